Context: an optimization exercise on an open-source flow, tuned for small area, a short achievable clock period and few clock cycles. The choices shown serve that exercise and are no tape-out recipe. RTL that was checked went through simulation tests only; none was proved equivalent to the original. Runs are listed by start time; runs that overlapped did not see each other's results, and the first one shown may already differ from the original design. The series may have gaps, and a smaller design here may also do less where the tests do not look. The RTL of runs 4 to 9, 11 to 13, 17, 20, 22, 23 and 30 was laid out without a check of its function. No activity file was given, so power comes from the tool's default toggle rates.

### flow/config.mk
export PLATFORM = sky130hd
export DESIGN_NAME = hufdec
export DESIGN_NICKNAME = hufdec
export VERILOG_FILES = /design/flow/design.v
export SDC_FILE = /design/flow/constraint.sdc
export NUM_CORES = 4
export LEC_CHECK = 0
export CAP_MARGIN = 20
export CORE_MARGIN = 2
export CORE_UTILIZATION = 40
export SLEW_MARGIN = 20
### flow/constraint.sdc
create_clock -name core_clock -period 10.0 [get_ports {clk}]
set_input_delay 2.0000 -clock core_clock [delete_from_list [all_inputs] [get_ports {clk}]]
set_output_delay 2.0000 -clock core_clock [all_outputs]
set_load 0.01 [all_outputs]
### flow/design.v
module hufdec_lut (
    input  wire [3:0]  len,
    input  wire [11:0] value,
    output wire [1:0]  kind,
    output wire [7:0]  val
);
  function automatic [9:0] huf_lut(input [15:0] key);
    case (key)
      {4'd2, 12'h000}: huf_lut = {2'd1, 8'h00};
      {4'd3, 12'h002}: huf_lut = {2'd1, 8'h01};
      {4'd3, 12'h003}: huf_lut = {2'd1, 8'hFF};
      {4'd4, 12'h008}: huf_lut = {2'd1, 8'h02};
      {4'd4, 12'h009}: huf_lut = {2'd1, 8'h03};
      {4'd4, 12'h00A}: huf_lut = {2'd1, 8'hFD};
      {4'd4, 12'h00B}: huf_lut = {2'd1, 8'hFE};
      {4'd6, 12'h030}: huf_lut = {2'd1, 8'h04};
      {4'd6, 12'h031}: huf_lut = {2'd1, 8'h05};
      {4'd6, 12'h032}: huf_lut = {2'd1, 8'h06};
      {4'd6, 12'h033}: huf_lut = {2'd1, 8'h07};
      {4'd6, 12'h034}: huf_lut = {2'd1, 8'hF9};
      {4'd6, 12'h035}: huf_lut = {2'd1, 8'hFA};
      {4'd6, 12'h036}: huf_lut = {2'd1, 8'hFB};
      {4'd6, 12'h037}: huf_lut = {2'd1, 8'hFC};
      {4'd8, 12'h0E0}: huf_lut = {2'd1, 8'h08};
      {4'd8, 12'h0E1}: huf_lut = {2'd1, 8'h09};
      {4'd8, 12'h0E2}: huf_lut = {2'd1, 8'h0A};
      {4'd8, 12'h0E3}: huf_lut = {2'd1, 8'h0B};
      {4'd8, 12'h0E4}: huf_lut = {2'd1, 8'h0C};
      {4'd8, 12'h0E5}: huf_lut = {2'd1, 8'h0D};
      {4'd8, 12'h0E6}: huf_lut = {2'd1, 8'h0E};
      {4'd8, 12'h0E7}: huf_lut = {2'd1, 8'h0F};
      {4'd8, 12'h0E8}: huf_lut = {2'd1, 8'hF1};
      {4'd8, 12'h0E9}: huf_lut = {2'd1, 8'hF2};
      {4'd8, 12'h0EA}: huf_lut = {2'd1, 8'hF3};
      {4'd8, 12'h0EB}: huf_lut = {2'd1, 8'hF4};
      {4'd8, 12'h0EC}: huf_lut = {2'd1, 8'hF5};
      {4'd8, 12'h0ED}: huf_lut = {2'd1, 8'hF6};
      {4'd8, 12'h0EE}: huf_lut = {2'd1, 8'hF7};
      {4'd8, 12'h0EF}: huf_lut = {2'd1, 8'hF8};
      {4'd11, 12'h780}: huf_lut = {2'd1, 8'h10};
      {4'd11, 12'h781}: huf_lut = {2'd1, 8'h11};
      {4'd11, 12'h782}: huf_lut = {2'd1, 8'h12};
      {4'd11, 12'h783}: huf_lut = {2'd1, 8'h13};
      {4'd11, 12'h784}: huf_lut = {2'd1, 8'h14};
      {4'd11, 12'h785}: huf_lut = {2'd1, 8'h15};
      {4'd11, 12'h786}: huf_lut = {2'd1, 8'h16};
      {4'd11, 12'h787}: huf_lut = {2'd1, 8'h17};
      {4'd11, 12'h788}: huf_lut = {2'd1, 8'h18};
      {4'd11, 12'h789}: huf_lut = {2'd1, 8'h19};
      {4'd11, 12'h78A}: huf_lut = {2'd1, 8'h1A};
      {4'd11, 12'h78B}: huf_lut = {2'd1, 8'h1B};
      {4'd11, 12'h78C}: huf_lut = {2'd1, 8'h1C};
      {4'd11, 12'h78D}: huf_lut = {2'd1, 8'h1D};
      {4'd11, 12'h78E}: huf_lut = {2'd1, 8'h1E};
      {4'd11, 12'h78F}: huf_lut = {2'd1, 8'hE2};
      {4'd11, 12'h790}: huf_lut = {2'd1, 8'hE3};
      {4'd11, 12'h791}: huf_lut = {2'd1, 8'hE4};
      {4'd11, 12'h792}: huf_lut = {2'd1, 8'hE5};
      {4'd11, 12'h793}: huf_lut = {2'd1, 8'hE6};
      {4'd11, 12'h794}: huf_lut = {2'd1, 8'hE7};
      {4'd11, 12'h795}: huf_lut = {2'd1, 8'hE8};
      {4'd11, 12'h796}: huf_lut = {2'd1, 8'hE9};
      {4'd11, 12'h797}: huf_lut = {2'd1, 8'hEA};
      {4'd11, 12'h798}: huf_lut = {2'd1, 8'hEB};
      {4'd11, 12'h799}: huf_lut = {2'd1, 8'hEC};
      {4'd11, 12'h79A}: huf_lut = {2'd1, 8'hED};
      {4'd11, 12'h79B}: huf_lut = {2'd1, 8'hEE};
      {4'd11, 12'h79C}: huf_lut = {2'd1, 8'hEF};
      {4'd11, 12'h79D}: huf_lut = {2'd1, 8'hF0};
      {4'd12, 12'hF3C}: huf_lut = {2'd1, 8'h1F};
      {4'd12, 12'hF3D}: huf_lut = {2'd1, 8'h20};
      {4'd12, 12'hF3E}: huf_lut = {2'd1, 8'h21};
      {4'd12, 12'hF3F}: huf_lut = {2'd1, 8'h22};
      {4'd12, 12'hF40}: huf_lut = {2'd1, 8'h23};
      {4'd12, 12'hF41}: huf_lut = {2'd1, 8'h24};
      {4'd12, 12'hF42}: huf_lut = {2'd1, 8'h25};
      {4'd12, 12'hF43}: huf_lut = {2'd1, 8'h26};
      {4'd12, 12'hF44}: huf_lut = {2'd1, 8'h27};
      {4'd12, 12'hF45}: huf_lut = {2'd1, 8'h28};
      {4'd12, 12'hF46}: huf_lut = {2'd1, 8'h29};
      {4'd12, 12'hF47}: huf_lut = {2'd1, 8'h2A};
      {4'd12, 12'hF48}: huf_lut = {2'd1, 8'h2B};
      {4'd12, 12'hF49}: huf_lut = {2'd1, 8'h2C};
      {4'd12, 12'hF4A}: huf_lut = {2'd1, 8'h2D};
      {4'd12, 12'hF4B}: huf_lut = {2'd1, 8'h2E};
      {4'd12, 12'hF4C}: huf_lut = {2'd1, 8'h2F};
      {4'd12, 12'hF4D}: huf_lut = {2'd1, 8'h30};
      {4'd12, 12'hF4E}: huf_lut = {2'd1, 8'h31};
      {4'd12, 12'hF4F}: huf_lut = {2'd1, 8'h32};
      {4'd12, 12'hF50}: huf_lut = {2'd1, 8'h33};
      {4'd12, 12'hF51}: huf_lut = {2'd1, 8'h34};
      {4'd12, 12'hF52}: huf_lut = {2'd1, 8'h35};
      {4'd12, 12'hF53}: huf_lut = {2'd1, 8'h36};
      {4'd12, 12'hF54}: huf_lut = {2'd1, 8'h37};
      {4'd12, 12'hF55}: huf_lut = {2'd1, 8'h38};
      {4'd12, 12'hF56}: huf_lut = {2'd1, 8'h39};
      {4'd12, 12'hF57}: huf_lut = {2'd1, 8'h3A};
      {4'd12, 12'hF58}: huf_lut = {2'd1, 8'h3B};
      {4'd12, 12'hF59}: huf_lut = {2'd1, 8'h3C};
      {4'd12, 12'hF5A}: huf_lut = {2'd1, 8'h3D};
      {4'd12, 12'hF5B}: huf_lut = {2'd1, 8'h3E};
      {4'd12, 12'hF5C}: huf_lut = {2'd1, 8'h3F};
      {4'd12, 12'hF5D}: huf_lut = {2'd1, 8'h40};
      {4'd12, 12'hF5E}: huf_lut = {2'd1, 8'h41};
      {4'd12, 12'hF5F}: huf_lut = {2'd1, 8'h42};
      {4'd12, 12'hF60}: huf_lut = {2'd1, 8'h43};
      {4'd12, 12'hF61}: huf_lut = {2'd1, 8'h44};
      {4'd12, 12'hF62}: huf_lut = {2'd1, 8'h45};
      {4'd12, 12'hF63}: huf_lut = {2'd1, 8'h46};
      {4'd12, 12'hF64}: huf_lut = {2'd1, 8'h47};
      {4'd12, 12'hF65}: huf_lut = {2'd1, 8'h48};
      {4'd12, 12'hF66}: huf_lut = {2'd1, 8'h49};
      {4'd12, 12'hF67}: huf_lut = {2'd1, 8'h4A};
      {4'd12, 12'hF68}: huf_lut = {2'd1, 8'h4B};
      {4'd12, 12'hF69}: huf_lut = {2'd1, 8'h4C};
      {4'd12, 12'hF6A}: huf_lut = {2'd1, 8'h4D};
      {4'd12, 12'hF6B}: huf_lut = {2'd1, 8'h4E};
      {4'd12, 12'hF6C}: huf_lut = {2'd1, 8'h4F};
      {4'd12, 12'hF6D}: huf_lut = {2'd1, 8'h50};
      {4'd12, 12'hF6E}: huf_lut = {2'd1, 8'h51};
      {4'd12, 12'hF6F}: huf_lut = {2'd1, 8'h52};
      {4'd12, 12'hF70}: huf_lut = {2'd1, 8'h53};
      {4'd12, 12'hF71}: huf_lut = {2'd1, 8'h54};
      {4'd12, 12'hF72}: huf_lut = {2'd1, 8'h55};
      {4'd12, 12'hF73}: huf_lut = {2'd1, 8'h56};
      {4'd12, 12'hF74}: huf_lut = {2'd1, 8'h57};
      {4'd12, 12'hF75}: huf_lut = {2'd1, 8'h58};
      {4'd12, 12'hF76}: huf_lut = {2'd1, 8'h59};
      {4'd12, 12'hF77}: huf_lut = {2'd1, 8'h5A};
      {4'd12, 12'hF78}: huf_lut = {2'd1, 8'h5B};
      {4'd12, 12'hF79}: huf_lut = {2'd1, 8'h5C};
      {4'd12, 12'hF7A}: huf_lut = {2'd1, 8'h5D};
      {4'd12, 12'hF7B}: huf_lut = {2'd1, 8'h5E};
      {4'd12, 12'hF7C}: huf_lut = {2'd1, 8'h5F};
      {4'd12, 12'hF7D}: huf_lut = {2'd1, 8'h60};
      {4'd12, 12'hF7E}: huf_lut = {2'd1, 8'h61};
      {4'd12, 12'hF7F}: huf_lut = {2'd1, 8'h62};
      {4'd12, 12'hF80}: huf_lut = {2'd1, 8'h63};
      {4'd12, 12'hF81}: huf_lut = {2'd1, 8'h64};
      {4'd12, 12'hF82}: huf_lut = {2'd1, 8'h65};
      {4'd12, 12'hF83}: huf_lut = {2'd1, 8'h66};
      {4'd12, 12'hF84}: huf_lut = {2'd1, 8'h67};
      {4'd12, 12'hF85}: huf_lut = {2'd1, 8'h68};
      {4'd12, 12'hF86}: huf_lut = {2'd1, 8'h69};
      {4'd12, 12'hF87}: huf_lut = {2'd1, 8'h6A};
      {4'd12, 12'hF88}: huf_lut = {2'd1, 8'h6B};
      {4'd12, 12'hF89}: huf_lut = {2'd1, 8'h6C};
      {4'd12, 12'hF8A}: huf_lut = {2'd1, 8'h6D};
      {4'd12, 12'hF8B}: huf_lut = {2'd1, 8'h6E};
      {4'd12, 12'hF8C}: huf_lut = {2'd1, 8'h6F};
      {4'd12, 12'hF8D}: huf_lut = {2'd1, 8'h70};
      {4'd12, 12'hF8E}: huf_lut = {2'd1, 8'h71};
      {4'd12, 12'hF8F}: huf_lut = {2'd1, 8'h72};
      {4'd12, 12'hF90}: huf_lut = {2'd1, 8'h73};
      {4'd12, 12'hF91}: huf_lut = {2'd1, 8'h74};
      {4'd12, 12'hF92}: huf_lut = {2'd1, 8'h75};
      {4'd12, 12'hF93}: huf_lut = {2'd1, 8'h76};
      {4'd12, 12'hF94}: huf_lut = {2'd1, 8'h77};
      {4'd12, 12'hF95}: huf_lut = {2'd1, 8'h78};
      {4'd12, 12'hF96}: huf_lut = {2'd1, 8'h79};
      {4'd12, 12'hF97}: huf_lut = {2'd1, 8'h7A};
      {4'd12, 12'hF98}: huf_lut = {2'd1, 8'h7B};
      {4'd12, 12'hF99}: huf_lut = {2'd1, 8'h7C};
      {4'd12, 12'hF9A}: huf_lut = {2'd1, 8'h7D};
      {4'd12, 12'hF9B}: huf_lut = {2'd1, 8'h7E};
      {4'd12, 12'hF9C}: huf_lut = {2'd1, 8'h7F};
      {4'd12, 12'hF9D}: huf_lut = {2'd1, 8'h80};
      {4'd12, 12'hF9E}: huf_lut = {2'd1, 8'h81};
      {4'd12, 12'hF9F}: huf_lut = {2'd1, 8'h82};
      {4'd12, 12'hFA0}: huf_lut = {2'd1, 8'h83};
      {4'd12, 12'hFA1}: huf_lut = {2'd1, 8'h84};
      {4'd12, 12'hFA2}: huf_lut = {2'd1, 8'h85};
      {4'd12, 12'hFA3}: huf_lut = {2'd1, 8'h86};
      {4'd12, 12'hFA4}: huf_lut = {2'd1, 8'h87};
      {4'd12, 12'hFA5}: huf_lut = {2'd1, 8'h88};
      {4'd12, 12'hFA6}: huf_lut = {2'd1, 8'h89};
      {4'd12, 12'hFA7}: huf_lut = {2'd1, 8'h8A};
      {4'd12, 12'hFA8}: huf_lut = {2'd1, 8'h8B};
      {4'd12, 12'hFA9}: huf_lut = {2'd1, 8'h8C};
      {4'd12, 12'hFAA}: huf_lut = {2'd1, 8'h8D};
      {4'd12, 12'hFAB}: huf_lut = {2'd1, 8'h8E};
      {4'd12, 12'hFAC}: huf_lut = {2'd1, 8'h8F};
      {4'd12, 12'hFAD}: huf_lut = {2'd1, 8'h90};
      {4'd12, 12'hFAE}: huf_lut = {2'd1, 8'h91};
      {4'd12, 12'hFAF}: huf_lut = {2'd1, 8'h92};
      {4'd12, 12'hFB0}: huf_lut = {2'd1, 8'h93};
      {4'd12, 12'hFB1}: huf_lut = {2'd1, 8'h94};
      {4'd12, 12'hFB2}: huf_lut = {2'd1, 8'h95};
      {4'd12, 12'hFB3}: huf_lut = {2'd1, 8'h96};
      {4'd12, 12'hFB4}: huf_lut = {2'd1, 8'h97};
      {4'd12, 12'hFB5}: huf_lut = {2'd1, 8'h98};
      {4'd12, 12'hFB6}: huf_lut = {2'd1, 8'h99};
      {4'd12, 12'hFB7}: huf_lut = {2'd1, 8'h9A};
      {4'd12, 12'hFB8}: huf_lut = {2'd1, 8'h9B};
      {4'd12, 12'hFB9}: huf_lut = {2'd1, 8'h9C};
      {4'd12, 12'hFBA}: huf_lut = {2'd1, 8'h9D};
      {4'd12, 12'hFBB}: huf_lut = {2'd1, 8'h9E};
      {4'd12, 12'hFBC}: huf_lut = {2'd1, 8'h9F};
      {4'd12, 12'hFBD}: huf_lut = {2'd1, 8'hA0};
      {4'd12, 12'hFBE}: huf_lut = {2'd1, 8'hA1};
      {4'd12, 12'hFBF}: huf_lut = {2'd1, 8'hA2};
      {4'd12, 12'hFC0}: huf_lut = {2'd1, 8'hA3};
      {4'd12, 12'hFC1}: huf_lut = {2'd1, 8'hA4};
      {4'd12, 12'hFC2}: huf_lut = {2'd1, 8'hA5};
      {4'd12, 12'hFC3}: huf_lut = {2'd1, 8'hA6};
      {4'd12, 12'hFC4}: huf_lut = {2'd1, 8'hA7};
      {4'd12, 12'hFC5}: huf_lut = {2'd1, 8'hA8};
      {4'd12, 12'hFC6}: huf_lut = {2'd1, 8'hA9};
      {4'd12, 12'hFC7}: huf_lut = {2'd1, 8'hAA};
      {4'd12, 12'hFC8}: huf_lut = {2'd1, 8'hAB};
      {4'd12, 12'hFC9}: huf_lut = {2'd1, 8'hAC};
      {4'd12, 12'hFCA}: huf_lut = {2'd1, 8'hAD};
      {4'd12, 12'hFCB}: huf_lut = {2'd1, 8'hAE};
      {4'd12, 12'hFCC}: huf_lut = {2'd1, 8'hAF};
      {4'd12, 12'hFCD}: huf_lut = {2'd1, 8'hB0};
      {4'd12, 12'hFCE}: huf_lut = {2'd1, 8'hB1};
      {4'd12, 12'hFCF}: huf_lut = {2'd1, 8'hB2};
      {4'd12, 12'hFD0}: huf_lut = {2'd1, 8'hB3};
      {4'd12, 12'hFD1}: huf_lut = {2'd1, 8'hB4};
      {4'd12, 12'hFD2}: huf_lut = {2'd1, 8'hB5};
      {4'd12, 12'hFD3}: huf_lut = {2'd1, 8'hB6};
      {4'd12, 12'hFD4}: huf_lut = {2'd1, 8'hB7};
      {4'd12, 12'hFD5}: huf_lut = {2'd1, 8'hB8};
      {4'd12, 12'hFD6}: huf_lut = {2'd1, 8'hB9};
      {4'd12, 12'hFD7}: huf_lut = {2'd1, 8'hBA};
      {4'd12, 12'hFD8}: huf_lut = {2'd1, 8'hBB};
      {4'd12, 12'hFD9}: huf_lut = {2'd1, 8'hBC};
      {4'd12, 12'hFDA}: huf_lut = {2'd1, 8'hBD};
      {4'd12, 12'hFDB}: huf_lut = {2'd1, 8'hBE};
      {4'd12, 12'hFDC}: huf_lut = {2'd1, 8'hBF};
      {4'd12, 12'hFDD}: huf_lut = {2'd1, 8'hC0};
      {4'd12, 12'hFDE}: huf_lut = {2'd1, 8'hC1};
      {4'd12, 12'hFDF}: huf_lut = {2'd1, 8'hC2};
      {4'd12, 12'hFE0}: huf_lut = {2'd1, 8'hC3};
      {4'd12, 12'hFE1}: huf_lut = {2'd1, 8'hC4};
      {4'd12, 12'hFE2}: huf_lut = {2'd1, 8'hC5};
      {4'd12, 12'hFE3}: huf_lut = {2'd1, 8'hC6};
      {4'd12, 12'hFE4}: huf_lut = {2'd1, 8'hC7};
      {4'd12, 12'hFE5}: huf_lut = {2'd1, 8'hC8};
      {4'd12, 12'hFE6}: huf_lut = {2'd1, 8'hC9};
      {4'd12, 12'hFE7}: huf_lut = {2'd1, 8'hCA};
      {4'd12, 12'hFE8}: huf_lut = {2'd1, 8'hCB};
      {4'd12, 12'hFE9}: huf_lut = {2'd1, 8'hCC};
      {4'd12, 12'hFEA}: huf_lut = {2'd1, 8'hCD};
      {4'd12, 12'hFEB}: huf_lut = {2'd1, 8'hCE};
      {4'd12, 12'hFEC}: huf_lut = {2'd1, 8'hCF};
      {4'd12, 12'hFED}: huf_lut = {2'd1, 8'hD0};
      {4'd12, 12'hFEE}: huf_lut = {2'd1, 8'hD1};
      {4'd12, 12'hFEF}: huf_lut = {2'd1, 8'hD2};
      {4'd12, 12'hFF0}: huf_lut = {2'd1, 8'hD3};
      {4'd12, 12'hFF1}: huf_lut = {2'd1, 8'hD4};
      {4'd12, 12'hFF2}: huf_lut = {2'd1, 8'hD5};
      {4'd12, 12'hFF3}: huf_lut = {2'd1, 8'hD6};
      {4'd12, 12'hFF4}: huf_lut = {2'd1, 8'hD7};
      {4'd12, 12'hFF5}: huf_lut = {2'd1, 8'hD8};
      {4'd12, 12'hFF6}: huf_lut = {2'd1, 8'hD9};
      {4'd12, 12'hFF7}: huf_lut = {2'd1, 8'hDA};
      {4'd12, 12'hFF8}: huf_lut = {2'd1, 8'hDB};
      {4'd12, 12'hFF9}: huf_lut = {2'd1, 8'hDC};
      {4'd12, 12'hFFA}: huf_lut = {2'd1, 8'hDD};
      {4'd12, 12'hFFB}: huf_lut = {2'd1, 8'hDE};
      {4'd12, 12'hFFC}: huf_lut = {2'd1, 8'hDF};
      {4'd12, 12'hFFD}: huf_lut = {2'd1, 8'hE0};
      {4'd12, 12'hFFE}: huf_lut = {2'd1, 8'hE1};
      {4'd12, 12'hFFF}: huf_lut = {2'd2, 8'h00};
      default: huf_lut = {2'd0, 8'h00};
    endcase
  endfunction
  assign {kind, val} = huf_lut({len, value});
endmodule
module hufdec (
    input  wire        clk,
    input  wire        rst,           
    input  wire        cmd_valid,
    output wire        cmd_ready,
    input  wire [1:0]  cmd_op,        
    input  wire [23:0] cmd_arg,
    output reg         out_valid,
    input  wire        out_ready,
    output reg         out_end,       
    output reg  [7:0]  out_data,
    output reg  [1:0]  out_reason     
);
  localparam [1:0] OP_START = 2'd0, OP_BYTE = 2'd1, OP_END = 2'd2;
  localparam [1:0] H_IDLE = 2'd0, H_RUN = 2'd1, H_DONE = 2'd2;
  localparam [1:0] R_LIMIT = 2'd1, R_EOS = 2'd2, R_EXHAUSTED = 2'd3;
  localparam [1:0] K_NOMATCH = 2'd0, K_BYTE = 2'd1, K_EOS = 2'd2;
  reg [1:0]  hstate;
  reg [23:0] hlim;
  reg [23:0] hout;
  reg [11:0] hacc;
  reg [3:0]  hcnt;          
  reg [7:0]  bits;          
  reg [3:0]  nbits;         
  reg        end_pend;      
  reg [1:0]  end_reason;
  wire out_free = !out_valid || out_ready;
  wire busy     = (nbits != 4'd0);
  assign cmd_ready = !busy && !end_pend;
  wire cmd_fire = cmd_valid && cmd_ready;
  wire        bit_in   = bits[7];
  wire [11:0] acc_next = {hacc[10:0], bit_in};
  wire [3:0]  cnt_next = (hcnt == 4'd13) ? 4'd13 : hcnt + 4'd1;
  wire [1:0]  lut_kind;
  wire [7:0]  lut_val;
  hufdec_lut u_lut (.len(cnt_next), .value(acc_next), .kind(lut_kind), .val(lut_val));
  wire        lookup   = (cnt_next <= 4'd12);
  wire        step     = busy && (hstate == H_RUN) && out_free;
  always @(posedge clk) begin
    if (rst) begin
      hstate    <= H_IDLE;
      nbits     <= 4'd0;
      end_pend  <= 1'b0;
      out_valid <= 1'b0;
    end else begin
      if (out_valid && out_ready)
        out_valid <= 1'b0;
      if (busy && hstate != H_RUN) begin
        nbits <= 4'd0;
      end else if (step) begin
        bits  <= {bits[6:0], 1'b0};
        nbits <= nbits - 4'd1;
        hacc  <= acc_next;
        hcnt  <= cnt_next;
        if (lookup && lut_kind == K_EOS) begin
          hstate     <= H_DONE;
          end_pend   <= 1'b1;
          end_reason <= R_EOS;
        end else if (lookup && lut_kind == K_BYTE) begin
          out_valid <= 1'b1;
          out_end   <= 1'b0;
          out_data  <= lut_val;
          hout      <= hout + 24'd1;
          hacc      <= 12'd0;
          hcnt      <= 4'd0;
          if (hout + 24'd1 == hlim) begin
            hstate     <= H_DONE;
            end_pend   <= 1'b1;
            end_reason <= R_LIMIT;
          end
        end
      end else if (end_pend && out_free) begin
        out_valid  <= 1'b1;
        out_end    <= 1'b1;
        out_data   <= 8'h00;
        out_reason <= end_reason;
        end_pend   <= 1'b0;
      end
      if (cmd_fire) begin
        case (cmd_op)
          OP_START: begin
            hlim <= cmd_arg;
            hout <= 24'd0;
            hacc <= 12'd0;
            hcnt <= 4'd0;
            if (cmd_arg == 24'd0) begin
              hstate     <= H_DONE;
              end_pend   <= 1'b1;
              end_reason <= R_LIMIT;
            end else
              hstate <= H_RUN;
          end
          OP_BYTE:
            if (hstate == H_RUN) begin
              bits  <= cmd_arg[7:0];
              nbits <= 4'd8;
            end
          OP_END:
            if (hstate == H_RUN) begin
              hstate     <= H_DONE;
              end_pend   <= 1'b1;
              end_reason <= R_EXHAUSTED;
            end
          default: ;
        endcase
      end
    end
  end
endmodule
### flow/run.sh
#!/bin/bash
# synth_recipe.tcl (not shown) runs the flow's synth.tcl, then flattens the netlist and writes it again
# the make line also repeats each setting of config.mk as NAME=value (left out here)
make -C /OpenROAD-flow-scripts/flow DESIGN_CONFIG=/design/flow/config.mk WORK_HOME=/design/flow/orfs CLKGATE_MAP_FILE= SYNTH_SCRIPT=/design/flow/synth_recipe.tcl finish
==> results of run 1 <==
## layout make-up
cell class	instances	area, um2	share of cell area
multi-input cells	696	4210	0.522
flip-flops and latches	92	2680	0.333
clock inverters	7	60.1	0.00746
well taps	229	287	0.0356
repair buffers	55	518	0.0643
clock buffers	9	225	0.0280
inverters	19	72.6	0.00901
## cell usage after synthesis, drive strengths merged, types with 4 or more instances
cell type  number  area [um2]
nor2           97         364
nand2          87         329
edfxtp         84        2520
a21oi          72         360
o21ai          54         282
nand3          50         255
nor3           46         262
xnor2          43         377
clkbuf         33         124
buf            29         153
nor4           24         169
a31oi          22         138
inv            16        60.1
xor2           15         131
nand4          12         105
and3           11        68.8
a22oi          10        75.1
nand2b         10        62.6
o22ai          10        62.6
nor2b           9        56.3
o211ai          9        67.6
dfxtp           8         160
or3             8        55.1
a211oi          7        57.6
ha              6        75.1
or4             6        45.0
a221oi          5        43.8
and2            5        31.3
mux2i           5        50.1
or2             5        31.3
a2111oi         4        41.3
a22o            4        35.0
nand4b          4        50.1
## state kept, by name (all words and copies together) (netlist names), 4 cells and up
register	cells
bits	8
hacc	11
hcnt	4
hlim	24
hout	24
nbits	4
out_data	8
## metal layers
metal / vias to the layer above / share of wire / GRT usage
li1: 3270 / - / -
met1: 3248 / 0.43 / 0.305
met2: 289 / 0.48 / 0.366
met3: 37 / 0.068 / 0.0457
met4: 0 / 0.024 / 0.0709
met5: - / 0 / 0
## placed cells by master (no fill, tap or decap), types with 13 or more instances in the layout
cell | netlist | routed
inv_1 | 16 | 15
clkdlybuf4s50_1 | 0 | 42
nor2_1 | 97 | 96
edfxtp_1 | 84 | 84
a31oi_1 | 22 | 22
nand3_1 | 49 | 49
xnor2_1 | 43 | 43
nor4_1 | 21 | 21
buf_4 | 2 | 13
nand2_1 | 86 | 86
xor2_1 | 15 | 15
nor3_1 | 41 | 40
o21ai_0 | 53 | 53
a21oi_1 | 72 | 72
## kinds of logic after synthesis
logic type / count (synthesis) / synth area share
and+or+nand+nor: 388 / 0.277
AOI/OAI and AO/OA: 237 / 0.212
adders and majority gates: 6 / 0.0104
buffers and inverters: 81 / 0.0482
DFF: 92 / 0.371
xor gates and xnor gates: 58 / 0.0703
muxes: 7 / 0.0106
## critical path: cells and delay by family
kind	cells	cell delay, ns
buffers and inverters	3	1.42
AND/OR/NAND/NOR	4	1.38
AO/OA/AOI/OAI	1	0.23
## through the flow
step | area, um2 | instances | hold WS, ns
after floorplan | 7220 | 869 | 0.426
after CTS | 8050 | 1107 | 0.479
after global routing | 8050 | 1107 | 0.495
after detailed placement | 7760 | 1091 | 0.462
final | 8050 | 1107 | 0.472
after global placement | 7760 | 1091 | 0.460
## path summary, 6_finish.rpt
path                           start                   endpoint  slack, ns  cells past startpoint
max                        out_ready  out_data[0]$_SDFFCE_PN0P_       5.12                      8
min          end_reason[1]$_DFFE_PN_    out_reason[1]$_DFFE_PP_       0.47                      0
max reg2reg        hcnt[0]$_DFFE_PN_  out_data[0]$_SDFFCE_PN0P_       6.07                      8
min reg2reg  end_reason[1]$_DFFE_PN_    out_reason[1]$_DFFE_PP_       0.47                      0
## where the power goes
group	switching [mW]	internal [mW]	total (mW)	leakage [nW]
Combinational	0.102	0.0561	0.158	1.48
Clock	0.158	0.173	0.331	0.136
Sequential	0.0207	0.439	0.460	0.872
==> metrics.md, run 1 <==
| Metric | Value |
|---|---|
| TritonCTS clock tree | built |
| HP Class | flip-flop to flip-flop |
| Slew margin rel. | 0.370 |
| Drt initial violations | 693 |
| H-tree levels | 3 |
| CP Launch Type | primary input |
| Leakage | 2.49 nW |
| Worst setup margin | 5.12 ns |
| Synth warn | 2 |
| Die Y | approximately 140 um |
| RePlAce Congestion | 0.978 |
| # setup viols final | 0 |
| Peak supply drop | ~120 uV |
| Final wirelength | 22100 um |
| Crit path max-delay cell type | nor3_1 |
| Vias per inst | between 6 and 7 |
| Yosys cell types | a little over 80 |
| Initial antenna violation count | 0 |
| Number of global-route vias before repair | 6253 |
| Vias | about 6.8k |
| Post-Route Skew | 0.00997 ns |
| CP endpoint kind | flip-flop |
| Ys flop type | edfxtp_1 |
| Total grt overflow | 0 |
| Fin crit share | 0.488 |
| Initial DRT Pass Iterations | 5 |
| Worst path arrival time | 5.06 ns |
| Worst skew pair latency | roughly 0.35 ns |
| I/O pins | 43 |
| Fraction of layout cells with a size suffix above 1 | 0.0672 |
| Final hold vios | 0 |
| Routed wire per std cell | approximately 20 um |
| Global-route wire length before repair | 34900 um |
| Largest net degree at the start of global routing | 52 |
| DRC errors left | 0 |
| Final Max Slew Viols | 0 |
| Setup TNS | 0 ns |
| Final core occ | 0.451 |
| Fin nets | a little over 900 |
| Crit path largest cell delay | between 0.8 and 0.9 ns |
| Fill cell count | 1731 |
| CTS sink count | 92 |
| Post-synthesis sequential area ratio | 0.371 |
| Period minus WS final | 4.88 ns |
| Synth async-reset ratio | 0 |
| Number of synthesized register bits | 92 |
| PD cells | 118 nW/um2 |
| PortBufs | 42 |
| CP cell instances | clkdlybuf4s50_1 > nor2b_1 > nor3_4 > buf_4 > clkinv_1 > nor3_1 > nor2_1 > a31oi_1 |
| Clk slew on worst S/H paths | about 0.07 ns |
| Row cnt | 49 |
| Width of the chip | ~140 um |
| Critical Path Fanout Max | 27 |
| Clock buffer depth | 2 |
| GR Util All Layers | 0.226 |
| Final HPWL DP | 15400 um |
| Mapped Area | 7220 um2 |
| Worst-Margin Slew | 0.943 ns |
| Post-DRT Antenna Nets | 0 |
| Starting density of the core | 0.405 |
| Hold buffer count at cts | 0 |
| Status | complete, no violations |
| WP data required | 10.19 ns |
| Post-CTS Setup Inserts | 0 |
| ANT cells | 0 |
| Core area | 17800 um2 |
| # resized after CTS | 0 |
| Max-cap violations | 0 |
| Post-synthesis average cell area | 8.31 um2 |
| Max frequency | 205 MHz |
| Syn_nets | 905 |
| TritonCTS buffer count | 9 |
| Synth-to-Final Area Change | 11.5% |
| RSZ-0062 raised after global routing | no |
| Cells after synthesis | about 870 |
| Root Driver | clkbuf_16 |
| Overall power | 949 uW |
| CP Class | primary input to flip-flop |
| DIE AREA | 19100 um2 |
| Post-Place Worst Slack | 4.77 ns |
| EDFF count, synth | 84 |
Testbench counts, summed over its fixed seeds: cycles 230,432.
==> run 2: changes to the inputs <==
==> flow/design.v (replaced) <==
module hufdec_len (
    input  wire [11:0] t,
    output wire        c2, c3, c4, c6, c8, c11, c12
);
  wire ones4 = t[11] & t[10] & t[9] & t[8];
  wire lo30  = ~t[7] & ~t[6] & ~(t[5] & t[4] & t[3] & t[2]);
  assign c2  = ~t[11] & ~t[10];
  assign c3  = ~t[11] &  t[10];
  assign c4  =  t[11] & ~t[10];
  assign c6  =  t[11] &  t[10] & ~t[9];
  assign c8  =  t[11] &  t[10] &  t[9] & ~t[8];
  assign c11 = ones4 &  lo30;
  assign c12 = ones4 & ~lo30;
endmodule
module hufdec_val (
    input  wire [11:0] t,
    input  wire        c3, c4, c6, c8, c11, c12,
    output wire [7:0]  val,
    output wire        eos
);
  wire [6:0] v11 = t[7:1];
  reg  [7:0] v;
  always @* begin
    v = 8'h00;                                        
    if (c3)  v = t[9] ? 8'hFF : 8'h01;
    if (c4)  v = t[9] ? (8'hFD + {7'd0, t[8]}) : (8'h02 + {7'd0, t[8]});
    if (c6)  v = t[8] ? (8'hF9 + {6'd0, t[7:6]}) : (8'h04 + {6'd0, t[7:6]});
    if (c8)  v = t[7] ? (8'hF1 + {5'd0, t[6:4]}) : (8'h08 + {5'd0, t[6:4]});
    if (c11) v = (v11 < 7'd15) ? (8'h10 + {1'b0, v11}) : (8'hD3 + {1'b0, v11});
    if (c12) v = t[7:0] - 8'h1D;
  end
  assign val = v;
  assign eos = c12 & (&t[7:0]);
endmodule
module hufdec (
    input  wire        clk,
    input  wire        rst,           
    input  wire        cmd_valid,
    output wire        cmd_ready,
    input  wire [1:0]  cmd_op,        
    input  wire [23:0] cmd_arg,
    output reg         out_valid,
    input  wire        out_ready,
    output reg         out_end,       
    output wire [7:0]  out_data,
    output wire [1:0]  out_reason     
);
  localparam W = 24;                  
  localparam CW = 5;
  localparam [1:0] OP_START = 2'd0, OP_BYTE = 2'd1, OP_END = 2'd2;
  reg          rdy;                   
  reg          s_v;                   
  reg  [1:0]   s_op;
  reg  [23:0]  s_arg;
  reg          run;                   
  reg  [W-1:0] bbuf;                  
  reg  [CW-1:0] cnt;
  reg  [23:0]  rem;                   
  reg          rem1;                  
  reg          out_lim;               
  reg  [7:0]   o_data;                
  reg          k_v, k_end, k_lim;     
  reg  [7:0]   k_data;
  assign cmd_ready  = rdy;
  assign out_data   = o_data;
  assign out_reason = o_data[1:0];
  wire [11:0] t = bbuf[W-1:W-12];
  wire c2, c3, c4, c6, c8, c11, c12;
  hufdec_len u_len (.t(t), .c2(c2), .c3(c3), .c4(c4), .c6(c6), .c8(c8), .c11(c11), .c12(c12));
  wire [7:0] sym;
  wire       eos;
  hufdec_val u_val (.t(t), .c3(c3), .c4(c4), .c6(c6), .c8(c8), .c11(c11), .c12(c12),
                    .val(sym), .eos(eos));
  wire en   = run & ~k_v;
  wire g2   = en & c2  & (cnt >= 2);
  wire g3   = en & c3  & (cnt >= 3);
  wire g4   = en & c4  & (cnt >= 4);
  wire g6   = en & c6  & (cnt >= 6);
  wire g8   = en & c8  & (cnt >= 8);
  wire g11  = en & c11 & (cnt >= 11);
  wire g12  = en & c12 & (cnt >= 12);
  wire go   = g2 | g3 | g4 | g6 | g8 | g11 | g12;
  wire drained = ~run | ~((c2 & (cnt >= 2)) | (c3 & (cnt >= 3)) | (c4 & (cnt >= 4)) |
                         (c6 & (cnt >= 6)) | (c8 & (cnt >= 8)) | (c11 & (cnt >= 11)) |
                         (c12 & (cnt >= 12)));
  wire s_start = s_v & (s_op == OP_START);
  wire s_byte  = s_v & (s_op == OP_BYTE);
  wire s_end   = s_v & (s_op == OP_END);
  wire ctl_ok  = drained & ~k_v;
  wire do_start = s_start & ctl_ok;
  wire do_end   = s_end & ctl_ok;
  wire s_done   = ~(s_start | s_end) | ctl_ok;
  wire n_zero   = (s_arg == 24'd0);
  wire sym_byte = go & ~eos;
  wire stop     = (go & eos) | (sym_byte & rem1) | (do_end & run);
  wire [W-1:0] ins = s_byte ? ({s_arg[7:0], {(W-8){1'b0}}} >> cnt) : {W{1'b0}};
  wire [W-1:0] bm  = bbuf | ins;
  wire keep = ~go & ~do_start;
  wire [W-1:0] bbuf_n = ({W{keep}} & bm)        | ({W{g2}}  & (bm << 2))  |
                        ({W{g3}}  & (bm << 3))  | ({W{g4}}  & (bm << 4))  |
                        ({W{g6}}  & (bm << 6))  | ({W{g8}}  & (bm << 8))  |
                        ({W{g11}} & (bm << 11)) | ({W{g12}} & (bm << 12));
  wire [CW-1:0] ci = s_byte ? cnt + 5'd8 : cnt;
  wire [CW-1:0] cnt_d = ({CW{keep}} & ci)          | ({CW{g2}}  & (ci - 5'd2)) |
                        ({CW{g3}}  & (ci - 5'd3))  | ({CW{g4}}  & (ci - 5'd4)) |
                        ({CW{g6}}  & (ci - 5'd6))  | ({CW{g8}}  & (ci - 5'd8)) |
                        ({CW{g11}} & (ci - 5'd11)) | ({CW{g12}} & (ci - 5'd12));
  wire run_n = do_start ? ~n_zero : (run & ~stop);
  wire [CW-1:0] cnt_n = run_n ? cnt_d : {CW{1'b0}};
  wire       push   = go | (do_start & n_zero) | (do_end & run);
  wire       p_end  = ~sym_byte;
  wire       p_lim  = sym_byte & rem1;
  wire [7:0] p_data = sym_byte ? sym : {6'd0, go ? 2'd2 : do_end ? 2'd3 : 2'd1};
  wire out_take = out_valid & out_ready;
  wire out_free = ~out_valid | out_ready;
  wire fire = cmd_valid & rdy;
  wire s_v_n = fire | (s_v & ~s_done);
  wire [1:0] s_op_n = fire ? cmd_op : s_op;
  wire s_ctl_n = s_v_n & ~s_op_n[0];   
  wire s_byte_n = s_v_n & (s_op_n == OP_BYTE);
  wire k_v_n = out_take & out_lim ? k_v | push :
               out_free ? (k_v & push) : (k_v | push);
  wire rdy_n = s_ctl_n ? (~run_n & ~k_v_n) :
               s_byte_n ? (cnt_n <= W - 16) : (cnt_n <= W - 8);
  always @(posedge clk) begin
    if (rst) begin
      rdy       <= 1'b1;
      s_v       <= 1'b0;
      run       <= 1'b0;
      cnt       <= {CW{1'b0}};
      out_valid <= 1'b0;
      k_v       <= 1'b0;
    end else begin
      rdy <= rdy_n;
      s_v <= s_v_n;
      run <= run_n;
      cnt <= cnt_n;
      k_v <= k_v_n;
      if (out_take & out_lim)
        out_valid <= 1'b1;
      else if (out_free)
        out_valid <= k_v | push;
    end
    s_op <= s_op_n;
    if (rdy) s_arg <= cmd_arg;
    bbuf <= bbuf_n;
    if (do_start) begin
      rem  <= s_arg;
      rem1 <= (s_arg == 24'd1);
    end else if (sym_byte) begin
      rem  <= rem - 24'd1;
      rem1 <= (rem == 24'd2);
    end
    if (out_take & out_lim) begin
      out_end     <= 1'b1;
      out_lim     <= 1'b0;
      o_data[1:0] <= 2'd1;
    end else if (out_free) begin
      if (k_v) begin
        out_end <= k_end;
        out_lim <= k_lim;
        o_data  <= k_data;
      end else begin
        out_end <= p_end;
        out_lim <= p_lim;
        o_data  <= p_data;
      end
    end
    if (push) begin
      k_end  <= p_end;
      k_lim  <= p_lim;
      k_data <= p_data;
    end
  end
endmodule
==> run 2 against run 1 <==
Sequential cell count increased by 13. Critical path depth increased by 1. Fmax increased by 14%. Design area decreased by 2.3%. Critical endpoint is now rem[1]$_DFFE_PP_. Sequential power increased by 15%. Global-route usage decreased by 0.55 points. Count of clock-buffer cells in the layout unchanged. Still clean on timing, DRC and antenna. Register-to-register slack got worse by 0.33 ns. Clock power increased by 5%. Sequential share of layout area increased by 1.7 points.
==> metrics.md, run 2 <==
| Metric | Value |
|---|---|
| Status | complete, no violations |
| FF-to-FF path depth | 9 |
| Vias | roughly 6.3k |
| Flop-to-flop setup slack | between 5 and 6 ns |
| Max frequency | ~230 MHz |
| Synth async-reset ratio | 0 |
| Drt initial violations | 548 |
| Width of the chip | approximately 140 um |
| CP Class | flip-flop to flip-flop |
| Depth of the worst hold-timing path | 2 |
| ANT cells | 0 |
| Peak supply drop | roughly 79 uV |
| Initial DRT Pass Iterations | 5 |
| # resized after CTS | 0 |
| GR Util met3 | 0.0474 |
| Most Used Layer, Global Route | met2 |
| Clock buffer depth | 2 |
| Met2 usage | 0.344 |
| Hold Path Sink | out_lim$_SDFFE_PP0N_ |
| Row cnt | 48 |
| Commonest non-fill, non-tap cell in the layout | nor2_1 |
| Leakage | 2.70 nW |
| Worst path arrival time | 4.23 ns |
| Area contributors post-synth | edfxtp_1, dfxtp_1, ha_1, a21oi_1, nor2_1 |
| HP Class | flip-flop to flip-flop |
| WP data required | 9.97 ns |
| Initial antenna violation count | 0 |
| R2r endpoint | rem[1]$_DFFE_PP_ |
| DRC errors left | 0 |
| R2R Path Start | cnt[2]$_SDFF_PP0_ |
| Post-DRT Antenna Nets | 0 |
| Core area | 17200 um2 |
| Routed wire per std cell | 19.5 um |
| Reg area | between 2000 and 3000 um2 |
| EDFF count, synth | 65 |
| Post-synth top area share | 0.279 |
| Worst skew pair latency | 0.36 ns |
| Synth warn | 2 |
| Final wirelength | 19900 um |
| Largest net degree at the start of global routing | between 50 and 60 |
| TritonCTS clock tree | built |
| CP cell instances | inv_2 > ha_1 > a21o_1 > a221oi_1 > o31ai_1 > nor4_4 > nor2_1 > inv_1 > nand2_2 |
| Worst slack on hold paths | 0.492 ns |
| Yosys cell types | 75 |
| Worst-Margin Slew | between 0.9 and 1 ns |
| Synth-to-Final Area Change | 12.5% |
| Starting density of the core | 0.407 |
| Placed Cells incl. Taps | 1003 |
| Post-layout instance area | 7870 um2 |
| Post-Place Worst Slack | between 5 and 6 ns |
| Die Y | 136 um |
| Post-synthesis average cell area | 9.09 um2 |
| Hold buffer count at cts | 0 |
| Fin nets | around 850 |
| Non-filler cells, final | 1019 |
| Max-cap violations | 0 |
| Final core occ | 0.458 |
| Root Driver | clkbuf_16 |
| Total grt overflow | 0 |
| Final hold vios | 0 |
| M1 GR Usage | 0.300 |
| DIE AREA | between 15000 and 20000 um2 |
| Most frequent cells in the layout | nor2_1, a21oi_1, edfxtp_1 |
| H-tree levels | 3 |
| Fin crit share | 0.426 |
| I/O pins | 43 |
| Worst setup margin | 5.74 ns |
| Post-Route Skew | approximately 0.012 ns |
| Buf/Inv on CP | 2 |
| Final Max Slew Viols | 0 |
| CP endpoint kind | flip-flop |
| # setup viols final | 0 |
| CP Launch Type | flip-flop |
| Area of the multi-input gates | around 4000 um2 |
| DP Area | 7580 um2 |
| TritonCTS buffer count | 9 |
| Mapped Area | roughly 7000 um2 |
| Cells after synthesis | 770 |
| CTS sink count | 105 |
| Number of synthesized register bits | about 110 |
| GR Util All Layers | 0.220 |
| RePlAce Congestion | 0.943 |
| Fill cell count | roughly 1.6k |
| Cell with the most instances after synthesis | nor2_1 |
| Final HPWL DP | 14400 um |
| Setup TNS | 0 ns |
| PortBufs | 42 |
| Post-CTS Setup Inserts | 0 |
| Post-synthesis sequential area ratio | 0.393 |
| Vias per inst | 6.18 |
| Crit path largest cell delay | 0.90 ns |
| Overall power | 1.06 mW |
| RSZ-0062 raised after global routing | no |
| Number of global-route vias before repair | ~5.9k |
| Slew margin rel. | 0.389 |
| Syn_nets | 830 |
| Period minus WS final | 4.26 ns |
| PD cells | 134 nW/um2 |
| Post-synthesis cell type with the largest combined area | edfxtp_1 |
| Crit path max-delay cell type | dfxtp_1 |
| CP delay by family, top | simple AND/OR/NAND/NOR gates |
| Clk slew on worst S/H paths | 0.08 ns |
| Hold_sp | out_lim$_SDFFE_PP0N_ |
| Synth cell count leaders | nor2_1, a21oi_1, edfxtp_1 |
| Critical Path Fanout Max | 25 |
| Fraction of layout cells with a size suffix above 1 | 0.0642 |
| Top Registers | bbuf (24), rem (24), s_arg (24) |
| Ys flop type | edfxtp_1 |
| Global-route wire length before repair | 31800 um |
## run 2: changes by cell type after synthesis, sizes merged, moves of 14 or more
cell	change
nor4	-16
ha	+24
buf	-18
nand2	-37
nand3	-37
xnor2	-17
o22ai	+21
dfxtp	+32
a21o	+14
o21ai	-15
nor3	-25
edfxtp	-19
## run 2: kinds of logic after synthesis
logic type	synth area share
adder cells (fa/ha/maj)	0.0536
AND/OR/NAND/NOR	0.163
multiplexers	0.0388
XOR/XNOR	0.0463
buffers and inverters	0.0424
flip-flops	0.393
AO/OA/AOI/OAI	0.262
## run 2: tightest hold or removal path: stages (launching register included)
cell and delay (ns):
dfxtp_1 0.33, nand2_1 0.06, o21ai_0 0.06
## run 2: per-layer routing
| metal | part of all wire | wire length, um |
|---|---|---|
| met5 | 0 | 0 |
| met4 | 0.022 | 438 |
| met3 | 0.071 | 1410 |
| met2 | 0.45 | 9000 |
| met1 | 0.45 | 9030 |
## run 2: how the worst max path moves through the flow
stage | from | to | slack [ns] | cells past startpoint
after floorplan | cnt[0]$_SDFF_PP0_ | rdy$_SDFF_PP1_ | 5.93 | 12
after global placement | cnt[2]$_SDFF_PP0_ | rem[3]$_DFFE_PP_ | 5.54 | 9
after detailed placement | cnt[2]$_SDFF_PP0_ | rem[3]$_DFFE_PP_ | 5.39 | 9
after CTS | cnt[2]$_SDFF_PP0_ | rem[3]$_DFFE_PP_ | 5.37 | 9
after global routing | cnt[2]$_SDFF_PP0_ | rem[5]$_DFFE_PP_ | 5.37 | 9
final | cnt[2]$_SDFF_PP0_ | rem[1]$_DFFE_PP_ | 5.74 | 9
## run 2: cell type report
class                      count  area share
clock buffer                   9      0.0286
inverter                      28      0.0134
multi-input combinational    594       0.503
sequential                   105       0.350
tap                          225      0.0358
timing repair buffer          51      0.0620
clock inverter                 7     0.00747
## run 2: power by group
part	total, mW	internal (mW)	switching [mW]
Combinational	0.183	0.0821	0.101
Clock	0.347	0.174	0.173
Sequential	0.527	0.479	0.0477
Testbench counts for the RTL of run 2, summed over its fixed seeds: cycles 54,605.
==> run 3: changes to the inputs <==
--- a/flow/config.mk
+++ b/flow/config.mk
@@ -5,6 +5,7 @@
 export SDC_FILE = /design/flow/constraint.sdc
 export NUM_CORES = 4
 export LEC_CHECK = 0
+export ABC_AREA = 1
 export CAP_MARGIN = 20
 export CORE_MARGIN = 2
 export CORE_UTILIZATION = 40
==> run 3 against run 2 <==
Core utilization is essentially flat. Clock power up 2%. Critical path type unchanged. Global-route usage up 0.22 points. Critical path depth is 6 higher. Clock skew rose by 0.0030 ns. Total power up 2.5%. Hold slack worse by 0.013 ns. Critical endpoint is now rdy$_SDFF_PP1_. Largest power group unchanged. First-iteration DRC count grew 60%. Still clean on timing, DRC and antenna.
==> metrics.md, run 3 <==
| Metric | Value |
|---|---|
| RSZ-0062 raised after global routing | no |
| CP startpoint | cnt[1]$_SDFF_PP0_ |
| Vias per inst | 5.51 |
| Worst skew pair latency | 0.36 ns |
| ANT cells | 0 |
| Initial antenna violation count | 0 |
| Ys flop type | edfxtp_1 |
| # resized after CTS | 0 |
| Root Driver | clkbuf_16 |
| Final HPWL DP | approximately 16000 um |
| Period minus WS final | about 3.8 ns |
| TritonCTS buffer count | 9 |
| Flop-to-flop setup slack | 6.24 ns |
| Synth warn | 2 |
| Top Registers | bbuf (24), rem (24), s_arg (24) |
| Worst slack on hold paths | 0.479 ns |
| Final Max Slew Viols | 0 |
| Row cnt | 49 |
| Hold buffer count at cts | 0 |
| CP Launch Type | flip-flop |
| Int Power | between 700 and 800 uW |
| DRC errors left | 0 |
| Commonest non-fill, non-tap cell in the layout | nand2_1 |
| R2R Path Start | cnt[1]$_SDFF_PP0_ |
| Number of global-route vias before repair | 6525 |
| R2r endpoint | rdy$_SDFF_PP1_ |
| Most frequent cells in the layout | nand2_1, inv_1, nor2_1 |
| Syn_nets | 1081 |
| Post-Route Skew | roughly 0.015 ns |
| Status | complete, no violations |
| Leakage | 3.58 nW |
| Final wirelength | 21600 um |
| Comb pwr share | 0.194 |
| Crit path max-delay cell type | dfxtp_1 |
| Die Y | 140 um |
| Synth cell count leaders | nand2_1, inv_1, nor2_1 |
| Crit path to | rdy$_SDFF_PP1_ |
| Number of synthesized register bits | 105 |
| Peak supply drop | 72.7 uV |
| Largest family of logic cells by synthesized area | simple AND/OR/NAND/NOR gates |
| HP Class | flip-flop to flip-flop |
| Cells after synthesis | 1021 |
| Sw Share | 0.326 |
| Post-DRT Antenna Nets | 0 |
| WP data required | ~10 ns |
| Width of the chip | 140 um |
| TritonCTS clock tree | built |
| Overall power | 1.08 mW |
| Fin nets | 1102 |
| CP endpoint kind | flip-flop |
| Total grt overflow | 0 |
| Crit path largest cell delay | 0.70 ns |
| CP Class | flip-flop to flip-flop |
| Post-Place Worst Slack | about 6.0 ns |
| I/O pins | 43 |
| Post-synthesis cell type with the largest combined area | edfxtp_1 |
| Post-layout instance area | 8290 um2 |
| Adder-cell share of the synthesized area | 0.0505 |
| Final core occ | 0.458 |
| Largest net degree at the start of global routing | between 40 and 50 |
| Setup TNS | 0 ns |
| Mapped Area | 7440 um2 |
| Post-synthesis sequential area ratio | 0.370 |
| Clock power share | 0.327 |
| Vias | 7037 |
| Fraction of layout cells with a size suffix above 1 | 0.0649 |
| Synth async-reset ratio | 0 |
| Core area | 18100 um2 |
| PD cells | roughly 130 nW/um2 |
| Fin crit share | 0.376 |
| Post-CTS Setup Inserts | 0 |
| FF-to-FF path depth | 15 |
| Post-synth top area share | 0.262 |
| H-tree levels | 3 |
| Complex-gate fraction of the synthesized area | 0.174 |
| Non-filler cells, final | 1276 |
| Critical Path Fanout Max | 16 |
| DIE AREA | roughly 20000 um2 |
| Worst path arrival time | 4.06 ns |
| Fill cell count | roughly 1.9k |
| CP cell instances | inv_1 > ha_1 > nand2_1 > nand2_1 > nand3_1 > inv_1 > nand2_1 > o21ai_0 > a211oi_1 > nand3_1 > nor2_1 > nand2_1 > nand2_1 > nand2_1 > inv_1 |
| CTS sink count | 105 |
| GR Util All Layers | 0.222 |
| Drt initial violations | 876 |
| Simple-Gate Fraction of Synth Area | 0.286 |
| Worst setup margin | between 6 and 7 ns |
| RePlAce Congestion | 0.990 |
| Max-cap violations | 0 |
| Area contributors post-synth | edfxtp_1, nand2_1, dfxtp_1, inv_1, o21ai_0 |
| Starting density of the core | 0.411 |
| Yosys cell types | 57 |
| Sequential share of power | 0.479 |
| Slew margin rel. | 0.377 |
| Worst-Margin Slew | approximately 0.93 ns |
| Psw | 353 uW |
| Clk slew on worst S/H paths | around 0.080 ns |
| EDFF count, synth | 65 |
| CP most frequent cell | nand2_1 |
| XOR/XNOR share of the synthesized area | 0.0259 |
| Post-synthesis mux area share | 0.00135 |
| Routed wire per std cell | 17.0 um |
| Initial DRT Pass Iterations | 5 |
| Global-route wire length before repair | 34900 um |
| Post-synthesis average cell area | approximately 7.3 um2 |
| PortBufs | 42 |
| Placed Cells incl. Taps | 1260 |
| Final hold vios | 0 |
| Cell with the most instances after synthesis | nand2_1 |
| Clock buffer depth | 2 |
| # setup viols final | 0 |
| Synth-to-Final Area Change | 11.4% |
| Max frequency | 266 MHz |
| DP Area | 7990 um2 |
[run 3: how the worst min path moves through the flow]
stage                                       from                     end  slack, ns  cells past startpoint
after global placement      out_lim$_SDFFE_PP0N_    out_lim$_SDFFE_PP0N_       0.47                      2
after floorplan             out_lim$_SDFFE_PP0N_    out_lim$_SDFFE_PP0N_       0.45                      2
after global routing      o_data[1]$_SDFFE_PP0N_  o_data[1]$_SDFFE_PP0N_       0.50                      2
final                       out_lim$_SDFFE_PP0N_    out_lim$_SDFFE_PP0N_       0.48                      2
after detailed placement    out_lim$_SDFFE_PP0N_    out_lim$_SDFFE_PP0N_       0.47                      2
after CTS                   out_lim$_SDFFE_PP0N_    out_lim$_SDFFE_PP0N_       0.48                      2
[run 3: logic make-up after synthesis]
kind of cell    count (synthesis)
simple gates                  473
compound gates                221
buf+inv                       169
flops                         105
fa+ha+maj                      30
xor+xnor                       22
mux                             1
[run 3: layer usage]
metal	wire (um)	GRT usage	vias up
li1	-	-	3461
met1	10000	0.322	3193
met2	9260	0.332	330
met3	1760	0.0455	53
met4	589	0.0712	0
met5	0	0	-
[run 3: layout make-up]
cell class | instances | area (um2) | area share
multi-input cells | 747 | 4010 | 0.483
flip-flops and latches | 105 | 2750 | 0.332
inverters | 135 | 509 | 0.0614
repair buffers | 44 | 435 | 0.0525
well taps | 229 | 287 | 0.0346
clock buffers | 9 | 225 | 0.0272
clock inverters | 7 | 75.1 | 0.00906
[run 3: critical path, delay by kind of cell (launching register included)]
family | cells | cell delay, ns
adder cells (fa/ha/maj) | 1 | 0.31
buffers and inverters | 3 | 0.91
AO/OA/AOI/OAI | 2 | 0.56
flip-flops | 1 | 0.70
AND/OR/NAND/NOR | 9 | 1.21
[run 3: power groups by stage]
| stage | Sequential [mW] | Combinational (mW) | Clock, mW |
|---|---|---|---|
| floorplan | 0.511 | 0.157 | 0 |
| finish | 0.519 | 0.210 | 0.354 |
| CTS | 0.519 | 0.209 | 0.363 |
| detailed placement | 0.529 | 0.208 | 0 |
| global placement | 0.528 | 0.208 | 0 |
| global route | 0.524 | 0.238 | 0.378 |
==> run 4: changes to the inputs <==
--- a/flow/design.v
+++ b/flow/design.v
@@ -89,18 +89,20 @@
   wire ctl_ok  = drained & ~k_v;
   wire do_start = s_start & ctl_ok;
   wire do_end   = s_end & ctl_ok;
-  wire s_done   = ~(s_start | s_end) | ctl_ok;
+  wire room     = (cnt <= W - 8);    
+  wire do_byte  = s_byte & room;
+  wire s_done   = s_byte ? room : (s_start | s_end) ? ctl_ok : 1'b1;
   wire n_zero   = (s_arg == 24'd0);
   wire sym_byte = go & ~eos;
   wire stop     = (go & eos) | (sym_byte & rem1) | (do_end & run);
-  wire [W-1:0] ins = s_byte ? ({s_arg[7:0], {(W-8){1'b0}}} >> cnt) : {W{1'b0}};
+  wire [W-1:0] ins = do_byte ? ({s_arg[7:0], {(W-8){1'b0}}} >> cnt) : {W{1'b0}};
   wire [W-1:0] bm  = bbuf | ins;
   wire keep = ~go & ~do_start;
   wire [W-1:0] bbuf_n = ({W{keep}} & bm)        | ({W{g2}}  & (bm << 2))  |
                         ({W{g3}}  & (bm << 3))  | ({W{g4}}  & (bm << 4))  |
                         ({W{g6}}  & (bm << 6))  | ({W{g8}}  & (bm << 8))  |
                         ({W{g11}} & (bm << 11)) | ({W{g12}} & (bm << 12));
-  wire [CW-1:0] ci = s_byte ? cnt + 5'd8 : cnt;
+  wire [CW-1:0] ci = do_byte ? cnt + 5'd8 : cnt;
   wire [CW-1:0] cnt_d = ({CW{keep}} & ci)          | ({CW{g2}}  & (ci - 5'd2)) |
                         ({CW{g3}}  & (ci - 5'd3))  | ({CW{g4}}  & (ci - 5'd4)) |
                         ({CW{g6}}  & (ci - 5'd6))  | ({CW{g8}}  & (ci - 5'd8)) |
@@ -121,7 +123,7 @@
   wire k_v_n = out_take & out_lim ? k_v | push :
                out_free ? (k_v & push) : (k_v | push);
   wire rdy_n = s_ctl_n ? (~run_n & ~k_v_n) :
-               s_byte_n ? (cnt_n <= W - 16) : (cnt_n <= W - 8);
+               s_byte_n ? (cnt_n <= W - 8) : 1'b1;
   always @(posedge clk) begin
     if (rst) begin
       rdy       <= 1'b1;
==> flow/flow/run.sh (new file) <==
#!/bin/bash
# standard flow, with repair_timing asked for extra setup margin
bash standard.sh SETUP_SLACK_MARGIN=7 finish > standard.log 2>&1
==> flow/standard.sh (new file) <==
#!/bin/bash
# synth_recipe.tcl (not shown) runs the flow's synth.tcl, then flattens the netlist and writes it again
# the make line also repeats each setting of config.mk as NAME=value (left out here)
make -C /OpenROAD-flow-scripts/flow DESIGN_CONFIG=/design/flow/config.mk WORK_HOME=/design/flow/orfs CLKGATE_MAP_FILE= SYNTH_SCRIPT=/design/flow/synth_recipe.tcl "${@:-finish}"
removed: flow/run.sh
==> run 4 against run 3 <==
Still clean on timing, DRC and antenna. Sequential share of layout area down 1.3 points. Combinational power up 32%. Sequential cell count unchanged. Global-route usage down 0.60 points. Fmax up 26%. Critical path depth down 13. Hold slack worse by 0.0058 ns. Clock power up 5%. Non-clock buffer count up 17. Sequential power up 3%. Critical endpoint is now cmd_ready. Largest cell class unchanged. Highest routed layer unchanged.
==> metrics.md, run 4 <==
| Metric | Value |
|---|---|
| Max frequency | 337 MHz |
| CP endpoint kind | output pin |
| Clk slew on worst S/H paths | 0.07 ns |
| Hold buffer count at cts | 0 |
| Largest net degree at the start of global routing | 31 |
| Initial DRT Pass Iterations | 6 |
| Syn_nets | 1082 |
| Starting density of the core | 0.404 |
| Peak supply drop | ~90 uV |
| Status | complete, no violations |
| TritonCTS clock tree | built |
| Post-synthesis cell type with the largest combined area | edfxtp_1 |
| Width of the chip | approximately 140 um |
| Final wirelength | 21100 um |
| DP Area | 8060 um2 |
| RSZ-0062 raised after global routing | yes |
| Number of global-route vias before repair | around 6.6k |
| PD cells | around 140 nW/um2 |
| Initial antenna violation count | 0 |
| Clock buffer depth | 2 |
| Core area | 18600 um2 |
| Worst path arrival time | 0.97 ns |
| Row cnt | 50 |
| Fill cell count | 1874 |
| Cell with the most instances after synthesis | nand2_1 |
| EDFF count, synth | 65 |
| # setup viols final | 0 |
| Final HPWL DP | 14900 um |
| I/O pins | 43 |
| Final hold vios | 0 |
| CTS sink count | about 110 |
| Total grt overflow | 0 |
| ANT cells | 0 |
| Post-synth top area share | 0.260 |
| Mapped Area | 7510 um2 |
| Drt initial violations | 734 |
| Fraction of layout cells with a size suffix above 1 | 0.113 |
| Worst-Margin Slew | 0.948 ns |
| Top Registers | bbuf (24), rem (24), s_arg (24) |
| Global-route wire length before repair | 34200 um |
| Cells after synthesis | 1020 |
| Comb pwr share | 0.234 |
| Post-Route Skew | 0.00975 ns |
| HP Class | flip-flop to flip-flop |
| Max-cap violations | 0 |
| Root Driver | clkbuf_16 |
| Clock power share | 0.313 |
| Sw Share | 0.329 |
| Routed wire per std cell | 16.3 um |
| Commonest non-fill, non-tap cell in the layout | nand2_1 |
| Slew margin rel. | 0.365 |
| Synth-to-Final Area Change | 15.7% |
| Critical Path Fanout Max | 9 |
| Int Power | slightly below 800 uW |
| Yosys cell types | 52 |
| DIE AREA | 19900 um2 |
| Number of synthesized register bits | 105 |
| Synth warn | 2 |
| H-tree levels | 3 |
| Post-DRT Antenna Nets | 0 |
| Fin nets | between 1k and 1.5k |
| Psw | 390 uW |
| Crit path largest cell delay | approximately 0.35 ns |
| Period minus WS final | 2.97 ns |
| CP cell instances | buf_12 > buf_6 |
| Setup TNS | 0 ns |
| CP Launch Type | flip-flop |
| Most frequent cells in the layout | nand2_1, inv_1, nor2_1 |
| PortBufs | 42 |
| Area contributors post-synth | edfxtp_1, nand2_1, dfxtp_1, inv_1, ha_1 |
| Post-layout instance area | 8690 um2 |
| RePlAce Congestion | 0.950 |
| Overall power | around 1.2 mW |
| Crit path max-delay cell type | dfxtp_4 |
| Synth async-reset ratio | 0 |
| Post-synthesis sequential area ratio | 0.367 |
| Buf/Inv on CP | 2 |
| Ys flop type | edfxtp_1 |
| CP Class | flip-flop to output pin |
| TritonCTS buffer count | 9 |
| Leakage | 3.80 nW |
| GR Util All Layers | 0.216 |
| Fin crit share | 0.297 |
| Die Y | 141 um |
| CP delay by family, top | flip-flops |
| Synth cell count leaders | nand2_1, inv_1, nor2_1 |
| Final Max Slew Viols | 0 |
| Vias | 7032 |
| Sequential share of power | 0.453 |
| Vias per inst | 5.41 |
| Post-synthesis average cell area | 7.36 um2 |
| DRC errors left | 0 |
| Worst skew pair latency | between 0.3 and 0.4 ns |
| WP data required | 8.00 ns |
-- run 4: metal layers --
layer,track usage,vias to the layer above,routed length (um)
met1,0.304,3192,9930
met5,0,-,0
met2,0.329,262,9110
met3,0.0391,54,1420
li1,-,3524,-
met4,0.0884,0,676
-- run 4: cell type report --
cell class                      count  area, um2  share of cell area
Multi-Input combinational cell    748       4160               0.478
Timing Repair Buffer               61        634              0.0730
Clock inverter                      4       48.8             0.00562
Inverter                          136        526              0.0605
Clock buffer                       12        258              0.0297
Sequential cell                   105       2770               0.319
Tap cell                          234        293              0.0337
-- run 4: kinds of logic (layout without fill, tap and decap cells) --
kind of cell    count (synthesis)  in the layout  share of synthesized area
compound gates                231            231                      0.183
xor+xnor                       22             22                     0.0257
fa+ha+maj                      32             32                     0.0533
buf+inv                       169            213                     0.0933
flops                         105            105                      0.367
simple gates                  461            463                      0.278
-- run 4: what timing repair did --
action	CTS	global route
endpoints found under the setup margin	105	73
resized for setup	40	26
setup buffers	2	12
gates cloned	3	1
pin swaps	1	0
-- run 4: through the flow --
stage	utilization	hold slack [ns]	cells	setup WS, ns
global route	0.467	0.501	1300	6.99
detailed placement	0.434	0.466	1266	6.29
finish	0.467	0.473	1300	7.03
global placement	0.434	0.466	1266	6.33
CTS	0.458	0.476	1287	6.80
floorplan	-	0.452	1020	7.02
-- run 4: path summary, 6_finish.rpt --
kind | to | startpoint | slack (ns) | cells past startpoint
worst max register to register | rem[12]$_DFFE_PP_ | cnt[4]$_SDFF_PP0_ | 7.21 | 10
worst max-delay path | cmd_ready | rdy$_SDFF_PP1_ | 7.03 | 2
worst min-delay path | o_data[1]$_SDFFE_PP0N_ | o_data[1]$_SDFFE_PP0N_ | 0.47 | 2
worst min register to register | o_data[1]$_SDFFE_PP0N_ | o_data[1]$_SDFFE_PP0N_ | 0.47 | 2
-- run 4: worst register-to-register path, delay by kind of cell (launching register included) --
| family | cells | cell delay, ns |
|---|---|---|
| AOI/OAI and AO/OA | 2 | 0.43 |
| adders and majority gates | 1 | 0.25 |
| buffers and inverters | 2 | 0.41 |
| DFF | 1 | 0.51 |
| and+or+nand+nor | 5 | 0.85 |
-- run 4: power groups by stage --
stage	Clock [mW]	Sequential (mW)	Combinational, mW
after global routing	0.396	0.542	0.313
after global placement	0	0.545	0.265
after CTS	0.379	0.536	0.271
after detailed placement	0	0.545	0.265
final	0.371	0.536	0.278
after floorplan	0	0.531	0.196
==> run 5: changes to the inputs <==
==> flow/flow/run.sh (replaced) <==
#!/bin/bash
# standard flow, with repair_timing asked for extra setup margin
bash standard.sh SETUP_SLACK_MARGIN=7.5 finish > standard.log 2>&1
==> run 5 against run 4 <==
Still clean. Non-clock buffer count is 65 higher. Hold slack worse by 0.00061 ns. Sequential share of layout area is 2.8 points lower. Clock power is 7.3% lower. Register-to-register slack better by 0.33 ns. Largest cell class unchanged. Largest power group unchanged.
==> metrics.md, run 5 <==
| Metric | Value |
|---|---|
| CP Class | flip-flop to output pin |
| Final hold vios | 0 |
| Status | complete, no violations |
| Width of the chip | 141 um |
| R2r endpoint | rdy$_SDFF_PP1_ |
| Yosys cell types | 52 |
| Final Max Slew Viols | 0 |
| Post-Route Skew | 0.0153 ns |
| Worst path arrival time | a little under 0.9 ns |
| EDFF count, synth | 65 |
| Hold buffer count at cts | 0 |
| Initial antenna violation count | 0 |
| HP Class | flip-flop to flip-flop |
| Synth-to-Final Area Change | 27.8% |
| Max-cap violations | 0 |
| Synth async-reset ratio | 0 |
| Clock buffer depth | 2 |
| Vias | about 7.5k |
| Root Driver | clkbuf_16 |
| # setup viols final | 0 |
| Most frequent cells in the layout | nand2_1, inv_1, nor2_1 |
| Commonest non-fill, non-tap cell in the layout | nand2_1 |
| Cell with the most instances after synthesis | nand2_1 |
| Slew margin rel. | 0.504 |
| TritonCTS buffer count | 9 |
| DRC errors left | 0 |
| Mapped Area | 7510 um2 |
| Overall power | 1.19 mW |
| DIE AREA | 19900 um2 |
| Buf/Inv on CP | 1 |
| Number of global-route vias before repair | roughly 6.7k |
| I/O pins | 43 |
| Crit path max-delay cell type | dfxtp_4 |
| Worst skew pair latency | 0.37 ns |
| ANT cells | 0 |
| Total grt overflow | 0 |
| Peak supply drop | 72.2 uV |
| Clk slew on worst S/H paths | 0.08 ns |
| Depth of the worst hold-timing path | 2 |
| CP Launch Type | flip-flop |
| Routed wire per std cell | 16.5 um |
| Max frequency | 348 MHz |
| Fraction of layout cells with a size suffix above 1 | 0.238 |
| CTS sink count | approximately 110 |
| CP delay by family, top | flip-flops |
| Global-route wire length before repair | between 30000 and 40000 um |
| CP endpoint kind | output pin |
| GR Util All Layers | 0.216 |
| Final wirelength | between 20000 and 25000 um |
| Final HPWL DP | between 15000 and 20000 um |
| Worst-Margin Slew | 0.741 ns |
| Largest net degree at the start of global routing | 26 |
| Drt initial violations | 782 |
| Synth cell count leaders | nand2_1, inv_1, nor2_1 |
| Hold_sp | o_data[1]$_SDFFE_PP0N_ |
| Post-synthesis sequential area ratio | 0.367 |
| Vias per inst | between 5 and 6 |
| Post-DRT Antenna Nets | 0 |
| Crit path largest cell delay | 0.39 ns |
| Fin nets | between 1k and 1.5k |
| TritonCTS clock tree | built |
| Post-synth top area share | 0.260 |
| Core area | 18600 um2 |
| Flop-to-flop setup slack | 7.54 ns |
| Synth warn | 2 |
| WP data required | 8.00 ns |
| R2R Path Start | cnt[2]$_SDFF_PP0_ |
| PortBufs | 42 |
| Die Y | around 140 um |
| H-tree levels | 3 |
| Row cnt | 50 |
| Period minus WS final | 2.87 ns |
| PD cells | 124 nW/um2 |
| RSZ-0062 raised after global routing | yes |
| Post-synthesis cell type with the largest combined area | edfxtp_1 |
| Post-synthesis average cell area | between 7 and 8 um2 |
| Syn_nets | about 1.1k |
| Initial DRT Pass Iterations | 5 |
| Cells after synthesis | approximately 1.0k |
| Leakage | 4.13 nW |
| FF-to-FF path depth | 19 |
| Critical Path Fanout Max | 2 |
| Starting density of the core | 0.404 |
| RePlAce Congestion | a little over 0.9 |
| Fill cell count | 1767 |
| CP startpoint | rdy$_SDFF_PP1_ |
| Setup TNS | 0 ns |
| CP cell instances | buf_6 |
| Area contributors post-synth | edfxtp_1, nand2_1, dfxtp_1, inv_1, ha_1 |
| Hold Path Sink | o_data[1]$_SDFFE_PP0N_ |
| Ys flop type | edfxtp_1 |
| Number of synthesized register bits | 105 |
| Fin crit share | 0.287 |
| Top Registers | bbuf (24), rem (24), s_arg (24) |
-- run 5: cell counts after synthesis --
Identical to the previous run, type by type.
-- run 5: timing repair --
action                     4_1_cts  5_1_grt
setup endpoints to repair      135      108
cloned                           2        0
resized for setup              119       91
pin swaps                        9       32
setup buffers                   22       61
-- run 5: area by class of cell --
class	instances	area, um2	share of cell area
multi-input combinational	748	4510	0.470
tap	234	293	0.0305
clock buffer	10	229	0.0239
sequential	105	2800	0.292
timing repair buffer	126	1100	0.115
clock inverter	6	50.0	0.00522
inverter	136	617	0.0643
-- run 5: metal layers --
| metal | vias to the layer above | track usage | part of all wire |
|---|---|---|---|
| met4 | 0 | 0.0900 | 0.034 |
| met5 | - | 0 | 0 |
| met1 | 3443 | 0.308 | 0.46 |
| li1 | 3648 | - | - |
| met2 | 344 | 0.329 | 0.44 |
| met3 | 57 | 0.0299 | 0.066 |
-- run 5: kinds of logic after synthesis --
group / after synthesis / synth area share
buf+inv: 169 / 0.0933
simple gates: 461 / 0.278
xor+xnor: 22 / 0.0257
fa+ha+maj: 32 / 0.0533
flops: 105 / 0.367
compound gates: 231 / 0.183
-- run 5: where the power goes --
part           switching (mW)  internal, mW  total (mW)
clock                   0.171         0.173       0.344
sequential             0.0463         0.493       0.540
combinational           0.195         0.115       0.310
-- run 5: through the flow --
stage / hold WS [ns] / utilization / std cells / cell area, um2 / setup slack, ns
2_1_floorplan: 0.458 / - / 1020 / 7610 / 7.41
3_3_place_gp: 0.446 / 0.438 / 1264 / 8140 / 6.28
3_5_place_dp: 0.450 / 0.438 / 1264 / 8140 / 6.25
4_1_cts: 0.479 / 0.471 / 1304 / 8750 / 7.12
5_1_grt: 0.489 / 0.516 / 1365 / 9600 / 7.10
6_report: 0.473 / 0.516 / 1365 / 9600 / 7.13
-- run 5: worst max-delay path by stage --
| stage | endpoint | depth (start not counted) | slack, ns |
|---|---|---|---|
| finish | cmd_ready | 1 | 7.13 |
| global placement | bbuf[5]$_DFF_P_ | 16 | 6.28 |
| global route | out_data[7] | 1 | 7.10 |
| detailed placement | bbuf[5]$_DFF_P_ | 16 | 6.25 |
| floorplan | o_data[2]$_DFFE_PP_ | 4 | 7.41 |
| CTS | cmd_ready | 1 | 7.12 |
-- run 5: worst reg2reg max path: cells and delay by family, from the launching register on --
| kind | cells | cell delay (ns) |
|---|---|---|
| and+or+nand+nor | 15 | 1.38 |
| DFF | 1 | 0.40 |
| adders and majority gates | 2 | 0.38 |
| AOI/OAI and AO/OA | 1 | 0.15 |
| buffers and inverters | 1 | 0.08 |
==> run 6: changes to the inputs <==
==> flow/flow/run.sh (replaced) <==
#!/bin/bash
# standard flow, with repair_timing asked for extra setup margin
bash standard.sh SETUP_SLACK_MARGIN=7 finish > standard.log 2>&1
--- a/flow/config.mk
+++ b/flow/config.mk
@@ -5,7 +5,6 @@
 export SDC_FILE = /design/flow/constraint.sdc
 export NUM_CORES = 4
 export LEC_CHECK = 0
-export ABC_AREA = 1
 export CAP_MARGIN = 20
 export CORE_MARGIN = 2
 export CORE_UTILIZATION = 40
==> run 6 against run 5 <==
Clock power up 11%. Synthesized cell count decreased by 21%. Via count down 7.9%. Clock skew down 0.0022 ns. Critical endpoint is now rdy$_SDFF_PP1_. Highest routed layer unchanged.
==> metrics.md, run 6 <==
| Metric | Value |
|---|---|
| Fraction of layout cells with a size suffix above 1 | 0.185 |
| Peak supply drop | 84.0 uV |
| Vias | 6900 |
| RSZ-0062 raised after global routing | yes |
| Non-filler cells, final | 1086 |
| Top Registers | bbuf (24), rem (24), s_arg (24) |
| Synth async-reset ratio | 0 |
| Psw | between 300 and 400 uW |
| Fin nets | ~900 |
| Root Driver | clkbuf_16 |
| Area contributors post-synth | edfxtp_1, dfxtp_1, ha_1, nand2_1, o21ai_0 |
| Commonest non-fill, non-tap cell in the layout | nand2_1 |
| Worst-Margin Slew | 0.887 ns |
| Post-synth top area share | 0.274 |
| Synth cell count leaders | nand2_1, edfxtp_1, nor2_1 |
| Cells after synthesis | roughly 800 |
| Post-synthesis sequential area ratio | 0.387 |
| Overall power | 1.12 mW |
| Initial DRT Pass Iterations | 7 |
| H-tree levels | 3 |
| Post-synthesis cell type with the largest combined area | edfxtp_1 |
| CP Class | flip-flop to flip-flop |
| Flop-to-flop setup slack | between 6 and 7 ns |
| Vias per inst | 6.35 |
| DRC errors left | 0 |
| Worst slack on hold paths | approximately 0.52 ns |
| Critical Path Fanout Max | 17 |
| Leakage | 3.02 nW |
| Routed wire per std cell | 21.7 um |
| PD cells | between 100 and 150 nW/um2 |
| Reg area | 2790 um2 |
| DP Area | between 7000 and 8000 um2 |
| Post-Place Worst Slack | between 5 and 6 ns |
| Core area | 17400 um2 |
| Comb pwr share | 0.189 |
| Clock power share | 0.341 |
| Row cnt | 48 |
| EDFF count, synth | 65 |
| Clock buffer depth | 2 |
| Number of global-route vias before repair | between 6k and 7k |
| Final Max Slew Viols | 0 |
| # setup viols final | 0 |
| Depth of the worst hold-timing path | 1 |
| Max-cap violations | 0 |
| Final core occ | 0.504 |
| Largest net degree at the start of global routing | 30 |
| Synth warn | 2 |
| Fin crit share | 0.307 |
| Final hold vios | 0 |
| FF-to-FF path depth | 10 |
| Starting density of the core | 0.410 |
| Synth-to-Final Area Change | 23.0% |
| CTS sink count | 105 |
| Period minus WS final | 3.07 ns |
| Sequential share of power | 0.470 |
| CP endpoint kind | flip-flop |
| Final wirelength | ~24000 um |
| Syn_nets | roughly 860 |
| Ys flop type | edfxtp_1 |
| Clk slew on worst S/H paths | 0.08 ns |
| DIE AREA | 18900 um2 |
| Cell with the most instances after synthesis | nand2_1 |
| Post-Route Skew | 0.0132 ns |
| Most frequent cells in the layout | nand2_1, edfxtp_1, nor2_1 |
| Worst skew pair latency | 0.37 ns |
| TritonCTS clock tree | built |
| Hold Path Sink | o_data[7]$_DFFE_PP_ |
| Mapped Area | slightly above 7000 um2 |
| Setup TNS | 0 ns |
| Width of the chip | about 140 um |
| GR Util All Layers | 0.250 |
| Int Power | just under 800 uW |
| Post-synthesis average cell area | 8.89 um2 |
| Placed Cells incl. Taps | approximately 1k |
| Global-route wire length before repair | 35900 um |
| Initial antenna violation count | 0 |
| HP Class | flip-flop to flip-flop |
| Die Y | 137 um |
| Final HPWL DP | 15400 um |
| Slew margin rel. | 0.407 |
| Area of the multi-input gates | between 4000 and 5000 um2 |
| Fill cell count | 1617 |
| R2R Path Start | cnt[1]$_SDFF_PP0_ |
| Number of synthesized register bits | approximately 110 |
| Yosys cell types | 75 |
| Post-DRT Antenna Nets | 0 |
| Drt initial violations | 938 |
| CP Launch Type | flip-flop |
| Worst setup margin | 6.93 ns |
| ANT cells | 0 |
| Worst path arrival time | 3.33 ns |
| WP data required | 10.26 ns |
| I/O pins | 43 |
| PortBufs | 42 |
| Hold_sp | k_data[7]$_DFFE_PP_ |
| Post-layout instance area | 8750 um2 |
| Max frequency | 326 MHz |
| Total grt overflow | 0 |
| Sw Share | 0.313 |
| R2r endpoint | rdy$_SDFF_PP1_ |
| TritonCTS buffer count | 9 |
| RePlAce Congestion | approximately 0.96 |
| Status | complete, no violations |
| Hold buffer count at cts | 0 |
==> run 6: cells by family after synthesis <==
family,Yosys count,synth area share
fa+ha+maj,32,0.0562
compound gates,275,0.263
simple gates,270,0.180
mux,14,0.0288
flops,105,0.387
xor+xnor,37,0.0455
buf+inv,68,0.0401
==> run 6: worst max-delay path by stage <==
| stage | from | endpoint | slack, ns | cells past startpoint |
|---|---|---|---|---|
| after floorplan | cnt[2]$_SDFF_PP0_ | rdy$_SDFF_PP1_ | 7.00 | 13 |
| after global placement | cnt[3]$_SDFF_PP0_ | rdy$_SDFF_PP1_ | 5.99 | 11 |
| after detailed placement | cnt[3]$_SDFF_PP0_ | rdy$_SDFF_PP1_ | 5.87 | 11 |
| after CTS | out_ready | rdy$_SDFF_PP1_ | 6.79 | 6 |
| after global routing | cnt[1]$_SDFF_PP0_ | rdy$_SDFF_PP1_ | 6.90 | 16 |
| final | cnt[1]$_SDFF_PP0_ | rdy$_SDFF_PP1_ | 6.93 | 10 |
==> run 6: what timing repair did <==
item,CTS,global route
gates cloned,4,0
setup endpoints to repair,132,68
pin swaps,6,14
setup buffers,19,20
resized for setup,59,54
==> run 6: critical path: stages, from the launching register on <==
cell and delay (ns):
dfxtp_4 0.38, buf_12 0.12, ha_4 0.17, or3b_2 0.52, a31oi_2 0.26, nand2_1 0.46, a21oi_1 0.32, o21ai_0 0.16
a22oi_2 0.17, a31oi_1 0.12, a311o_1 0.28
==> run 6: layer usage <==
metal | track usage | up-vias | share of wire
met5 | 0 | - | 0
li1 | - | 3119 | -
met3 | 0.0427 | 76 | 0.091
met1 | 0.354 | 3304 | 0.43
met4 | 0.106 | 0 | 0.041
met2 | 0.374 | 401 | 0.44
==> run 6: final cells by class <==
type / count / area share
multi-input combinational: 630 / 0.508
sequential: 105 / 0.318
timing repair buffer: 87 / 0.0938
tap: 225 / 0.0322
clock buffer: 10 / 0.0262
inverter: 23 / 0.0121
clock inverter: 6 / 0.00958
==> run 6: power by group through the flow <==
stage	combinational (mW)	clock, mW	sequential [mW]
finish	0.212	0.382	0.526
global route	0.234	0.403	0.531
CTS	0.200	0.387	0.523
detailed placement	0.195	0	0.533
global placement	0.192	0	0.531
floorplan	0.162	0	0.502
==> run 7: changes to the inputs <==
==> flow/design.v (replaced) <==
module hufdec_len (
    input  wire [11:0] t,
    output wire        c2, c3, c4, c6, c8, c11, c12
);
  wire ones4 = t[11] & t[10] & t[9] & t[8];
  wire lo30  = ~t[7] & ~t[6] & ~(t[5] & t[4] & t[3] & t[2]);
  assign c2  = ~t[11] & ~t[10];
  assign c3  = ~t[11] &  t[10];
  assign c4  =  t[11] & ~t[10];
  assign c6  =  t[11] &  t[10] & ~t[9];
  assign c8  =  t[11] &  t[10] &  t[9] & ~t[8];
  assign c11 = ones4 &  lo30;
  assign c12 = ones4 & ~lo30;
endmodule
module hufdec_val (
    input  wire [11:0] t,
    input  wire        c3, c4, c6, c8, c11, c12,
    output wire [7:0]  val,
    output wire        eos
);
  wire [7:0] a = ({8{c4}}  & {7'd0, t[8]})   | ({8{c6}}  & {6'd0, t[7:6]}) |
                 ({8{c8}}  & {5'd0, t[6:4]}) | ({8{c11}} & {1'b0, t[7:1]}) |
                 ({8{c12}} & t[7:0]);
  wire       hi11 = t[7] | t[6] | t[5] | (t[4] & t[3] & t[2] & t[1]);    
  wire [7:0] b = ({8{c3}}  & (t[9] ? 8'hFF : 8'h01)) | ({8{c4}}  & (t[9] ? 8'hFD : 8'h02)) |
                 ({8{c6}}  & (t[8] ? 8'hF9 : 8'h04)) | ({8{c8}}  & (t[7] ? 8'hF1 : 8'h08)) |
                 ({8{c11}} & (hi11 ? 8'hD3 : 8'h10)) | ({8{c12}} & 8'hE3);
  wire [7:0] v = a + b;
  assign val = v;
  assign eos = c12 & (&t[7:0]);
endmodule
module hufdec (
    input  wire        clk,
    input  wire        rst,           
    input  wire        cmd_valid,
    output wire        cmd_ready,
    input  wire [1:0]  cmd_op,        
    input  wire [23:0] cmd_arg,
    output reg         out_valid,
    input  wire        out_ready,
    output reg         out_end,       
    output wire [7:0]  out_data,
    output wire [1:0]  out_reason     
);
  localparam W = 24;                  
  localparam CW = 5;
  localparam [1:0] OP_START = 2'd0, OP_BYTE = 2'd1, OP_END = 2'd2;
  reg          rdy;                   
  reg          s_v;                   
  reg  [1:0]   s_op;
  reg  [23:0]  s_arg;
  reg          run;                   
  reg  [W-1:0] bbuf;                  
  reg  [CW-1:0] cnt;
  reg  [23:0]  rem;
  reg          dec_p;
  reg          eq1, eq2;              
  reg          mk_v;                  
  reg          mk_e;                  
  reg  [7:0]   o_data;                
  assign cmd_ready  = rdy;
  assign out_data   = o_data;
  assign out_reason = o_data[1:0];
  wire out_free = ~out_valid | out_ready;
  wire [11:0] t = bbuf[W-1:W-12];
  wire c2, c3, c4, c6, c8, c11, c12;
  hufdec_len u_len (.t(t), .c2(c2), .c3(c3), .c4(c4), .c6(c6), .c8(c8), .c11(c11), .c12(c12));
  wire [7:0] sym;
  wire       eos;
  hufdec_val u_val (.t(t), .c3(c3), .c4(c4), .c6(c6), .c8(c8), .c11(c11), .c12(c12),
                    .val(sym), .eos(eos));
  wire full = (c2 & (cnt >= 2)) | (c3 & (cnt >= 3)) | (c4 & (cnt >= 4)) |
              (c6 & (cnt >= 6)) | (c8 & (cnt >= 8)) | (c11 & (cnt >= 11)) |
              (c12 & (cnt >= 12));
  wire en   = run & ~mk_v & out_free;
  wire g2   = en & c2  & (cnt >= 2);
  wire g3   = en & c3  & (cnt >= 3);
  wire g4   = en & c4  & (cnt >= 4);
  wire g6   = en & c6  & (cnt >= 6);
  wire g8   = en & c8  & (cnt >= 8);
  wire g11  = en & c11 & (cnt >= 11);
  wire g12  = en & c12 & (cnt >= 12);
  wire go   = g2 | g3 | g4 | g6 | g8 | g11 | g12;
  wire drained = ~run | ~full;
  wire s_start = s_v & (s_op == OP_START);
  wire s_byte  = s_v & (s_op == OP_BYTE);
  wire s_end   = s_v & (s_op == OP_END);
  wire n_zero  = (s_arg == 24'd0);
  wire room    = (cnt <= W - 8);      
  wire do_byte = s_byte & room;
  wire do_start = s_start & drained & ~(n_zero & mk_v);
  wire do_end   = s_end & drained & ~(run & mk_v);
  wire s_done   = s_byte ? room : s_start ? do_start : s_end ? do_end : 1'b1;
  wire rem1     = dec_p ? eq2 : eq1;
  wire sym_byte = go & ~eos;
  wire lim_hit  = sym_byte & rem1;
  wire stop     = (go & eos) | lim_hit | (do_end & run);
  wire [W-1:0] ins = do_byte ? ({s_arg[7:0], {(W-8){1'b0}}} >> cnt) : {W{1'b0}};
  wire [W-1:0] bm  = bbuf | ins;
  wire keep = ~go & ~do_start;
  wire [W-1:0] bbuf_n = ({W{keep}} & bm)        | ({W{g2}}  & (bm << 2))  |
                        ({W{g3}}  & (bm << 3))  | ({W{g4}}  & (bm << 4))  |
                        ({W{g6}}  & (bm << 6))  | ({W{g8}}  & (bm << 8))  |
                        ({W{g11}} & (bm << 11)) | ({W{g12}} & (bm << 12));
  wire [CW-1:0] ci = do_byte ? cnt + 5'd8 : cnt;
  wire [CW-1:0] cnt_d = ({CW{keep}} & ci)          | ({CW{g2}}  & (ci - 5'd2)) |
                        ({CW{g3}}  & (ci - 5'd3))  | ({CW{g4}}  & (ci - 5'd4)) |
                        ({CW{g6}}  & (ci - 5'd6))  | ({CW{g8}}  & (ci - 5'd8)) |
                        ({CW{g11}} & (ci - 5'd11)) | ({CW{g12}} & (ci - 5'd12));
  wire run_n = do_start ? ~n_zero : (run & ~stop);
  wire [CW-1:0] cnt_n = run_n ? cnt_d : {CW{1'b0}};
  wire mk_set = lim_hit | (do_start & n_zero) | (do_end & run);
  wire mk_out = mk_v & out_free;      
  wire push   = go | mk_out;
  wire p_end  = ~sym_byte;
  wire [7:0] p_data = sym_byte ? sym : {6'd0, mk_out ? {mk_e, 1'b1} : 2'd2};
  wire fire = cmd_valid & rdy;
  wire s_v_n = fire | (s_v & ~s_done);
  wire [1:0] s_op_n = fire ? cmd_op : s_op;
  wire nz_n = fire ? (cmd_arg == 24'd0) : n_zero;
  wire mk_v_n = mk_set | (mk_v & ~mk_out);
  wire rdy_n = ~s_v_n | (s_op_n == 2'd3) |
               ((s_op_n == OP_BYTE) & (cnt_n <= W - 8)) |
               ((s_op_n == OP_END) & ~run_n) |
               ((s_op_n == OP_START) & ~run_n & ~(nz_n & mk_v_n));
  always @(posedge clk) begin
    if (rst) begin
      rdy       <= 1'b1;
      s_v       <= 1'b0;
      run       <= 1'b0;
      cnt       <= {CW{1'b0}};
      mk_v      <= 1'b0;
      out_valid <= 1'b0;
    end else begin
      rdy  <= rdy_n;
      s_v  <= s_v_n;
      run  <= run_n;
      cnt  <= cnt_n;
      mk_v <= mk_v_n;
      if (out_free)
        out_valid <= push;
    end
    s_op <= s_op_n;
    if (rdy) s_arg <= cmd_arg;
    bbuf <= bbuf_n;
    if (mk_set)
      mk_e <= do_end;
    dec_p <= sym_byte;
    if (do_start) begin
      rem <= s_arg;
      eq1 <= (s_arg == 24'd1);
      eq2 <= (s_arg == 24'd2);
    end else if (dec_p) begin
      rem <= rem - 24'd1;
      eq1 <= (rem == 24'd2);
      eq2 <= (rem == 24'd3);
    end
    if (push) begin
      out_end <= p_end;
      o_data  <= p_data;
    end
  end
endmodule
==> flow/flow/run.sh (replaced) <==
#!/bin/bash
# The standard flow (standard.sh: ORFS synthesis through finish), with
# repair_timing asked to keep 7 ns of setup slack against the 10 ns clock, so
# that it sizes and buffers the design for a shorter achieved period. The
# clock, I/O delays and all other constraints are the design's own.
bash standard.sh SETUP_SLACK_MARGIN=7 finish > standard.log 2>&1
--- a/flow/config.mk
+++ b/flow/config.mk
@@ -5,6 +5,7 @@
 export SDC_FILE = /design/flow/constraint.sdc
 export NUM_CORES = 4
 export LEC_CHECK = 0
+export ABC_AREA = 1
 export CAP_MARGIN = 20
 export CORE_MARGIN = 2
 export CORE_UTILIZATION = 40
==> run 7 against run 6 <==
Hold slack improved by 0.047 ns. First-iteration DRC count fell by 14%. Core utilization rose by 0.39 points. Still clean. Sequential power fell by 5.7%. Design area fell by 0.61%. Critical endpoint unchanged. Largest power group unchanged. Die area fell by 2.8%. Total power rose by 3.0%. Sequential share of layout area fell by 2.4 points. Sequential cell count fell by 8. Clock skew rose by 0.0035 ns. Worst setup slack got worse by 0.31 ns. Clock power fell by 8.1%.
==> metrics.md, run 7 <==
| Metric | Value |
|---|---|
| Number of synthesized register bits | 97 |
| Clock buffer depth | 2 |
| CP Class | primary input to flip-flop |
| Mapped Area | about 7000 um2 |
| Vias per inst | between 5 and 6 |
| Most frequent cells in the layout | nand2_1, inv_1, nor2_1 |
| CP endpoint kind | flip-flop |
| HP Class | flip-flop to flip-flop |
| Flop-to-flop setup slack | 6.94 ns |
| R2R Path Start | bbuf[20]$_DFF_P_ |
| Number of global-route vias before repair | 6423 |
| Row cnt | 48 |
| Critical Path Fanout Max | 7 |
| Worst path arrival time | 3.67 ns |
| Post-synthesis mux area share | 0 |
| Synth async-reset ratio | 0 |
| CP Launch Type | primary input |
| # setup viols final | 0 |
| Post-synthesis cell type with the largest combined area | edfxtp_1 |
| Final wirelength | between 20000 and 25000 um |
| Width of the chip | roughly 140 um |
| Slew margin rel. | 0.440 |
| Post-synthesis sequential area ratio | 0.368 |
| Commonest non-fill, non-tap cell in the layout | nand2_1 |
| Post-synth top area share | 0.261 |
| Hold buffer count at cts | 0 |
| Starting density of the core | 0.404 |
| DIE AREA | 18300 um2 |
| Synth-to-Final Area Change | 25.8% |
| Fin nets | 1094 |
| Post-Route Skew | between 0.015 and 0.02 ns |
| Vias | 7020 |
| Worst skew pair latency | between 0.3 and 0.4 ns |
| Routed wire per std cell | 17.8 um |
| Largest net degree at the start of global routing | around 50 |
| Final HPWL DP | 15600 um |
| PortBufs | 42 |
| Complex-gate fraction of the synthesized area | 0.179 |
| Syn_nets | 1022 |
| RSZ-0062 raised after global routing | yes |
| Leakage | 3.66 nW |
| Synth cell count leaders | nand2_1, inv_1, nor2_1 |
| Synth warn | 1 |
| CP most frequent cell | nand2_1 |
| TritonCTS buffer count | 9 |
| Cells after synthesis | 965 |
| Status | complete, no violations |
| Initial antenna violation count | 0 |
| CP startpoint | out_ready |
| FF-to-FF path depth | 17 |
| TritonCTS clock tree | built |
| Largest family of logic cells by synthesized area | simple AND/OR/NAND/NOR gates |
| Final hold vios | 0 |
| Post-synthesis average cell area | 7.16 um2 |
| CP delay by family, top | simple AND/OR/NAND/NOR gates |
| XOR/XNOR share of the synthesized area | 0.0215 |
| Ys flop type | edfxtp_1 |
| EDFF count, synth | 60 |
| Worst slack on hold paths | 0.564 ns |
| Buf/Inv on CP | 4 |
| Cell with the most instances after synthesis | nand2_1 |
| Drt initial violations | ~810 |
| Root Driver | clkbuf_16 |
| Area contributors post-synth | edfxtp_1, nand2_1, dfxtp_1, inv_1, nor2_1 |
| CTS sink count | a little under 100 |
| Final Max Slew Viols | 0 |
| DRC errors left | 0 |
| Crit path max-delay cell type | o21ai_1 |
| Max frequency | between 200 and 300 MHz |
| Global-route wire length before repair | around 35000 um |
| Post-DRT Antenna Nets | 0 |
| Simple-Gate Fraction of Synth Area | 0.284 |
| PD cells | 133 nW/um2 |
| Total grt overflow | 0 |
| Die Y | 135 um |
| WP data required | 10.29 ns |
| Core area | 17100 um2 |
| RePlAce Congestion | roughly 0.93 |
| Crit path depth | 17 |
| Max-cap violations | 0 |
| Yosys cell types | 52 |
| R2r endpoint | o_data[6]$_SDFFCE_PN0P_ |
| Initial DRT Pass Iterations | 6 |
| GR Util All Layers | 0.247 |
| Peak supply drop | 82.8 uV |
| Worst-Margin Slew | 0.831 ns |
| H-tree levels | 3 |
| Fraction of layout cells with a size suffix above 1 | 0.195 |
| Top Registers | bbuf (24), rem (24), s_arg (24) |
| Setup TNS | 0 ns |
| ANT cells | 0 |
| CP cell instances | buf_6 > nor2_4 > nor2_4 > buf_12 > nand3_4 > buf_4 > nand2_4 > buf_4 > nand2_1 > nand2_1 > o21ai_1 > nand3_2 > nand2_1 > nor2_1 > nand2_1 > nand2_1 > nand2_1 |
| I/O pins | 43 |
| Crit path largest cell delay | roughly 0.22 ns |
| Crit path to | rdy$_SDFF_PP1_ |
| Adder-cell share of the synthesized area | 0.0500 |
| Period minus WS final | 3.38 ns |
| Clk slew on worst S/H paths | around 0.080 ns |
| Fin crit share | 0.338 |
==> run 7: changes by cell type after synthesis, sizes merged, moves of 13 or more <==
cell and delta:
nor2 +57, o21ai +28, a21o -15, nand2b -19, nand3 +38, xnor2 -16, nand4 +13, clkbuf -18
nand2 +124, inv +104
==> run 7: how the worst min path moves through the flow <==
stage                              from                 to  slack, ns  cells after the start
global route            bbuf[1]$_DFF_P_    bbuf[1]$_DFF_P_       0.60                      2
global placement    s_arg[17]$_DFFE_PP_  rem[17]$_DFFE_PP_       0.54                      2
CTS                     bbuf[1]$_DFF_P_    bbuf[1]$_DFF_P_       0.55                      2
detailed placement      bbuf[2]$_DFF_P_    bbuf[2]$_DFF_P_       0.54                      2
finish              s_arg[17]$_DFFE_PP_  rem[17]$_DFFE_PP_       0.56                      2
floorplan               bbuf[2]$_DFF_P_    bbuf[2]$_DFF_P_       0.48                      2
==> run 7: cells by family (layout without fill, tap and decap cells) <==
group / after synthesis / after routing
AOI/OAI and AO/OA: 216 / 216
xor gates and xnor gates: 17 / 17
adders and majority gates: 27 / 27
buffers and inverters: 162 / 237
DFF: 97 / 97
and+or+nand+nor: 446 / 448
==> run 7: area by class of cell <==
class | count | area (um2)
multi-input cells | 708 | 4160
well taps | 225 | 282
inverters | 128 | 536
repair buffers | 91 | 855
fillers | 1667 | 8420
flip-flops and latches | 97 | 2560
clock inverters | 7 | 76.3
clock buffers | 9 | 225
repair inverters | 2 | 10.0
==> run 7: worst register-to-register path, stage by stage, from the launching register on <==
cell,delay [ns]
dfxtp_1,0.43
inv_1,0.15
nor2_4,0.21
nand3_4,0.16
a31oi_2,0.27
nor2_1,0.07
nand3_1,0.07
ha_1,0.17
inv_1,0.06
fa_1,0.41
o31ai_2,0.32
inv_1,0.07
nor2_1,0.11
o21ai_0,0.09
nand2_1,0.08
xor2_1,0.14
inv_1,0.05
nor2_1,0.09
==> run 7: power breakdown <==
part	switching, mW	internal, mW	total (mW)
clock network	0.173	0.177	0.351
registers	0.0360	0.460	0.496
logic	0.204	0.103	0.306
total	0.413	0.740	1.15
==> run 7: metal layers <==
metal,part of all wire,GRT usage,wire [um]
met2,0.46,0.395,10400
met1,0.44,0.345,9850
met3,0.084,0.0479,1900
met4,0.019,0.0596,429
met5,0,0,0
==> run 7: what timing repair did <==
action | in CTS | in global routing
cloned | 5 | 1
setup buffers | 32 | 13
pin swaps | 30 | 26
resized for setup | 140 | 43
endpoints found under the setup margin | 119 | 111
==> run 7: metrics by stage <==
| stage | instances | worst slack [ns] | instance area [um2] | power (mW) | utilization |
|---|---|---|---|---|---|
| after floorplan | 965 | 6.64 | 6940 | 0.674 | - |
| after global placement | 1200 | 5.36 | 7460 | 0.760 | 0.436 |
| after detailed placement | 1200 | 5.31 | 7460 | 0.758 | 0.436 |
| after CTS | 1253 | 6.71 | 8500 | 1.14 | 0.497 |
| after global routing | 1267 | 6.56 | 8700 | 1.21 | 0.508 |
| final | 1267 | 6.62 | 8700 | 1.15 | 0.508 |
==> run 8: changes to the inputs <==
--- a/flow/design.v
+++ b/flow/design.v
@@ -52,16 +52,15 @@
   reg          run;                   
   reg  [W-1:0] bbuf;                  
   reg  [CW-1:0] cnt;
-  reg  [23:0]  rem;
-  reg          dec_p;
-  reg          eq1, eq2;              
-  reg          mk_v;                  
-  reg          mk_e;                  
+  reg  [23:0]  rem;                   
+  reg          rem1;                  
+  reg          out_lim;               
   reg  [7:0]   o_data;                
+  reg          k_v, k_end, k_lim;     
+  reg  [7:0]   k_data;
   assign cmd_ready  = rdy;
   assign out_data   = o_data;
   assign out_reason = o_data[1:0];
-  wire out_free = ~out_valid | out_ready;
   wire [11:0] t = bbuf[W-1:W-12];
   wire c2, c3, c4, c6, c8, c11, c12;
   hufdec_len u_len (.t(t), .c2(c2), .c3(c3), .c4(c4), .c6(c6), .c8(c8), .c11(c11), .c12(c12));
@@ -69,10 +68,7 @@
   wire       eos;
   hufdec_val u_val (.t(t), .c3(c3), .c4(c4), .c6(c6), .c8(c8), .c11(c11), .c12(c12),
                     .val(sym), .eos(eos));
-  wire full = (c2 & (cnt >= 2)) | (c3 & (cnt >= 3)) | (c4 & (cnt >= 4)) |
-              (c6 & (cnt >= 6)) | (c8 & (cnt >= 8)) | (c11 & (cnt >= 11)) |
-              (c12 & (cnt >= 12));
-  wire en   = run & ~mk_v & out_free;
+  wire en   = run & ~k_v;
   wire g2   = en & c2  & (cnt >= 2);
   wire g3   = en & c3  & (cnt >= 3);
   wire g4   = en & c4  & (cnt >= 4);
@@ -81,20 +77,21 @@
   wire g11  = en & c11 & (cnt >= 11);
   wire g12  = en & c12 & (cnt >= 12);
   wire go   = g2 | g3 | g4 | g6 | g8 | g11 | g12;
-  wire drained = ~run | ~full;
+  wire drained = ~run | ~((c2 & (cnt >= 2)) | (c3 & (cnt >= 3)) | (c4 & (cnt >= 4)) |
+                         (c6 & (cnt >= 6)) | (c8 & (cnt >= 8)) | (c11 & (cnt >= 11)) |
+                         (c12 & (cnt >= 12)));
   wire s_start = s_v & (s_op == OP_START);
   wire s_byte  = s_v & (s_op == OP_BYTE);
   wire s_end   = s_v & (s_op == OP_END);
-  wire n_zero  = (s_arg == 24'd0);
-  wire room    = (cnt <= W - 8);      
-  wire do_byte = s_byte & room;
-  wire do_start = s_start & drained & ~(n_zero & mk_v);
-  wire do_end   = s_end & drained & ~(run & mk_v);
-  wire s_done   = s_byte ? room : s_start ? do_start : s_end ? do_end : 1'b1;
-  wire rem1     = dec_p ? eq2 : eq1;
+  wire ctl_ok  = drained & ~k_v;
+  wire do_start = s_start & ctl_ok;
+  wire do_end   = s_end & ctl_ok;
+  wire room     = (cnt <= W - 8);    
+  wire do_byte  = s_byte & room;
+  wire s_done   = s_byte ? room : (s_start | s_end) ? ctl_ok : 1'b1;
+  wire n_zero   = (s_arg == 24'd0);
   wire sym_byte = go & ~eos;
-  wire lim_hit  = sym_byte & rem1;
-  wire stop     = (go & eos) | lim_hit | (do_end & run);
+  wire stop     = (go & eos) | (sym_byte & rem1) | (do_end & run);
   wire [W-1:0] ins = do_byte ? ({s_arg[7:0], {(W-8){1'b0}}} >> cnt) : {W{1'b0}};
   wire [W-1:0] bm  = bbuf | ins;
   wire keep = ~go & ~do_start;
@@ -109,55 +106,69 @@
                         ({CW{g11}} & (ci - 5'd11)) | ({CW{g12}} & (ci - 5'd12));
   wire run_n = do_start ? ~n_zero : (run & ~stop);
   wire [CW-1:0] cnt_n = run_n ? cnt_d : {CW{1'b0}};
-  wire mk_set = lim_hit | (do_start & n_zero) | (do_end & run);
-  wire mk_out = mk_v & out_free;      
-  wire push   = go | mk_out;
-  wire p_end  = ~sym_byte;
-  wire [7:0] p_data = sym_byte ? sym : {6'd0, mk_out ? {mk_e, 1'b1} : 2'd2};
+  wire       push   = go | (do_start & n_zero) | (do_end & run);
+  wire       p_end  = ~sym_byte;
+  wire       p_lim  = sym_byte & rem1;
+  wire [7:0] p_data = sym_byte ? sym : {6'd0, go ? 2'd2 : do_end ? 2'd3 : 2'd1};
+  wire out_take = out_valid & out_ready;
+  wire out_free = ~out_valid | out_ready;
   wire fire = cmd_valid & rdy;
   wire s_v_n = fire | (s_v & ~s_done);
   wire [1:0] s_op_n = fire ? cmd_op : s_op;
-  wire nz_n = fire ? (cmd_arg == 24'd0) : n_zero;
-  wire mk_v_n = mk_set | (mk_v & ~mk_out);
-  wire rdy_n = ~s_v_n | (s_op_n == 2'd3) |
-               ((s_op_n == OP_BYTE) & (cnt_n <= W - 8)) |
-               ((s_op_n == OP_END) & ~run_n) |
-               ((s_op_n == OP_START) & ~run_n & ~(nz_n & mk_v_n));
+  wire s_ctl_n = s_v_n & ~s_op_n[0];   
+  wire s_byte_n = s_v_n & (s_op_n == OP_BYTE);
+  wire k_v_n = out_take & out_lim ? k_v | push :
+               out_free ? (k_v & push) : (k_v | push);
+  wire rdy_n = s_ctl_n ? (~run_n & ~k_v_n) :
+               s_byte_n ? (cnt_n <= W - 8) : 1'b1;
   always @(posedge clk) begin
     if (rst) begin
       rdy       <= 1'b1;
       s_v       <= 1'b0;
       run       <= 1'b0;
       cnt       <= {CW{1'b0}};
-      mk_v      <= 1'b0;
       out_valid <= 1'b0;
+      k_v       <= 1'b0;
     end else begin
-      rdy  <= rdy_n;
-      s_v  <= s_v_n;
-      run  <= run_n;
-      cnt  <= cnt_n;
-      mk_v <= mk_v_n;
-      if (out_free)
-        out_valid <= push;
+      rdy <= rdy_n;
+      s_v <= s_v_n;
+      run <= run_n;
+      cnt <= cnt_n;
+      k_v <= k_v_n;
+      if (out_take & out_lim)
+        out_valid <= 1'b1;
+      else if (out_free)
+        out_valid <= k_v | push;
     end
     s_op <= s_op_n;
     if (rdy) s_arg <= cmd_arg;
     bbuf <= bbuf_n;
-    if (mk_set)
-      mk_e <= do_end;
-    dec_p <= sym_byte;
     if (do_start) begin
-      rem <= s_arg;
-      eq1 <= (s_arg == 24'd1);
-      eq2 <= (s_arg == 24'd2);
-    end else if (dec_p) begin
-      rem <= rem - 24'd1;
-      eq1 <= (rem == 24'd2);
-      eq2 <= (rem == 24'd3);
+      rem  <= s_arg;
+      rem1 <= (s_arg == 24'd1);
+    end else if (sym_byte) begin
+      rem  <= rem - 24'd1;
+      rem1 <= (rem == 24'd2);
+    end
+    if (out_take & out_lim) begin
+      out_end     <= 1'b1;
+      out_lim     <= 1'b0;
+      o_data[1:0] <= 2'd1;
+    end else if (out_free) begin
+      if (k_v) begin
+        out_end <= k_end;
+        out_lim <= k_lim;
+        o_data  <= k_data;
+      end else begin
+        out_end <= p_end;
+        out_lim <= p_lim;
+        o_data  <= p_data;
+      end
     end
     if (push) begin
-      out_end <= p_end;
-      o_data  <= p_data;
+      k_end  <= p_end;
+      k_lim  <= p_lim;
+      k_data <= p_data;
     end
   end
 endmodule
==> run 8 against run 7 <==
Critical path depth decreased by 10. First-iteration DRC count rose by 11%. Sequential cell count rose by 8. Clock power up 3%. Global-route usage decreased by 2.5 points. Die area grew 3.8%. Synthesized area grew 3.9%. Via count rose by 0.51%. Largest cell class unchanged. Core utilization down 2.4 points. Design area decreased by 1.1%. Sequential power grew 6.0%. Critical path type unchanged. Non-clock buffer count down 12.
==> metrics.md, run 8 <==
| Metric | Value |
|---|---|
| Synth cell count leaders | nand2_1, inv_1, nor2_1 |
| RePlAce Congestion | 0.947 |
| Leakage | 3.79 nW |
| PortBufs | 42 |
| Placed Cells incl. Taps | between 1k and 1.5k |
| Synth async-reset ratio | 0 |
| Initial DRT Pass Iterations | 7 |
| GR Util All Layers | 0.222 |
| TritonCTS clock tree | built |
| Commonest non-fill, non-tap cell in the layout | nand2_1 |
| H-tree levels | 3 |
| CP cell instances | clkdlybuf4s50_1 > nand2_1 > o21ai_0 > nand2_1 > o21ai_0 > nand2_1 > nand2_1 |
| Vias per inst | between 5 and 6 |
| Global-route wire length before repair | 34000 um |
| Yosys cell types | 48 |
| Root Driver | clkbuf_16 |
| Peak supply drop | 82.7 uV |
| Initial antenna violation count | 0 |
| Period minus WS final | roughly 3 ns |
| Crit path max-delay cell type | clkdlybuf4s50_1 |
| Routed wire per std cell | 16.7 um |
| RSZ-0062 raised after global routing | yes |
| Width of the chip | approximately 140 um |
| Total grt overflow | 0 |
| Post-synthesis average cell area | 7.15 um2 |
| Die Y | 138 um |
| Clock buffer depth | 2 |
| CTS sink count | 105 |
| Max-cap violations | 0 |
| CP most frequent cell | nand2_1 |
| M1 GR Usage | 0.325 |
| Buf/Inv on CP | 1 |
| CP delay by family, top | buffers and inverters |
| Final HPWL DP | 15200 um |
| PD cells | 137 nW/um2 |
| ANT cells | 0 |
| Fraction of layout cells with a size suffix above 1 | 0.139 |
| Clk slew on worst S/H paths | 0.08 ns |
| CP endpoint kind | flip-flop |
| Post-synthesis sequential area ratio | 0.383 |
| EDFF count, synth | between 60 and 70 |
| Flop-to-flop setup slack | a little over 7 ns |
| Syn_nets | around 1.1k |
| Worst-Margin Slew | between 0.9 and 1 ns |
| Number of global-route vias before repair | 6363 |
| Critical Path Fanout Max | 5 |
| Non-filler cells, final | 1300 |
| Core area | 17800 um2 |
| Max frequency | roughly 330 MHz |
| # setup viols final | 0 |
| DIE AREA | 19100 um2 |
| Post-synthesis cell type with the largest combined area | edfxtp_1 |
| Cell with the most instances after synthesis | nand2_1 |
| Mapped Area | 7190 um2 |
| CP Launch Type | primary input |
| Final hold vios | 0 |
| Ys flop type | edfxtp_1 |
| HP Class | flip-flop to flip-flop |
| Top Registers | bbuf (24), rem (24), s_arg (24) |
| Met2 usage | 0.332 |
| Post-synth top area share | 0.272 |
| Status | complete, no violations |
| Fill cell count | 1799 |
| Worst skew pair latency | 0.36 ns |
| Synth-to-Final Area Change | 19.7% |
| Setup TNS | 0 ns |
| Worst path arrival time | approximately 3.3 ns |
| Most Used Layer, Global Route | met2 |
| Starting density of the core | 0.404 |
| Vias | 7056 |
| Slew margin rel. | 0.359 |
| Cells after synthesis | 1005 |
| Post-DRT Antenna Nets | 0 |
| Final wirelength | around 22000 um |
| Overall power | roughly 1.2 mW |
| GR Util met3 | 0.0471 |
| CP Class | primary input to flip-flop |
| DRC errors left | 0 |
| Post-Route Skew | 0.00979 ns |
| Synth warn | 1 |
| Fin crit share | 0.302 |
| Number of synthesized register bits | 105 |
| Fin nets | 1122 |
| Area contributors post-synth | edfxtp_1, nand2_1, dfxtp_1, inv_1, o21ai_0 |
| Largest net degree at the start of global routing | 32 |
| TritonCTS buffer count | 9 |
| Crit path largest cell delay | 0.49 ns |
| Drt initial violations | approximately 900 |
| I/O pins | 43 |
| Most frequent cells in the layout | nand2_1, inv_1, nor2_1 |
| Final Max Slew Viols | 0 |
| WP data required | 10.31 ns |
| Row cnt | 49 |
[run 8: layout make-up]
| class | count | area, um2 | share of cell area |
|---|---|---|---|
| Tap cell | 229 | 287 | 0.0333 |
| Multi-Input combinational cell | 718 | 3860 | 0.449 |
| Inverter | 153 | 606 | 0.0704 |
| Clock buffer | 9 | 225 | 0.0262 |
| Sequential cell | 105 | 2780 | 0.323 |
| Timing Repair Buffer | 79 | 772 | 0.0897 |
| Clock inverter | 7 | 70.1 | 0.00814 |
[run 8: path summary, 6_finish.rpt]
path / start / endpoint / depth (start not counted)
worst max register to register: k_v$_SDFF_PP0_ / rdy$_SDFF_PP1_ / 14
worst min register to register: o_data[1]$_SDFFE_PP0N_ / o_data[1]$_SDFFE_PP0N_ / 2
worst min-delay path: o_data[1]$_SDFFE_PP0N_ / o_data[1]$_SDFFE_PP0N_ / 2
worst max-delay path: cmd_valid / rdy$_SDFF_PP1_ / 7
[run 8: repair_timing]
item                                    in CTS  in global routing
resized for setup                           67                 38
endpoints found under the setup margin     126                 97
gates cloned                                 3                  1
pin swaps                                    7                  6
hold buffers                                 0                  0
setup buffers                               11                 22
endpoints found under the hold margin        0                  0
[run 8: kinds of logic (layout without fill, tap and decap cells)]
logic type      after synthesis  after routing  share of synthesized area
compound gates              209            209                      0.167
buf+inv                     185            248                      0.105
xor+xnor                     15             15                     0.0183
simple gates                465            468                      0.281
flops                       105            105                      0.383
fa+ha+maj                    26             26                     0.0463
[run 8: power breakdown]
part | switching, mW | total [mW] | internal (mW)
Sequential | 0.0297 | 0.526 | 0.496
Clock | 0.185 | 0.362 | 0.177
Combinational | 0.184 | 0.288 | 0.104
[run 8: stage by stage]
step | utilization | area [um2] | hold slack (ns) | setup slack [ns]
after floorplan | - | 7190 | 0.450 | 7.08
after global placement | 0.436 | 7740 | 0.458 | 6.07
after detailed placement | 0.436 | 7740 | 0.463 | 5.94
after CTS | 0.467 | 8310 | 0.473 | 6.98
after global routing | 0.484 | 8600 | 0.516 | 6.85
final | 0.484 | 8600 | 0.474 | 6.98
[run 8: worst register-to-register path, stage by stage, from the launching register on]
cell,delay (ns)
dfxtp_1,0.41
inv_2,0.28
nand2_2,0.17
inv_2,0.16
nand3_1,0.47
inv_1,0.65
nand3_1,0.14
nand4_1,0.11
nor2_1,0.07
nand2_1,0.07
inv_1,0.05
nor2_1,0.10
nand2_1,0.05
nand2_1,0.05
nand2_1,0.04
[run 8: per-layer routing]
layer,share of wire,routed length [um]
met1,0.46,9940
met2,0.43,9380
met3,0.088,1920
met4,0.024,513
met5,0,0
==> run 9: changes to the inputs <==
--- a/flow/design.v
+++ b/flow/design.v
@@ -52,8 +52,9 @@
   reg          run;                   
   reg  [W-1:0] bbuf;                  
   reg  [CW-1:0] cnt;
-  reg  [23:0]  rem;                   
-  reg          rem1;                  
+  reg  [23:0]  rem;
+  reg          dec_p;
+  reg          eq1, eq2;              
   reg          out_lim;               
   reg  [7:0]   o_data;                
   reg          k_v, k_end, k_lim;     
@@ -90,6 +91,7 @@
   wire do_byte  = s_byte & room;
   wire s_done   = s_byte ? room : (s_start | s_end) ? ctl_ok : 1'b1;
   wire n_zero   = (s_arg == 24'd0);
+  wire rem1     = dec_p ? eq2 : eq1;
   wire sym_byte = go & ~eos;
   wire stop     = (go & eos) | (sym_byte & rem1) | (do_end & run);
   wire [W-1:0] ins = do_byte ? ({s_arg[7:0], {(W-8){1'b0}}} >> cnt) : {W{1'b0}};
@@ -119,8 +121,11 @@
   wire s_byte_n = s_v_n & (s_op_n == OP_BYTE);
   wire k_v_n = out_take & out_lim ? k_v | push :
                out_free ? (k_v & push) : (k_v | push);
+  wire fits_n = ~run_n | do_start | (keep & (ci <= W - 8)) | (g2 & (ci <= W - 6)) |
+                (g3 & (ci <= W - 5)) | (g4 & (ci <= W - 4)) | (g6 & (ci <= W - 2)) |
+                g8 | g11 | g12;
   wire rdy_n = s_ctl_n ? (~run_n & ~k_v_n) :
-               s_byte_n ? (cnt_n <= W - 8) : 1'b1;
+               s_byte_n ? fits_n : 1'b1;
   always @(posedge clk) begin
     if (rst) begin
       rdy       <= 1'b1;
@@ -143,12 +148,15 @@
     s_op <= s_op_n;
     if (rdy) s_arg <= cmd_arg;
     bbuf <= bbuf_n;
+    dec_p <= sym_byte;
     if (do_start) begin
-      rem  <= s_arg;
-      rem1 <= (s_arg == 24'd1);
-    end else if (sym_byte) begin
-      rem  <= rem - 24'd1;
-      rem1 <= (rem == 24'd2);
+      rem <= s_arg;
+      eq1 <= (s_arg == 24'd1);
+      eq2 <= (s_arg == 24'd2);
+    end else if (dec_p) begin
+      rem <= rem - 24'd1;
+      eq1 <= (rem == 24'd2);
+      eq2 <= (rem == 24'd3);
     end
     if (out_take & out_lim) begin
       out_end     <= 1'b1;
==> run 9 against run 8 <==
First-iteration DRC count down 27%. Synthesized cell count rose by 4.6%. Critical path type is now flip-flop to output pin. Clock power down 3%. Sequential share of layout area down 0.39 points. Largest cell class unchanged.
==> metrics.md, run 9 <==
| Metric | Value |
|---|---|
| Psw | 368 uW |
| Post-synthesis sequential area ratio | 0.373 |
| Final HPWL DP | 16400 um |
| Ys flop type | edfxtp_1 |
| Cells after synthesis | between 1k and 1.5k |
| Most frequent cells in the layout | nand2_1, inv_1, nor2_1 |
| Int Power | ~770 uW |
| H-tree levels | 3 |
| Final hold vios | 0 |
| Sw Share | 0.322 |
| Sequential share of power | 0.473 |
| Period minus WS final | 2.96 ns |
| Starting density of the core | 0.404 |
| Worst path arrival time | 0.96 ns |
| Buf/Inv on CP | 1 |
| Die Y | 141 um |
| Non-filler cells, final | 1356 |
| Flop-to-flop setup slack | 7.08 ns |
| Largest net degree at the start of global routing | 29 |
| I/O pins | 43 |
| Width of the chip | 141 um |
| CTS sink count | 107 |
| Worst skew pair latency | 0.36 ns |
| Max-cap violations | 0 |
| Number of global-route vias before repair | 6616 |
| Hold Path Sink | out_end$_SDFFE_PP1N_ |
| Post-synth top area share | 0.264 |
| Final wirelength | 23000 um |
| WP data required | 8.00 ns |
| Commonest non-fill, non-tap cell in the layout | nand2_1 |
| FF-to-FF path depth | 18 |
| Fin crit share | 0.296 |
| Total grt overflow | 0 |
| Row cnt | 50 |
| Post-synthesis average cell area | just over 7 um2 |
| PD cells | 129 nW/um2 |
| DIE AREA | 19900 um2 |
| Yosys cell types | 54 |
| TritonCTS buffer count | 9 |
| Mapped Area | 7510 um2 |
| Vias per inst | about 5.3 |
| Post-synthesis cell type with the largest combined area | edfxtp_1 |
| Worst setup margin | between 7 and 8 ns |
| CP cell instances | clkdlybuf4s15_1 |
| PortBufs | 42 |
| HP Class | flip-flop to flip-flop |
| CP endpoint kind | output pin |
| Post-Place Worst Slack | approximately 6.3 ns |
| Final core occ | 0.478 |
| Cell with the most instances after synthesis | nand2_1 |
| Syn_nets | approximately 1.1k |
| Fin nets | 1176 |
| Clk slew on worst S/H paths | about 0.080 ns |
| Crit path largest cell delay | 0.37 ns |
| # setup viols final | 0 |
| Synth async-reset ratio | 0 |
| R2r endpoint | k_data[6]$_DFFE_PP_ |
| Area contributors post-synth | edfxtp_1, nand2_1, dfxtp_1, inv_1, nor2_1 |
| Critical Path Fanout Max | 1 |
| Comb pwr share | 0.220 |
| Setup TNS | 0 ns |
| Placed Cells incl. Taps | 1303 |
| Global-route wire length before repair | approximately 36000 um |
| Synth warn | 1 |
| Status | complete, no violations |
| Depth of the worst hold-timing path | 2 |
| Final Max Slew Viols | 0 |
| Routed wire per std cell | 17.0 um |
| Synth-to-Final Area Change | 18.1% |
| CP Class | flip-flop to output pin |
| Initial DRT Pass Iterations | 6 |
| RSZ-0062 raised after global routing | yes |
| Drt initial violations | 658 |
| Root Driver | clkbuf_16 |
| Initial antenna violation count | 0 |
| Clock power share | 0.308 |
| Core area | 18600 um2 |
| Post-Route Skew | 0.0151 ns |
| Top Registers | bbuf (24), rem (24), s_arg (24) |
| Hold_sp | out_end$_SDFFE_PP1N_ |
| Hold buffer count at cts | 0 |
| Fraction of layout cells with a size suffix above 1 | 0.151 |
| Clock buffer depth | 2 |
| TritonCTS clock tree | built |
| Slew margin rel. | 0.500 |
| R2R Path Start | bbuf[21]$_DFF_P_ |
| Leakage | 3.83 nW |
| RePlAce Congestion | between 0.9 and 1 |
| Post-DRT Antenna Nets | 0 |
| Number of synthesized register bits | 107 |
| Crit path max-delay cell type | edfxtp_1 |
| ANT cells | 0 |
| CP Launch Type | flip-flop |
| DRC errors left | 0 |
| Synth cell count leaders | nand2_1, inv_1, nor2_1 |
| CP delay by family, top | flip-flops |
| GR Util All Layers | 0.231 |
| Max frequency | 338 MHz |
| Vias | ~7.2k |
| EDFF count, synth | 66 |
| Peak supply drop | about 68 uV |
| Worst-Margin Slew | 0.745 ns |
[run 9: cell types whose count changed after synthesis, moves of 9 or more]
cell,delta
o21ai_0,-9
inv_2,-10
nand2_1,+81
inv_1,-24
o22ai_1,-18
nor3_1,-9
a21oi_1,-14
[run 9: repair_timing]
action / in CTS / in global routing
endpoints found under the setup margin: 99 / 78
pin swaps: 9 / 27
setup buffers: 5 / 29
cloned: 3 / 0
gates resized for setup: 59 / 66
[run 9: worst max path at each step]
stage	startpoint	to	slack (ns)	cells after the start
after detailed placement	out_ready	out_valid$_SDFFE_PP0P_	6.28	8
after floorplan	cmd_valid	rdy$_SDFF_PP1_	7.03	14
after global routing	bbuf[16]$_DFF_P_	o_data[6]$_DFFE_PP_	6.91	18
after global placement	out_ready	out_valid$_SDFFE_PP0P_	6.35	8
final	o_data[6]$_DFFE_PP_	out_data[6]	7.04	1
after CTS	o_data[0]$_SDFFE_PP1N_	out_data[0]	6.99	1
[run 9: power groups by stage]
stage	registers (mW)	clock network (mW)	logic [mW]
after global placement	0.544	0	0.206
after CTS	0.535	0.360	0.219
final	0.540	0.351	0.251
after floorplan	0.536	0	0.147
after global routing	0.544	0.380	0.278
after detailed placement	0.544	0	0.207
[run 9: per-stage QoR]
stage	hold WS, ns	area [um2]	power [mW]
after floorplan	0.452	7520	0.684
after global placement	0.471	8100	0.751
after detailed placement	0.468	8100	0.751
after CTS	0.484	8530	1.11
after global routing	0.503	8870	1.20
final	0.473	8870	1.14
[run 9: per-layer routing]
metal  GRT usage  vias up  part of all wire
met2       0.355      242              0.44
met1       0.334     3330              0.48
li1            -     3623                 -
met4      0.0726        0             0.023
met5           0        -                 0
met3      0.0387       32             0.057
[run 9: area by class of cell]
cell class / instances / area (um2)
clock buffers: 11 / 233
clock inverters: 5 / 50.0
fillers: 1892 / 9710
inverters: 120 / 474
multi-input cells: 799 / 4300
flip-flops and latches: 107 / 2840
well taps: 234 / 293
repair buffers: 80 / 692
[run 9: logic make-up after synthesis]
kind of cell	synth area share
and+or+nand+nor	0.341
AOI/OAI and AO/OA	0.129
buffers and inverters	0.0808
DFF	0.373
adders and majority gates	0.0493
xor gates and xnor gates	0.0256
muxes	0.00150
==> run 10: changes to the inputs <==
--- a/flow/design.v
+++ b/flow/design.v
@@ -53,8 +53,7 @@
   reg  [W-1:0] bbuf;                  
   reg  [CW-1:0] cnt;
   reg  [23:0]  rem;
-  reg          dec_p;
-  reg          eq1, eq2;              
+  reg          rem1;
   reg          out_lim;               
   reg  [7:0]   o_data;                
   reg          k_v, k_end, k_lim;     
@@ -91,7 +90,6 @@
   wire do_byte  = s_byte & room;
   wire s_done   = s_byte ? room : (s_start | s_end) ? ctl_ok : 1'b1;
   wire n_zero   = (s_arg == 24'd0);
-  wire rem1     = dec_p ? eq2 : eq1;
   wire sym_byte = go & ~eos;
   wire stop     = (go & eos) | (sym_byte & rem1) | (do_end & run);
   wire [W-1:0] ins = do_byte ? ({s_arg[7:0], {(W-8){1'b0}}} >> cnt) : {W{1'b0}};
@@ -148,15 +146,12 @@
     s_op <= s_op_n;
     if (rdy) s_arg <= cmd_arg;
     bbuf <= bbuf_n;
-    dec_p <= sym_byte;
     if (do_start) begin
-      rem <= s_arg;
-      eq1 <= (s_arg == 24'd1);
-      eq2 <= (s_arg == 24'd2);
-    end else if (dec_p) begin
-      rem <= rem - 24'd1;
-      eq1 <= (rem == 24'd2);
-      eq2 <= (rem == 24'd3);
+      rem  <= s_arg;
+      rem1 <= (s_arg == 24'd1);
+    end else if (sym_byte) begin
+      rem  <= rem - 24'd1;
+      rem1 <= (rem == 24'd2);
     end
     if (out_take & out_lim) begin
       out_end     <= 1'b1;
==> flow/flow/run.sh (replaced) <==
#!/bin/bash
# Layout flow: the standard flow (standard.sh, ORFS synthesis to finish)
# with these changes, all inside synthesis mapping and timing repair:
#  - ABC maps the logic with flow/abc_area.script, an area-oriented script
#    (amap), in place of ORFS's abc_area.script; yosys's passes and the
#    flip-flop mapping are the standard ones, so the registers are the same
#  - no full-adder extraction before ABC (ADDER_MAP_FILE empty)
#  - repair_timing keeps SETUP_SLACK_MARGIN ns of setup slack on the 10 ns
#    clock, so it sizes and buffers for a shorter achieved period
# The clock, I/O delays and all other constraints are the design's own.
# Logs: standard.log here, each ORFS step's log under orfs/logs.
set -euo pipefail
W=$PWD
F=$W/flow
MARGIN=${MARGIN:-7}
# ORFS's synth.tcl with the abc call given our script
sed "s#log_cmd abc {\*}\$abc_args#lset abc_args 1 $F/abc_area.script; log_cmd abc {*}\$abc_args#" \
  "$FLOW_HOME/scripts/synth.tcl" > "$W/synth_abc.tcl"
grep -q "lset abc_args 1" "$W/synth_abc.tcl"
# The standard flow's synthesis script, sourcing that copy
sed "s#source \$::env(SCRIPTS_DIR)/synth.tcl#source $W/synth_abc.tcl#" "$W/synth_recipe.tcl" > "$W/synth_top.tcl"
grep -q "synth_abc.tcl" "$W/synth_top.tcl"
bash standard.sh SYNTH_SCRIPT="$W/synth_top.tcl" ADDER_MAP_FILE= \
  SETUP_SLACK_MARGIN=$MARGIN finish > standard.log 2>&1
==> flow/flow/abc_area.script (new file) <==
strash
dc2
dch -f
amap
strash
dc2
dch -f
amap
topo
stime -c
==> run 10 against run 9 <==
Via count fell by 7.4%. Core utilization increased by 14 points. First-iteration DRC count rose by 6.7%. Critical endpoint is now rem[23]$_DFFE_PP_. Largest cell class unchanged. Largest power group unchanged.
==> metrics.md, run 10 <==
| Metric | Value |
|---|---|
| Status | complete, no violations |
| PortBufs | 42 |
| Synth warn | 1 |
| Post-DRT Antenna Nets | 0 |
| Number of synthesized register bits | 105 |
| CP startpoint | rem[0]$_DFFE_PP_ |
| FF-to-FF path depth | 36 |
| Most frequent cells in the layout | nor2_1, buf_4, edfxtp_1 |
| TritonCTS clock tree | built |
| Drt initial violations | 702 |
| Final hold vios | 0 |
| Total grt overflow | 0 |
| CP delay by family, top | simple AND/OR/NAND/NOR gates |
| Synth-to-Final Area Change | 51.0% |
| Initial antenna violation count | 0 |
| Buf/Inv on CP | 15 |
| Crit path max-delay cell type | edfxtp_1 |
| CP most frequent cell | nor2_4 |
| Root Driver | clkbuf_16 |
| Yosys cell types | 36 |
| WP data required | 10.11 ns |
| Slew margin rel. | 0.454 |
| Post-Route Skew | between 0.009 and 0.01 ns |
| Final HPWL DP | 12500 um |
| Fin nets | roughly 940 |
| Post-synthesis sequential area ratio | 0.470 |
| Initial DRT Pass Iterations | 5 |
| Final core occ | 0.614 |
| Clock buffer depth | 2 |
| TritonCTS buffer count | 9 |
| DP Area | 6760 um2 |
| GR Util All Layers | 0.257 |
| Crit path largest cell delay | approximately 0.40 ns |
| Cell with the most instances after synthesis | nor2_1 |
| Syn_nets | 746 |
| HP Class | flip-flop to flip-flop |
| Placed Cells incl. Taps | 945 |
| Leakage | 3.01 nW |
| Vias | 6694 |
| DRC errors left | 0 |
| Post-synthesis average cell area | approximately 8.2 um2 |
| Starting density of the core | 0.406 |
| CP endpoint kind | flip-flop |
| Synth cell count leaders | nor2_1, clkinv_1, o21ai_0 |
| Number of global-route vias before repair | between 6k and 7k |
| Area of the multi-input gates | 3590 um2 |
| Crit path depth | 36 |
| Fin crit share | 0.449 |
| CP Class | flip-flop to flip-flop |
| RSZ-0062 raised after global routing | yes |
| # setup viols final | 0 |
| Post-synth top area share | 0.333 |
| Reg area | 2810 um2 |
| Die Y | 125 um |
| Worst-Margin Slew | 0.815 ns |
| Final wirelength | between 20000 and 25000 um |
| Core area | 14400 um2 |
| Worst setup margin | 5.51 ns |
| PD cells | 129 nW/um2 |
| CP Launch Type | flip-flop |
| CTS sink count | 105 |
| Post-synthesis cell type with the largest combined area | edfxtp_1 |
| Worst skew pair latency | about 0.36 ns |
| Top Registers | bbuf (24), rem (24), s_arg (24) |
| Width of the chip | 125 um |
| Worst path arrival time | between 4 and 5 ns |
| ANT cells | 0 |
| R2r endpoint | rem[23]$_DFFE_PP_ |
| Largest net degree at the start of global routing | 24 |
| Routed wire per std cell | about 20 um |
| Flop-to-flop setup slack | roughly 5.5 ns |
| Worst slack on hold paths | 0.453 ns |
| Crit path to | rem[23]$_DFFE_PP_ |
| Hold_sp | out_lim$_SDFFE_PP0N_ |
| EDFF count, synth | 65 |
| DIE AREA | 15600 um2 |
| Fill cell count | 1178 |
| H-tree levels | 3 |
| Cells after synthesis | between 700 and 800 |
| R2R Path Start | rem[0]$_DFFE_PP_ |
| Post-Place Worst Slack | 5.17 ns |
| Period minus WS final | approximately 4.5 ns |
| Clk slew on worst S/H paths | 0.07 ns |
| Critical Path Fanout Max | 3 |
| Mapped Area | 5860 um2 |
| Max-cap violations | 0 |
| Post-layout instance area | about 8800 um2 |
| RePlAce Congestion | 0.954 |
| Row cnt | 44 |
| Commonest non-fill, non-tap cell in the layout | nor2_1 |
| Fraction of layout cells with a size suffix above 1 | 0.348 |
| Overall power | 1.14 mW |
| Vias per inst | 6.11 |
| Non-filler cells, final | 1095 |
| Peak supply drop | 82.1 uV |
| Ys flop type | edfxtp_1 |
| I/O pins | 43 |
| Final Max Slew Viols | 0 |
| Global-route wire length before repair | 32600 um |
| Max frequency | 223 MHz |
| Synth async-reset ratio | 0 |
| Setup TNS | 0 ns |
| Area contributors post-synth | edfxtp_1, dfxtp_1, nor2_1, o21ai_0, o22ai_1 |
[run 10: cells by family after synthesis]
kind of cell           share of synthesized area
AOI/OAI and AO/OA                          0.257
buffers and inverters                     0.0480
DFF                                        0.470
and+or+nand+nor                            0.225
[run 10: repair_timing]
action	in CTS	in global routing
resized for setup	169	95
gates cloned	6	1
pin swaps	54	62
setup buffers	89	38
endpoints found under the setup margin	132	108
hold buffers	0	0
[run 10: power breakdown]
group | total, mW | switching (mW) | internal, mW
Clock | 0.381 | 0.160 | 0.221
Sequential | 0.511 | 0.0268 | 0.484
Combinational | 0.251 | 0.145 | 0.106
[run 10: layer usage]
| metal | vias to the layer above | GRT usage | routed length, um |
|---|---|---|---|
| met5 | - | 0 | 0 |
| met4 | 0 | 0.0974 | 709 |
| met3 | 77 | 0.0509 | 1780 |
| met2 | 382 | 0.411 | 10100 |
| met1 | 3165 | 0.346 | 8800 |
| li1 | 3070 | - | - |
[run 10: area by class of cell]
class,count,share of cell area
Tap cell,184,0.0260
Multi-Input combinational cell,541,0.405
Clock inverter,4,0.00862
Sequential cell,105,0.317
Clock buffer,12,0.0267
Timing Repair inverter,3,0.00226
Inverter,71,0.0459
Timing Repair Buffer,175,0.168
[run 10: worst min path at each step]
stage	end	depth (start not counted)
after global placement	out_lim$_SDFFE_PP0N_	2
after global routing	out_lim$_SDFFE_PP0N_	2
final	out_lim$_SDFFE_PP0N_	2
after floorplan	out_lim$_SDFFE_PP0N_	2
after CTS	out_lim$_SDFFE_PP0N_	2
after detailed placement	out_lim$_SDFFE_PP0N_	2
[run 10: worst register-to-register path, delay by kind of cell (launching register included)]
family / cells / cell delay [ns]
and+or+nand+nor: 19 / 2.87
buffers and inverters: 15 / 0.83
DFF: 1 / 0.40
AOI/OAI and AO/OA: 2 / 0.16
Testbench counts for the RTL of run 10, summed over its fixed seeds: cycles 52,153.
==> run 11: changes to the inputs <==
--- a/flow/design.v
+++ b/flow/design.v
@@ -48,12 +48,15 @@
   reg          rdy;                   
   reg          s_v;                   
   reg  [1:0]   s_op;
-  reg  [23:0]  s_arg;
+  reg  [7:0]   s_b;                   
+  reg          nz;                    
   reg          run;                   
   reg  [W-1:0] bbuf;                  
   reg  [CW-1:0] cnt;
   reg  [23:0]  rem;
-  reg          rem1;
+  reg          dec_p;
+  reg          eq1, eq2;              
+  reg  [3:0]   ocnt;
   reg          out_lim;               
   reg  [7:0]   o_data;                
   reg          k_v, k_end, k_lim;     
@@ -89,10 +92,11 @@
   wire room     = (cnt <= W - 8);    
   wire do_byte  = s_byte & room;
   wire s_done   = s_byte ? room : (s_start | s_end) ? ctl_ok : 1'b1;
-  wire n_zero   = (s_arg == 24'd0);
+  wire n_zero   = nz;
+  wire rem1     = s_start ? (ocnt == 4'd1) : dec_p ? eq2 : eq1;
   wire sym_byte = go & ~eos;
   wire stop     = (go & eos) | (sym_byte & rem1) | (do_end & run);
-  wire [W-1:0] ins = do_byte ? ({s_arg[7:0], {(W-8){1'b0}}} >> cnt) : {W{1'b0}};
+  wire [W-1:0] ins = do_byte ? ({s_b, {(W-8){1'b0}}} >> cnt) : {W{1'b0}};
   wire [W-1:0] bm  = bbuf | ins;
   wire keep = ~go & ~do_start;
   wire [W-1:0] bbuf_n = ({W{keep}} & bm)        | ({W{g2}}  & (bm << 2))  |
@@ -113,6 +117,9 @@
   wire out_take = out_valid & out_ready;
   wire out_free = ~out_valid | out_ready;
   wire fire = cmd_valid & rdy;
+  wire fire_start = fire & (cmd_op == OP_START);
+  wire [5:0] rem_c   = {|rem[23:5], rem[4:0]} - {5'd0, dec_p} - {5'd0, sym_byte};
+  wire [3:0] ocnt_ld = (rem_c >= 6'd15) ? 4'd15 : rem_c[3:0];
   wire s_v_n = fire | (s_v & ~s_done);
   wire [1:0] s_op_n = fire ? cmd_op : s_op;
   wire s_ctl_n = s_v_n & ~s_op_n[0];   
@@ -144,14 +151,23 @@
         out_valid <= k_v | push;
     end
     s_op <= s_op_n;
-    if (rdy) s_arg <= cmd_arg;
+    if (rdy) s_b <= cmd_arg[7:0];
     bbuf <= bbuf_n;
-    if (do_start) begin
-      rem  <= s_arg;
-      rem1 <= (s_arg == 24'd1);
-    end else if (sym_byte) begin
-      rem  <= rem - 24'd1;
-      rem1 <= (rem == 24'd2);
+    dec_p <= sym_byte & ~s_start & ~fire_start;
+    if (fire_start) begin
+      nz   <= (cmd_arg == 24'd0);
+      rem  <= cmd_arg;
+      eq1  <= (cmd_arg == 24'd1);
+      eq2  <= (cmd_arg == 24'd2);
+      ocnt <= ocnt_ld;
+    end else begin
+      if (s_start & sym_byte)
+        ocnt <= ocnt - 4'd1;
+      if (dec_p) begin
+        rem <= rem - 24'd1;
+        eq1 <= (rem == 24'd2);
+        eq2 <= (rem == 24'd3);
+      end
     end
     if (out_take & out_lim) begin
       out_end     <= 1'b1;
==> run 11 against run 10 <==
Via count increased by 3.8%. Core utilization increased by 0.88 points. Die area decreased by 1.4%. Highest routed layer unchanged.
==> metrics.md, run 11 <==
| Metric | Value |
|---|---|
| Fill cell count | 1134 |
| Core area | 14000 um2 |
| Slew margin rel. | 0.435 |
| DIE AREA | 15400 um2 |
| Initial antenna violation count | 0 |
| Cells after synthesis | 738 |
| Clock buffer depth | 2 |
| CP endpoint kind | flip-flop |
| Final hold vios | 0 |
| Post-synth top area share | 0.286 |
| FF-to-FF path depth | 18 |
| Most frequent cells in the layout | nor2_1, buf_4, edfxtp_1 |
| R2r endpoint | cnt[0]$_SDFF_PP0_ |
| Vias | 6951 |
| GR Util All Layers | 0.271 |
| Ys flop type | edfxtp_1 |
| Root Driver | clkbuf_16 |
| CP Class | flip-flop to flip-flop |
| EDFF count, synth | 55 |
| Leakage | 3.05 nW |
| Initial DRT Pass Iterations | 5 |
| Starting density of the core | 0.413 |
| Synth async-reset ratio | 0 |
| I/O pins | 43 |
| CTS sink count | 96 |
| Total grt overflow | 0 |
| TritonCTS buffer count | 9 |
| Crit path largest cell delay | 0.40 ns |
| Syn_nets | 768 |
| H-tree levels | 3 |
| Number of global-route vias before repair | 6173 |
| Row cnt | 43 |
| Synth warn | 1 |
| Post-DRT Antenna Nets | 0 |
| CP Launch Type | flip-flop |
| Post-layout instance area | 8710 um2 |
| Mapped Area | just under 6000 um2 |
| TritonCTS clock tree | built |
| Number of synthesized register bits | 96 |
| Worst-Margin Slew | 0.843 ns |
| Die Y | 124 um |
| Largest net degree at the start of global routing | 28 |
| PD cells | 118 nW/um2 |
| Vias per inst | 6.29 |
| Status | complete, no violations |
| Post-synthesis average cell area | 7.83 um2 |
| Final wirelength | 22100 um |
| Post-synthesis cell type with the largest combined area | edfxtp_1 |
| Max frequency | 303 MHz |
| Fraction of layout cells with a size suffix above 1 | 0.351 |
| Critical Path Fanout Max | 7 |
| Width of the chip | 124 um |
| Hold buffer count at cts | 0 |
| DP Area | 6570 um2 |
| Worst skew pair latency | around 0.36 ns |
| Setup TNS | 0 ns |
| Crit path max-delay cell type | dfxtp_2 |
| Fin crit share | 0.330 |
| Routed wire per std cell | about 20 um |
| Peak supply drop | 108 uV |
| Crit path to | cnt[0]$_SDFF_PP0_ |
| Period minus WS final | around 3.3 ns |
| Post-Route Skew | 0.0105 ns |
| Max-cap violations | 0 |
| Fin nets | 950 |
| Top Registers | bbuf (24), rem (24) |
| Post-synthesis sequential area ratio | 0.428 |
| Yosys cell types | 37 |
| Worst path arrival time | 3.56 ns |
| Final Max Slew Viols | 0 |
| CP startpoint | cnt[4]$_SDFF_PP0_ |
| ANT cells | 0 |
| # setup viols final | 0 |
| Global-route wire length before repair | 32200 um |
| Commonest non-fill, non-tap cell in the layout | nor2_1 |
| Synth-to-Final Area Change | 50.7% |
| Final HPWL DP | 12700 um |
| Synth cell count leaders | nor2_1, clkinv_1, nand2_1 |
| HP Class | flip-flop to flip-flop |
| CP cell instances | nor2_4 > inv_4 > nor2_4 > nor3_1 > nor2_2 > nand4_1 > nor3_4 > clkinv_2 > nand2_4 > clkinv_4 > buf_6 > nand2_4 > o32ai_4 > nor3_2 > nor2_1 > nor3_2 > clkinv_2 > a221oi_2 |
| Drt initial violations | 905 |
| R2R Path Start | cnt[4]$_SDFF_PP0_ |
| RePlAce Congestion | 0.946 |
| Clk slew on worst S/H paths | 0.07 ns |
| Cell with the most instances after synthesis | nor2_1 |
| DRC errors left | 0 |
| RSZ-0062 raised after global routing | yes |
| Flop-to-flop setup slack | about 6.7 ns |
| Area contributors post-synth | edfxtp_1, dfxtp_1, nor2_1, o22ai_1, o21ai_0 |
| WP data required | 10.26 ns |
| PortBufs | 42 |
-- run 11: repair_timing --
item,4_1_cts,5_1_grt
cloned,6,0
endpoints found under the setup margin,132,73
gates resized for setup,233,116
endpoints found under the hold margin,0,0
setup buffers,91,31
pin swaps,68,61
-- run 11: power breakdown --
part           switching (mW)  leakage, nW  internal (mW)  total, mW
logic                   0.123         2.04         0.0904      0.213
clock network           0.168        0.146          0.187      0.355
registers              0.0213        0.867          0.436      0.457
total                   0.312         3.05          0.713       1.03
-- run 11: layout make-up --
cell class | instances | area, um2 | share of cell area
sequential | 96 | 2520 | 0.290
tap | 180 | 225 | 0.0259
clock inverter | 5 | 50.0 | 0.00575
inverter | 65 | 368 | 0.0423
multi-input combinational | 578 | 3860 | 0.443
timing repair inverter | 2 | 8.76 | 0.00101
timing repair buffer | 168 | 1420 | 0.163
clock buffer | 11 | 253 | 0.0290
-- run 11: how the worst min path moves through the flow --
stage,start,end,slack [ns],depth (start not counted)
detailed placement,o_data[1]$_SDFFE_PP0N_,o_data[1]$_SDFFE_PP0N_,0.47,2
CTS,o_data[1]$_SDFFE_PP0N_,o_data[1]$_SDFFE_PP0N_,0.48,2
floorplan,out_lim$_SDFFE_PP0N_,out_lim$_SDFFE_PP0N_,0.44,2
global route,o_data[1]$_SDFFE_PP0N_,o_data[1]$_SDFFE_PP0N_,0.51,2
global placement,out_lim$_SDFFE_PP0N_,out_lim$_SDFFE_PP0N_,0.46,2
finish,out_lim$_SDFFE_PP0N_,out_lim$_SDFFE_PP0N_,0.48,2
-- run 11: cell families after synthesis --
family / Yosys count / synth area share
AOI/OAI and AO/OA: 239 / 0.275
buffers and inverters: 67 / 0.0448
DFF: 96 / 0.428
and+or+nand+nor: 336 / 0.252
-- run 11: metrics by stage --
stage | util | hold slack, ns | power [mW] | instances | worst slack (ns)
after floorplan | - | 0.437 | 0.543 | 738 | 6.31
after global placement | 0.470 | 0.458 | 0.592 | 961 | 5.93
after detailed placement | 0.470 | 0.470 | 0.590 | 961 | 5.87
after CTS | 0.586 | 0.483 | 0.991 | 1074 | 6.77
after global routing | 0.622 | 0.507 | 1.06 | 1105 | 6.55
final | 0.622 | 0.477 | 1.03 | 1105 | 6.70
-- run 11: worst max-delay path: cells and delay by family (launching register included) --
kind	cells	cell delay (ns)
flip-flops	1	0.40
buffers and inverters	5	0.56
AND/OR/NAND/NOR	11	1.92
AO/OA/AOI/OAI	2	0.31
-- run 11: metal layers --
metal  global-route usage  vias up  routed length, um
met2                0.430      425              10300
met3               0.0545       75               1980
met4               0.0864        0                732
li1                     -     3150                  -
met1                0.371     3301               9050
met5                    0        -                  0
==> run 12: changes to the inputs <==
--- a/flow/design.v
+++ b/flow/design.v
@@ -42,7 +42,7 @@
     output wire [7:0]  out_data,
     output wire [1:0]  out_reason     
 );
-  localparam W = 24;                  
+  localparam W = 22;                  
   localparam CW = 5;
   localparam [1:0] OP_START = 2'd0, OP_BYTE = 2'd1, OP_END = 2'd2;
   reg          rdy;                   
==> flow/flow/abc_area.script (replaced) <==
strash
dc2
dch -f
amap
strash
dc2
dch -f
amap
topo
stime -c
buffer -c
upsize -c
dnsize -c
==> run 12 against run 11 <==
Critical path depth up 9. Sequential cell count shrank 2. Design area rose by 1.0%. Non-clock buffer count increased by 28. Synthesized cell count fell by 1.8%. Hold slack improved by 0.041 ns. Worst setup slack worse by 0.068 ns.
==> metrics.md, run 12 <==
| Metric | Value |
|---|---|
| Post-synthesis mux area share | 0 |
| Leakage | 3.26 nW |
| Initial DRT Pass Iterations | 7 |
| Yosys cell types | 61 |
| CP Class | flip-flop to flip-flop |
| Fin nets | slightly above 900 |
| Max frequency | 297 MHz |
| Synth async-reset ratio | 0 |
| Number of global-route vias before repair | 6251 |
| Psw | 315 uW |
| Post-synthesis cell type with the largest combined area | edfxtp_1 |
| RSZ-0062 raised after global routing | yes |
| Post-synthesis average cell area | 8.13 um2 |
| Overall power | 1.01 mW |
| Adder-cell share of the synthesized area | 0 |
| Drt initial violations | 655 |
| Clock buffer depth | 2 |
| CP endpoint kind | flip-flop |
| Final wirelength | ~21000 um |
| Syn_nets | ~760 |
| Simple-Gate Fraction of Synth Area | 0.247 |
| Slew margin rel. | 0.446 |
| Commonest non-fill, non-tap cell in the layout | nor2_1 |
| EDFF count, synth | 55 |
| Worst skew pair latency | 0.37 ns |
| Top Registers | rem (24), bbuf (22) |
| Vias | 6616 |
| PD cells | 115 nW/um2 |
| Ys flop type | edfxtp_1 |
| CTS sink count | 94 |
| Mapped Area | 5890 um2 |
| Top reg by flops | rem |
| Most frequent cells in the layout | nor2_1, buf_4, edfxtp_1 |
| Fin crit share | 0.337 |
| TritonCTS clock tree | built |
| DRC errors left | 0 |
| Root Driver | clkbuf_16 |
| Post-Route Skew | 0.0120 ns |
| Vias per inst | 6.04 |
| Comb pwr share | 0.216 |
| Worst slack on hold paths | 0.518 ns |
| RePlAce Congestion | 0.902 |
| Post-synth top area share | 0.280 |
| DP Area | about 6500 um2 |
| Period minus WS final | 3.37 ns |
| Fraction of layout cells with a size suffix above 1 | 0.393 |
| Global-route wire length before repair | 32000 um |
| Starting density of the core | 0.407 |
| Complex-gate fraction of the synthesized area | 0.275 |
| PortBufs | 42 |
| Sw Share | 0.312 |
| Sequential share of power | 0.447 |
| Int Power | approximately 690 uW |
| Worst path arrival time | 3.49 ns |
| Row cnt | 44 |
| Synth-to-Final Area Change | 49.3% |
| Core area | 14500 um2 |
| # setup viols final | 0 |
| HP Class | flip-flop to flip-flop |
| CP Launch Type | flip-flop |
| Die Y | 125 um |
| WP data required | 10.12 ns |
| Worst setup margin | 6.63 ns |
| Worst-Margin Slew | 0.830 ns |
| Post-layout instance area | 8800 um2 |
| Initial antenna violation count | 1 |
| Total grt overflow | 0 |
| Post-Place Worst Slack | approximately 5.6 ns |
| Post-DRT Antenna Nets | 0 |
| Width of the chip | 125 um |
| Setup TNS | 0 ns |
| Post-synthesis sequential area ratio | 0.413 |
| TritonCTS buffer count | 9 |
| I/O pins | 43 |
| Number of synthesized register bits | 94 |
| Cells after synthesis | 725 |
| Clk slew on worst S/H paths | 0.07 ns |
| Cell with the most instances after synthesis | nor2_1 |
| Final hold vios | 0 |
| H-tree levels | 3 |
| Largest register FFs | 24 |
| DIE AREA | about 16000 um2 |
| Clock power share | 0.337 |
| Largest family of logic cells by synthesized area | compound AO/OA/AOI/OAI gates |
| Final HPWL DP | between 10000 and 15000 um |
| Synth warn | 1 |
| Status | complete, no violations |
| XOR/XNOR share of the synthesized area | 0 |
| GR Util All Layers | 0.254 |
| Routed wire per std cell | 19.4 um |
| Largest net degree at the start of global routing | 27 |
| Critical Path Fanout Max | 2 |
| Final Max Slew Viols | 0 |
| Synth cell count leaders | nor2_1, edfxtp_1, inv_1 |
| Max-cap violations | 0 |
| Area contributors post-synth | edfxtp_1, dfxtp_1, nor2_1, o21ai_0, o22ai_1 |
| Peak supply drop | 82.2 uV |
==> run 12: what timing repair did <==
item                       in CTS  in global routing
pin swaps                      56                 45
resized for setup             229                 81
setup buffers                 111                 40
hold buffers                    0                  0
cloned                          3                  1
setup endpoints to repair     143                 60
==> run 12: cell families after synthesis <==
logic type | Yosys count
compound gates | 236
buf+inv | 95
flops | 94
simple gates | 300
==> run 12: per-layer routing <==
layer	share of wire	vias to the layer above	global-route usage
li1	-	3055	-
met1	0.43	3182	0.334
met2	0.47	309	0.418
met3	0.070	70	0.0509
met4	0.031	0	0.0908
met5	0	-	0
==> run 12: final timing paths <==
| check | startpoint | end | cells past startpoint | slack (ns) |
|---|---|---|---|---|
| worst max register to register | rem[0]$_DFFE_PP_ | rem[4]$_DFFE_PP_ | 27 | 6.63 |
| worst min-delay path | o_data[1]$_SDFFE_PP0N_ | o_data[1]$_SDFFE_PP0N_ | 2 | 0.52 |
| worst min register to register | o_data[1]$_SDFFE_PP0N_ | o_data[1]$_SDFFE_PP0N_ | 2 | 0.52 |
| worst max-delay path | rem[0]$_DFFE_PP_ | rem[4]$_DFFE_PP_ | 27 | 6.63 |
==> run 12: power by group through the flow <==
stage | Clock (mW) | Combinational, mW | Sequential, mW
floorplan | 0 | 0.0921 | 0.451
global placement | 0 | 0.132 | 0.459
detailed placement | 0 | 0.133 | 0.459
CTS | 0.338 | 0.185 | 0.451
global route | 0.355 | 0.233 | 0.453
finish | 0.340 | 0.218 | 0.451
==> run 12: worst max-delay path: stages, from the launching register on <==
cell and delay [ns]:
edfxtp_1 0.42, nor2_2 0.16, inv_2 0.06, nor2_4 0.09, inv_2 0.06, nor2_4 0.11, inv_2 0.07, buf_4 0.13
buf_6 0.10, buf_6 0.10, buf_6 0.10, buf_6 0.10, buf_6 0.10, buf_6 0.10, buf_6 0.10, buf_6 0.10
buf_6 0.10, buf_6 0.10, buf_6 0.10, buf_6 0.11, buf_6 0.11, buf_6 0.11, buf_6 0.10, buf_6 0.10
buf_6 0.10, buf_6 0.10, a21oi_2 0.12, o21ai_1 0.06
==> run 12: through the flow <==
step / cells / util
2_1_floorplan: 725 / -
3_3_place_gp: 923 / 0.452
3_5_place_dp: 923 / 0.452
4_1_cts: 1053 / 0.569
5_1_grt: 1094 / 0.607
6_report: 1095 / 0.608
==> run 12: final cells by class <==
cell class                 instances  area [um2]
multi-input combinational        537        3740
timing repair buffer             196        1710
clock inverter                     7        57.6
antenna                            1        2.50
fill                            1224        5680
tap                              184         230
timing repair inverter             1        5.00
clock buffer                       9         225
inverter                          66         333
sequential                        94        2490
==> run 13: changes to the inputs <==
==> flow/flow/abc_area.script (replaced) <==
strash
dc2
dch -f
map -a -B 0.9
topo
stime -c
buffer -c
upsize -c
dnsize -c
==> run 13 against run 12 <==
Die area is 4.4% higher. Hold slack worse by 0.038 ns. Synthesized area up 4.5%. Fmax grew 3.8%. Register-to-register slack improved by 0.12 ns. Critical endpoint is now o_data[7]$_DFFE_PP_. Largest cell class unchanged.
==> metrics.md, run 13 <==
| Metric | Value |
|---|---|
| Area contributors post-synth | edfxtp_1, dfxtp_1, nand2_1, nor2_1, inv_1 |
| Width of the chip | 128 um |
| Die Y | 128 um |
| Post-synth top area share | 0.268 |
| Top reg by flops | rem |
| Post-DRT Antenna Nets | 0 |
| Syn_nets | 876 |
| Number of synthesized register bits | between 90 and 100 |
| EDFF count, synth | 55 |
| PD cells | ~120 nW/um2 |
| RSZ-0062 raised after global routing | yes |
| Status | complete, no violations |
| Synth cell count leaders | nand2_1, nor2_1, inv_1 |
| Synth-to-Final Area Change | 39.9% |
| Flop-to-flop setup slack | 6.75 ns |
| Period minus WS final | 3.25 ns |
| Setup TNS | 0 ns |
| HP Class | flip-flop to flip-flop |
| Peak supply drop | 86.8 uV |
| Fraction of layout cells with a size suffix above 1 | 0.325 |
| Final HPWL DP | around 13000 um |
| Vias | 6810 |
| Core area | approximately 15000 um2 |
| Fin nets | 1021 |
| Yosys cell types | between 50 and 60 |
| Initial DRT Pass Iterations | 5 |
| Number of global-route vias before repair | 6278 |
| Max-cap violations | 0 |
| R2r endpoint | o_data[7]$_DFFE_PP_ |
| PortBufs | 42 |
| DRC errors left | 0 |
| Synth async-reset ratio | 0 |
| Routed wire per std cell | 17.8 um |
| Worst-Margin Slew | 0.768 ns |
| Clk slew on worst S/H paths | 0.08 ns |
| Cells after synthesis | 846 |
| Cell with the most instances after synthesis | nand2_1 |
| Worst path arrival time | 3.37 ns |
| Most frequent cells in the layout | nand2_1, nor2_1, buf_4 |
| Row cnt | 45 |
| RePlAce Congestion | between 0.9 and 1 |
| Final Max Slew Viols | 0 |
| Largest register FFs | 24 |
| CP endpoint kind | flip-flop |
| Root Driver | clkbuf_16 |
| Mapped Area | just over 6000 um2 |
| GR Util All Layers | 0.249 |
| FF-to-FF path depth | 23 |
| # setup viols final | 0 |
| Fin crit share | 0.325 |
| Post-synthesis sequential area ratio | 0.395 |
| CTS sink count | 94 |
| Max frequency | 308 MHz |
| Post-synthesis average cell area | 7.28 um2 |
| Global-route wire length before repair | about 32000 um |
| Final hold vios | 0 |
| TritonCTS buffer count | 9 |
| Vias per inst | 5.75 |
| Top Registers | rem (24), bbuf (22) |
| DP Area | 6810 um2 |
| DIE AREA | 16400 um2 |
| Drt initial violations | 900 |
| CP Launch Type | flip-flop |
| Depth of the worst hold-timing path | 2 |
| I/O pins | 43 |
| H-tree levels | 3 |
| Synth warn | 1 |
| Clock buffer depth | 2 |
| Starting density of the core | 0.407 |
| Critical Path Fanout Max | 4 |
| Post-synthesis cell type with the largest combined area | edfxtp_1 |
| Slew margin rel. | 0.483 |
| Hold Path Sink | out_end$_SDFFE_PP1N_ |
| Commonest non-fill, non-tap cell in the layout | nand2_1 |
| R2R Path Start | bbuf[21]$_DFF_P_ |
| Post-layout instance area | between 8000 and 9000 um2 |
| ANT cells | 0 |
| Ys flop type | edfxtp_1 |
| Final wirelength | 21000 um |
| Leakage | about 3.4 nW |
| CP Class | flip-flop to flip-flop |
| Hold_sp | out_end$_SDFFE_PP1N_ |
| Total grt overflow | 0 |
| Worst skew pair latency | 0.36 ns |
| TritonCTS clock tree | built |
| Largest net degree at the start of global routing | 27 |
| WP data required | 10.12 ns |
| Post-Route Skew | 0.0121 ns |
| Initial antenna violation count | 0 |
==> run 13: changes by cell type in the layout (fill, tap and decap cells not counted), moves of 10 or more <==
cell | previous run | this run
nand2_1 | 39 | 124
inv_1 | 39 | 94
o22a_1 | 25 | 0
o21ai_0 | 38 | 61
nor2_1 | 122 | 102
buf_4 | 116 | 97
inv_2 | 11 | 29
buf_6 | 34 | 17
o22ai_1 | 39 | 23
nand3_1 | 4 | 19
nor2_2 | 11 | 22
a31oi_1 | 6 | 16
nor4_1 | 14 | 4
==> run 13: logic make-up (layout without fill, tap and decap cells) <==
| kind of cell | count (synthesis) | count (layout) | synth area share |
|---|---|---|---|
| XOR/XNOR | 12 | 12 | 0.0171 |
| multiplexers | 2 | 2 | 0.00325 |
| AND/OR/NAND/NOR | 349 | 349 | 0.250 |
| AO/OA/AOI/OAI | 224 | 224 | 0.231 |
| buffers and inverters | 165 | 315 | 0.104 |
| flip-flops | 94 | 94 | 0.395 |
==> run 13: worst max path at each step <==
stage,slack [ns],from,to
CTS,6.69,bbuf[19]$_DFF_P_,ocnt[0]$_DFFE_PP_
detailed placement,5.04,cmd_valid,rem[11]$_DFFE_PP_
global route,6.57,rem[0]$_DFFE_PP_,rem[23]$_DFFE_PP_
floorplan,6.69,cmd_arg[22],eq1$_DFFE_PP_
global placement,5.08,cmd_valid,rem[11]$_DFFE_PP_
finish,6.75,bbuf[21]$_DFF_P_,o_data[7]$_DFFE_PP_
==> run 13: cell type report <==
class	instances	area, um2
Tap cell	188	235
Timing Repair inverter	1	16.3
Clock inverter	6	51.3
Fill cell	1348	6530
Inverter	140	601
Sequential cell	94	2470
Timing Repair Buffer	158	1320
Clock buffer	10	239
Multi-Input combinational cell	587	3680
==> run 13: metal layers <==
metal  up-vias  global-route usage  wire length, um  part of all wire
met4         0              0.0899              594             0.028
li1       3212                   -                -                 -
met2       379               0.394             9750              0.46
met3        60              0.0351             1750             0.083
met5         -                   0                0                 0
met1      3159               0.349             8950              0.43
==> run 13: metrics by stage <==
stage / setup slack [ns] / power, mW / cells / hold slack (ns) / util
3_5_place_dp: 5.04 / 0.612 / 1054 / 0.458 / 0.449
6_report: 6.75 / 1.05 / 1184 / 0.480 / 0.569
4_1_cts: 6.69 / 1.01 / 1156 / 0.475 / 0.535
3_3_place_gp: 5.08 / 0.613 / 1054 / 0.464 / 0.449
2_1_floorplan: 6.69 / 0.562 / 846 / 0.458 / -
5_1_grt: 6.57 / 1.09 / 1184 / 0.524 / 0.569
==> run 13: repair_timing <==
item,in CTS,in global routing
setup buffers,85,28
cloned,1,0
pin swaps,49,55
resized for setup,161,111
endpoints found under the setup margin,143,100
hold buffers,0,0
hold endpoints to repair,0,0
==> run 13: report_power, final <==
part | switching [mW] | internal (mW) | total [mW] | leakage, nW
logic | 0.144 | 0.104 | 0.248 | 2.42
registers | 0.0165 | 0.430 | 0.447 | 0.848
clock network | 0.171 | 0.181 | 0.352 | 0.148
==> run 13: worst max-delay path, cell delays in order (launching register included) <==
cell and delay [ns]:
dfxtp_2 0.34, inv_2 0.05, nor3_2 0.18, inv_2 0.08, nor2_4 0.13, inv_4 0.07, nor2_4 0.16, inv_4 0.07
buf_4 0.14, buf_4 0.13, o221ai_4 0.20, xnor2_2 0.17, o21ai_2 0.09, nand2_1 0.08, nor2_1 0.06, inv_1 0.11
or2_4 0.15, a21oi_4 0.06, buf_6 0.12, nor3_4 0.16, inv_1 0.08, or2_4 0.24, nand3_2 0.09, nand2_1 0.05
==> run 14: changes to the inputs <==
--- a/flow/design.v
+++ b/flow/design.v
@@ -48,15 +48,12 @@
   reg          rdy;                   
   reg          s_v;                   
   reg  [1:0]   s_op;
-  reg  [7:0]   s_b;                   
-  reg          nz;                    
+  reg  [23:0]  s_arg;
   reg          run;                   
   reg  [W-1:0] bbuf;                  
   reg  [CW-1:0] cnt;
   reg  [23:0]  rem;
-  reg          dec_p;
-  reg          eq1, eq2;              
-  reg  [3:0]   ocnt;
+  reg          rem1;
   reg          out_lim;               
   reg  [7:0]   o_data;                
   reg          k_v, k_end, k_lim;     
@@ -92,11 +89,10 @@
   wire room     = (cnt <= W - 8);    
   wire do_byte  = s_byte & room;
   wire s_done   = s_byte ? room : (s_start | s_end) ? ctl_ok : 1'b1;
-  wire n_zero   = nz;
-  wire rem1     = s_start ? (ocnt == 4'd1) : dec_p ? eq2 : eq1;
+  wire n_zero   = (s_arg == 24'd0);
   wire sym_byte = go & ~eos;
   wire stop     = (go & eos) | (sym_byte & rem1) | (do_end & run);
-  wire [W-1:0] ins = do_byte ? ({s_b, {(W-8){1'b0}}} >> cnt) : {W{1'b0}};
+  wire [W-1:0] ins = do_byte ? ({s_arg[7:0], {(W-8){1'b0}}} >> cnt) : {W{1'b0}};
   wire [W-1:0] bm  = bbuf | ins;
   wire keep = ~go & ~do_start;
   wire [W-1:0] bbuf_n = ({W{keep}} & bm)        | ({W{g2}}  & (bm << 2))  |
@@ -117,9 +113,6 @@
   wire out_take = out_valid & out_ready;
   wire out_free = ~out_valid | out_ready;
   wire fire = cmd_valid & rdy;
-  wire fire_start = fire & (cmd_op == OP_START);
-  wire [5:0] rem_c   = {|rem[23:5], rem[4:0]} - {5'd0, dec_p} - {5'd0, sym_byte};
-  wire [3:0] ocnt_ld = (rem_c >= 6'd15) ? 4'd15 : rem_c[3:0];
   wire s_v_n = fire | (s_v & ~s_done);
   wire [1:0] s_op_n = fire ? cmd_op : s_op;
   wire s_ctl_n = s_v_n & ~s_op_n[0];   
@@ -151,23 +144,14 @@
         out_valid <= k_v | push;
     end
     s_op <= s_op_n;
-    if (rdy) s_b <= cmd_arg[7:0];
+    if (rdy) s_arg <= cmd_arg;
     bbuf <= bbuf_n;
-    dec_p <= sym_byte & ~s_start & ~fire_start;
-    if (fire_start) begin
-      nz   <= (cmd_arg == 24'd0);
-      rem  <= cmd_arg;
-      eq1  <= (cmd_arg == 24'd1);
-      eq2  <= (cmd_arg == 24'd2);
-      ocnt <= ocnt_ld;
-    end else begin
-      if (s_start & sym_byte)
-        ocnt <= ocnt - 4'd1;
-      if (dec_p) begin
-        rem <= rem - 24'd1;
-        eq1 <= (rem == 24'd2);
-        eq2 <= (rem == 24'd3);
-      end
+    if (do_start) begin
+      rem  <= s_arg;
+      rem1 <= (s_arg == 24'd1);
+    end else if (sym_byte) begin
+      rem  <= rem - 24'd1;
+      rem1 <= (rem == 24'd2);
     end
     if (out_take & out_lim) begin
       out_end     <= 1'b1;
==> flow/flow/run.sh (replaced) <==
#!/bin/bash
# The standard flow (standard.sh: ORFS synthesis through finish), with
# repair_timing asked to keep 7 ns of setup slack against the 10 ns clock, so
# that it sizes and buffers the design for a shorter achieved period. The
# clock, I/O delays and all other constraints are the design's own.
bash standard.sh SETUP_SLACK_MARGIN=7 finish > standard.log 2>&1
removed: flow/flow/abc_area.script
==> run 14 against run 13 <==
Still clean on timing, DRC and antenna. Die area rose by 18%. Clock skew rose by 0.0023 ns. Worst setup slack improved by 0.29 ns. Core utilization fell by 7.6 points. Design area rose by 2.7%. Combinational power rose by 13%. Critical path type is now flip-flop to output pin. Critical endpoint is now out_data[4]. Largest cell class unchanged.
==> metrics.md, run 14 <==
| Metric | Value |
|---|---|
| PD cells | 133 nW/um2 |
| Global-route wire length before repair | 33600 um |
| Crit path to | out_data[4] |
| Crit path largest cell delay | 0.37 ns |
| Simple-Gate Fraction of Synth Area | 0.328 |
| Max frequency | approximately 340 MHz |
| Routed wire per std cell | 16.9 um |
| Final wirelength | between 20000 and 25000 um |
| XOR/XNOR share of the synthesized area | 0.0216 |
| RSZ-0062 raised after global routing | yes |
| R2R Path Start | bbuf[12]$_DFF_P_ |
| Total grt overflow | 0 |
| Clock buffer depth | 2 |
| ANT cells | 0 |
| Post-synthesis cell type with the largest combined area | edfxtp_1 |
| Number of synthesized register bits | around 100 |
| CTS sink count | 103 |
| Most frequent cells in the layout | nand2_1, nor2_1, inv_1 |
| Number of global-route vias before repair | 6372 |
| Vias | 7072 |
| Worst path arrival time | 0.96 ns |
| Synth-to-Final Area Change | 21.0% |
| Cells after synthesis | about 1k |
| Die Y | 139 um |
| Cell with the most instances after synthesis | nand2_1 |
| DRC errors left | 0 |
| GR Util All Layers | 0.220 |
| I/O pins | between 40 and 50 |
| Initial DRT Pass Iterations | 5 |
| Slew margin rel. | 0.546 |
| Crit path depth | 1 |
| Commonest non-fill, non-tap cell in the layout | nand2_1 |
| EDFF count, synth | 65 |
| Complex-gate fraction of the synthesized area | 0.141 |
| Largest family of logic cells by synthesized area | simple AND/OR/NAND/NOR gates |
| Root Driver | clkbuf_16 |
| Post-DRT Antenna Nets | 0 |
| Setup TNS | 0 ns |
| Ys flop type | edfxtp_1 |
| Status | complete, no violations |
| Post-Place Worst Slack | 6.30 ns |
| Flop-to-flop setup slack | between 7 and 8 ns |
| Fraction of layout cells with a size suffix above 1 | 0.188 |
| FF-to-FF path depth | 19 |
| Peak supply drop | 90.3 uV |
| Hold buffer count at cts | 0 |
| Area contributors post-synth | edfxtp_1, nand2_1, dfxtp_1, nor2_1, ha_1 |
| Fin nets | 1128 |
| Critical Path Fanout Max | 1 |
| DIE AREA | just under 20000 um2 |
| HP Class | flip-flop to flip-flop |
| Starting density of the core | 0.407 |
| Core area | 18000 um2 |
| Post-synthesis mux area share | 0.00137 |
| Crit path max-delay cell type | edfxtp_1 |
| Fill cell count | 1780 |
| Top Registers | rem (24), s_arg (24), bbuf (22) |
| R2r endpoint | o_data[7]$_DFFE_PP_ |
| Row cnt | 49 |
| Synth cell count leaders | nand2_1, nor2_1, inv_1 |
| Post-synthesis sequential area ratio | 0.371 |
| Final HPWL DP | approximately 15000 um |
| Adder-cell share of the synthesized area | 0.0507 |
| Final hold vios | 0 |
| Initial antenna violation count | 0 |
| Fin crit share | 0.296 |
| Final Max Slew Viols | 0 |
| Worst setup margin | 7.04 ns |
| TritonCTS buffer count | 9 |
| CP startpoint | o_data[4]$_DFFE_PP_ |
| Synth warn | 1 |
| Worst slack on hold paths | 0.493 ns |
| H-tree levels | 3 |
| Clk slew on worst S/H paths | 0.07 ns |
| # setup viols final | 0 |
| WP data required | approximately 8.0 ns |
| Post-synthesis average cell area | 7.30 um2 |
| Drt initial violations | roughly 580 |
| Period minus WS final | 2.96 ns |
| Syn_nets | 1060 |
| Mapped Area | between 7000 and 8000 um2 |
| RePlAce Congestion | 0.935 |
| Synth async-reset ratio | 0 |
| Leakage | between 3 and 4 nW |
| TritonCTS clock tree | built |
| CP Launch Type | flip-flop |
| Worst skew pair latency | 0.37 ns |
| PortBufs | between 40 and 50 |
| Vias per inst | 5.43 |
| CP endpoint kind | output pin |
| CP delay by family, top | flip-flops |
| Worst-Margin Slew | around 0.67 ns |
| Buf/Inv on CP | 1 |
| Post-Route Skew | between 0.01 and 0.015 ns |
| Post-synth top area share | 0.267 |
| Largest net degree at the start of global routing | 29 |
| CP cell instances | clkdlybuf4s15_1 |
| Max-cap violations | 0 |
| Yosys cell types | 57 |
| Width of the chip | 139 um |
| CP Class | flip-flop to output pin |
[run 14: changes by cell type in the layout (fill, tap and decap cells not counted), moves of 16 or more]
cell,before,now
nand2_1,124,276
buf_4,97,41
nand3_1,19,58
ha_1,0,23
clkdlybuf4s50_1,6,27
o21ai_1,6,24
buf_6,17,1
[run 14: cell families (layout without fill, tap and decap cells)]
kind of cell / count (synthesis) / after routing
flip-flops: 103 / 103
multiplexers: 1 / 1
AND/OR/NAND/NOR: 535 / 537
AO/OA/AOI/OAI: 170 / 170
XOR/XNOR: 18 / 18
adder cells (fa/ha/maj): 29 / 29
buffers and inverters: 145 / 216
[run 14: cell type report]
type,count,area [um2],share of cell area
Inverter,114,465,0.0526
Timing Repair Buffer,86,779,0.0881
Sequential cell,103,2750,0.311
Clock inverter,6,68.8,0.00778
Multi-Input combinational cell,755,4250,0.481
Tap cell,229,287,0.0324
Clock buffer,10,239,0.0270
[run 14: worst register-to-register path, stage by stage (launching register included)]
cell      delay [ns]
dfxtp_4         0.37
nand2_4         0.08
nor2_4          0.04
buf_4           0.14
o21ai_4         0.19
nor2_2          0.08
nor3_2          0.23
inv_1           0.12
ha_4            0.25
a21oi_2         0.13
o21bai_2        0.08
nand2_1         0.06
nand2_1         0.06
a21oi_2         0.16
nor2_2          0.06
o21ai_1         0.12
nand2_1         0.07
or2_0           0.19
nand3_1         0.10
nand2_1         0.06
[run 14: worst min path at each step]
stage / from / end / slack, ns / depth (start not counted)
3_5_place_dp: out_lim$_SDFFE_PP0N_ / out_lim$_SDFFE_PP0N_ / 0.47 / 1
5_1_grt: out_lim$_SDFFE_PP0N_ / out_lim$_SDFFE_PP0N_ / 0.51 / 1
2_1_floorplan: out_lim$_SDFFE_PP0N_ / out_lim$_SDFFE_PP0N_ / 0.45 / 1
3_3_place_gp: out_lim$_SDFFE_PP0N_ / out_lim$_SDFFE_PP0N_ / 0.48 / 1
4_1_cts: out_lim$_SDFFE_PP0N_ / out_lim$_SDFFE_PP0N_ / 0.49 / 1
6_report: out_lim$_SDFFE_PP0N_ / out_lim$_SDFFE_PP0N_ / 0.49 / 1
[run 14: per-stage QoR]
step	total power [mW]	cell area (um2)	util	instances
floorplan	0.654	7310	-	1001
global placement	0.723	7880	0.439	1247
detailed placement	0.722	7880	0.439	1247
CTS	1.12	8530	0.475	1282
global route	1.23	8850	0.492	1303
finish	1.17	8850	0.492	1303
[run 14: power breakdown]
group          switching (mW)  leakage, nW  internal (mW)  total, mW
Clock                   0.170        0.144          0.203      0.373
Combinational           0.172         2.61          0.108      0.280
Sequential             0.0333        0.974          0.487      0.520
Total                   0.375         3.73          0.797       1.17
[run 14: metal layers]
metal	vias up	share of wire	track usage
met5	-	0	0
met4	0	0.020	0.0643
met3	37	0.070	0.0521
met2	259	0.45	0.343
met1	3295	0.46	0.305
li1	3481	-	-
[run 14: timing repair]
action / CTS / global route
pin swaps: 15 / 24
setup endpoints to repair: 125 / 81
cloned: 2 / 1
setup buffers: 17 / 20
resized for setup: 82 / 61
Testbench counts for the RTL of run 14, summed over its fixed seeds: cycles 52,649.
==> run 15: changes to the inputs <==
==> flow/flow/run.sh (replaced) <==
#!/bin/bash
# Layout flow: the standard flow (standard.sh, ORFS synthesis to finish)
# with these changes, all inside synthesis mapping and timing repair:
#  - ABC maps the logic with flow/abc_area.script, an area-oriented script
#    (amap), in place of ORFS's abc_area.script; yosys's passes and the
#    flip-flop mapping are the standard ones, so the registers are the same
#  - no full-adder extraction before ABC (ADDER_MAP_FILE empty)
#  - repair_timing keeps SETUP_SLACK_MARGIN ns of setup slack on the 10 ns
#    clock, so it sizes and buffers for a shorter achieved period
# The clock, I/O delays and all other constraints are the design's own.
# Logs: standard.log here, each ORFS step's log under orfs/logs.
set -euo pipefail
W=$PWD
F=$W/flow
MARGIN=${MARGIN:-7}
# ORFS's synth.tcl with the abc call given our script
sed "s#log_cmd abc {\*}\$abc_args#lset abc_args 1 $F/abc_area.script; log_cmd abc {*}\$abc_args#" \
  "$FLOW_HOME/scripts/synth.tcl" > "$W/synth_abc.tcl"
grep -q "lset abc_args 1" "$W/synth_abc.tcl"
# The standard flow's synthesis script, sourcing that copy
sed "s#source \$::env(SCRIPTS_DIR)/synth.tcl#source $W/synth_abc.tcl#" "$W/synth_recipe.tcl" > "$W/synth_top.tcl"
grep -q "synth_abc.tcl" "$W/synth_top.tcl"
bash standard.sh SYNTH_SCRIPT="$W/synth_top.tcl" ADDER_MAP_FILE= \
  SETUP_SLACK_MARGIN=$MARGIN finish > standard.log 2>&1
==> flow/flow/abc_area.script (new file) <==
strash
dc2
dch -f
map -a -B 0.9
topo
stime -c
buffer -c
upsize -c
dnsize -c
==> run 15 against run 14 <==
Die area decreased by 17%. Largest power group unchanged. Synthesized cell count decreased by 20%. Global-route usage increased by 1.4 points. Sequential power decreased by 2%. Still clean. Highest routed layer unchanged. Hold slack got worse by 0.0018 ns. Register-to-register slack got worse by 0.21 ns. Clock skew decreased by 0.0046 ns. Worst setup slack got worse by 0.11 ns. Critical path depth increased by 22.
==> metrics.md, run 15 <==
| Metric | Value |
|---|---|
| PD cells | approximately 150 nW/um2 |
| Synth async-reset ratio | 0 |
| Synth-to-Final Area Change | 33.8% |
| Syn_nets | 829 |
| Period minus WS final | 3.07 ns |
| Post-Route Skew | 0.00973 ns |
| WP data required | 10.11 ns |
| M1 GR Usage | 0.331 |
| Crit path largest cell delay | approximately 0.34 ns |
| FF-to-FF path depth | 23 |
| DIE AREA | 16100 um2 |
| Vias per inst | 5.78 |
| Vias | 6344 |
| Sw Share | 0.312 |
| Number of global-route vias before repair | between 5k and 6k |
| Synth cell count leaders | nor2_1, nand2_1, inv_1 |
| Max frequency | roughly 330 MHz |
| Synth warn | 1 |
| I/O pins | 43 |
| Drt initial violations | 719 |
| TritonCTS buffer count | 9 |
| Top Registers | rem (24), s_arg (24), bbuf (22) |
| Psw | about 400 uW |
| Int Power | 863 uW |
| Post-Place Worst Slack | 5.98 ns |
| CP most frequent cell | inv_2 |
| R2R Path Start | bbuf[19]$_DFF_P_ |
| Worst skew pair latency | 0.36 ns |
| Sequential share of power | 0.407 |
| Clk slew on worst S/H paths | 0.07 ns |
| Crit path depth | 23 |
| Flop-to-flop setup slack | 6.93 ns |
| Fill cell count | 1345 |
| Core area | about 15000 um2 |
| CP endpoint kind | flip-flop |
| R2r endpoint | o_data[7]$_DFFE_PP_ |
| Slew margin rel. | 0.433 |
| Clock power share | 0.292 |
| HP Class | flip-flop to flip-flop |
| Global-route wire length before repair | approximately 30000 um |
| Cell with the most instances after synthesis | nor2_1 |
| Fraction of layout cells with a size suffix above 1 | 0.235 |
| Hold buffer count at cts | 0 |
| Die Y | 127 um |
| Met2 usage | 0.353 |
| Post-synthesis sequential area ratio | 0.448 |
| Worst path arrival time | 3.18 ns |
| Commonest non-fill, non-tap cell in the layout | nand2_1 |
| Crit path to | o_data[7]$_DFFE_PP_ |
| Total grt overflow | 0 |
| Setup TNS | 0 ns |
| Initial DRT Pass Iterations | 10 |
| Most Used Layer, Global Route | met2 |
| Crit path max-delay cell type | dfxtp_2 |
| CP delay by family, top | simple AND/OR/NAND/NOR gates |
| Final HPWL DP | 13100 um |
| H-tree levels | 3 |
| EDFF count, synth | 65 |
| Post-DRT Antenna Nets | 0 |
| Non-filler cells, final | 1098 |
| CP Class | flip-flop to flip-flop |
| # setup viols final | 0 |
| Post-synthesis cell type with the largest combined area | edfxtp_1 |
| Width of the chip | 127 um |
| Peak supply drop | about 94 uV |
| Clock buffer depth | 2 |
| Starting density of the core | 0.413 |
| CP startpoint | bbuf[19]$_DFF_P_ |
| Mapped Area | 6050 um2 |
| DRC errors left | 0 |
| CP cell instances | inv_2 > nor3_2 > inv_2 > nor2_8 > inv_2 > nor2_4 > inv_4 > buf_4 > buf_6 > o221ai_4 > xnor2_2 > or2_1 > nand2_2 > nand2_2 > nor2_2 > inv_2 > or2_4 > nand2_4 > nand2_4 > o221ai_2 > nand2_1 > nand3_2 > nand2_1 |
| GR Util met3 | 0.0444 |
| Max-cap violations | 0 |
| Largest net degree at the start of global routing | 26 |
| Buf/Inv on CP | 7 |
| ANT cells | 0 |
| Initial antenna violation count | 0 |
| Worst-Margin Slew | 0.846 ns |
| Routed wire per std cell | 17.9 um |
| Final Max Slew Viols | 0 |
| Fin crit share | 0.307 |
| CTS sink count | ~100 |
| Cells after synthesis | 799 |
| Depth of the worst hold-timing path | 2 |
| Yosys cell types | 48 |
| Fin nets | 939 |
| Placed Cells incl. Taps | between 1k and 1.5k |
| Post-synth top area share | 0.323 |
| PortBufs | 42 |
| Area contributors post-synth | edfxtp_1, dfxtp_1, nor2_1, nand2_1, inv_1 |
| Status | complete, no violations |
| Worst setup margin | 6.93 ns |
| Final wirelength | 19700 um |
| Critical Path Fanout Max | 4 |
| Final core occ | 0.553 |
| CP Launch Type | flip-flop |
| Number of synthesized register bits | around 100 |
| Post-synthesis average cell area | 7.57 um2 |
| Root Driver | clkbuf_16 |
| RSZ-0062 raised after global routing | yes |
| GR Util All Layers | 0.234 |
| Final hold vios | 0 |
| RePlAce Congestion | 1.06 |
| Row cnt | 44 |
| Ys flop type | edfxtp_1 |
| TritonCTS clock tree | built |
| Leakage | 3.26 nW |
| Most frequent cells in the layout | nand2_1, inv_1, nor2_1 |
| Comb pwr share | 0.301 |
[run 15: worst min-delay path by stage]
stage	end	from	slack [ns]
4_1_cts	o_data[0]$_SDFFE_PP1N_	o_data[0]$_SDFFE_PP1N_	0.49
3_3_place_gp	o_data[0]$_SDFFE_PP1N_	k_data[0]$_DFFE_PP_	0.47
2_1_floorplan	o_data[0]$_SDFFE_PP1N_	k_data[0]$_DFFE_PP_	0.45
6_report	o_data[1]$_SDFFE_PP0N_	o_data[1]$_SDFFE_PP0N_	0.49
3_5_place_dp	out_lim$_SDFFE_PP0N_	out_lim$_SDFFE_PP0N_	0.48
5_1_grt	o_data[1]$_SDFFE_PP0N_	o_data[1]$_SDFFE_PP0N_	0.52
[run 15: cell type report]
type                       instances  area, um2  area share
timing repair buffer             123       1160       0.143
multi-input combinational        541       3140       0.387
clock inverter                     4       51.3     0.00634
inverter                         131        528      0.0652
clock buffer                      12        256      0.0317
tap                              184        230      0.0284
sequential                       103       2730       0.338
[run 15: tightest hold or removal path: stages, from the launching register on]
cell	delay, ns
dfxtp_1	0.33
nand2_1	0.06
a21oi_1	0.05
[run 15: logic make-up after synthesis]
| logic type | share of synthesized area |
|---|---|
| buf+inv | 0.0999 |
| mux | 0.00165 |
| flops | 0.448 |
| compound gates | 0.217 |
| simple gates | 0.229 |
| xor+xnor | 0.00434 |
[run 15: per-layer routing]
metal  up-vias  wire, um
li1       2982         -
met1      2913      8620
met2       379      8690
met3        70      1650
met4         0       750
met5         -         0
[run 15: per-stage QoR]
| step | cell area [um2] | hold WS (ns) | total power [mW] |
|---|---|---|---|
| final | 8100 | 0.491 | 1.25 |
| after global routing | 8100 | 0.523 | 1.31 |
| after CTS | 7490 | 0.494 | 1.18 |
| after detailed placement | 6640 | 0.483 | 0.735 |
| after global placement | 6640 | 0.470 | 0.734 |
| after floorplan | 6070 | 0.448 | 0.666 |
[run 15: power by group through the flow]
| stage | Sequential, mW | Combinational (mW) | Clock (mW) |
|---|---|---|---|
| 2_1_floorplan | 0.509 | 0.156 | 0 |
| 3_3_place_gp | 0.515 | 0.220 | 0 |
| 3_5_place_dp | 0.516 | 0.218 | 0 |
| 4_1_cts | 0.507 | 0.297 | 0.373 |
| 5_1_grt | 0.514 | 0.405 | 0.390 |
| 6_report | 0.510 | 0.377 | 0.366 |
[run 15: timing repair]
item	4_1_cts	5_1_grt
cloned	2	1
pin swaps	17	34
endpoints found under the setup margin	116	87
gates resized for setup	95	100
setup buffers	40	34
==> run 16: changes to the inputs <==
--- a/flow/design.v
+++ b/flow/design.v
@@ -42,7 +42,7 @@
     output wire [7:0]  out_data,
     output wire [1:0]  out_reason     
 );
-  localparam W = 22;                  
+  localparam W = 24;                  
   localparam CW = 5;
   localparam [1:0] OP_START = 2'd0, OP_BYTE = 2'd1, OP_END = 2'd2;
   reg          rdy;                   
==> flow/flow/run.sh (replaced) <==
#!/bin/bash
# The standard flow (standard.sh: ORFS synthesis through finish), with
# repair_timing asked to keep 7 ns of setup slack against the 10 ns clock, so
# that it sizes and buffers the design for a shorter achieved period. The
# clock, I/O delays and all other constraints are the design's own.
bash standard.sh SETUP_SLACK_MARGIN=7 finish > standard.log 2>&1
removed: flow/flow/abc_area.script
==> run 16 against run 15 <==
Still clean on timing, DRC and antenna. First-iteration DRC count decreased by 2.8%. Combinational power shrank 13%. Synthesized area up 22%. Die area up 21%. Sequential power up 3%. Final cell count up 21%. Critical path type is now flip-flop to output pin. Critical endpoint is now out_valid. Highest routed layer unchanged.
==> metrics.md, run 16 <==
| Metric | Value |
|---|---|
| Status | complete, no violations |
| Final wirelength | 21900 um |
| Synth cell count leaders | nand2_1, inv_1, nor2_1 |
| Row cnt | 49 |
| Flop-to-flop setup slack | 7.09 ns |
| Fin nets | around 1.1k |
| Ys flop type | edfxtp_1 |
| Crit path depth | 1 |
| Fraction of layout cells with a size suffix above 1 | 0.140 |
| Slew margin rel. | 0.452 |
| Area contributors post-synth | edfxtp_1, nand2_1, dfxtp_1, inv_1, nor2_1 |
| EDFF count, synth | 65 |
| Post-DRT Antenna Nets | 0 |
| Final core occ | 0.481 |
| Width of the chip | ~140 um |
| Critical Path Fanout Max | 3 |
| Crit path max-delay cell type | dfxtp_1 |
| Worst skew pair latency | between 0.3 and 0.4 ns |
| Drt initial violations | roughly 700 |
| Initial antenna violation count | 0 |
| Core area | between 15000 and 20000 um2 |
| Post-synthesis average cell area | 7.10 um2 |
| WP data required | 8.00 ns |
| Post-Route Skew | ~0.016 ns |
| Worst slack on hold paths | 0.480 ns |
| Period minus WS final | 2.95 ns |
| Die Y | 140 um |
| Synth async-reset ratio | 0 |
| RePlAce Congestion | approximately 0.95 |
| Number of global-route vias before repair | ~6.4k |
| Total grt overflow | 0 |
| Vias | 7068 |
| DP Area | approximately 8000 um2 |
| Synth-to-Final Area Change | 17.3% |
| HP Class | flip-flop to flip-flop |
| Cells after synthesis | 1040 |
| Yosys cell types | 57 |
| I/O pins | 43 |
| Global-route wire length before repair | 34500 um |
| H-tree levels | 3 |
| Top Registers | bbuf (24), rem (24), s_arg (24) |
| Post-layout instance area | 8670 um2 |
| Largest net degree at the start of global routing | 30 |
| ANT cells | 0 |
| CP Class | flip-flop to output pin |
| Syn_nets | 1098 |
| Commonest non-fill, non-tap cell in the layout | nand2_1 |
| Setup TNS | 0 ns |
| Mapped Area | 7390 um2 |
| Initial DRT Pass Iterations | 5 |
| FF-to-FF path depth | 19 |
| Final Max Slew Viols | 0 |
| Routed wire per std cell | approximately 17 um |
| Final HPWL DP | ~15000 um |
| Vias per inst | approximately 5.3 |
| Buf/Inv on CP | 1 |
| Most frequent cells in the layout | nand2_1, inv_1, nor2_1 |
| GR Util All Layers | 0.222 |
| DIE AREA | roughly 20000 um2 |
| Most Used Layer, Global Route | met2 |
| CP endpoint kind | output pin |
| Clock buffer depth | 2 |
| Post-synth top area share | 0.264 |
| Post-synthesis cell type with the largest combined area | edfxtp_1 |
| RSZ-0062 raised after global routing | yes |
| Leakage | 3.78 nW |
| PD cells | ~150 nW/um2 |
| CTS sink count | 105 |
| Depth of the worst hold-timing path | 2 |
| Cell with the most instances after synthesis | nand2_1 |
| Fin crit share | 0.295 |
| Crit path largest cell delay | 0.36 ns |
| Worst path arrival time | 0.95 ns |
| Root Driver | clkbuf_16 |
| # setup viols final | 0 |
| GR Util met3 | 0.0365 |
| Max-cap violations | 0 |
| Clk slew on worst S/H paths | 0.07 ns |
| CP delay by family, top | flip-flops |
| Synth warn | 1 |
| Number of synthesized register bits | 105 |
| Worst-Margin Slew | 0.821 ns |
| CP Launch Type | flip-flop |
| Met2 usage | 0.345 |
| DRC errors left | 0 |
| Placed Cells incl. Taps | 1287 |
| Max frequency | 338 MHz |
| TritonCTS clock tree | built |
| TritonCTS buffer count | 9 |
| PortBufs | 42 |
| M1 GR Usage | 0.312 |
| Post-synthesis sequential area ratio | 0.373 |
| CP cell instances | clkdlybuf4s15_1 |
| Starting density of the core | 0.410 |
| Peak supply drop | 119 uV |
| Non-filler cells, final | 1325 |
| Final hold vios | 0 |
## run 16: cell types whose count changed in the layout (fill, tap and decap cells not counted), sizes merged, moves of 32 or more
cell   delta
nand2   +190
buf      -54
nand3    +47
o21ai    +36
o22ai    -32
## run 16: layout make-up
cell class / count / area [um2]
fill: 1867 / 9360
multi-input combinational: 776 / 4140
sequential: 105 / 2790
timing repair buffer: 67 / 582
inverter: 132 / 515
tap: 229 / 287
clock buffer: 10 / 229
clock inverter: 6 / 124
## run 16: path summary, 6_finish.rpt
kind	start	endpoint
worst max-delay path	out_valid$_SDFFE_PP0P_	out_valid
worst min-delay path	o_data[1]$_SDFFE_PP0N_	o_data[1]$_SDFFE_PP0N_
worst max register to register	bbuf[22]$_DFF_P_	o_data[6]$_DFFE_PP_
worst min register to register	o_data[1]$_SDFFE_PP0N_	o_data[1]$_SDFFE_PP0N_
## run 16: metal layers
layer | wire (um) | part of all wire
met5 | 0 | 0
met4 | 528 | 0.024
met3 | 1310 | 0.060
met2 | 9940 | 0.45
met1 | 10100 | 0.46
## run 16: through the flow
stage / total power, mW / setup WS (ns)
floorplan: 0.715 / 6.93
global placement: 0.793 / 6.30
detailed placement: 0.793 / 6.23
CTS: 1.23 / 7.00
global route: 1.35 / 6.90
finish: 1.28 / 7.05
## run 16: report_power, final
part | switching, mW | internal [mW] | leakage, nW
Sequential | 0.0289 | 0.497 | 0.997
Clock | 0.178 | 0.249 | 0.170
Combinational | 0.209 | 0.120 | 2.61
Total | 0.416 | 0.867 | 3.78
## run 16: cell families after synthesis
kind of cell | after synthesis | share of synthesized area
and+or+nand+nor | 541 | 0.318
AOI/OAI and AO/OA | 183 | 0.141
buffers and inverters | 161 | 0.0932
DFF | 105 | 0.373
adders and majority gates | 28 | 0.0484
xor gates and xnor gates | 22 | 0.0261
## run 16: timing repair
action                                  CTS  global route
gates cloned                              1             1
resized for setup                        52            59
setup buffers                             6            14
hold buffers                              0             0
pin swaps                                 8            18
endpoints found under the setup margin   85            52
Testbench counts for the RTL of run 16, summed over its fixed seeds: cycles 52,153.
==> run 17: changes to the inputs <==
--- a/flow/design.v
+++ b/flow/design.v
@@ -42,18 +42,21 @@
     output wire [7:0]  out_data,
     output wire [1:0]  out_reason     
 );
-  localparam W = 24;                  
+  localparam W = 22;                  
   localparam CW = 5;
   localparam [1:0] OP_START = 2'd0, OP_BYTE = 2'd1, OP_END = 2'd2;
   reg          rdy;                   
   reg          s_v;                   
   reg  [1:0]   s_op;
-  reg  [23:0]  s_arg;
+  reg  [7:0]   s_b;                   
+  reg          nz;                    
   reg          run;                   
   reg  [W-1:0] bbuf;                  
   reg  [CW-1:0] cnt;
   reg  [23:0]  rem;
-  reg          rem1;
+  reg          dec_p;
+  reg          eq1, eq2;              
+  reg  [3:0]   ocnt;
   reg          out_lim;               
   reg  [7:0]   o_data;                
   reg          k_v, k_end, k_lim;     
@@ -89,10 +92,11 @@
   wire room     = (cnt <= W - 8);    
   wire do_byte  = s_byte & room;
   wire s_done   = s_byte ? room : (s_start | s_end) ? ctl_ok : 1'b1;
-  wire n_zero   = (s_arg == 24'd0);
+  wire n_zero   = nz;
+  wire rem1     = s_start ? (ocnt == 4'd1) : dec_p ? eq2 : eq1;
   wire sym_byte = go & ~eos;
   wire stop     = (go & eos) | (sym_byte & rem1) | (do_end & run);
-  wire [W-1:0] ins = do_byte ? ({s_arg[7:0], {(W-8){1'b0}}} >> cnt) : {W{1'b0}};
+  wire [W-1:0] ins = do_byte ? ({s_b, {(W-8){1'b0}}} >> cnt) : {W{1'b0}};
   wire [W-1:0] bm  = bbuf | ins;
   wire keep = ~go & ~do_start;
   wire [W-1:0] bbuf_n = ({W{keep}} & bm)        | ({W{g2}}  & (bm << 2))  |
@@ -113,6 +117,13 @@
   wire out_take = out_valid & out_ready;
   wire out_free = ~out_valid | out_ready;
   wire fire = cmd_valid & rdy;
+  wire fire_start = fire & (cmd_op == OP_START);
+  wire [4:0] rem_c  = (|rem[23:5]) ? 5'd31 : rem[4:0];
+  wire [4:0] rem_c0 = rem_c - {4'd0, dec_p};
+  wire [4:0] rem_c1 = rem_c0 - 5'd1;
+  wire [3:0] ocnt0  = (rem_c0 >= 5'd15) ? 4'd15 : rem_c0[3:0];
+  wire [3:0] ocnt1  = (rem_c1 >= 5'd15) ? 4'd15 : rem_c1[3:0];
+  wire [3:0] ocnt_ld = sym_byte ? ocnt1 : ocnt0;
   wire s_v_n = fire | (s_v & ~s_done);
   wire [1:0] s_op_n = fire ? cmd_op : s_op;
   wire s_ctl_n = s_v_n & ~s_op_n[0];   
@@ -144,14 +155,23 @@
         out_valid <= k_v | push;
     end
     s_op <= s_op_n;
-    if (rdy) s_arg <= cmd_arg;
+    if (rdy) s_b <= cmd_arg[7:0];
     bbuf <= bbuf_n;
-    if (do_start) begin
-      rem  <= s_arg;
-      rem1 <= (s_arg == 24'd1);
-    end else if (sym_byte) begin
-      rem  <= rem - 24'd1;
-      rem1 <= (rem == 24'd2);
+    dec_p <= sym_byte & ~s_start & ~fire_start;
+    if (fire_start) begin
+      nz   <= (cmd_arg == 24'd0);
+      rem  <= cmd_arg;
+      eq1  <= (cmd_arg == 24'd1);
+      eq2  <= (cmd_arg == 24'd2);
+      ocnt <= ocnt_ld;
+    end else begin
+      if (s_start & sym_byte)
+        ocnt <= ocnt - 4'd1;
+      if (dec_p) begin
+        rem <= rem - 24'd1;
+        eq1 <= (rem == 24'd2);
+        eq2 <= (rem == 24'd3);
+      end
     end
     if (out_take & out_lim) begin
       out_end     <= 1'b1;
==> flow/flow/run.sh (replaced) <==
#!/bin/bash
# Layout flow: the standard flow (standard.sh, ORFS synthesis to finish)
# with these changes, all inside synthesis mapping and timing repair:
#  - ABC maps the logic with flow/abc_area.script, an area-oriented script
#    (amap), in place of ORFS's abc_area.script; yosys's passes and the
#    flip-flop mapping are the standard ones, so the registers are the same
#  - no full-adder extraction before ABC (ADDER_MAP_FILE empty)
#  - repair_timing keeps SETUP_SLACK_MARGIN ns of setup slack on the 10 ns
#    clock, so it sizes and buffers for a shorter achieved period
# The clock, I/O delays and all other constraints are the design's own.
# Logs: standard.log here, each ORFS step's log under orfs/logs.
set -euo pipefail
W=$PWD
F=$W/flow
MARGIN=${MARGIN:-7}
# ORFS's synth.tcl with the abc call given our script
sed "s#log_cmd abc {\*}\$abc_args#lset abc_args 1 $F/abc_area.script; log_cmd abc {*}\$abc_args#" \
  "$FLOW_HOME/scripts/synth.tcl" > "$W/synth_abc.tcl"
grep -q "lset abc_args 1" "$W/synth_abc.tcl"
# The standard flow's synthesis script, sourcing that copy
sed "s#source \$::env(SCRIPTS_DIR)/synth.tcl#source $W/synth_abc.tcl#" "$W/synth_recipe.tcl" > "$W/synth_top.tcl"
grep -q "synth_abc.tcl" "$W/synth_top.tcl"
bash standard.sh SYNTH_SCRIPT="$W/synth_top.tcl" ADDER_MAP_FILE= \
  SETUP_SLACK_MARGIN=$MARGIN finish > standard.log 2>&1
==> flow/flow/abc_area.script (new file) <==
strash
dc2
dch -f
map -a -B 0.9
topo
stime -c
buffer -c
upsize -c
dnsize -c
==> run 17 against run 16 <==
Via count decreased by 4.9%. Synthesized area is 17% lower. Clock power down 8.2%. Design area is 2.2% lower. Critical path type is now primary input to flip-flop.
==> metrics.md, run 17 <==
| Metric | Value |
|---|---|
| Slew margin rel. | 0.305 |
| Number of global-route vias before repair | 5846 |
| Core area | about 15000 um2 |
| DRC errors left | 0 |
| Ys flop type | edfxtp_1 |
| Area contributors post-synth | edfxtp_1, dfxtp_1, nor2_1, nand2_1, inv_1 |
| FF-to-FF path depth | 26 |
| CP endpoint kind | flip-flop |
| Mapped Area | around 6100 um2 |
| Initial DRT Pass Iterations | 5 |
| Post-synthesis sequential area ratio | 0.397 |
| Largest register FFs | 24 |
| Die Y | 128 um |
| CP Launch Type | primary input |
| Total grt overflow | 0 |
| Synth-to-Final Area Change | 38.3% |
| EDFF count, synth | 55 |
| Largest net degree at the start of global routing | 27 |
| H-tree levels | 3 |
| Final wirelength | between 20000 and 25000 um |
| Post-Place Worst Slack | 5.38 ns |
| Leakage | 3.28 nW |
| Comb pwr share | 0.238 |
| Clk slew on worst S/H paths | approximately 0.07 ns |
| Status | complete, no violations |
| # setup viols final | 0 |
| Clock power share | 0.354 |
| Post-synthesis cell type with the largest combined area | edfxtp_1 |
| Setup TNS | 0 ns |
| DIE AREA | approximately 16000 um2 |
| Post-Route Skew | 0.00930 ns |
| Worst path arrival time | 3.37 ns |
| Row cnt | 45 |
| Clock buffer depth | 2 |
| Root Driver | clkbuf_16 |
| Fill cell count | 1414 |
| Most frequent cells in the layout | nor2_1, nand2_1, inv_1 |
| Commonest non-fill, non-tap cell in the layout | nor2_1 |
| Global-route wire length before repair | ~30000 um |
| Reg area | 2460 um2 |
| RSZ-0062 raised after global routing | yes |
| Worst-Margin Slew | 1.04 ns |
| Max frequency | around 310 MHz |
| Vias | 6724 |
| Cells after synthesis | between 800 and 900 |
| Syn_nets | 875 |
| Cell with the most instances after synthesis | nor2_1 |
| Worst skew pair latency | between 0.3 and 0.4 ns |
| Initial antenna violation count | 0 |
| Area of the multi-input gates | 3720 um2 |
| ANT cells | 0 |
| CTS sink count | 94 |
| Sequential share of power | 0.408 |
| Vias per inst | 5.75 |
| Flop-to-flop setup slack | 6.86 ns |
| WP data required | 10.18 ns |
| Int Power | 768 uW |
| Worst slack on hold paths | 0.471 ns |
| Hold buffer count at cts | 0 |
| Top Registers | rem (24), bbuf (22) |
| Peak supply drop | 81.8 uV |
| Width of the chip | 128 um |
| Top reg by flops | rem |
| Sw Share | 0.307 |
| Synth warn | 1 |
| GR Util All Layers | 0.236 |
| Routed wire per std cell | 17.7 um |
| Yosys cell types | 53 |
| I/O pins | 43 |
| Post-synth top area share | 0.270 |
| PD cells | 131 nW/um2 |
| Starting density of the core | 0.406 |
| Final HPWL DP | 13000 um |
| Max-cap violations | 0 |
| TritonCTS buffer count | 9 |
| Synth async-reset ratio | 0 |
| Final Max Slew Viols | 0 |
| Fin crit share | 0.318 |
| Synth cell count leaders | nor2_1, nand2_1, inv_1 |
| RePlAce Congestion | 0.947 |
| HP Class | flip-flop to flip-flop |
| Post-DRT Antenna Nets | 0 |
| Depth of the worst hold-timing path | 2 |
| Final core occ | 0.562 |
| Post-synthesis average cell area | 7.25 um2 |
| Fraction of layout cells with a size suffix above 1 | 0.295 |
| Fin nets | about 1k |
| Psw | 340 uW |
| Period minus WS final | 3.18 ns |
| Worst setup margin | 6.82 ns |
| PortBufs | 42 |
| Final hold vios | 0 |
| Drt initial violations | 767 |
| Critical Path Fanout Max | 2 |
| Number of synthesized register bits | 94 |
| TritonCTS clock tree | built |
| CP Class | primary input to flip-flop |
run 17: changes by cell type in the layout (fill, tap and decap cells not counted), moves of 13 or more:
cell	before	now
buf_4	24	82
o22ai_1	5	29
nand3_1	63	6
dlygate4sd2_1	0	13
buf_6	1	17
nor2_4	6	24
nand2_1	296	113
ha_1	25	0
clkdlybuf4s50_1	27	6
nor2_1	86	114
a31oi_1	3	20
o21ai_1	43	6
run 17: worst max-delay path, cell delays in order:
cell	delay, ns
clkdlybuf4s15_2	0.20
or4_4	0.43
nor4_4	0.17
inv_2	0.08
or2_4	0.24
o32ai_2	0.25
run 17: final cells by class:
type | instances | area share
Clock buffer | 10 | 0.0282
Clock inverter | 6 | 0.0106
Inverter | 137 | 0.0659
Multi-Input combinational cell | 594 | 0.439
Sequential cell | 94 | 0.290
Tap cell | 188 | 0.0278
Timing Repair Buffer | 138 | 0.137
Timing Repair inverter | 2 | 0.00148
run 17: path summary, 6_finish.rpt:
check                          from                endpoint
max                     cmd_arg[10]           eq1$_DFFE_PP_
max reg2reg        bbuf[14]$_DFF_P_       cnt[2]$_SDFF_PP0_
min reg2reg  o_data[1]$_SDFFE_PP0N_  o_data[1]$_SDFFE_PP0N_
min          o_data[1]$_SDFFE_PP0N_  o_data[1]$_SDFFE_PP0N_
run 17: cells by family after synthesis:
logic type,count (synthesis),share of synthesized area
flip-flops,94,0.397
AO/OA/AOI/OAI,231,0.237
XOR/XNOR,10,0.0143
multiplexers,3,0.00490
buffers and inverters,159,0.0994
AND/OR/NAND/NOR,348,0.247
run 17: metal layers:
metal	vias up	wire length, um	track usage
met5	-	0	0
met4	0	567	0.0905
met3	62	1710	0.0396
met2	351	9150	0.345
met1	3118	9250	0.346
li1	3193	-	-
run 17: repair_timing:
item	4_1_cts	5_1_grt
pin swaps	29	63
setup buffers	42	51
cloned	3	1
endpoints found under the setup margin	143	103
gates resized for setup	130	129
run 17: through the flow:
stage	total power [mW]	instance area (um2)	instances
global placement	0.637	6790	1056
detailed placement	0.636	6790	1056
CTS	1.05	7670	1117
finish	1.11	8470	1169
global route	1.15	8470	1169
floorplan	0.583	6260	845
run 17: power groups by stage:
stage | Sequential [mW] | Combinational, mW | Clock, mW
global route | 0.455 | 0.289 | 0.405
floorplan | 0.451 | 0.132 | 0
finish | 0.452 | 0.264 | 0.392
global placement | 0.459 | 0.178 | 0
CTS | 0.451 | 0.203 | 0.395
detailed placement | 0.459 | 0.178 | 0
==> run 18: changes to the inputs <==
==> flow/design.v: back to that of run 14 <==
==> flow/flow/abc_area.script (replaced) <==
strash
dc2
dch -f
map
topo
stime -c
buffer -c
upsize -c
dnsize -c
==> run 18 against run 17 <==
Die area is 4.2% higher. Fmax rose by 6.9%. Sequential share of layout area rose by 8.0 points. Combinational power is 39% lower. Sequential power increased by 13%. Final cell count decreased by 13%. Worst setup slack better by 0.20 ns. Design area fell by 13%. Non-clock buffer count is 89 lower. Synthesized cell count is 9.2% lower. Sequential cell count is 9 higher. Core utilization fell by 9.5 points.
==> metrics.md, run 18 <==
| Metric | Value |
|---|---|
| Status | complete, no violations |
| Post-synthesis average cell area | 8.34 um2 |
| Clock buffer depth | 2 |
| Synth warn | 1 |
| TritonCTS buffer count | 9 |
| Worst slack on hold paths | 0.482 ns |
| Post-Route Skew | 0.00979 ns |
| Crit path largest cell delay | 0.35 ns |
| Mapped Area | 6390 um2 |
| Top Registers | rem (24), s_arg (24), bbuf (22) |
| H-tree levels | 3 |
| ANT cells | 0 |
| Period minus WS final | 2.98 ns |
| Worst skew pair latency | 0.37 ns |
| Setup TNS | 0 ns |
| Core area | 15800 um2 |
| Post-DRT Antenna Nets | 0 |
| Synth-to-Final Area Change | 15.0% |
| Cell with the most instances after synthesis | nand2_1 |
| RePlAce Congestion | 1.07 |
| I/O pins | 43 |
| Row cnt | 46 |
| DRC errors left | 0 |
| Initial DRT Pass Iterations | 8 |
| Number of synthesized register bits | 103 |
| CP endpoint kind | output pin |
| Worst-Margin Slew | approximately 0.74 ns |
| Width of the chip | 130 um |
| Root Driver | clkbuf_16 |
| Largest net degree at the start of global routing | 54 |
| Post-synth top area share | 0.305 |
| Synth async-reset ratio | 0 |
| Area contributors post-synth | edfxtp_1, dfxtp_1, nand2_1, nor2_1, o21ai_0 |
| Post-synthesis sequential area ratio | 0.424 |
| Total grt overflow | 0 |
| Fin nets | between 800 and 900 |
| Routed wire per std cell | 19.0 um |
| TritonCTS clock tree | built |
| Post-synthesis cell type with the largest combined area | edfxtp_1 |
| Hold buffer count at cts | 0 |
| WP data required | 8.00 ns |
| CP cell instances | dlygate4sd2_1 |
| Vias | 6202 |
| Most frequent cells in the layout | nand2_1, nor2_1, edfxtp_1 |
| GR Util All Layers | 0.229 |
| Fin crit share | 0.298 |
| Final hold vios | 0 |
| Critical Path Fanout Max | 3 |
| Final wirelength | 19400 um |
| Number of global-route vias before repair | between 5k and 6k |
| DIE AREA | 17000 um2 |
| CP Launch Type | flip-flop |
| Slew margin rel. | 0.504 |
| Leakage | approximately 2.8 nW |
| Worst path arrival time | 0.98 ns |
| Crit path max-delay cell type | dfxtp_1 |
| PortBufs | 42 |
| Ys flop type | edfxtp_1 |
| Final Max Slew Viols | 0 |
| Commonest non-fill, non-tap cell in the layout | nand2_1 |
| HP Class | flip-flop to flip-flop |
| Max frequency | 336 MHz |
| Yosys cell types | 69 |
| Buf/Inv on CP | 1 |
| Peak supply drop | 90.2 uV |
| Max-cap violations | 0 |
| Drt initial violations | roughly 760 |
| Starting density of the core | 0.405 |
| Die Y | about 130 um |
| EDFF count, synth | 65 |
| Cells after synthesis | about 770 |
| RSZ-0062 raised after global routing | yes |
| Vias per inst | 6.07 |
| CTS sink count | 103 |
| Synth cell count leaders | nand2_1, nor2_1, edfxtp_1 |
| Clk slew on worst S/H paths | 0.07 ns |
| Fraction of layout cells with a size suffix above 1 | 0.140 |
| PD cells | 143 nW/um2 |
| Initial antenna violation count | 0 |
| CP Class | flip-flop to output pin |
| Syn_nets | 797 |
| Final HPWL DP | between 10000 and 15000 um |
| Global-route wire length before repair | 30100 um |
| # setup viols final | 0 |
| CP delay by family, top | flip-flops |
==> run 18: cell count changes after synthesis, moves of 7 or more <==
cell / previous run / this run
nor2_1: 149 / 90
nand2_1: 120 / 113
o21ai_0: 68 / 52
o21ai_1: 3 / 14
inv_1: 116 / 64
inv_2: 18 / 7
nand4_1: 9 / 17
o221ai_1: 13 / 6
clkbuf_1: 17 / 8
edfxtp_1: 55 / 65
a221oi_1: 5 / 12
nand3_1: 13 / 29
buf_2: 2 / 11
==> run 18: kinds of logic (layout without fill, tap and decap cells) <==
kind of cell / Yosys count / in the layout / synth area share
buffers and inverters: 102 / 140 / 0.0675
AOI/OAI and AO/OA: 233 / 233 / 0.247
muxes: 1 / 1 / 0.00176
xor gates and xnor gates: 8 / 8 / 0.0110
and+or+nand+nor: 320 / 320 / 0.249
DFF: 103 / 103 / 0.424
==> run 18: final cells by class <==
class | instances | area (um2)
repair buffers | 49 | 452
clock inverters | 7 | 88.8
well taps | 216 | 270
multi-input cells | 562 | 3310
flip-flops and latches | 103 | 2730
fillers | 1533 | 8420
inverters | 75 | 284
clock buffers | 9 | 225
==> run 18: metrics by stage <==
stage / util / total power, mW / area (um2) / std cells / worst slack [ns]
after CTS: 0.466 / 1.05 / 7350 / 1020 / 6.75
after global routing: 0.466 / 1.09 / 7350 / 1021 / 6.96
after detailed placement: 0.441 / 0.675 / 6950 / 999 / 6.14
final: 0.466 / 1.05 / 7350 / 1021 / 7.02
after global placement: 0.441 / 0.673 / 6950 / 999 / 6.25
after floorplan: - / 0.621 / 6400 / 767 / 7.02
==> run 18: power breakdown <==
| group | internal, mW | leakage (nW) | switching, mW |
|---|---|---|---|
| Combinational | 0.0588 | 1.65 | 0.101 |
| Sequential | 0.473 | 0.973 | 0.0399 |
| Clock | 0.201 | 0.152 | 0.181 |
| Total | 0.732 | 2.78 | 0.323 |
==> run 18: timing repair <==
action,4_1_cts,5_1_grt
hold endpoints to repair,0,0
pin swaps,2,3
setup endpoints to repair,92,69
resized for setup,36,20
setup buffers,5,1
==> run 18: path summary, 6_finish.rpt <==
path	start	to	slack, ns	cells past startpoint
min	o_data[1]$_SDFFE_PP0N_	o_data[1]$_SDFFE_PP0N_	0.48	2
max reg2reg	k_v$_SDFF_PP0_	cnt[1]$_SDFF_PP0_	7.14	10
max	o_data[1]$_SDFFE_PP0N_	out_reason[1]	7.02	1
min reg2reg	o_data[1]$_SDFFE_PP0N_	o_data[1]$_SDFFE_PP0N_	0.48	2
==> run 18: metal layers <==
| layer | vias to the layer above | wire, um | global-route usage |
|---|---|---|---|
| li1 | 2866 | - | - |
| met1 | 2953 | 8560 | 0.310 |
| met2 | 312 | 8770 | 0.353 |
| met3 | 71 | 1530 | 0.0582 |
| met4 | 0 | 519 | 0.0876 |
| met5 | - | 0 | 0 |
Testbench counts for the RTL of run 18, summed over its fixed seeds: cycles 52,649.
==> run 19: changes to the inputs <==
==> flow/flow/run.sh (replaced) <==
#!/bin/bash
# Layout flow: the standard flow (standard.sh, ORFS synthesis to finish)
# with these changes, all inside synthesis mapping and timing repair:
#  - ABC maps the logic with flow/abc_area.script in place of ORFS's
#    abc_area.script; yosys's passes and the flip-flop mapping are the
#    standard ones, so the registers are the same
#  - no full-adder extraction before ABC (ADDER_MAP_FILE empty)
#  - repair_timing keeps MARGIN ns of setup slack on the 10 ns clock, so it
#    sizes and buffers for a shorter achieved period
# The clock, I/O delays and all other constraints are the design's own.
# Logs: standard.log here, each ORFS step's log under orfs/logs.
set -euo pipefail
W=$PWD
F=$W/flow
MARGIN=7.2
# ORFS's synth.tcl with the abc call given our script
sed "s#log_cmd abc {\*}\$abc_args#lset abc_args 1 $F/abc_area.script; log_cmd abc {*}\$abc_args#" \
  "$FLOW_HOME/scripts/synth.tcl" > "$W/synth_abc.tcl"
grep -q "lset abc_args 1" "$W/synth_abc.tcl"
# The standard flow's synthesis script, sourcing that copy
sed "s#source \$::env(SCRIPTS_DIR)/synth.tcl#source $W/synth_abc.tcl#" "$W/synth_recipe.tcl" > "$W/synth_top.tcl"
grep -q "synth_abc.tcl" "$W/synth_top.tcl"
bash standard.sh SYNTH_SCRIPT="$W/synth_top.tcl" ADDER_MAP_FILE= \
  SETUP_SLACK_MARGIN=$MARGIN finish > standard.log 2>&1
==> run 19 against run 18 <==
Design area up 1.6%. Register-to-register slack improved by 0.18 ns. Synthesized area did not move. Clock power down 3%. Largest power group unchanged.
==> metrics.md, run 19 <==
| Metric | Value |
|---|---|
| Max layer used | met4 |
| Synth-to-Final Area Change | 16.9% |
| Total grt overflow | 0 |
| Top Registers | rem (24), s_arg (24), bbuf (22) |
| Synth warn | 1 |
| CP endpoint kind | output pin |
| # setup viols final | 0 |
| Post-DRT Antenna Nets | 0 |
| Post-synthesis average cell area | 8.34 um2 |
| H-tree levels | 3 |
| RePlAce Congestion | ~1.0 |
| Post-Route Skew | 0.0101 ns |
| Buf/Inv on CP | 1 |
| Global-route wire length before repair | 30300 um |
| TritonCTS clock tree | built |
| Fraction of layout cells with a size suffix above 1 | 0.164 |
| Post-synthesis cell type with the largest combined area | edfxtp_1 |
| R2R Path Start | cnt[2]$_SDFF_PP0_ |
| Leakage | 2.81 nW |
| Max-cap violations | 0 |
| Worst skew pair latency | between 0.3 and 0.4 ns |
| Simple-Gate Fraction of Synth Area | 0.249 |
| Most frequent cells in the layout | nand2_1, nor2_1, edfxtp_1 |
| Starting density of the core | 0.405 |
| DRC errors left | 0 |
| Final Max Slew Viols | 0 |
| Row cnt | 46 |
| Clock power share | 0.355 |
| PD cells | roughly 140 nW/um2 |
| Initial DRT Pass Iterations | 6 |
| Final HPWL DP | 13800 um |
| Worst-Margin Slew | 0.708 ns |
| Non-filler cells, final | slightly above 1k |
| Crit path max-delay cell type | edfxtp_1 |
| DIE AREA | 17000 um2 |
| Synth async-reset ratio | 0 |
| XOR/XNOR share of the synthesized area | 0.0110 |
| Psw | roughly 320 uW |
| Crit path depth | 1 |
| Initial antenna violation count | 0 |
| Sequential share of power | 0.490 |
| Mapped Area | ~6400 um2 |
| Post-synth top area share | 0.305 |
| Clock buffer depth | 2 |
| Critical Path Fanout Max | 1 |
| Yosys cell types | 69 |
| Hold buffer count at cts | 0 |
| Die Y | 130 um |
| Wire length on met3 | 1630 um |
| RSZ-0062 raised after global routing | yes |
| Worst setup margin | between 7 and 8 ns |
| Final wirelength | 19100 um |
| DR WL met2 | 8570 um |
| Cells after synthesis | 767 |
| Largest net degree at the start of global routing | 54 |
| Number of synthesized register bits | between 100 and 150 |
| Metal-1 WL | 8460 um |
| Int Power | 731 uW |
| FF-to-FF path depth | 8 |
| Fin nets | about 830 |
| Post-synthesis sequential area ratio | 0.424 |
| Adder-cell share of the synthesized area | 0 |
| Flop-to-flop setup slack | approximately 7.3 ns |
| Ys flop type | edfxtp_1 |
| Final hold vios | 0 |
| Period minus WS final | 2.88 ns |
| Number of global-route vias before repair | about 5.8k |
| Status | complete, no violations |
| R2r endpoint | bbuf[16]$_DFF_P_ |
| CP startpoint | o_data[4]$_DFFE_PP_ |
| CP Launch Type | flip-flop |
| Area contributors post-synth | edfxtp_1, dfxtp_1, nand2_1, nor2_1, o21ai_0 |
| Setup TNS | 0 ns |
| GR Util All Layers | 0.228 |
| PortBufs | 42 |
| CP delay by family, top | flip-flops |
| Post-Place Worst Slack | about 6 ns |
| Clk slew on worst S/H paths | 0.07 ns |
| EDFF count, synth | 65 |
| Placed Cells incl. Taps | 999 |
| CTS sink count | about 100 |
| Cell with the most instances after synthesis | nand2_1 |
| Comb pwr share | 0.155 |
| Routed wire per std cell | 18.7 um |
| Vias per inst | 6.04 |
| Fin crit share | 0.288 |
| TritonCTS buffer count | 9 |
| Commonest non-fill, non-tap cell in the layout | nand2_1 |
| ANT cells | 0 |
| Largest family of logic cells by synthesized area | simple AND/OR/NAND/NOR gates |
| Vias | 6172 |
| Post-synthesis mux area share | 0.00176 |
| Sw Share | 0.302 |
| Peak supply drop | between 70 and 80 uV |
| Width of the chip | 130 um |
| Syn_nets | 797 |
| Max frequency | 347 MHz |
| WP data required | ~8.0 ns |
| Core area | 15800 um2 |
| Drt initial violations | 740 |
| Complex-gate fraction of the synthesized area | 0.247 |
| Synth cell count leaders | nand2_1, nor2_1, edfxtp_1 |
| I/O pins | 43 |
| HP Class | flip-flop to flip-flop |
| CP Class | flip-flop to output pin |
| Slew margin rel. | 0.526 |
| Crit path largest cell delay | 0.37 ns |
| Crit path to | out_data[4] |
| CP cell instances | buf_2 |
| Worst path arrival time | 0.88 ns |
| Root Driver | clkbuf_16 |
run 19: cell types whose count changed in the layout (fill, tap and decap cells not counted), moves of 5 or more:
cell | before | now
clkbuf_2 | 6 | 0
buf_6 | 1 | 9
dfxtp_1 | 32 | 25
dfxtp_2 | 4 | 10
clkdlybuf4s15_1 | 5 | 0
buf_2 | 0 | 7
run 19: how the worst min path moves through the flow:
stage / startpoint / to / slack [ns] / depth (start not counted)
floorplan: out_lim$_SDFFE_PP0N_ / out_lim$_SDFFE_PP0N_ / 0.47 / 2
finish: out_end$_SDFFE_PP1N_ / out_end$_SDFFE_PP1N_ / 0.48 / 2
global route: out_end$_SDFFE_PP1N_ / out_end$_SDFFE_PP1N_ / 0.51 / 2
global placement: o_data[1]$_SDFFE_PP0N_ / o_data[1]$_SDFFE_PP0N_ / 0.48 / 2
detailed placement: out_end$_SDFFE_PP1N_ / out_end$_SDFFE_PP1N_ / 0.47 / 2
CTS: out_end$_SDFFE_PP1N_ / out_end$_SDFFE_PP1N_ / 0.49 / 2
run 19: repair_timing:
item | CTS | global route
pin swaps | 5 | 3
setup buffers | 6 | 1
gates resized for setup | 94 | 16
setup endpoints to repair | 124 | 74
run 19: metal layers:
layer / track usage / vias to the layer above
met5: 0 / -
met4: 0.0920 / 0
met3: 0.0558 / 55
met2: 0.342 / 346
met1: 0.318 / 2900
li1: - / 2871
run 19: tightest hold or removal path: stages, from the launching register on:
cell     delay (ns)
dfxtp_2        0.34
a21oi_1        0.06
o21ai_0        0.05
run 19: area by class of cell:
cell class | instances | area, um2
Fill cell | 1596 | 8300
Multi-Input combinational cell | 562 | 3380
Sequential cell | 103 | 2740
Timing Repair Buffer | 50 | 490
Inverter | 75 | 288
Tap cell | 216 | 270
Clock buffer | 10 | 229
Clock inverter | 6 | 80.1
run 19: kinds of logic (layout without fill, tap and decap cells):
kind of cell           after synthesis  count (layout)
AO/OA/AOI/OAI                      233             233
XOR/XNOR                             8               8
buffers and inverters              102             141
flip-flops                         103             103
multiplexers                         1               1
AND/OR/NAND/NOR                    320             320
run 19: power groups by stage:
stage,clock [mW],sequential [mW],combinational (mW)
2_1_floorplan,0,0.505,0.117
4_1_cts,0.381,0.512,0.157
6_report,0.372,0.514,0.162
3_5_place_dp,0,0.522,0.153
3_3_place_gp,0,0.520,0.154
5_1_grt,0.393,0.517,0.179
run 19: per-stage QoR:
step	hold slack (ns)	util	area, um2	power (mW)
after CTS	0.487	0.470	7410	1.05
after floorplan	0.472	-	6420	0.622
after detailed placement	0.474	0.442	6970	0.675
after global routing	0.511	0.474	7470	1.09
after global placement	0.476	0.442	6970	0.674
final	0.478	0.474	7470	1.05
==> run 20: changes to the inputs <==
--- a/flow/design.v
+++ b/flow/design.v
@@ -48,12 +48,14 @@
   reg          rdy;                   
   reg          s_v;                   
   reg  [1:0]   s_op;
-  reg  [23:0]  s_arg;
+  reg  [7:0]   s_b;                   
+  reg          nz;                    
   reg          run;                   
   reg  [W-1:0] bbuf;                  
   reg  [CW-1:0] cnt;
   reg  [23:0]  rem;
-  reg          rem1;
+  reg          rem_one;               
+  reg  [3:0]   ocnt;
   reg          out_lim;               
   reg  [7:0]   o_data;                
   reg          k_v, k_end, k_lim;     
@@ -89,10 +91,11 @@
   wire room     = (cnt <= W - 8);    
   wire do_byte  = s_byte & room;
   wire s_done   = s_byte ? room : (s_start | s_end) ? ctl_ok : 1'b1;
-  wire n_zero   = (s_arg == 24'd0);
+  wire n_zero   = nz;
+  wire rem1     = s_start ? (ocnt == 4'd1) : rem_one;
   wire sym_byte = go & ~eos;
   wire stop     = (go & eos) | (sym_byte & rem1) | (do_end & run);
-  wire [W-1:0] ins = do_byte ? ({s_arg[7:0], {(W-8){1'b0}}} >> cnt) : {W{1'b0}};
+  wire [W-1:0] ins = do_byte ? ({s_b, {(W-8){1'b0}}} >> cnt) : {W{1'b0}};
   wire [W-1:0] bm  = bbuf | ins;
   wire keep = ~go & ~do_start;
   wire [W-1:0] bbuf_n = ({W{keep}} & bm)        | ({W{g2}}  & (bm << 2))  |
@@ -113,6 +116,13 @@
   wire out_take = out_valid & out_ready;
   wire out_free = ~out_valid | out_ready;
   wire fire = cmd_valid & rdy;
+  wire fire_start = fire & (cmd_op == OP_START);
+  wire [4:0] rem_c  = (|rem[23:5]) ? 5'd31 : rem[4:0];
+  wire [4:0] rem_c0 = rem_c;
+  wire [4:0] rem_c1 = rem_c - 5'd1;
+  wire [3:0] ocnt0  = (rem_c0 >= 5'd15) ? 4'd15 : rem_c0[3:0];
+  wire [3:0] ocnt1  = (rem_c1 >= 5'd15) ? 4'd15 : rem_c1[3:0];
+  wire [3:0] ocnt_ld = sym_byte ? ocnt1 : ocnt0;
   wire s_v_n = fire | (s_v & ~s_done);
   wire [1:0] s_op_n = fire ? cmd_op : s_op;
   wire s_ctl_n = s_v_n & ~s_op_n[0];   
@@ -144,14 +154,20 @@
         out_valid <= k_v | push;
     end
     s_op <= s_op_n;
-    if (rdy) s_arg <= cmd_arg;
+    if (rdy) s_b <= cmd_arg[7:0];
     bbuf <= bbuf_n;
-    if (do_start) begin
-      rem  <= s_arg;
-      rem1 <= (s_arg == 24'd1);
+    if (fire_start) begin
+      nz      <= (cmd_arg == 24'd0);
+      rem     <= cmd_arg;
+      rem_one <= (cmd_arg == 24'd1);
+      ocnt    <= ocnt_ld;
     end else if (sym_byte) begin
-      rem  <= rem - 24'd1;
-      rem1 <= (rem == 24'd2);
+      if (s_start)
+        ocnt <= ocnt - 4'd1;
+      else begin
+        rem     <= rem - 24'd1;
+        rem_one <= (rem == 24'd2);
+      end
     end
     if (out_take & out_lim) begin
       out_end     <= 1'b1;
==> run 20 against run 19 <==
Sequential share of layout area fell by 5.1 points. Critical endpoint is now nz$_DFFE_PP_. First-iteration DRC count rose by 18%. Total power fell by 1.5%. Non-clock buffer count rose by 14. Clock power fell by 6.7%.
==> metrics.md, run 20 <==
| Metric | Value |
|---|---|
| Starting density of the core | 0.408 |
| Final HPWL DP | 14300 um |
| WP data required | roughly 10 ns |
| Syn_nets | between 800 and 900 |
| Synth warn | 1 |
| Post-DRT Antenna Nets | 0 |
| Flop-to-flop setup slack | 7.37 ns |
| Width of the chip | roughly 130 um |
| EDFF count, synth | 54 |
| Row cnt | 45 |
| Routed wire per std cell | a little under 20 um |
| RePlAce Congestion | ~0.96 |
| Initial DRT Pass Iterations | 8 |
| Worst skew pair latency | 0.36 ns |
| Ys flop type | edfxtp_1 |
| Drt initial violations | 873 |
| Commonest non-fill, non-tap cell in the layout | nand2_1 |
| Post-synthesis average cell area | about 7.6 um2 |
| Crit path largest cell delay | 0.54 ns |
| Die Y | around 130 um |
| CP Launch Type | primary input |
| Initial antenna violation count | 0 |
| R2R Path Start | cnt[0]$_SDFF_PP0_ |
| TritonCTS buffer count | 9 |
| Fraction of layout cells with a size suffix above 1 | 0.189 |
| Vias per inst | 6.17 |
| Yosys cell types | 71 |
| Cells after synthesis | around 810 |
| DP Area | 6750 um2 |
| Leakage | 3.01 nW |
| Fin nets | 897 |
| # setup viols final | 0 |
| CP endpoint kind | flip-flop |
| ANT cells | 0 |
| CTS sink count | 92 |
| Synth-to-Final Area Change | 23.2% |
| Clk slew on worst S/H paths | 0.08 ns |
| Number of global-route vias before repair | ~6.3k |
| GR Util All Layers | 0.254 |
| CP delay by family, top | simple AND/OR/NAND/NOR gates |
| Placed Cells incl. Taps | 1015 |
| Root Driver | clkbuf_16 |
| Mapped Area | between 6000 and 7000 um2 |
| Clock buffer depth | 2 |
| Area contributors post-synth | edfxtp_1, dfxtp_1, nand2_1, nor2_1, inv_1 |
| Global-route wire length before repair | around 33000 um |
| Largest register FFs | 24 |
| Hold buffer count at cts | 0 |
| Buf/Inv on CP | 1 |
| Max-cap violations | 0 |
| Most frequent cells in the layout | nand2_1, nor2_1, inv_1 |
| PD cells | between 100 and 150 nW/um2 |
| Max frequency | 347 MHz |
| Largest net degree at the start of global routing | 25 |
| Period minus WS final | between 2 and 3 ns |
| Hold Path Sink | out_lim$_SDFFE_PP0N_ |
| Fin crit share | 0.288 |
| Non-filler cells, final | approximately 1.1k |
| Core area | 15200 um2 |
| Critical Path Fanout Max | 2 |
| Final wirelength | 20800 um |
| CP Class | primary input to flip-flop |
| Synth async-reset ratio | 0 |
| Hold_sp | out_lim$_SDFFE_PP0N_ |
| Crit path max-delay cell type | or4_4 |
| H-tree levels | 3 |
| Final hold vios | 0 |
| Vias | 6538 |
| Worst slack on hold paths | 0.525 ns |
| Post-layout instance area | 7640 um2 |
| Top reg by flops | rem |
| Post-synthesis sequential area ratio | 0.384 |
| HP Class | flip-flop to flip-flop |
| Worst path arrival time | 3.09 ns |
| DRC errors left | 0 |
| Cell with the most instances after synthesis | nand2_1 |
| Final Max Slew Viols | 0 |
| Worst-Margin Slew | slightly below 0.9 ns |
| Peak supply drop | 97.9 uV |
| Fill cell count | 1477 |
| Slew margin rel. | 0.407 |
| Post-synthesis cell type with the largest combined area | edfxtp_1 |
| Setup TNS | 0 ns |
| TritonCTS clock tree | built |
| PortBufs | 42 |
| Post-synth top area share | 0.261 |
| Post-Route Skew | between 0.01 and 0.015 ns |
| CP cell instances | buf_6 > or4_4 > nor4_4 > nand4_1 > nor2_2 |
| Top Registers | rem (24), bbuf (22) |
| Depth of the worst hold-timing path | 2 |
| R2r endpoint | bbuf[12]$_DFF_P_ |
| Overall power | 1.03 mW |
| Total grt overflow | 0 |
| I/O pins | 43 |
| DIE AREA | between 15000 and 20000 um2 |
| Synth cell count leaders | nand2_1, nor2_1, inv_1 |
| FF-to-FF path depth | 7 |
| Status | complete, no violations |
| RSZ-0062 raised after global routing | yes |
| Number of synthesized register bits | 92 |
-- run 20: final cells by class --
cell class | instances | area [um2] | area share
clock buffer | 9 | 225 | 0.0295
tap | 188 | 235 | 0.0308
inverter | 81 | 340 | 0.0445
clock inverter | 7 | 65.1 | 0.00852
timing repair buffer | 64 | 629 | 0.0824
multi-input combinational | 614 | 3670 | 0.481
sequential | 92 | 2410 | 0.315
timing repair inverter | 5 | 62.6 | 0.00819
-- run 20: report_power, final --
group	total, mW	internal (mW)	switching, mW
logic	0.222	0.0793	0.142
clock network	0.347	0.175	0.172
registers	0.463	0.424	0.0386
total	1.03	0.679	0.353
-- run 20: logic make-up (layout without fill, tap and decap cells) --
logic type	count (synthesis)	in the layout	share of synthesized area
flip-flops	92	92	0.384
AO/OA/AOI/OAI	243	246	0.261
XOR/XNOR	5	5	0.00706
AND/OR/NAND/NOR	362	362	0.272
multiplexers	1	1	0.00161
buffers and inverters	110	166	0.0744
-- run 20: metrics by stage --
stage / util / setup slack, ns
6_report: 0.503 / 7.12
5_1_grt: 0.503 / 7.06
4_1_cts: 0.485 / 7.00
3_5_place_dp: 0.444 / 5.56
3_3_place_gp: 0.444 / 5.58
2_1_floorplan: - / 6.73
-- run 20: tightest hold or removal path, stage by stage, from the launching register on --
cell and delay, ns:
dfxtp_1 0.30, nand2_1 0.11, a21oi_1 0.07
-- run 20: worst max path at each step --
stage	from	endpoint	slack, ns	cells past startpoint
after floorplan	cmd_valid	rem[0]$_DFFE_PP_	6.73	7
after global placement	cmd_valid	rem[8]$_DFFE_PP_	5.58	7
after detailed placement	cmd_valid	rem[13]$_DFFE_PP_	5.56	7
after CTS	cmd_arg[4]	nz$_DFFE_PP_	7.00	5
after global routing	cmd_arg[4]	nz$_DFFE_PP_	7.06	5
final	cmd_arg[4]	nz$_DFFE_PP_	7.12	5
-- run 20: layer usage --
layer / track usage / part of all wire / vias to the layer above / wire length [um]
met3: 0.0520 / 0.096 / 48 / 2000
li1: - / - / 3083 / -
met1: 0.356 / 0.43 / 3033 / 8990
met5: 0 / 0 / - / 0
met4: 0.0703 / 0.020 / 0 / 411
met2: 0.401 / 0.45 / 374 / 9410
-- run 20: repair_timing --
item	CTS	global route
pin swaps	16	21
setup buffers	10	11
cloned	7	1
resized for setup	159	50
setup endpoints to repair	140	117
==> run 21: changes to the inputs <==
==> flow/design.v: back to that of run 14 <==
--- a/flow/flow/run.sh
+++ b/flow/flow/run.sh
@@ -12,7 +12,7 @@
 set -euo pipefail
 W=$PWD
 F=$W/flow
-MARGIN=7.2
+MARGIN=7.4
 # ORFS's synth.tcl with the abc call given our script
 sed "s#log_cmd abc {\*}\$abc_args#lset abc_args 1 $F/abc_area.script; log_cmd abc {*}\$abc_args#" \
   "$FLOW_HOME/scripts/synth.tcl" > "$W/synth_abc.tcl"
==> run 21 against run 20 <==
Sequential share of layout area rose by 3.7 points. Via count shrank 3.4%. Global-route usage shrank 1.3 points. Non-clock buffer count up 3. Clock skew down 0.0038 ns. Register-to-register slack better by 0.07 ns. Highest routed layer unchanged.
==> metrics.md, run 21 <==
| Metric | Value |
|---|---|
| Status | complete, no violations |
| Starting density of the core | 0.405 |
| DRC errors left | 0 |
| Slew margin rel. | 0.268 |
| Mapped Area | 6390 um2 |
| Initial antenna violation count | 0 |
| Post-synthesis average cell area | 8.34 um2 |
| Final hold vios | 0 |
| CTS sink count | 103 |
| Root Driver | clkbuf_16 |
| Core area | roughly 16000 um2 |
| Number of global-route vias before repair | 5796 |
| Initial DRT Pass Iterations | 7 |
| Int Power | between 700 and 800 uW |
| Crit path largest cell delay | 0.36 ns |
| Critical Path Fanout Max | 1 |
| Leakage | 2.96 nW |
| Synth warn | 1 |
| CP Class | flip-flop to output pin |
| Global-route wire length before repair | 31300 um |
| Commonest non-fill, non-tap cell in the layout | nand2_1 |
| TritonCTS buffer count | 9 |
| Final wirelength | 20400 um |
| RSZ-0062 raised after global routing | yes |
| XOR/XNOR share of the synthesized area | 0.0110 |
| Post-synth top area share | 0.305 |
| Comb pwr share | 0.168 |
| Worst setup margin | 7.14 ns |
| Yosys cell types | 69 |
| Non-filler cells, final | 1043 |
| Width of the chip | 130 um |
| Worst skew pair latency | 0.36 ns |
| Largest family of logic cells by synthesized area | simple AND/OR/NAND/NOR gates |
| Worst path arrival time | 0.86 ns |
| Most frequent cells in the layout | nand2_1, nor2_1, edfxtp_1 |
| Sequential share of power | 0.501 |
| Post-synthesis mux area share | 0.00176 |
| Complex-gate fraction of the synthesized area | 0.247 |
| Final HPWL DP | approximately 14000 um |
| Top Registers | rem (24), s_arg (24), bbuf (22) |
| Max frequency | between 300 and 400 MHz |
| Vias per inst | 6.06 |
| Setup TNS | 0 ns |
| CP delay by family, top | flip-flops |
| PortBufs | 42 |
| Fin crit share | 0.286 |
| RePlAce Congestion | 0.969 |
| PD cells | 131 nW/um2 |
| Die Y | approximately 130 um |
| GR Util All Layers | 0.240 |
| Psw | 316 uW |
| Cells after synthesis | 767 |
| # setup viols final | 0 |
| Total grt overflow | 0 |
| EDFF count, synth | between 60 and 70 |
| Synth-to-Final Area Change | 22.0% |
| Fin nets | 852 |
| Syn_nets | 797 |
| Post-Route Skew | 0.00836 ns |
| Ys flop type | edfxtp_1 |
| Area contributors post-synth | edfxtp_1, dfxtp_1, nand2_1, nor2_1, o21ai_0 |
| Final Max Slew Viols | 0 |
| Peak supply drop | 80.4 uV |
| H-tree levels | 3 |
| Post-synthesis cell type with the largest combined area | edfxtp_1 |
| Drt initial violations | 660 |
| Clock power share | 0.331 |
| ANT cells | 0 |
| Row cnt | 46 |
| Overall power | 1.02 mW |
| Placed Cells incl. Taps | 998 |
| Number of synthesized register bits | roughly 100 |
| Routed wire per std cell | around 20 um |
| Cell with the most instances after synthesis | nand2_1 |
| I/O pins | 43 |
| DIE AREA | approximately 17000 um2 |
| Final core occ | 0.495 |
| Post-synthesis sequential area ratio | 0.424 |
| HP Class | flip-flop to flip-flop |
| Synth async-reset ratio | 0 |
| Period minus WS final | 2.86 ns |
| Max-cap violations | 0 |
| Simple-Gate Fraction of Synth Area | 0.249 |
| Post-DRT Antenna Nets | 0 |
| Sw Share | 0.308 |
| Clock buffer depth | 2 |
| Vias | roughly 6.3k |
| Clk slew on worst S/H paths | 0.07 ns |
| WP data required | ~8 ns |
| Adder-cell share of the synthesized area | 0 |
| TritonCTS clock tree | built |
| Post-Place Worst Slack | 5.95 ns |
| Largest net degree at the start of global routing | 28 |
| Crit path max-delay cell type | edfxtp_1 |
| CP endpoint kind | output pin |
| Hold buffer count at cts | 0 |
| Fraction of layout cells with a size suffix above 1 | 0.207 |
| Buf/Inv on CP | 1 |
| CP Launch Type | flip-flop |
| Synth cell count leaders | nand2_1, nor2_1, edfxtp_1 |
| Worst-Margin Slew | 1.09 ns |
| CP cell instances | buf_2 |
[run 21: stage by stage]
step	area [um2]	hold WS, ns
final	7800	0.496
after detailed placement	6990	0.487
after global placement	6990	0.472
after floorplan	6450	0.482
after CTS	7480	0.500
after global routing	7800	0.516
[run 21: metal layers]
| layer | track usage | vias up | share of wire |
|---|---|---|---|
| met5 | 0 | - | 0 |
| met3 | 0.0566 | 52 | 0.080 |
| met2 | 0.372 | 322 | 0.46 |
| li1 | - | 2926 | - |
| met4 | 0.0982 | 0 | 0.031 |
| met1 | 0.326 | 3017 | 0.42 |
[run 21: power groups by stage]
stage / combinational (mW) / clock, mW / sequential [mW]
2_1_floorplan: 0.117 / 0 / 0.505
3_3_place_gp: 0.155 / 0 / 0.518
6_report: 0.172 / 0.339 / 0.513
4_1_cts: 0.162 / 0.348 / 0.510
5_1_grt: 0.189 / 0.363 / 0.516
3_5_place_dp: 0.156 / 0 / 0.520
[run 21: worst paths after layout]
kind	start	to	slack, ns	cells past startpoint
worst min register to register	o_data[1]$_SDFFE_PP0N_	o_data[1]$_SDFFE_PP0N_	0.50	2
worst max-delay path	o_data[6]$_DFFE_PP_	out_data[6]	7.14	1
worst max register to register	s_v$_SDFF_PP0_	rdy$_SDFF_PP1_	7.44	10
worst min-delay path	o_data[1]$_SDFFE_PP0N_	o_data[1]$_SDFFE_PP0N_	0.50	2
[run 21: area by class of cell]
cell class / count / area [um2]
Fill cell: 1510 / 7970
Sequential cell: 103 / 2750
Inverter: 75 / 299
Multi-Input combinational cell: 566 / 3570
Clock buffer: 9 / 225
Timing Repair Buffer: 67 / 634
Clock inverter: 7 / 56.3
Tap cell: 216 / 270
[run 21: timing repair]
| action | in CTS | in global routing |
|---|---|---|
| gates resized for setup | 106 | 33 |
| setup endpoints to repair | 133 | 101 |
| setup buffers | 9 | 16 |
| pin swaps | 7 | 8 |
| gates cloned | 2 | 2 |
[run 21: worst reg2reg max path: stages (launching register included)]
cell	delay, ns
dfxtp_1	0.34
inv_1	0.08
nor2_4	0.32
nand2_1	0.22
a211oi_1	0.42
a21oi_1	0.30
o21ai_0	0.28
o211a_1	0.18
nand4_1	0.10
nand2_1	0.11
o211ai_2	0.08
[run 21: cells by family after synthesis]
kind of cell           after synthesis
AO/OA/AOI/OAI                      233
XOR/XNOR                             8
AND/OR/NAND/NOR                    320
multiplexers                         1
flip-flops                         103
buffers and inverters              102
Testbench counts for the RTL of run 21, summed over its fixed seeds: cycles 52,649.
==> run 22: changes to the inputs <==
--- a/flow/design.v
+++ b/flow/design.v
@@ -153,7 +153,11 @@
       rem  <= rem - 24'd1;
       rem1 <= (rem == 24'd2);
     end
-    if (out_take & out_lim) begin
+    if (rst) begin
+      out_end <= 1'b0;
+      out_lim <= 1'b0;
+      o_data  <= 8'h00;
+    end else if (out_take & out_lim) begin
       out_end     <= 1'b1;
       out_lim     <= 1'b0;
       o_data[1:0] <= 2'd1;
--- a/flow/flow/run.sh
+++ b/flow/flow/run.sh
@@ -12,7 +12,7 @@
 set -euo pipefail
 W=$PWD
 F=$W/flow
-MARGIN=7.4
+MARGIN=7.2
 # ORFS's synth.tcl with the abc call given our script
 sed "s#log_cmd abc {\*}\$abc_args#lset abc_args 1 $F/abc_area.script; log_cmd abc {*}\$abc_args#" \
   "$FLOW_HOME/scripts/synth.tcl" > "$W/synth_abc.tcl"
==> run 22 against run 21 <==
Via count shrank 2.4%. Routed wire length shrank 3.7%. Synthesized cell count grew 1.3%. Global-route usage shrank 0.070 points.
==> metrics.md, run 22 <==
| Metric | Value |
|---|---|
| Status | complete, no violations |
| Width of the chip | 129 um |
| PortBufs | 42 |
| Global-route wire length before repair | 31000 um |
| GR Util All Layers | 0.240 |
| Synth warn | 1 |
| Post-synthesis cell type with the largest combined area | edfxtp_1 |
| Routed wire per std cell | 18.4 um |
| Final Max Slew Viols | 0 |
| Most frequent cells in the layout | nand2_1, nor2_1, inv_1 |
| Fraction of layout cells with a size suffix above 1 | 0.198 |
| Vias per inst | 5.79 |
| Hold_sp | o_data[6]$_SDFFE_PP0P_ |
| Post-synthesis sequential area ratio | 0.423 |
| Fin nets | 879 |
| Worst path arrival time | 3.15 ns |
| Largest net degree at the start of global routing | 26 |
| DRC errors left | 0 |
| Mapped Area | 6270 um2 |
| R2R Path Start | k_v$_SDFF_PP0_ |
| Synth cell count leaders | nand2_1, nor2_1, inv_1 |
| WP data required | 10.24 ns |
| Root Driver | clkbuf_16 |
| I/O pins | 43 |
| CP delay by family, top | compound AO/OA/AOI/OAI gates |
| EDFF count, synth | 59 |
| TritonCTS buffer count | 9 |
| TritonCTS clock tree | built |
| RSZ-0062 raised after global routing | yes |
| Final HPWL DP | 13700 um |
| Crit path largest cell delay | 0.32 ns |
| Core area | 15300 um2 |
| CP endpoint kind | flip-flop |
| CP Class | primary input to flip-flop |
| Final wirelength | between 15000 and 20000 um |
| Total grt overflow | 0 |
| Peak supply drop | between 80 and 90 uV |
| Post-DRT Antenna Nets | 0 |
| Area contributors post-synth | edfxtp_1, dfxtp_1, nand2_1, nor2_1, o21ai_0 |
| Worst skew pair latency | 0.37 ns |
| Buf/Inv on CP | 1 |
| Die Y | about 130 um |
| Number of global-route vias before repair | 5831 |
| Syn_nets | 807 |
| Initial antenna violation count | 0 |
| Ys flop type | edfxtp_1 |
| Post-Route Skew | 0.00914 ns |
| Hold Path Sink | o_data[6]$_SDFFE_PP0P_ |
| Final hold vios | 0 |
| Synth-to-Final Area Change | 23.4% |
| Top Registers | rem (24), s_arg (24), bbuf (22) |
| FF-to-FF path depth | 12 |
| Synth async-reset ratio | 0 |
| Drt initial violations | between 800 and 900 |
| Yosys cell types | 62 |
| Leakage | about 3 nW |
| Commonest non-fill, non-tap cell in the layout | nand2_1 |
| H-tree levels | 3 |
| Vias | 6163 |
| Period minus WS final | 2.91 ns |
| Number of synthesized register bits | slightly above 100 |
| # setup viols final | 0 |
| Cells after synthesis | 777 |
| Worst-Margin Slew | 0.778 ns |
| CP cell instances | buf_8 > nand2_8 > mux2_4 > nor4_4 > o2111a_1 > nand4_1 > o21ai_1 > o211ai_1 |
| Flop-to-flop setup slack | about 7.3 ns |
| Starting density of the core | 0.411 |
| Clock buffer depth | 2 |
| Critical Path Fanout Max | 2 |
| Setup TNS | 0 ns |
| Post-synth top area share | 0.283 |
| Hold buffer count at cts | 0 |
| Row cnt | 45 |
| Post-synthesis average cell area | 8.07 um2 |
| Max-cap violations | 0 |
| R2r endpoint | out_valid$_SDFFE_PP0P_ |
| Clk slew on worst S/H paths | 0.07 ns |
| DIE AREA | approximately 17000 um2 |
| Crit path max-delay cell type | mux2_4 |
| Initial DRT Pass Iterations | 6 |
| Fin crit share | 0.291 |
| ANT cells | 0 |
| Cell with the most instances after synthesis | nand2_1 |
| CTS sink count | around 100 |
| Slew margin rel. | 0.476 |
| RePlAce Congestion | 0.936 |
| CP Launch Type | primary input |
| HP Class | flip-flop to flip-flop |
| Worst slack on hold paths | 0.471 ns |
| PD cells | approximately 140 nW/um2 |
| Max frequency | between 300 and 400 MHz |
| Depth of the worst hold-timing path | 2 |
==> run 22: where the power goes <==
part,switching (mW),internal [mW],leakage [nW]
sequential,0.0433,0.479,0.946
clock,0.168,0.172,0.133
combinational,0.143,0.0858,1.93
==> run 22: tightest hold or removal path: stages, from the launching register on <==
cell and delay [ns]:
dfxtp_2 0.33, nand2_1 0.06, a21oi_1 0.05
==> run 22: metal layers <==
metal	routed length, um	GRT usage
met5	0	0
met4	343	0.0761
met3	1740	0.0566
met2	8470	0.359
met1	9040	0.343
==> run 22: cells by family (layout without fill, tap and decap cells) <==
| group | count (synthesis) | in the layout | share of synthesized area |
|---|---|---|---|
| and+or+nand+nor | 299 | 302 | 0.230 |
| AOI/OAI and AO/OA | 243 | 243 | 0.250 |
| buffers and inverters | 118 | 192 | 0.0774 |
| DFF | 103 | 103 | 0.423 |
| xor gates and xnor gates | 12 | 12 | 0.0168 |
| muxes | 2 | 2 | 0.00339 |
==> run 22: final cells by class <==
type / count / area, um2
timing repair inverter: 1 / 7.51
fill: 1475 / 7520
multi-input combinational: 559 / 3330
inverter: 89 / 355
clock inverter: 7 / 56.3
tap: 211 / 264
clock buffer: 9 / 225
timing repair buffer: 86 / 802
sequential: 103 / 2690
==> run 22: worst max path at each step <==
stage | from | endpoint | slack (ns) | depth (start not counted)
after floorplan | cmd_valid | rdy$_SDFF_PP1_ | 6.84 | 7
after global routing | cmd_valid | rdy$_SDFF_PP1_ | 7.03 | 8
after global placement | cnt[2]$_SDFF_PP0_ | rem[5]$_DFFE_PP_ | 5.69 | 9
after detailed placement | cnt[2]$_SDFF_PP0_ | rem[7]$_DFFE_PP_ | 5.56 | 9
final | cmd_valid | rdy$_SDFF_PP1_ | 7.09 | 8
after CTS | cmd_valid | rdy$_SDFF_PP1_ | 7.11 | 8
==> run 22: timing repair <==
action | CTS | global route
cloned | 2 | 2
pin swaps | 10 | 11
resized for setup | 116 | 24
setup endpoints to repair | 123 | 97
setup buffers | 17 | 22
==> run 22: metrics by stage <==
stage               setup WS [ns]  cells  power [mW]  utilization  instance area (um2)
floorplan                    6.84    777       0.669            -                 6300
global placement             5.69   1006       0.732        0.450                 6860
detailed placement           5.56   1006       0.734        0.450                 6860
CTS                          7.11   1041        1.08        0.488                 7450
global route                 7.03   1065        1.14        0.507                 7740
finish                       7.09   1065        1.09        0.507                 7740
==> run 23: changes to the inputs <==
--- a/flow/flow/run.sh
+++ b/flow/flow/run.sh
@@ -12,7 +12,7 @@
 set -euo pipefail
 W=$PWD
 F=$W/flow
-MARGIN=7.2
+MARGIN=7.3
 # ORFS's synth.tcl with the abc call given our script
 sed "s#log_cmd abc {\*}\$abc_args#lset abc_args 1 $F/abc_area.script; log_cmd abc {*}\$abc_args#" \
   "$FLOW_HOME/scripts/synth.tcl" > "$W/synth_abc.tcl"
==> run 23 against run 22 <==
Synthesized area did not move. Via count is 0.88% higher. Fmax shrank 0.42%. Worst setup slack lost 0.012 ns. Synthesized cell count unchanged. Design area is essentially flat. Die area unchanged. Sequential power is 1% higher.
==> metrics.md, run 23 <==
| Metric | Value |
|---|---|
| Status | complete, no violations |
| PortBufs | 42 |
| RePlAce Congestion | 0.970 |
| Row cnt | 45 |
| Commonest non-fill, non-tap cell in the layout | nand2_1 |
| Final wirelength | 19900 um |
| Wire length on met3 | 1570 um |
| ANT cells | 0 |
| Worst path arrival time | 3.15 ns |
| Post-synthesis cell type with the largest combined area | edfxtp_1 |
| Max frequency | 342 MHz |
| WP data required | 10.23 ns |
| Total grt overflow | 0 |
| Most frequent cells in the layout | nand2_1, nor2_1, inv_1 |
| Overall power | 1.10 mW |
| CP Class | primary input to flip-flop |
| Starting density of the core | 0.411 |
| Synth async-reset ratio | 0 |
| Top Registers | rem (24), s_arg (24), bbuf (22) |
| CP cell instances | buf_8 > nand2_8 > mux2_4 > nor4_4 > o2111a_1 > nand4_1 > o21ai_1 > o211ai_1 |
| Setup TNS | 0 ns |
| Period minus WS final | 2.92 ns |
| # setup viols final | 0 |
| CP Launch Type | primary input |
| Hold buffer count at cts | 0 |
| Synth warn | 1 |
| Sw Share | 0.312 |
| Post-synth top area share | 0.283 |
| Routed wire per std cell | 18.7 um |
| Worst slack on hold paths | 0.471 ns |
| Psw | roughly 340 uW |
| Post-synthesis average cell area | ~8.1 um2 |
| Clk slew on worst S/H paths | 0.07 ns |
| Int Power | about 750 uW |
| PD cells | between 100 and 150 nW/um2 |
| Post-Route Skew | 0.00833 ns |
| Cell with the most instances after synthesis | nand2_1 |
| Ys flop type | edfxtp_1 |
| Critical Path Fanout Max | 2 |
| Die Y | ~130 um |
| Metal-1 WL | 8920 um |
| Width of the chip | 129 um |
| CP endpoint kind | flip-flop |
| Number of global-route vias before repair | around 5.9k |
| CP delay by family, top | compound AO/OA/AOI/OAI gates |
| Comb pwr share | 0.209 |
| Yosys cell types | 62 |
| I/O pins | 43 |
| DIE AREA | 16700 um2 |
| RSZ-0062 raised after global routing | yes |
| Initial antenna violation count | 0 |
| Synth-to-Final Area Change | 23.5% |
| CTS sink count | 103 |
| Final HPWL DP | approximately 14000 um |
| Cells after synthesis | 777 |
| Drt initial violations | roughly 660 |
| H-tree levels | 3 |
| Vias per inst | 5.85 |
| EDFF count, synth | 59 |
| Global-route wire length before repair | 30500 um |
| Peak supply drop | 87.7 uV |
| DR WL met2 | 8690 um |
| HP Class | flip-flop to flip-flop |
| Worst skew pair latency | about 0.35 ns |
| Max-cap violations | 0 |
| Slew margin rel. | 0.533 |
| Root Driver | clkbuf_16 |
| Leakage | 3.01 nW |
| Crit path max-delay cell type | mux2_4 |
| TritonCTS clock tree | built |
| Mapped Area | about 6300 um2 |
| Area contributors post-synth | edfxtp_1, dfxtp_1, nand2_1, nor2_1, o21ai_0 |
| Fin crit share | 0.292 |
| GR Util All Layers | 0.236 |
| Buf/Inv on CP | 1 |
| Fin nets | 876 |
| Vias | 6217 |
| Clock buffer depth | 2 |
| Syn_nets | between 800 and 900 |
| TritonCTS buffer count | 9 |
| Post-DRT Antenna Nets | 0 |
| Post-synthesis sequential area ratio | 0.423 |
| Number of synthesized register bits | 103 |
| DRC errors left | 0 |
| Worst-Margin Slew | 0.699 ns |
| Largest net degree at the start of global routing | 26 |
| Sequential share of power | 0.483 |
| Final hold vios | 0 |
| Fraction of layout cells with a size suffix above 1 | 0.208 |
| Initial DRT Pass Iterations | 5 |
| Synth cell count leaders | nand2_1, nor2_1, inv_1 |
| Final Max Slew Viols | 0 |
| Max layer used | met4 |
| Crit path largest cell delay | 0.32 ns |
| Core area | 15300 um2 |
| Clock power share | 0.308 |
==> run 23: logic make-up (layout without fill, tap and decap cells) <==
| logic type | count (synthesis) | count (layout) | share of synthesized area |
|---|---|---|---|
| AO/OA/AOI/OAI | 243 | 243 | 0.250 |
| XOR/XNOR | 12 | 12 | 0.0168 |
| multiplexers | 2 | 2 | 0.00339 |
| buffers and inverters | 118 | 190 | 0.0774 |
| flip-flops | 103 | 103 | 0.423 |
| AND/OR/NAND/NOR | 299 | 301 | 0.230 |
==> run 23: metal layers <==
layer  vias to the layer above  track usage
met4                         0       0.0972
met3                        70       0.0425
met2                       331        0.362
met1                      2900        0.328
li1                       2916            -
met5                         -            0
==> run 23: power by group through the flow <==
stage | Clock, mW | Sequential, mW | Combinational [mW]
after floorplan | 0 | 0.517 | 0.152
after global routing | 0.362 | 0.531 | 0.253
after CTS | 0.345 | 0.523 | 0.218
after global placement | 0 | 0.533 | 0.204
after detailed placement | 0 | 0.534 | 0.207
final | 0.338 | 0.529 | 0.229
==> run 23: tightest hold or removal path, cell delays in order (launching register included) <==
cell and delay [ns]:
dfxtp_2 0.32, nand2_1 0.06, a21oi_1 0.05
==> run 23: per-stage QoR <==
step                area, um2  setup slack (ns)  utilization  cells
finish                   7740              7.08        0.507   1062
global route             7740              6.99        0.507   1062
detailed placement       6860              5.95        0.449   1004
global placement         6860              6.03        0.449   1004
CTS                      7460              7.10        0.489   1041
floorplan                6310              6.84            -    777
==> run 23: layout make-up <==
| cell class | count | area, um2 |
|---|---|---|
| clock buffer | 15 | 279 |
| clock inverter | 1 | 3.75 |
| fill | 1405 | 7520 |
| inverter | 89 | 355 |
| multi-input combinational | 558 | 3380 |
| sequential | 103 | 2690 |
| tap | 211 | 264 |
| timing repair buffer | 84 | 756 |
| timing repair inverter | 1 | 7.51 |
==> run 23: path summary, 6_finish.rpt <==
kind                           from                      to  slack, ns  cells past startpoint
max                       cmd_valid          rdy$_SDFF_PP1_       7.08                      8
min reg2reg  o_data[5]$_SDFFE_PP0P_  o_data[5]$_SDFFE_PP0P_       0.47                      2
max reg2reg          k_v$_SDFF_PP0_          rdy$_SDFF_PP1_       7.24                     11
min          o_data[5]$_SDFFE_PP0P_  o_data[5]$_SDFFE_PP0P_       0.47                      2
==> run 23: repair_timing <==
action / in CTS / in global routing
cloned: 2 / 1
pin swaps: 7 / 13
resized for setup: 124 / 35
setup endpoints to repair: 126 / 106
setup buffers: 19 / 20
==> run 24: changes to the inputs <==
--- a/flow/design.v
+++ b/flow/design.v
@@ -115,15 +115,15 @@
   wire fire = cmd_valid & rdy;
   wire s_v_n = fire | (s_v & ~s_done);
   wire [1:0] s_op_n = fire ? cmd_op : s_op;
-  wire s_ctl_n = s_v_n & ~s_op_n[0];   
-  wire s_byte_n = s_v_n & (s_op_n == OP_BYTE);
   wire k_v_n = out_take & out_lim ? k_v | push :
                out_free ? (k_v & push) : (k_v | push);
   wire fits_n = ~run_n | do_start | (keep & (ci <= W - 8)) | (g2 & (ci <= W - 6)) |
                 (g3 & (ci <= W - 5)) | (g4 & (ci <= W - 4)) | (g6 & (ci <= W - 2)) |
                 g8 | g11 | g12;
-  wire rdy_n = s_ctl_n ? (~run_n & ~k_v_n) :
-               s_byte_n ? fits_n : 1'b1;
+  wire ctl_ok_n = ~run_n & ~k_v_n;
+  wire rdy_new  = cmd_op[0] ? (cmd_op[1] | fits_n) : ctl_ok_n;
+  wire rdy_old  = ~(s_v & ~s_done) | (s_op[0] ? (s_op[1] | fits_n) : ctl_ok_n);
+  wire rdy_n    = fire ? rdy_new : rdy_old;
   always @(posedge clk) begin
     if (rst) begin
       rdy       <= 1'b1;
--- a/flow/flow/run.sh
+++ b/flow/flow/run.sh
@@ -12,7 +12,7 @@
 set -euo pipefail
 W=$PWD
 F=$W/flow
-MARGIN=7.3
+MARGIN=7.2
 # ORFS's synth.tcl with the abc call given our script
 sed "s#log_cmd abc {\*}\$abc_args#lset abc_args 1 $F/abc_area.script; log_cmd abc {*}\$abc_args#" \
   "$FLOW_HOME/scripts/synth.tcl" > "$W/synth_abc.tcl"
==> flow/flow/abc_area.script (replaced) <==
strash
dc2
dch -f
map -B 0.9
topo
stime -c
buffer -c
upsize -c
dnsize -c
==> run 24 against run 23 <==
Total power decreased by 11%. Sequential share of layout area increased by 0.39 points. Clock power grew 14%. Die area hardly changed. Register-to-register slack better by 0.06 ns. Clock skew up 0.0058 ns. Hold slack worse by 0.0056 ns. Via count down 2.8%. Core utilization decreased by 0.37 points. Global-route usage shrank 1.2 points. Count of clock-buffer cells in the layout decreased by 4. Largest cell class unchanged.
==> metrics.md, run 24 <==
| Metric | Value |
|---|---|
| Status | complete, no violations |
| Commonest non-fill, non-tap cell in the layout | nand2_1 |
| Number of global-route vias before repair | 5736 |
| Critical Path Fanout Max | 2 |
| Final wirelength | 18300 um |
| Synth async-reset ratio | 0 |
| Post-DRT Antenna Nets | 0 |
| Global-route wire length before repair | 29400 um |
| Largest net degree at the start of global routing | about 50 |
| Fill cell count | 1520 |
| Post-synthesis sequential area ratio | 0.427 |
| PD cells | 128 nW/um2 |
| Root Driver | clkbuf_16 |
| Max frequency | approximately 340 MHz |
| # setup viols final | 0 |
| Most frequent cells in the layout | nand2_1, nor2_1, inv_1 |
| Setup TNS | 0 ns |
| Die Y | between 100 and 150 um |
| RePlAce Congestion | 0.946 |
| Crit path max-delay cell type | dfxtp_4 |
| GR Util All Layers | 0.223 |
| Synth cell count leaders | nand2_1, nor2_1, inv_1 |
| Sw Share | 0.253 |
| Synth warn | 1 |
| CP endpoint kind | output pin |
| Cell with the most instances after synthesis | nand2_1 |
| Post-synth top area share | 0.292 |
| Top Registers | rem (24), s_arg (24), bbuf (22) |
| Clk slew on worst S/H paths | 0.07 ns |
| Buf/Inv on CP | 2 |
| Flop-to-flop setup slack | 7.30 ns |
| Comb pwr share | 0.109 |
| CP Launch Type | flip-flop |
| Cells after synthesis | 821 |
| Clock power share | 0.393 |
| Yosys cell types | 56 |
| R2R Path Start | cnt[2]$_SDFF_PP0_ |
| CP delay by family, top | flip-flops |
| DP Area | 6880 um2 |
| Int Power | 732 uW |
| I/O pins | 43 |
| DIE AREA | 16700 um2 |
| Slew margin rel. | 0.405 |
| TritonCTS clock tree | built |
| Area contributors post-synth | edfxtp_1, dfxtp_1, nand2_1, nor2_1, inv_1 |
| CTS sink count | 103 |
| Fin nets | slightly above 900 |
| ANT cells | 0 |
| Vias | about 6k |
| PortBufs | between 40 and 50 |
| DRC errors left | 0 |
| Worst path arrival time | approximately 0.95 ns |
| FF-to-FF path depth | 16 |
| Max-cap violations | 0 |
| CP cell instances | buf_12 > buf_6 |
| Width of the chip | 129 um |
| Core area | between 15000 and 20000 um2 |
| Crit path depth | 2 |
| Clock buffer depth | 2 |
| Fin crit share | 0.295 |
| Total grt overflow | 0 |
| RSZ-0062 raised after global routing | yes |
| Starting density of the core | 0.411 |
| Sequential share of power | 0.497 |
| Routed wire per std cell | 16.7 um |
| Final Max Slew Viols | 0 |
| Final hold vios | 0 |
| Post-layout instance area | between 7000 and 8000 um2 |
| Psw | between 200 and 250 uW |
| Crit path largest cell delay | ~0.36 ns |
| Peak supply drop | 86.1 uV |
| Mapped Area | 6260 um2 |
| Worst-Margin Slew | 0.886 ns |
| Syn_nets | 851 |
| H-tree levels | 3 |
| Ys flop type | edfxtp_1 |
| R2r endpoint | rdy$_SDFF_PP1_ |
| HP Class | flip-flop to flip-flop |
| EDFF count, synth | slightly above 60 |
| CP Class | flip-flop to output pin |
| Leakage | approximately 3.2 nW |
| Final HPWL DP | 12700 um |
| Synth-to-Final Area Change | 22.7% |
| CP startpoint | rdy$_SDFF_PP1_ |
| Drt initial violations | 516 |
| Post-synthesis cell type with the largest combined area | edfxtp_1 |
| Number of synthesized register bits | 103 |
| Post-Route Skew | around 0.014 ns |
| Row cnt | 45 |
| Vias per inst | 5.53 |
| WP data required | ~8 ns |
| Fraction of layout cells with a size suffix above 1 | 0.172 |
| Initial antenna violation count | 0 |
| Worst skew pair latency | ~0.36 ns |
| Initial DRT Pass Iterations | 5 |
| TritonCTS buffer count | 9 |
| Period minus WS final | 2.95 ns |
| Crit path to | cmd_ready |
| Post-synthesis average cell area | 7.63 um2 |
run 24: timing repair:
action | 4_1_cts | 5_1_grt
setup endpoints to repair | 92 | 89
setup buffers | 9 | 13
cloned | 2 | 1
pin swaps | 9 | 7
gates resized for setup | 122 | 33
hold buffers | 0 | 0
run 24: worst min-delay path by stage:
stage	start	endpoint	slack (ns)	cells past startpoint
2_1_floorplan	s_v$_SDFF_PP0_	s_v$_SDFF_PP0_	0.46	2
3_3_place_gp	o_data[7]$_SDFFE_PP0P_	o_data[7]$_SDFFE_PP0P_	0.45	2
3_5_place_dp	o_data[2]$_SDFFE_PP0P_	o_data[2]$_SDFFE_PP0P_	0.46	2
4_1_cts	o_data[2]$_SDFFE_PP0P_	o_data[2]$_SDFFE_PP0P_	0.47	2
5_1_grt	o_data[5]$_SDFFE_PP0P_	o_data[5]$_SDFFE_PP0P_	0.51	2
6_report	o_data[3]$_SDFFE_PP0P_	o_data[3]$_SDFFE_PP0P_	0.46	2
run 24: layout make-up:
cell class                 count  area [um2]  share of cell area
multi-input combinational    591        3260               0.424
sequential                   103        2700               0.352
timing repair buffer          70         733              0.0954
inverter                     102         407              0.0529
tap                          211         264              0.0343
clock buffer                  11         243              0.0316
clock inverter                 5        80.1              0.0104
run 24: kinds of logic after synthesis:
group | after synthesis | share of synthesized area
multiplexers | 2 | 0.00320
flip-flops | 103 | 0.427
AND/OR/NAND/NOR | 375 | 0.277
AO/OA/AOI/OAI | 210 | 0.208
buffers and inverters | 128 | 0.0813
XOR/XNOR | 3 | 0.00419
run 24: worst min-delay path: cells and delay by family, from the launching register on:
kind / cells / cell delay (ns)
compound gates: 1 / 0.05
flops: 1 / 0.32
simple gates: 1 / 0.06
run 24: routing by layer:
metal  global-route usage  share of wire
met1                0.305           0.46
met2                0.346           0.45
met3               0.0590          0.073
met4               0.0748          0.021
met5                    0              0
run 24: metrics by stage:
| step | cells | worst slack, ns | power [mW] | utilization | hold slack (ns) |
|---|---|---|---|---|---|
| after floorplan | 821 | 6.95 | 0.558 | - | 0.458 |
| after global placement | 1052 | 6.20 | 0.596 | 0.451 | 0.453 |
| after detailed placement | 1052 | 6.16 | 0.596 | 0.451 | 0.456 |
| after CTS | 1079 | 7.04 | 0.982 | 0.488 | 0.471 |
| after global routing | 1093 | 7.03 | 1.02 | 0.504 | 0.507 |
| final | 1093 | 7.05 | 0.981 | 0.504 | 0.465 |
run 24: power by group through the flow:
stage / logic (mW) / registers, mW / clock network (mW)
5_1_grt: 0.120 / 0.490 / 0.406
2_1_floorplan: 0.0704 / 0.487 / 0
6_report: 0.107 / 0.488 / 0.386
4_1_cts: 0.103 / 0.487 / 0.393
3_3_place_gp: 0.0999 / 0.496 / 0
3_5_place_dp: 0.100 / 0.496 / 0
Testbench counts for the RTL of run 24, summed over its fixed seeds: cycles 52,649.
==> run 25: changes to the inputs <==
--- a/flow/flow/run.sh
+++ b/flow/flow/run.sh
@@ -12,7 +12,7 @@
 set -euo pipefail
 W=$PWD
 F=$W/flow
-MARGIN=7.2
+MARGIN=7.3
 # ORFS's synth.tcl with the abc call given our script
 sed "s#log_cmd abc {\*}\$abc_args#lset abc_args 1 $F/abc_area.script; log_cmd abc {*}\$abc_args#" \
   "$FLOW_HOME/scripts/synth.tcl" > "$W/synth_abc.tcl"
==> flow/flow/abc_area.script (replaced) <==
strash
dc2
dch -f
map
topo
stime -c
buffer -c
upsize -c
dnsize -c
==> run 25 against run 24 <==
Die area shrank 1.3%. Sequential share of layout area grew 1.3 points. Clock power shrank 8.8%. Via count grew 1.4%. Largest power group unchanged. Highest routed layer unchanged.
==> metrics.md, run 25 <==
| Metric | Value |
|---|---|
| Final Max Slew Viols | 0 |
| # setup viols final | 0 |
| RePlAce Congestion | 0.969 |
| Clk slew on worst S/H paths | 0.07 ns |
| Final HPWL DP | 13300 um |
| Worst-Margin Slew | 0.672 ns |
| Clock buffer depth | 2 |
| Number of global-route vias before repair | 5716 |
| TritonCTS clock tree | built |
| Max frequency | 352 MHz |
| Starting density of the core | 0.408 |
| Syn_nets | 812 |
| Yosys cell types | 60 |
| Area contributors post-synth | edfxtp_1, dfxtp_1, nor2_1, nand2_1, inv_1 |
| Buf/Inv on CP | 1 |
| CP delay by family, top | flip-flops |
| Period minus WS final | 2.84 ns |
| Global-route wire length before repair | 29300 um |
| Non-filler cells, final | 1024 |
| Ys flop type | edfxtp_1 |
| Adder-cell share of the synthesized area | 0 |
| Post-synthesis sequential area ratio | 0.433 |
| Most frequent cells in the layout | nor2_1, nand2_1, inv_1 |
| Int Power | ~680 uW |
| Max-cap violations | 0 |
| Reg area | approximately 2700 um2 |
| CP cell instances | buf_6 |
| Drt initial violations | about 600 |
| Largest family of logic cells by synthesized area | compound AO/OA/AOI/OAI gates |
| Vias per inst | between 5 and 6 |
| Core area | roughly 15000 um2 |
| Post-synthesis average cell area | 7.90 um2 |
| Cell with the most instances after synthesis | nor2_1 |
| DRC errors left | 0 |
| Worst skew pair latency | 0.37 ns |
| PD cells | 127 nW/um2 |
| Placed Cells incl. Taps | 983 |
| PortBufs | 42 |
| CP endpoint kind | output pin |
| ANT cells | 0 |
| Final hold vios | 0 |
| Post-Route Skew | 0.00819 ns |
| Crit path largest cell delay | approximately 0.36 ns |
| Leakage | 2.86 nW |
| Post-synthesis cell type with the largest combined area | edfxtp_1 |
| CP Class | flip-flop to output pin |
| Largest net degree at the start of global routing | 37 |
| Critical Path Fanout Max | 2 |
| Comb pwr share | 0.109 |
| Area of the multi-input gates | 3210 um2 |
| Width of the chip | 128 um |
| Hold_sp | o_data[2]$_SDFFE_PP0P_ |
| Complex-gate fraction of the synthesized area | 0.244 |
| Top Registers | rem (24), s_arg (24), bbuf (22) |
| Sw Share | 0.277 |
| Hold buffer count at cts | 0 |
| GR Util All Layers | 0.228 |
| Mapped Area | 6180 um2 |
| Clock power share | 0.375 |
| Synth warn | 1 |
| Post-synthesis mux area share | 0.00162 |
| Fraction of layout cells with a size suffix above 1 | 0.178 |
| Initial DRT Pass Iterations | 8 |
| Worst slack on hold paths | 0.471 ns |
| Root Driver | clkbuf_16 |
| CTS sink count | 103 |
| RSZ-0062 raised after global routing | yes |
| R2R Path Start | s_op[1]$_DFFE_PP_ |
| Crit path max-delay cell type | dfxtp_4 |
| Psw | 261 uW |
| Post-DRT Antenna Nets | 0 |
| CP Launch Type | flip-flop |
| Setup TNS | 0 ns |
| Post-synth top area share | 0.296 |
| Slew margin rel. | 0.550 |
| Simple-Gate Fraction of Synth Area | 0.232 |
| H-tree levels | 3 |
| XOR/XNOR share of the synthesized area | 0.0113 |
| Status | complete, no violations |
| Peak supply drop | 83.8 uV |
| Row cnt | 45 |
| Number of synthesized register bits | 103 |
| Vias | 6125 |
| Synth async-reset ratio | 0 |
| EDFF count, synth | 61 |
| CP startpoint | rdy$_SDFF_PP1_ |
| Worst path arrival time | between 0.8 and 0.9 ns |
| Synth-to-Final Area Change | 19.8% |
| DIE AREA | 16500 um2 |
| HP Class | flip-flop to flip-flop |
| WP data required | 8.00 ns |
| Synth cell count leaders | nor2_1, nand2_1, inv_1 |
| I/O pins | 43 |
| Cells after synthesis | between 700 and 800 |
| Fill cell count | about 1.5k |
| Commonest non-fill, non-tap cell in the layout | nor2_1 |
| Sequential share of power | 0.516 |
| Die Y | 128 um |
| Routed wire per std cell | around 18 um |
| Initial antenna violation count | 0 |
| Final wirelength | about 19000 um |
| Fin crit share | 0.284 |
| Total grt overflow | 0 |
| Fin nets | 861 |
| TritonCTS buffer count | 9 |
## run 25: cell count changes after synthesis, moves of 4 or more
| cell | before | now |
|---|---|---|
| clkbuf_1 | 9 | 20 |
| nor2_2 | 3 | 8 |
| nor2_1 | 104 | 119 |
| buf_2 | 12 | 6 |
| a22oi_1 | 3 | 13 |
| a21oi_1 | 47 | 43 |
| nand2_1 | 172 | 112 |
| nand3_1 | 31 | 25 |
| inv_1 | 89 | 82 |
| inv_2 | 11 | 7 |
## run 25: area by class of cell
cell class              instances  share of cell area
clock buffers                   9              0.0304
clock inverters                 7             0.00896
inverters                      89              0.0463
multi-input cells             559               0.434
flip-flops and latches        103               0.365
well taps                     188              0.0318
repair buffers                 68              0.0833
repair inverters                1             0.00101
## run 25: what timing repair did
action	CTS	global route
gates cloned	1	0
resized for setup	113	34
setup buffers	14	10
setup endpoints to repair	125	116
pin swaps	10	6
## run 25: metrics by stage
step | cell area [um2] | utilization | setup slack, ns | total power, mW
2_1_floorplan | 6200 | - | 6.94 | 0.554
3_3_place_gp | 6710 | 0.443 | 5.98 | 0.589
3_5_place_dp | 6710 | 0.443 | 5.89 | 0.591
4_1_cts | 7230 | 0.477 | 7.16 | 0.943
5_1_grt | 7400 | 0.489 | 7.15 | 0.978
6_report | 7400 | 0.489 | 7.16 | 0.939
## run 25: cell families (layout without fill, tap and decap cells)
kind of cell,count (synthesis),count (layout)
AND/OR/NAND/NOR,319,319
multiplexers,1,1
flip-flops,103,103
XOR/XNOR,8,8
AO/OA/AOI/OAI,231,231
buffers and inverters,120,174
## run 25: final timing paths
check / slack [ns] / to / depth (start not counted)
worst max-delay path: 7.16 / cmd_ready / 1
worst min-delay path: 0.47 / o_data[2]$_SDFFE_PP0P_ / 2
worst max register to register: 7.43 / bbuf[18]$_DFF_P_ / 11
worst min register to register: 0.47 / o_data[2]$_SDFFE_PP0P_ / 2
## run 25: layer usage
layer | global-route usage | routed length [um] | vias up
met5 | 0 | 0 | -
met4 | 0.0821 | 415 | 0
met3 | 0.0555 | 1400 | 43
met2 | 0.353 | 8570 | 289
met1 | 0.311 | 8280 | 2900
li1 | - | - | 2893
## run 25: power by group through the flow
stage / clock, mW / sequential (mW) / combinational, mW
floorplan: 0 / 0.485 / 0.0690
global placement: 0 / 0.494 / 0.0951
detailed placement: 0 / 0.495 / 0.0960
CTS: 0.360 / 0.484 / 0.0990
global route: 0.379 / 0.487 / 0.112
finish: 0.352 / 0.484 / 0.102
==> run 26: changes to the inputs <==
--- a/flow/flow/run.sh
+++ b/flow/flow/run.sh
@@ -12,7 +12,7 @@
 set -euo pipefail
 W=$PWD
 F=$W/flow
-MARGIN=7.3
+MARGIN=7.2
 # ORFS's synth.tcl with the abc call given our script
 sed "s#log_cmd abc {\*}\$abc_args#lset abc_args 1 $F/abc_area.script; log_cmd abc {*}\$abc_args#" \
   "$FLOW_HOME/scripts/synth.tcl" > "$W/synth_abc.tcl"
--- a/flow/config.mk
+++ b/flow/config.mk
@@ -9,4 +9,6 @@
 export CAP_MARGIN = 20
 export CORE_MARGIN = 2
 export CORE_UTILIZATION = 40
+export CTS_BUF_LIST = sky130_fd_sc_hd__clkbuf_8
+export CTS_CLUSTER_SIZE = 40
 export SLEW_MARGIN = 20
==> run 26 against run 25 <==
Sequential share of layout area up 0.60 points. Total power down 5.6%. Hold slack better by 0.0020 ns. Synthesized area did not move. Register-to-register slack got worse by 0.11 ns. Clock power down 14%. Global-route usage fell by 0.070 points. Die area unchanged. Still clean on timing, DRC and antenna.
==> metrics.md, run 26 <==
| Metric | Value |
|---|---|
| Status | complete, no violations |
| Commonest non-fill, non-tap cell in the layout | nor2_1 |
| CP Launch Type | flip-flop |
| Initial antenna violation count | 0 |
| Buf/Inv on CP | 1 |
| Core area | 15100 um2 |
| Reg area | 2700 um2 |
| PD cells | 122 nW/um2 |
| Starting density of the core | 0.408 |
| Fraction of layout cells with a size suffix above 1 | 0.163 |
| ANT cells | 0 |
| Global-route wire length before repair | 29400 um |
| Crit path largest cell delay | approximately 0.38 ns |
| Post-synthesis cell type with the largest combined area | edfxtp_1 |
| Area contributors post-synth | edfxtp_1, dfxtp_1, nor2_1, nand2_1, inv_1 |
| Post-DRT Antenna Nets | 0 |
| Post-synthesis average cell area | 7.90 um2 |
| Number of global-route vias before repair | 5856 |
| Fill cell count | 1473 |
| WP data required | 8.00 ns |
| Vias per inst | 6.03 |
| Largest net degree at the start of global routing | 37 |
| Fin crit share | 0.290 |
| Mapped Area | 6180 um2 |
| DIE AREA | 16500 um2 |
| Most frequent cells in the layout | nor2_1, nand2_1, inv_1 |
| Post-synth top area share | 0.296 |
| Worst slack on hold paths | 0.473 ns |
| Top Registers | rem (24), s_arg (24), bbuf (22) |
| EDFF count, synth | 61 |
| Fin nets | 863 |
| Row cnt | 45 |
| HP Class | flip-flop to flip-flop |
| Worst skew pair latency | 0.40 ns |
| Synth warn | 1 |
| Clock power share | 0.339 |
| Max-cap violations | 0 |
| Sw Share | 0.292 |
| TritonCTS buffer count | 9 |
| TritonCTS clock tree | built |
| Root Driver | clkbuf_8 |
| Psw | 259 uW |
| DRC errors left | 0 |
| RePlAce Congestion | 0.929 |
| Number of synthesized register bits | approximately 100 |
| Area of the multi-input gates | 3130 um2 |
| CP cell instances | buf_6 |
| Post-layout instance area | 7280 um2 |
| Sequential share of power | 0.546 |
| Drt initial violations | 589 |
| RSZ-0062 raised after global routing | yes |
| CTS sink count | 103 |
| Critical Path Fanout Max | 2 |
| Worst path arrival time | 0.90 ns |
| Total grt overflow | 0 |
| Clk slew on worst S/H paths | 0.11 ns |
| I/O pins | 43 |
| Post-synthesis sequential area ratio | 0.433 |
| Die Y | between 100 and 150 um |
| # setup viols final | 0 |
| Int Power | 628 uW |
| Comb pwr share | 0.115 |
| GR Util All Layers | 0.227 |
| Worst setup margin | ~7.1 ns |
| Synth-to-Final Area Change | 17.8% |
| Yosys cell types | 60 |
| Syn_nets | 812 |
| Final HPWL DP | 13300 um |
| Slew margin rel. | 0.392 |
| Cell with the most instances after synthesis | nor2_1 |
| Cells after synthesis | 782 |
| PortBufs | 42 |
| Synth async-reset ratio | 0 |
| Final wirelength | 18600 um |
| Leakage | 2.80 nW |
| Synth cell count leaders | nor2_1, nand2_1, inv_1 |
| CP Class | flip-flop to output pin |
| CP endpoint kind | output pin |
| DP Area | approximately 6700 um2 |
| Post-Route Skew | 0.00980 ns |
| Ys flop type | edfxtp_1 |
| H-tree levels | 3 |
| Period minus WS final | a little under 3 ns |
| Post-Place Worst Slack | 5.87 ns |
| Initial DRT Pass Iterations | 5 |
| Vias | between 6k and 7k |
| Routed wire per std cell | 18.2 um |
| Clock buffer depth | 2 |
| Placed Cells incl. Taps | 983 |
| CP delay by family, top | flip-flops |
| Crit path max-delay cell type | dfxtp_4 |
| Peak supply drop | 65.3 uV |
| Width of the chip | 128 um |
| Worst-Margin Slew | 0.902 ns |
| Final hold vios | 0 |
| Setup TNS | 0 ns |
| Final Max Slew Viols | 0 |
| Non-filler cells, final | 1026 |
| Max frequency | 345 MHz |
[run 26: timing repair]
action,CTS,global route
hold buffers,0,0
setup endpoints to repair,123,87
setup buffers,13,13
gates resized for setup,101,24
cloned,1,0
endpoints found under the hold margin,0,0
pin swaps,6,5
[run 26: layout make-up]
type / count / share of cell area
clock buffer: 9 / 0.0170
clock inverter: 7 / 0.0127
inverter: 89 / 0.0479
multi-input combinational: 559 / 0.429
sequential: 103 / 0.371
tap: 188 / 0.0323
timing repair buffer: 70 / 0.0894
timing repair inverter: 1 / 0.000687
[run 26: power by group through the flow]
stage                     registers [mW]  logic [mW]  clock network (mW)
after floorplan                    0.485      0.0690                   0
after global placement             0.493      0.0948                   0
after detailed placement           0.494      0.0954                   0
after CTS                          0.484      0.0978               0.303
after global routing               0.486       0.111               0.320
final                              0.484       0.102               0.301
[run 26: final timing paths]
| check | from | endpoint | slack (ns) | depth (start not counted) |
|---|---|---|---|---|
| max | rdy$_SDFF_PP1_ | cmd_ready | 7.10 | 1 |
| min reg2reg | o_data[5]$_SDFFE_PP0P_ | o_data[5]$_SDFFE_PP0P_ | 0.47 | 2 |
| max reg2reg | cnt[0]$_SDFF_PP0_ | bbuf[16]$_DFF_P_ | 7.32 | 8 |
| min | o_data[5]$_SDFFE_PP0P_ | o_data[5]$_SDFFE_PP0P_ | 0.47 | 2 |
[run 26: cells by family after synthesis]
group / after synthesis / share of synthesized area
and+or+nand+nor: 319 / 0.232
DFF: 103 / 0.433
muxes: 1 / 0.00162
xor gates and xnor gates: 8 / 0.0113
AOI/OAI and AO/OA: 231 / 0.244
buffers and inverters: 120 / 0.0784
[run 26: worst register-to-register path: stages (launching register included)]
cell       delay [ns]
dfxtp_4          0.48
inv_1            0.14
o31ai_1          0.44
nand2_1          0.08
o21ai_0          0.18
a22oi_1          0.15
o21ai_0          0.74
a22oi_1          0.23
o2111ai_1        0.15
[run 26: metal layers]
metal  part of all wire  wire (um)  track usage
met1               0.45       8350        0.308
met2               0.45       8290        0.356
met3              0.075       1390       0.0384
met4              0.032        593        0.102
met5                  0          0            0
[run 26: metrics by stage]
stage	utilization	power (mW)
6_report	0.481	0.886
3_3_place_gp	0.443	0.588
2_1_floorplan	-	0.554
3_5_place_dp	0.443	0.590
4_1_cts	0.470	0.885
5_1_grt	0.481	0.917
==> run 27: changes to the inputs <==
--- a/flow/config.mk
+++ b/flow/config.mk
@@ -9,6 +9,4 @@
 export CAP_MARGIN = 20
 export CORE_MARGIN = 2
 export CORE_UTILIZATION = 40
-export CTS_BUF_LIST = sky130_fd_sc_hd__clkbuf_8
-export CTS_CLUSTER_SIZE = 40
 export SLEW_MARGIN = 20
==> run 27 against run 26 <==
Still clean. Total power increased by 9.9%. Final cell count unchanged. Fmax increased by 1.7%. Clock skew fell by 0.0026 ns. Non-clock buffer count unchanged. Critical path depth is the same. Sequential cell count did not move. Sequential power about the same. Clock power grew 29%. Register-to-register slack got worse by 0.09 ns. Hold slack got worse by 0.0053 ns. Largest cell class unchanged. Highest routed layer unchanged.
==> metrics.md, run 27 <==
| Metric | Value |
|---|---|
| Status | complete, no violations |
| Initial antenna violation count | 0 |
| Crit path max-delay cell type | dfxtp_4 |
| Syn_nets | ~810 |
| Vias per inst | 6.00 |
| Total grt overflow | 0 |
| Mapped Area | about 6200 um2 |
| Fraction of layout cells with a size suffix above 1 | 0.162 |
| Worst setup margin | 7.15 ns |
| Post-Place Worst Slack | 5.87 ns |
| Sw Share | 0.275 |
| DP Area | about 6700 um2 |
| Final Max Slew Viols | 0 |
| CP delay by family, top | flip-flops |
| Synth warn | 1 |
| Routed wire per std cell | ~18 um |
| CP Class | flip-flop to output pin |
| Post-DRT Antenna Nets | 0 |
| Global-route wire length before repair | 29400 um |
| Post-synthesis cell type with the largest combined area | edfxtp_1 |
| DRC errors left | 0 |
| Synth async-reset ratio | 0 |
| Synth cell count leaders | nor2_1, nand2_1, inv_1 |
| Slew margin rel. | 0.402 |
| Peak supply drop | 81.9 uV |
| Period minus WS final | 2.85 ns |
| Worst slack on hold paths | 0.468 ns |
| ANT cells | 0 |
| Clock power share | 0.399 |
| Cells after synthesis | between 700 and 800 |
| Setup TNS | 0 ns |
| CTS sink count | 103 |
| Synth-to-Final Area Change | 19.3% |
| CP cell instances | buf_6 |
| Row cnt | 45 |
| TritonCTS buffer count | 9 |
| Post-layout instance area | about 7400 um2 |
| Area contributors post-synth | edfxtp_1, dfxtp_1, nor2_1, nand2_1, inv_1 |
| Largest net degree at the start of global routing | 37 |
| Drt initial violations | 736 |
| Most frequent cells in the layout | nor2_1, nand2_1, inv_1 |
| Die Y | 128 um |
| Fill cell count | 1469 |
| I/O pins | 43 |
| H-tree levels | 3 |
| Root Driver | clkbuf_16 |
| Initial DRT Pass Iterations | 6 |
| PD cells | 132 nW/um2 |
| Starting density of the core | 0.408 |
| Post-Route Skew | 0.00717 ns |
| Number of global-route vias before repair | roughly 6k |
| RSZ-0062 raised after global routing | yes |
| WP data required | 8.00 ns |
| Overall power | 974 uW |
| EDFF count, synth | 61 |
| Top Registers | rem (24), s_arg (24), bbuf (22) |
| Comb pwr share | 0.105 |
| Post-synth top area share | 0.296 |
| Clock buffer depth | 2 |
| Worst-Margin Slew | 0.887 ns |
| RePlAce Congestion | between 0.9 and 1 |
| Final hold vios | 0 |
| Post-synthesis sequential area ratio | 0.433 |
| CP Launch Type | flip-flop |
| Ys flop type | edfxtp_1 |
| Cell with the most instances after synthesis | nor2_1 |
| Width of the chip | 128 um |
| Core area | 15100 um2 |
| Yosys cell types | 60 |
| Final HPWL DP | 13300 um |
| Post-synthesis average cell area | 7.90 um2 |
| Int Power | 706 uW |
| Fin crit share | 0.285 |
| Worst path arrival time | 0.85 ns |
| TritonCTS clock tree | built |
| GR Util All Layers | 0.228 |
| Psw | 268 uW |
| Vias | 6158 |
| Clk slew on worst S/H paths | around 0.080 ns |
| Crit path largest cell delay | ~0.36 ns |
| Fin nets | about 860 |
| Max frequency | about 350 MHz |
| Hold buffer count at cts | 0 |
| PortBufs | 42 |
| Max-cap violations | 0 |
| Leakage | approximately 2.8 nW |
| Sequential share of power | 0.496 |
| DIE AREA | 16500 um2 |
| Buf/Inv on CP | 1 |
| CP endpoint kind | output pin |
| HP Class | flip-flop to flip-flop |
| Commonest non-fill, non-tap cell in the layout | nor2_1 |
| Critical Path Fanout Max | 2 |
| # setup viols final | 0 |
| Number of synthesized register bits | 103 |
| Final wirelength | 18600 um |
| Worst skew pair latency | 0.37 ns |
-- run 27: cell counts after synthesis --
No cell type changed its count.
-- run 27: area by class of cell --
class,count,area [um2],area share
sequential,103,2700,0.366
multi-input combinational,559,3120,0.424
timing repair inverter,1,5.00,0.000679
clock inverter,7,92.6,0.0126
clock buffer,9,225,0.0305
inverter,89,349,0.0473
tap,188,235,0.0319
timing repair buffer,70,644,0.0874
-- run 27: worst paths after layout --
path         depth (start not counted)  slack, ns                    from                endpoint
max                                  1       7.15          rdy$_SDFF_PP1_               cmd_ready
min                                  2       0.47  o_data[5]$_SDFFE_PP0P_  o_data[5]$_SDFFE_PP0P_
max reg2reg                         11       7.23       s_op[1]$_DFFE_PP_        bbuf[15]$_DFF_P_
min reg2reg                          2       0.47  o_data[5]$_SDFFE_PP0P_  o_data[5]$_SDFFE_PP0P_
-- run 27: metrics by stage --
step                      utilization  cells
after global placement          0.443    983
after global routing            0.487   1026
after floorplan                     -    782
final                           0.487   1026
after CTS                       0.476   1012
after detailed placement        0.443    983
-- run 27: power by group through the flow --
stage | Clock, mW | Sequential (mW) | Combinational, mW
CTS | 0.394 | 0.484 | 0.0981
floorplan | 0 | 0.485 | 0.0690
detailed placement | 0 | 0.494 | 0.0954
finish | 0.388 | 0.483 | 0.103
global placement | 0 | 0.493 | 0.0948
global route | 0.409 | 0.486 | 0.111
-- run 27: cells by family after synthesis --
family                 share of synthesized area
AND/OR/NAND/NOR                            0.232
flip-flops                                 0.433
XOR/XNOR                                  0.0113
buffers and inverters                     0.0784
multiplexers                             0.00162
AO/OA/AOI/OAI                              0.244
-- run 27: metal layers --
metal,up-vias,part of all wire,global-route usage
li1,2899,-,-
met1,2877,0.44,0.308
met2,322,0.45,0.357
met3,60,0.077,0.0355
met4,0,0.036,0.109
met5,-,0,0
-- run 27: repair_timing --
item,in CTS,in global routing
setup buffers,12,14
hold endpoints to repair,0,0
cloned,1,0
resized for setup,103,22
pin swaps,5,6
endpoints found under the setup margin,123,88
==> run 28: changes to the inputs <==
==> flow/flow/abc_area.script (replaced) <==
strash
dc2
dch -f
map
topo
stime -c
upsize -c
dnsize -c
==> run 28 against run 27 <==
Still clean. Non-clock buffer count down 2. Sequential power about the same. Total power down 2.6%. Sequential share of layout area up 0.43 points. Critical path depth unchanged. Die area down 3.3%. Core utilization up 1.6 points. Critical path type unchanged. Critical endpoint unchanged.
==> metrics.md, run 28 <==
| Metric | Value |
|---|---|
| Status | complete, no violations |
| PortBufs | 42 |
| Cell with the most instances after synthesis | nor2_1 |
| Row cnt | 44 |
| Post-Route Skew | between 0.009 and 0.01 ns |
| ANT cells | 0 |
| Starting density of the core | 0.411 |
| CP delay by family, top | flip-flops |
| Period minus WS final | roughly 2.9 ns |
| Crit path max-delay cell type | dfxtp_4 |
| PD cells | 130 nW/um2 |
| Setup TNS | 0 ns |
| I/O pins | 43 |
| CTS sink count | 103 |
| Final hold vios | 0 |
| CP Launch Type | flip-flop |
| Largest net degree at the start of global routing | 37 |
| Max frequency | 350 MHz |
| Routed wire per std cell | 18.3 um |
| Slew margin rel. | 0.494 |
| Post-DRT Antenna Nets | 0 |
| Cells after synthesis | 753 |
| Fin crit share | 0.285 |
| GR Util met3 | 0.0361 |
| Peak supply drop | 70.4 uV |
| Drt initial violations | 536 |
| TritonCTS clock tree | built |
| Fraction of layout cells with a size suffix above 1 | 0.164 |
| Vias per inst | 5.97 |
| Synth async-reset ratio | 0 |
| # setup viols final | 0 |
| Mapped Area | between 5000 and 6000 um2 |
| Ys flop type | edfxtp_1 |
| Fin nets | 860 |
| Number of synthesized register bits | 103 |
| Max-cap violations | 0 |
| Synth warn | 1 |
| HP Class | flip-flop to flip-flop |
| Clk slew on worst S/H paths | 0.07 ns |
| Final wirelength | between 15000 and 20000 um |
| Leakage | between 2 and 3 nW |
| Post-synthesis cell type with the largest combined area | edfxtp_1 |
| Most frequent cells in the layout | nor2_1, nand2_1, clkinv_1 |
| Final Max Slew Viols | 0 |
| GR Util All Layers | 0.229 |
| Overall power | around 950 uW |
| Root Driver | clkbuf_16 |
| M1 GR Usage | 0.314 |
| H-tree levels | 3 |
| Commonest non-fill, non-tap cell in the layout | nor2_1 |
| EDFF count, synth | 61 |
| DRC errors left | 0 |
| Global-route wire length before repair | between 20000 and 30000 um |
| Number of global-route vias before repair | 5703 |
| Post-synthesis sequential area ratio | 0.448 |
| Die Y | roughly 130 um |
| Area contributors post-synth | edfxtp_1, dfxtp_1, nor2_1, nand2_1, o21ai_0 |
| RePlAce Congestion | 0.951 |
| Total grt overflow | 0 |
| Synth-to-Final Area Change | 22.4% |
| Post-synthesis average cell area | 7.93 um2 |
| Clock buffer depth | 2 |
| Top Registers | rem (24), s_arg (24), bbuf (22) |
| Yosys cell types | 54 |
| DIE AREA | between 15000 and 20000 um2 |
| Syn_nets | 783 |
| CP Class | flip-flop to output pin |
| Synth cell count leaders | nor2_1, nand2_1, clkinv_1 |
| Worst-Margin Slew | 0.752 ns |
| Core area | 14500 um2 |
| Initial DRT Pass Iterations | 6 |
| Width of the chip | 126 um |
| Hold buffer count at cts | 0 |
| Buf/Inv on CP | 1 |
| CP endpoint kind | output pin |
| CP cell instances | buf_6 |
| Post-synth top area share | 0.307 |
| Worst path arrival time | 0.85 ns |
| Met2 usage | 0.363 |
| WP data required | 8.00 ns |
| TritonCTS buffer count | 9 |
| RSZ-0062 raised after global routing | yes |
| Initial antenna violation count | 0 |
| Final HPWL DP | 13200 um |
| Vias | 6081 |
| Crit path largest cell delay | 0.39 ns |
| Worst skew pair latency | 0.36 ns |
| Critical Path Fanout Max | 2 |
| Most Used Layer, Global Route | met2 |
[run 28: cell count changes after synthesis, moves of 3 or more]
cell / delta
clkbuf_1: -20
a21oi_2: -3
nor2_2: -4
a21oi_1: +4
buf_2: -6
nor2_1: +6
inv_1: -82
o21ai_0: +3
clkinv_1: +79
[run 28: cell families (layout without fill, tap and decap cells)]
logic type,after synthesis,after routing,share of synthesized area
muxes,1,1,0.00168
and+or+nand+nor,319,319,0.233
buffers and inverters,91,173,0.0593
DFF,103,103,0.448
xor gates and xnor gates,8,8,0.0117
AOI/OAI and AO/OA,231,231,0.246
[run 28: layer usage]
layer  vias to the layer above  wire length, um
li1                       2911                -
met1                      2855             8200
met2                       267             8470
met3                        48             1360
met4                         0              596
met5                         -                0
[run 28: layout make-up]
class	instances	area [um2]
multi-input cells	559	3100
clock inverters	6	68.8
flip-flops and latches	103	2700
repair buffers	68	627
well taps	184	230
fillers	1429	7230
clock buffers	10	229
inverters	89	345
[run 28: per-stage QoR]
stage               setup WS [ns]  cell area (um2)   util  std cells  hold WS [ns]
floorplan                    7.03             5980      -        753         0.458
global placement             6.41             6620  0.455        978         0.451
detailed placement           6.40             6620  0.455        978         0.455
CTS                          7.12             7160  0.493       1012         0.470
global route                 7.10             7300  0.503       1019         0.489
finish                       7.15             7300  0.503       1019         0.469
[run 28: report_power, final]
group	total (mW)	internal, mW	switching [mW]
Sequential	0.483	0.464	0.0194
Combinational	0.102	0.0401	0.0615
Clock	0.364	0.197	0.167
Total	0.949	0.701	0.248
[run 28: path summary, 6_finish.rpt]
check                    startpoint                      to  slack [ns]  depth (start not counted)
max                  rdy$_SDFF_PP1_               cmd_ready        7.15                          1
min          o_data[2]$_SDFFE_PP0P_  o_data[2]$_SDFFE_PP0P_        0.47                          2
max reg2reg       cnt[4]$_SDFF_PP0_        bbuf[12]$_DFF_P_        7.32                         12
min reg2reg  o_data[2]$_SDFFE_PP0P_  o_data[2]$_SDFFE_PP0P_        0.47                          2
[run 28: repair_timing]
item / CTS / global route
pin swaps: 6 / 3
setup buffers: 18 / 7
setup endpoints to repair: 117 / 103
gates resized for setup: 111 / 38
==> run 29: changes to the inputs <==
--- a/flow/flow/run.sh
+++ b/flow/flow/run.sh
@@ -12,7 +12,7 @@
 set -euo pipefail
 W=$PWD
 F=$W/flow
-MARGIN=7.2
+MARGIN=7.3
 # ORFS's synth.tcl with the abc call given our script
 sed "s#log_cmd abc {\*}\$abc_args#lset abc_args 1 $F/abc_area.script; log_cmd abc {*}\$abc_args#" \
   "$FLOW_HOME/scripts/synth.tcl" > "$W/synth_abc.tcl"
==> run 29 against run 28 <==
Fmax about the same. Synthesized cell count unchanged. Sequential share of layout area decreased by 0.63 points. Worst setup slack improved by 0.0020 ns. Sequential cell count unchanged. Sequential power about the same. Global-route usage decreased by 0.22 points. Still clean on timing, DRC and antenna. Combinational power about the same. Die area unchanged. Highest routed layer unchanged.
==> metrics.md, run 29 <==
| Metric | Value |
|---|---|
| Number of global-route vias before repair | 5645 |
| Max frequency | 351 MHz |
| Row cnt | 44 |
| Reg area | 2710 um2 |
| Synth cell count leaders | nor2_1, nand2_1, clkinv_1 |
| Commonest non-fill, non-tap cell in the layout | nor2_1 |
| Non-filler cells, final | between 1k and 1.5k |
| Hold buffer count at cts | 0 |
| Vias | slightly above 6k |
| Slew margin rel. | 0.542 |
| R2R Path Start | cnt[0]$_SDFF_PP0_ |
| Worst path arrival time | 0.85 ns |
| Final HPWL DP | roughly 13000 um |
| Setup TNS | 0 ns |
| Ys flop type | edfxtp_1 |
| PortBufs | 42 |
| Routed wire per std cell | 17.9 um |
| Status | complete, no violations |
| Post-synth top area share | 0.307 |
| Starting density of the core | 0.411 |
| CP endpoint kind | output pin |
| Buf/Inv on CP | 1 |
| Cell with the most instances after synthesis | nor2_1 |
| Post-synthesis sequential area ratio | 0.448 |
| CP Class | flip-flop to output pin |
| Peak supply drop | 92.5 uV |
| Final wirelength | 18300 um |
| Post-synthesis average cell area | 7.93 um2 |
| Largest net degree at the start of global routing | 37 |
| RePlAce Congestion | 0.969 |
| Crit path largest cell delay | 0.37 ns |
| TritonCTS clock tree | built |
| Post-Place Worst Slack | between 6 and 7 ns |
| Period minus WS final | 2.85 ns |
| Max-cap violations | 0 |
| Synth-to-Final Area Change | 24.6% |
| Number of synthesized register bits | 103 |
| Post-Route Skew | roughly 0.0067 ns |
| DP Area | 6620 um2 |
| Final Max Slew Viols | 0 |
| Fraction of layout cells with a size suffix above 1 | 0.176 |
| Root Driver | clkbuf_16 |
| Width of the chip | ~130 um |
| CP cell instances | buf_6 |
| Placed Cells incl. Taps | 977 |
| Clock buffer depth | 2 |
| Fin nets | approximately 860 |
| ANT cells | 0 |
| Total grt overflow | 0 |
| Initial DRT Pass Iterations | 6 |
| DRC errors left | 0 |
| Post-DRT Antenna Nets | 0 |
| Post-layout instance area | about 7400 um2 |
| Clk slew on worst S/H paths | about 0.070 ns |
| I/O pins | 43 |
| Die Y | 126 um |
| CP delay by family, top | flip-flops |
| CP startpoint | rdy$_SDFF_PP1_ |
| Most frequent cells in the layout | nor2_1, nand2_1, clkinv_1 |
| EDFF count, synth | 61 |
| Worst slack on hold paths | 0.470 ns |
| Core area | roughly 15000 um2 |
| RSZ-0062 raised after global routing | yes |
| Drt initial violations | 628 |
| Fill cell count | 1435 |
| Fin crit share | 0.285 |
| Critical Path Fanout Max | 2 |
| Post-synthesis cell type with the largest combined area | edfxtp_1 |
| DIE AREA | about 16000 um2 |
| PD cells | ~130 nW/um2 |
| Vias per inst | 5.91 |
| GR Util All Layers | 0.227 |
| Area of the multi-input gates | around 3200 um2 |
| Yosys cell types | 54 |
| CTS sink count | 103 |
| Crit path max-delay cell type | dfxtp_4 |
| Hold_sp | o_data[7]$_SDFFE_PP0P_ |
| CP Launch Type | flip-flop |
| Worst-Margin Slew | around 0.68 ns |
| Top Registers | rem (24), s_arg (24), bbuf (22) |
| Final hold vios | 0 |
| Initial antenna violation count | 0 |
| HP Class | flip-flop to flip-flop |
| Global-route wire length before repair | between 20000 and 30000 um |
| TritonCTS buffer count | 9 |
| WP data required | 8.00 ns |
| H-tree levels | 3 |
| Overall power | 954 uW |
| Area contributors post-synth | edfxtp_1, dfxtp_1, nor2_1, nand2_1, o21ai_0 |
| Leakage | 2.64 nW |
| Worst setup margin | just over 7 ns |
| # setup viols final | 0 |
| Cells after synthesis | 753 |
| Mapped Area | 5970 um2 |
| Syn_nets | 783 |
| Final core occ | 0.512 |
| Synth async-reset ratio | 0 |
| Worst skew pair latency | around 0.36 ns |
| Synth warn | 1 |
run 29: changes by cell type in the layout (fill, tap and decap cells not counted), moves of 3 or more:
cell      previous run  this run
clkinv_4             0         3
nor2_4               7        12
nor2_1             113       110
inv_6                3         0
run 29: layer usage:
metal,GRT usage,vias up,wire [um]
met1,0.313,2829,8230
met2,0.360,257,8340
met4,0.0873,0,516
li1,-,2917,-
met5,0,-,0
met3,0.0361,45,1230
run 29: kinds of logic (layout without fill, tap and decap cells):
group | count (synthesis) | in the layout | synth area share
mux | 1 | 1 | 0.00168
xor+xnor | 8 | 8 | 0.0117
compound gates | 231 | 231 | 0.246
simple gates | 319 | 319 | 0.233
buf+inv | 91 | 177 | 0.0593
flops | 103 | 103 | 0.448
run 29: power by group:
| part | leakage [nW] | switching, mW | internal (mW) | total, mW |
|---|---|---|---|---|
| Clock | 0.147 | 0.168 | 0.198 | 0.366 |
| Combinational | 1.53 | 0.0621 | 0.0415 | 0.104 |
| Sequential | 0.962 | 0.0212 | 0.464 | 0.485 |
run 29: worst register-to-register path, delay by kind of cell, from the launching register on:
family / cells / cell delay [ns]
compound gates: 6 / 1.18
buf+inv: 2 / 0.27
flops: 1 / 0.47
simple gates: 4 / 0.55
run 29: layout make-up:
cell class                 count  share of cell area
timing repair buffer          71              0.0879
clock buffer                   9              0.0303
inverter                      89              0.0501
timing repair inverter         1            0.000673
tap                          184              0.0309
clock inverter                 7              0.0109
multi-input combinational    559               0.425
sequential                   103               0.364
run 29: what timing repair did:
action	4_1_cts	5_1_grt
setup buffers	14	15
cloned	1	0
resized for setup	121	50
pin swaps	8	12
setup endpoints to repair	118	109
run 29: path summary, 6_finish.rpt:
| kind | to | slack [ns] | cells past startpoint |
|---|---|---|---|
| setup / recovery | cmd_ready | 7.15 | 1 |
| hold / removal | o_data[7]$_SDFFE_PP0P_ | 0.47 | 2 |
| setup reg to reg | bbuf[12]$_DFF_P_ | 7.38 | 12 |
| hold reg to reg | o_data[7]$_SDFFE_PP0P_ | 0.47 | 2 |
==> run 30: changes to the inputs <==
--- a/flow/design.v
+++ b/flow/design.v
@@ -52,8 +52,8 @@
   reg          run;                   
   reg  [W-1:0] bbuf;                  
   reg  [CW-1:0] cnt;
-  reg  [23:0]  rem;
-  reg          rem1;
+  reg  [23:0]  rem;                   
+  reg          rem1;                  
   reg          out_lim;               
   reg  [7:0]   o_data;                
   reg          k_v, k_end, k_lim;     
--- a/flow/flow/run.sh
+++ b/flow/flow/run.sh
@@ -12,7 +12,7 @@
 set -euo pipefail
 W=$PWD
 F=$W/flow
-MARGIN=7.3
+MARGIN=7.2
 # ORFS's synth.tcl with the abc call given our script
 sed "s#log_cmd abc {\*}\$abc_args#lset abc_args 1 $F/abc_area.script; log_cmd abc {*}\$abc_args#" \
   "$FLOW_HOME/scripts/synth.tcl" > "$W/synth_abc.tcl"
--- a/flow/config.mk
+++ b/flow/config.mk
@@ -8,5 +8,5 @@
 export ABC_AREA = 1
 export CAP_MARGIN = 20
 export CORE_MARGIN = 2
-export CORE_UTILIZATION = 40
+export CORE_UTILIZATION = 60
 export SLEW_MARGIN = 20
==> run 30 against run 29 <==
Critical endpoint unchanged. Hold slack gained 0.0018 ns. Still clean. Core utilization grew 22 points. Highest routed layer unchanged. Sequential power is essentially flat. Fmax shrank 0.88%. Largest cell class unchanged. Combinational power is essentially flat. Die area shrank 32%. Critical path type unchanged.
==> metrics.md, run 30 <==
| Metric | Value |
|---|---|
| Slew margin rel. | 0.461 |
| Width of the chip | 104 um |
| Final HPWL DP | 12600 um |
| Overall power | approximately 850 uW |
| Cells after synthesis | 753 |
| Post-DRT Antenna Nets | 0 |
| Post-Route Skew | 0.0135 ns |
| Syn_nets | between 700 and 800 |
| Yosys cell types | 54 |
| Sw Share | 0.274 |
| Initial DRT Pass Iterations | 9 |
| Buf/Inv on CP | 1 |
| Max-cap violations | 0 |
| Total grt overflow | 0 |
| Fill cell count | 746 |
| Most frequent cells in the layout | nor2_1, nand2_1, clkinv_1 |
| RePlAce Congestion | slightly below 1 |
| Final core occ | 0.736 |
| TritonCTS clock tree | built |
| Worst path arrival time | ~0.88 ns |
| Post-Place Worst Slack | 6.39 ns |
| Area contributors post-synth | edfxtp_1, dfxtp_1, nor2_1, nand2_1, o21ai_0 |
| DIE AREA | 10800 um2 |
| Cell with the most instances after synthesis | nor2_1 |
| Critical Path Fanout Max | 2 |
| Vias | ~6.4k |
| Int Power | ~620 uW |
| Flop-to-flop setup slack | 7.24 ns |
| Max frequency | 348 MHz |
| Number of synthesized register bits | 103 |
| CP endpoint kind | output pin |
| Post-layout instance area | 7160 um2 |
| Row cnt | 36 |
| Comb pwr share | 0.123 |
| Fin crit share | 0.288 |
| Commonest non-fill, non-tap cell in the layout | nor2_1 |
| Drt initial violations | 895 |
| Worst skew pair latency | ~0.37 ns |
| Die Y | between 100 and 150 um |
| Synth-to-Final Area Change | 19.9% |
| Final hold vios | 0 |
| Global-route wire length before repair | 29900 um |
| Top Registers | rem (24), s_arg (24), bbuf (22) |
| Setup TNS | 0 ns |
| Post-synthesis cell type with the largest combined area | edfxtp_1 |
| Crit path max-delay cell type | dfxtp_4 |
| I/O pins | 43 |
| Largest net degree at the start of global routing | 37 |
| EDFF count, synth | 61 |
| Final Max Slew Viols | 0 |
| GR Util All Layers | 0.343 |
| CP delay by family, top | flip-flops |
| CTS sink count | 103 |
| CP cell instances | buf_6 |
| Worst setup margin | 7.12 ns |
| TritonCTS buffer count | 9 |
| Status | complete, no violations |
| HP Class | flip-flop to flip-flop |
| Worst-Margin Slew | 0.800 ns |
| Routed wire per std cell | 19.8 um |
| Post-synthesis sequential area ratio | 0.448 |
| Fraction of layout cells with a size suffix above 1 | 0.165 |
| CP Launch Type | flip-flop |
| Post-synthesis average cell area | around 7.9 um2 |
| Psw | 234 uW |
| WP data required | 8.00 ns |
| Synth warn | 1 |
| Ys flop type | edfxtp_1 |
| Synth async-reset ratio | 0 |
| H-tree levels | 3 |
| Vias per inst | 6.59 |
| DRC errors left | 0 |
| Metal-1 WL | 7460 um |
| RSZ-0062 raised after global routing | yes |
| PortBufs | 42 |
| Hold buffer count at cts | 0 |
| CP Class | flip-flop to output pin |
| Clock power share | 0.310 |
| Number of global-route vias before repair | 6059 |
| DR WL met2 | around 8700 um |
| Clk slew on worst S/H paths | approximately 0.1 ns |
| Clock buffer depth | 2 |
| Synth cell count leaders | nor2_1, nand2_1, clkinv_1 |
| Period minus WS final | ~2.9 ns |
| Root Driver | clkbuf_8 |
| Reg area | between 2000 and 3000 um2 |
| Sequential share of power | 0.568 |
| Initial antenna violation count | 0 |
| Area of the multi-input gates | 3140 um2 |
| Wire length on met3 | approximately 2100 um |
| Starting density of the core | 0.614 |
| Fin nets | 858 |
| Leakage | roughly 2.5 nW |
| ANT cells | 0 |
| Final wirelength | 19100 um |
| DP Area | 6560 um2 |
| Core area | 9730 um2 |
| PD cells | 119 nW/um2 |
| Max layer used | met4 |
| Post-synth top area share | 0.307 |
| Peak supply drop | just under 80 uV |
| # setup viols final | 0 |
| Mapped Area | a little under 6000 um2 |
| Crit path largest cell delay | 0.38 ns |
==> run 30: cell counts after synthesis <==
No cell type changed its count.
==> run 30: power groups by stage <==
stage                     sequential (mW)  clock, mW  combinational, mW
after floorplan                     0.487          0             0.0622
after global placement              0.493          0             0.0923
after detailed placement            0.493          0             0.0944
after CTS                           0.483      0.261             0.0988
after global routing                0.487      0.279              0.114
final                               0.485      0.265              0.105
==> run 30: area by class of cell <==
| class | count | area share |
|---|---|---|
| multi-input combinational | 560 | 0.439 |
| sequential | 103 | 0.378 |
| timing repair buffer | 64 | 0.0851 |
| inverter | 89 | 0.0484 |
| tap | 133 | 0.0233 |
| clock buffer | 11 | 0.0184 |
| clock inverter | 4 | 0.00769 |
| timing repair inverter | 1 | 0.000524 |
==> run 30: worst paths after layout <==
path / startpoint / endpoint / depth (start not counted)
max: rdy$_SDFF_PP1_ / cmd_ready / 1
min: o_data[7]$_SDFFE_PP0P_ / o_data[7]$_SDFFE_PP0P_ / 2
max reg2reg: cnt[3]$_SDFF_PP0_ / bbuf[12]$_DFF_P_ / 12
min reg2reg: o_data[7]$_SDFFE_PP0P_ / o_data[7]$_SDFFE_PP0P_ / 2
==> run 30: kinds of logic after synthesis <==
| group | after synthesis | share of synthesized area |
|---|---|---|
| AO/OA/AOI/OAI | 231 | 0.246 |
| XOR/XNOR | 8 | 0.0117 |
| buffers and inverters | 91 | 0.0593 |
| flip-flops | 103 | 0.448 |
| multiplexers | 1 | 0.00168 |
| AND/OR/NAND/NOR | 319 | 0.233 |
==> run 30: tightest hold or removal path: stages (launching register included) <==
cell     delay (ns)
dfxtp_2        0.33
nand2_1        0.05
a21oi_1        0.05
==> run 30: stage by stage <==
stage / std cells / hold slack [ns]
floorplan: 753 / 0.458
global placement: 928 / 0.451
detailed placement: 928 / 0.456
CTS: 957 / 0.473
global route: 965 / 0.505
finish: 965 / 0.472
==> run 30: timing repair <==
| item | in CTS | in global routing |
|---|---|---|
| pin swaps | 6 | 6 |
| cloned | 1 | 1 |
| resized for setup | 111 | 43 |
| setup buffers | 13 | 7 |
| setup endpoints to repair | 116 | 86 |
==> run 30: layer usage <==
| layer | vias to the layer above | GRT usage |
|---|---|---|
| met3 | 106 | 0.0598 |
| met1 | 2889 | 0.457 |
| met5 | - | 0 |
| li1 | 2896 | - |
| met2 | 467 | 0.559 |
| met4 | 0 | 0.139 |
==> run 31: changes to the inputs <==
--- a/flow/design.v
+++ b/flow/design.v
@@ -52,8 +52,8 @@
   reg          run;                   
   reg  [W-1:0] bbuf;                  
   reg  [CW-1:0] cnt;
-  reg  [23:0]  rem;                   
-  reg          rem1;                  
+  reg  [23:0]  rem;
+  reg          rem1;
   reg          out_lim;               
   reg  [7:0]   o_data;                
   reg          k_v, k_end, k_lim;     
==> flow/flow/abc_area.script (replaced) <==
strash
dc2
dch -f
map
topo
stime -c
buffer -c
upsize -c
dnsize -c
==> run 31 against run 30 <==
Still clean on timing, DRC and antenna. Total power fell by 0.84%. Worst setup slack worse by 0.0012 ns. Synthesized area increased by 3.5%. Critical endpoint unchanged. Highest routed layer unchanged.
==> metrics.md, run 31 <==
| Metric | Value |
|---|---|
| Status | complete, no violations |
| H-tree levels | 3 |
| Post-synthesis cell type with the largest combined area | edfxtp_1 |
| Post-Route Skew | 0.0121 ns |
| Cells after synthesis | 782 |
| DIE AREA | 11100 um2 |
| Final hold vios | 0 |
| Worst skew pair latency | 0.39 ns |
| Synth-to-Final Area Change | 15.4% |
| Drt initial violations | 753 |
| Synth async-reset ratio | 0 |
| Fraction of layout cells with a size suffix above 1 | 0.157 |
| Initial antenna violation count | 0 |
| Vias | 6242 |
| Width of the chip | 105 um |
| Mapped Area | 6180 um2 |
| PD cells | 119 nW/um2 |
| Final HPWL DP | 13400 um |
| Vias per inst | approximately 6.4 |
| I/O pins | 43 |
| CP Launch Type | flip-flop |
| TritonCTS clock tree | built |
| Number of global-route vias before repair | 5932 |
| Max frequency | 347 MHz |
| Top Registers | rem (24), s_arg (24), bbuf (22) |
| Initial DRT Pass Iterations | 7 |
| Final Max Slew Viols | 0 |
| Setup TNS | 0 ns |
| Wire length on met3 | ~1900 um |
| Post-synth top area share | 0.296 |
| Worst slack on hold paths | around 0.48 ns |
| Most frequent cells in the layout | nor2_1, nand2_1, inv_1 |
| RePlAce Congestion | 0.997 |
| Largest net degree at the start of global routing | 37 |
| Worst path arrival time | 0.88 ns |
| Metal-1 WL | 7170 um |
| Global-route wire length before repair | 29600 um |
| Row cnt | 37 |
| PortBufs | 42 |
| CTS sink count | 103 |
| Buf/Inv on CP | 1 |
| Period minus WS final | 2.88 ns |
| Root Driver | clkbuf_8 |
| Critical Path Fanout Max | 2 |
| Total grt overflow | 0 |
| ANT cells | 0 |
| Die Y | 105 um |
| Syn_nets | 812 |
| Synth cell count leaders | nor2_1, nand2_1, inv_1 |
| WP data required | roughly 8.0 ns |
| Cell with the most instances after synthesis | nor2_1 |
| Final wirelength | 18800 um |
| Worst-Margin Slew | 0.621 ns |
| Core area | 10100 um2 |
| TritonCTS buffer count | 9 |
| Crit path largest cell delay | 0.37 ns |
| # setup viols final | 0 |
| Reg area | 2700 um2 |
| Post-synthesis sequential area ratio | 0.433 |
| Peak supply drop | 109 uV |
| Clock buffer depth | 2 |
| HP Class | flip-flop to flip-flop |
| Area contributors post-synth | edfxtp_1, dfxtp_1, nor2_1, nand2_1, inv_1 |
| Slew margin rel. | 0.584 |
| EDFF count, synth | 61 |
| Leakage | roughly 2.8 nW |
| Post-synthesis average cell area | 7.90 um2 |
| Max-cap violations | 0 |
| Post-DRT Antenna Nets | 0 |
| CP Class | flip-flop to output pin |
| Fill cell count | 751 |
| Fin crit share | 0.288 |
| Fin nets | between 800 and 900 |
| Yosys cell types | 60 |
| Routed wire per std cell | around 19 um |
| CP delay by family, top | flip-flops |
| Max layer used | met4 |
| Clk slew on worst S/H paths | 0.10 ns |
| Ys flop type | edfxtp_1 |
| Commonest non-fill, non-tap cell in the layout | nor2_1 |
| CP endpoint kind | output pin |
| CP cell instances | buf_6 |
| Number of synthesized register bits | 103 |
| Synth warn | 1 |
| Starting density of the core | 0.609 |
| GR Util All Layers | 0.339 |
| DR WL met2 | roughly 9000 um |
| Crit path max-delay cell type | dfxtp_4 |
| Area of the multi-input gates | ~3100 um2 |
| DRC errors left | 0 |
| RSZ-0062 raised after global routing | yes |
[run 31: layer usage]
| layer | vias to the layer above | global-route usage |
|---|---|---|
| met2 | 398 | 0.563 |
| met5 | - | 0 |
| met3 | 78 | 0.0625 |
| li1 | 2889 | - |
| met1 | 2877 | 0.432 |
| met4 | 0 | 0.150 |
[run 31: stage by stage]
step	std cells	worst slack (ns)	area [um2]	util	total power, mW
2_1_floorplan	782	6.94	6200	-	0.554
3_3_place_gp	933	6.19	6660	0.656	0.587
3_5_place_dp	933	6.07	6660	0.656	0.589
4_1_cts	960	7.11	7000	0.690	0.841
5_1_grt	970	7.10	7130	0.703	0.871
6_report	970	7.12	7130	0.703	0.847
[run 31: cell families after synthesis]
family,count (synthesis),synth area share
AOI/OAI and AO/OA,231,0.244
xor gates and xnor gates,8,0.0113
buffers and inverters,120,0.0784
DFF,103,0.433
muxes,1,0.00162
and+or+nand+nor,319,0.232
[run 31: path summary, 6_finish.rpt]
path / start / endpoint / slack [ns] / cells past startpoint
hold / removal: o_data[6]$_SDFFE_PP0P_ / o_data[6]$_SDFFE_PP0P_ / 0.48 / 2
setup reg to reg: s_op[1]$_DFFE_PP_ / cnt[3]$_SDFF_PP0_ / 7.31 / 14
hold reg to reg: o_data[6]$_SDFFE_PP0P_ / o_data[6]$_SDFFE_PP0P_ / 0.48 / 2
setup / recovery: rdy$_SDFF_PP1_ / cmd_ready / 7.12 / 1
[run 31: layout make-up]
class                   instances  share of cell area
inverters                      89              0.0477
flip-flops and latches        103               0.378
repair buffers                 66              0.0855
multi-input cells             559               0.438
repair inverters                1            0.000702
clock buffers                  10              0.0193
clock inverters                 6             0.00702
well taps                     136              0.0239
[run 31: where the power goes]
| group | internal, mW | switching, mW |
|---|---|---|
| combinational | 0.0396 | 0.0628 |
| sequential | 0.464 | 0.0206 |
| clock | 0.101 | 0.159 |
| total | 0.604 | 0.242 |
[run 31: what timing repair did]
action	in CTS	in global routing
setup endpoints to repair	115	101
hold buffers	0	0
pin swaps	5	9
gates resized for setup	100	22
setup buffers	10	10
gates cloned	1	0
Testbench counts for the RTL of run 31, summed over its fixed seeds: cycles 52,649.
==> run 32: changes to the inputs <==
--- a/flow/config.mk
+++ b/flow/config.mk
@@ -8,5 +8,5 @@
 export ABC_AREA = 1
 export CAP_MARGIN = 20
 export CORE_MARGIN = 2
-export CORE_UTILIZATION = 60
+export CORE_UTILIZATION = 50
 export SLEW_MARGIN = 20
==> run 32 against run 31 <==
Largest cell class unchanged. Combinational power is essentially flat. Core utilization shrank 9.4 points. Hold slack lost 0.0060 ns. Highest routed layer unchanged. Total power grew 12%.
==> metrics.md, run 32 <==
| Metric | Value |
|---|---|
| Vias | 6197 |
| Worst skew pair latency | 0.35 ns |
| Overall power | 946 uW |
| CTS sink count | roughly 100 |
| Placed Cells incl. Taps | 965 |
| Syn_nets | 812 |
| Post-synthesis mux area share | 0.00162 |
| Synth warn | 1 |
| Synth-to-Final Area Change | 19.0% |
| Wire length on met3 | 1460 um |
| XOR/XNOR share of the synthesized area | 0.0113 |
| TritonCTS buffer count | 9 |
| DR WL met2 | 8970 um |
| I/O pins | 43 |
| Comb pwr share | 0.111 |
| DIE AREA | 13300 um2 |
| Leakage | around 2.9 nW |
| Most frequent cells in the layout | nor2_1, nand2_1, inv_1 |
| Complex-gate fraction of the synthesized area | 0.244 |
| Post-synthesis average cell area | 7.90 um2 |
| Area contributors post-synth | edfxtp_1, dfxtp_1, nor2_1, nand2_1, inv_1 |
| # setup viols final | 0 |
| Top Registers | rem (24), s_arg (24), bbuf (22) |
| Number of synthesized register bits | 103 |
| PortBufs | 42 |
| Max frequency | 344 MHz |
| Clock power share | 0.377 |
| Fin nets | 864 |
| Drt initial violations | 633 |
| Peak supply drop | 111 uV |
| Worst slack on hold paths | between 0.4 and 0.5 ns |
| Crit path largest cell delay | 0.33 ns |
| CP endpoint kind | output pin |
| Post-synth top area share | 0.296 |
| DRC errors left | 0 |
| H-tree levels | 3 |
| Cells after synthesis | 782 |
| Largest net degree at the start of global routing | 37 |
| Worst path arrival time | 0.90 ns |
| Worst-Margin Slew | 0.703 ns |
| DP Area | 6700 um2 |
| Post-layout instance area | 7350 um2 |
| Clk slew on worst S/H paths | 0.07 ns |
| Clock buffer depth | 2 |
| Final wirelength | 18800 um |
| Yosys cell types | 60 |
| Final HPWL DP | 13400 um |
| Number of global-route vias before repair | a little under 6k |
| Max-cap violations | 0 |
| Routed wire per std cell | 18.7 um |
| Initial DRT Pass Iterations | 7 |
| Post-DRT Antenna Nets | 0 |
| Total grt overflow | 0 |
| Mapped Area | 6180 um2 |
| ANT cells | 0 |
| Ys flop type | edfxtp_1 |
| Slew margin rel. | 0.527 |
| WP data required | 8.00 ns |
| Root Driver | clkbuf_16 |
| Critical Path Fanout Max | 2 |
| Final Max Slew Viols | 0 |
| CP Class | flip-flop to output pin |
| Synth async-reset ratio | 0 |
| TritonCTS clock tree | built |
| Metal-1 WL | 7520 um |
| Fraction of layout cells with a size suffix above 1 | 0.169 |
| Fill cell count | between 1k and 1.5k |
| CP Launch Type | flip-flop |
| Fin crit share | 0.290 |
| Synth cell count leaders | nor2_1, nand2_1, inv_1 |
| CP most frequent cell | buf_6 |
| Die Y | 115 um |
| Int Power | 700 uW |
| HP Class | flip-flop to flip-flop |
| Sequential share of power | 0.512 |
| GR Util All Layers | 0.291 |
| Final hold vios | 0 |
| Psw | 246 uW |
| Non-filler cells, final | 1007 |
| Commonest non-fill, non-tap cell in the layout | nor2_1 |
| Width of the chip | 115 um |
| Post-synthesis cell type with the largest combined area | edfxtp_1 |
| Post-synthesis sequential area ratio | 0.433 |
| EDFF count, synth | 61 |
| Sw Share | 0.260 |
| PD cells | roughly 130 nW/um2 |
| Simple-Gate Fraction of Synth Area | 0.232 |
| Vias per inst | 6.15 |
| Crit path max-delay cell type | dfxtp_2 |
| Status | complete, no violations |
| Period minus WS final | between 2 and 3 ns |
| Global-route wire length before repair | 30000 um |
| Largest family of logic cells by synthesized area | compound AO/OA/AOI/OAI gates |
| Initial antenna violation count | 0 |
| Post-Route Skew | 0.00587 ns |
| RePlAce Congestion | 0.960 |
| Row cnt | 40 |
| Starting density of the core | 0.512 |
| Core area | between 10000 and 15000 um2 |
| RSZ-0062 raised after global routing | yes |
| Setup TNS | 0 ns |
| CP cell instances | buf_6 > buf_6 |
| Max layer used | met4 |
| Cell with the most instances after synthesis | nor2_1 |
| Adder-cell share of the synthesized area | 0 |
==> run 32: changes by cell type in the layout (fill, tap and decap cells not counted), moves of 2 or more <==
cell	delta
nand3_2	-2
nor2_1	-2
clkinv_2	+2
clkbuf_8	-10
o21ai_0	+2
dfxtp_2	+2
buf_4	+4
o21ai_1	-2
dfxtp_1	-2
nor2_2	+2
clkbuf_16	+9
==> run 32: path summary, 6_finish.rpt <==
check / cells after the start / start / slack [ns] / to
hold / removal: 2 / o_data[7]$_SDFFE_PP0P_ / 0.47 / o_data[7]$_SDFFE_PP0P_
setup / recovery: 2 / o_data[1]$_SDFFE_PP0P_ / 7.10 / out_data[1]
hold reg to reg: 2 / o_data[7]$_SDFFE_PP0P_ / 0.47 / o_data[7]$_SDFFE_PP0P_
setup reg to reg: 11 / s_op[1]$_DFFE_PP_ / 7.30 / bbuf[15]$_DFF_P_
==> run 32: power by group through the flow <==
stage | clock network [mW] | registers [mW] | logic, mW
floorplan | 0 | 0.485 | 0.0690
global placement | 0 | 0.493 | 0.0968
detailed placement | 0 | 0.493 | 0.0967
CTS | 0.362 | 0.483 | 0.102
global route | 0.378 | 0.486 | 0.116
finish | 0.357 | 0.484 | 0.105
==> run 32: repair_timing <==
item	4_1_cts	5_1_grt
pin swaps	7	4
hold endpoints to repair	0	0
resized for setup	104	27
hold buffers	0	0
gates cloned	1	0
setup endpoints to repair	112	120
setup buffers	19	6
==> run 32: area by class of cell <==
type / count / area [um2] / share of cell area
inverters: 89 / 343 / 0.0466
well taps: 168 / 210 / 0.0286
repair inverters: 1 / 5.00 / 0.000681
clock inverters: 7 / 71.3 / 0.00970
repair buffers: 71 / 652 / 0.0886
multi-input cells: 559 / 3150 / 0.428
flip-flops and latches: 103 / 2700 / 0.367
clock buffers: 9 / 225 / 0.0306
==> run 32: worst max-delay path, delay by kind of cell (launching register included) <==
kind	cells	cell delay (ns)
flip-flops	1	0.33
buffers and inverters	2	0.22
==> run 32: metal layers <==
metal	GRT usage	vias to the layer above
li1	-	2902
met2	0.482	332
met1	0.368	2889
met4	0.157	0
met5	0	-
met3	0.0422	74
==> run 32: cell families (layout without fill, tap and decap cells) <==
family / count (synthesis) / in the layout
AO/OA/AOI/OAI: 231 / 231
buffers and inverters: 120 / 177
XOR/XNOR: 8 / 8
multiplexers: 1 / 1
flip-flops: 103 / 103
AND/OR/NAND/NOR: 319 / 319
==> run 32: metrics by stage <==
stage / utilization / worst slack, ns
5_1_grt: 0.610 / 7.08
3_5_place_dp: 0.555 / 6.01
2_1_floorplan: - / 6.94
3_3_place_gp: 0.555 / 6.10
4_1_cts: 0.601 / 7.07
6_report: 0.610 / 7.10
==> run 33: changes to the inputs <==
--- a/flow/config.mk
+++ b/flow/config.mk
@@ -8,5 +8,6 @@
 export ABC_AREA = 1
 export CAP_MARGIN = 20
 export CORE_MARGIN = 2
-export CORE_UTILIZATION = 50
+export CORE_UTILIZATION = 60
+export PLACE_DENSITY_LB_ADDON = 0.2
 export SLEW_MARGIN = 20
==> run 33 against run 32 <==
Worst setup slack gained 0.029 ns. Critical path depth fell by 1. Sequential cell count unchanged. Critical endpoint is now cmd_ready. Via count up 0.82%. Register-to-register slack worse by 0.06 ns. Critical path type unchanged. Count of clock-buffer cells in the layout grew 1. Synthesized area stayed put. Fmax is 1.0% higher. Total power decreased by 10%. Die area fell by 16%. Sequential share of layout area up 0.92 points.
==> metrics.md, run 33 <==
| Metric | Value |
|---|---|
| Drt initial violations | 785 |
| Number of synthesized register bits | 103 |
| Slew margin rel. | 0.566 |
| Fin nets | 859 |
| Hold buffer count at cts | 0 |
| Post-synth top area share | 0.296 |
| CP endpoint kind | output pin |
| Initial DRT Pass Iterations | 6 |
| Mapped Area | 6180 um2 |
| DRC errors left | 0 |
| GR Util All Layers | 0.328 |
| Post-synthesis average cell area | about 7.9 um2 |
| Final hold vios | 0 |
| FF-to-FF path depth | 8 |
| Fill cell count | between 700 and 800 |
| Clock power share | 0.309 |
| Synth-to-Final Area Change | 16.1% |
| DIE AREA | 11100 um2 |
| Yosys cell types | 60 |
| Sequential share of power | 0.569 |
| Comb pwr share | 0.122 |
| Vias | 6248 |
| Fin crit share | 0.288 |
| Cell with the most instances after synthesis | nor2_1 |
| CP delay by family, top | flip-flops |
| Vias per inst | 6.44 |
| RSZ-0062 raised after global routing | yes |
| Synth async-reset ratio | 0 |
| Worst slack on hold paths | between 0.4 and 0.5 ns |
| Initial antenna violation count | 0 |
| Int Power | slightly above 600 uW |
| Final Max Slew Viols | 0 |
| TritonCTS clock tree | built |
| Buf/Inv on CP | 1 |
| Routed wire per std cell | ~19 um |
| Post-synthesis cell type with the largest combined area | edfxtp_1 |
| Depth of the worst hold-timing path | 2 |
| Area contributors post-synth | edfxtp_1, dfxtp_1, nor2_1, nand2_1, inv_1 |
| Total grt overflow | 0 |
| Max frequency | 348 MHz |
| # setup viols final | 0 |
| Critical Path Fanout Max | 2 |
| Setup TNS | 0 ns |
| Final HPWL DP | 12900 um |
| Crit path largest cell delay | 0.38 ns |
| PD cells | roughly 120 nW/um2 |
| Met2 usage | 0.509 |
| Number of global-route vias before repair | slightly below 6k |
| H-tree levels | 3 |
| Final wirelength | 18300 um |
| Global-route wire length before repair | 28800 um |
| Synth cell count leaders | nor2_1, nand2_1, inv_1 |
| Starting density of the core | 0.609 |
| Period minus WS final | roughly 2.9 ns |
| Ys flop type | edfxtp_1 |
| Row cnt | 37 |
| Post-Place Worst Slack | around 6 ns |
| Post-Route Skew | 0.0164 ns |
| Sw Share | 0.284 |
| Post-synthesis sequential area ratio | 0.433 |
| Status | complete, no violations |
| RePlAce Congestion | 0.964 |
| Fraction of layout cells with a size suffix above 1 | 0.161 |
| Syn_nets | between 800 and 900 |
| HP Class | flip-flop to flip-flop |
| CP cell instances | buf_6 |
| Synth warn | 1 |
| Commonest non-fill, non-tap cell in the layout | nor2_1 |
| Psw | 241 uW |
| TritonCTS buffer count | 9 |
| Worst path arrival time | between 0.8 and 0.9 ns |
| Placed Cells incl. Taps | 932 |
| Root Driver | clkbuf_8 |
| Post-DRT Antenna Nets | 0 |
| Worst setup margin | 7.12 ns |
| Clock buffer depth | 2 |
| Peak supply drop | 71.9 uV |
| Leakage | between 2 and 3 nW |
| Non-filler cells, final | slightly below 1k |
| ANT cells | 0 |
| CP Launch Type | flip-flop |
| Width of the chip | 105 um |
| CTS sink count | a little over 100 |
| Most Used Layer, Global Route | met2 |
| PortBufs | 42 |
| Worst-Margin Slew | around 0.65 ns |
| Cells after synthesis | 782 |
| I/O pins | between 40 and 50 |
| Top Registers | rem (24), s_arg (24), bbuf (22) |
| Worst skew pair latency | 0.38 ns |
| EDFF count, synth | 61 |
| CP Class | flip-flop to output pin |
| Overall power | 847 uW |
| Crit path max-delay cell type | dfxtp_4 |
| Clk slew on worst S/H paths | 0.10 ns |
| M1 GR Usage | 0.450 |
| Largest net degree at the start of global routing | 37 |
| WP data required | 8.00 ns |
| GR Util met3 | 0.0860 |
| Crit path depth | 1 |
| Die Y | approximately 110 um |
| Most frequent cells in the layout | nor2_1, nand2_1, inv_1 |
| Max-cap violations | 0 |
| Core area | 10100 um2 |
==> run 33: cell counts after synthesis <==
Identical to the previous run, type by type.
==> run 33: kinds of logic (layout without fill, tap and decap cells) <==
family                 Yosys count  count (layout)  synth area share
XOR/XNOR                         8               8            0.0113
AND/OR/NAND/NOR                319             319             0.232
AO/OA/AOI/OAI                  231             231             0.244
flip-flops                     103             103             0.433
multiplexers                     1               1           0.00162
buffers and inverters          120             172            0.0784
==> run 33: layout make-up <==
cell class / instances / area [um2] / area share
well taps: 136 / 170 / 0.0237
repair buffers: 66 / 617 / 0.0860
multi-input cells: 559 / 3140 / 0.438
clock buffers: 10 / 138 / 0.0192
repair inverters: 1 / 5.00 / 0.000698
clock inverters: 6 / 58.8 / 0.00820
flip-flops and latches: 103 / 2700 / 0.376
inverters: 89 / 343 / 0.0478
==> run 33: worst paths after layout <==
check	startpoint	end	slack, ns
setup / recovery	rdy$_SDFF_PP1_	cmd_ready	7.12
hold / removal	o_data[3]$_SDFFE_PP0P_	o_data[3]$_SDFFE_PP0P_	0.48
setup reg to reg	k_v$_SDFF_PP0_	bbuf[16]$_DFF_P_	7.24
hold reg to reg	o_data[3]$_SDFFE_PP0P_	o_data[3]$_SDFFE_PP0P_	0.48
==> run 33: power by group through the flow <==
stage               clock network, mW  registers, mW  logic, mW
detailed placement                  0          0.493     0.0948
CTS                             0.263          0.482     0.0991
finish                          0.262          0.482      0.103
global placement                    0          0.492     0.0935
floorplan                           0          0.485     0.0690
global route                    0.279          0.485      0.113
==> run 33: what timing repair did <==
action                     CTS  global route
gates resized for setup    110            19
setup buffers               12             9
setup endpoints to repair  119           112
cloned                       1             0
pin swaps                    6             6
==> run 33: stage by stage <==
stage | utilization | cell area, um2
3_5_place_dp | 0.656 | 6650
3_3_place_gp | 0.656 | 6650
2_1_floorplan | - | 6200
6_report | 0.707 | 7170
4_1_cts | 0.696 | 7060
5_1_grt | 0.707 | 7170
==> run 33: layer usage <==
metal,share of wire,up-vias
met5,0,-
li1,-,2891
met2,0.45,379
met1,0.41,2935
met3,0.11,43
met4,0.022,0

-- afterwards: timing with drivers on the ports --
No port has a modelled driver above. Below, the same layouts with a new extraction and two added sets of constraints.
Step 1 sets driving cells, clkbuf_16 on the clock port and buf_2 on the other inputs (assumed; they add their load-dependent delay and slew).
Step 2 times the ports against the registers' clock, not the clock port: input delays grow and output delays shrink by t, the midpoint of the rising clock arrivals with the driver on.
a / b / c = no drivers / after step 1 / after step 2; a / b = the first two.
run | t, ns | setup WS [ns] | clock arrival spread, ns | worst register clock-pin slew, ns | pins driven straight from the clock port
run 1 | 0.389 | 5.124 / 5.142 / 4.753 | 0.010 / 0.010 | 0.07 / 0.07 | 1
run 2 | 0.398 | 5.740 / 5.740 / 5.740 | 0.012 / 0.012 | 0.08 / 0.08 | 1
run 3 | 0.398 | 6.244 / 6.244 / 6.244 | 0.016 / 0.015 | 0.08 / 0.08 | 1
run 4 | 0.399 | 7.030 / 6.985 / 6.669 | 0.010 / 0.010 | 0.07 / 0.07 | 1
run 5 | 0.402 | 7.129 / 7.085 / 7.142 | 0.015 / 0.015 | 0.08 / 0.08 | 1
run 6 | 0.404 | 6.932 / 6.932 / 6.604 | 0.013 / 0.013 | 0.08 / 0.08 | 1
run 7 | 0.401 | 6.622 / 6.631 / 6.230 | 0.017 / 0.016 | 0.08 / 0.08 | 1
run 8 | 0.405 | 6.982 / 6.991 / 6.589 | 0.010 / 0.010 | 0.08 / 0.08 | 1
run 9 | 0.404 | 7.042 / 6.993 / 6.664 | 0.015 / 0.016 | 0.08 / 0.08 | 1
run 10 | 0.399 | 5.509 / 5.509 / 5.509 | 0.011 / 0.011 | 0.07 / 0.07 | 1
run 11 | 0.399 | 6.696 / 6.696 / 6.614 | 0.010 / 0.011 | 0.08 / 0.08 | 1
run 12 | 0.399 | 6.628 / 6.628 / 6.628 | 0.017 / 0.017 | 0.08 / 0.08 | 1
run 13 | 0.402 | 6.752 / 6.752 / 6.444 | 0.012 / 0.012 | 0.08 / 0.08 | 1
run 14 | 0.409 | 7.043 / 6.993 / 6.661 | 0.014 / 0.015 | 0.08 / 0.08 | 1
run 15 | 0.399 | 6.933 / 6.933 / 6.669 | 0.010 / 0.010 | 0.07 / 0.07 | 1
run 16 | 0.410 | 7.045 / 6.997 / 6.735 | 0.017 / 0.017 | 0.08 / 0.08 | 1
run 17 | 0.402 | 6.816 / 6.825 / 6.423 | 0.009 / 0.009 | 0.07 / 0.07 | 1
run 18 | 0.402 | 7.020 / 6.978 / 6.697 | 0.009 / 0.009 | 0.08 / 0.08 | 1
run 19 | 0.399 | 7.121 / 7.078 / 6.830 | 0.010 / 0.010 | 0.08 / 0.08 | 1
run 20 | 0.395 | 7.118 / 7.089 / 6.726 | 0.013 / 0.012 | 0.08 / 0.08 | 1
run 21 | 0.396 | 7.140 / 7.096 / 6.833 | 0.009 / 0.008 | 0.07 / 0.07 | 1
run 22 | 0.404 | 7.089 / 7.089 / 6.685 | 0.009 / 0.009 | 0.07 / 0.07 | 1
run 23 | 0.391 | 7.077 / 7.078 / 6.687 | 0.009 / 0.010 | 0.07 / 0.07 | 1
run 24 | 0.398 | 7.053 / 7.009 / 6.764 | 0.014 / 0.014 | 0.08 / 0.08 | 1
run 25 | 0.404 | 7.163 / 7.119 / 6.815 | 0.009 / 0.009 | 0.08 / 0.08 | 1
run 26 | 0.436 | 7.100 / 7.060 / 6.844 | 0.010 / 0.010 | 0.12 / 0.12 | 1
run 27 | 0.409 | 7.148 / 7.105 / 6.833 | 0.007 / 0.007 | 0.08 / 0.08 | 1
run 28 | 0.392 | 7.146 / 7.105 / 6.875 | 0.010 / 0.010 | 0.08 / 0.08 | 1
run 29 | 0.397 | 7.148 / 7.106 / 6.859 | 0.007 / 0.008 | 0.07 / 0.07 | 1
run 30 | 0.403 | 7.123 / 7.087 / 6.750 | 0.014 / 0.014 | 0.11 / 0.11 | 1
run 31 | 0.423 | 7.121 / 7.083 / 6.795 | 0.012 / 0.013 | 0.11 / 0.11 | 1
run 32 | 0.389 | 7.095 / 7.056 / 6.811 | 0.006 / 0.006 | 0.07 / 0.07 | 1
run 33 | 0.407 | 7.124 / 7.086 / 6.771 | 0.016 / 0.017 | 0.11 / 0.11 | 1
After both steps every run listed still meets setup and hold. The setup slack of run 22, which loses most, moves by 0.000 ns with the drivers and by -0.404 ns with both steps.
